What follows belongs to an exercise in optimizing a design on an open flow for small area, a short achievable clock period and few clock cycles per item; a production flow would make more cautious choices.
RTL that was checked went through simulation tests only; none was proved equivalent to the original.
The runs stand in the order in which they began. Some may have run side by side, so a run need not build on the results above it, and the first need not be the original design.
Some runs may be left out. An edit can pass the tests and still lose a function that they never use.
Only the layout flow was run in runs 3 to 6, 8, 15 and 26 to 29; the RTL was not checked for function there.
Power is estimated from default activity; no workload was simulated.

===== flow/design.v =====
module erf_decoder (
    input  wire         clk,
    input  wire         rst,
    input  wire         in_valid,
    output wire         in_ready,
    input  wire         in_vreset,
    input  wire         in_en,
    input  wire [119:0] in_pkt,
    output reg          out_valid,
    input  wire         out_ready,
    output wire         out_trigger,
    output wire [4:0]   out_err,
    output reg  [39:0]  out_ts,
    output reg  [1:0]   out_seq,
    output reg  [7:0]   out_sync,
    output reg  [15:0]  out_crc_rx,
    output reg  [15:0]  out_crc_calc,
    output reg  [31:0]  out_flags_lo,
    output reg  [5:0]   out_flags_hi,
    output reg  [2:0]   out_grp_r,
    output reg  [2:0]   out_grp_s,
    output reg  [3:0]   out_pkt_err,
    output reg          out_mode,
    output reg  [4:0]   out_aux
);
    localparam [103:0] CRC_M0  = 104'h4fde12f9e2124f9628f81e8e39;
    localparam [103:0] CRC_M1  = 104'h9fbc25f3c4249f2c51f03d1c72;
    localparam [103:0] CRC_M2  = 104'h70a6591e6a5b71ce8b1864b6dd;
    localparam [103:0] CRC_M3  = 104'he14cb23cd4b6e39d1630c96dba;
    localparam [103:0] CRC_M4  = 104'hc2996479a96dc73a2c6192db74;
    localparam [103:0] CRC_M5  = 104'hcaecda0ab0c9c1e2703b3b38d1;
    localparam [103:0] CRC_M6  = 104'hda07a6ec8381cc52c88e68ff9b;
    localparam [103:0] CRC_M7  = 104'hb40f4dd9070398a5911cd1ff36;
    localparam [103:0] CRC_M8  = 104'h27c0894bec157edd0ac1bd7055;
    localparam [103:0] CRC_M9  = 104'h4f811297d82afdba15837ae0aa;
    localparam [103:0] CRC_M10 = 104'hd0dc37d65247b4e203feeb4f6d;
    localparam [103:0] CRC_M11 = 104'hee667d55469d26522f05c810e3;
    localparam [103:0] CRC_M12 = 104'h9312e8536f28033276f38eafff;
    localparam [103:0] CRC_M13 = 104'h69fbc25f3c4249f2c51f03d1c7;
    localparam [103:0] CRC_M14 = 104'hd3f784be788493e58a3e07a38e;
    localparam [103:0] CRC_M15 = 104'ha7ef097cf10927cb147c0f471c;
    localparam [15:0]  CRC_C   = 16'h223f;
    wire [103:0] d = in_pkt[119:16];
    wire [15:0] crc_in = {^(d & CRC_M15), ^(d & CRC_M14), ^(d & CRC_M13), ^(d & CRC_M12),
                          ^(d & CRC_M11), ^(d & CRC_M10), ^(d & CRC_M9),  ^(d & CRC_M8),
                          ^(d & CRC_M7),  ^(d & CRC_M6),  ^(d & CRC_M5),  ^(d & CRC_M4),
                          ^(d & CRC_M3),  ^(d & CRC_M2),  ^(d & CRC_M1),  ^(d & CRC_M0)} ^ CRC_C;
    wire [39:0] i_ts   = in_pkt[119:80];
    wire [1:0]  i_seq  = in_pkt[25:24];
    wire [7:0]  i_sync = in_pkt[23:16];
    wire [7:0]  b3 = in_pkt[31:24];
    wire [7:0]  b4 = in_pkt[39:32];
    wire [7:0]  b5 = in_pkt[47:40];
    wire [7:0]  b6 = in_pkt[55:48];
    wire [7:0]  b7 = in_pkt[63:56];
    wire [7:0]  b8 = in_pkt[71:64];
    wire [7:0]  b9 = in_pkt[79:72];
    wire [37:0] i_flags = {b9, b8, b7[7:1], b6[5:0], b5[7:3], b4[7:4]};
    reg          c_seq_have;
    reg  [1:0]   c_last_seq;
    reg          c_sync_have;
    reg  [7:0]   c_last_sync;
    reg  [39:0]  c_last_ts;
    reg          u_seq;    
    reg          u_sync;   
    reg          u_ts;     
    reg          r_trig;
    reg          r_seq_bad;
    reg          r_sync_rep;
    reg          r_sync_bad;
    reg          r_ts_bad;
    wire crc_ok = (out_crc_calc == out_crc_rx);
    assign out_trigger = r_trig & crc_ok;
    assign out_err     = crc_ok ? {r_ts_bad, r_sync_bad, r_sync_rep, r_seq_bad, 1'b0} : 5'h01;
    wire         e_seq  = u_seq  & crc_ok;
    wire         e_sync = u_sync & crc_ok;
    wire         e_ts   = u_ts   & crc_ok;
    wire         s_seq_have  = c_seq_have | e_seq;
    wire [1:0]   s_last_seq  = e_seq ? out_seq : c_last_seq;
    wire         s_sync_have = c_sync_have | e_sync;
    wire [7:0]   s_last_sync = e_sync ? out_sync : c_last_sync;
    wire [39:0]  s_last_ts   = e_ts ? out_ts : c_last_ts;
    assign in_ready = !out_valid || out_ready;
    wire acc     = in_valid && in_ready;
    wire acc_dec = acc && !in_vreset;
    wire ld      = acc_dec && in_en;
    wire clr     = rst || (acc && in_vreset);
    wire sync_bad = !((i_sync == 8'h55) || (i_sync == 8'hAA));
    wire seq_bad  = s_seq_have && (i_seq != s_last_seq + 2'd1);
    wire sync_rep = s_sync_have && (i_sync == s_last_sync);
    wire ts_bad   = (s_last_ts != 40'd0) && (i_ts <= s_last_ts);
    always @(posedge clk) begin
        if (clr) begin
            c_seq_have  <= 1'b0;
            c_last_seq  <= 2'd0;
            c_sync_have <= 1'b0;
            c_last_sync <= 8'h00;
            c_last_ts   <= 40'd0;
        end else begin
            c_seq_have  <= s_seq_have;
            c_last_seq  <= s_last_seq;
            c_sync_have <= s_sync_have;
            c_last_sync <= s_last_sync;
            c_last_ts   <= s_last_ts;
        end
        if (rst || !acc_dec) begin
            u_seq  <= 1'b0;
            u_sync <= 1'b0;
            u_ts   <= 1'b0;
        end else begin
            u_seq  <= in_en;
            u_sync <= in_en && !sync_bad;
            u_ts   <= in_en && !sync_bad && !ts_bad;
        end
        if (rst)
            out_valid <= 1'b0;
        else if (acc)
            out_valid <= !in_vreset;
        else if (out_ready)
            out_valid <= 1'b0;
        if (acc_dec) begin
            r_trig     <= ld && !sync_bad;
            r_seq_bad  <= ld && seq_bad;
            r_sync_bad <= ld && sync_bad;
            r_sync_rep <= ld && !sync_bad && sync_rep;
            r_ts_bad   <= ld && !sync_bad && ts_bad;
        end
        if (ld) begin
            out_ts       <= i_ts;
            out_seq      <= i_seq;
            out_sync     <= i_sync;
            out_crc_rx   <= in_pkt[15:0];
            out_crc_calc <= crc_in;
            out_flags_lo <= i_flags[31:0];
            out_flags_hi <= i_flags[37:32];
            out_grp_r    <= {b5[0], b5[1], b5[2]};
            out_grp_s    <= {b6[6], b6[7], b7[0]};
            out_pkt_err  <= b4[3:0];
            out_mode     <= b3[7];
            out_aux      <= b3[6:2];
        end else if (acc_dec) begin
            out_ts       <= 40'd0;
            out_seq      <= 2'd0;
            out_sync     <= 8'd0;
            out_crc_rx   <= 16'd0;
            out_crc_calc <= 16'd0;
            out_flags_lo <= 32'd0;
            out_flags_hi <= 6'd0;
            out_grp_r    <= 3'd0;
            out_grp_s    <= 3'd0;
            out_pkt_err  <= 4'd0;
            out_mode     <= 1'b0;
            out_aux      <= 5'd0;
        end
    end
endmodule

===== flow/run.sh =====
#!/bin/bash
# synth_recipe.tcl (not shown) runs the flow's synth.tcl, then flattens the netlist and writes it again
# the make line also repeats each setting of config.mk as NAME=value (left out here)
make -C /OpenROAD-flow-scripts/flow DESIGN_CONFIG=/design/flow/config.mk WORK_HOME=/design/flow/orfs CLKGATE_MAP_FILE= SYNTH_SCRIPT=/design/flow/synth_recipe.tcl finish

===== flow/config.mk =====
export PLATFORM = sky130hd
export DESIGN_NAME = erf_decoder
export DESIGN_NICKNAME = erf_decoder
export VERILOG_FILES = /design/flow/design.v
export SDC_FILE = /design/flow/constraint.sdc
export NUM_CORES = 4
export LEC_CHECK = 0
export CAP_MARGIN = 20
export CORE_MARGIN = 2
export CORE_UTILIZATION = 40
export PLACE_DENSITY = 0.6
export SLEW_MARGIN = 20

===== flow/constraint.sdc =====
create_clock -name core_clock -period 6.0 [get_ports {clk}]
set_input_delay 1.2000 -clock core_clock [delete_from_list [all_inputs] [get_ports {clk}]]
set_output_delay 1.2000 -clock core_clock [all_outputs]
set_load 0.01 [all_outputs]

==> results of run 1 <==
-- cells in the mapped netlist, types with 14 or more instances --
master / n / area share (%)
xor2_1: 54 / 3.8
edfxtp_1: 141 / 34
and3_1: 111 / 5.6
nor4_1: 19 / 0.95
nor2_1: 91 / 2.7
a21oi_1: 17 / 0.68
buf_2: 19 / 0.76
nand4_1: 21 / 1.1
xnor2_2: 14 / 1.8
dfxtp_1: 56 / 9.0
mux2i_1: 49 / 3.9
clkbuf_1: 35 / 1.1
xnor2_1: 352 / 25
ha_1: 48 / 4.8
nand2_1: 16 / 0.48
-- sequential cells by signal (all words and copies together), names as in the netlist, 6 cells and up --
signal	count
out_sync	8
out_crc_calc	16
out_ts	40
out_crc_rx	16
c_last_ts	40
out_flags_lo	32
out_flags_hi	6
c_last_sync	8
-- through the flow --
stage	power, mW	util (%)	std cells	hold slack (ns)	area, um^2
2_1_floorplan	3.02	-	1119	0.448	12500
3_3_place_gp	3.64	50.7	1737	0.467	15500
3_5_place_dp	3.64	50.7	1737	0.469	15500
4_1_cts	4.81	52.6	1769	0.489	16100
5_1_grt	5.01	52.6	1769	0.538	16100
6_report	4.80	52.6	1769	0.488	16100
-- where the power goes --
| part | total [mW] | internal (mW) | switching, mW |
|---|---|---|---|
| logic | 2.06 | 1.01 | 1.05 |
| clock network | 1.18 | 0.599 | 0.577 |
| registers | 1.56 | 1.53 | 0.0358 |
| total | 4.80 | 3.14 | 1.66 |
-- layout by cell type (no fill, tap or decap), types with 15 or more instances in the layout --
cell type        netlist  routed
a21oi_1               17      17
and3_1               111     111
clkbuf_16              0      17
clkdlybuf4s50_1        0     268
dfxtp_1               56      56
edfxtp_1             141     141
ha_1                  48      48
mux2i_1               49      49
nand2_1               16      15
nand4_1               21      21
nor2_1                91      89
nor4_1                19      19
xnor2_1              352     352
xor2_1                54      54
-- final cells by class --
class / instances / area (um^2)
Timing Repair Buffer: 277 / 2770
Inverter: 13 / 48.8
Clock inverter: 14 / 140
Clock buffer: 18 / 439
Fill cell: 2686 / 14500
Tap cell: 396 / 495
Multi-Input combinational cell: 854 / 6880
Sequential cell: 197 / 5360
-- per-layer routing --
metal / GRT usage (%) / up-vias
met5: 0 / -
met4: 7.00 / 0
met3: 4.43 / 39
met2: 40.3 / 307
met1: 37.0 / 4476
li1: - / 4312
-- critical path: cells and delay by family, from the launching register on --
| kind | cells | cell delay, ns |
|---|---|---|
| flip-flops | 1 | 0.40 |
| AO/OA/AOI/OAI | 6 | 1.37 |
| AND/OR/NAND/NOR | 5 | 1.46 |
| adder cells (fa/ha/maj) | 1 | 0.28 |
| buffers and inverters | 1 | 0.41 |
| multiplexers | 1 | 0.22 |
| XOR/XNOR | 1 | 0.22 |
-- cells by family after synthesis --
family / after synthesis
flops: 197
xor+xnor: 429
simple gates: 285
buf+inv: 68
fa+ha+maj: 48
mux: 50
compound gates: 42
-- worst max path at each step --
stage | endpoint | depth (start not counted)
after global placement | r_ts_bad | 15
after CTS | r_ts_bad | 15
after detailed placement | r_ts_bad | 15
final | r_ts_bad | 15
after global routing | r_ts_bad | 15
after floorplan | out_aux[0] | 3
==> run notes, run 1 <==
status no timing/DRC/antenna violations; final slew viol count 0; ys async rst share 0%; DR iter-0 viols between 700 and 800; min-delay worst type reg2reg; # IOs 270; Post-synth EDFFs between 100 and 150; CP required ~6.3 ns; P_leak slightly above 6 nW; complex-gate fraction of the synthesized area between 2 and 2.5%; PortBufs roughly 270; mean area per synthesized cell between 10 and 15 um^2; worst r2r dst r_ts_bad; Post-Syn Instances ~1100; Ys Warns 1; CTS Buffer Depth 2; VDD IR max around 200 uV; CP startpoint out_crc_rx[14]; Period minus WS final between 4 and 5 ns; Slew @ Worst Pin ~1.1 ns; largest family of logic cells by synthesized area XOR/XNOR gates; Max Cap Viol 0; ANT cells 0; origin of the critical flop-to-flop path out_crc_rx[14]; Post-Syn Nets ~1300; worst setup path class reg2reg; crit-path max cell delay about 0.62 ns; multiplexer area fraction after synthesis approximately 4%; CTS clk-pin slew, worst paths roughly 0.08 ns; Top Metal Used met4; post-synthesis cell type count 43; Slew HR 28.8%; setup slack, reg-to-reg ~1.5 ns; Worst Hold Path EP c_seq_have; largest fanout on the critical path 27; met1 wire length about 20 mm; clock sink total about 200; vias just over 9000; vias per inst ~5.2; post-synthesis register bit count roughly 200; row count 64; vias in the first global route approximately 9300; post-synthesis simple-gate area fraction around an eighth; share of cells above drive strength 1 4.88%; Setup-failing EPs final 0; GRT overflow 0; drt total wl 42.1 mm; CTS tree done; period utilisation layout between 70% and 80%; Inserted Clock Buffers 17; register area share after synthesis around 43%; Worst-Skew Late Latency about 0.46 ns; Critical Path, Cell by Cell xnor2_1 > nand4_1 > nor4_2 > nand2_2 > buf_12 > mux2i_1 > ha_1 > a21oi_1 > o21ai_0 > a21oi_1 > nor3_1 > o31a_1 > o41ai_1 > o31a_1 > and2_1; Pwr Density 297 nW/um^2; GRT Resource Usage Total 25.8%; dominant synthesized flop cell edfxtp_1; 1st-pass router iterations 5; start point of the worst hold path c_seq_have; worst reg2reg path depth 15; dpl ws between 1.5 and 2 ns; Adder-Cell Fraction of Synth Area between 4 and 5%; Fmax 221 MHz; first-pass GRT wire length 62.2 mm; cell area after synthesis between 10000 and 15000 um^2; clock skew 0.00939 ns; CTS root buffer clkbuf_16; Worst Hold Depth 2; PostCTS Resize Cnt 0; crit path launch type flip-flop; TNS Setup 0 ns; Met3 Wirelength 2.32 mm; WL met2 between 15 and 20 mm; die height 181 um; Critical-path top delay cell nand2_2; Hold Vio Cnt, Final 0; Nets ~1500; Hold-fix buffers, CTS 0; full die area about 33000 um^2; RSZ-0062 raised after global routing false; Final ANT Viol Nets 0; Routability Congestion approximately 0.92; area grow syn2layout 29.1%; DPL Wire Length approximately 33 mm; DRC errors left 0; post-CTS setup buffer count 0; die span in x about 180 um; Worst setup EP type flip-flop; pin count of the biggest net entering global routing 137; Worst Path Arrival 4.86 ns; setup ws final about 1.5 ns; initial antenna violation count 1; WL/cell roughly 24 um; core area around 31000 um^2; XOR/XNOR Fraction of Synth Area approximately a third; H-tree depth 4; Initial Utilization 40.8%
Testbench counts, summed over its fixed seeds: cycles 2,408, items 2,365.
==> run 2: changes to the inputs <==
--- a/flow/config.mk
+++ b/flow/config.mk
@@ -6,7 +6,9 @@
 export NUM_CORES = 4
 export LEC_CHECK = 0
+export ABC_CLOCK_PERIOD_IN_PS = 2500
 export CAP_MARGIN = 20
 export CORE_MARGIN = 2
 export CORE_UTILIZATION = 40
 export PLACE_DENSITY = 0.6
+export SETUP_SLACK_MARGIN = 3.5
 export SLEW_MARGIN = 20
==> run 2 against run 1 <==
- routed wire length increased by 9.1%
- die area unchanged
- register-to-register slack better by 0.86 ns
- hold slack improved by 0.0018 ns
- global-route usage increased by 2.2 points
- critical endpoint unchanged
- largest cell class unchanged
==> run notes, run 2 <==
Nets approximately 1600; area leader, netlist edfxtp_1; DR iter-0 viols between 600 and 700; Critical Path, Cell by Cell xnor2_1 > nand4_1 > nor4_4 > buf_6 > nand2_8 > buf_8 > mux2i_4 > ha_4 > a21o_1 > a21o_1 > a211oi_2 > o21ai_2 > o41ai_2 > o31a_1 > and2_1; XOR/XNOR Fraction of Synth Area a little under a third; largest fanout on the critical path 5; Hold-fix buffers, CTS 0; CTS clk-pin slew, worst paths roughly 0.080 ns; full die area roughly 33000 um^2; Worst setup EP type flip-flop; WL/cell 24.4 um; Post-Syn Nets ~1300; pin count of the biggest net entering global routing approximately 110; Setup-failing EPs final 0; H-tree depth 4; first-pass GRT wire length approximately 68 mm; worst reg2reg path depth 15; drt total wl about 46 mm; clock skew between 0.01 and 0.015 ns; mean area per synthesized cell around 11 um^2; DRC errors left 0; worst setup path class reg2reg; Initial Utilization between 40% and 50%; post-synthesis simple-gate area fraction 12.2%; PortBufs 269; 1st-pass router iterations 6; Post-synth EDFFs ~140; CP required between 6 and 7 ns; CTS root buffer clkbuf_16; Final ANT Viol Nets 0; GRT overflow 0; Worst-Skew Late Latency approximately 0.46 ns; GRT Resource Usage Total between 20 and 30%; Max Cap Viol 0; dominant synthesized flop cell edfxtp_1; CP most frequent cell a21o_1; crit-path max cell delay roughly 0.4 ns; CTS Buffer Depth 2; Post-Syn Instances between 1000 and 1500; Cell Area, Placed roughly 16000 um^2; TNS Setup 0 ns; crit path launch type flip-flop; Period minus WS final around 3.7 ns; initial antenna violation count 0; core area around 30000 um^2; status no timing/DRC/antenna violations; die height around 180 um; Hold Vio Cnt, Final 0; row count 64; ys async rst share 0%; P_leak approximately 7.8 nW; complex-gate fraction of the synthesized area about 2.1%; Post-synth top cells xnor2_1, edfxtp_1, and3_1, nor2_1, dfxtp_1; largest cells by area after synthesis edfxtp_1, xnor2_1, dfxtp_1, and3_1, ha_1; Ys Warns 1; vias per inst approximately 5.3; most common cell after layout, fill and taps aside xnor2_1; Fmax approximately 270 MHz; CTS tree done; post-route cell area between 15000 and 20000 um^2; register area share after synthesis 42.8%; Pwr Density approximately 270 nW/um^2; die span in x 181 um; multiplexer area fraction after synthesis 4.01%; Adder-Cell Fraction of Synth Area a little under 5%; # IOs 270; Worst Hold Path EP c_seq_have; commonest non-fill, non-tap cells in the layout xnor2_1, dlygate4sd2_1, edfxtp_1; vias 9962; count leader, synth xnor2_1; cell area after synthesis ~12000 um^2; period utilisation layout between 60% and 70%; Yosys top cell area share between 30% and 40%; post-synthesis cell type count between 40 and 50; area grow syn2layout 53.7%; Slew @ Worst Pin 1.06 ns; share of cells above drive strength 1 between 30% and 40%; clock sink total roughly 200; post-synthesis register bit count between 150 and 200; setup slack, reg-to-reg 2.34 ns; Worst Path Arrival between 3 and 4 ns; worst r2r dst r_ts_bad; VDD IR max approximately 190 uV; Critical-path top delay cell edfxtp_1; Worst Hold Depth 2; DPL Wire Length 32.9 mm; Routability Congestion about 0.96; RSZ-0062 raised after global routing true; origin of the critical flop-to-flop path out_crc_rx[4]; final slew viol count 0; Slew HR between 20% and 30%; min-delay worst type reg2reg; largest family of logic cells by synthesized area XOR/XNOR gates; Inserted Clock Buffers 17; start point of the worst hold path c_seq_have; vias in the first global route slightly above 10000
==> run 2: timing repair <==
item                       in CTS  in global routing
setup buffers                  85                 21
hold endpoints to repair        0                  0
pin swaps                     112                 98
gates cloned                    4                  2
setup endpoints to repair     326                 28
resized for setup             776                195
==> run 2: routing by layer <==
layer / GRT usage, % / up-vias / routed length, um
li1: - / 4557 / -
met4: 7.19 / 0 / 1060
met2: 44.9 / 398 / 21500
met3: 4.50 / 59 / 3150
met5: 0 / - / 0
met1: 39.5 / 4948 / 20200
==> run 2: logic make-up after synthesis <==
family | count (synthesis)
fa+ha+maj | 48
buf+inv | 68
simple gates | 285
flops | 197
mux | 50
xor+xnor | 429
compound gates | 42
==> run 2: stage by stage <==
stage / hold WS, ns / power [mW] / util, % / std cells / worst slack, ns
floorplan: 0.448 / 3.06 / - / 1119 / 2.16
global placement: 0.460 / 3.67 / 51.7 / 1739 / 1.63
detailed placement: 0.470 / 3.66 / 51.7 / 1739 / 1.54
CTS: 0.492 / 5.05 / 59.8 / 1859 / 2.29
global route: 0.554 / 5.44 / 62.6 / 1882 / 2.15
finish: 0.490 / 5.22 / 62.6 / 1883 / 2.34
==> run 2: layout make-up <==
| class | count | area (um^2) |
|---|---|---|
| Timing Repair Buffer | 387 | 3520 |
| Inverter | 13 | 67.6 |
| Sequential cell | 197 | 5360 |
| Clock buffer | 18 | 450 |
| Clock inverter | 13 | 111 |
| Antenna cell | 1 | 2.50 |
| Fill cell | 2496 | 11500 |
| Multi-Input combinational cell | 858 | 9200 |
| Tap cell | 396 | 495 |
==> run 2: worst max-delay path by stage <==
stage | from | endpoint | depth (start not counted)
detailed placement | out_crc_calc[4] | r_ts_bad | 14
CTS | out_crc_calc[14] | r_ts_bad | 16
global placement | in_pkt[20] | out_crc_calc[4] | 11
finish | out_crc_rx[4] | r_ts_bad | 15
floorplan | out_ready | out_aux[0] | 3
global route | out_crc_rx[4] | r_ts_bad | 16
==> run 2: worst max-delay path, delay by kind of cell, from the launching register on <==
family                   cells  cell delay (ns)
AO/OA/AOI/OAI                6             1.29
XOR/XNOR                     1             0.21
adder cells (fa/ha/maj)      1             0.24
buffers and inverters        2             0.42
flip-flops                   1             0.41
multiplexers                 1             0.21
AND/OR/NAND/NOR              4             0.78
==> run 2: power by group <==
part	leakage [nW]	switching, mW	internal [mW]
logic	5.84	1.22	1.29
clock network	0.283	0.575	0.568
registers	1.73	0.0348	1.53
total	7.85	1.83	3.39
==> run 3: changes to the inputs <==
==> flow/design.v (replaced) <==
module erf_decoder (
    input  wire         clk,
    input  wire         rst,
    input  wire         in_valid,
    output wire         in_ready,
    input  wire         in_vreset,
    input  wire         in_en,
    input  wire [119:0] in_pkt,
    output reg          out_valid,
    input  wire         out_ready,
    output wire         out_trigger,
    output wire [4:0]   out_err,
    output reg  [39:0]  out_ts,
    output reg  [1:0]   out_seq,
    output reg  [7:0]   out_sync,
    output reg  [15:0]  out_crc_rx,
    output reg  [15:0]  out_crc_calc,
    output reg  [31:0]  out_flags_lo,
    output reg  [5:0]   out_flags_hi,
    output reg  [2:0]   out_grp_r,
    output reg  [2:0]   out_grp_s,
    output reg  [3:0]   out_pkt_err,
    output reg          out_mode,
    output reg  [4:0]   out_aux
);
    wire [103:0] d = in_pkt[119:16];
    wire [15:0]  crc_in;
    wire cx0 = d[28] ^ d[76];
    wire cx1 = d[4] ^ d[75];
    wire cx2 = d[19] ^ d[70];
    wire cx3 = d[41] ^ d[102];
    wire cx4 = d[47] ^ d[95];
    wire cx5 = d[90] ^ d[103];
    wire cx6 = d[17] ^ d[48];
    wire cx7 = d[49] ^ d[97];
    wire cx8 = d[50] ^ d[78];
    wire cx9 = d[10] ^ cx0;
    wire cx10 = d[0] ^ d[6];
    wire cx11 = d[1] ^ d[7];
    wire cx12 = d[2] ^ d[8];
    wire cx13 = d[3] ^ d[9];
    wire cx14 = d[5] ^ d[11];
    wire cx15 = d[12] ^ d[56];
    wire cx16 = d[15] ^ d[89];
    wire cx17 = d[16] ^ d[91];
    wire cx18 = d[27] ^ d[46];
    wire cx19 = d[44] ^ d[54];
    wire cx20 = d[45] ^ d[55];
    wire cx21 = d[69] ^ cx4;
    wire cx22 = d[71] ^ cx1;
    wire cx23 = d[96] ^ cx2;
    wire cx24 = d[13] ^ d[73];
    wire cx25 = d[14] ^ d[74];
    wire cx26 = d[20] ^ d[72];
    wire cx27 = d[29] ^ d[30];
    wire cx28 = d[68] ^ d[94];
    wire cx29 = d[18] ^ cx7;
    wire cx30 = d[26] ^ cx5;
    wire cx31 = d[81] ^ cx3;
    wire cx32 = cx9 ^ cx14;
    wire cx33 = d[21] ^ d[31];
    wire cx34 = d[22] ^ d[32];
    wire cx35 = d[23] ^ d[33];
    wire cx36 = d[24] ^ d[34];
    wire cx37 = d[25] ^ d[87];
    wire cx38 = d[42] ^ d[52];
    wire cx39 = d[43] ^ d[53];
    wire cx40 = d[51] ^ d[79];
    wire cx41 = d[57] ^ d[84];
    wire cx42 = d[58] ^ d[82];
    wire cx43 = d[59] ^ d[83];
    wire cx44 = d[65] ^ d[100];
    wire cx45 = d[66] ^ d[101];
    wire cx46 = d[80] ^ d[98];
    wire cx47 = d[35] ^ cx8;
    wire cx48 = d[36] ^ cx17;
    wire cx49 = d[39] ^ cx16;
    wire cx50 = d[67] ^ cx6;
    wire cx51 = d[86] ^ cx10;
    wire cx52 = d[88] ^ cx12;
    wire cx53 = d[92] ^ cx27;
    wire cx54 = d[93] ^ cx18;
    wire cx55 = d[77] ^ cx22;
    wire cx56 = d[99] ^ cx31;
    wire cx57 = cx21 ^ cx54;
    wire cx58 = cx23 ^ cx29;
    wire cx59 = d[61] ^ d[85];
    wire cx60 = d[38] ^ cx37;
    wire cx61 = d[63] ^ cx11;
    wire cx62 = cx13 ^ cx44;
    wire cx63 = cx19 ^ cx25;
    wire cx64 = cx20 ^ cx26;
    wire cx65 = cx15 ^ cx47;
    wire cx66 = cx36 ^ cx50;
    wire cx67 = cx43 ^ cx51;
    wire cx68 = cx28 ^ cx57;
    wire cx69 = cx32 ^ cx53;
    wire cx70 = d[60] ^ d[94];
    wire cx71 = d[40] ^ cx38;
    wire cx72 = cx24 ^ cx39;
    wire cx73 = cx33 ^ cx40;
    wire cx74 = cx34 ^ cx41;
    wire cx75 = cx35 ^ cx45;
    wire cx76 = d[64] ^ cx30;
    wire cx77 = cx5 ^ cx48;
    wire cx78 = cx30 ^ cx42;
    wire cx79 = cx49 ^ cx52;
    wire cx80 = d[37] ^ cx67;
    wire cx81 = d[97] ^ cx56;
    wire cx82 = cx11 ^ cx66;
    wire cx83 = cx46 ^ cx58;
    wire cx84 = d[2] ^ d[67];
    wire cx85 = d[4] ^ d[66];
    wire cx86 = d[5] ^ d[76];
    wire cx87 = d[6] ^ d[43];
    wire cx88 = d[7] ^ d[21];
    wire cx89 = d[8] ^ d[13];
    wire cx90 = d[9] ^ d[14];
    wire cx91 = d[11] ^ d[19];
    wire cx92 = d[12] ^ d[32];
    wire cx93 = d[15] ^ d[59];
    wire cx94 = d[22] ^ d[55];
    wire cx95 = d[23] ^ d[86];
    wire cx96 = d[25] ^ d[52];
    wire cx97 = d[29] ^ d[102];
    wire cx98 = d[33] ^ d[35];
    wire cx99 = d[34] ^ d[40];
    wire cx100 = d[37] ^ d[91];
    wire cx101 = d[44] ^ d[72];
    wire cx102 = d[45] ^ d[78];
    wire cx103 = d[48] ^ d[60];
    wire cx104 = d[53] ^ d[85];
    wire cx105 = d[54] ^ d[62];
    wire cx106 = d[58] ^ d[87];
    wire cx107 = d[62] ^ d[73];
    wire cx108 = d[64] ^ d[69];
    wire cx109 = d[70] ^ d[74];
    wire cx110 = d[75] ^ d[92];
    wire cx111 = d[77] ^ d[100];
    wire cx112 = d[93] ^ d[99];
    wire cx113 = d[27] ^ cx40;
    wire cx114 = d[31] ^ cx16;
    wire cx115 = d[42] ^ cx41;
    wire cx116 = d[46] ^ cx70;
    wire cx117 = d[56] ^ cx8;
    wire cx118 = d[57] ^ cx45;
    wire cx119 = d[79] ^ cx20;
    wire cx120 = d[95] ^ cx42;
    wire cx121 = d[96] ^ cx0;
    wire cx122 = d[103] ^ cx59;
    wire cx123 = cx1 ^ cx15;
    wire cx124 = cx2 ^ cx104;
    wire cx125 = cx3 ^ cx7;
    wire cx126 = cx4 ^ cx96;
    wire cx127 = cx6 ^ cx13;
    wire cx128 = cx10 ^ cx33;
    wire cx129 = cx12 ^ cx35;
    wire cx130 = cx17 ^ cx107;
    wire cx131 = cx19 ^ cx26;
    wire cx132 = cx34 ^ cx46;
    wire cx133 = cx39 ^ cx99;
    wire cx134 = cx88 ^ cx105;
    wire cx135 = cx89 ^ cx94;
    wire cx136 = cx90 ^ cx95;
    wire cx137 = cx98 ^ cx109;
    wire cx138 = d[1] ^ cx64;
    wire cx139 = d[3] ^ cx23;
    wire cx140 = d[16] ^ cx71;
    wire cx141 = d[24] ^ cx22;
    wire cx142 = d[71] ^ cx73;
    wire cx143 = d[80] ^ cx62;
    wire cx144 = d[88] ^ cx63;
    wire cx145 = d[101] ^ cx9;
    wire cx146 = cx21 ^ cx131;
    wire cx147 = cx24 ^ cx60;
    wire cx148 = cx25 ^ cx117;
    wire cx149 = cx61 ^ cx75;
    wire cx150 = cx64 ^ cx93;
    wire cx151 = cx72 ^ cx74;
    wire cx152 = cx87 ^ cx120;
    wire cx153 = cx108 ^ cx122;
    wire cx154 = cx110 ^ cx121;
    wire cx155 = d[0] ^ cx55;
    wire cx156 = d[47] ^ cx32;
    wire cx157 = d[82] ^ cx76;
    wire cx158 = cx52 ^ cx55;
    wire cx159 = cx58 ^ cx114;
    wire cx160 = cx59 ^ cx77;
    wire cx161 = cx65 ^ cx116;
    wire cx162 = cx78 ^ cx119;
    wire cx163 = cx79 ^ cx118;
    wire cx164 = d[65] ^ d[90];
    wire cx165 = d[98] ^ cx70;
    wire cx166 = cx100 ^ cx164;
    wire cx167 = cx47 ^ cx113;
    wire cx168 = cx115 ^ cx127;
    wire cx169 = cx165 ^ cx166;
    wire cx170 = cx56 ^ cx146;
    wire cx171 = cx167 ^ cx168;
    wire cx172 = cx169 ^ cx69;
    wire cx173 = cx155 ^ cx159;
    wire cx174 = cx170 ^ cx171;
    wire cx175 = cx172 ^ cx173;
    wire cx176 = cx174 ^ cx175;
    assign crc_in[0] = ~cx176;
    wire cx177 = d[38] ^ d[48];
    wire cx178 = d[73] ^ cx8;
    wire cx179 = cx38 ^ cx85;
    wire cx180 = cx92 ^ cx111;
    wire cx181 = cx112 ^ cx177;
    wire cx182 = cx178 ^ cx179;
    wire cx183 = cx180 ^ cx181;
    wire cx184 = cx138 ^ cx142;
    wire cx185 = cx152 ^ cx182;
    wire cx186 = cx183 ^ cx69;
    wire cx187 = cx83 ^ cx160;
    wire cx188 = cx184 ^ cx185;
    wire cx189 = cx186 ^ cx187;
    wire cx190 = cx188 ^ cx189;
    assign crc_in[1] = ~cx190;
    wire cx191 = d[18] ^ d[90];
    wire cx192 = cx3 ^ cx38;
    wire cx193 = cx84 ^ cx103;
    wire cx194 = cx191 ^ cx49;
    wire cx195 = cx123 ^ cx134;
    wire cx196 = cx137 ^ cx192;
    wire cx197 = cx193 ^ cx57;
    wire cx198 = cx67 ^ cx143;
    wire cx199 = cx145 ^ cx151;
    wire cx200 = cx194 ^ cx195;
    wire cx201 = cx196 ^ cx197;
    wire cx202 = cx198 ^ cx199;
    wire cx203 = cx200 ^ cx201;
    wire cx204 = cx202 ^ cx203;
    assign crc_in[2] = ~cx204;
    wire cx205 = d[49] ^ d[81];
    wire cx206 = cx28 ^ cx97;
    wire cx207 = cx103 ^ cx106;
    wire cx208 = cx205 ^ cx63;
    wire cx209 = cx115 ^ cx133;
    wire cx210 = cx135 ^ cx206;
    wire cx211 = cx207 ^ cx55;
    wire cx212 = cx139 ^ cx149;
    wire cx213 = cx208 ^ cx209;
    wire cx214 = cx210 ^ cx156;
    wire cx215 = cx160 ^ cx211;
    wire cx216 = cx212 ^ cx213;
    wire cx217 = cx214 ^ cx215;
    wire cx218 = cx216 ^ cx217;
    assign crc_in[3] = ~cx218;
    wire cx219 = d[62] ^ d[76];
    wire cx220 = cx14 ^ cx19;
    wire cx221 = cx100 ^ cx219;
    wire cx222 = cx53 ^ cx125;
    wire cx223 = cx136 ^ cx220;
    wire cx224 = cx221 ^ cx65;
    wire cx225 = cx66 ^ cx150;
    wire cx226 = cx152 ^ cx153;
    wire cx227 = cx222 ^ cx223;
    wire cx228 = cx158 ^ cx224;
    wire cx229 = cx225 ^ cx226;
    wire cx230 = cx227 ^ cx228;
    wire cx231 = cx229 ^ cx230;
    assign crc_in[4] = ~cx231;
    wire cx232 = d[20] ^ d[28];
    wire cx233 = d[29] ^ d[63];
    wire cx234 = d[84] ^ cx6;
    wire cx235 = cx15 ^ cx20;
    wire cx236 = cx91 ^ cx232;
    wire cx237 = cx233 ^ cx134;
    wire cx238 = cx234 ^ cx235;
    wire cx239 = cx236 ^ cx77;
    wire cx240 = cx141 ^ cx147;
    wire cx241 = cx237 ^ cx238;
    wire cx242 = cx68 ^ cx80;
    wire cx243 = cx81 ^ cx239;
    wire cx244 = cx240 ^ cx241;
    wire cx245 = cx242 ^ cx243;
    wire cx246 = cx244 ^ cx245;
    assign crc_in[5] = ~cx246;
    wire cx247 = d[10] ^ d[85];
    wire cx248 = cx18 ^ cx91;
    wire cx249 = cx247 ^ cx49;
    wire cx250 = cx60 ^ cx61;
    wire cx251 = cx62 ^ cx73;
    wire cx252 = cx135 ^ cx248;
    wire cx253 = cx65 ^ cx144;
    wire cx254 = cx249 ^ cx250;
    wire cx255 = cx251 ^ cx252;
    wire cx256 = cx81 ^ cx155;
    wire cx257 = cx157 ^ cx253;
    wire cx258 = cx254 ^ cx255;
    wire cx259 = cx256 ^ cx257;
    wire cx260 = cx258 ^ cx259;
    assign crc_in[6] = cx260;
    wire cx261 = d[13] ^ d[78];
    wire cx262 = d[83] ^ cx44;
    wire cx263 = cx261 ^ cx48;
    wire cx264 = cx71 ^ cx113;
    wire cx265 = cx123 ^ cx132;
    wire cx266 = cx136 ^ cx262;
    wire cx267 = cx138 ^ cx263;
    wire cx268 = cx264 ^ cx265;
    wire cx269 = cx266 ^ cx156;
    wire cx270 = cx157 ^ cx163;
    wire cx271 = cx267 ^ cx268;
    wire cx272 = cx269 ^ cx270;
    wire cx273 = cx271 ^ cx272;
    assign crc_in[7] = cx273;
    wire cx274 = d[14] ^ d[30];
    wire cx275 = d[51] ^ d[83];
    wire cx276 = cx84 ^ cx106;
    wire cx277 = cx274 ^ cx275;
    wire cx278 = cx72 ^ cx75;
    wire cx279 = cx128 ^ cx276;
    wire cx280 = cx277 ^ cx140;
    wire cx281 = cx141 ^ cx146;
    wire cx282 = cx278 ^ cx279;
    wire cx283 = cx83 ^ cx161;
    wire cx284 = cx280 ^ cx281;
    wire cx285 = cx282 ^ cx283;
    wire cx286 = cx284 ^ cx285;
    assign crc_in[8] = cx286;
    wire cx287 = d[36] ^ d[50];
    wire cx288 = d[61] ^ d[68];
    wire cx289 = d[98] ^ cx86;
    wire cx290 = cx287 ^ cx288;
    wire cx291 = cx126 ^ cx289;
    wire cx292 = cx290 ^ cx139;
    wire cx293 = cx142 ^ cx144;
    wire cx294 = cx150 ^ cx151;
    wire cx295 = cx291 ^ cx81;
    wire cx296 = cx82 ^ cx292;
    wire cx297 = cx293 ^ cx294;
    wire cx298 = cx295 ^ cx296;
    wire cx299 = cx297 ^ cx298;
    assign crc_in[9] = ~cx299;
    wire cx300 = d[17] ^ cx18;
    wire cx301 = cx28 ^ cx31;
    wire cx302 = cx74 ^ cx124;
    wire cx303 = cx126 ^ cx128;
    wire cx304 = cx129 ^ cx130;
    wire cx305 = cx300 ^ cx143;
    wire cx306 = cx148 ^ cx301;
    wire cx307 = cx302 ^ cx303;
    wire cx308 = cx304 ^ cx69;
    wire cx309 = cx162 ^ cx305;
    wire cx310 = cx306 ^ cx307;
    wire cx311 = cx308 ^ cx309;
    wire cx312 = cx310 ^ cx311;
    assign crc_in[10] = cx312;
    wire cx313 = d[65] ^ d[74];
    wire cx314 = d[84] ^ d[89];
    wire cx315 = cx36 ^ cx86;
    wire cx316 = cx101 ^ cx112;
    wire cx317 = cx313 ^ cx314;
    wire cx318 = cx124 ^ cx125;
    wire cx319 = cx132 ^ cx315;
    wire cx320 = cx316 ^ cx317;
    wire cx321 = cx78 ^ cx149;
    wire cx322 = cx318 ^ cx319;
    wire cx323 = cx320 ^ cx80;
    wire cx324 = cx161 ^ cx321;
    wire cx325 = cx322 ^ cx323;
    wire cx326 = cx324 ^ cx325;
    assign crc_in[11] = cx326;
    wire cx327 = d[36] ^ d[41];
    wire cx328 = cx85 ^ cx101;
    wire cx329 = cx102 ^ cx327;
    wire cx330 = cx62 ^ cx129;
    wire cx331 = cx328 ^ cx329;
    wire cx332 = cx147 ^ cx153;
    wire cx333 = cx330 ^ cx331;
    wire cx334 = cx69 ^ cx80;
    wire cx335 = cx82 ^ cx159;
    wire cx336 = cx332 ^ cx333;
    wire cx337 = cx334 ^ cx335;
    wire cx338 = cx336 ^ cx337;
    assign crc_in[12] = cx338;
    wire cx339 = d[26] ^ d[51];
    wire cx340 = d[72] ^ cx92;
    wire cx341 = cx102 ^ cx339;
    wire cx342 = cx51 ^ cx60;
    wire cx343 = cx63 ^ cx130;
    wire cx344 = cx340 ^ cx341;
    wire cx345 = cx56 ^ cx154;
    wire cx346 = cx342 ^ cx343;
    wire cx347 = cx344 ^ cx68;
    wire cx348 = cx82 ^ cx163;
    wire cx349 = cx345 ^ cx346;
    wire cx350 = cx347 ^ cx348;
    wire cx351 = cx349 ^ cx350;
    assign crc_in[13] = ~cx351;
    wire cx352 = cx13 ^ cx24;
    wire cx353 = cx37 ^ cx97;
    wire cx354 = cx111 ^ cx29;
    wire cx355 = cx50 ^ cx61;
    wire cx356 = cx137 ^ cx352;
    wire cx357 = cx353 ^ cx79;
    wire cx358 = cx140 ^ cx154;
    wire cx359 = cx354 ^ cx355;
    wire cx360 = cx356 ^ cx68;
    wire cx361 = cx162 ^ cx357;
    wire cx362 = cx358 ^ cx359;
    wire cx363 = cx360 ^ cx361;
    wire cx364 = cx362 ^ cx363;
    assign crc_in[14] = cx364;
    wire cx365 = d[41] ^ d[89];
    wire cx366 = cx27 ^ cx43;
    wire cx367 = cx365 ^ cx48;
    wire cx368 = cx127 ^ cx133;
    wire cx369 = cx366 ^ cx76;
    wire cx370 = cx145 ^ cx148;
    wire cx371 = cx367 ^ cx368;
    wire cx372 = cx68 ^ cx83;
    wire cx373 = cx158 ^ cx369;
    wire cx374 = cx370 ^ cx371;
    wire cx375 = cx372 ^ cx373;
    wire cx376 = cx374 ^ cx375;
    assign crc_in[15] = cx376;
    wire [39:0] i_ts   = in_pkt[119:80];
    wire [1:0]  i_seq  = in_pkt[25:24];
    wire [7:0]  i_sync = in_pkt[23:16];
    wire [7:0]  b3 = in_pkt[31:24];
    wire [7:0]  b4 = in_pkt[39:32];
    wire [7:0]  b5 = in_pkt[47:40];
    wire [7:0]  b6 = in_pkt[55:48];
    wire [7:0]  b7 = in_pkt[63:56];
    wire [7:0]  b8 = in_pkt[71:64];
    wire [7:0]  b9 = in_pkt[79:72];
    wire [37:0] i_flags = {b9, b8, b7[7:1], b6[5:0], b5[7:3], b4[7:4]};
    wire [135:0] i_res = {i_ts, i_seq, i_sync, in_pkt[15:0], crc_in, i_flags,
                          b5[0], b5[1], b5[2], b6[6], b6[7], b7[0],
                          b4[3:0], b3[7], b3[6:2]};
    reg          c_seq_have;
    reg  [1:0]   c_last_seq;
    reg          c_sync_have;
    reg  [7:0]   c_last_sync;
    reg  [39:0]  c_last_ts;
    reg          u_seq;    
    reg          u_sync;   
    reg          u_ts;     
    reg          r_trig;
    reg          r_seq_bad;
    reg          r_sync_rep;
    reg          r_sync_bad;
    reg          r_ts_bad;
    wire crc_ok = (out_crc_calc == out_crc_rx);
    assign out_trigger = r_trig & crc_ok;
    assign out_err     = crc_ok ? {r_ts_bad, r_sync_bad, r_sync_rep, r_seq_bad, 1'b0} : 5'h01;
    wire         e_seq  = u_seq  & crc_ok;
    wire         e_sync = u_sync & crc_ok;
    wire         e_ts   = u_ts   & crc_ok;
    wire         s_seq_have  = c_seq_have | e_seq;
    wire [1:0]   s_last_seq  = e_seq ? out_seq : c_last_seq;
    wire         s_sync_have = c_sync_have | e_sync;
    wire [7:0]   s_last_sync = e_sync ? out_sync : c_last_sync;
    wire [39:0]  s_last_ts   = e_ts ? out_ts : c_last_ts;
    assign in_ready = !out_valid || out_ready;
    wire acc     = in_valid && in_ready;
    wire acc_dec = acc && !in_vreset;
    wire ld      = acc_dec && in_en;
    wire clr     = rst || (acc && in_vreset);
    wire tc_g0_0 = i_ts[0] & ~s_last_ts[0];
    wire tc_e0_0 = ~(i_ts[0] ^ s_last_ts[0]);
    wire tc_g1_0 = i_ts[1] & ~s_last_ts[1];
    wire tc_e1_0 = ~(i_ts[1] ^ s_last_ts[1]);
    wire tc_g2_0 = i_ts[2] & ~s_last_ts[2];
    wire tc_e2_0 = ~(i_ts[2] ^ s_last_ts[2]);
    wire tc_g3_0 = i_ts[3] & ~s_last_ts[3];
    wire tc_e3_0 = ~(i_ts[3] ^ s_last_ts[3]);
    wire tc_g4_0 = i_ts[4] & ~s_last_ts[4];
    wire tc_e4_0 = ~(i_ts[4] ^ s_last_ts[4]);
    wire tc_g5_0 = i_ts[5] & ~s_last_ts[5];
    wire tc_e5_0 = ~(i_ts[5] ^ s_last_ts[5]);
    wire tc_g6_0 = i_ts[6] & ~s_last_ts[6];
    wire tc_e6_0 = ~(i_ts[6] ^ s_last_ts[6]);
    wire tc_g7_0 = i_ts[7] & ~s_last_ts[7];
    wire tc_e7_0 = ~(i_ts[7] ^ s_last_ts[7]);
    wire tc_g8_0 = i_ts[8] & ~s_last_ts[8];
    wire tc_e8_0 = ~(i_ts[8] ^ s_last_ts[8]);
    wire tc_g9_0 = i_ts[9] & ~s_last_ts[9];
    wire tc_e9_0 = ~(i_ts[9] ^ s_last_ts[9]);
    wire tc_g10_0 = i_ts[10] & ~s_last_ts[10];
    wire tc_e10_0 = ~(i_ts[10] ^ s_last_ts[10]);
    wire tc_g11_0 = i_ts[11] & ~s_last_ts[11];
    wire tc_e11_0 = ~(i_ts[11] ^ s_last_ts[11]);
    wire tc_g12_0 = i_ts[12] & ~s_last_ts[12];
    wire tc_e12_0 = ~(i_ts[12] ^ s_last_ts[12]);
    wire tc_g13_0 = i_ts[13] & ~s_last_ts[13];
    wire tc_e13_0 = ~(i_ts[13] ^ s_last_ts[13]);
    wire tc_g14_0 = i_ts[14] & ~s_last_ts[14];
    wire tc_e14_0 = ~(i_ts[14] ^ s_last_ts[14]);
    wire tc_g15_0 = i_ts[15] & ~s_last_ts[15];
    wire tc_e15_0 = ~(i_ts[15] ^ s_last_ts[15]);
    wire tc_g16_0 = i_ts[16] & ~s_last_ts[16];
    wire tc_e16_0 = ~(i_ts[16] ^ s_last_ts[16]);
    wire tc_g17_0 = i_ts[17] & ~s_last_ts[17];
    wire tc_e17_0 = ~(i_ts[17] ^ s_last_ts[17]);
    wire tc_g18_0 = i_ts[18] & ~s_last_ts[18];
    wire tc_e18_0 = ~(i_ts[18] ^ s_last_ts[18]);
    wire tc_g19_0 = i_ts[19] & ~s_last_ts[19];
    wire tc_e19_0 = ~(i_ts[19] ^ s_last_ts[19]);
    wire tc_g20_0 = i_ts[20] & ~s_last_ts[20];
    wire tc_e20_0 = ~(i_ts[20] ^ s_last_ts[20]);
    wire tc_g21_0 = i_ts[21] & ~s_last_ts[21];
    wire tc_e21_0 = ~(i_ts[21] ^ s_last_ts[21]);
    wire tc_g22_0 = i_ts[22] & ~s_last_ts[22];
    wire tc_e22_0 = ~(i_ts[22] ^ s_last_ts[22]);
    wire tc_g23_0 = i_ts[23] & ~s_last_ts[23];
    wire tc_e23_0 = ~(i_ts[23] ^ s_last_ts[23]);
    wire tc_g24_0 = i_ts[24] & ~s_last_ts[24];
    wire tc_e24_0 = ~(i_ts[24] ^ s_last_ts[24]);
    wire tc_g25_0 = i_ts[25] & ~s_last_ts[25];
    wire tc_e25_0 = ~(i_ts[25] ^ s_last_ts[25]);
    wire tc_g26_0 = i_ts[26] & ~s_last_ts[26];
    wire tc_e26_0 = ~(i_ts[26] ^ s_last_ts[26]);
    wire tc_g27_0 = i_ts[27] & ~s_last_ts[27];
    wire tc_e27_0 = ~(i_ts[27] ^ s_last_ts[27]);
    wire tc_g28_0 = i_ts[28] & ~s_last_ts[28];
    wire tc_e28_0 = ~(i_ts[28] ^ s_last_ts[28]);
    wire tc_g29_0 = i_ts[29] & ~s_last_ts[29];
    wire tc_e29_0 = ~(i_ts[29] ^ s_last_ts[29]);
    wire tc_g30_0 = i_ts[30] & ~s_last_ts[30];
    wire tc_e30_0 = ~(i_ts[30] ^ s_last_ts[30]);
    wire tc_g31_0 = i_ts[31] & ~s_last_ts[31];
    wire tc_e31_0 = ~(i_ts[31] ^ s_last_ts[31]);
    wire tc_g32_0 = i_ts[32] & ~s_last_ts[32];
    wire tc_e32_0 = ~(i_ts[32] ^ s_last_ts[32]);
    wire tc_g33_0 = i_ts[33] & ~s_last_ts[33];
    wire tc_e33_0 = ~(i_ts[33] ^ s_last_ts[33]);
    wire tc_g34_0 = i_ts[34] & ~s_last_ts[34];
    wire tc_e34_0 = ~(i_ts[34] ^ s_last_ts[34]);
    wire tc_g35_0 = i_ts[35] & ~s_last_ts[35];
    wire tc_e35_0 = ~(i_ts[35] ^ s_last_ts[35]);
    wire tc_g36_0 = i_ts[36] & ~s_last_ts[36];
    wire tc_e36_0 = ~(i_ts[36] ^ s_last_ts[36]);
    wire tc_g37_0 = i_ts[37] & ~s_last_ts[37];
    wire tc_e37_0 = ~(i_ts[37] ^ s_last_ts[37]);
    wire tc_g38_0 = i_ts[38] & ~s_last_ts[38];
    wire tc_e38_0 = ~(i_ts[38] ^ s_last_ts[38]);
    wire tc_g39_0 = i_ts[39] & ~s_last_ts[39];
    wire tc_e39_0 = ~(i_ts[39] ^ s_last_ts[39]);
    wire tc_g0_1 = tc_g1_0 | (tc_e1_0 & tc_g0_0);
    wire tc_e0_1 = tc_e1_0 & tc_e0_0;
    wire tc_g1_1 = tc_g3_0 | (tc_e3_0 & tc_g2_0);
    wire tc_e1_1 = tc_e3_0 & tc_e2_0;
    wire tc_g2_1 = tc_g5_0 | (tc_e5_0 & tc_g4_0);
    wire tc_e2_1 = tc_e5_0 & tc_e4_0;
    wire tc_g3_1 = tc_g7_0 | (tc_e7_0 & tc_g6_0);
    wire tc_e3_1 = tc_e7_0 & tc_e6_0;
    wire tc_g4_1 = tc_g9_0 | (tc_e9_0 & tc_g8_0);
    wire tc_e4_1 = tc_e9_0 & tc_e8_0;
    wire tc_g5_1 = tc_g11_0 | (tc_e11_0 & tc_g10_0);
    wire tc_e5_1 = tc_e11_0 & tc_e10_0;
    wire tc_g6_1 = tc_g13_0 | (tc_e13_0 & tc_g12_0);
    wire tc_e6_1 = tc_e13_0 & tc_e12_0;
    wire tc_g7_1 = tc_g15_0 | (tc_e15_0 & tc_g14_0);
    wire tc_e7_1 = tc_e15_0 & tc_e14_0;
    wire tc_g8_1 = tc_g17_0 | (tc_e17_0 & tc_g16_0);
    wire tc_e8_1 = tc_e17_0 & tc_e16_0;
    wire tc_g9_1 = tc_g19_0 | (tc_e19_0 & tc_g18_0);
    wire tc_e9_1 = tc_e19_0 & tc_e18_0;
    wire tc_g10_1 = tc_g21_0 | (tc_e21_0 & tc_g20_0);
    wire tc_e10_1 = tc_e21_0 & tc_e20_0;
    wire tc_g11_1 = tc_g23_0 | (tc_e23_0 & tc_g22_0);
    wire tc_e11_1 = tc_e23_0 & tc_e22_0;
    wire tc_g12_1 = tc_g25_0 | (tc_e25_0 & tc_g24_0);
    wire tc_e12_1 = tc_e25_0 & tc_e24_0;
    wire tc_g13_1 = tc_g27_0 | (tc_e27_0 & tc_g26_0);
    wire tc_e13_1 = tc_e27_0 & tc_e26_0;
    wire tc_g14_1 = tc_g29_0 | (tc_e29_0 & tc_g28_0);
    wire tc_e14_1 = tc_e29_0 & tc_e28_0;
    wire tc_g15_1 = tc_g31_0 | (tc_e31_0 & tc_g30_0);
    wire tc_e15_1 = tc_e31_0 & tc_e30_0;
    wire tc_g16_1 = tc_g33_0 | (tc_e33_0 & tc_g32_0);
    wire tc_e16_1 = tc_e33_0 & tc_e32_0;
    wire tc_g17_1 = tc_g35_0 | (tc_e35_0 & tc_g34_0);
    wire tc_e17_1 = tc_e35_0 & tc_e34_0;
    wire tc_g18_1 = tc_g37_0 | (tc_e37_0 & tc_g36_0);
    wire tc_e18_1 = tc_e37_0 & tc_e36_0;
    wire tc_g19_1 = tc_g39_0 | (tc_e39_0 & tc_g38_0);
    wire tc_e19_1 = tc_e39_0 & tc_e38_0;
    wire tc_g0_2 = tc_g1_1 | (tc_e1_1 & tc_g0_1);
    wire tc_e0_2 = tc_e1_1 & tc_e0_1;
    wire tc_g1_2 = tc_g3_1 | (tc_e3_1 & tc_g2_1);
    wire tc_e1_2 = tc_e3_1 & tc_e2_1;
    wire tc_g2_2 = tc_g5_1 | (tc_e5_1 & tc_g4_1);
    wire tc_e2_2 = tc_e5_1 & tc_e4_1;
    wire tc_g3_2 = tc_g7_1 | (tc_e7_1 & tc_g6_1);
    wire tc_e3_2 = tc_e7_1 & tc_e6_1;
    wire tc_g4_2 = tc_g9_1 | (tc_e9_1 & tc_g8_1);
    wire tc_e4_2 = tc_e9_1 & tc_e8_1;
    wire tc_g5_2 = tc_g11_1 | (tc_e11_1 & tc_g10_1);
    wire tc_e5_2 = tc_e11_1 & tc_e10_1;
    wire tc_g6_2 = tc_g13_1 | (tc_e13_1 & tc_g12_1);
    wire tc_e6_2 = tc_e13_1 & tc_e12_1;
    wire tc_g7_2 = tc_g15_1 | (tc_e15_1 & tc_g14_1);
    wire tc_e7_2 = tc_e15_1 & tc_e14_1;
    wire tc_g8_2 = tc_g17_1 | (tc_e17_1 & tc_g16_1);
    wire tc_e8_2 = tc_e17_1 & tc_e16_1;
    wire tc_g9_2 = tc_g19_1 | (tc_e19_1 & tc_g18_1);
    wire tc_e9_2 = tc_e19_1 & tc_e18_1;
    wire tc_g0_3 = tc_g1_2 | (tc_e1_2 & tc_g0_2);
    wire tc_e0_3 = tc_e1_2 & tc_e0_2;
    wire tc_g1_3 = tc_g3_2 | (tc_e3_2 & tc_g2_2);
    wire tc_e1_3 = tc_e3_2 & tc_e2_2;
    wire tc_g2_3 = tc_g5_2 | (tc_e5_2 & tc_g4_2);
    wire tc_e2_3 = tc_e5_2 & tc_e4_2;
    wire tc_g3_3 = tc_g7_2 | (tc_e7_2 & tc_g6_2);
    wire tc_e3_3 = tc_e7_2 & tc_e6_2;
    wire tc_g4_3 = tc_g9_2 | (tc_e9_2 & tc_g8_2);
    wire tc_e4_3 = tc_e9_2 & tc_e8_2;
    wire tc_g0_4 = tc_g1_3 | (tc_e1_3 & tc_g0_3);
    wire tc_e0_4 = tc_e1_3 & tc_e0_3;
    wire tc_g1_4 = tc_g3_3 | (tc_e3_3 & tc_g2_3);
    wire tc_e1_4 = tc_e3_3 & tc_e2_3;
    wire tc_g0_5 = tc_g1_4 | (tc_e1_4 & tc_g0_4);
    wire tc_e0_5 = tc_e1_4 & tc_e0_4;
    wire tc_g0_6 = tc_g4_3 | (tc_e4_3 & tc_g0_5);
    wire ts_gt = tc_g0_6;
    wire sync_bad = !((i_sync == 8'h55) || (i_sync == 8'hAA));
    wire seq_bad  = s_seq_have && (i_seq != s_last_seq + 2'd1);
    wire sync_rep = s_sync_have && (i_sync == s_last_sync);
    wire ts_bad   = (s_last_ts != 40'd0) && !ts_gt;
    wire [135:0] res_q = {out_ts, out_seq, out_sync, out_crc_rx, out_crc_calc,
                          out_flags_hi, out_flags_lo, out_grp_r, out_grp_s,
                          out_pkt_err, out_mode, out_aux};
    wire [135:0] res_d = ({136{ld}} & i_res) | ({136{!acc}} & res_q);
    always @(posedge clk) begin
        if (clr) begin
            c_seq_have  <= 1'b0;
            c_last_seq  <= 2'd0;
            c_sync_have <= 1'b0;
            c_last_sync <= 8'h00;
            c_last_ts   <= 40'd0;
        end else begin
            c_seq_have  <= s_seq_have;
            c_last_seq  <= s_last_seq;
            c_sync_have <= s_sync_have;
            c_last_sync <= s_last_sync;
            c_last_ts   <= s_last_ts;
        end
        if (rst || !acc_dec) begin
            u_seq  <= 1'b0;
            u_sync <= 1'b0;
            u_ts   <= 1'b0;
        end else begin
            u_seq  <= in_en;
            u_sync <= in_en && !sync_bad;
            u_ts   <= in_en && !sync_bad && !ts_bad;
        end
        if (rst)
            out_valid <= 1'b0;
        else if (acc)
            out_valid <= !in_vreset;
        else if (out_ready)
            out_valid <= 1'b0;
        if (acc_dec) begin
            r_trig     <= ld && !sync_bad;
            r_seq_bad  <= ld && seq_bad;
            r_sync_bad <= ld && sync_bad;
            r_sync_rep <= ld && !sync_bad && sync_rep;
            r_ts_bad   <= ld && !sync_bad && ts_bad;
        end
        {out_ts, out_seq, out_sync, out_crc_rx, out_crc_calc,
         out_flags_hi, out_flags_lo, out_grp_r, out_grp_s,
         out_pkt_err, out_mode, out_aux} <= res_d;
    end
endmodule
--- a/flow/config.mk
+++ b/flow/config.mk
@@ -6,9 +6,8 @@
 export NUM_CORES = 4
 export LEC_CHECK = 0
-export ABC_CLOCK_PERIOD_IN_PS = 2500
 export CAP_MARGIN = 20
 export CORE_MARGIN = 2
 export CORE_UTILIZATION = 40
 export PLACE_DENSITY = 0.6
-export SETUP_SLACK_MARGIN = 3.5
+export SETUP_SLACK_MARGIN = 2.5
 export SLEW_MARGIN = 20
==> run 3 against run 2 <==
- clock skew is 0.00052 ns higher
- cell count is 9.6% lower
- still clean
- register-to-register slack better by 0.08 ns
- combinational power is 8.8% lower
- via count is 12% lower
- highest routed layer unchanged
- synthesized area is 11% lower
- count of clock-buffer cells in the layout is 1 lower
- fmax is 2.4% higher
- non-clock buffer count is 95 lower
- global-route usage is 1.8 points lower
==> run notes, run 3 <==
Inserted Clock Buffers 17; Setup-failing EPs final 0; Slew @ Worst Pin 0.910 ns; origin of the critical flop-to-flop path out_crc_calc[10]; DPL Wire Length around 29 mm; dpl ws 1.85 ns; drt total wl 38.5 mm; H-tree depth 4; CTS tree done; layout filler cell count 2391; commonest non-fill, non-tap cells in the layout xnor2_1, clkdlybuf4s50_1, dfxtp_1; largest cells by area after synthesis dfxtp_1, xnor2_1, a22o_1, xor2_1, mux2i_1; 1st-pass router iterations 5; Worst-Skew Late Latency around 0.45 ns; clock skew around 0.015 ns; Initial Utilization roughly two fifths; die span in x approximately 170 um; DR iter-0 viols 648; Sequential Area approximately 4000 um^2; share of cells above drive strength 1 9.77%; first-pass GRT wire length about 56 mm; largest fanout on the critical path 7; GRT Resource Usage Total around a quarter; CTS Buffer Depth 2; setup ws final between 2 and 2.5 ns; area grow syn2layout 36.5%; CP required approximately 6.3 ns; Max Cap Viol 0; Slew HR a little under 40%; initial antenna violation count 0; DRC errors left 0; Nets around 1500; vias per inst 5.17; vias between 8000 and 9000; Hold-fix buffers, CTS 0; count leader, synth xnor2_1; Worst setup EP type flip-flop; Post-Syn Nets around 1200; CTS root buffer clkbuf_16; post-synthesis register bit count between 150 and 200; Post-synth top cells xnor2_1, dfxtp_1, a22o_1, xor2_1, nor2_1; WL/cell roughly 23 um; ANT cells 0; Worst Hold Path EP out_crc_calc[15]; TNS Setup 0 ns; PortBufs 269; dominant synthesized flop cell dfxtp_1; post-synthesis cell type count 45; die height 170 um; ys async rst share 0%; clock sink total between 150 and 200; Hold Vio Cnt, Final 0; row count 60; full die area 29100 um^2; worst reg2reg path depth 16; vias in the first global route around 8700; register area share after synthesis about 36%; Fmax 279 MHz; worst setup path class reg2reg; min-delay worst type reg2reg; Period minus WS final between 3 and 4 ns; # IOs 270; Ys Warns 1; P_leak just under 6 nW; Yosys top cell area share about a third; core area 27100 um^2; Final ANT Viol Nets 0; area leader, netlist dfxtp_1; worst r2r dst r_ts_bad; mean area per synthesized cell 10.5 um^2; pin count of the biggest net entering global routing 73; Worst Path Arrival around 3.9 ns; multi-input logic area 7110 um^2; GRT overflow 0; status no timing/DRC/antenna violations; crit path launch type flip-flop; Post-synth EDFFs 5; Worst Hold Depth 2; final slew viol count 0; setup slack, reg-to-reg 2.42 ns; CTS clk-pin slew, worst paths about 0.08 ns; Pwr Density 326 nW/um^2; Routability Congestion a little under 0.9; period utilisation layout 59.6%; most common cell after layout, fill and taps aside xnor2_1; start point of the worst hold path out_crc_calc[15]; Post-Syn Instances between 1000 and 1500; RSZ-0062 raised after global routing true; cell area after synthesis ~11000 um^2; VDD IR max 198 uV
run 3: cell count changes after synthesis, moves of 13 or more:
cell      before  now
edfxtp_1     141    5
xnor2_1      352  283
a21o_1         3   16
xor2_1        54   75
dfxtp_1       56  192
and3_1       111    3
a22o_1         0  125
nor2_1        91   62
run 3: through the flow:
step           hold WS [ns]  std cells  cell area [um^2]  utilization, %  power [mW]
3_3_place_gp          0.456       1654             14100            52.0        3.79
2_1_floorplan         0.439       1059             11100               -        3.07
5_1_grt               0.497       1703             15100            55.8        5.18
3_5_place_dp          0.460       1654             14100            52.0        3.79
6_report              0.464       1703             15100            55.8        4.94
4_1_cts               0.469       1692             14800            54.6        4.93
run 3: metal layers:
| layer | track usage (%) | wire length (um) |
|---|---|---|
| met1 | 36.5 | 18000 |
| met2 | 41.4 | 17300 |
| met3 | 4.58 | 2370 |
| met4 | 7.58 | 847 |
| met5 | 0 | 0 |
run 3: logic make-up after synthesis:
| group | after synthesis | share of synthesized area, % |
|---|---|---|
| compound gates | 182 | 13.3 |
| xor+xnor | 388 | 33.1 |
| fa+ha+maj | 39 | 4.40 |
| buf+inv | 57 | 2.11 |
| flops | 197 | 36.0 |
| mux | 49 | 4.42 |
| simple gates | 147 | 6.63 |
run 3: worst max path at each step:
stage	from	endpoint	slack [ns]
final	out_crc_calc[10]	r_ts_bad	2.42
after global placement	out_ready	r_sync_rep	1.91
after global routing	out_crc_calc[10]	r_ts_bad	2.23
after CTS	out_crc_calc[8]	r_ts_bad	2.42
after detailed placement	out_ready	r_sync_rep	1.85
after floorplan	out_crc_calc[3]	r_ts_bad	2.51
run 3: cell type report:
type                    count  share of cell area [%]
clock buffers              17                    2.81
clock inverters            14                   0.926
inverters                   4                  0.0992
multi-input cells         807                    47.0
flip-flops and latches    197                    26.5
well taps                 372                    3.08
repair buffers            292                    19.6
run 3: worst max-delay path, stage by stage (launching register included):
cell      delay (ns)
dfxtp_4         0.36
xnor2_2         0.14
nand4_1         0.19
nor4_4          0.32
buf_6           0.21
nand2_8         0.09
buf_12          0.19
mux2i_2         0.15
ha_1            0.33
a21o_1          0.18
a21o_1          0.15
a21o_1          0.15
a21o_1          0.17
a211oi_2        0.23
o21ai_2         0.12
a22oi_2         0.27
and3_1          0.19
run 3: repair_timing:
item	in CTS	in global routing
pin swaps	7	25
gates cloned	2	2
setup buffers	5	9
resized for setup	21	55
setup endpoints to repair	66	15
run 3: where the power goes:
| group | switching [mW] | internal (mW) |
|---|---|---|
| clock | 0.588 | 0.551 |
| sequential | 0.0926 | 1.41 |
| combinational | 1.11 | 1.18 |
==> run 4: changes to the inputs <==
--- a/flow/design.v
+++ b/flow/design.v
@@ -15,5 +15,5 @@
     output reg  [7:0]   out_sync,
     output reg  [15:0]  out_crc_rx,
-    output reg  [15:0]  out_crc_calc,
+    output wire [15:0]  out_crc_calc,
     output reg  [31:0]  out_flags_lo,
     output reg  [5:0]   out_flags_hi,
@@ -430,5 +430,5 @@
     wire [7:0]  b9 = in_pkt[79:72];
     wire [37:0] i_flags = {b9, b8, b7[7:1], b6[5:0], b5[7:3], b4[7:4]};
-    wire [135:0] i_res = {i_ts, i_seq, i_sync, in_pkt[15:0], crc_in, i_flags,
+    wire [135:0] i_res = {i_ts, i_seq, i_sync, in_pkt[15:0], crc_in ^ in_pkt[15:0], i_flags,
                           b5[0], b5[1], b5[2], b6[6], b6[7], b7[0],
                           b4[3:0], b3[7], b3[6:2]};
@@ -446,7 +446,11 @@
     reg          r_sync_bad;
     reg          r_ts_bad;
-    wire crc_ok = (out_crc_calc == out_crc_rx);
+    reg  [15:0]  r_synd;
+    assign out_crc_calc = r_synd ^ out_crc_rx;
+    wire crc_ok = (r_synd == 16'd0);
     assign out_trigger = r_trig & crc_ok;
     assign out_err     = crc_ok ? {r_ts_bad, r_sync_bad, r_sync_rep, r_seq_bad, 1'b0} : 5'h01;
+    reg          c_ts_nz;
+    reg          r_ts_nz;
     wire         e_seq  = u_seq  & crc_ok;
     wire         e_sync = u_sync & crc_ok;
@@ -457,4 +461,5 @@
     wire [7:0]   s_last_sync = e_sync ? out_sync : c_last_sync;
     wire [39:0]  s_last_ts   = e_ts ? out_ts : c_last_ts;
+    wire         s_ts_nz     = e_ts ? r_ts_nz : c_ts_nz;
     assign in_ready = !out_valid || out_ready;
     wire acc     = in_valid && in_ready;
@@ -462,84 +467,84 @@
     wire ld      = acc_dec && in_en;
     wire clr     = rst || (acc && in_vreset);
-    wire tc_g0_0 = i_ts[0] & ~s_last_ts[0];
-    wire tc_e0_0 = ~(i_ts[0] ^ s_last_ts[0]);
-    wire tc_g1_0 = i_ts[1] & ~s_last_ts[1];
-    wire tc_e1_0 = ~(i_ts[1] ^ s_last_ts[1]);
-    wire tc_g2_0 = i_ts[2] & ~s_last_ts[2];
-    wire tc_e2_0 = ~(i_ts[2] ^ s_last_ts[2]);
-    wire tc_g3_0 = i_ts[3] & ~s_last_ts[3];
-    wire tc_e3_0 = ~(i_ts[3] ^ s_last_ts[3]);
-    wire tc_g4_0 = i_ts[4] & ~s_last_ts[4];
-    wire tc_e4_0 = ~(i_ts[4] ^ s_last_ts[4]);
-    wire tc_g5_0 = i_ts[5] & ~s_last_ts[5];
-    wire tc_e5_0 = ~(i_ts[5] ^ s_last_ts[5]);
-    wire tc_g6_0 = i_ts[6] & ~s_last_ts[6];
-    wire tc_e6_0 = ~(i_ts[6] ^ s_last_ts[6]);
-    wire tc_g7_0 = i_ts[7] & ~s_last_ts[7];
-    wire tc_e7_0 = ~(i_ts[7] ^ s_last_ts[7]);
-    wire tc_g8_0 = i_ts[8] & ~s_last_ts[8];
-    wire tc_e8_0 = ~(i_ts[8] ^ s_last_ts[8]);
-    wire tc_g9_0 = i_ts[9] & ~s_last_ts[9];
-    wire tc_e9_0 = ~(i_ts[9] ^ s_last_ts[9]);
-    wire tc_g10_0 = i_ts[10] & ~s_last_ts[10];
-    wire tc_e10_0 = ~(i_ts[10] ^ s_last_ts[10]);
-    wire tc_g11_0 = i_ts[11] & ~s_last_ts[11];
-    wire tc_e11_0 = ~(i_ts[11] ^ s_last_ts[11]);
-    wire tc_g12_0 = i_ts[12] & ~s_last_ts[12];
-    wire tc_e12_0 = ~(i_ts[12] ^ s_last_ts[12]);
-    wire tc_g13_0 = i_ts[13] & ~s_last_ts[13];
-    wire tc_e13_0 = ~(i_ts[13] ^ s_last_ts[13]);
-    wire tc_g14_0 = i_ts[14] & ~s_last_ts[14];
-    wire tc_e14_0 = ~(i_ts[14] ^ s_last_ts[14]);
-    wire tc_g15_0 = i_ts[15] & ~s_last_ts[15];
-    wire tc_e15_0 = ~(i_ts[15] ^ s_last_ts[15]);
-    wire tc_g16_0 = i_ts[16] & ~s_last_ts[16];
-    wire tc_e16_0 = ~(i_ts[16] ^ s_last_ts[16]);
-    wire tc_g17_0 = i_ts[17] & ~s_last_ts[17];
-    wire tc_e17_0 = ~(i_ts[17] ^ s_last_ts[17]);
-    wire tc_g18_0 = i_ts[18] & ~s_last_ts[18];
-    wire tc_e18_0 = ~(i_ts[18] ^ s_last_ts[18]);
-    wire tc_g19_0 = i_ts[19] & ~s_last_ts[19];
-    wire tc_e19_0 = ~(i_ts[19] ^ s_last_ts[19]);
-    wire tc_g20_0 = i_ts[20] & ~s_last_ts[20];
-    wire tc_e20_0 = ~(i_ts[20] ^ s_last_ts[20]);
-    wire tc_g21_0 = i_ts[21] & ~s_last_ts[21];
-    wire tc_e21_0 = ~(i_ts[21] ^ s_last_ts[21]);
-    wire tc_g22_0 = i_ts[22] & ~s_last_ts[22];
-    wire tc_e22_0 = ~(i_ts[22] ^ s_last_ts[22]);
-    wire tc_g23_0 = i_ts[23] & ~s_last_ts[23];
-    wire tc_e23_0 = ~(i_ts[23] ^ s_last_ts[23]);
-    wire tc_g24_0 = i_ts[24] & ~s_last_ts[24];
-    wire tc_e24_0 = ~(i_ts[24] ^ s_last_ts[24]);
-    wire tc_g25_0 = i_ts[25] & ~s_last_ts[25];
-    wire tc_e25_0 = ~(i_ts[25] ^ s_last_ts[25]);
-    wire tc_g26_0 = i_ts[26] & ~s_last_ts[26];
-    wire tc_e26_0 = ~(i_ts[26] ^ s_last_ts[26]);
-    wire tc_g27_0 = i_ts[27] & ~s_last_ts[27];
-    wire tc_e27_0 = ~(i_ts[27] ^ s_last_ts[27]);
-    wire tc_g28_0 = i_ts[28] & ~s_last_ts[28];
-    wire tc_e28_0 = ~(i_ts[28] ^ s_last_ts[28]);
-    wire tc_g29_0 = i_ts[29] & ~s_last_ts[29];
-    wire tc_e29_0 = ~(i_ts[29] ^ s_last_ts[29]);
-    wire tc_g30_0 = i_ts[30] & ~s_last_ts[30];
-    wire tc_e30_0 = ~(i_ts[30] ^ s_last_ts[30]);
-    wire tc_g31_0 = i_ts[31] & ~s_last_ts[31];
-    wire tc_e31_0 = ~(i_ts[31] ^ s_last_ts[31]);
-    wire tc_g32_0 = i_ts[32] & ~s_last_ts[32];
-    wire tc_e32_0 = ~(i_ts[32] ^ s_last_ts[32]);
-    wire tc_g33_0 = i_ts[33] & ~s_last_ts[33];
-    wire tc_e33_0 = ~(i_ts[33] ^ s_last_ts[33]);
-    wire tc_g34_0 = i_ts[34] & ~s_last_ts[34];
-    wire tc_e34_0 = ~(i_ts[34] ^ s_last_ts[34]);
-    wire tc_g35_0 = i_ts[35] & ~s_last_ts[35];
-    wire tc_e35_0 = ~(i_ts[35] ^ s_last_ts[35]);
-    wire tc_g36_0 = i_ts[36] & ~s_last_ts[36];
-    wire tc_e36_0 = ~(i_ts[36] ^ s_last_ts[36]);
-    wire tc_g37_0 = i_ts[37] & ~s_last_ts[37];
-    wire tc_e37_0 = ~(i_ts[37] ^ s_last_ts[37]);
-    wire tc_g38_0 = i_ts[38] & ~s_last_ts[38];
-    wire tc_e38_0 = ~(i_ts[38] ^ s_last_ts[38]);
-    wire tc_g39_0 = i_ts[39] & ~s_last_ts[39];
-    wire tc_e39_0 = ~(i_ts[39] ^ s_last_ts[39]);
+    wire tc_g0_0 = i_ts[0] & ~c_last_ts[0];
+    wire tc_e0_0 = ~(i_ts[0] ^ c_last_ts[0]);
+    wire tc_g1_0 = i_ts[1] & ~c_last_ts[1];
+    wire tc_e1_0 = ~(i_ts[1] ^ c_last_ts[1]);
+    wire tc_g2_0 = i_ts[2] & ~c_last_ts[2];
+    wire tc_e2_0 = ~(i_ts[2] ^ c_last_ts[2]);
+    wire tc_g3_0 = i_ts[3] & ~c_last_ts[3];
+    wire tc_e3_0 = ~(i_ts[3] ^ c_last_ts[3]);
+    wire tc_g4_0 = i_ts[4] & ~c_last_ts[4];
+    wire tc_e4_0 = ~(i_ts[4] ^ c_last_ts[4]);
+    wire tc_g5_0 = i_ts[5] & ~c_last_ts[5];
+    wire tc_e5_0 = ~(i_ts[5] ^ c_last_ts[5]);
+    wire tc_g6_0 = i_ts[6] & ~c_last_ts[6];
+    wire tc_e6_0 = ~(i_ts[6] ^ c_last_ts[6]);
+    wire tc_g7_0 = i_ts[7] & ~c_last_ts[7];
+    wire tc_e7_0 = ~(i_ts[7] ^ c_last_ts[7]);
+    wire tc_g8_0 = i_ts[8] & ~c_last_ts[8];
+    wire tc_e8_0 = ~(i_ts[8] ^ c_last_ts[8]);
+    wire tc_g9_0 = i_ts[9] & ~c_last_ts[9];
+    wire tc_e9_0 = ~(i_ts[9] ^ c_last_ts[9]);
+    wire tc_g10_0 = i_ts[10] & ~c_last_ts[10];
+    wire tc_e10_0 = ~(i_ts[10] ^ c_last_ts[10]);
+    wire tc_g11_0 = i_ts[11] & ~c_last_ts[11];
+    wire tc_e11_0 = ~(i_ts[11] ^ c_last_ts[11]);
+    wire tc_g12_0 = i_ts[12] & ~c_last_ts[12];
+    wire tc_e12_0 = ~(i_ts[12] ^ c_last_ts[12]);
+    wire tc_g13_0 = i_ts[13] & ~c_last_ts[13];
+    wire tc_e13_0 = ~(i_ts[13] ^ c_last_ts[13]);
+    wire tc_g14_0 = i_ts[14] & ~c_last_ts[14];
+    wire tc_e14_0 = ~(i_ts[14] ^ c_last_ts[14]);
+    wire tc_g15_0 = i_ts[15] & ~c_last_ts[15];
+    wire tc_e15_0 = ~(i_ts[15] ^ c_last_ts[15]);
+    wire tc_g16_0 = i_ts[16] & ~c_last_ts[16];
+    wire tc_e16_0 = ~(i_ts[16] ^ c_last_ts[16]);
+    wire tc_g17_0 = i_ts[17] & ~c_last_ts[17];
+    wire tc_e17_0 = ~(i_ts[17] ^ c_last_ts[17]);
+    wire tc_g18_0 = i_ts[18] & ~c_last_ts[18];
+    wire tc_e18_0 = ~(i_ts[18] ^ c_last_ts[18]);
+    wire tc_g19_0 = i_ts[19] & ~c_last_ts[19];
+    wire tc_e19_0 = ~(i_ts[19] ^ c_last_ts[19]);
+    wire tc_g20_0 = i_ts[20] & ~c_last_ts[20];
+    wire tc_e20_0 = ~(i_ts[20] ^ c_last_ts[20]);
+    wire tc_g21_0 = i_ts[21] & ~c_last_ts[21];
+    wire tc_e21_0 = ~(i_ts[21] ^ c_last_ts[21]);
+    wire tc_g22_0 = i_ts[22] & ~c_last_ts[22];
+    wire tc_e22_0 = ~(i_ts[22] ^ c_last_ts[22]);
+    wire tc_g23_0 = i_ts[23] & ~c_last_ts[23];
+    wire tc_e23_0 = ~(i_ts[23] ^ c_last_ts[23]);
+    wire tc_g24_0 = i_ts[24] & ~c_last_ts[24];
+    wire tc_e24_0 = ~(i_ts[24] ^ c_last_ts[24]);
+    wire tc_g25_0 = i_ts[25] & ~c_last_ts[25];
+    wire tc_e25_0 = ~(i_ts[25] ^ c_last_ts[25]);
+    wire tc_g26_0 = i_ts[26] & ~c_last_ts[26];
+    wire tc_e26_0 = ~(i_ts[26] ^ c_last_ts[26]);
+    wire tc_g27_0 = i_ts[27] & ~c_last_ts[27];
+    wire tc_e27_0 = ~(i_ts[27] ^ c_last_ts[27]);
+    wire tc_g28_0 = i_ts[28] & ~c_last_ts[28];
+    wire tc_e28_0 = ~(i_ts[28] ^ c_last_ts[28]);
+    wire tc_g29_0 = i_ts[29] & ~c_last_ts[29];
+    wire tc_e29_0 = ~(i_ts[29] ^ c_last_ts[29]);
+    wire tc_g30_0 = i_ts[30] & ~c_last_ts[30];
+    wire tc_e30_0 = ~(i_ts[30] ^ c_last_ts[30]);
+    wire tc_g31_0 = i_ts[31] & ~c_last_ts[31];
+    wire tc_e31_0 = ~(i_ts[31] ^ c_last_ts[31]);
+    wire tc_g32_0 = i_ts[32] & ~c_last_ts[32];
+    wire tc_e32_0 = ~(i_ts[32] ^ c_last_ts[32]);
+    wire tc_g33_0 = i_ts[33] & ~c_last_ts[33];
+    wire tc_e33_0 = ~(i_ts[33] ^ c_last_ts[33]);
+    wire tc_g34_0 = i_ts[34] & ~c_last_ts[34];
+    wire tc_e34_0 = ~(i_ts[34] ^ c_last_ts[34]);
+    wire tc_g35_0 = i_ts[35] & ~c_last_ts[35];
+    wire tc_e35_0 = ~(i_ts[35] ^ c_last_ts[35]);
+    wire tc_g36_0 = i_ts[36] & ~c_last_ts[36];
+    wire tc_e36_0 = ~(i_ts[36] ^ c_last_ts[36]);
+    wire tc_g37_0 = i_ts[37] & ~c_last_ts[37];
+    wire tc_e37_0 = ~(i_ts[37] ^ c_last_ts[37]);
+    wire tc_g38_0 = i_ts[38] & ~c_last_ts[38];
+    wire tc_e38_0 = ~(i_ts[38] ^ c_last_ts[38]);
+    wire tc_g39_0 = i_ts[39] & ~c_last_ts[39];
+    wire tc_e39_0 = ~(i_ts[39] ^ c_last_ts[39]);
     wire tc_g0_1 = tc_g1_0 | (tc_e1_0 & tc_g0_0);
     wire tc_e0_1 = tc_e1_0 & tc_e0_0;
@@ -619,10 +624,174 @@
     wire tc_e0_5 = tc_e1_4 & tc_e0_4;
     wire tc_g0_6 = tc_g4_3 | (tc_e4_3 & tc_g0_5);
-    wire ts_gt = tc_g0_6;
+    wire ts_gt_c = tc_g0_6;
+    wire to_g0_0 = i_ts[0] & ~out_ts[0];
+    wire to_e0_0 = ~(i_ts[0] ^ out_ts[0]);
+    wire to_g1_0 = i_ts[1] & ~out_ts[1];
+    wire to_e1_0 = ~(i_ts[1] ^ out_ts[1]);
+    wire to_g2_0 = i_ts[2] & ~out_ts[2];
+    wire to_e2_0 = ~(i_ts[2] ^ out_ts[2]);
+    wire to_g3_0 = i_ts[3] & ~out_ts[3];
+    wire to_e3_0 = ~(i_ts[3] ^ out_ts[3]);
+    wire to_g4_0 = i_ts[4] & ~out_ts[4];
+    wire to_e4_0 = ~(i_ts[4] ^ out_ts[4]);
+    wire to_g5_0 = i_ts[5] & ~out_ts[5];
+    wire to_e5_0 = ~(i_ts[5] ^ out_ts[5]);
+    wire to_g6_0 = i_ts[6] & ~out_ts[6];
+    wire to_e6_0 = ~(i_ts[6] ^ out_ts[6]);
+    wire to_g7_0 = i_ts[7] & ~out_ts[7];
+    wire to_e7_0 = ~(i_ts[7] ^ out_ts[7]);
+    wire to_g8_0 = i_ts[8] & ~out_ts[8];
+    wire to_e8_0 = ~(i_ts[8] ^ out_ts[8]);
+    wire to_g9_0 = i_ts[9] & ~out_ts[9];
+    wire to_e9_0 = ~(i_ts[9] ^ out_ts[9]);
+    wire to_g10_0 = i_ts[10] & ~out_ts[10];
+    wire to_e10_0 = ~(i_ts[10] ^ out_ts[10]);
+    wire to_g11_0 = i_ts[11] & ~out_ts[11];
+    wire to_e11_0 = ~(i_ts[11] ^ out_ts[11]);
+    wire to_g12_0 = i_ts[12] & ~out_ts[12];
+    wire to_e12_0 = ~(i_ts[12] ^ out_ts[12]);
+    wire to_g13_0 = i_ts[13] & ~out_ts[13];
+    wire to_e13_0 = ~(i_ts[13] ^ out_ts[13]);
+    wire to_g14_0 = i_ts[14] & ~out_ts[14];
+    wire to_e14_0 = ~(i_ts[14] ^ out_ts[14]);
+    wire to_g15_0 = i_ts[15] & ~out_ts[15];
+    wire to_e15_0 = ~(i_ts[15] ^ out_ts[15]);
+    wire to_g16_0 = i_ts[16] & ~out_ts[16];
+    wire to_e16_0 = ~(i_ts[16] ^ out_ts[16]);
+    wire to_g17_0 = i_ts[17] & ~out_ts[17];
+    wire to_e17_0 = ~(i_ts[17] ^ out_ts[17]);
+    wire to_g18_0 = i_ts[18] & ~out_ts[18];
+    wire to_e18_0 = ~(i_ts[18] ^ out_ts[18]);
+    wire to_g19_0 = i_ts[19] & ~out_ts[19];
+    wire to_e19_0 = ~(i_ts[19] ^ out_ts[19]);
+    wire to_g20_0 = i_ts[20] & ~out_ts[20];
+    wire to_e20_0 = ~(i_ts[20] ^ out_ts[20]);
+    wire to_g21_0 = i_ts[21] & ~out_ts[21];
+    wire to_e21_0 = ~(i_ts[21] ^ out_ts[21]);
+    wire to_g22_0 = i_ts[22] & ~out_ts[22];
+    wire to_e22_0 = ~(i_ts[22] ^ out_ts[22]);
+    wire to_g23_0 = i_ts[23] & ~out_ts[23];
+    wire to_e23_0 = ~(i_ts[23] ^ out_ts[23]);
+    wire to_g24_0 = i_ts[24] & ~out_ts[24];
+    wire to_e24_0 = ~(i_ts[24] ^ out_ts[24]);
+    wire to_g25_0 = i_ts[25] & ~out_ts[25];
+    wire to_e25_0 = ~(i_ts[25] ^ out_ts[25]);
+    wire to_g26_0 = i_ts[26] & ~out_ts[26];
+    wire to_e26_0 = ~(i_ts[26] ^ out_ts[26]);
+    wire to_g27_0 = i_ts[27] & ~out_ts[27];
+    wire to_e27_0 = ~(i_ts[27] ^ out_ts[27]);
+    wire to_g28_0 = i_ts[28] & ~out_ts[28];
+    wire to_e28_0 = ~(i_ts[28] ^ out_ts[28]);
+    wire to_g29_0 = i_ts[29] & ~out_ts[29];
+    wire to_e29_0 = ~(i_ts[29] ^ out_ts[29]);
+    wire to_g30_0 = i_ts[30] & ~out_ts[30];
+    wire to_e30_0 = ~(i_ts[30] ^ out_ts[30]);
+    wire to_g31_0 = i_ts[31] & ~out_ts[31];
+    wire to_e31_0 = ~(i_ts[31] ^ out_ts[31]);
+    wire to_g32_0 = i_ts[32] & ~out_ts[32];
+    wire to_e32_0 = ~(i_ts[32] ^ out_ts[32]);
+    wire to_g33_0 = i_ts[33] & ~out_ts[33];
+    wire to_e33_0 = ~(i_ts[33] ^ out_ts[33]);
+    wire to_g34_0 = i_ts[34] & ~out_ts[34];
+    wire to_e34_0 = ~(i_ts[34] ^ out_ts[34]);
+    wire to_g35_0 = i_ts[35] & ~out_ts[35];
+    wire to_e35_0 = ~(i_ts[35] ^ out_ts[35]);
+    wire to_g36_0 = i_ts[36] & ~out_ts[36];
+    wire to_e36_0 = ~(i_ts[36] ^ out_ts[36]);
+    wire to_g37_0 = i_ts[37] & ~out_ts[37];
+    wire to_e37_0 = ~(i_ts[37] ^ out_ts[37]);
+    wire to_g38_0 = i_ts[38] & ~out_ts[38];
+    wire to_e38_0 = ~(i_ts[38] ^ out_ts[38]);
+    wire to_g39_0 = i_ts[39] & ~out_ts[39];
+    wire to_e39_0 = ~(i_ts[39] ^ out_ts[39]);
+    wire to_g0_1 = to_g1_0 | (to_e1_0 & to_g0_0);
+    wire to_e0_1 = to_e1_0 & to_e0_0;
+    wire to_g1_1 = to_g3_0 | (to_e3_0 & to_g2_0);
+    wire to_e1_1 = to_e3_0 & to_e2_0;
+    wire to_g2_1 = to_g5_0 | (to_e5_0 & to_g4_0);
+    wire to_e2_1 = to_e5_0 & to_e4_0;
+    wire to_g3_1 = to_g7_0 | (to_e7_0 & to_g6_0);
+    wire to_e3_1 = to_e7_0 & to_e6_0;
+    wire to_g4_1 = to_g9_0 | (to_e9_0 & to_g8_0);
+    wire to_e4_1 = to_e9_0 & to_e8_0;
+    wire to_g5_1 = to_g11_0 | (to_e11_0 & to_g10_0);
+    wire to_e5_1 = to_e11_0 & to_e10_0;
+    wire to_g6_1 = to_g13_0 | (to_e13_0 & to_g12_0);
+    wire to_e6_1 = to_e13_0 & to_e12_0;
+    wire to_g7_1 = to_g15_0 | (to_e15_0 & to_g14_0);
+    wire to_e7_1 = to_e15_0 & to_e14_0;
+    wire to_g8_1 = to_g17_0 | (to_e17_0 & to_g16_0);
+    wire to_e8_1 = to_e17_0 & to_e16_0;
+    wire to_g9_1 = to_g19_0 | (to_e19_0 & to_g18_0);
+    wire to_e9_1 = to_e19_0 & to_e18_0;
+    wire to_g10_1 = to_g21_0 | (to_e21_0 & to_g20_0);
+    wire to_e10_1 = to_e21_0 & to_e20_0;
+    wire to_g11_1 = to_g23_0 | (to_e23_0 & to_g22_0);
+    wire to_e11_1 = to_e23_0 & to_e22_0;
+    wire to_g12_1 = to_g25_0 | (to_e25_0 & to_g24_0);
+    wire to_e12_1 = to_e25_0 & to_e24_0;
+    wire to_g13_1 = to_g27_0 | (to_e27_0 & to_g26_0);
+    wire to_e13_1 = to_e27_0 & to_e26_0;
+    wire to_g14_1 = to_g29_0 | (to_e29_0 & to_g28_0);
+    wire to_e14_1 = to_e29_0 & to_e28_0;
+    wire to_g15_1 = to_g31_0 | (to_e31_0 & to_g30_0);
+    wire to_e15_1 = to_e31_0 & to_e30_0;
+    wire to_g16_1 = to_g33_0 | (to_e33_0 & to_g32_0);
+    wire to_e16_1 = to_e33_0 & to_e32_0;
+    wire to_g17_1 = to_g35_0 | (to_e35_0 & to_g34_0);
+    wire to_e17_1 = to_e35_0 & to_e34_0;
+    wire to_g18_1 = to_g37_0 | (to_e37_0 & to_g36_0);
+    wire to_e18_1 = to_e37_0 & to_e36_0;
+    wire to_g19_1 = to_g39_0 | (to_e39_0 & to_g38_0);
+    wire to_e19_1 = to_e39_0 & to_e38_0;
+    wire to_g0_2 = to_g1_1 | (to_e1_1 & to_g0_1);
+    wire to_e0_2 = to_e1_1 & to_e0_1;
+    wire to_g1_2 = to_g3_1 | (to_e3_1 & to_g2_1);
+    wire to_e1_2 = to_e3_1 & to_e2_1;
+    wire to_g2_2 = to_g5_1 | (to_e5_1 & to_g4_1);
+    wire to_e2_2 = to_e5_1 & to_e4_1;
+    wire to_g3_2 = to_g7_1 | (to_e7_1 & to_g6_1);
+    wire to_e3_2 = to_e7_1 & to_e6_1;
+    wire to_g4_2 = to_g9_1 | (to_e9_1 & to_g8_1);
+    wire to_e4_2 = to_e9_1 & to_e8_1;
+    wire to_g5_2 = to_g11_1 | (to_e11_1 & to_g10_1);
+    wire to_e5_2 = to_e11_1 & to_e10_1;
+    wire to_g6_2 = to_g13_1 | (to_e13_1 & to_g12_1);
+    wire to_e6_2 = to_e13_1 & to_e12_1;
+    wire to_g7_2 = to_g15_1 | (to_e15_1 & to_g14_1);
+    wire to_e7_2 = to_e15_1 & to_e14_1;
+    wire to_g8_2 = to_g17_1 | (to_e17_1 & to_g16_1);
+    wire to_e8_2 = to_e17_1 & to_e16_1;
+    wire to_g9_2 = to_g19_1 | (to_e19_1 & to_g18_1);
+    wire to_e9_2 = to_e19_1 & to_e18_1;
+    wire to_g0_3 = to_g1_2 | (to_e1_2 & to_g0_2);
+    wire to_e0_3 = to_e1_2 & to_e0_2;
+    wire to_g1_3 = to_g3_2 | (to_e3_2 & to_g2_2);
+    wire to_e1_3 = to_e3_2 & to_e2_2;
+    wire to_g2_3 = to_g5_2 | (to_e5_2 & to_g4_2);
+    wire to_e2_3 = to_e5_2 & to_e4_2;
+    wire to_g3_3 = to_g7_2 | (to_e7_2 & to_g6_2);
+    wire to_e3_3 = to_e7_2 & to_e6_2;
+    wire to_g4_3 = to_g9_2 | (to_e9_2 & to_g8_2);
+    wire to_e4_3 = to_e9_2 & to_e8_2;
+    wire to_g0_4 = to_g1_3 | (to_e1_3 & to_g0_3);
+    wire to_e0_4 = to_e1_3 & to_e0_3;
+    wire to_g1_4 = to_g3_3 | (to_e3_3 & to_g2_3);
+    wire to_e1_4 = to_e3_3 & to_e2_3;
+    wire to_g0_5 = to_g1_4 | (to_e1_4 & to_g0_4);
+    wire to_e0_5 = to_e1_4 & to_e0_4;
+    wire to_g0_6 = to_g4_3 | (to_e4_3 & to_g0_5);
+    wire ts_gt_o = to_g0_6;
     wire sync_bad = !((i_sync == 8'h55) || (i_sync == 8'hAA));
-    wire seq_bad  = s_seq_have && (i_seq != s_last_seq + 2'd1);
-    wire sync_rep = s_sync_have && (i_sync == s_last_sync);
-    wire ts_bad   = (s_last_ts != 40'd0) && !ts_gt;
-    wire [135:0] res_q = {out_ts, out_seq, out_sync, out_crc_rx, out_crc_calc,
+    wire seq_bad_c  = c_seq_have && (i_seq != c_last_seq + 2'd1);
+    wire seq_bad_o  = (i_seq != out_seq + 2'd1);
+    wire seq_bad    = e_seq ? seq_bad_o : seq_bad_c;
+    wire sync_rep_c = c_sync_have && (i_sync == c_last_sync);
+    wire sync_rep_o = (i_sync == out_sync);
+    wire sync_rep   = e_sync ? sync_rep_o : sync_rep_c;
+    wire ts_bad_c   = c_ts_nz && !ts_gt_c;
+    wire ts_bad_o   = r_ts_nz && !ts_gt_o;
+    wire ts_bad     = e_ts ? ts_bad_o : ts_bad_c;
+    wire [135:0] res_q = {out_ts, out_seq, out_sync, out_crc_rx, r_synd,
                           out_flags_hi, out_flags_lo, out_grp_r, out_grp_s,
                           out_pkt_err, out_mode, out_aux};
@@ -635,4 +804,5 @@
             c_last_sync <= 8'h00;
             c_last_ts   <= 40'd0;
+            c_ts_nz     <= 1'b0;
         end else begin
             c_seq_have  <= s_seq_have;
@@ -641,4 +811,5 @@
             c_last_sync <= s_last_sync;
             c_last_ts   <= s_last_ts;
+            c_ts_nz     <= s_ts_nz;
         end
         if (rst || !acc_dec) begin
@@ -663,6 +834,7 @@
             r_sync_rep <= ld && !sync_bad && sync_rep;
             r_ts_bad   <= ld && !sync_bad && ts_bad;
+            r_ts_nz    <= ld && (i_ts != 40'd0);
         end
-        {out_ts, out_seq, out_sync, out_crc_rx, out_crc_calc,
+        {out_ts, out_seq, out_sync, out_crc_rx, r_synd,
          out_flags_hi, out_flags_lo, out_grp_r, out_grp_s,
          out_pkt_err, out_mode, out_aux} <= res_d;
==> run 4 against run 3 <==
- still clean
- combinational power grew 8.7%
- clock skew shrank 0.0021 ns
- worst setup slack gained 0.060 ns
- sequential power is essentially flat
- sequential cell count grew 2
- total power grew 5.4%
- sequential share of layout area shrank 1.6 points
- largest cell class unchanged
==> run notes, run 4 <==
status no timing/DRC/antenna violations; 1st-pass router iterations 6; post-synthesis cell type count between 40 and 50; Worst setup EP type flip-flop; vias per inst 5.18; Finished Layout Cells between 1500 and 2000; CTS tree done; CTS root buffer clkbuf_16; clock power share between 20% and 30%; PortBufs about 270; H-tree depth 4; period utilisation layout 58.6%; cell area after synthesis between 10000 and 15000 um^2; initial antenna violation count 0; Post-synth EDFFs 6; clock sink total 199; combinational cell fraction of total power a little under half; layout filler cell count about 2800; die span in x roughly 180 um; crit path launch type input pin; Fmax about 280 MHz; P_leak a little over 6 nW; core area between 30000 and 40000 um^2; CP required 6.32 ns; drt total wl ~43 mm; TNS Setup 0 ns; ys async rst share 0%; Initial Utilization between 40% and 50%; count leader, synth xnor2_1; ANT cells 0; Yosys top cell area share 30.9%; NetSw between 1.5 and 2 mW; Post-synth top cells xnor2_1, dfxtp_1, a22o_1, nand2_1, inv_1; placed insts slightly below 2000; row count 64; CTS clk-pin slew, worst paths around 0.07 ns; Post-Syn Instances ~1300; GRT Resource Usage Total between 20% and 30%; Hold Vio Cnt, Final 0; Setup-failing EPs final 0; Hold-fix buffers, CTS 0; register area share after synthesis between 30 and 40%; Flop pwr share slightly below 30%; WHS around 0.46 ns; first-pass GRT wire length roughly 65 mm; area leader, netlist dfxtp_1; Inserted Clock Buffers 17; setup ws final roughly 2.5 ns; DPL Wire Length 33.8 mm; CTS Buffer Depth 2; die height approximately 180 um; WL/cell roughly 22 um; Worst Path Arrival 3.84 ns; # IOs 270; Slew @ Worst Pin around 0.87 ns; mean area per synthesized cell roughly 9.4 um^2; Nets 1765; Period minus WS final approximately 3.5 ns; Pwr Density between 300 and 400 nW/um^2; full die area 32600 um^2; clock skew 0.0132 ns; Ys Warns 1; DRC errors left 0; Design Power 5.21 mW; Post-Syn Nets ~1500; worst setup path class in2reg; Sw Ratio between 30% and 40%; Max Cap Viol 0; Cell Int Power 3.32 mW; largest cells by area after synthesis dfxtp_1, xnor2_1, a22o_1, ha_1, xor2_1; share of cells above drive strength 1 approximately 6%; VDD IR max ~230 uV; Worst-Skew Late Latency 0.45 ns; area grow syn2layout 30.2%; dpl ws between 1.5 and 2 ns; Final ANT Viol Nets 0; final slew viol count 0; vias in the first global route roughly 10000; Util after Layout between 50% and 60%; vias around 10000; most common cell after layout, fill and taps aside xnor2_1; commonest non-fill, non-tap cells in the layout xnor2_1, clkdlybuf4s50_1, dfxtp_1; largest fanout on the critical path 6; setup slack, reg-to-reg 2.96 ns; pin count of the biggest net entering global routing approximately 70; Cell Area, Placed roughly 15000 um^2; DR iter-0 viols just under 600; Slew HR between 40% and 50%; GRT overflow 0; dominant synthesized flop cell dfxtp_1; Routability Congestion between 0.9 and 1; post-synthesis register bit count 199; post-route cell area around 16000 um^2; min-delay worst type reg2reg; RSZ-0062 raised after global routing true
run 4: cell count changes in the layout (fill, tap and decap cells not counted), sizes merged, moves of 30 or more:
cell | before | now
a21oi | 10 | 64
nor2 | 62 | 27
mux2i | 49 | 8
inv | 11 | 88
xnor2 | 301 | 331
ha | 39 | 78
nand2 | 24 | 119
run 4: final timing paths:
check	end	cells past startpoint	from
worst max-delay path	r_ts_bad	10	in_pkt[85]
worst min-delay path	c_last_ts[12]	2	c_last_ts[12]
worst max register to register	r_ts_bad	11	r_synd[9]
worst min register to register	c_last_ts[12]	2	c_last_ts[12]
run 4: what timing repair did:
action	CTS	global route
endpoints found under the setup margin	11	13
cloned	1	0
pin swaps	4	2
endpoints found under the hold margin	0	0
setup buffers	5	3
gates resized for setup	19	22
run 4: power by group through the flow:
stage	Clock, mW	Combinational [mW]	Sequential (mW)
final	1.20	2.49	1.52
after global routing	1.28	2.66	1.53
after CTS	1.23	2.47	1.52
after detailed placement	0	2.36	1.53
after global placement	0	2.35	1.53
after floorplan	0	1.63	1.54
run 4: per-layer routing:
layer	track usage (%)	wire [um]
met1	35.1	19600
met2	43.2	20400
met3	4.51	2290
met4	7.94	980
met5	0	0
run 4: critical path, cell delays in order:
cell and delay (ns):
clkdlybuf4s50_1 0.78, ha_1 0.34, a21o_1 0.16, a21o_1 0.16, a21oi_1 0.13, o21ai_0 0.15
a221oi_2 0.35, o2111ai_1 0.25, o31ai_4 0.14, and2_1 0.17
run 4: logic make-up (layout without fill, tap and decap cells):
family	Yosys count	count (layout)	synth area share, %
multiplexers	8	8	0.641
flip-flops	199	199	32.4
AO/OA/AOI/OAI	256	256	14.9
XOR/XNOR	418	418	31.3
adder cells (fa/ha/maj)	78	78	7.82
buffers and inverters	155	398	4.96
AND/OR/NAND/NOR	216	217	7.94
run 4: layout make-up:
class	instances	area (um^2)	share of cell area (%)
clock buffer	18	429	2.64
timing repair buffer	285	2850	17.5
clock inverter	14	160	0.985
tap	396	495	3.05
multi-input combinational	977	7970	49.0
sequential	199	4040	24.9
inverter	81	304	1.87
==> run 5: changes to the inputs <==
--- a/flow/design.v
+++ b/flow/design.v
@@ -467,84 +467,84 @@
     wire ld      = acc_dec && in_en;
     wire clr     = rst || (acc && in_vreset);
-    wire tc_g0_0 = i_ts[0] & ~c_last_ts[0];
-    wire tc_e0_0 = ~(i_ts[0] ^ c_last_ts[0]);
-    wire tc_g1_0 = i_ts[1] & ~c_last_ts[1];
-    wire tc_e1_0 = ~(i_ts[1] ^ c_last_ts[1]);
-    wire tc_g2_0 = i_ts[2] & ~c_last_ts[2];
-    wire tc_e2_0 = ~(i_ts[2] ^ c_last_ts[2]);
-    wire tc_g3_0 = i_ts[3] & ~c_last_ts[3];
-    wire tc_e3_0 = ~(i_ts[3] ^ c_last_ts[3]);
-    wire tc_g4_0 = i_ts[4] & ~c_last_ts[4];
-    wire tc_e4_0 = ~(i_ts[4] ^ c_last_ts[4]);
-    wire tc_g5_0 = i_ts[5] & ~c_last_ts[5];
-    wire tc_e5_0 = ~(i_ts[5] ^ c_last_ts[5]);
-    wire tc_g6_0 = i_ts[6] & ~c_last_ts[6];
-    wire tc_e6_0 = ~(i_ts[6] ^ c_last_ts[6]);
-    wire tc_g7_0 = i_ts[7] & ~c_last_ts[7];
-    wire tc_e7_0 = ~(i_ts[7] ^ c_last_ts[7]);
-    wire tc_g8_0 = i_ts[8] & ~c_last_ts[8];
-    wire tc_e8_0 = ~(i_ts[8] ^ c_last_ts[8]);
-    wire tc_g9_0 = i_ts[9] & ~c_last_ts[9];
-    wire tc_e9_0 = ~(i_ts[9] ^ c_last_ts[9]);
-    wire tc_g10_0 = i_ts[10] & ~c_last_ts[10];
-    wire tc_e10_0 = ~(i_ts[10] ^ c_last_ts[10]);
-    wire tc_g11_0 = i_ts[11] & ~c_last_ts[11];
-    wire tc_e11_0 = ~(i_ts[11] ^ c_last_ts[11]);
-    wire tc_g12_0 = i_ts[12] & ~c_last_ts[12];
-    wire tc_e12_0 = ~(i_ts[12] ^ c_last_ts[12]);
-    wire tc_g13_0 = i_ts[13] & ~c_last_ts[13];
-    wire tc_e13_0 = ~(i_ts[13] ^ c_last_ts[13]);
-    wire tc_g14_0 = i_ts[14] & ~c_last_ts[14];
-    wire tc_e14_0 = ~(i_ts[14] ^ c_last_ts[14]);
-    wire tc_g15_0 = i_ts[15] & ~c_last_ts[15];
-    wire tc_e15_0 = ~(i_ts[15] ^ c_last_ts[15]);
-    wire tc_g16_0 = i_ts[16] & ~c_last_ts[16];
-    wire tc_e16_0 = ~(i_ts[16] ^ c_last_ts[16]);
-    wire tc_g17_0 = i_ts[17] & ~c_last_ts[17];
-    wire tc_e17_0 = ~(i_ts[17] ^ c_last_ts[17]);
-    wire tc_g18_0 = i_ts[18] & ~c_last_ts[18];
-    wire tc_e18_0 = ~(i_ts[18] ^ c_last_ts[18]);
-    wire tc_g19_0 = i_ts[19] & ~c_last_ts[19];
-    wire tc_e19_0 = ~(i_ts[19] ^ c_last_ts[19]);
-    wire tc_g20_0 = i_ts[20] & ~c_last_ts[20];
-    wire tc_e20_0 = ~(i_ts[20] ^ c_last_ts[20]);
-    wire tc_g21_0 = i_ts[21] & ~c_last_ts[21];
-    wire tc_e21_0 = ~(i_ts[21] ^ c_last_ts[21]);
-    wire tc_g22_0 = i_ts[22] & ~c_last_ts[22];
-    wire tc_e22_0 = ~(i_ts[22] ^ c_last_ts[22]);
-    wire tc_g23_0 = i_ts[23] & ~c_last_ts[23];
-    wire tc_e23_0 = ~(i_ts[23] ^ c_last_ts[23]);
-    wire tc_g24_0 = i_ts[24] & ~c_last_ts[24];
-    wire tc_e24_0 = ~(i_ts[24] ^ c_last_ts[24]);
-    wire tc_g25_0 = i_ts[25] & ~c_last_ts[25];
-    wire tc_e25_0 = ~(i_ts[25] ^ c_last_ts[25]);
-    wire tc_g26_0 = i_ts[26] & ~c_last_ts[26];
-    wire tc_e26_0 = ~(i_ts[26] ^ c_last_ts[26]);
-    wire tc_g27_0 = i_ts[27] & ~c_last_ts[27];
-    wire tc_e27_0 = ~(i_ts[27] ^ c_last_ts[27]);
-    wire tc_g28_0 = i_ts[28] & ~c_last_ts[28];
-    wire tc_e28_0 = ~(i_ts[28] ^ c_last_ts[28]);
-    wire tc_g29_0 = i_ts[29] & ~c_last_ts[29];
-    wire tc_e29_0 = ~(i_ts[29] ^ c_last_ts[29]);
-    wire tc_g30_0 = i_ts[30] & ~c_last_ts[30];
-    wire tc_e30_0 = ~(i_ts[30] ^ c_last_ts[30]);
-    wire tc_g31_0 = i_ts[31] & ~c_last_ts[31];
-    wire tc_e31_0 = ~(i_ts[31] ^ c_last_ts[31]);
-    wire tc_g32_0 = i_ts[32] & ~c_last_ts[32];
-    wire tc_e32_0 = ~(i_ts[32] ^ c_last_ts[32]);
-    wire tc_g33_0 = i_ts[33] & ~c_last_ts[33];
-    wire tc_e33_0 = ~(i_ts[33] ^ c_last_ts[33]);
-    wire tc_g34_0 = i_ts[34] & ~c_last_ts[34];
-    wire tc_e34_0 = ~(i_ts[34] ^ c_last_ts[34]);
-    wire tc_g35_0 = i_ts[35] & ~c_last_ts[35];
-    wire tc_e35_0 = ~(i_ts[35] ^ c_last_ts[35]);
-    wire tc_g36_0 = i_ts[36] & ~c_last_ts[36];
-    wire tc_e36_0 = ~(i_ts[36] ^ c_last_ts[36]);
-    wire tc_g37_0 = i_ts[37] & ~c_last_ts[37];
-    wire tc_e37_0 = ~(i_ts[37] ^ c_last_ts[37]);
-    wire tc_g38_0 = i_ts[38] & ~c_last_ts[38];
-    wire tc_e38_0 = ~(i_ts[38] ^ c_last_ts[38]);
-    wire tc_g39_0 = i_ts[39] & ~c_last_ts[39];
-    wire tc_e39_0 = ~(i_ts[39] ^ c_last_ts[39]);
+    wire tc_g0_0 = i_ts[0] & ~s_last_ts[0];
+    wire tc_e0_0 = ~(i_ts[0] ^ s_last_ts[0]);
+    wire tc_g1_0 = i_ts[1] & ~s_last_ts[1];
+    wire tc_e1_0 = ~(i_ts[1] ^ s_last_ts[1]);
+    wire tc_g2_0 = i_ts[2] & ~s_last_ts[2];
+    wire tc_e2_0 = ~(i_ts[2] ^ s_last_ts[2]);
+    wire tc_g3_0 = i_ts[3] & ~s_last_ts[3];
+    wire tc_e3_0 = ~(i_ts[3] ^ s_last_ts[3]);
+    wire tc_g4_0 = i_ts[4] & ~s_last_ts[4];
+    wire tc_e4_0 = ~(i_ts[4] ^ s_last_ts[4]);
+    wire tc_g5_0 = i_ts[5] & ~s_last_ts[5];
+    wire tc_e5_0 = ~(i_ts[5] ^ s_last_ts[5]);
+    wire tc_g6_0 = i_ts[6] & ~s_last_ts[6];
+    wire tc_e6_0 = ~(i_ts[6] ^ s_last_ts[6]);
+    wire tc_g7_0 = i_ts[7] & ~s_last_ts[7];
+    wire tc_e7_0 = ~(i_ts[7] ^ s_last_ts[7]);
+    wire tc_g8_0 = i_ts[8] & ~s_last_ts[8];
+    wire tc_e8_0 = ~(i_ts[8] ^ s_last_ts[8]);
+    wire tc_g9_0 = i_ts[9] & ~s_last_ts[9];
+    wire tc_e9_0 = ~(i_ts[9] ^ s_last_ts[9]);
+    wire tc_g10_0 = i_ts[10] & ~s_last_ts[10];
+    wire tc_e10_0 = ~(i_ts[10] ^ s_last_ts[10]);
+    wire tc_g11_0 = i_ts[11] & ~s_last_ts[11];
+    wire tc_e11_0 = ~(i_ts[11] ^ s_last_ts[11]);
+    wire tc_g12_0 = i_ts[12] & ~s_last_ts[12];
+    wire tc_e12_0 = ~(i_ts[12] ^ s_last_ts[12]);
+    wire tc_g13_0 = i_ts[13] & ~s_last_ts[13];
+    wire tc_e13_0 = ~(i_ts[13] ^ s_last_ts[13]);
+    wire tc_g14_0 = i_ts[14] & ~s_last_ts[14];
+    wire tc_e14_0 = ~(i_ts[14] ^ s_last_ts[14]);
+    wire tc_g15_0 = i_ts[15] & ~s_last_ts[15];
+    wire tc_e15_0 = ~(i_ts[15] ^ s_last_ts[15]);
+    wire tc_g16_0 = i_ts[16] & ~s_last_ts[16];
+    wire tc_e16_0 = ~(i_ts[16] ^ s_last_ts[16]);
+    wire tc_g17_0 = i_ts[17] & ~s_last_ts[17];
+    wire tc_e17_0 = ~(i_ts[17] ^ s_last_ts[17]);
+    wire tc_g18_0 = i_ts[18] & ~s_last_ts[18];
+    wire tc_e18_0 = ~(i_ts[18] ^ s_last_ts[18]);
+    wire tc_g19_0 = i_ts[19] & ~s_last_ts[19];
+    wire tc_e19_0 = ~(i_ts[19] ^ s_last_ts[19]);
+    wire tc_g20_0 = i_ts[20] & ~s_last_ts[20];
+    wire tc_e20_0 = ~(i_ts[20] ^ s_last_ts[20]);
+    wire tc_g21_0 = i_ts[21] & ~s_last_ts[21];
+    wire tc_e21_0 = ~(i_ts[21] ^ s_last_ts[21]);
+    wire tc_g22_0 = i_ts[22] & ~s_last_ts[22];
+    wire tc_e22_0 = ~(i_ts[22] ^ s_last_ts[22]);
+    wire tc_g23_0 = i_ts[23] & ~s_last_ts[23];
+    wire tc_e23_0 = ~(i_ts[23] ^ s_last_ts[23]);
+    wire tc_g24_0 = i_ts[24] & ~s_last_ts[24];
+    wire tc_e24_0 = ~(i_ts[24] ^ s_last_ts[24]);
+    wire tc_g25_0 = i_ts[25] & ~s_last_ts[25];
+    wire tc_e25_0 = ~(i_ts[25] ^ s_last_ts[25]);
+    wire tc_g26_0 = i_ts[26] & ~s_last_ts[26];
+    wire tc_e26_0 = ~(i_ts[26] ^ s_last_ts[26]);
+    wire tc_g27_0 = i_ts[27] & ~s_last_ts[27];
+    wire tc_e27_0 = ~(i_ts[27] ^ s_last_ts[27]);
+    wire tc_g28_0 = i_ts[28] & ~s_last_ts[28];
+    wire tc_e28_0 = ~(i_ts[28] ^ s_last_ts[28]);
+    wire tc_g29_0 = i_ts[29] & ~s_last_ts[29];
+    wire tc_e29_0 = ~(i_ts[29] ^ s_last_ts[29]);
+    wire tc_g30_0 = i_ts[30] & ~s_last_ts[30];
+    wire tc_e30_0 = ~(i_ts[30] ^ s_last_ts[30]);
+    wire tc_g31_0 = i_ts[31] & ~s_last_ts[31];
+    wire tc_e31_0 = ~(i_ts[31] ^ s_last_ts[31]);
+    wire tc_g32_0 = i_ts[32] & ~s_last_ts[32];
+    wire tc_e32_0 = ~(i_ts[32] ^ s_last_ts[32]);
+    wire tc_g33_0 = i_ts[33] & ~s_last_ts[33];
+    wire tc_e33_0 = ~(i_ts[33] ^ s_last_ts[33]);
+    wire tc_g34_0 = i_ts[34] & ~s_last_ts[34];
+    wire tc_e34_0 = ~(i_ts[34] ^ s_last_ts[34]);
+    wire tc_g35_0 = i_ts[35] & ~s_last_ts[35];
+    wire tc_e35_0 = ~(i_ts[35] ^ s_last_ts[35]);
+    wire tc_g36_0 = i_ts[36] & ~s_last_ts[36];
+    wire tc_e36_0 = ~(i_ts[36] ^ s_last_ts[36]);
+    wire tc_g37_0 = i_ts[37] & ~s_last_ts[37];
+    wire tc_e37_0 = ~(i_ts[37] ^ s_last_ts[37]);
+    wire tc_g38_0 = i_ts[38] & ~s_last_ts[38];
+    wire tc_e38_0 = ~(i_ts[38] ^ s_last_ts[38]);
+    wire tc_g39_0 = i_ts[39] & ~s_last_ts[39];
+    wire tc_e39_0 = ~(i_ts[39] ^ s_last_ts[39]);
     wire tc_g0_1 = tc_g1_0 | (tc_e1_0 & tc_g0_0);
     wire tc_e0_1 = tc_e1_0 & tc_e0_0;
@@ -624,163 +624,5 @@
     wire tc_e0_5 = tc_e1_4 & tc_e0_4;
     wire tc_g0_6 = tc_g4_3 | (tc_e4_3 & tc_g0_5);
-    wire ts_gt_c = tc_g0_6;
-    wire to_g0_0 = i_ts[0] & ~out_ts[0];
-    wire to_e0_0 = ~(i_ts[0] ^ out_ts[0]);
-    wire to_g1_0 = i_ts[1] & ~out_ts[1];
-    wire to_e1_0 = ~(i_ts[1] ^ out_ts[1]);
-    wire to_g2_0 = i_ts[2] & ~out_ts[2];
-    wire to_e2_0 = ~(i_ts[2] ^ out_ts[2]);
-    wire to_g3_0 = i_ts[3] & ~out_ts[3];
-    wire to_e3_0 = ~(i_ts[3] ^ out_ts[3]);
-    wire to_g4_0 = i_ts[4] & ~out_ts[4];
-    wire to_e4_0 = ~(i_ts[4] ^ out_ts[4]);
-    wire to_g5_0 = i_ts[5] & ~out_ts[5];
-    wire to_e5_0 = ~(i_ts[5] ^ out_ts[5]);
-    wire to_g6_0 = i_ts[6] & ~out_ts[6];
-    wire to_e6_0 = ~(i_ts[6] ^ out_ts[6]);
-    wire to_g7_0 = i_ts[7] & ~out_ts[7];
-    wire to_e7_0 = ~(i_ts[7] ^ out_ts[7]);
-    wire to_g8_0 = i_ts[8] & ~out_ts[8];
-    wire to_e8_0 = ~(i_ts[8] ^ out_ts[8]);
-    wire to_g9_0 = i_ts[9] & ~out_ts[9];
-    wire to_e9_0 = ~(i_ts[9] ^ out_ts[9]);
-    wire to_g10_0 = i_ts[10] & ~out_ts[10];
-    wire to_e10_0 = ~(i_ts[10] ^ out_ts[10]);
-    wire to_g11_0 = i_ts[11] & ~out_ts[11];
-    wire to_e11_0 = ~(i_ts[11] ^ out_ts[11]);
-    wire to_g12_0 = i_ts[12] & ~out_ts[12];
-    wire to_e12_0 = ~(i_ts[12] ^ out_ts[12]);
-    wire to_g13_0 = i_ts[13] & ~out_ts[13];
-    wire to_e13_0 = ~(i_ts[13] ^ out_ts[13]);
-    wire to_g14_0 = i_ts[14] & ~out_ts[14];
-    wire to_e14_0 = ~(i_ts[14] ^ out_ts[14]);
-    wire to_g15_0 = i_ts[15] & ~out_ts[15];
-    wire to_e15_0 = ~(i_ts[15] ^ out_ts[15]);
-    wire to_g16_0 = i_ts[16] & ~out_ts[16];
-    wire to_e16_0 = ~(i_ts[16] ^ out_ts[16]);
-    wire to_g17_0 = i_ts[17] & ~out_ts[17];
-    wire to_e17_0 = ~(i_ts[17] ^ out_ts[17]);
-    wire to_g18_0 = i_ts[18] & ~out_ts[18];
-    wire to_e18_0 = ~(i_ts[18] ^ out_ts[18]);
-    wire to_g19_0 = i_ts[19] & ~out_ts[19];
-    wire to_e19_0 = ~(i_ts[19] ^ out_ts[19]);
-    wire to_g20_0 = i_ts[20] & ~out_ts[20];
-    wire to_e20_0 = ~(i_ts[20] ^ out_ts[20]);
-    wire to_g21_0 = i_ts[21] & ~out_ts[21];
-    wire to_e21_0 = ~(i_ts[21] ^ out_ts[21]);
-    wire to_g22_0 = i_ts[22] & ~out_ts[22];
-    wire to_e22_0 = ~(i_ts[22] ^ out_ts[22]);
-    wire to_g23_0 = i_ts[23] & ~out_ts[23];
-    wire to_e23_0 = ~(i_ts[23] ^ out_ts[23]);
-    wire to_g24_0 = i_ts[24] & ~out_ts[24];
-    wire to_e24_0 = ~(i_ts[24] ^ out_ts[24]);
-    wire to_g25_0 = i_ts[25] & ~out_ts[25];
-    wire to_e25_0 = ~(i_ts[25] ^ out_ts[25]);
-    wire to_g26_0 = i_ts[26] & ~out_ts[26];
-    wire to_e26_0 = ~(i_ts[26] ^ out_ts[26]);
-    wire to_g27_0 = i_ts[27] & ~out_ts[27];
-    wire to_e27_0 = ~(i_ts[27] ^ out_ts[27]);
-    wire to_g28_0 = i_ts[28] & ~out_ts[28];
-    wire to_e28_0 = ~(i_ts[28] ^ out_ts[28]);
-    wire to_g29_0 = i_ts[29] & ~out_ts[29];
-    wire to_e29_0 = ~(i_ts[29] ^ out_ts[29]);
-    wire to_g30_0 = i_ts[30] & ~out_ts[30];
-    wire to_e30_0 = ~(i_ts[30] ^ out_ts[30]);
-    wire to_g31_0 = i_ts[31] & ~out_ts[31];
-    wire to_e31_0 = ~(i_ts[31] ^ out_ts[31]);
-    wire to_g32_0 = i_ts[32] & ~out_ts[32];
-    wire to_e32_0 = ~(i_ts[32] ^ out_ts[32]);
-    wire to_g33_0 = i_ts[33] & ~out_ts[33];
-    wire to_e33_0 = ~(i_ts[33] ^ out_ts[33]);
-    wire to_g34_0 = i_ts[34] & ~out_ts[34];
-    wire to_e34_0 = ~(i_ts[34] ^ out_ts[34]);
-    wire to_g35_0 = i_ts[35] & ~out_ts[35];
-    wire to_e35_0 = ~(i_ts[35] ^ out_ts[35]);
-    wire to_g36_0 = i_ts[36] & ~out_ts[36];
-    wire to_e36_0 = ~(i_ts[36] ^ out_ts[36]);
-    wire to_g37_0 = i_ts[37] & ~out_ts[37];
-    wire to_e37_0 = ~(i_ts[37] ^ out_ts[37]);
-    wire to_g38_0 = i_ts[38] & ~out_ts[38];
-    wire to_e38_0 = ~(i_ts[38] ^ out_ts[38]);
-    wire to_g39_0 = i_ts[39] & ~out_ts[39];
-    wire to_e39_0 = ~(i_ts[39] ^ out_ts[39]);
-    wire to_g0_1 = to_g1_0 | (to_e1_0 & to_g0_0);
-    wire to_e0_1 = to_e1_0 & to_e0_0;
-    wire to_g1_1 = to_g3_0 | (to_e3_0 & to_g2_0);
-    wire to_e1_1 = to_e3_0 & to_e2_0;
-    wire to_g2_1 = to_g5_0 | (to_e5_0 & to_g4_0);
-    wire to_e2_1 = to_e5_0 & to_e4_0;
-    wire to_g3_1 = to_g7_0 | (to_e7_0 & to_g6_0);
-    wire to_e3_1 = to_e7_0 & to_e6_0;
-    wire to_g4_1 = to_g9_0 | (to_e9_0 & to_g8_0);
-    wire to_e4_1 = to_e9_0 & to_e8_0;
-    wire to_g5_1 = to_g11_0 | (to_e11_0 & to_g10_0);
-    wire to_e5_1 = to_e11_0 & to_e10_0;
-    wire to_g6_1 = to_g13_0 | (to_e13_0 & to_g12_0);
-    wire to_e6_1 = to_e13_0 & to_e12_0;
-    wire to_g7_1 = to_g15_0 | (to_e15_0 & to_g14_0);
-    wire to_e7_1 = to_e15_0 & to_e14_0;
-    wire to_g8_1 = to_g17_0 | (to_e17_0 & to_g16_0);
-    wire to_e8_1 = to_e17_0 & to_e16_0;
-    wire to_g9_1 = to_g19_0 | (to_e19_0 & to_g18_0);
-    wire to_e9_1 = to_e19_0 & to_e18_0;
-    wire to_g10_1 = to_g21_0 | (to_e21_0 & to_g20_0);
-    wire to_e10_1 = to_e21_0 & to_e20_0;
-    wire to_g11_1 = to_g23_0 | (to_e23_0 & to_g22_0);
-    wire to_e11_1 = to_e23_0 & to_e22_0;
-    wire to_g12_1 = to_g25_0 | (to_e25_0 & to_g24_0);
-    wire to_e12_1 = to_e25_0 & to_e24_0;
-    wire to_g13_1 = to_g27_0 | (to_e27_0 & to_g26_0);
-    wire to_e13_1 = to_e27_0 & to_e26_0;
-    wire to_g14_1 = to_g29_0 | (to_e29_0 & to_g28_0);
-    wire to_e14_1 = to_e29_0 & to_e28_0;
-    wire to_g15_1 = to_g31_0 | (to_e31_0 & to_g30_0);
-    wire to_e15_1 = to_e31_0 & to_e30_0;
-    wire to_g16_1 = to_g33_0 | (to_e33_0 & to_g32_0);
-    wire to_e16_1 = to_e33_0 & to_e32_0;
-    wire to_g17_1 = to_g35_0 | (to_e35_0 & to_g34_0);
-    wire to_e17_1 = to_e35_0 & to_e34_0;
-    wire to_g18_1 = to_g37_0 | (to_e37_0 & to_g36_0);
-    wire to_e18_1 = to_e37_0 & to_e36_0;
-    wire to_g19_1 = to_g39_0 | (to_e39_0 & to_g38_0);
-    wire to_e19_1 = to_e39_0 & to_e38_0;
-    wire to_g0_2 = to_g1_1 | (to_e1_1 & to_g0_1);
-    wire to_e0_2 = to_e1_1 & to_e0_1;
-    wire to_g1_2 = to_g3_1 | (to_e3_1 & to_g2_1);
-    wire to_e1_2 = to_e3_1 & to_e2_1;
-    wire to_g2_2 = to_g5_1 | (to_e5_1 & to_g4_1);
-    wire to_e2_2 = to_e5_1 & to_e4_1;
-    wire to_g3_2 = to_g7_1 | (to_e7_1 & to_g6_1);
-    wire to_e3_2 = to_e7_1 & to_e6_1;
-    wire to_g4_2 = to_g9_1 | (to_e9_1 & to_g8_1);
-    wire to_e4_2 = to_e9_1 & to_e8_1;
-    wire to_g5_2 = to_g11_1 | (to_e11_1 & to_g10_1);
-    wire to_e5_2 = to_e11_1 & to_e10_1;
-    wire to_g6_2 = to_g13_1 | (to_e13_1 & to_g12_1);
-    wire to_e6_2 = to_e13_1 & to_e12_1;
-    wire to_g7_2 = to_g15_1 | (to_e15_1 & to_g14_1);
-    wire to_e7_2 = to_e15_1 & to_e14_1;
-    wire to_g8_2 = to_g17_1 | (to_e17_1 & to_g16_1);
-    wire to_e8_2 = to_e17_1 & to_e16_1;
-    wire to_g9_2 = to_g19_1 | (to_e19_1 & to_g18_1);
-    wire to_e9_2 = to_e19_1 & to_e18_1;
-    wire to_g0_3 = to_g1_2 | (to_e1_2 & to_g0_2);
-    wire to_e0_3 = to_e1_2 & to_e0_2;
-    wire to_g1_3 = to_g3_2 | (to_e3_2 & to_g2_2);
-    wire to_e1_3 = to_e3_2 & to_e2_2;
-    wire to_g2_3 = to_g5_2 | (to_e5_2 & to_g4_2);
-    wire to_e2_3 = to_e5_2 & to_e4_2;
-    wire to_g3_3 = to_g7_2 | (to_e7_2 & to_g6_2);
-    wire to_e3_3 = to_e7_2 & to_e6_2;
-    wire to_g4_3 = to_g9_2 | (to_e9_2 & to_g8_2);
-    wire to_e4_3 = to_e9_2 & to_e8_2;
-    wire to_g0_4 = to_g1_3 | (to_e1_3 & to_g0_3);
-    wire to_e0_4 = to_e1_3 & to_e0_3;
-    wire to_g1_4 = to_g3_3 | (to_e3_3 & to_g2_3);
-    wire to_e1_4 = to_e3_3 & to_e2_3;
-    wire to_g0_5 = to_g1_4 | (to_e1_4 & to_g0_4);
-    wire to_e0_5 = to_e1_4 & to_e0_4;
-    wire to_g0_6 = to_g4_3 | (to_e4_3 & to_g0_5);
-    wire ts_gt_o = to_g0_6;
+    wire ts_gt = tc_g0_6;
     wire sync_bad = !((i_sync == 8'h55) || (i_sync == 8'hAA));
     wire seq_bad_c  = c_seq_have && (i_seq != c_last_seq + 2'd1);
@@ -790,7 +632,5 @@
     wire sync_rep_o = (i_sync == out_sync);
     wire sync_rep   = e_sync ? sync_rep_o : sync_rep_c;
-    wire ts_bad_c   = c_ts_nz && !ts_gt_c;
-    wire ts_bad_o   = r_ts_nz && !ts_gt_o;
-    wire ts_bad     = e_ts ? ts_bad_o : ts_bad_c;
+    wire ts_bad     = s_ts_nz && !ts_gt;
     wire [135:0] res_q = {out_ts, out_seq, out_sync, out_crc_rx, r_synd,
                           out_flags_hi, out_flags_lo, out_grp_r, out_grp_s,
==> run 5 against run 4 <==
- routed wire length decreased by 9.5%
- clock skew increased by 0.0036 ns
- cell area decreased by 6.4%
- cell count decreased by 11%
- worst setup slack improved by 0.034 ns
- still clean
- count of clock-buffer cells in the layout decreased by 1
- hold slack improved by 0.015 ns
- global-route usage increased by 0.15 points
- largest cell class unchanged
- largest power group unchanged
- combinational power decreased by 5%
- via count decreased by 11%
- total power decreased by 2.4%
- critical endpoint unchanged
==> run notes, run 5 <==
GRT Resource Usage Total approximately a quarter; Util after Layout 54.8%; count leader, synth xnor2_1; CTS clk-pin slew, worst paths 0.07 ns; setup slack, reg-to-reg ~2.6 ns; 1st-pass router iterations 4; vias 9073; VDD IR max 223 uV; Pwr Density around 330 nW/um^2; post-synthesis cell type count 45; Post-Syn Instances 1112; crit path launch type input pin; P_leak slightly below 6 nW; ys async rst share 0%; die height approximately 170 um; Ys Warns 1; register area share after synthesis approximately 36%; layout filler cell count 2549; Inserted Clock Buffers 17; Slew HR about 46%; largest family of logic cells by synthesized area XOR/XNOR gates; CTS root buffer clkbuf_16; first-pass GRT wire length 56.8 mm; Slew @ Worst Pin between 0.8 and 0.9 ns; Routability Congestion 0.989; mean area per synthesized cell roughly 10 um^2; H-tree depth 4; Hold-fix buffers, CTS 0; clock sink total roughly 200; CTS tree done; Adder-Cell Fraction of Synth Area ~4.3%; Hold Vio Cnt, Final 0; post-synthesis register bit count ~200; full die area 29600 um^2; XOR/XNOR Fraction of Synth Area between 30% and 40%; WL/cell about 22 um; TNS Setup 0 ns; Yosys top cell area share 34.2%; area leader, netlist dfxtp_1; RSZ-0062 raised after global routing true; clock skew ~0.017 ns; vias per inst between 5 and 6; initial antenna violation count 0; area grow syn2layout 34.8%; Fmax ~290 MHz; WHS approximately 0.47 ns; Period minus WS final 3.49 ns; status no timing/DRC/antenna violations; commonest non-fill, non-tap cells in the layout xnor2_1, clkdlybuf4s50_1, dfxtp_1; multi-input logic area 7120 um^2; Final ANT Viol Nets 0; share of cells above drive strength 1 6.94%; Max Cap Viol 0; most common cell after layout, fill and taps aside xnor2_1; row count 61; CTS Buffer Depth 2; drt total wl between 30 and 40 mm; period utilisation layout about three fifths; vias in the first global route a little under 9000; Worst-Skew Late Latency approximately 0.46 ns; DR iter-0 viols about 600; CP required ~6.2 ns; dominant synthesized flop cell dfxtp_1; Post-synth top cells xnor2_1, dfxtp_1, a22o_1, xor2_1, nor2_1; final slew viol count 0; largest cells by area after synthesis dfxtp_1, xnor2_1, a22o_1, xor2_1, ha_1; # IOs 270; Nets roughly 1500; worst setup path class in2reg; Initial Utilization around two fifths; die span in x roughly 170 um; min-delay worst type reg2reg; largest fanout on the critical path 6; post-synthesis simple-gate area fraction under 10%; GRT overflow 0; DRC errors left 0; Sequential Area a little over 4000 um^2; Setup-failing EPs final 0; Worst Path Arrival roughly 3.7 ns; ANT cells 0; PortBufs ~270; Post-Syn Nets 1277; DPL Wire Length 30.3 mm; core area around 28000 um^2; Finished Layout Cells approximately 1700; placed insts between 1500 and 2000; Worst setup EP type flip-flop; multiplexer area fraction after synthesis 3.64%; complex-gate fraction of the synthesized area a little over an eighth; Post-synth EDFFs 6; pin count of the biggest net entering global routing 72; cell area after synthesis 11300 um^2
## run 5: cell types whose count changed in the layout (fill, tap and decap cells not counted), moves of 8 or more
cell,previous run,this run
a21o_1,30,6
a21oi_1,64,23
clkdlybuf4s50_1,248,257
dlymetal6s2s_1,14,5
ha_1,78,39
inv_1,81,4
mux2i_1,8,40
nand2_1,118,37
nor2_1,27,55
o21ai_1,11,1
xnor2_2,22,14
## run 5: power by group
| group | total, mW | internal (mW) | switching, mW |
|---|---|---|---|
| Combinational | 2.37 | 1.23 | 1.14 |
| Clock | 1.20 | 0.571 | 0.626 |
| Sequential | 1.51 | 1.42 | 0.0912 |
## run 5: layout make-up
| cell class | instances | area share, % |
|---|---|---|
| Multi-Input combinational cell | 844 | 46.8 |
| Inverter | 4 | 0.0987 |
| Tap cell | 378 | 3.11 |
| Timing Repair Buffer | 289 | 19.4 |
| Sequential cell | 199 | 26.6 |
| Clock inverter | 15 | 1.18 |
| Clock buffer | 17 | 2.80 |
## run 5: cells by family after synthesis
| kind of cell | count (synthesis) |
|---|---|
| AOI/OAI and AO/OA | 187 |
| adders and majority gates | 39 |
| buffers and inverters | 70 |
| muxes | 41 |
| and+or+nand+nor | 157 |
| xor gates and xnor gates | 419 |
| DFF | 199 |
## run 5: worst max-delay path: stages
cell	delay [ns]
clkdlybuf4s50_1	0.66
ha_1	0.44
nand3_1	0.10
nor3_2	0.23
nand4_1	0.22
nor4_2	0.35
a211oi_2	0.15
o311a_1	0.30
## run 5: worst paths after layout
check | start | end | cells after the start
worst max-delay path | in_pkt[110] | r_ts_bad | 8
worst max register to register | r_synd[1] | r_ts_bad | 13
worst min register to register | c_last_seq[1] | c_last_seq[1] | 2
worst min-delay path | c_last_seq[1] | c_last_seq[1] | 2
## run 5: timing repair
item | 4_1_cts | 5_1_grt
pin swaps | 5 | 8
endpoints found under the setup margin | 90 | 92
resized for setup | 25 | 24
gates cloned | 2 | 1
setup buffers | 1 | 9
## run 5: per-layer routing
metal / vias up / track usage (%) / wire length, um
li1: 4307 / - / -
met1: 4421 / 36.3 / 18000
met2: 290 / 42.0 / 17800
met3: 55 / 4.44 / 2190
met4: 0 / 8.84 / 1090
met5: - / 0 / 0
## run 5: through the flow
| step | setup slack [ns] | instance area, um^2 | power [mW] |
|---|---|---|---|
| global placement | 1.77 | 14200 | 3.77 |
| detailed placement | 1.66 | 14300 | 3.78 |
| CTS | 2.48 | 15000 | 5.06 |
| floorplan | 2.65 | 11300 | 3.05 |
| finish | 2.51 | 15200 | 5.08 |
| global route | 2.41 | 15200 | 5.33 |
==> run 6: changes to the inputs <==
==> flow/flow/run.sh (new file) <==
#!/bin/bash
# Standard ORFS layout, except that the port buffers are buf_1 cells (the
# standard flow's buffer_ports picks clkdlybuf4s50_1 delay cells).
set -euo pipefail
export BUFFER_PORTS_ARGS="-buffer_cell sky130_fd_sc_hd__buf_1"
bash standard.sh > standard.log 2>&1
==> flow/standard.sh (new file) <==
#!/bin/bash
# synth_recipe.tcl (not shown) runs the flow's synth.tcl, then flattens the netlist and writes it again
# the make line also repeats each setting of config.mk as NAME=value (left out here)
make -C /OpenROAD-flow-scripts/flow DESIGN_CONFIG=/design/flow/config.mk WORK_HOME=/design/flow/orfs CLKGATE_MAP_FILE= SYNTH_SCRIPT=/design/flow/synth_recipe.tcl "${@:-finish}"
removed: flow/run.sh
==> run 6 against run 5 <==
- first-iteration DRC count up 3.0%
- still clean on timing, DRC and antenna
- cell count about the same
- largest cell class unchanged
- cell area down 12%
- hold slack worse by 0.0044 ns
- clock power about the same
- sequential share of layout area up 3.5 points
- die area unchanged
- routed wire length down 4.5%
- worst setup slack better by 0.17 ns
- highest routed layer unchanged
==> run notes, run 6 <==
status no timing/DRC/antenna violations; start point of the worst hold path c_last_sync[0]; Final ANT Viol Nets 0; Routability Congestion ~0.96; area grow syn2layout 18.8%; pin count of the biggest net entering global routing between 70 and 80; worst r2r dst r_ts_bad; CP required between 6 and 7 ns; layout filler cell count 2724; DPL Wire Length ~29 mm; Critical Path, Cell by Cell nor4_2 > and4_4 > buf_12 > nand2_8 > buf_4 > mux2i_1 > ha_1 > nand3_1 > nor3_2 > nand4_1 > nor4_2 > a211oi_2 > o311a_1; # IOs between 200 and 300; Post-Syn Instances approximately 1100; Post-synth EDFFs 6; share of cells above drive strength 1 around 6.2%; Nets 1521; largest fanout on the critical path 12; ANT cells 0; clock skew ~0.018 ns; Pwr Density roughly 360 nW/um^2; row count between 60 and 70; crit-path max cell delay ~0.34 ns; die span in x approximately 170 um; combinational cell fraction of total power 44.5%; Initial Utilization 40.6%; worst setup path class reg2reg; RSZ-0062 raised after global routing false; TNS Setup 0 ns; Post-synth top cells xnor2_1, dfxtp_1, a22o_1, xor2_1, nor2_1; core area approximately 28000 um^2; mean area per synthesized cell slightly above 10 um^2; vias between 9000 and 10000; Max Cap Viol 0; setup slack, reg-to-reg about 2.7 ns; Worst-Skew Late Latency ~0.45 ns; period utilisation layout a little under three fifths; Slew HR a little under half; drt total wl roughly 37 mm; die height around 170 um; CTS Buffer Depth 2; Slew @ Worst Pin just over 0.8 ns; Design Power slightly below 5 mW; PortBufs about 270; min-delay worst type reg2reg; Cell Int Power ~3 mW; Ys Warns 1; first-pass GRT wire length 53.9 mm; full die area 29600 um^2; Sw Ratio a little under two fifths; count leader, synth xnor2_1; origin of the critical flop-to-flop path r_synd[8]; DRC errors left 0; GRT overflow 0; Setup-failing EPs final 0; crit path launch type flip-flop; post-synthesis register bit count 199; Hold Vio Cnt, Final 0; DR iter-0 viols ~600; worst reg2reg path depth 13; Worst setup EP type flip-flop; 1st-pass router iterations 5; VDD IR max approximately 210 uV; dominant synthesized flop cell dfxtp_1; area leader, netlist dfxtp_1; Inserted Clock Buffers 17; Yosys top cell area share approximately 34%; cell area after synthesis 11300 um^2; CP most frequent cell nor4_2; Post-Syn Nets 1277; clock sink total 199; vias per inst roughly 5.2; CTS tree done; Critical-path top delay cell dfxtp_1; Fmax between 300 and 400 MHz; NetSw between 1.5 and 2 mW; Worst Path Arrival between 3 and 4 ns; H-tree depth 4; vias in the first global route between 8000 and 9000; commonest non-fill, non-tap cells in the layout xnor2_1, buf_1, dfxtp_1; P_leak between 4 and 5 nW; most common cell after layout, fill and taps aside xnor2_1; Worst Hold Path EP c_last_sync[0]; CTS clk-pin slew, worst paths around 0.090 ns; Period minus WS final around 3.3 ns; initial antenna violation count 0; CTS root buffer clkbuf_16; Worst Hold Depth 2; largest cells by area after synthesis dfxtp_1, xnor2_1, a22o_1, xor2_1, ha_1; Sequential Area approximately 4000 um^2; multi-input logic area 7070 um^2; ys async rst share 0%; WL/cell ~21 um; clock power share about a quarter; Flop pwr share a little under a third; post-synthesis cell type count 45; final slew viol count 0; register area share after synthesis a little over a third; GRT Resource Usage Total 25.0%
run 6: per-stage QoR:
stage	setup slack, ns	util, %	std cells	hold slack [ns]	cell area (um^2)
floorplan	2.65	-	1112	0.436	11300
global placement	1.85	45.2	1702	0.453	12600
detailed placement	1.79	45.3	1702	0.456	12600
CTS	2.50	47.6	1735	0.470	13200
global route	2.51	48.3	1747	0.495	13400
finish	2.69	48.3	1747	0.467	13400
run 6: critical path: cells and delay by family, from the launching register on:
kind | cells | cell delay [ns]
simple gates | 7 | 1.46
compound gates | 2 | 0.46
flops | 1 | 0.34
buf+inv | 2 | 0.34
fa+ha+maj | 1 | 0.30
mux | 1 | 0.15
run 6: repair_timing:
item,CTS,global route
pin swaps,2,6
hold buffers,0,0
endpoints found under the setup margin,2,2
resized for setup,10,12
setup buffers,0,11
gates cloned,1,1
run 6: area by class of cell:
class	instances	area share (%)
Inverter	4	0.112
Clock buffer	17	3.17
Timing Repair Buffer	290	9.02
Tap cell	378	3.53
Sequential cell	199	30.1
Clock inverter	15	1.32
Multi-Input combinational cell	844	52.7
run 6: power by group through the flow:
stage / sequential, mW / combinational (mW) / clock [mW]
after floorplan: 1.53 / 1.52 / 0
after global placement: 1.52 / 2.06 / 0
after detailed placement: 1.53 / 2.07 / 0
after CTS: 1.50 / 2.10 / 1.20
after global routing: 1.51 / 2.32 / 1.26
final: 1.50 / 2.16 / 1.19
run 6: layer usage:
metal / vias up / wire length (um) / part of all wire, % / GRT usage [%]
met5: - / 0 / 0 / 0
met4: 0 / 1230 / 3.3 / 9.79
met3: 70 / 2160 / 5.8 / 3.98
met2: 353 / 16900 / 45 / 39.7
met1: 4405 / 17000 / 46 / 34.0
li1: 4312 / - / - / -
run 6: worst max-delay path by stage:
stage | endpoint | from | slack (ns) | cells past startpoint
5_1_grt | r_ts_bad | r_synd[8] | 2.51 | 15
6_report | r_ts_bad | r_synd[8] | 2.69 | 13
3_5_place_dp | r_ts_bad | r_synd[12] | 1.79 | 13
4_1_cts | r_ts_bad | r_synd[12] | 2.50 | 13
2_1_floorplan | u_ts | r_synd[7] | 2.65 | 15
3_3_place_gp | r_ts_bad | r_synd[12] | 1.85 | 13
run 6: logic make-up (layout without fill, tap and decap cells):
family                     after synthesis  in the layout  synth area share (%)
AOI/OAI and AO/OA                      187            187                  13.0
buffers and inverters                   70            326                  2.63
xor gates and xnor gates               419            419                  34.0
muxes                                   41             41                  3.64
DFF                                    199            199                  35.8
and+or+nand+nor                        157            158                  6.62
adders and majority gates               39             39                  4.32
==> run 7: changes to the inputs <==
==> flow/design.v (replaced) <==
module erf_decoder (
    input  wire         clk,
    input  wire         rst,
    input  wire         in_valid,
    output wire         in_ready,
    input  wire         in_vreset,
    input  wire         in_en,
    input  wire [119:0] in_pkt,
    output reg          out_valid,
    input  wire         out_ready,
    output wire         out_trigger,
    output wire [4:0]   out_err,
    output reg  [39:0]  out_ts,
    output reg  [1:0]   out_seq,
    output reg  [7:0]   out_sync,
    output reg  [15:0]  out_crc_rx,
    output wire [15:0]  out_crc_calc,
    output reg  [31:0]  out_flags_lo,
    output reg  [5:0]   out_flags_hi,
    output reg  [2:0]   out_grp_r,
    output reg  [2:0]   out_grp_s,
    output reg  [3:0]   out_pkt_err,
    output reg          out_mode,
    output reg  [4:0]   out_aux
);
    wire [15:0]  synd_in;
    wire cx0 = in_pkt[44] ^ in_pkt[92];
    wire cx1 = in_pkt[20] ^ in_pkt[91];
    wire cx2 = in_pkt[35] ^ in_pkt[86];
    wire cx3 = in_pkt[57] ^ in_pkt[118];
    wire cx4 = in_pkt[63] ^ in_pkt[111];
    wire cx5 = in_pkt[106] ^ in_pkt[119];
    wire cx6 = in_pkt[33] ^ in_pkt[64];
    wire cx7 = in_pkt[65] ^ in_pkt[113];
    wire cx8 = in_pkt[66] ^ in_pkt[94];
    wire cx9 = in_pkt[26] ^ cx0;
    wire cx10 = in_pkt[16] ^ in_pkt[22];
    wire cx11 = in_pkt[17] ^ in_pkt[23];
    wire cx12 = in_pkt[18] ^ in_pkt[24];
    wire cx13 = in_pkt[19] ^ in_pkt[25];
    wire cx14 = in_pkt[21] ^ in_pkt[27];
    wire cx15 = in_pkt[28] ^ in_pkt[72];
    wire cx16 = in_pkt[31] ^ in_pkt[105];
    wire cx17 = in_pkt[32] ^ in_pkt[107];
    wire cx18 = in_pkt[43] ^ in_pkt[62];
    wire cx19 = in_pkt[60] ^ in_pkt[70];
    wire cx20 = in_pkt[61] ^ in_pkt[71];
    wire cx21 = in_pkt[85] ^ cx4;
    wire cx22 = in_pkt[87] ^ cx1;
    wire cx23 = in_pkt[112] ^ cx2;
    wire cx24 = in_pkt[29] ^ in_pkt[89];
    wire cx25 = in_pkt[30] ^ in_pkt[90];
    wire cx26 = in_pkt[36] ^ in_pkt[88];
    wire cx27 = in_pkt[45] ^ in_pkt[46];
    wire cx28 = in_pkt[84] ^ in_pkt[110];
    wire cx29 = cx5 ^ cx17;
    wire cx30 = cx7 ^ cx8;
    wire cx31 = in_pkt[97] ^ cx3;
    wire cx32 = cx9 ^ cx14;
    wire cx33 = in_pkt[34] ^ in_pkt[58];
    wire cx34 = in_pkt[37] ^ in_pkt[47];
    wire cx35 = in_pkt[38] ^ in_pkt[48];
    wire cx36 = in_pkt[39] ^ in_pkt[49];
    wire cx37 = in_pkt[40] ^ in_pkt[50];
    wire cx38 = in_pkt[41] ^ in_pkt[103];
    wire cx39 = in_pkt[42] ^ in_pkt[98];
    wire cx40 = in_pkt[59] ^ in_pkt[69];
    wire cx41 = in_pkt[67] ^ in_pkt[95];
    wire cx42 = in_pkt[68] ^ in_pkt[96];
    wire cx43 = in_pkt[73] ^ in_pkt[100];
    wire cx44 = in_pkt[74] ^ in_pkt[101];
    wire cx45 = in_pkt[75] ^ in_pkt[99];
    wire cx46 = in_pkt[81] ^ in_pkt[116];
    wire cx47 = in_pkt[82] ^ in_pkt[117];
    wire cx48 = cx6 ^ cx12;
    wire cx49 = cx13 ^ cx16;
    wire cx50 = cx18 ^ cx28;
    wire cx51 = in_pkt[51] ^ cx15;
    wire cx52 = in_pkt[83] ^ cx24;
    wire cx53 = in_pkt[102] ^ cx10;
    wire cx54 = in_pkt[108] ^ cx27;
    wire cx55 = in_pkt[114] ^ cx26;
    wire cx56 = in_pkt[52] ^ cx29;
    wire cx57 = in_pkt[109] ^ cx21;
    wire cx58 = in_pkt[54] ^ in_pkt[115];
    wire cx59 = in_pkt[55] ^ in_pkt[104];
    wire cx60 = cx11 ^ cx19;
    wire cx61 = cx22 ^ cx23;
    wire cx62 = cx25 ^ cx60;
    wire cx63 = in_pkt[45] ^ in_pkt[79];
    wire cx64 = in_pkt[56] ^ in_pkt[93];
    wire cx65 = in_pkt[76] ^ in_pkt[110];
    wire cx66 = cx5 ^ cx39;
    wire cx67 = cx20 ^ cx34;
    wire cx68 = cx33 ^ cx42;
    wire cx69 = cx35 ^ cx43;
    wire cx70 = cx36 ^ cx44;
    wire cx71 = cx38 ^ cx58;
    wire cx72 = cx30 ^ cx51;
    wire cx73 = cx31 ^ cx50;
    wire cx74 = cx49 ^ cx52;
    wire cx75 = cx32 ^ cx56;
    wire cx76 = in_pkt[92] ^ cx37;
    wire cx77 = in_pkt[93] ^ cx41;
    wire cx78 = cx45 ^ cx53;
    wire cx79 = in_pkt[19] ^ in_pkt[77];
    wire cx80 = in_pkt[20] ^ in_pkt[77];
    wire cx81 = in_pkt[21] ^ in_pkt[115];
    wire cx82 = in_pkt[22] ^ in_pkt[59];
    wire cx83 = in_pkt[23] ^ in_pkt[37];
    wire cx84 = in_pkt[24] ^ in_pkt[29];
    wire cx85 = in_pkt[25] ^ in_pkt[30];
    wire cx86 = in_pkt[27] ^ in_pkt[35];
    wire cx87 = in_pkt[28] ^ in_pkt[48];
    wire cx88 = in_pkt[31] ^ in_pkt[75];
    wire cx89 = in_pkt[32] ^ in_pkt[74];
    wire cx90 = in_pkt[34] ^ in_pkt[57];
    wire cx91 = in_pkt[38] ^ in_pkt[71];
    wire cx92 = in_pkt[39] ^ in_pkt[80];
    wire cx93 = in_pkt[47] ^ in_pkt[53];
    wire cx94 = in_pkt[49] ^ in_pkt[86];
    wire cx95 = in_pkt[53] ^ in_pkt[78];
    wire cx96 = in_pkt[56] ^ in_pkt[99];
    wire cx97 = in_pkt[58] ^ in_pkt[63];
    wire cx98 = in_pkt[60] ^ in_pkt[88];
    wire cx99 = in_pkt[61] ^ in_pkt[94];
    wire cx100 = in_pkt[64] ^ in_pkt[76];
    wire cx101 = in_pkt[78] ^ in_pkt[89];
    wire cx102 = in_pkt[80] ^ in_pkt[101];
    wire cx103 = in_pkt[85] ^ in_pkt[119];
    wire cx104 = in_pkt[91] ^ in_pkt[108];
    wire cx105 = in_pkt[96] ^ in_pkt[105];
    wire cx106 = in_pkt[98] ^ in_pkt[111];
    wire cx107 = cx0 ^ cx59;
    wire cx108 = cx1 ^ cx46;
    wire cx109 = cx7 ^ cx11;
    wire cx110 = cx8 ^ cx46;
    wire cx111 = cx12 ^ cx39;
    wire cx112 = cx13 ^ cx25;
    wire cx113 = cx15 ^ cx20;
    wire cx114 = cx16 ^ cx47;
    wire cx115 = cx19 ^ cx65;
    wire cx116 = cx37 ^ cx99;
    wire cx117 = cx40 ^ cx47;
    wire cx118 = cx44 ^ cx82;
    wire cx119 = cx45 ^ cx90;
    wire cx120 = cx63 ^ cx64;
    wire cx121 = cx84 ^ cx91;
    wire cx122 = cx85 ^ cx92;
    wire cx123 = cx21 ^ cx55;
    wire cx124 = cx22 ^ cx71;
    wire cx125 = cx23 ^ cx54;
    wire cx126 = cx30 ^ cx77;
    wire cx127 = cx31 ^ cx49;
    wire cx128 = cx48 ^ cx50;
    wire cx129 = cx48 ^ cx53;
    wire cx130 = cx55 ^ cx67;
    wire cx131 = cx56 ^ cx57;
    wire cx132 = cx57 ^ cx74;
    wire cx133 = cx61 ^ cx123;
    wire cx134 = in_pkt[104] ^ cx88;
    wire cx135 = cx76 ^ cx134;
    wire cx136 = in_pkt[112] ^ cx104;
    wire cx137 = cx107 ^ cx136;
    wire cx138 = in_pkt[113] ^ cx6;
    wire cx139 = in_pkt[79] ^ cx66;
    wire cx140 = in_pkt[102] ^ cx122;
    wire cx141 = in_pkt[0] ^ in_pkt[16];
    wire cx142 = in_pkt[43] ^ in_pkt[51];
    wire cx143 = in_pkt[81] ^ in_pkt[106];
    wire cx144 = in_pkt[107] ^ in_pkt[115];
    wire cx145 = cx6 ^ cx33;
    wire cx146 = cx43 ^ cx93;
    wire cx147 = cx141 ^ cx142;
    wire cx148 = cx143 ^ cx144;
    wire cx149 = cx54 ^ cx115;
    wire cx150 = cx145 ^ cx146;
    wire cx151 = cx147 ^ cx148;
    wire cx152 = cx32 ^ cx126;
    wire cx153 = cx127 ^ cx149;
    wire cx154 = cx150 ^ cx151;
    wire cx155 = cx133 ^ cx152;
    wire cx156 = cx153 ^ cx154;
    wire cx157 = cx155 ^ cx156;
    assign synd_in[0] = ~cx157;
    wire cx158 = in_pkt[1] ^ in_pkt[17];
    wire cx159 = in_pkt[64] ^ in_pkt[82];
    wire cx160 = in_pkt[87] ^ in_pkt[89];
    wire cx161 = in_pkt[109] ^ in_pkt[116];
    wire cx162 = cx58 ^ cx80;
    wire cx163 = cx87 ^ cx106;
    wire cx164 = cx158 ^ cx159;
    wire cx165 = cx160 ^ cx161;
    wire cx166 = cx68 ^ cx118;
    wire cx167 = cx162 ^ cx163;
    wire cx168 = cx164 ^ cx165;
    wire cx169 = cx125 ^ cx126;
    wire cx170 = cx130 ^ cx166;
    wire cx171 = cx167 ^ cx168;
    wire cx172 = cx75 ^ cx169;
    wire cx173 = cx170 ^ cx171;
    wire cx174 = cx172 ^ cx173;
    assign synd_in[1] = ~cx174;
    wire cx175 = in_pkt[2] ^ in_pkt[18];
    wire cx176 = in_pkt[55] ^ in_pkt[70];
    wire cx177 = in_pkt[78] ^ in_pkt[90];
    wire cx178 = in_pkt[106] ^ in_pkt[117];
    wire cx179 = cx3 ^ cx18;
    wire cx180 = cx40 ^ cx83;
    wire cx181 = cx94 ^ cx100;
    wire cx182 = cx175 ^ cx176;
    wire cx183 = cx177 ^ cx178;
    wire cx184 = cx9 ^ cx51;
    wire cx185 = cx68 ^ cx69;
    wire cx186 = cx108 ^ cx179;
    wire cx187 = cx180 ^ cx181;
    wire cx188 = cx182 ^ cx183;
    wire cx189 = cx78 ^ cx184;
    wire cx190 = cx185 ^ cx186;
    wire cx191 = cx187 ^ cx188;
    wire cx192 = cx132 ^ cx189;
    wire cx193 = cx190 ^ cx191;
    wire cx194 = cx192 ^ cx193;
    assign synd_in[2] = ~cx194;
    wire cx195 = in_pkt[3] ^ in_pkt[50];
    wire cx196 = in_pkt[65] ^ in_pkt[97];
    wire cx197 = in_pkt[103] ^ in_pkt[118];
    wire cx198 = cx28 ^ cx43;
    wire cx199 = cx79 ^ cx97;
    wire cx200 = cx100 ^ cx195;
    wire cx201 = cx196 ^ cx197;
    wire cx202 = cx70 ^ cx117;
    wire cx203 = cx120 ^ cx121;
    wire cx204 = cx198 ^ cx199;
    wire cx205 = cx200 ^ cx201;
    wire cx206 = cx61 ^ cx62;
    wire cx207 = cx202 ^ cx203;
    wire cx208 = cx204 ^ cx205;
    wire cx209 = cx75 ^ cx206;
    wire cx210 = cx207 ^ cx208;
    wire cx211 = cx209 ^ cx210;
    assign synd_in[3] = ~cx211;
    wire cx212 = in_pkt[4] ^ in_pkt[77];
    wire cx213 = in_pkt[83] ^ in_pkt[93];
    wire cx214 = in_pkt[107] ^ cx3;
    wire cx215 = cx14 ^ cx19;
    wire cx216 = cx20 ^ cx26;
    wire cx217 = cx95 ^ cx103;
    wire cx218 = cx106 ^ cx212;
    wire cx219 = cx213 ^ cx22;
    wire cx220 = cx48 ^ cx54;
    wire cx221 = cx118 ^ cx214;
    wire cx222 = cx215 ^ cx216;
    wire cx223 = cx217 ^ cx218;
    wire cx224 = cx72 ^ cx135;
    wire cx225 = cx140 ^ cx219;
    wire cx226 = cx220 ^ cx221;
    wire cx227 = cx222 ^ cx223;
    wire cx228 = cx224 ^ cx225;
    wire cx229 = cx226 ^ cx227;
    wire cx230 = cx228 ^ cx229;
    assign synd_in[4] = ~cx230;
    wire cx231 = in_pkt[5] ^ in_pkt[36];
    wire cx232 = in_pkt[40] ^ in_pkt[44];
    wire cx233 = in_pkt[70] ^ in_pkt[100];
    wire cx234 = cx24 ^ cx63;
    wire cx235 = cx83 ^ cx86;
    wire cx236 = cx95 ^ cx231;
    wire cx237 = cx232 ^ cx233;
    wire cx238 = cx113 ^ cx138;
    wire cx239 = cx234 ^ cx235;
    wire cx240 = cx236 ^ cx237;
    wire cx241 = cx73 ^ cx78;
    wire cx242 = cx124 ^ cx238;
    wire cx243 = cx239 ^ cx240;
    wire cx244 = cx131 ^ cx241;
    wire cx245 = cx242 ^ cx243;
    wire cx246 = cx244 ^ cx245;
    assign synd_in[5] = ~cx246;
    wire cx247 = in_pkt[6] ^ in_pkt[16];
    wire cx248 = in_pkt[26] ^ in_pkt[113];
    wire cx249 = cx18 ^ cx34;
    wire cx250 = cx59 ^ cx86;
    wire cx251 = cx102 ^ cx247;
    wire cx252 = cx248 ^ cx51;
    wire cx253 = cx77 ^ cx110;
    wire cx254 = cx121 ^ cx249;
    wire cx255 = cx250 ^ cx251;
    wire cx256 = cx62 ^ cx124;
    wire cx257 = cx127 ^ cx139;
    wire cx258 = cx252 ^ cx253;
    wire cx259 = cx254 ^ cx255;
    wire cx260 = cx256 ^ cx257;
    wire cx261 = cx258 ^ cx259;
    wire cx262 = cx260 ^ cx261;
    assign synd_in[6] = cx262;
    wire cx263 = in_pkt[7] ^ in_pkt[17];
    wire cx264 = in_pkt[29] ^ in_pkt[43];
    wire cx265 = in_pkt[73] ^ in_pkt[94];
    wire cx266 = cx35 ^ cx41;
    wire cx267 = cx42 ^ cx59;
    wire cx268 = cx96 ^ cx97;
    wire cx269 = cx263 ^ cx264;
    wire cx270 = cx265 ^ cx55;
    wire cx271 = cx108 ^ cx111;
    wire cx272 = cx113 ^ cx114;
    wire cx273 = cx266 ^ cx267;
    wire cx274 = cx268 ^ cx269;
    wire cx275 = cx140 ^ cx270;
    wire cx276 = cx271 ^ cx272;
    wire cx277 = cx273 ^ cx274;
    wire cx278 = cx75 ^ cx275;
    wire cx279 = cx276 ^ cx277;
    wire cx280 = cx278 ^ cx279;
    assign synd_in[7] = cx280;
    wire cx281 = in_pkt[8] ^ in_pkt[18];
    wire cx282 = in_pkt[30] ^ in_pkt[40];
    wire cx283 = in_pkt[46] ^ in_pkt[62];
    wire cx284 = in_pkt[67] ^ in_pkt[103];
    wire cx285 = cx10 ^ cx34;
    wire cx286 = cx36 ^ cx89;
    wire cx287 = cx96 ^ cx281;
    wire cx288 = cx282 ^ cx283;
    wire cx289 = cx284 ^ cx52;
    wire cx290 = cx68 ^ cx115;
    wire cx291 = cx117 ^ cx285;
    wire cx292 = cx286 ^ cx287;
    wire cx293 = cx288 ^ cx72;
    wire cx294 = cx289 ^ cx290;
    wire cx295 = cx291 ^ cx292;
    wire cx296 = cx133 ^ cx293;
    wire cx297 = cx294 ^ cx295;
    wire cx298 = cx296 ^ cx297;
    assign synd_in[8] = cx298;
    wire cx299 = in_pkt[9] ^ in_pkt[41];
    wire cx300 = in_pkt[52] ^ in_pkt[66];
    wire cx301 = in_pkt[68] ^ in_pkt[84];
    wire cx302 = in_pkt[87] ^ cx4;
    wire cx303 = cx40 ^ cx41;
    wire cx304 = cx79 ^ cx81;
    wire cx305 = cx299 ^ cx300;
    wire cx306 = cx301 ^ cx23;
    wire cx307 = cx31 ^ cx52;
    wire cx308 = cx69 ^ cx138;
    wire cx309 = cx302 ^ cx303;
    wire cx310 = cx304 ^ cx305;
    wire cx311 = cx62 ^ cx130;
    wire cx312 = cx135 ^ cx306;
    wire cx313 = cx307 ^ cx308;
    wire cx314 = cx309 ^ cx310;
    wire cx315 = cx311 ^ cx312;
    wire cx316 = cx313 ^ cx314;
    wire cx317 = cx315 ^ cx316;
    assign synd_in[9] = ~cx317;
    wire cx318 = in_pkt[10] ^ in_pkt[33];
    wire cx319 = in_pkt[41] ^ in_pkt[69];
    wire cx320 = in_pkt[72] ^ in_pkt[95];
    wire cx321 = cx2 ^ cx4;
    wire cx322 = cx10 ^ cx42;
    wire cx323 = cx101 ^ cx318;
    wire cx324 = cx319 ^ cx320;
    wire cx325 = cx29 ^ cx54;
    wire cx326 = cx67 ^ cx69;
    wire cx327 = cx70 ^ cx110;
    wire cx328 = cx111 ^ cx112;
    wire cx329 = cx321 ^ cx322;
    wire cx330 = cx323 ^ cx324;
    wire cx331 = cx32 ^ cx73;
    wire cx332 = cx325 ^ cx326;
    wire cx333 = cx327 ^ cx328;
    wire cx334 = cx329 ^ cx330;
    wire cx335 = cx331 ^ cx332;
    wire cx336 = cx333 ^ cx334;
    wire cx337 = cx335 ^ cx336;
    assign synd_in[10] = cx337;
    wire cx338 = in_pkt[11] ^ in_pkt[53];
    wire cx339 = in_pkt[62] ^ in_pkt[69];
    wire cx340 = in_pkt[81] ^ in_pkt[90];
    wire cx341 = in_pkt[100] ^ in_pkt[109];
    wire cx342 = in_pkt[114] ^ cx2;
    wire cx343 = cx3 ^ cx11;
    wire cx344 = cx35 ^ cx47;
    wire cx345 = cx65 ^ cx81;
    wire cx346 = cx98 ^ cx105;
    wire cx347 = cx338 ^ cx339;
    wire cx348 = cx340 ^ cx341;
    wire cx349 = cx70 ^ cx76;
    wire cx350 = cx342 ^ cx343;
    wire cx351 = cx344 ^ cx345;
    wire cx352 = cx346 ^ cx347;
    wire cx353 = cx348 ^ cx72;
    wire cx354 = cx78 ^ cx139;
    wire cx355 = cx349 ^ cx350;
    wire cx356 = cx351 ^ cx352;
    wire cx357 = cx353 ^ cx354;
    wire cx358 = cx355 ^ cx356;
    wire cx359 = cx357 ^ cx358;
    assign synd_in[11] = cx359;
    wire cx360 = in_pkt[12] ^ in_pkt[52];
    wire cx361 = in_pkt[54] ^ in_pkt[82];
    wire cx362 = cx36 ^ cx38;
    wire cx363 = cx46 ^ cx80;
    wire cx364 = cx93 ^ cx98;
    wire cx365 = cx102 ^ cx103;
    wire cx366 = cx360 ^ cx361;
    wire cx367 = cx109 ^ cx116;
    wire cx368 = cx119 ^ cx362;
    wire cx369 = cx363 ^ cx364;
    wire cx370 = cx365 ^ cx366;
    wire cx371 = cx32 ^ cx74;
    wire cx372 = cx125 ^ cx129;
    wire cx373 = cx367 ^ cx368;
    wire cx374 = cx369 ^ cx370;
    wire cx375 = cx371 ^ cx372;
    wire cx376 = cx373 ^ cx374;
    wire cx377 = cx375 ^ cx376;
    assign synd_in[12] = cx377;
    wire cx378 = in_pkt[13] ^ in_pkt[42];
    wire cx379 = in_pkt[67] ^ in_pkt[73];
    wire cx380 = in_pkt[83] ^ in_pkt[88];
    wire cx381 = cx17 ^ cx87;
    wire cx382 = cx101 ^ cx378;
    wire cx383 = cx379 ^ cx380;
    wire cx384 = cx71 ^ cx114;
    wire cx385 = cx116 ^ cx381;
    wire cx386 = cx382 ^ cx383;
    wire cx387 = cx57 ^ cx62;
    wire cx388 = cx73 ^ cx129;
    wire cx389 = cx137 ^ cx384;
    wire cx390 = cx385 ^ cx386;
    wire cx391 = cx387 ^ cx388;
    wire cx392 = cx389 ^ cx390;
    wire cx393 = cx391 ^ cx392;
    assign synd_in[13] = ~cx393;
    wire cx394 = in_pkt[14] ^ in_pkt[51];
    wire cx395 = in_pkt[68] ^ in_pkt[90];
    wire cx396 = in_pkt[95] ^ in_pkt[116];
    wire cx397 = in_pkt[118] ^ cx20;
    wire cx398 = cx33 ^ cx38;
    wire cx399 = cx89 ^ cx94;
    wire cx400 = cx394 ^ cx395;
    wire cx401 = cx396 ^ cx66;
    wire cx402 = cx109 ^ cx120;
    wire cx403 = cx397 ^ cx398;
    wire cx404 = cx399 ^ cx400;
    wire cx405 = cx128 ^ cx137;
    wire cx406 = cx401 ^ cx402;
    wire cx407 = cx403 ^ cx404;
    wire cx408 = cx132 ^ cx405;
    wire cx409 = cx406 ^ cx407;
    wire cx410 = cx408 ^ cx409;
    assign synd_in[14] = cx410;
    wire cx411 = in_pkt[15] ^ in_pkt[42];
    wire cx412 = in_pkt[50] ^ in_pkt[72];
    wire cx413 = in_pkt[80] ^ in_pkt[104];
    wire cx414 = in_pkt[114] ^ in_pkt[117];
    wire cx415 = cx27 ^ cx40;
    wire cx416 = cx64 ^ cx105;
    wire cx417 = cx411 ^ cx412;
    wire cx418 = cx413 ^ cx414;
    wire cx419 = cx9 ^ cx30;
    wire cx420 = cx112 ^ cx119;
    wire cx421 = cx415 ^ cx416;
    wire cx422 = cx417 ^ cx418;
    wire cx423 = cx61 ^ cx128;
    wire cx424 = cx419 ^ cx420;
    wire cx425 = cx421 ^ cx422;
    wire cx426 = cx131 ^ cx423;
    wire cx427 = cx424 ^ cx425;
    wire cx428 = cx426 ^ cx427;
    assign synd_in[15] = cx428;
    wire [3:0]   synd_nz_in = {|synd_in[15:12], |synd_in[11:8], |synd_in[7:4], |synd_in[3:0]};
    wire [39:0] i_ts   = in_pkt[119:80];
    wire [1:0]  i_seq  = in_pkt[25:24];
    wire [7:0]  i_sync = in_pkt[23:16];
    wire [7:0]  b3 = in_pkt[31:24];
    wire [7:0]  b4 = in_pkt[39:32];
    wire [7:0]  b5 = in_pkt[47:40];
    wire [7:0]  b6 = in_pkt[55:48];
    wire [7:0]  b7 = in_pkt[63:56];
    wire [7:0]  b8 = in_pkt[71:64];
    wire [7:0]  b9 = in_pkt[79:72];
    wire [37:0] i_flags = {b9, b8, b7[7:1], b6[5:0], b5[7:3], b4[7:4]};
    wire [135:0] i_res = {i_ts, i_seq, i_sync, in_pkt[15:0], synd_in, i_flags,
                          b5[0], b5[1], b5[2], b6[6], b6[7], b7[0],
                          b4[3:0], b3[7], b3[6:2]};
    reg          c_seq_have;
    reg  [1:0]   c_last_seq;
    reg          c_sync_have;
    reg  [7:0]   c_last_sync;
    reg  [39:0]  c_last_ts;
    reg          u_seq;    
    reg          u_sync;   
    reg          u_ts;     
    reg          r_trig;
    reg          r_seq_bad;
    reg          r_sync_rep;
    reg          r_sync_bad;
    reg          r_ts_bad;
    reg  [15:0]  r_synd;
    reg  [3:0]   r_synd_nz;
    assign out_crc_calc = r_synd ^ out_crc_rx;
    wire crc_ok = (r_synd_nz == 4'd0);
    assign out_trigger = r_trig & crc_ok;
    assign out_err     = crc_ok ? {r_ts_bad, r_sync_bad, r_sync_rep, r_seq_bad, 1'b0} : 5'h01;
    reg          c_ts_nz;
    reg          r_ts_nz;
    wire         e_seq  = u_seq  & crc_ok;
    wire         e_sync = u_sync & crc_ok;
    wire         e_ts   = u_ts   & crc_ok;
    wire         s_seq_have  = c_seq_have | e_seq;
    wire [1:0]   s_last_seq  = e_seq ? out_seq : c_last_seq;
    wire         s_sync_have = c_sync_have | e_sync;
    wire [7:0]   s_last_sync = e_sync ? out_sync : c_last_sync;
    wire [39:0]  s_last_ts   = e_ts ? out_ts : c_last_ts;
    wire         s_ts_nz     = e_ts ? r_ts_nz : c_ts_nz;
    assign in_ready = !out_valid || out_ready;
    wire acc     = in_valid && in_ready;
    wire acc_dec = acc && !in_vreset;
    wire clr     = rst || (acc && in_vreset);
    wire hold    = out_valid && !out_ready;
    wire ld      = !hold && in_en;
    wire tc_g0_0 = i_ts[0] & ~s_last_ts[0];
    wire tc_p0_0 = i_ts[0] | ~s_last_ts[0];
    wire tc_g1_0 = i_ts[1] & ~s_last_ts[1];
    wire tc_p1_0 = i_ts[1] | ~s_last_ts[1];
    wire tc_g2_0 = i_ts[2] & ~s_last_ts[2];
    wire tc_p2_0 = i_ts[2] | ~s_last_ts[2];
    wire tc_g3_0 = i_ts[3] & ~s_last_ts[3];
    wire tc_p3_0 = i_ts[3] | ~s_last_ts[3];
    wire tc_g4_0 = i_ts[4] & ~s_last_ts[4];
    wire tc_p4_0 = i_ts[4] | ~s_last_ts[4];
    wire tc_g5_0 = i_ts[5] & ~s_last_ts[5];
    wire tc_p5_0 = i_ts[5] | ~s_last_ts[5];
    wire tc_g6_0 = i_ts[6] & ~s_last_ts[6];
    wire tc_p6_0 = i_ts[6] | ~s_last_ts[6];
    wire tc_g7_0 = i_ts[7] & ~s_last_ts[7];
    wire tc_p7_0 = i_ts[7] | ~s_last_ts[7];
    wire tc_g8_0 = i_ts[8] & ~s_last_ts[8];
    wire tc_p8_0 = i_ts[8] | ~s_last_ts[8];
    wire tc_g9_0 = i_ts[9] & ~s_last_ts[9];
    wire tc_p9_0 = i_ts[9] | ~s_last_ts[9];
    wire tc_g10_0 = i_ts[10] & ~s_last_ts[10];
    wire tc_p10_0 = i_ts[10] | ~s_last_ts[10];
    wire tc_g11_0 = i_ts[11] & ~s_last_ts[11];
    wire tc_p11_0 = i_ts[11] | ~s_last_ts[11];
    wire tc_g12_0 = i_ts[12] & ~s_last_ts[12];
    wire tc_p12_0 = i_ts[12] | ~s_last_ts[12];
    wire tc_g13_0 = i_ts[13] & ~s_last_ts[13];
    wire tc_p13_0 = i_ts[13] | ~s_last_ts[13];
    wire tc_g14_0 = i_ts[14] & ~s_last_ts[14];
    wire tc_p14_0 = i_ts[14] | ~s_last_ts[14];
    wire tc_g15_0 = i_ts[15] & ~s_last_ts[15];
    wire tc_p15_0 = i_ts[15] | ~s_last_ts[15];
    wire tc_g16_0 = i_ts[16] & ~s_last_ts[16];
    wire tc_p16_0 = i_ts[16] | ~s_last_ts[16];
    wire tc_g17_0 = i_ts[17] & ~s_last_ts[17];
    wire tc_p17_0 = i_ts[17] | ~s_last_ts[17];
    wire tc_g18_0 = i_ts[18] & ~s_last_ts[18];
    wire tc_p18_0 = i_ts[18] | ~s_last_ts[18];
    wire tc_g19_0 = i_ts[19] & ~s_last_ts[19];
    wire tc_p19_0 = i_ts[19] | ~s_last_ts[19];
    wire tc_g20_0 = i_ts[20] & ~s_last_ts[20];
    wire tc_p20_0 = i_ts[20] | ~s_last_ts[20];
    wire tc_g21_0 = i_ts[21] & ~s_last_ts[21];
    wire tc_p21_0 = i_ts[21] | ~s_last_ts[21];
    wire tc_g22_0 = i_ts[22] & ~s_last_ts[22];
    wire tc_p22_0 = i_ts[22] | ~s_last_ts[22];
    wire tc_g23_0 = i_ts[23] & ~s_last_ts[23];
    wire tc_p23_0 = i_ts[23] | ~s_last_ts[23];
    wire tc_g24_0 = i_ts[24] & ~s_last_ts[24];
    wire tc_p24_0 = i_ts[24] | ~s_last_ts[24];
    wire tc_g25_0 = i_ts[25] & ~s_last_ts[25];
    wire tc_p25_0 = i_ts[25] | ~s_last_ts[25];
    wire tc_g26_0 = i_ts[26] & ~s_last_ts[26];
    wire tc_p26_0 = i_ts[26] | ~s_last_ts[26];
    wire tc_g27_0 = i_ts[27] & ~s_last_ts[27];
    wire tc_p27_0 = i_ts[27] | ~s_last_ts[27];
    wire tc_g28_0 = i_ts[28] & ~s_last_ts[28];
    wire tc_p28_0 = i_ts[28] | ~s_last_ts[28];
    wire tc_g29_0 = i_ts[29] & ~s_last_ts[29];
    wire tc_p29_0 = i_ts[29] | ~s_last_ts[29];
    wire tc_g30_0 = i_ts[30] & ~s_last_ts[30];
    wire tc_p30_0 = i_ts[30] | ~s_last_ts[30];
    wire tc_g31_0 = i_ts[31] & ~s_last_ts[31];
    wire tc_p31_0 = i_ts[31] | ~s_last_ts[31];
    wire tc_g32_0 = i_ts[32] & ~s_last_ts[32];
    wire tc_p32_0 = i_ts[32] | ~s_last_ts[32];
    wire tc_g33_0 = i_ts[33] & ~s_last_ts[33];
    wire tc_p33_0 = i_ts[33] | ~s_last_ts[33];
    wire tc_g34_0 = i_ts[34] & ~s_last_ts[34];
    wire tc_p34_0 = i_ts[34] | ~s_last_ts[34];
    wire tc_g35_0 = i_ts[35] & ~s_last_ts[35];
    wire tc_p35_0 = i_ts[35] | ~s_last_ts[35];
    wire tc_g36_0 = i_ts[36] & ~s_last_ts[36];
    wire tc_p36_0 = i_ts[36] | ~s_last_ts[36];
    wire tc_g37_0 = i_ts[37] & ~s_last_ts[37];
    wire tc_p37_0 = i_ts[37] | ~s_last_ts[37];
    wire tc_g38_0 = i_ts[38] & ~s_last_ts[38];
    wire tc_p38_0 = i_ts[38] | ~s_last_ts[38];
    wire tc_g39_0 = i_ts[39] & ~s_last_ts[39];
    wire tc_p39_0 = i_ts[39] | ~s_last_ts[39];
    wire tc_g0_1 = tc_g1_0 | (tc_p1_0 & tc_g0_0);
    wire tc_p0_1 = tc_p1_0 & tc_p0_0;
    wire tc_g1_1 = tc_g3_0 | (tc_p3_0 & tc_g2_0);
    wire tc_p1_1 = tc_p3_0 & tc_p2_0;
    wire tc_g2_1 = tc_g5_0 | (tc_p5_0 & tc_g4_0);
    wire tc_p2_1 = tc_p5_0 & tc_p4_0;
    wire tc_g3_1 = tc_g7_0 | (tc_p7_0 & tc_g6_0);
    wire tc_p3_1 = tc_p7_0 & tc_p6_0;
    wire tc_g4_1 = tc_g9_0 | (tc_p9_0 & tc_g8_0);
    wire tc_p4_1 = tc_p9_0 & tc_p8_0;
    wire tc_g5_1 = tc_g11_0 | (tc_p11_0 & tc_g10_0);
    wire tc_p5_1 = tc_p11_0 & tc_p10_0;
    wire tc_g6_1 = tc_g13_0 | (tc_p13_0 & tc_g12_0);
    wire tc_p6_1 = tc_p13_0 & tc_p12_0;
    wire tc_g7_1 = tc_g15_0 | (tc_p15_0 & tc_g14_0);
    wire tc_p7_1 = tc_p15_0 & tc_p14_0;
    wire tc_g8_1 = tc_g17_0 | (tc_p17_0 & tc_g16_0);
    wire tc_p8_1 = tc_p17_0 & tc_p16_0;
    wire tc_g9_1 = tc_g19_0 | (tc_p19_0 & tc_g18_0);
    wire tc_p9_1 = tc_p19_0 & tc_p18_0;
    wire tc_g10_1 = tc_g21_0 | (tc_p21_0 & tc_g20_0);
    wire tc_p10_1 = tc_p21_0 & tc_p20_0;
    wire tc_g11_1 = tc_g23_0 | (tc_p23_0 & tc_g22_0);
    wire tc_p11_1 = tc_p23_0 & tc_p22_0;
    wire tc_g12_1 = tc_g25_0 | (tc_p25_0 & tc_g24_0);
    wire tc_p12_1 = tc_p25_0 & tc_p24_0;
    wire tc_g13_1 = tc_g27_0 | (tc_p27_0 & tc_g26_0);
    wire tc_p13_1 = tc_p27_0 & tc_p26_0;
    wire tc_g14_1 = tc_g29_0 | (tc_p29_0 & tc_g28_0);
    wire tc_p14_1 = tc_p29_0 & tc_p28_0;
    wire tc_g15_1 = tc_g31_0 | (tc_p31_0 & tc_g30_0);
    wire tc_p15_1 = tc_p31_0 & tc_p30_0;
    wire tc_g16_1 = tc_g33_0 | (tc_p33_0 & tc_g32_0);
    wire tc_p16_1 = tc_p33_0 & tc_p32_0;
    wire tc_g17_1 = tc_g35_0 | (tc_p35_0 & tc_g34_0);
    wire tc_p17_1 = tc_p35_0 & tc_p34_0;
    wire tc_g18_1 = tc_g37_0 | (tc_p37_0 & tc_g36_0);
    wire tc_p18_1 = tc_p37_0 & tc_p36_0;
    wire tc_g19_1 = tc_g39_0 | (tc_p39_0 & tc_g38_0);
    wire tc_p19_1 = tc_p39_0 & tc_p38_0;
    wire tc_g0_2 = tc_g1_1 | (tc_p1_1 & tc_g0_1);
    wire tc_p0_2 = tc_p1_1 & tc_p0_1;
    wire tc_g1_2 = tc_g3_1 | (tc_p3_1 & tc_g2_1);
    wire tc_p1_2 = tc_p3_1 & tc_p2_1;
    wire tc_g2_2 = tc_g5_1 | (tc_p5_1 & tc_g4_1);
    wire tc_p2_2 = tc_p5_1 & tc_p4_1;
    wire tc_g3_2 = tc_g7_1 | (tc_p7_1 & tc_g6_1);
    wire tc_p3_2 = tc_p7_1 & tc_p6_1;
    wire tc_g4_2 = tc_g9_1 | (tc_p9_1 & tc_g8_1);
    wire tc_p4_2 = tc_p9_1 & tc_p8_1;
    wire tc_g5_2 = tc_g11_1 | (tc_p11_1 & tc_g10_1);
    wire tc_p5_2 = tc_p11_1 & tc_p10_1;
    wire tc_g6_2 = tc_g13_1 | (tc_p13_1 & tc_g12_1);
    wire tc_p6_2 = tc_p13_1 & tc_p12_1;
    wire tc_g7_2 = tc_g15_1 | (tc_p15_1 & tc_g14_1);
    wire tc_p7_2 = tc_p15_1 & tc_p14_1;
    wire tc_g8_2 = tc_g17_1 | (tc_p17_1 & tc_g16_1);
    wire tc_p8_2 = tc_p17_1 & tc_p16_1;
    wire tc_g9_2 = tc_g19_1 | (tc_p19_1 & tc_g18_1);
    wire tc_p9_2 = tc_p19_1 & tc_p18_1;
    wire tc_g0_3 = tc_g1_2 | (tc_p1_2 & tc_g0_2);
    wire tc_p0_3 = tc_p1_2 & tc_p0_2;
    wire tc_g1_3 = tc_g3_2 | (tc_p3_2 & tc_g2_2);
    wire tc_p1_3 = tc_p3_2 & tc_p2_2;
    wire tc_g2_3 = tc_g5_2 | (tc_p5_2 & tc_g4_2);
    wire tc_p2_3 = tc_p5_2 & tc_p4_2;
    wire tc_g3_3 = tc_g7_2 | (tc_p7_2 & tc_g6_2);
    wire tc_p3_3 = tc_p7_2 & tc_p6_2;
    wire tc_g4_3 = tc_g9_2 | (tc_p9_2 & tc_g8_2);
    wire tc_p4_3 = tc_p9_2 & tc_p8_2;
    wire tc_g0_4 = tc_g1_3 | (tc_p1_3 & tc_g0_3);
    wire tc_p0_4 = tc_p1_3 & tc_p0_3;
    wire tc_g1_4 = tc_g3_3 | (tc_p3_3 & tc_g2_3);
    wire tc_p1_4 = tc_p3_3 & tc_p2_3;
    wire tc_g0_5 = tc_g1_4 | (tc_p1_4 & tc_g0_4);
    wire tc_p0_5 = tc_p1_4 & tc_p0_4;
    wire tc_g0_6 = tc_g4_3 | (tc_p4_3 & tc_g0_5);
    wire ts_gt = tc_g0_6;
    wire sync_bad = !((i_sync == 8'h55) || (i_sync == 8'hAA));
    wire seq_bad_c  = c_seq_have && (i_seq != c_last_seq + 2'd1);
    wire seq_bad_o  = (i_seq != out_seq + 2'd1);
    wire seq_bad    = e_seq ? seq_bad_o : seq_bad_c;
    wire sync_rep_c = c_sync_have && (i_sync == c_last_sync);
    wire sync_rep_o = (i_sync == out_sync);
    wire sync_rep   = e_sync ? sync_rep_o : sync_rep_c;
    wire ts_bad     = s_ts_nz && !ts_gt;
    wire [135:0] res_q = {out_ts, out_seq, out_sync, out_crc_rx, r_synd,
                          out_flags_hi, out_flags_lo, out_grp_r, out_grp_s,
                          out_pkt_err, out_mode, out_aux};
    wire [135:0] res_d = ({136{ld}} & i_res) | ({136{hold}} & res_q);
    always @(posedge clk) begin
        if (clr) begin
            c_seq_have  <= 1'b0;
            c_last_seq  <= 2'd0;
            c_sync_have <= 1'b0;
            c_last_sync <= 8'h00;
            c_last_ts   <= 40'd0;
            c_ts_nz     <= 1'b0;
        end else begin
            c_seq_have  <= s_seq_have;
            c_last_seq  <= s_last_seq;
            c_sync_have <= s_sync_have;
            c_last_sync <= s_last_sync;
            c_last_ts   <= s_last_ts;
            c_ts_nz     <= s_ts_nz;
        end
        if (rst || !acc_dec) begin
            u_seq  <= 1'b0;
            u_sync <= 1'b0;
            u_ts   <= 1'b0;
        end else begin
            u_seq  <= in_en;
            u_sync <= in_en && !sync_bad;
            u_ts   <= in_en && !sync_bad && !ts_bad;
        end
        if (rst)
            out_valid <= 1'b0;
        else if (acc)
            out_valid <= !in_vreset;
        else if (out_ready)
            out_valid <= 1'b0;
        if (!hold) begin
            r_trig     <= in_en && !sync_bad;
            r_seq_bad  <= in_en && seq_bad;
            r_sync_bad <= in_en && sync_bad;
            r_sync_rep <= in_en && !sync_bad && sync_rep;
            r_ts_bad   <= in_en && !sync_bad && ts_bad;
            r_ts_nz    <= in_en && (i_ts != 40'd0);
            r_synd_nz  <= {4{in_en}} & synd_nz_in;
        end
        {out_ts, out_seq, out_sync, out_crc_rx, r_synd,
         out_flags_hi, out_flags_lo, out_grp_r, out_grp_s,
         out_pkt_err, out_mode, out_aux} <= res_d;
    end
endmodule
--- a/flow/config.mk
+++ b/flow/config.mk
@@ -10,4 +10,4 @@
 export CORE_UTILIZATION = 40
 export PLACE_DENSITY = 0.6
-export SETUP_SLACK_MARGIN = 2.5
+export SETUP_SLACK_MARGIN = 3.2
 export SLEW_MARGIN = 20
==> run 7 against run 6 <==
- still clean
- cell area up 27%
- via count increased by 21%
- clock power grew 19%
- routed wire length up 24%
- cell count grew 22%
- first-iteration DRC count is 41% higher
- global-route usage increased by 4.0 points
- hold slack lost 0.031 ns
- worst setup slack better by 0.25 ns
- synthesized cell count increased by 28%
- critical path type is now reg2out
- highest routed layer unchanged
==> run notes, run 7 <==
Fmax 326 MHz; PortBufs roughly 270; post-synthesis register bit count 203; worst setup path class reg2out; vias about 11000; Initial Utilization between 40% and 50%; WHS between 0.4 and 0.5 ns; count leader, synth xnor2_1; WL met2 22.4 mm; Finished Layout Cells about 2100; Post-synth EDFFs 10; CTS Buffer Depth 3; start point of the worst hold path out_flags_hi[4]; 1st-pass router iterations 7; Post-Syn Instances 1422; # IOs 270; die height ~180 um; Max Cap Viol 0; core area 28800 um^2; Routability Congestion around 1; Flop pwr share 25.2%; setup slack, reg-to-reg between 2 and 3 ns; ANT cells 0; GRT overflow 0; most common cell after layout, fill and taps aside nand2_1; CP required between 4 and 5 ns; status no timing/DRC/antenna violations; dominant synthesized flop cell dfxtp_1; crit path launch type flip-flop; register area share after synthesis between 30% and 40%; combinational cell fraction of total power 52.2%; TNS Setup 0 ns; WL/cell 21.8 um; Setup-failing EPs final 0; placed insts approximately 2000; Cell Int Power slightly below 4 mW; CTS tree done; area grow syn2layout 45.5%; largest fanout on the critical path 5; clock skew about 0.010 ns; Final ANT Viol Nets 0; vias per inst ~5.2; commonest non-fill, non-tap cells in the layout nand2_1, dfxtp_1, xnor2_1; Post-synth top cells xnor2_1, nand2_1, dfxtp_1, nand3_1, xor2_1; mean area per synthesized cell roughly 8.2 um^2; period utilisation layout between 50% and 60%; Nets about 1900; full die area 30600 um^2; Top Metal Used met4; drt total wl roughly 46 mm; CP most frequent cell buf_6; Period minus WS final roughly 3 ns; Ys Warns 1; dpl ws 1.94 ns; clock power share between 20% and 30%; Worst-Skew Late Latency 0.53 ns; GRT Resource Usage Total about 29%; die span in x around 180 um; vias in the first global route 10598; Post-Syn Nets 1548; DPL Wire Length between 30 and 40 mm; initial antenna violation count 0; worst reg2reg path depth 13; met1 wire length roughly 19 mm; RSZ-0062 raised after global routing true; final slew viol count 0; pin count of the biggest net entering global routing 86; Inserted Clock Buffers 23; cell area after synthesis 11700 um^2; Slew @ Worst Pin a little over 0.9 ns; Slew HR approximately two fifths; ys async rst share 0%; Sw Ratio between 30% and 40%; largest cells by area after synthesis dfxtp_1, xnor2_1, nand2_1, xor2_1, nand3_1; crit-path max cell delay between 0.4 and 0.5 ns; Critical Path, Cell by Cell nor4_4 > buf_6 > buf_8 > and2_4 > buf_6; Met3 Wirelength about 3.1 mm; min-delay worst type reg2reg; VDD IR max around 220 uV; share of cells above drive strength 1 a little over a quarter; origin of the critical flop-to-flop path r_synd_nz[3]; H-tree depth 1; Hold Vio Cnt, Final 0; NetSw 2.30 mW; first-pass GRT wire length ~66 mm; Yosys top cell area share about a third; Worst Path Arrival 1.87 ns; DRC errors left 0; row count 62; P_leak 7.19 nW; Worst setup EP type primary output; Pwr Density between 300 and 400 nW/um^2; clock sink total between 200 and 250; Critical-path top delay cell edfxtp_1; DR iter-0 viols around 870; Worst Hold Path EP out_flags_hi[4]; setup ws final 2.93 ns; CTS root buffer clkbuf_16; area leader, netlist dfxtp_1; Hold-fix buffers, CTS 0; CTS clk-pin slew, worst paths around 0.060 ns; post-synthesis cell type count 55; Worst Hold Depth 2; worst r2r dst r_ts_bad
## run 7: cell count changes after synthesis, moves of 13 or more
cell      delta
clkbuf_1    +34
nand2_1    +257
xnor2_1     -13
ha_1        -39
xor2_1      +21
a22o_1     -123
nand3_1    +133
## run 7: logic make-up after synthesis
| kind of cell | count (synthesis) | synth area share [%] |
|---|---|---|
| xor gates and xnor gates | 412 | 31.2 |
| AOI/OAI and AO/OA | 90 | 4.92 |
| and+or+nand+nor | 568 | 21.2 |
| buffers and inverters | 111 | 3.83 |
| muxes | 33 | 2.82 |
| adders and majority gates | 5 | 0.438 |
| DFF | 203 | 35.6 |
## run 7: worst max-delay path: cells and delay by family (launching register included)
family | cells | cell delay (ns)
buf+inv | 3 | 0.46
flops | 1 | 0.42
simple gates | 2 | 0.44
## run 7: timing repair
item	CTS	global route
cloned	5	1
setup endpoints to repair	129	20
setup buffers	62	36
resized for setup	293	133
pin swaps	78	87
## run 7: area by class of cell
| cell class | instances | area (um^2) |
|---|---|---|
| Sequential cell | 203 | 4170 |
| Timing Repair inverter | 2 | 20.0 |
| Clock buffer | 33 | 686 |
| Tap cell | 384 | 480 |
| Multi-Input combinational cell | 1109 | 9140 |
| Fill cell | 2484 | 11800 |
| Inverter | 7 | 60.1 |
| Timing Repair Buffer | 380 | 2410 |
| Clock inverter | 7 | 63.8 |
## run 7: metrics by stage
stage / power (mW) / area, um^2 / util (%)
after CTS: 5.88 / 15900 / 55.3
after global placement: 3.91 / 13200 / 46.0
after floorplan: 3.32 / 12300 / -
after global routing: 6.52 / 17000 / 59.2
final: 6.27 / 17000 / 59.2
after detailed placement: 3.91 / 13200 / 46.0
## run 7: power by group through the flow
stage                     Combinational, mW  Clock, mW  Sequential (mW)
after floorplan                        1.71          0             1.61
after global placement                 2.31          0             1.60
after detailed placement               2.30          0             1.61
after CTS                              2.87       1.43             1.58
after global routing                   3.44       1.48             1.59
final                                  3.27       1.42             1.58
## run 7: per-layer routing
metal | up-vias | track usage [%]
met5 | - | 0
met4 | 0 | 11.8
met3 | 109 | 4.70
met2 | 493 | 48.8
met1 | 5263 | 37.0
li1 | 5214 | -
## run 7: worst max path at each step
stage | start | end | slack [ns]
after floorplan | in_pkt[86] | r_synd_nz[0] | 2.83
after global placement | in_pkt[25] | r_synd_nz[1] | 1.93
after detailed placement | in_pkt[116] | r_synd_nz[1] | 1.94
after CTS | r_synd_nz[3] | out_err[3] | 2.95
after global routing | r_synd_nz[3] | r_ts_bad | 2.82
final | r_synd_nz[3] | out_err[3] | 2.93
Testbench counts for the RTL of run 7, summed over its fixed seeds: cycles 2,408, items 2,365.
==> run 8: changes to the inputs <==
--- a/flow/design.v
+++ b/flow/design.v
@@ -81,393 +81,353 @@
     wire cx54 = in_pkt[108] ^ cx27;
     wire cx55 = in_pkt[114] ^ cx26;
-    wire cx56 = in_pkt[52] ^ cx29;
-    wire cx57 = in_pkt[109] ^ cx21;
-    wire cx58 = in_pkt[54] ^ in_pkt[115];
-    wire cx59 = in_pkt[55] ^ in_pkt[104];
-    wire cx60 = cx11 ^ cx19;
-    wire cx61 = cx22 ^ cx23;
-    wire cx62 = cx25 ^ cx60;
-    wire cx63 = in_pkt[45] ^ in_pkt[79];
-    wire cx64 = in_pkt[56] ^ in_pkt[93];
-    wire cx65 = in_pkt[76] ^ in_pkt[110];
-    wire cx66 = cx5 ^ cx39;
-    wire cx67 = cx20 ^ cx34;
-    wire cx68 = cx33 ^ cx42;
-    wire cx69 = cx35 ^ cx43;
-    wire cx70 = cx36 ^ cx44;
-    wire cx71 = cx38 ^ cx58;
-    wire cx72 = cx30 ^ cx51;
-    wire cx73 = cx31 ^ cx50;
-    wire cx74 = cx49 ^ cx52;
-    wire cx75 = cx32 ^ cx56;
-    wire cx76 = in_pkt[92] ^ cx37;
-    wire cx77 = in_pkt[93] ^ cx41;
-    wire cx78 = cx45 ^ cx53;
-    wire cx79 = in_pkt[19] ^ in_pkt[77];
-    wire cx80 = in_pkt[20] ^ in_pkt[77];
-    wire cx81 = in_pkt[21] ^ in_pkt[115];
-    wire cx82 = in_pkt[22] ^ in_pkt[59];
-    wire cx83 = in_pkt[23] ^ in_pkt[37];
-    wire cx84 = in_pkt[24] ^ in_pkt[29];
-    wire cx85 = in_pkt[25] ^ in_pkt[30];
-    wire cx86 = in_pkt[27] ^ in_pkt[35];
-    wire cx87 = in_pkt[28] ^ in_pkt[48];
-    wire cx88 = in_pkt[31] ^ in_pkt[75];
-    wire cx89 = in_pkt[32] ^ in_pkt[74];
-    wire cx90 = in_pkt[34] ^ in_pkt[57];
-    wire cx91 = in_pkt[38] ^ in_pkt[71];
-    wire cx92 = in_pkt[39] ^ in_pkt[80];
-    wire cx93 = in_pkt[47] ^ in_pkt[53];
-    wire cx94 = in_pkt[49] ^ in_pkt[86];
-    wire cx95 = in_pkt[53] ^ in_pkt[78];
-    wire cx96 = in_pkt[56] ^ in_pkt[99];
+    wire cx56 = cx19 ^ cx22;
+    wire cx57 = in_pkt[52] ^ cx23;
+    wire cx58 = in_pkt[109] ^ cx21;
+    wire cx59 = in_pkt[115] ^ cx31;
+    wire cx60 = in_pkt[55] ^ in_pkt[104];
+    wire cx61 = cx11 ^ cx25;
+    wire cx62 = in_pkt[54] ^ cx38;
+    wire cx63 = cx20 ^ cx29;
+    wire cx64 = cx41 ^ cx55;
+    wire cx65 = cx45 ^ cx53;
+    wire cx66 = cx32 ^ cx54;
+    wire cx67 = cx50 ^ cx58;
+    wire cx68 = in_pkt[93] ^ cx30;
+    wire cx69 = in_pkt[77] ^ cx57;
+    wire cx70 = in_pkt[45] ^ in_pkt[79];
+    wire cx71 = in_pkt[76] ^ in_pkt[110];
+    wire cx72 = cx5 ^ cx39;
+    wire cx73 = cx33 ^ cx42;
+    wire cx74 = cx35 ^ cx43;
+    wire cx75 = cx36 ^ cx44;
+    wire cx76 = cx49 ^ cx52;
+    wire cx77 = in_pkt[53] ^ cx37;
+    wire cx78 = in_pkt[56] ^ cx40;
+    wire cx79 = in_pkt[80] ^ cx46;
+    wire cx80 = cx3 ^ cx51;
+    wire cx81 = cx59 ^ cx61;
+    wire cx82 = cx48 ^ cx67;
+    wire cx83 = in_pkt[20] ^ in_pkt[82];
+    wire cx84 = in_pkt[21] ^ in_pkt[92];
+    wire cx85 = in_pkt[22] ^ in_pkt[59];
+    wire cx86 = in_pkt[23] ^ in_pkt[37];
+    wire cx87 = in_pkt[24] ^ in_pkt[29];
+    wire cx88 = in_pkt[25] ^ in_pkt[30];
+    wire cx89 = in_pkt[27] ^ in_pkt[35];
+    wire cx90 = in_pkt[28] ^ in_pkt[48];
+    wire cx91 = in_pkt[31] ^ in_pkt[75];
+    wire cx92 = in_pkt[32] ^ in_pkt[74];
+    wire cx93 = in_pkt[34] ^ in_pkt[57];
+    wire cx94 = in_pkt[38] ^ in_pkt[71];
+    wire cx95 = in_pkt[39] ^ in_pkt[102];
+    wire cx96 = in_pkt[49] ^ in_pkt[86];
     wire cx97 = in_pkt[58] ^ in_pkt[63];
     wire cx98 = in_pkt[60] ^ in_pkt[88];
     wire cx99 = in_pkt[61] ^ in_pkt[94];
     wire cx100 = in_pkt[64] ^ in_pkt[76];
-    wire cx101 = in_pkt[78] ^ in_pkt[89];
-    wire cx102 = in_pkt[80] ^ in_pkt[101];
-    wire cx103 = in_pkt[85] ^ in_pkt[119];
-    wire cx104 = in_pkt[91] ^ in_pkt[108];
-    wire cx105 = in_pkt[96] ^ in_pkt[105];
-    wire cx106 = in_pkt[98] ^ in_pkt[111];
-    wire cx107 = cx0 ^ cx59;
-    wire cx108 = cx1 ^ cx46;
-    wire cx109 = cx7 ^ cx11;
-    wire cx110 = cx8 ^ cx46;
-    wire cx111 = cx12 ^ cx39;
-    wire cx112 = cx13 ^ cx25;
-    wire cx113 = cx15 ^ cx20;
-    wire cx114 = cx16 ^ cx47;
-    wire cx115 = cx19 ^ cx65;
-    wire cx116 = cx37 ^ cx99;
-    wire cx117 = cx40 ^ cx47;
-    wire cx118 = cx44 ^ cx82;
-    wire cx119 = cx45 ^ cx90;
-    wire cx120 = cx63 ^ cx64;
-    wire cx121 = cx84 ^ cx91;
-    wire cx122 = cx85 ^ cx92;
-    wire cx123 = cx21 ^ cx55;
-    wire cx124 = cx22 ^ cx71;
-    wire cx125 = cx23 ^ cx54;
-    wire cx126 = cx30 ^ cx77;
-    wire cx127 = cx31 ^ cx49;
-    wire cx128 = cx48 ^ cx50;
-    wire cx129 = cx48 ^ cx53;
-    wire cx130 = cx55 ^ cx67;
-    wire cx131 = cx56 ^ cx57;
-    wire cx132 = cx57 ^ cx74;
-    wire cx133 = cx61 ^ cx123;
-    wire cx134 = in_pkt[104] ^ cx88;
-    wire cx135 = cx76 ^ cx134;
-    wire cx136 = in_pkt[112] ^ cx104;
-    wire cx137 = cx107 ^ cx136;
-    wire cx138 = in_pkt[113] ^ cx6;
-    wire cx139 = in_pkt[79] ^ cx66;
-    wire cx140 = in_pkt[102] ^ cx122;
-    wire cx141 = in_pkt[0] ^ in_pkt[16];
-    wire cx142 = in_pkt[43] ^ in_pkt[51];
-    wire cx143 = in_pkt[81] ^ in_pkt[106];
-    wire cx144 = in_pkt[107] ^ in_pkt[115];
-    wire cx145 = cx6 ^ cx33;
-    wire cx146 = cx43 ^ cx93;
-    wire cx147 = cx141 ^ cx142;
-    wire cx148 = cx143 ^ cx144;
-    wire cx149 = cx54 ^ cx115;
-    wire cx150 = cx145 ^ cx146;
-    wire cx151 = cx147 ^ cx148;
-    wire cx152 = cx32 ^ cx126;
-    wire cx153 = cx127 ^ cx149;
-    wire cx154 = cx150 ^ cx151;
-    wire cx155 = cx133 ^ cx152;
-    wire cx156 = cx153 ^ cx154;
-    wire cx157 = cx155 ^ cx156;
-    assign synd_in[0] = ~cx157;
-    wire cx158 = in_pkt[1] ^ in_pkt[17];
-    wire cx159 = in_pkt[64] ^ in_pkt[82];
-    wire cx160 = in_pkt[87] ^ in_pkt[89];
-    wire cx161 = in_pkt[109] ^ in_pkt[116];
-    wire cx162 = cx58 ^ cx80;
-    wire cx163 = cx87 ^ cx106;
-    wire cx164 = cx158 ^ cx159;
-    wire cx165 = cx160 ^ cx161;
-    wire cx166 = cx68 ^ cx118;
-    wire cx167 = cx162 ^ cx163;
-    wire cx168 = cx164 ^ cx165;
-    wire cx169 = cx125 ^ cx126;
-    wire cx170 = cx130 ^ cx166;
-    wire cx171 = cx167 ^ cx168;
-    wire cx172 = cx75 ^ cx169;
+    wire cx101 = in_pkt[70] ^ in_pkt[78];
+    wire cx102 = in_pkt[78] ^ in_pkt[83];
+    wire cx103 = in_pkt[80] ^ in_pkt[104];
+    wire cx104 = in_pkt[85] ^ in_pkt[119];
+    wire cx105 = in_pkt[91] ^ in_pkt[108];
+    wire cx106 = in_pkt[93] ^ in_pkt[118];
+    wire cx107 = in_pkt[96] ^ in_pkt[105];
+    wire cx108 = in_pkt[98] ^ in_pkt[111];
+    wire cx109 = in_pkt[109] ^ in_pkt[115];
+    wire cx110 = cx0 ^ cx60;
+    wire cx111 = cx4 ^ cx34;
+    wire cx112 = cx7 ^ cx11;
+    wire cx113 = cx12 ^ cx39;
+    wire cx114 = cx13 ^ cx25;
+    wire cx115 = cx16 ^ cx47;
+    wire cx116 = cx19 ^ cx37;
+    wire cx117 = cx20 ^ cx91;
+    wire cx118 = cx44 ^ cx85;
+    wire cx119 = cx47 ^ cx71;
+    wire cx120 = cx70 ^ cx106;
+    wire cx121 = cx86 ^ cx101;
+    wire cx122 = cx87 ^ cx94;
+    wire cx123 = cx88 ^ cx95;
+    wire cx124 = cx21 ^ cx23;
+    wire cx125 = cx29 ^ cx78;
+    wire cx126 = cx30 ^ cx119;
+    wire cx127 = cx48 ^ cx77;
+    wire cx128 = cx62 ^ cx79;
+    wire cx129 = cx74 ^ cx111;
+    wire cx130 = cx56 ^ cx68;
+    wire cx131 = cx63 ^ cx64;
+    wire cx132 = cx65 ^ cx76;
+    wire cx133 = cx66 ^ cx69;
+    wire cx134 = in_pkt[51] ^ cx33;
+    wire cx135 = in_pkt[52] ^ cx15;
+    wire cx136 = in_pkt[53] ^ cx6;
+    wire cx137 = in_pkt[69] ^ cx2;
+    wire cx138 = cx75 ^ cx137;
+    wire cx139 = in_pkt[89] ^ cx90;
+    wire cx140 = in_pkt[90] ^ cx96;
+    wire cx141 = in_pkt[112] ^ cx105;
+    wire cx142 = cx110 ^ cx141;
+    wire cx143 = in_pkt[113] ^ cx89;
+    wire cx144 = in_pkt[114] ^ cx107;
+    wire cx145 = cx34 ^ cx51;
+    wire cx146 = cx56 ^ cx145;
+    wire cx147 = cx42 ^ cx113;
+    wire cx148 = cx108 ^ cx118;
+    wire cx149 = cx59 ^ cx136;
+    wire cx150 = in_pkt[16] ^ cx49;
+    wire cx151 = in_pkt[18] ^ cx73;
+    wire cx152 = in_pkt[72] ^ cx114;
+    wire cx153 = in_pkt[73] ^ cx115;
+    wire cx154 = in_pkt[79] ^ cx72;
+    wire cx155 = in_pkt[117] ^ cx9;
+    wire cx156 = cx32 ^ cx97;
+    wire cx157 = cx104 ^ cx127;
+    wire cx158 = cx81 ^ cx116;
+    wire cx159 = cx82 ^ cx142;
+    wire cx160 = in_pkt[41] ^ cx129;
+    wire cx161 = in_pkt[50] ^ cx125;
+    wire cx162 = in_pkt[62] ^ cx126;
+    wire cx163 = in_pkt[100] ^ cx65;
+    wire cx164 = in_pkt[101] ^ cx128;
+    wire cx165 = in_pkt[17] ^ cx131;
+    wire cx166 = in_pkt[19] ^ cx69;
+    wire cx167 = in_pkt[107] ^ cx130;
+    wire cx168 = in_pkt[0] ^ in_pkt[43];
+    wire cx169 = in_pkt[47] ^ in_pkt[81];
+    wire cx170 = in_pkt[106] ^ cx43;
+    wire cx171 = cx71 ^ cx168;
+    wire cx172 = cx169 ^ cx134;
     wire cx173 = cx170 ^ cx171;
-    wire cx174 = cx172 ^ cx173;
-    assign synd_in[1] = ~cx174;
-    wire cx175 = in_pkt[2] ^ in_pkt[18];
-    wire cx176 = in_pkt[55] ^ in_pkt[70];
-    wire cx177 = in_pkt[78] ^ in_pkt[90];
-    wire cx178 = in_pkt[106] ^ in_pkt[117];
-    wire cx179 = cx3 ^ cx18;
-    wire cx180 = cx40 ^ cx83;
-    wire cx181 = cx94 ^ cx100;
-    wire cx182 = cx175 ^ cx176;
-    wire cx183 = cx177 ^ cx178;
-    wire cx184 = cx9 ^ cx51;
-    wire cx185 = cx68 ^ cx69;
-    wire cx186 = cx108 ^ cx179;
-    wire cx187 = cx180 ^ cx181;
-    wire cx188 = cx182 ^ cx183;
-    wire cx189 = cx78 ^ cx184;
-    wire cx190 = cx185 ^ cx186;
-    wire cx191 = cx187 ^ cx188;
-    wire cx192 = cx132 ^ cx189;
-    wire cx193 = cx190 ^ cx191;
-    wire cx194 = cx192 ^ cx193;
-    assign synd_in[2] = ~cx194;
-    wire cx195 = in_pkt[3] ^ in_pkt[50];
-    wire cx196 = in_pkt[65] ^ in_pkt[97];
-    wire cx197 = in_pkt[103] ^ in_pkt[118];
-    wire cx198 = cx28 ^ cx43;
-    wire cx199 = cx79 ^ cx97;
-    wire cx200 = cx100 ^ cx195;
-    wire cx201 = cx196 ^ cx197;
-    wire cx202 = cx70 ^ cx117;
-    wire cx203 = cx120 ^ cx121;
-    wire cx204 = cx198 ^ cx199;
-    wire cx205 = cx200 ^ cx201;
-    wire cx206 = cx61 ^ cx62;
-    wire cx207 = cx202 ^ cx203;
-    wire cx208 = cx204 ^ cx205;
-    wire cx209 = cx75 ^ cx206;
-    wire cx210 = cx207 ^ cx208;
-    wire cx211 = cx209 ^ cx210;
-    assign synd_in[3] = ~cx211;
-    wire cx212 = in_pkt[4] ^ in_pkt[77];
-    wire cx213 = in_pkt[83] ^ in_pkt[93];
-    wire cx214 = in_pkt[107] ^ cx3;
-    wire cx215 = cx14 ^ cx19;
-    wire cx216 = cx20 ^ cx26;
-    wire cx217 = cx95 ^ cx103;
-    wire cx218 = cx106 ^ cx212;
-    wire cx219 = cx213 ^ cx22;
-    wire cx220 = cx48 ^ cx54;
-    wire cx221 = cx118 ^ cx214;
-    wire cx222 = cx215 ^ cx216;
-    wire cx223 = cx217 ^ cx218;
-    wire cx224 = cx72 ^ cx135;
-    wire cx225 = cx140 ^ cx219;
-    wire cx226 = cx220 ^ cx221;
-    wire cx227 = cx222 ^ cx223;
-    wire cx228 = cx224 ^ cx225;
-    wire cx229 = cx226 ^ cx227;
-    wire cx230 = cx228 ^ cx229;
-    assign synd_in[4] = ~cx230;
-    wire cx231 = in_pkt[5] ^ in_pkt[36];
-    wire cx232 = in_pkt[40] ^ in_pkt[44];
-    wire cx233 = in_pkt[70] ^ in_pkt[100];
-    wire cx234 = cx24 ^ cx63;
-    wire cx235 = cx83 ^ cx86;
-    wire cx236 = cx95 ^ cx231;
-    wire cx237 = cx232 ^ cx233;
-    wire cx238 = cx113 ^ cx138;
-    wire cx239 = cx234 ^ cx235;
-    wire cx240 = cx236 ^ cx237;
-    wire cx241 = cx73 ^ cx78;
-    wire cx242 = cx124 ^ cx238;
-    wire cx243 = cx239 ^ cx240;
-    wire cx244 = cx131 ^ cx241;
-    wire cx245 = cx242 ^ cx243;
-    wire cx246 = cx244 ^ cx245;
-    assign synd_in[5] = ~cx246;
-    wire cx247 = in_pkt[6] ^ in_pkt[16];
-    wire cx248 = in_pkt[26] ^ in_pkt[113];
-    wire cx249 = cx18 ^ cx34;
-    wire cx250 = cx59 ^ cx86;
-    wire cx251 = cx102 ^ cx247;
-    wire cx252 = cx248 ^ cx51;
-    wire cx253 = cx77 ^ cx110;
-    wire cx254 = cx121 ^ cx249;
-    wire cx255 = cx250 ^ cx251;
-    wire cx256 = cx62 ^ cx124;
-    wire cx257 = cx127 ^ cx139;
-    wire cx258 = cx252 ^ cx253;
-    wire cx259 = cx254 ^ cx255;
-    wire cx260 = cx256 ^ cx257;
-    wire cx261 = cx258 ^ cx259;
-    wire cx262 = cx260 ^ cx261;
-    assign synd_in[6] = cx262;
-    wire cx263 = in_pkt[7] ^ in_pkt[17];
-    wire cx264 = in_pkt[29] ^ in_pkt[43];
-    wire cx265 = in_pkt[73] ^ in_pkt[94];
-    wire cx266 = cx35 ^ cx41;
-    wire cx267 = cx42 ^ cx59;
-    wire cx268 = cx96 ^ cx97;
-    wire cx269 = cx263 ^ cx264;
-    wire cx270 = cx265 ^ cx55;
-    wire cx271 = cx108 ^ cx111;
-    wire cx272 = cx113 ^ cx114;
-    wire cx273 = cx266 ^ cx267;
-    wire cx274 = cx268 ^ cx269;
-    wire cx275 = cx140 ^ cx270;
-    wire cx276 = cx271 ^ cx272;
-    wire cx277 = cx273 ^ cx274;
-    wire cx278 = cx75 ^ cx275;
-    wire cx279 = cx276 ^ cx277;
-    wire cx280 = cx278 ^ cx279;
-    assign synd_in[7] = cx280;
-    wire cx281 = in_pkt[8] ^ in_pkt[18];
-    wire cx282 = in_pkt[30] ^ in_pkt[40];
-    wire cx283 = in_pkt[46] ^ in_pkt[62];
-    wire cx284 = in_pkt[67] ^ in_pkt[103];
-    wire cx285 = cx10 ^ cx34;
-    wire cx286 = cx36 ^ cx89;
-    wire cx287 = cx96 ^ cx281;
-    wire cx288 = cx282 ^ cx283;
-    wire cx289 = cx284 ^ cx52;
-    wire cx290 = cx68 ^ cx115;
-    wire cx291 = cx117 ^ cx285;
-    wire cx292 = cx286 ^ cx287;
-    wire cx293 = cx288 ^ cx72;
-    wire cx294 = cx289 ^ cx290;
-    wire cx295 = cx291 ^ cx292;
-    wire cx296 = cx133 ^ cx293;
-    wire cx297 = cx294 ^ cx295;
-    wire cx298 = cx296 ^ cx297;
-    assign synd_in[8] = cx298;
-    wire cx299 = in_pkt[9] ^ in_pkt[41];
-    wire cx300 = in_pkt[52] ^ in_pkt[66];
-    wire cx301 = in_pkt[68] ^ in_pkt[84];
-    wire cx302 = in_pkt[87] ^ cx4;
-    wire cx303 = cx40 ^ cx41;
-    wire cx304 = cx79 ^ cx81;
-    wire cx305 = cx299 ^ cx300;
-    wire cx306 = cx301 ^ cx23;
-    wire cx307 = cx31 ^ cx52;
-    wire cx308 = cx69 ^ cx138;
-    wire cx309 = cx302 ^ cx303;
-    wire cx310 = cx304 ^ cx305;
-    wire cx311 = cx62 ^ cx130;
-    wire cx312 = cx135 ^ cx306;
-    wire cx313 = cx307 ^ cx308;
-    wire cx314 = cx309 ^ cx310;
-    wire cx315 = cx311 ^ cx312;
-    wire cx316 = cx313 ^ cx314;
-    wire cx317 = cx315 ^ cx316;
-    assign synd_in[9] = ~cx317;
-    wire cx318 = in_pkt[10] ^ in_pkt[33];
-    wire cx319 = in_pkt[41] ^ in_pkt[69];
-    wire cx320 = in_pkt[72] ^ in_pkt[95];
-    wire cx321 = cx2 ^ cx4;
-    wire cx322 = cx10 ^ cx42;
-    wire cx323 = cx101 ^ cx318;
-    wire cx324 = cx319 ^ cx320;
-    wire cx325 = cx29 ^ cx54;
-    wire cx326 = cx67 ^ cx69;
-    wire cx327 = cx70 ^ cx110;
-    wire cx328 = cx111 ^ cx112;
-    wire cx329 = cx321 ^ cx322;
-    wire cx330 = cx323 ^ cx324;
-    wire cx331 = cx32 ^ cx73;
-    wire cx332 = cx325 ^ cx326;
-    wire cx333 = cx327 ^ cx328;
-    wire cx334 = cx329 ^ cx330;
-    wire cx335 = cx331 ^ cx332;
-    wire cx336 = cx333 ^ cx334;
-    wire cx337 = cx335 ^ cx336;
-    assign synd_in[10] = cx337;
-    wire cx338 = in_pkt[11] ^ in_pkt[53];
-    wire cx339 = in_pkt[62] ^ in_pkt[69];
-    wire cx340 = in_pkt[81] ^ in_pkt[90];
-    wire cx341 = in_pkt[100] ^ in_pkt[109];
-    wire cx342 = in_pkt[114] ^ cx2;
-    wire cx343 = cx3 ^ cx11;
-    wire cx344 = cx35 ^ cx47;
-    wire cx345 = cx65 ^ cx81;
-    wire cx346 = cx98 ^ cx105;
-    wire cx347 = cx338 ^ cx339;
-    wire cx348 = cx340 ^ cx341;
-    wire cx349 = cx70 ^ cx76;
-    wire cx350 = cx342 ^ cx343;
-    wire cx351 = cx344 ^ cx345;
-    wire cx352 = cx346 ^ cx347;
-    wire cx353 = cx348 ^ cx72;
-    wire cx354 = cx78 ^ cx139;
-    wire cx355 = cx349 ^ cx350;
-    wire cx356 = cx351 ^ cx352;
-    wire cx357 = cx353 ^ cx354;
+    wire cx174 = cx64 ^ cx124;
+    wire cx175 = cx150 ^ cx172;
+    wire cx176 = cx173 ^ cx66;
+    wire cx177 = cx149 ^ cx174;
+    wire cx178 = cx175 ^ cx167;
+    wire cx179 = cx176 ^ cx177;
+    wire cx180 = cx178 ^ cx179;
+    assign synd_in[0] = ~cx180;
+    wire cx181 = in_pkt[1] ^ in_pkt[54];
+    wire cx182 = in_pkt[64] ^ in_pkt[87];
+    wire cx183 = in_pkt[116] ^ cx34;
+    wire cx184 = cx83 ^ cx109;
+    wire cx185 = cx181 ^ cx182;
+    wire cx186 = cx73 ^ cx139;
+    wire cx187 = cx183 ^ cx184;
+    wire cx188 = cx185 ^ cx68;
+    wire cx189 = cx148 ^ cx186;
+    wire cx190 = cx187 ^ cx188;
+    wire cx191 = cx189 ^ cx133;
+    wire cx192 = cx165 ^ cx190;
+    wire cx193 = cx191 ^ cx192;
+    assign synd_in[1] = ~cx193;
+    wire cx194 = in_pkt[2] ^ in_pkt[55];
+    wire cx195 = in_pkt[106] ^ cx1;
+    wire cx196 = cx18 ^ cx40;
+    wire cx197 = cx46 ^ cx100;
+    wire cx198 = cx194 ^ cx74;
+    wire cx199 = cx121 ^ cx140;
+    wire cx200 = cx195 ^ cx196;
+    wire cx201 = cx197 ^ cx58;
+    wire cx202 = cx80 ^ cx151;
+    wire cx203 = cx155 ^ cx198;
+    wire cx204 = cx199 ^ cx200;
+    wire cx205 = cx132 ^ cx201;
+    wire cx206 = cx202 ^ cx203;
+    wire cx207 = cx204 ^ cx205;
+    wire cx208 = cx206 ^ cx207;
+    assign synd_in[2] = ~cx208;
+    wire cx209 = in_pkt[3] ^ in_pkt[65];
+    wire cx210 = in_pkt[97] ^ in_pkt[103];
+    wire cx211 = cx28 ^ cx43;
+    wire cx212 = cx47 ^ cx100;
+    wire cx213 = cx209 ^ cx210;
+    wire cx214 = cx61 ^ cx75;
+    wire cx215 = cx120 ^ cx122;
+    wire cx216 = cx211 ^ cx212;
+    wire cx217 = cx213 ^ cx56;
+    wire cx218 = cx214 ^ cx215;
+    wire cx219 = cx216 ^ cx156;
+    wire cx220 = cx161 ^ cx217;
+    wire cx221 = cx218 ^ cx166;
+    wire cx222 = cx219 ^ cx220;
+    wire cx223 = cx221 ^ cx222;
+    assign synd_in[3] = ~cx223;
+    wire cx224 = in_pkt[4] ^ in_pkt[77];
+    wire cx225 = in_pkt[92] ^ cx14;
+    wire cx226 = cx26 ^ cx102;
+    wire cx227 = cx103 ^ cx224;
+    wire cx228 = cx54 ^ cx117;
+    wire cx229 = cx123 ^ cx225;
+    wire cx230 = cx226 ^ cx227;
+    wire cx231 = cx80 ^ cx148;
+    wire cx232 = cx228 ^ cx229;
+    wire cx233 = cx230 ^ cx157;
+    wire cx234 = cx231 ^ cx232;
+    wire cx235 = cx167 ^ cx233;
+    wire cx236 = cx234 ^ cx235;
+    assign synd_in[4] = ~cx236;
+    wire cx237 = in_pkt[5] ^ in_pkt[36];
+    wire cx238 = in_pkt[40] ^ in_pkt[44];
+    wire cx239 = cx24 ^ cx70;
+    wire cx240 = cx237 ^ cx238;
+    wire cx241 = cx22 ^ cx62;
+    wire cx242 = cx121 ^ cx135;
+    wire cx243 = cx143 ^ cx239;
+    wire cx244 = cx240 ^ cx63;
+    wire cx245 = cx241 ^ cx242;
+    wire cx246 = cx243 ^ cx67;
+    wire cx247 = cx149 ^ cx163;
+    wire cx248 = cx244 ^ cx245;
+    wire cx249 = cx246 ^ cx247;
+    wire cx250 = cx248 ^ cx249;
+    assign synd_in[5] = ~cx250;
+    wire cx251 = in_pkt[6] ^ in_pkt[26];
+    wire cx252 = in_pkt[93] ^ cx8;
+    wire cx253 = cx18 ^ cx41;
+    wire cx254 = cx60 ^ cx251;
+    wire cx255 = cx122 ^ cx143;
+    wire cx256 = cx252 ^ cx253;
+    wire cx257 = cx254 ^ cx150;
+    wire cx258 = cx154 ^ cx255;
+    wire cx259 = cx256 ^ cx81;
+    wire cx260 = cx146 ^ cx164;
+    wire cx261 = cx257 ^ cx258;
+    wire cx262 = cx259 ^ cx260;
+    wire cx263 = cx261 ^ cx262;
+    assign synd_in[6] = cx263;
+    wire cx264 = in_pkt[7] ^ in_pkt[29];
+    wire cx265 = in_pkt[43] ^ in_pkt[56];
+    wire cx266 = in_pkt[94] ^ in_pkt[99];
+    wire cx267 = cx1 ^ cx35;
+    wire cx268 = cx60 ^ cx264;
+    wire cx269 = cx265 ^ cx266;
+    wire cx270 = cx79 ^ cx123;
+    wire cx271 = cx135 ^ cx267;
+    wire cx272 = cx268 ^ cx269;
+    wire cx273 = cx147 ^ cx153;
+    wire cx274 = cx270 ^ cx271;
+    wire cx275 = cx272 ^ cx156;
+    wire cx276 = cx273 ^ cx274;
+    wire cx277 = cx165 ^ cx275;
+    wire cx278 = cx276 ^ cx277;
+    assign synd_in[7] = cx278;
+    wire cx279 = in_pkt[8] ^ in_pkt[30];
+    wire cx280 = in_pkt[40] ^ in_pkt[46];
+    wire cx281 = in_pkt[67] ^ in_pkt[99];
+    wire cx282 = in_pkt[103] ^ cx10;
+    wire cx283 = cx36 ^ cx92;
+    wire cx284 = cx279 ^ cx280;
+    wire cx285 = cx281 ^ cx52;
+    wire cx286 = cx55 ^ cx78;
+    wire cx287 = cx282 ^ cx283;
+    wire cx288 = cx284 ^ cx124;
+    wire cx289 = cx151 ^ cx285;
+    wire cx290 = cx286 ^ cx287;
+    wire cx291 = cx146 ^ cx162;
+    wire cx292 = cx288 ^ cx289;
+    wire cx293 = cx290 ^ cx291;
+    wire cx294 = cx292 ^ cx293;
+    assign synd_in[8] = cx294;
+    wire cx295 = in_pkt[9] ^ in_pkt[66];
+    wire cx296 = in_pkt[68] ^ in_pkt[84];
+    wire cx297 = in_pkt[87] ^ in_pkt[104];
+    wire cx298 = in_pkt[113] ^ cx6;
+    wire cx299 = cx40 ^ cx84;
+    wire cx300 = cx295 ^ cx296;
+    wire cx301 = cx297 ^ cx52;
+    wire cx302 = cx117 ^ cx298;
+    wire cx303 = cx299 ^ cx300;
+    wire cx304 = cx64 ^ cx301;
+    wire cx305 = cx302 ^ cx303;
+    wire cx306 = cx160 ^ cx304;
+    wire cx307 = cx305 ^ cx158;
+    wire cx308 = cx166 ^ cx306;
+    wire cx309 = cx307 ^ cx308;
+    assign synd_in[9] = ~cx309;
+    wire cx310 = in_pkt[10] ^ in_pkt[33];
+    wire cx311 = in_pkt[78] ^ in_pkt[89];
+    wire cx312 = in_pkt[95] ^ cx8;
+    wire cx313 = cx10 ^ cx46;
+    wire cx314 = cx310 ^ cx311;
+    wire cx315 = cx31 ^ cx50;
+    wire cx316 = cx312 ^ cx313;
+    wire cx317 = cx314 ^ cx63;
+    wire cx318 = cx138 ^ cx147;
+    wire cx319 = cx152 ^ cx315;
+    wire cx320 = cx316 ^ cx66;
+    wire cx321 = cx160 ^ cx317;
+    wire cx322 = cx318 ^ cx319;
+    wire cx323 = cx320 ^ cx321;
+    wire cx324 = cx322 ^ cx323;
+    assign synd_in[10] = cx324;
+    wire cx325 = in_pkt[11] ^ in_pkt[81];
+    wire cx326 = in_pkt[90] ^ cx11;
+    wire cx327 = cx35 ^ cx84;
+    wire cx328 = cx98 ^ cx109;
+    wire cx329 = cx325 ^ cx77;
+    wire cx330 = cx144 ^ cx326;
+    wire cx331 = cx327 ^ cx328;
+    wire cx332 = cx80 ^ cx138;
+    wire cx333 = cx154 ^ cx329;
+    wire cx334 = cx330 ^ cx331;
+    wire cx335 = cx162 ^ cx163;
+    wire cx336 = cx332 ^ cx333;
+    wire cx337 = cx334 ^ cx335;
+    wire cx338 = cx336 ^ cx337;
+    assign synd_in[11] = cx338;
+    wire cx339 = in_pkt[12] ^ in_pkt[47];
+    wire cx340 = cx36 ^ cx83;
+    wire cx341 = cx93 ^ cx98;
+    wire cx342 = cx99 ^ cx339;
+    wire cx343 = cx112 ^ cx340;
+    wire cx344 = cx341 ^ cx342;
+    wire cx345 = cx343 ^ cx344;
+    wire cx346 = cx132 ^ cx157;
+    wire cx347 = cx164 ^ cx345;
+    wire cx348 = cx133 ^ cx346;
+    wire cx349 = cx347 ^ cx348;
+    assign synd_in[12] = cx349;
+    wire cx350 = in_pkt[13] ^ in_pkt[42];
+    wire cx351 = in_pkt[67] ^ in_pkt[88];
+    wire cx352 = cx17 ^ cx99;
+    wire cx353 = cx102 ^ cx350;
+    wire cx354 = cx351 ^ cx53;
+    wire cx355 = cx62 ^ cx139;
+    wire cx356 = cx352 ^ cx353;
+    wire cx357 = cx153 ^ cx354;
     wire cx358 = cx355 ^ cx356;
     wire cx359 = cx357 ^ cx358;
-    assign synd_in[11] = cx359;
-    wire cx360 = in_pkt[12] ^ in_pkt[52];
-    wire cx361 = in_pkt[54] ^ in_pkt[82];
-    wire cx362 = cx36 ^ cx38;
-    wire cx363 = cx46 ^ cx80;
-    wire cx364 = cx93 ^ cx98;
-    wire cx365 = cx102 ^ cx103;
-    wire cx366 = cx360 ^ cx361;
-    wire cx367 = cx109 ^ cx116;
-    wire cx368 = cx119 ^ cx362;
-    wire cx369 = cx363 ^ cx364;
+    wire cx360 = cx158 ^ cx359;
+    wire cx361 = cx159 ^ cx360;
+    assign synd_in[13] = ~cx361;
+    wire cx362 = in_pkt[14] ^ in_pkt[56];
+    wire cx363 = in_pkt[68] ^ in_pkt[95];
+    wire cx364 = in_pkt[116] ^ cx20;
+    wire cx365 = cx38 ^ cx92;
+    wire cx366 = cx362 ^ cx363;
+    wire cx367 = cx72 ^ cx112;
+    wire cx368 = cx120 ^ cx134;
+    wire cx369 = cx140 ^ cx364;
     wire cx370 = cx365 ^ cx366;
-    wire cx371 = cx32 ^ cx74;
-    wire cx372 = cx125 ^ cx129;
-    wire cx373 = cx367 ^ cx368;
-    wire cx374 = cx369 ^ cx370;
-    wire cx375 = cx371 ^ cx372;
-    wire cx376 = cx373 ^ cx374;
-    wire cx377 = cx375 ^ cx376;
-    assign synd_in[12] = cx377;
-    wire cx378 = in_pkt[13] ^ in_pkt[42];
-    wire cx379 = in_pkt[67] ^ in_pkt[73];
-    wire cx380 = in_pkt[83] ^ in_pkt[88];
-    wire cx381 = cx17 ^ cx87;
-    wire cx382 = cx101 ^ cx378;
-    wire cx383 = cx379 ^ cx380;
-    wire cx384 = cx71 ^ cx114;
-    wire cx385 = cx116 ^ cx381;
-    wire cx386 = cx382 ^ cx383;
-    wire cx387 = cx57 ^ cx62;
-    wire cx388 = cx73 ^ cx129;
-    wire cx389 = cx137 ^ cx384;
-    wire cx390 = cx385 ^ cx386;
-    wire cx391 = cx387 ^ cx388;
-    wire cx392 = cx389 ^ cx390;
-    wire cx393 = cx391 ^ cx392;
-    assign synd_in[13] = ~cx393;
-    wire cx394 = in_pkt[14] ^ in_pkt[51];
-    wire cx395 = in_pkt[68] ^ in_pkt[90];
-    wire cx396 = in_pkt[95] ^ in_pkt[116];
-    wire cx397 = in_pkt[118] ^ cx20;
-    wire cx398 = cx33 ^ cx38;
-    wire cx399 = cx89 ^ cx94;
-    wire cx400 = cx394 ^ cx395;
-    wire cx401 = cx396 ^ cx66;
-    wire cx402 = cx109 ^ cx120;
-    wire cx403 = cx397 ^ cx398;
-    wire cx404 = cx399 ^ cx400;
-    wire cx405 = cx128 ^ cx137;
-    wire cx406 = cx401 ^ cx402;
-    wire cx407 = cx403 ^ cx404;
-    wire cx408 = cx132 ^ cx405;
-    wire cx409 = cx406 ^ cx407;
-    wire cx410 = cx408 ^ cx409;
-    assign synd_in[14] = cx410;
-    wire cx411 = in_pkt[15] ^ in_pkt[42];
-    wire cx412 = in_pkt[50] ^ in_pkt[72];
-    wire cx413 = in_pkt[80] ^ in_pkt[104];
-    wire cx414 = in_pkt[114] ^ in_pkt[117];
-    wire cx415 = cx27 ^ cx40;
-    wire cx416 = cx64 ^ cx105;
-    wire cx417 = cx411 ^ cx412;
-    wire cx418 = cx413 ^ cx414;
-    wire cx419 = cx9 ^ cx30;
-    wire cx420 = cx112 ^ cx119;
-    wire cx421 = cx415 ^ cx416;
-    wire cx422 = cx417 ^ cx418;
-    wire cx423 = cx61 ^ cx128;
-    wire cx424 = cx419 ^ cx420;
-    wire cx425 = cx421 ^ cx422;
-    wire cx426 = cx131 ^ cx423;
-    wire cx427 = cx424 ^ cx425;
-    wire cx428 = cx426 ^ cx427;
-    assign synd_in[15] = cx428;
+    wire cx371 = cx76 ^ cx367;
+    wire cx372 = cx368 ^ cx369;
+    wire cx373 = cx370 ^ cx371;
+    wire cx374 = cx372 ^ cx373;
+    wire cx375 = cx159 ^ cx374;
+    assign synd_in[14] = cx375;
+    wire cx376 = in_pkt[15] ^ in_pkt[42];
+    wire cx377 = cx27 ^ cx45;
+    wire cx378 = cx93 ^ cx103;
+    wire cx379 = cx376 ^ cx22;
+    wire cx380 = cx144 ^ cx377;
+    wire cx381 = cx378 ^ cx57;
+    wire cx382 = cx68 ^ cx152;
+    wire cx383 = cx155 ^ cx379;
+    wire cx384 = cx380 ^ cx161;
+    wire cx385 = cx381 ^ cx382;
+    wire cx386 = cx383 ^ cx82;
+    wire cx387 = cx384 ^ cx385;
+    wire cx388 = cx386 ^ cx387;
+    assign synd_in[15] = cx388;
     wire [3:0]   synd_nz_in = {|synd_in[15:12], |synd_in[11:8], |synd_in[7:4], |synd_in[3:0]};
     wire [39:0] i_ts   = in_pkt[119:80];
==> run 8 against run 7 <==
- first-iteration DRC count fell by 1.2%
- count of clock-buffer cells in the layout rose by 1
- total power rose by 0.48%
- non-clock buffer count fell by 4
- hold slack got worse by 0.0053 ns
- utilization fell by 1.3 points
- routed wire length fell by 3.2%
- critical path type is now reg2reg
- highest routed layer unchanged
==> run notes, run 8 <==
status no timing/DRC/antenna violations; Worst Hold Path EP out_flags_lo[9]; Initial Utilization between 40% and 50%; cell area after synthesis between 10000 and 15000 um^2; DPL Wire Length around 32 mm; CTS root buffer clkbuf_16; commonest non-fill, non-tap cells in the layout nand2_1, dfxtp_1, xnor2_1; clock power share a little under a quarter; Worst Hold Depth 2; largest cells by area after synthesis dfxtp_1, xnor2_1, nand2_1, xor2_1, nand3_1; Ys Warns 1; drt total wl approximately 45 mm; period utilisation layout about half; share of cells above drive strength 1 27.0%; Flop pwr share 25.1%; post-route cell area 17100 um^2; die span in x 176 um; post-synthesis register bit count about 200; CTS tree done; vias around 11000; clock sink total 203; Routability Congestion ~0.95; Pwr Density 369 nW/um^2; WL/cell 21.0 um; count leader, synth xnor2_1; CTS clk-pin slew, worst paths 0.06 ns; core area 29500 um^2; DRC errors left 0; Inserted Clock Buffers 24; Post-synth top cells xnor2_1, nand2_1, dfxtp_1, nand3_1, xor2_1; largest fanout on the critical path 10; area grow syn2layout 43.5%; PortBufs 269; Final ANT Viol Nets 0; worst r2r dst r_ts_bad; register area share after synthesis a little over a third; Worst-Skew Late Latency approximately 0.52 ns; die height 176 um; min-delay worst type reg2reg; dominant synthesized flop cell dfxtp_1; DR iter-0 viols between 800 and 900; combinational cell fraction of total power about half; Post-Syn Instances about 1400; GRT Resource Usage Total 27.8%; vias in the first global route approximately 11000; vias per inst between 5 and 6; Post-Syn Nets ~1600; VDD IR max about 200 uV; row count 63; Cell Area, Placed between 10000 and 15000 um^2; clock skew approximately 0.014 ns; Worst setup EP type flip-flop; Setup-failing EPs final 0; CP required between 6 and 7 ns; Period minus WS final 3.05 ns; first-pass GRT wire length between 60 and 70 mm; mean area per synthesized cell between 8 and 9 um^2; CTS Buffer Depth 3; Worst Path Arrival 3.31 ns; initial antenna violation count 0; Hold-fix buffers, CTS 0; 1st-pass router iterations 5; Slew HR 36.4%; CP startpoint r_synd_nz[1]; GRT overflow 0; most common cell after layout, fill and taps aside nand2_1; TNS Setup 0 ns; crit path launch type flip-flop; origin of the critical flop-to-flop path r_synd_nz[1]; ANT cells 0; Fmax about 330 MHz; full die area around 31000 um^2; Max Cap Viol 0; Design Power 6.30 mW; post-synthesis cell type count between 60 and 70; Nets around 1900; NetSw approximately 2.2 mW; # IOs 270; Cell Int Power approximately 4.0 mW; Yosys top cell area share between 30% and 40%; area leader, netlist dfxtp_1; RSZ-0062 raised after global routing true; P_leak a little over 7 nW; H-tree depth 1; pin count of the biggest net entering global routing 84; worst reg2reg path depth 11; start point of the worst hold path out_flags_lo[9]; Hold Vio Cnt, Final 0; final slew viol count 0; Sw Ratio between 30% and 40%; setup slack, reg-to-reg between 2 and 3 ns; ys async rst share 0%; Slew @ Worst Pin approximately 0.95 ns; worst setup path class reg2reg; Post-synth EDFFs 10
## run 8: cell types whose count changed in the layout (fill, tap and decap cells not counted), moves of 8 or more
cell,change
xnor2_2,+10
xor2_4,-9
mux2i_1,-11
nor2_1,-16
xor2_2,+8
## run 8: layer usage
metal	part of all wire, %	GRT usage (%)	vias up
met1	41	34.9	5278
met2	49	48.0	415
met4	4.8	11.3	0
met3	5.9	3.70	111
li1	-	-	5252
met5	0	0	-
## run 8: timing repair
item	4_1_cts	5_1_grt
setup endpoints to repair	29	51
pin swaps	86	92
gates cloned	2	0
resized for setup	255	164
endpoints found under the hold margin	0	0
setup buffers	58	35
## run 8: cell type report
cell class,instances,area (um^2)
Fill cell,2650,12400
Multi-Input combinational cell,1117,9280
Sequential cell,203,4170
Timing Repair Buffer,376,2260
Clock buffer,34,709
Tap cell,390,488
Clock inverter,9,101
Inverter,6,38.8
Timing Repair inverter,2,17.5
## run 8: per-stage QoR
step / hold WS [ns] / worst slack (ns) / utilization [%] / instances
6_report: 0.431 / 2.95 / 57.9 / 2137
2_1_floorplan: 0.430 / 2.59 / - / 1434
5_1_grt: 0.456 / 2.87 / 57.9 / 2137
3_5_place_dp: 0.428 / 1.87 / 45.9 / 1999
4_1_cts: 0.436 / 2.94 / 54.2 / 2102
3_3_place_gp: 0.421 / 1.91 / 45.9 / 1999
## run 8: worst max-delay path by stage
stage                        end  slack (ns)  cells past startpoint
floorplan           r_synd_nz[0]        2.59                      9
global placement    r_synd_nz[0]        1.91                      9
detailed placement  r_synd_nz[0]        1.87                      9
CTS                   out_err[4]        2.94                      5
global route            r_ts_bad        2.87                     13
finish                  r_ts_bad        2.95                     11
## run 8: cells by family (layout without fill, tap and decap cells)
family                   after synthesis  in the layout  share of synthesized area, %
AO/OA/AOI/OAI                        102            102                          5.98
AND/OR/NAND/NOR                      565            565                          21.1
buffers and inverters                114            427                          3.81
adder cells (fa/ha/maj)                7              7                         0.589
XOR/XNOR                             413            413                          30.9
multiplexers                          30             30                          2.58
flip-flops                           203            203                          35.0
## run 8: critical path, stage by stage, from the launching register on
cell and delay [ns]:
edfxtp_1 0.41, nor4_4 0.30, buf_6 0.19, nand2_8 0.09, buf_12 0.19, clkbuf_4 0.19
buf_4 0.16, mux2_2 0.32, a2111oi_4 0.39, nand2_1 0.16, o31ai_4 0.27, a21oi_1 0.09
## run 8: power by group through the flow
stage | combinational [mW] | sequential [mW] | clock (mW)
finish | 3.22 | 1.58 | 1.50
global route | 3.41 | 1.59 | 1.58
CTS | 2.83 | 1.58 | 1.52
detailed placement | 2.31 | 1.61 | 0
global placement | 2.29 | 1.60 | 0
floorplan | 1.75 | 1.61 | 0
==> run 9: changes to the inputs <==
==> flow/design.v: back to that of run 7 <==
==> flow/flow/run.sh (replaced) <==
#!/bin/bash
# ORFS layout with two changes:
#  - synthesis maps the logic with flow/map.abc (structural choices and
#    area-recovering mapping, keeping the XOR network of the RTL) instead of
#    ORFS's delay-first ABC script; everything else in synthesis, including
#    the flip-flop mapping, is synth_recipe.tcl unchanged;
#  - the port buffers are buf_1 cells (buffer_ports otherwise picks
#    clkdlybuf4s50_1 delay cells).
set -euo pipefail
W=$(pwd)
{
  echo "proc abc {args} { set i [lsearch \$args -script]; if {\$i >= 0} { lset args [expr {\$i+1}] $W/flow/map.abc }; yosys abc {*}\$args }"
  cat synth_recipe.tcl
} > flow_synth.tcl
sed "s#SYNTH_SCRIPT=[^ ]*#SYNTH_SCRIPT=$W/flow_synth.tcl#" standard.sh > flow_standard.sh
grep -q "SYNTH_SCRIPT=$W/flow_synth.tcl" flow_standard.sh
export BUFFER_PORTS_ARGS="-buffer_cell sky130_fd_sc_hd__buf_1"
bash flow_standard.sh > standard.log 2>&1
==> flow/flow/map.abc (new file) <==
&get -n
&st
&dch
&nf
&put
--- a/flow/config.mk
+++ b/flow/config.mk
@@ -10,4 +10,4 @@
 export CORE_UTILIZATION = 40
 export PLACE_DENSITY = 0.6
-export SETUP_SLACK_MARGIN = 3.2
+export SETUP_SLACK_MARGIN = 2.5
 export SLEW_MARGIN = 20
==> run 9 against run 8 <==
- worst setup slack worse by 0.37 ns
- routed wire length down 12%
- non-clock buffer count decreased by 91
- sequential cell count is the same
- synthesized area decreased by 6.7%
- combinational power shrank 28%
- first-iteration DRC count shrank 27%
- total power fell by 14%
==> run notes, run 9 <==
VDD IR max between 150 and 200 uV; crit path launch type input pin; Worst setup endpoint r_synd_nz[3]; vias in the first global route roughly 8900; Setup-failing EPs final 0; Worst setup EP type flip-flop; Worst Path Arrival between 3 and 4 ns; CTS root buffer clkbuf_16; CTS tree done; Post-Syn Instances 1090; Pwr Density between 300 and 400 nW/um^2; GRT met1 Usage 36.1%; Finished Layout Cells about 1800; GR Util met3 under 10%; RSZ-0062 raised after global routing false; ys async rst share 0%; Slew HR a little under a third; DR iter-0 viols approximately 630; PortBufs between 200 and 300; clock sink total 203; layout filler cell count 2639; initial antenna violation count 0; crit-path max cell delay roughly 0.44 ns; worst setup path class in2reg; Fmax ~290 MHz; largest cells by area after synthesis dfxtp_1, xnor2_1, a22o_1, xor2_1, mux2i_1; Final ANT Viol Nets 0; core area between 20000 and 30000 um^2; met2 Use GR 43.1%; Nets 1526; min-delay worst type reg2reg; clock power share about 27%; full die area slightly below 30000 um^2; Post-Syn Nets 1216; Period minus WS final 3.43 ns; Yosys top cell area share a little over a third; Inserted Clock Buffers 22; cell area after synthesis roughly 11000 um^2; GRT overflow 0; Initial Utilization around two fifths; GRT Resource Usage Total 26.4%; H-tree depth 1; area leader, netlist dfxtp_1; largest fanout on the critical path 4; commonest non-fill, non-tap cells in the layout xnor2_1, buf_1, dfxtp_1; combinational cell fraction of total power between 40 and 50%; Max Cap Viol 0; area grow syn2layout 23.8%; post-synthesis register bit count roughly 200; setup slack, reg-to-reg ~2.7 ns; CP most frequent cell xnor2_1; Stages on worst setup path 9; Sw Ratio 36.0%; Hold Vio Cnt, Final 0; # IOs 270; row count 60; CP required around 6.3 ns; DRC errors left 0; CTS Buffer Depth 3; P_leak approximately 5.2 nW; Critical Path, Cell by Cell buf_1 > xnor2_2 > xnor2_1 > xnor2_1 > xnor2_1 > xnor3_1 > xnor2_1 > nor4_1 > nor2_1; Routability Congestion 1.03; CTS clk-pin slew, worst paths 0.06 ns; vias per inst approximately 5.2; count leader, synth xnor2_1; Util after Layout about half; Hold-fix buffers, CTS 0; share of cells above drive strength 1 around 5.7%; register area share after synthesis 37.5%; drt total wl roughly 40 mm; final slew viol count 0; Cell Int Power between 3 and 4 mW; period utilisation layout a little under three fifths; CP top delay family XOR/XNOR gates; Flop pwr share 29.4%; vias a little over 9000; Ys Warns 1; Slew @ Worst Pin roughly 1.0 ns; 1st-pass router iterations 5; WP buf/inv 1; mean area per synthesized cell about 10 um^2; gr busiest metal met2; Post-synth EDFFs 10; CP startpoint in_pkt[69]; most common cell after layout, fill and taps aside xnor2_1; post-synthesis cell type count 40; pin count of the biggest net entering global routing 73; die span in x 171 um; origin of the critical flop-to-flop path r_synd_nz[0]; ANT cells 0; DPL Wire Length 31.4 mm; placed insts 1740; die height 171 um; worst reg2reg path depth 12; TNS Setup 0 ns; first-pass GRT wire length 56.7 mm; worst r2r dst r_ts_bad; Post-synth top cells xnor2_1, dfxtp_1, a22o_1, xor2_1, nor2_1; Critical-path top delay cell buf_1; Worst-Skew Late Latency between 0.5 and 0.6 ns; clock skew 0.0160 ns; status no timing/DRC/antenna violations; NetSw roughly 1.9 mW; dominant synthesized flop cell dfxtp_1; WL/cell approximately 22 um
[run 9: cell count changes after synthesis, sizes merged, moves of 9 or more]
| cell | delta |
|---|---|
| nand3 | -142 |
| a21oi | -19 |
| a22o | +131 |
| nor2 | +38 |
| xor2 | +30 |
| buf | -27 |
| clkbuf | -81 |
| nand2 | -274 |
| nor3 | +20 |
| mux2i | +9 |
| xnor2 | +16 |
[run 9: power groups by stage]
stage	Clock (mW)	Combinational, mW	Sequential, mW
5_1_grt	1.55	2.49	1.60
3_5_place_dp	0	2.28	1.62
3_3_place_gp	0	2.28	1.62
2_1_floorplan	0	1.66	1.62
4_1_cts	1.50	2.31	1.59
6_report	1.48	2.33	1.59
[run 9: worst min-delay path by stage]
| stage | start | to | slack (ns) | cells past startpoint |
|---|---|---|---|---|
| 2_1_floorplan | r_synd[11] | r_synd[11] | 0.44 | 2 |
| 3_3_place_gp | out_flags_lo[9] | out_flags_lo[9] | 0.46 | 1 |
| 3_5_place_dp | r_synd[9] | r_synd[9] | 0.46 | 2 |
| 4_1_cts | r_synd[9] | r_synd[9] | 0.47 | 2 |
| 5_1_grt | r_synd[9] | r_synd[9] | 0.49 | 2 |
| 6_report | r_synd[9] | r_synd[9] | 0.47 | 2 |
[run 9: layout make-up]
cell class | instances | area (um^2) | share of cell area [%]
flip-flops and latches | 203 | 4170 | 30.3
repair buffers | 285 | 1160 | 8.45
well taps | 372 | 465 | 3.39
inverters | 5 | 22.5 | 0.164
clock inverters | 8 | 97.6 | 0.711
clock buffers | 32 | 711 | 5.18
multi-input cells | 883 | 7100 | 51.8
[run 9: per-stage QoR]
| stage | hold slack [ns] | instance area, um^2 | setup WS, ns | power, mW |
|---|---|---|---|---|
| after floorplan | 0.439 | 11100 | -0.115 | 3.28 |
| after global placement | 0.459 | 12700 | 1.85 | 3.90 |
| after detailed placement | 0.458 | 12700 | 1.86 | 3.90 |
| after CTS | 0.467 | 13500 | 2.47 | 5.39 |
| after global routing | 0.490 | 13700 | 2.51 | 5.64 |
| final | 0.473 | 13700 | 2.57 | 5.40 |
[run 9: kinds of logic after synthesis]
family                 synth area share (%)
multiplexers                           3.34
buffers and inverters                 0.169
flip-flops                             37.5
XOR/XNOR                               36.7
AO/OA/AOI/OAI                          14.5
AND/OR/NAND/NOR                        7.72
[run 9: per-layer routing]
| metal | vias to the layer above | part of all wire [%] |
|---|---|---|
| met5 | - | 0 |
| li1 | 4468 | - |
| met2 | 293 | 47 |
| met1 | 4538 | 45 |
| met3 | 59 | 5.6 |
| met4 | 0 | 2.5 |
[run 9: what timing repair did]
item,CTS,global route
pin swaps,1,3
endpoints found under the setup margin,9,4
hold endpoints to repair,0,0
gates cloned,0,1
setup buffers,2,5
resized for setup,4,21
[run 9: worst min-delay path, delay by kind of cell (launching register included)]
kind,cells,cell delay [ns]
flip-flops,1,0.32
AO/OA/AOI/OAI,1,0.05
AND/OR/NAND/NOR,1,0.05
Testbench counts for the RTL of run 9, summed over its fixed seeds: cycles 2,408, items 2,365.
==> run 10: changes to the inputs <==
--- a/flow/config.mk
+++ b/flow/config.mk
@@ -10,4 +10,4 @@
 export CORE_UTILIZATION = 40
 export PLACE_DENSITY = 0.6
-export SETUP_SLACK_MARGIN = 2.5
+export SETUP_SLACK_MARGIN = 2.9
 export SLEW_MARGIN = 20
==> run 10 against run 9 <==
- first-iteration DRC count grew 19%
- routed wire length is 1.7% lower
- sequential share of layout area fell by 1.6 points
- critical endpoint is now r_synd_nz[1]
==> run notes, run 10 <==
worst setup path class in2reg; TNS Setup 0 ns; PortBufs 269; Max Cap Viol 0; area grow syn2layout 30.7%; WL/cell about 22 um; Cell Area, Placed approximately 13000 um^2; multi-input logic area 7630 um^2; setup ws final roughly 2.9 ns; register area share after synthesis approximately 38%; P_leak 5.66 nW; min-delay worst type reg2reg; status no timing/DRC/antenna violations; post-synthesis cell type count 40; CTS tree done; Fmax 320 MHz; clock skew 0.0181 ns; count leader, synth xnor2_1; die span in x between 150 and 200 um; Inserted Clock Buffers 23; pin count of the biggest net entering global routing between 70 and 80; Design Power roughly 5.5 mW; CTS clk-pin slew, worst paths roughly 0.07 ns; drt total wl 38.9 mm; Initial Utilization 40.9%; commonest non-fill, non-tap cells in the layout xnor2_1, buf_1, dfxtp_1; DPL Wire Length just under 30 mm; full die area about 29000 um^2; most common cell after layout, fill and taps aside xnor2_1; die height about 170 um; 1st-pass router iterations 5; post-route cell area around 15000 um^2; dominant synthesized flop cell dfxtp_1; Pwr Density around 380 nW/um^2; Sequential Area between 4000 and 5000 um^2; RSZ-0062 raised after global routing true; Worst-Skew Late Latency between 0.5 and 0.6 ns; ys async rst share 0%; largest cells by area after synthesis dfxtp_1, xnor2_1, a22o_1, xor2_1, mux2i_1; CP most frequent cell xnor2_1; WHS 0.470 ns; Nets 1545; Worst Path Arrival ~3.4 ns; vias around 9500; core area ~27000 um^2; dpl ws ~2 ns; Slew HR 47.5%; Worst setup EP type flip-flop; Ys Warns 1; VDD IR max 189 uV; layout filler cell count 2511; DR iter-0 viols between 700 and 800; CTS Buffer Depth 3; Post-Syn Nets approximately 1200; Hold Vio Cnt, Final 0; mean area per synthesized cell approximately 10 um^2; Routability Congestion 1.03; H-tree depth 1; Post-Syn Instances approximately 1100; Setup-failing EPs final 0; DRC errors left 0; Final ANT Viol Nets 0; vias in the first global route 9050; Period minus WS final 3.13 ns; period utilisation layout about 52%; Critical-path top delay cell xnor2_1; area leader, netlist dfxtp_1; crit-path max cell delay a little over 0.6 ns; clock sink total about 200; Critical Path, Cell by Cell buf_1 > xnor2_1 > xnor2_1 > xnor2_1 > xnor2_1 > xnor2_1 > xnor2_1 > a31oi_1; # IOs between 200 and 300; cell area after synthesis between 10000 and 15000 um^2; CTS root buffer clkbuf_16; placed insts between 1500 and 2000; GRT overflow 0; ANT cells 0; Finished Layout Cells between 1500 and 2000; CP required between 6 and 7 ns; Util after Layout 53.5%; largest fanout on the critical path 7; initial antenna violation count 0; Post-synth EDFFs 10; post-synthesis register bit count ~200; GRT Resource Usage Total between 20% and 30%; share of cells above drive strength 1 between 10% and 20%; Post-synth top cells xnor2_1, dfxtp_1, a22o_1, xor2_1, nor2_1; Yosys top cell area share 34.8%; final slew viol count 0; first-pass GRT wire length 55.8 mm; row count 60; crit path launch type input pin; vias per inst around 5.3; Slew @ Worst Pin ~0.8 ns
==> run 10: cell counts after synthesis <==
Identical to the previous run, type by type.
==> run 10: worst paths after layout <==
check	endpoint	cells after the start	start	slack, ns
max reg2reg	r_ts_bad	11	r_synd_nz[1]	2.94
min	r_synd[2]	2	r_synd[2]	0.47
min reg2reg	r_synd[2]	2	r_synd[2]	0.47
max	r_synd_nz[1]	8	in_pkt[21]	2.87
==> run 10: worst max-delay path: cells and delay by family <==
kind,cells,cell delay (ns)
buffers and inverters,1,0.22
xor gates and xnor gates,6,1.84
AOI/OAI and AO/OA,1,0.12
==> run 10: what timing repair did <==
item	4_1_cts	5_1_grt
endpoints found under the setup margin	97	8
resized for setup	48	109
hold buffers	0	0
setup buffers	6	17
cloned	1	3
pin swaps	7	17
==> run 10: cells by family after synthesis <==
logic type,share of synthesized area (%)
xor gates and xnor gates,36.7
DFF,37.5
AOI/OAI and AO/OA,14.5
and+or+nand+nor,7.72
muxes,3.34
buffers and inverters,0.169
==> run 10: per-layer routing <==
metal | vias to the layer above | part of all wire (%) | wire, um | GRT usage, %
met5 | - | 0 | 0 | 0
met4 | 0 | 2.5 | 985 | 7.21
met3 | 63 | 7.1 | 2780 | 3.56
met2 | 391 | 47 | 18200 | 41.7
met1 | 4600 | 43 | 16900 | 35.2
li1 | 4488 | - | - | -
==> run 10: final cells by class <==
class                      instances  share of cell area (%)
clock buffer                      27                    4.44
sequential                       203                    28.7
tap                              372                    3.21
multi-input combinational        885                    52.6
clock inverter                    14                    1.28
inverter                           5                   0.216
timing repair buffer             301                    9.53
==> run 10: power by group <==
| group | internal [mW] | switching (mW) | total (mW) |
|---|---|---|---|
| sequential | 1.49 | 0.0927 | 1.59 |
| clock | 0.944 | 0.589 | 1.53 |
| combinational | 1.13 | 1.30 | 2.43 |
==> run 11: changes to the inputs <==
--- a/flow/config.mk
+++ b/flow/config.mk
@@ -8,6 +8,7 @@
 export CAP_MARGIN = 20
 export CORE_MARGIN = 2
-export CORE_UTILIZATION = 40
-export PLACE_DENSITY = 0.6
+export CORE_UTILIZATION = 60
+export CTS_BUF_LIST = sky130_fd_sc_hd__clkbuf_4 sky130_fd_sc_hd__clkbuf_8
+export PLACE_DENSITY = 0.7
 export SETUP_SLACK_MARGIN = 2.9
 export SLEW_MARGIN = 20
==> run 11 against run 10 <==
- still clean
- synthesized area did not move
- non-clock buffer count down 13
- utilization up 23 points
- critical path depth rose by 7
- cell area shrank 4.4%
- sequential power about the same
- clock power decreased by 15%
- cell count shrank 7.7%
- combinational power about the same
- first-iteration DRC count shrank 2.3%
- clock skew is 0.0082 ns lower
- critical endpoint is now u_ts
- largest cell class unchanged
- highest routed layer unchanged
==> run notes, run 11 <==
status no timing/DRC/antenna violations; # IOs between 200 and 300; post-synthesis cell type count 40; initial antenna violation count 0; clock sink total a little over 200; Post-Syn Nets roughly 1200; start point of the worst hold path r_synd[5]; VDD IR max approximately 320 uV; register area share after synthesis between 30 and 40%; WL/cell 21.9 um; clock skew a little under 0.01 ns; min-delay worst type reg2reg; Pwr Density around 380 nW/um^2; CTS Buffer Depth 3; most common cell after layout, fill and taps aside xnor2_1; vias 9751; Worst setup EP type flip-flop; Final ANT Viol Nets 0; area leader, netlist dfxtp_1; 1st-pass router iterations 5; Period minus WS final approximately 3.2 ns; Util after Layout approximately 77%; Flop pwr share a little under a third; Sw Ratio between 30% and 40%; Worst Hold Depth 2; count leader, synth xnor2_1; vias per inst about 5.8; mean area per synthesized cell around 10 um^2; dominant synthesized flop cell dfxtp_1; Inserted Clock Buffers 34; DR iter-0 viols about 730; PortBufs between 200 and 300; share of cells above drive strength 1 between 10 and 15%; Yosys top cell area share 34.8%; clock power share 24.6%; combinational cell fraction of total power 45.4%; GRT Resource Usage Total roughly 36%; Hold-fix buffers, CTS 0; Worst-Skew Late Latency 0.52 ns; H-tree depth 2; ys async rst share 0%; core area roughly 18000 um^2; worst reg2reg path depth 15; Cell Int Power 3.35 mW; Ys Warns 1; Initial Utilization between 60% and 70%; die span in x around 140 um; Max Cap Viol 0; CTS tree done; Post-Syn Instances 1090; Hold Vio Cnt, Final 0; P_leak around 5.5 nW; Setup-failing EPs final 0; die height 140 um; Fmax between 300 and 400 MHz; drt total wl roughly 37 mm; full die area slightly below 20000 um^2; CP required 6.40 ns; Routability Congestion around 1.0; Slew @ Worst Pin roughly 0.82 ns; crit path launch type flip-flop; DPL Wire Length between 20 and 30 mm; DRC errors left 0; Post-synth top cells xnor2_1, dfxtp_1, a22o_1, xor2_1, nor2_1; row count slightly below 50; first-pass GRT wire length around 55 mm; area grow syn2layout 25.0%; origin of the critical flop-to-flop path r_synd_nz[2]; NetSw 1.95 mW; Nets 1541; cell area after synthesis approximately 11000 um^2; vias in the first global route 9323; largest fanout on the critical path 7; CTS clk-pin slew, worst paths approximately 0.060 ns; worst setup path class reg2reg; Slew HR a little under half; commonest non-fill, non-tap cells in the layout xnor2_1, buf_1, dfxtp_1; worst r2r dst u_ts; Worst Hold Path EP r_synd[5]; final slew viol count 0; pin count of the biggest net entering global routing about 80; post-synthesis register bit count ~200; post-route cell area about 14000 um^2; setup slack, reg-to-reg 2.85 ns; Worst Path Arrival 3.55 ns; largest cells by area after synthesis dfxtp_1, xnor2_1, a22o_1, xor2_1, mux2i_1; Cell Area, Placed around 13000 um^2; GRT overflow 0; CTS root buffer clkbuf_8; period utilisation layout 52.5%; Post-synth EDFFs 10; ANT cells 0; RSZ-0062 raised after global routing true
[run 11: cell counts after synthesis]
No cell type changed its count.
[run 11: final cells by class]
type | instances | area [um^2]
clock buffers | 54 | 674
fillers | 1358 | 4160
well taps | 229 | 287
flip-flops and latches | 203 | 4170
multi-input cells | 883 | 7450
clock inverters | 6 | 57.6
inverters | 5 | 31.3
repair buffers | 288 | 1200
[run 11: power groups by stage]
stage	logic, mW	registers, mW	clock network (mW)
after floorplan	1.67	1.62	0
after detailed placement	2.27	1.61	0
after global routing	2.55	1.60	1.37
after CTS	2.32	1.58	1.31
after global placement	2.26	1.61	0
final	2.41	1.59	1.30
[run 11: critical path: stages, from the launching register on]
cell and delay [ns]:
edfxtp_1 0.44, nor4_4 0.30, buf_6 0.19, buf_8 0.15, buf_4 0.11, a21oi_1 0.09, or3_4 0.36, o221a_1 0.15
o21ai_2 0.08, buf_4 0.13, a31oi_1 0.03, a211o_1 0.33, nand4b_1 0.17, a211oi_2 0.11, buf_4 0.15, o31a_1 0.23
[run 11: cell families (layout without fill, tap and decap cells)]
kind of cell / after synthesis / in the layout / share of synthesized area (%)
xor+xnor: 459 / 459 / 36.7
compound gates: 199 / 199 / 14.5
flops: 203 / 203 / 37.5
simple gates: 187 / 188 / 7.72
buf+inv: 5 / 353 / 0.169
mux: 37 / 37 / 3.34
[run 11: worst max path at each step]
stage,start,endpoint,depth (start not counted)
2_1_floorplan,out_ready,out_aux[0],3
3_3_place_gp,in_pkt[118],r_synd_nz[1],8
3_5_place_dp,in_pkt[113],r_synd_nz[1],8
4_1_cts,in_pkt[86],r_synd_nz[3],9
5_1_grt,r_synd_nz[2],u_ts,14
6_report,r_synd_nz[2],u_ts,15
[run 11: metrics by stage]
step                power, mW  hold slack, ns  setup TNS [ns]  instances  setup WS, ns
finish                   5.30           0.462               0       1668          2.85
global route             5.52           0.490               0       1668          2.76
CTS                      5.22           0.464               0       1662          2.90
detailed placement       3.88           0.456               0       1597          2.12
global placement         3.87           0.452               0       1597          2.06
floorplan                3.28           0.439          -14.99       1090        -0.115
[run 11: timing repair]
item,in CTS,in global routing
setup endpoints to repair,17,11
resized for setup,36,64
gates cloned,1,0
setup buffers,4,6
pin swaps,2,9
hold endpoints to repair,0,0
[run 11: layer usage]
| metal | vias to the layer above | routed length [um] | share of wire [%] | GRT usage, % |
|---|---|---|---|---|
| met5 | - | 0 | 0 | 0 |
| met4 | 0 | 1200 | 3.3 | 11.5 |
| met3 | 76 | 2990 | 8.2 | 5.88 |
| met2 | 491 | 17200 | 47 | 59.6 |
| met1 | 4700 | 15100 | 41 | 49.2 |
| li1 | 4484 | - | - | - |
==> run 12: changes to the inputs <==
--- a/flow/flow/run.sh
+++ b/flow/flow/run.sh
@@ -6,5 +6,6 @@
 #    the flip-flop mapping, is synth_recipe.tcl unchanged;
 #  - the port buffers are buf_1 cells (buffer_ports otherwise picks
-#    clkdlybuf4s50_1 delay cells).
+#    clkdlybuf4s50_1 delay cells);
+#  - clock tree synthesis inserts no dummy loads.
 set -euo pipefail
 W=$(pwd)
@@ -16,3 +17,4 @@
 grep -q "SYNTH_SCRIPT=$W/flow_synth.tcl" flow_standard.sh
 export BUFFER_PORTS_ARGS="-buffer_cell sky130_fd_sc_hd__buf_1"
+export CTS_ARGS="-sink_clustering_enable -repair_clock_nets -buf_list {sky130_fd_sc_hd__clkbuf_8 sky130_fd_sc_hd__clkbuf_16} -dont_use_dummy_load"
 bash flow_standard.sh > standard.log 2>&1
--- a/flow/config.mk
+++ b/flow/config.mk
@@ -9,5 +9,4 @@
 export CORE_MARGIN = 2
 export CORE_UTILIZATION = 60
-export CTS_BUF_LIST = sky130_fd_sc_hd__clkbuf_4 sky130_fd_sc_hd__clkbuf_8
 export PLACE_DENSITY = 0.7
 export SETUP_SLACK_MARGIN = 2.9
==> run 12 against run 11 <==
- non-clock buffer count is 5 higher
- worst setup slack gained 0.043 ns
- total power down 2.5%
- utilization rose by 0.69 points
- cell count down 2.0%
- synthesized area unchanged
- critical path depth shrank 2
- die area stayed put
- critical endpoint unchanged
- highest routed layer unchanged
==> run notes, run 12 <==
Critical-path top delay cell edfxtp_1; layout filler cell count 1327; Worst Hold Depth 2; min-delay worst type reg2reg; vias per inst a little under 6; Worst Hold Path EP r_synd[5]; full die area roughly 20000 um^2; most common cell after layout, fill and taps aside xnor2_1; Max Cap Viol 0; Post-Syn Nets between 1000 and 1500; largest fanout on the critical path 7; clock sink total between 200 and 250; CTS tree done; start point of the worst hold path r_synd[5]; die span in x between 100 and 150 um; Critical Path, Cell by Cell nor4_4 > buf_6 > buf_12 > a21oi_1 > or3_1 > o221ai_1 > o211ai_1 > a21o_1 > a211o_1 > nand4b_1 > a211oi_2 > buf_4 > o31a_1; RSZ-0062 raised after global routing true; DR iter-0 viols 695; period utilisation layout about half; first-pass GRT wire length roughly 54 mm; Util after Layout 77.6%; Setup-failing EPs final 0; die height ~140 um; Worst setup EP type flip-flop; Fmax roughly 320 MHz; Post-Syn Instances 1090; pin count of the biggest net entering global routing 79; area grow syn2layout 26.2%; mean area per synthesized cell roughly 10 um^2; vias in the first global route 9232; Nets 1534; Worst-Skew Late Latency a little over 0.5 ns; # IOs 270; WL/cell approximately 22 um; Ys Warns 1; H-tree depth 1; CP required 6.39 ns; count leader, synth xnor2_1; CTS Buffer Depth 3; initial antenna violation count 0; 1st-pass router iterations 6; dpl ws between 2 and 2.5 ns; GRT overflow 0; ys async rst share 0%; row count roughly 50; share of cells above drive strength 1 between 10% and 20%; DPL Wire Length around 28 mm; origin of the critical flop-to-flop path r_synd_nz[3]; Hold Vio Cnt, Final 0; WHS roughly 0.46 ns; CTS clk-pin slew, worst paths 0.06 ns; area leader, netlist dfxtp_1; Slew @ Worst Pin about 0.80 ns; post-synthesis cell type count 40; Initial Utilization between 60% and 70%; worst r2r dst u_ts; Yosys top cell area share about a third; Worst Path Arrival roughly 3.5 ns; crit path launch type flip-flop; Period minus WS final roughly 3.1 ns; Pwr Density around 370 nW/um^2; CTS root buffer clkbuf_16; dominant synthesized flop cell dfxtp_1; Post-synth EDFFs 10; ANT cells 0; cell area after synthesis 11100 um^2; clock skew ~0.028 ns; final slew viol count 0; crit-path max cell delay approximately 0.47 ns; core area 18000 um^2; Routability Congestion 1.03; drt total wl between 30 and 40 mm; status no timing/DRC/antenna violations; setup ws final ~2.9 ns; Final ANT Viol Nets 0; Post-synth top cells xnor2_1, dfxtp_1, a22o_1, xor2_1, nor2_1; commonest non-fill, non-tap cells in the layout xnor2_1, buf_1, dfxtp_1; TNS Setup 0 ns; post-synthesis register bit count roughly 200; Hold-fix buffers, CTS 0; GRT Resource Usage Total 35.8%; Inserted Clock Buffers 21; largest cells by area after synthesis dfxtp_1, xnor2_1, a22o_1, xor2_1, mux2i_1; VDD IR max 324 uV; worst reg2reg path depth 13; register area share after synthesis 37.5%; PortBufs about 270; worst setup path class reg2reg; Slew HR a little under half; DRC errors left 0; vias 9686; P_leak ~5.5 nW; setup slack, reg-to-reg ~2.9 ns
==> run 12: cells by family (layout without fill, tap and decap cells) <==
logic type             Yosys count  in the layout  synth area share, %
flip-flops                     203            203                 37.5
buffers and inverters            5            319                0.169
multiplexers                    37             37                 3.34
AO/OA/AOI/OAI                  199            199                 14.5
XOR/XNOR                       459            459                 36.7
AND/OR/NAND/NOR                187            189                 7.72
==> run 12: how the worst max path moves through the flow <==
stage | slack, ns | from | depth (start not counted) | end
after floorplan | -0.12 | out_ready | 3 | out_aux[0]
after global placement | 2.06 | in_pkt[118] | 8 | r_synd_nz[1]
after detailed placement | 2.12 | in_pkt[113] | 8 | r_synd_nz[1]
after CTS | 2.90 | in_pkt[101] | 9 | r_synd_nz[2]
after global routing | 2.80 | r_synd_nz[1] | 14 | u_ts
final | 2.89 | r_synd_nz[3] | 13 | u_ts
==> run 12: what timing repair did <==
| item | 4_1_cts | 5_1_grt |
|---|---|---|
| pin swaps | 2 | 14 |
| setup endpoints to repair | 20 | 8 |
| setup buffers | 4 | 11 |
| hold endpoints to repair | 0 | 0 |
| gates cloned | 1 | 1 |
| resized for setup | 41 | 102 |
==> run 12: cell type report <==
class | instances | area [um^2] | area share [%]
Multi-Input combinational cell | 884 | 7710 | 55.1
Sequential cell | 203 | 4170 | 29.8
Timing Repair Buffer | 293 | 1270 | 9.07
Clock buffer | 21 | 526 | 3.76
Tap cell | 229 | 287 | 2.05
Inverter | 5 | 31.3 | 0.224
==> run 12: worst max-delay path, delay by kind of cell (launching register included) <==
family | cells | cell delay (ns)
flops | 1 | 0.47
simple gates | 3 | 0.77
compound gates | 7 | 1.23
buf+inv | 3 | 0.50
==> run 12: through the flow <==
step / cells / power (mW) / cell area [um^2]
6_report: 1635 / 5.16 / 14000
5_1_grt: 1635 / 5.36 / 14000
4_1_cts: 1623 / 5.02 / 13300
3_5_place_dp: 1597 / 3.88 / 12500
3_3_place_gp: 1597 / 3.87 / 12500
2_1_floorplan: 1090 / 3.28 / 11200
==> run 12: report_power, final <==
part           internal (mW)  switching (mW)
clock network          0.613           0.487
logic                   1.12            1.36
registers               1.49          0.0936
==> run 12: layer usage <==
metal	global-route usage, %	vias to the layer above	share of wire [%]
met2	59.3	497	48
met4	10.8	0	3.3
li1	-	4455	-
met3	5.50	85	8.3
met5	0	-	0
met1	48.7	4649	41
==> run 13: changes to the inputs <==
--- a/flow/config.mk
+++ b/flow/config.mk
@@ -10,4 +10,4 @@
 export CORE_UTILIZATION = 60
 export PLACE_DENSITY = 0.7
-export SETUP_SLACK_MARGIN = 2.9
+export SETUP_SLACK_MARGIN = 2.6
 export SLEW_MARGIN = 20
==> run 13 against run 12 <==
- die area unchanged
- clock power about the same
- global-route usage increased by 0.16 points
- largest cell class unchanged
==> run notes, run 13 <==
status no timing/DRC/antenna violations; WHS 0.465 ns; Design Power just over 5 mW; Inserted Clock Buffers 21; setup ws final 2.64 ns; area leader, netlist dfxtp_1; P_leak 5.07 nW; crit-path max cell delay 0.49 ns; CTS tree done; clock skew roughly 0.035 ns; Pwr Density about 380 nW/um^2; Period minus WS final 3.36 ns; H-tree depth 1; Routability Congestion ~1.0; Worst setup EP type flip-flop; period utilisation layout 55.9%; cell area after synthesis 11100 um^2; Critical Path, Cell by Cell buf_1 > xnor2_1 > xor2_2 > xnor2_1 > xnor2_1 > xnor3_1 > xnor2_1 > a31oi_1; worst setup path class in2reg; Post-Syn Nets approximately 1200; largest fanout on the critical path 8; Fmax just under 300 MHz; row count 49; Post-synth EDFFs 10; WL/cell approximately 23 um; vias per inst a little under 6; CP most frequent cell xnor2_1; core area 18000 um^2; crit path launch type input pin; min-delay worst type reg2reg; Setup-failing EPs final 0; DRC errors left 0; share of cells above drive strength 1 4.39%; drt total wl between 30 and 40 mm; Worst-Skew Late Latency 0.51 ns; layout filler cell count 1388; Max Cap Viol 0; CTS clk-pin slew, worst paths approximately 0.060 ns; area grow syn2layout 19.2%; mean area per synthesized cell between 10 and 15 um^2; CTS Buffer Depth 3; Nets roughly 1500; GRT overflow 0; ANT cells 0; CTS root buffer clkbuf_16; ys async rst share 0%; initial antenna violation count 0; count leader, synth xnor2_1; Critical-path top delay cell xnor2_1; vias around 9600; clock sink total 203; VDD IR max approximately 460 uV; post-synthesis cell type count 40; PortBufs around 270; CP required just over 6 ns; Final ANT Viol Nets 0; commonest non-fill, non-tap cells in the layout xnor2_1, buf_1, dfxtp_1; GRT Resource Usage Total ~36%; largest cells by area after synthesis dfxtp_1, xnor2_1, a22o_1, xor2_1, mux2i_1; most common cell after layout, fill and taps aside xnor2_1; full die area 19600 um^2; Post-Syn Instances 1090; Post-synth top cells xnor2_1, dfxtp_1, a22o_1, xor2_1, nor2_1; vias in the first global route about 9300; Ys Warns 1; post-synthesis register bit count slightly above 200; # IOs 270; final slew viol count 0; DR iter-0 viols between 600 and 700; Yosys top cell area share between 30% and 40%; dpl ws around 1.9 ns; dominant synthesized flop cell dfxtp_1; die height about 140 um; Slew HR between 30 and 40%; DPL Wire Length 28.3 mm; first-pass GRT wire length 54.6 mm; Initial Utilization between 60% and 70%; Hold Vio Cnt, Final 0; pin count of the biggest net entering global routing 74; RSZ-0062 raised after global routing true; die span in x ~140 um; Util after Layout approximately three quarters; register area share after synthesis a little under two fifths; 1st-pass router iterations 5; Worst Path Arrival between 3 and 4 ns; Slew @ Worst Pin about 1 ns; Hold-fix buffers, CTS 0
[run 13: cell counts after synthesis]
No cell type changed its count.
[run 13: worst paths after layout]
check,from,to,slack (ns),cells after the start
worst min register to register,r_synd[9],r_synd[9],0.46,2
worst min-delay path,r_synd[9],r_synd[9],0.46,2
worst max-delay path,in_pkt[115],r_synd_nz[1],2.64,8
worst max register to register,r_synd_nz[2],r_ts_bad,2.86,11
[run 13: layout make-up]
cell class / count / area, um^2 / share of cell area [%]
tap: 229 / 287 / 2.17
multi-input combinational: 882 / 7130 / 54.0
sequential: 203 / 4160 / 31.5
inverter: 5 / 20.0 / 0.151
timing repair buffer: 277 / 1090 / 8.23
clock buffer: 21 / 526 / 3.98
[run 13: routing by layer]
metal  part of all wire (%)  wire [um]  up-vias  GRT usage (%)
met5                      0          0        -              0
met2                     47      17000      472           58.7
li1                       -          -     4414              -
met4                    4.2       1530        0           15.2
met1                     41      14800     4589           46.8
met3                    8.7       3170       88           7.15
[run 13: power by group]
part	leakage, nW	switching, mW	internal [mW]
sequential	1.70	0.0880	1.49
clock	0.259	0.489	0.614
combinational	3.11	1.29	1.06
total	5.07	1.87	3.17
[run 13: worst max-delay path: cells and delay by family]
family                 cells  cell delay (ns)
XOR/XNOR                   6             1.82
AO/OA/AOI/OAI              1             0.13
buffers and inverters      1             0.42
[run 13: kinds of logic (layout without fill, tap and decap cells)]
family	Yosys count	count (layout)	share of synthesized area [%]
simple gates	187	187	7.72
mux	37	37	3.34
flops	203	203	37.5
buf+inv	5	303	0.169
compound gates	199	199	14.5
xor+xnor	459	459	36.7
[run 13: metrics by stage]
step                      std cells  cell area (um^2)  TNS (ns)
after CTS                      1617             13100         0
after global placement         1593             12500         0
after floorplan                1090             11100    -14.99
final                          1617             13200         0
after detailed placement       1593             12500         0
after global routing           1617             13200         0
[run 13: repair_timing]
action                     in CTS  in global routing
pin swaps                       1                  0
gates resized for setup         9                 21
setup buffers                   3                  0
setup endpoints to repair      12                  5
==> run 14: changes to the inputs <==
==> flow/flow/run.sh (replaced) <==
#!/bin/bash
# ORFS layout with these changes:
#  - synthesis maps the logic with flow/map.abc (structural choices and
#    area-recovering mapping, keeping the XOR network of the RTL) instead of
#    ORFS's delay-first ABC script; everything else in synthesis, including
#    the flip-flop mapping, is synth_recipe.tcl unchanged;
#  - the port buffers are buf_1 cells (buffer_ports otherwise picks
#    clkdlybuf4s50_1 delay cells).
set -euo pipefail
W=$(pwd)
{
  echo "proc abc {args} { set i [lsearch \$args -script]; if {\$i >= 0} { lset args [expr {\$i+1}] $W/flow/map.abc }; yosys abc {*}\$args }"
  cat synth_recipe.tcl
} > flow_synth.tcl
sed "s#SYNTH_SCRIPT=[^ ]*#SYNTH_SCRIPT=$W/flow_synth.tcl#" standard.sh > flow_standard.sh
grep -q "SYNTH_SCRIPT=$W/flow_synth.tcl" flow_standard.sh
export BUFFER_PORTS_ARGS="-buffer_cell sky130_fd_sc_hd__buf_1"
bash flow_standard.sh > standard.log 2>&1
--- a/flow/config.mk
+++ b/flow/config.mk
@@ -9,5 +9,6 @@
 export CORE_MARGIN = 2
 export CORE_UTILIZATION = 60
+export CTS_BUF_LIST = sky130_fd_sc_hd__clkbuf_4 sky130_fd_sc_hd__clkbuf_8
 export PLACE_DENSITY = 0.7
-export SETUP_SLACK_MARGIN = 2.6
+export SETUP_SLACK_MARGIN = 2.9
 export SLEW_MARGIN = 20
==> run 14 against run 13 <==
- still clean
- register-to-register slack about the same
- non-clock buffer count increased by 11
- total power rose by 5.2%
- critical path type is now reg2reg
- critical endpoint is now u_ts
==> run notes, run 14 <==
vias per inst just under 6; RSZ-0062 raised after global routing true; commonest non-fill, non-tap cells in the layout xnor2_1, buf_1, dfxtp_1; vias between 9000 and 10000; Final ANT Viol Nets 0; post-synthesis cell type count 40; crit-path max cell delay approximately 0.44 ns; largest cells by area after synthesis dfxtp_1, xnor2_1, a22o_1, xor2_1, mux2i_1; WL/cell between 20 and 25 um; status no timing/DRC/antenna violations; CP required roughly 6.4 ns; area leader, netlist dfxtp_1; cell area after synthesis 11100 um^2; VDD IR max between 300 and 400 uV; 1st-pass router iterations 5; Post-synth top cells xnor2_1, dfxtp_1, a22o_1, xor2_1, nor2_1; Finished Layout Cells 1668; Worst-Skew Late Latency roughly 0.52 ns; worst setup path class reg2reg; die span in x between 100 and 150 um; core area around 18000 um^2; CP most frequent cell buf_4; DRC errors left 0; Routability Congestion 1.03; Initial Utilization 61.5%; CP top delay family compound AO/OA/AOI/OAI gates; Fmax ~320 MHz; Yosys top cell area share 34.8%; initial antenna violation count 0; ys async rst share 0%; CTS tree done; placed insts 1597; GRT Resource Usage Total roughly 36%; row count 49; Post-Syn Nets between 1000 and 1500; Design Power around 5.3 mW; Util after Layout about three quarters; most common cell after layout, fill and taps aside xnor2_1; setup ws final 2.85 ns; Slew HR 45.5%; clock skew slightly below 0.01 ns; CTS Buffer Depth 3; P_leak 5.51 nW; WP buf/inv 5; count leader, synth xnor2_1; Period minus WS final 3.15 ns; Setup-failing EPs final 0; pin count of the biggest net entering global routing 79; H-tree depth 2; mean area per synthesized cell ~10 um^2; area grow syn2layout 25.0%; DPL Wire Length approximately 28 mm; Critical Path, Cell by Cell nor4_4 > buf_6 > buf_8 > buf_4 > a21oi_1 > or3_4 > o221a_1 > o21ai_2 > buf_4 > a31oi_1 > a211o_1 > nand4b_1 > a211oi_2 > buf_4 > o31a_1; vias in the first global route slightly above 9000; full die area 19600 um^2; final slew viol count 0; CTS root buffer clkbuf_8; Post-Syn Instances between 1000 and 1500; GRT overflow 0; setup slack, reg-to-reg roughly 2.8 ns; Nets 1541; crit path launch type flip-flop; register area share after synthesis 37.5%; CTS clk-pin slew, worst paths around 0.060 ns; Hold Vio Cnt, Final 0; # IOs 270; DR iter-0 viols 732; Critical-path top delay cell edfxtp_1; clock sink total ~200; drt total wl approximately 37 mm; first-pass GRT wire length ~55 mm; period utilisation layout a little over half; Pwr Density 382 nW/um^2; dpl ws ~2.1 ns; share of cells above drive strength 1 around an eighth; ANT cells 0; Slew @ Worst Pin about 0.82 ns; Post-synth EDFFs 10; PortBufs between 200 and 300; largest fanout on the critical path 7; Worst Path Arrival around 3.6 ns; Worst setup EP type flip-flop; Hold-fix buffers, CTS 0; min-delay worst type reg2reg; post-synthesis register bit count 203; die height about 140 um; Max Cap Viol 0; dominant synthesized flop cell dfxtp_1; Inserted Clock Buffers 34; Ys Warns 1
==> run 14: cell counts after synthesis <==
No cell type changed its count.
==> run 14: where the power goes <==
part	internal (mW)	total [mW]	switching, mW
Sequential	1.49	1.59	0.0923
Clock	0.756	1.30	0.547
Combinational	1.10	2.41	1.31
Total	3.35	5.30	1.95
==> run 14: repair_timing <==
| action | in CTS | in global routing |
|---|---|---|
| setup endpoints to repair | 17 | 11 |
| resized for setup | 36 | 64 |
| setup buffers | 4 | 6 |
| cloned | 1 | 0 |
| pin swaps | 2 | 9 |
==> run 14: final timing paths <==
| path | start | endpoint | cells after the start |
|---|---|---|---|
| worst max-delay path | r_synd_nz[2] | u_ts | 15 |
| worst min-delay path | r_synd[5] | r_synd[5] | 2 |
| worst max register to register | r_synd_nz[2] | u_ts | 15 |
| worst min register to register | r_synd[5] | r_synd[5] | 2 |
==> run 14: metal layers <==
metal  GRT usage (%)  part of all wire [%]  up-vias
met2            59.6                    47      491
met4            11.5                   3.3        0
met5               0                     0        -
met1            49.2                    41     4700
li1                -                     -     4484
met3            5.88                   8.2       76
==> run 14: final cells by class <==
cell class	count	area, um^2
multi-input combinational	883	7450
clock inverter	6	57.6
sequential	203	4170
fill	1358	4160
tap	229	287
inverter	5	31.3
timing repair buffer	288	1200
clock buffer	54	674
==> run 14: worst min-delay path, stage by stage, from the launching register on <==
cell and delay, ns:
dfxtp_1 0.32, nand2_1 0.05, o21ai_1 0.05
==> run 14: cells by family after synthesis <==
family	count (synthesis)	synth area share (%)
and+or+nand+nor	187	7.72
DFF	203	37.5
AOI/OAI and AO/OA	199	14.5
muxes	37	3.34
xor gates and xnor gates	459	36.7
buffers and inverters	5	0.169
==> run 14: through the flow <==
stage | hold slack (ns) | cell area (um^2) | setup TNS (ns)
after detailed placement | 0.456 | 12500 | 0
after floorplan | 0.439 | 11200 | -14.99
after CTS | 0.464 | 13500 | 0
after global routing | 0.490 | 13900 | 0
after global placement | 0.452 | 12500 | 0
final | 0.462 | 13900 | 0
==> run 15: changes to the inputs <==
--- a/flow/design.v
+++ b/flow/design.v
@@ -488,5 +488,5 @@
     reg  [1:0]   c_last_seq;
     reg          c_sync_have;
-    reg  [7:0]   c_last_sync;
+    reg          c_last_sync;   
     reg  [39:0]  c_last_ts;
     reg          u_seq;    
@@ -512,5 +512,5 @@
     wire [1:0]   s_last_seq  = e_seq ? out_seq : c_last_seq;
     wire         s_sync_have = c_sync_have | e_sync;
-    wire [7:0]   s_last_sync = e_sync ? out_sync : c_last_sync;
+    wire         s_last_sync = e_sync ? out_sync[0] : c_last_sync;
     wire [39:0]  s_last_ts   = e_ts ? out_ts : c_last_ts;
     wire         s_ts_nz     = e_ts ? r_ts_nz : c_ts_nz;
@@ -683,6 +683,6 @@
     wire seq_bad_o  = (i_seq != out_seq + 2'd1);
     wire seq_bad    = e_seq ? seq_bad_o : seq_bad_c;
-    wire sync_rep_c = c_sync_have && (i_sync == c_last_sync);
-    wire sync_rep_o = (i_sync == out_sync);
+    wire sync_rep_c = c_sync_have && (i_sync[0] == c_last_sync);
+    wire sync_rep_o = (i_sync[0] == out_sync[0]);
     wire sync_rep   = e_sync ? sync_rep_o : sync_rep_c;
     wire ts_bad     = s_ts_nz && !ts_gt;
@@ -696,5 +696,5 @@
             c_last_seq  <= 2'd0;
             c_sync_have <= 1'b0;
-            c_last_sync <= 8'h00;
+            c_last_sync <= 1'b0;
             c_last_ts   <= 40'd0;
             c_ts_nz     <= 1'b0;
==> run 15 against run 14 <==
- largest cell class unchanged
- highest routed layer is now met5
- total power is 9.1% lower
- critical endpoint unchanged
- synthesized cell count shrank 4.8%
- worst setup slack got worse by 0.019 ns
==> run notes, run 15 <==
share of cells above drive strength 1 between 10% and 20%; WL/cell 22.9 um; area leader, netlist dfxtp_1; vias in the first global route approximately 9000; post-synthesis cell type count between 40 and 50; Worst-Skew Late Latency 0.50 ns; dominant synthesized flop cell dfxtp_1; Fmax between 300 and 400 MHz; ys async rst share 0%; worst setup path class reg2reg; Inserted Clock Buffers 17; count leader, synth xnor2_1; Hold Vio Cnt, Final 0; drt total wl 36.6 mm; P_leak between 5 and 6 nW; most common cell after layout, fill and taps aside xnor2_1; core area 17400 um^2; mean area per synthesized cell a little over 10 um^2; crit path launch type flip-flop; H-tree depth 4; Hold-fix buffers, CTS 0; Period minus WS final 3.17 ns; cell area after synthesis ~11000 um^2; GRT Resource Usage Total between 30% and 40%; initial antenna violation count 1; Slew @ Worst Pin around 0.91 ns; WHS 0.472 ns; Ys Warns 1; Nets ~1500; GRT overflow 0; Pwr Density roughly 350 nW/um^2; pin count of the biggest net entering global routing 87; Post-synth EDFFs 10; layout filler cell count between 1000 and 1500; ANT cells 0; origin of the critical flop-to-flop path r_synd_nz[2]; CTS tree done; commonest non-fill, non-tap cells in the layout xnor2_1, buf_1, dfxtp_1; CTS root buffer clkbuf_8; multi-input logic area 7650 um^2; clock skew 0.0198 ns; Worst Path Arrival approximately 3.6 ns; clock sink total just under 200; period utilisation layout 52.8%; CP startpoint r_synd_nz[2]; full die area 19000 um^2; Util after Layout between 70% and 80%; area grow syn2layout 28.6%; final slew viol count 0; 1st-pass router iterations 8; Initial Utilization between 60 and 70%; min-delay worst type reg2reg; DPL Wire Length approximately 27 mm; first-pass GRT wire length between 50 and 60 mm; Slew HR roughly two fifths; Worst setup EP type flip-flop; DRC errors left 0; CTS Buffer Depth 2; Max Cap Viol 0; DR iter-0 viols about 830; die height ~140 um; Yosys top cell area share about a third; status no timing/DRC/antenna violations; CTS clk-pin slew, worst paths about 0.11 ns; # IOs 270; vias ~9500; Routability Congestion around 1.1; Final ANT Viol Nets 0; Post-Syn Nets 1164; CP required about 6.4 ns; largest cells by area after synthesis dfxtp_1, xnor2_1, a22o_1, xor2_1, mux2i_1; start point of the worst hold path r_synd[1]; row count 48; Cell Area, Placed between 10000 and 15000 um^2; Post-synth top cells xnor2_1, dfxtp_1, a22o_1, xor2_1, nor2_1; Sequential Area a little over 4000 um^2; RSZ-0062 raised after global routing true; Post-Syn Instances 1038; register area share after synthesis a little under two fifths; die span in x about 140 um; post-route cell area 13800 um^2; VDD IR max about 220 uV; Setup-failing EPs final 0; PortBufs approximately 270; largest fanout on the critical path 8; vias per inst just under 6; post-synthesis register bit count about 200
[run 15: cell count changes in the layout (fill, tap and decap cells not counted), moves of 10 or more]
| cell | before | now |
|---|---|---|
| buf_1 | 243 | 227 |
| buf_2 | 11 | 26 |
| clkbuf_4 | 11 | 1 |
| clkbuf_8 | 43 | 18 |
| mux2i_4 | 1 | 12 |
| nor2_1 | 88 | 77 |
| nor3_1 | 21 | 9 |
| xnor2_1 | 288 | 278 |
| xor2_1 | 116 | 93 |
[run 15: through the flow]
stage                     setup WS, ns  instances  setup TNS [ns]  power (mW)
after floorplan                -0.0457       1038           -5.80        3.22
after global placement            1.83       1540               0        3.77
after detailed placement          1.98       1540               0        3.79
after CTS                         2.84       1589               0        4.73
after global routing              2.70       1597               0        5.03
final                             2.83       1597               0        4.82
[run 15: final cells by class]
| type | count | share of cell area, % |
|---|---|---|
| clock buffer | 19 | 1.85 |
| clock inverter | 13 | 1.02 |
| inverter | 8 | 0.245 |
| multi-input combinational | 839 | 55.5 |
| sequential | 196 | 29.2 |
| tap | 225 | 2.04 |
| timing repair buffer | 297 | 10.2 |
[run 15: kinds of logic (layout without fill, tap and decap cells)]
kind of cell               count (synthesis)  count (layout)  share of synthesized area, %
xor gates and xnor gates                 443             443                          36.9
AOI/OAI and AO/OA                        202             202                          15.2
buffers and inverters                      8             337                         0.280
DFF                                      196             196                          37.5
adders and majority gates                  2               2                         0.187
muxes                                     40              40                          3.73
and+or+nand+nor                          147             152                          6.16
[run 15: critical path, cell delays in order, from the launching register on]
cell,delay (ns)
edfxtp_1,0.43
nor4_4,0.29
buf_6,0.23
buf_12,0.17
and3_4,0.20
a211oi_2,0.04
maj3_2,0.31
a21o_1,0.18
a211o_1,0.24
a41o_1,0.25
a211oi_4,0.37
o41ai_4,0.15
o21a_1,0.20
[run 15: power by group]
group | leakage (nW) | internal (mW) | switching [mW]
Sequential | 1.65 | 1.45 | 0.0935
Clock | 0.191 | 0.325 | 0.538
Combinational | 3.53 | 1.12 | 1.29
Total | 5.36 | 2.89 | 1.92
[run 15: final timing paths]
check	end	slack, ns	cells past startpoint
max reg2reg	u_ts	2.83	12
min	r_synd[1]	0.47	2
max	u_ts	2.83	12
min reg2reg	r_synd[1]	0.47	2
[run 15: routing by layer]
layer,up-vias,share of wire (%),GRT usage (%),wire (um)
li1,4305,-,-,-
met1,4628,40,48.9,14800
met2,494,47,61.4,17200
met3,104,8.1,6.48,2960
met4,2,4.6,15.8,1680
met5,-,0.030,0,11
[run 15: what timing repair did]
| action | 4_1_cts | 5_1_grt |
|---|---|---|
| cloned | 5 | 2 |
| endpoints found under the setup margin | 12 | 77 |
| pin swaps | 10 | 8 |
| setup buffers | 12 | 6 |
| resized for setup | 108 | 71 |
==> run 16: changes to the inputs <==
==> flow/design.v (replaced) <==
module erf_decoder (
    input  wire         clk,
    input  wire         rst,
    input  wire         in_valid,
    output wire         in_ready,
    input  wire         in_vreset,
    input  wire         in_en,
    input  wire [119:0] in_pkt,
    output reg          out_valid,
    input  wire         out_ready,
    output wire         out_trigger,
    output wire [4:0]   out_err,
    output reg  [39:0]  out_ts,
    output reg  [1:0]   out_seq,
    output reg  [7:0]   out_sync,
    output reg  [15:0]  out_crc_rx,
    output wire [15:0]  out_crc_calc,
    output reg  [31:0]  out_flags_lo,
    output reg  [5:0]   out_flags_hi,
    output reg  [2:0]   out_grp_r,
    output reg  [2:0]   out_grp_s,
    output reg  [3:0]   out_pkt_err,
    output reg          out_mode,
    output reg  [4:0]   out_aux
);
    wire [15:0]  synd_in;
    wire cx0 = in_pkt[64] ^ in_pkt[92];
    wire cx1 = in_pkt[20] ^ in_pkt[91];
    wire cx2 = in_pkt[35] ^ in_pkt[113];
    wire cx3 = in_pkt[57] ^ in_pkt[118];
    wire cx4 = in_pkt[106] ^ in_pkt[119];
    wire cx5 = in_pkt[44] ^ in_pkt[63];
    wire cx6 = in_pkt[89] ^ in_pkt[111];
    wire cx7 = in_pkt[86] ^ in_pkt[112];
    wire cx8 = in_pkt[43] ^ cx5;
    wire cx9 = in_pkt[88] ^ in_pkt[94];
    wire cx10 = in_pkt[71] ^ cx4;
    wire cx11 = in_pkt[85] ^ cx0;
    wire cx12 = in_pkt[25] ^ in_pkt[105];
    wire cx13 = in_pkt[45] ^ in_pkt[65];
    wire cx14 = in_pkt[23] ^ in_pkt[29];
    wire cx15 = in_pkt[72] ^ cx1;
    wire cx16 = in_pkt[66] ^ in_pkt[87];
    wire cx17 = in_pkt[33] ^ in_pkt[61];
    wire cx18 = in_pkt[16] ^ in_pkt[62];
    wire cx19 = in_pkt[26] ^ in_pkt[27];
    wire cx20 = in_pkt[24] ^ in_pkt[30];
    wire cx21 = in_pkt[19] ^ in_pkt[90];
    wire cx22 = in_pkt[32] ^ in_pkt[107];
    wire cx23 = in_pkt[22] ^ in_pkt[28];
    wire cx24 = in_pkt[60] ^ in_pkt[70];
    wire cx25 = in_pkt[47] ^ cx2;
    wire cx26 = in_pkt[18] ^ in_pkt[83];
    wire cx27 = cx3 ^ cx18;
    wire cx28 = in_pkt[37] ^ cx6;
    wire cx29 = in_pkt[31] ^ in_pkt[104];
    wire cx30 = in_pkt[17] ^ in_pkt[21];
    wire cx31 = in_pkt[93] ^ cx13;
    wire cx32 = in_pkt[82] ^ cx9;
    wire cx33 = in_pkt[41] ^ cx17;
    wire cx34 = in_pkt[84] ^ in_pkt[110];
    wire cx35 = in_pkt[34] ^ cx7;
    wire cx36 = in_pkt[67] ^ cx24;
    wire cx37 = in_pkt[96] ^ in_pkt[99];
    wire cx38 = in_pkt[95] ^ cx19;
    wire cx39 = in_pkt[59] ^ in_pkt[69];
    wire cx40 = in_pkt[49] ^ in_pkt[74];
    wire cx41 = in_pkt[97] ^ in_pkt[115];
    wire cx42 = in_pkt[46] ^ in_pkt[108];
    wire cx43 = in_pkt[40] ^ in_pkt[50];
    wire cx44 = in_pkt[52] ^ cx30;
    wire cx45 = in_pkt[73] ^ in_pkt[100];
    wire cx46 = in_pkt[42] ^ in_pkt[98];
    wire cx47 = in_pkt[117] ^ cx37;
    wire cx48 = in_pkt[48] ^ in_pkt[68];
    wire cx49 = in_pkt[116] ^ cx12;
    wire cx50 = in_pkt[102] ^ cx23;
    wire cx51 = in_pkt[39] ^ in_pkt[101];
    wire cx52 = cx14 ^ cx21;
    wire cx53 = cx22 ^ cx34;
    wire cx54 = cx16 ^ cx25;
    wire cx55 = in_pkt[38] ^ in_pkt[81];
    wire cx56 = cx8 ^ cx11;
    wire cx57 = in_pkt[36] ^ in_pkt[114];
    wire cx58 = in_pkt[51] ^ in_pkt[76];
    wire cx59 = cx15 ^ cx20;
    wire cx60 = in_pkt[78] ^ cx50;
    wire cx61 = in_pkt[75] ^ in_pkt[109];
    wire cx62 = cx31 ^ cx35;
    wire cx63 = in_pkt[54] ^ in_pkt[103];
    wire cx64 = in_pkt[56] ^ in_pkt[58];
    wire cx65 = cx46 ^ cx55;
    wire cx66 = cx10 ^ cx38;
    wire cx67 = cx27 ^ cx65;
    wire cx68 = cx49 ^ cx52;
    wire cx69 = in_pkt[75] ^ in_pkt[77];
    wire cx70 = cx43 ^ cx69;
    wire cx71 = cx33 ^ cx53;
    wire cx72 = cx40 ^ cx64;
    wire cx73 = cx32 ^ cx44;
    wire cx74 = in_pkt[55] ^ cx29;
    wire cx75 = cx48 ^ cx57;
    wire cx76 = in_pkt[110] ^ cx58;
    wire cx77 = cx56 ^ cx62;
    wire cx78 = cx39 ^ cx45;
    wire cx79 = cx42 ^ cx51;
    wire cx80 = cx41 ^ cx63;
    wire cx81 = cx15 ^ cx28;
    wire cx82 = cx2 ^ cx61;
    wire cx83 = in_pkt[38] ^ cx7;
    wire cx84 = cx66 ^ cx67;
    wire cx85 = cx78 ^ cx83;
    wire cx86 = cx0 ^ cx44;
    wire cx87 = in_pkt[23] ^ in_pkt[105];
    wire cx88 = in_pkt[68] ^ cx26;
    wire cx89 = in_pkt[79] ^ cx10;
    wire cx90 = in_pkt[71] ^ cx29;
    wire cx91 = cx36 ^ cx80;
    wire cx92 = in_pkt[18] ^ in_pkt[92];
    wire cx93 = in_pkt[17] ^ in_pkt[79];
    wire cx94 = in_pkt[29] ^ in_pkt[39];
    wire cx95 = in_pkt[53] ^ in_pkt[99];
    wire cx96 = cx72 ^ cx88;
    wire cx97 = in_pkt[28] ^ in_pkt[80];
    wire cx98 = cx14 ^ cx95;
    wire cx99 = cx47 ^ cx82;
    wire cx100 = in_pkt[58] ^ in_pkt[106];
    wire cx101 = in_pkt[114] ^ cx4;
    wire cx102 = in_pkt[66] ^ in_pkt[69];
    wire cx103 = in_pkt[20] ^ in_pkt[44];
    wire cx104 = in_pkt[35] ^ in_pkt[97];
    wire cx105 = in_pkt[96] ^ in_pkt[116];
    wire cx106 = in_pkt[91] ^ in_pkt[108];
    wire cx107 = in_pkt[16] ^ in_pkt[31];
    wire cx108 = cx6 ^ cx106;
    wire cx109 = in_pkt[32] ^ in_pkt[103];
    wire cx110 = cx40 ^ cx102;
    wire cx111 = in_pkt[74] ^ in_pkt[98];
    wire cx112 = in_pkt[48] ^ in_pkt[90];
    wire cx113 = in_pkt[21] ^ in_pkt[53];
    wire cx114 = cx56 ^ cx60;
    wire cx115 = in_pkt[80] ^ in_pkt[119];
    wire cx116 = cx11 ^ cx70;
    wire cx117 = cx3 ^ cx9;
    wire cx118 = cx85 ^ cx86;
    wire cx119 = cx43 ^ cx112;
    wire cx120 = in_pkt[33] ^ in_pkt[111];
    wire cx121 = cx12 ^ cx120;
    wire cx122 = cx26 ^ cx115;
    wire cx123 = cx32 ^ cx76;
    wire cx124 = cx28 ^ cx75;
    wire cx125 = in_pkt[72] ^ in_pkt[86];
    wire cx126 = in_pkt[19] ^ in_pkt[81];
    wire cx127 = cx20 ^ cx104;
    wire cx128 = cx54 ^ cx124;
    wire cx129 = cx79 ^ cx122;
    wire cx130 = in_pkt[61] ^ in_pkt[67];
    wire cx131 = cx22 ^ cx130;
    wire cx132 = in_pkt[30] ^ in_pkt[63];
    wire cx133 = in_pkt[40] ^ in_pkt[85];
    wire cx134 = cx116 ^ cx129;
    wire cx135 = cx66 ^ cx73;
    wire cx136 = in_pkt[51] ^ in_pkt[113];
    wire cx137 = cx107 ^ cx126;
    wire cx138 = in_pkt[46] ^ cx39;
    wire cx139 = in_pkt[27] ^ in_pkt[36];
    wire cx140 = in_pkt[0] ^ in_pkt[107];
    wire cx141 = cx1 ^ cx41;
    wire cx142 = cx42 ^ cx45;
    wire cx143 = cx57 ^ cx100;
    wire cx144 = cx113 ^ cx140;
    wire cx145 = cx36 ^ cx38;
    wire cx146 = cx76 ^ cx117;
    wire cx147 = cx121 ^ cx137;
    wire cx148 = cx141 ^ cx142;
    wire cx149 = cx143 ^ cx144;
    wire cx150 = cx54 ^ cx145;
    wire cx151 = cx146 ^ cx147;
    wire cx152 = cx148 ^ cx149;
    wire cx153 = cx77 ^ cx150;
    wire cx154 = cx151 ^ cx152;
    wire cx155 = cx153 ^ cx154;
    assign synd_in[0] = ~cx155;
    wire cx156 = in_pkt[1] ^ in_pkt[54];
    wire cx157 = in_pkt[58] ^ in_pkt[59];
    wire cx158 = in_pkt[77] ^ in_pkt[101];
    wire cx159 = in_pkt[109] ^ in_pkt[115];
    wire cx160 = cx0 ^ cx23;
    wire cx161 = cx42 ^ cx103;
    wire cx162 = cx105 ^ cx111;
    wire cx163 = cx156 ^ cx157;
    wire cx164 = cx158 ^ cx159;
    wire cx165 = cx131 ^ cx160;
    wire cx166 = cx161 ^ cx162;
    wire cx167 = cx163 ^ cx164;
    wire cx168 = cx62 ^ cx165;
    wire cx169 = cx166 ^ cx167;
    wire cx170 = cx128 ^ cx135;
    wire cx171 = cx168 ^ cx169;
    wire cx172 = cx170 ^ cx171;
    assign synd_in[1] = ~cx172;
    wire cx173 = in_pkt[2] ^ in_pkt[26];
    wire cx174 = in_pkt[31] ^ in_pkt[34];
    wire cx175 = in_pkt[49] ^ in_pkt[55];
    wire cx176 = in_pkt[70] ^ in_pkt[86];
    wire cx177 = cx26 ^ cx48;
    wire cx178 = cx55 ^ cx58;
    wire cx179 = cx61 ^ cx100;
    wire cx180 = cx173 ^ cx174;
    wire cx181 = cx175 ^ cx176;
    wire cx182 = cx27 ^ cx47;
    wire cx183 = cx78 ^ cx177;
    wire cx184 = cx178 ^ cx179;
    wire cx185 = cx180 ^ cx181;
    wire cx186 = cx68 ^ cx81;
    wire cx187 = cx182 ^ cx183;
    wire cx188 = cx184 ^ cx185;
    wire cx189 = cx114 ^ cx186;
    wire cx190 = cx187 ^ cx188;
    wire cx191 = cx189 ^ cx190;
    assign synd_in[2] = ~cx191;
    wire cx192 = in_pkt[3] ^ in_pkt[50];
    wire cx193 = in_pkt[76] ^ in_pkt[77];
    wire cx194 = in_pkt[82] ^ in_pkt[87];
    wire cx195 = in_pkt[103] ^ in_pkt[117];
    wire cx196 = in_pkt[118] ^ cx1;
    wire cx197 = cx5 ^ cx19;
    wire cx198 = cx24 ^ cx51;
    wire cx199 = cx192 ^ cx193;
    wire cx200 = cx194 ^ cx195;
    wire cx201 = cx31 ^ cx52;
    wire cx202 = cx53 ^ cx72;
    wire cx203 = cx127 ^ cx196;
    wire cx204 = cx197 ^ cx198;
    wire cx205 = cx199 ^ cx200;
    wire cx206 = cx89 ^ cx201;
    wire cx207 = cx202 ^ cx203;
    wire cx208 = cx204 ^ cx205;
    wire cx209 = cx118 ^ cx206;
    wire cx210 = cx207 ^ cx208;
    wire cx211 = cx209 ^ cx210;
    assign synd_in[3] = ~cx211;
    wire cx212 = in_pkt[4] ^ in_pkt[25];
    wire cx213 = in_pkt[59] ^ in_pkt[107];
    wire cx214 = in_pkt[111] ^ cx16;
    wire cx215 = cx17 ^ cx24;
    wire cx216 = cx111 ^ cx113;
    wire cx217 = cx136 ^ cx139;
    wire cx218 = cx212 ^ cx213;
    wire cx219 = cx31 ^ cx90;
    wire cx220 = cx117 ^ cx214;
    wire cx221 = cx215 ^ cx216;
    wire cx222 = cx217 ^ cx218;
    wire cx223 = cx59 ^ cx60;
    wire cx224 = cx219 ^ cx220;
    wire cx225 = cx221 ^ cx222;
    wire cx226 = cx134 ^ cx223;
    wire cx227 = cx224 ^ cx225;
    wire cx228 = cx226 ^ cx227;
    assign synd_in[4] = ~cx228;
    wire cx229 = in_pkt[5] ^ in_pkt[45];
    wire cx230 = in_pkt[52] ^ in_pkt[64];
    wire cx231 = in_pkt[70] ^ in_pkt[87];
    wire cx232 = in_pkt[100] ^ cx133;
    wire cx233 = cx139 ^ cx229;
    wire cx234 = cx230 ^ cx231;
    wire cx235 = cx8 ^ cx27;
    wire cx236 = cx80 ^ cx82;
    wire cx237 = cx98 ^ cx232;
    wire cx238 = cx233 ^ cx234;
    wire cx239 = cx60 ^ cx71;
    wire cx240 = cx81 ^ cx89;
    wire cx241 = cx235 ^ cx236;
    wire cx242 = cx237 ^ cx238;
    wire cx243 = cx239 ^ cx240;
    wire cx244 = cx241 ^ cx242;
    wire cx245 = cx243 ^ cx244;
    assign synd_in[5] = ~cx245;
    wire cx246 = in_pkt[6] ^ in_pkt[37];
    wire cx247 = in_pkt[41] ^ in_pkt[43];
    wire cx248 = in_pkt[51] ^ in_pkt[93];
    wire cx249 = in_pkt[94] ^ in_pkt[101];
    wire cx250 = cx93 ^ cx97;
    wire cx251 = cx246 ^ cx247;
    wire cx252 = cx248 ^ cx249;
    wire cx253 = cx74 ^ cx250;
    wire cx254 = cx251 ^ cx252;
    wire cx255 = cx54 ^ cx59;
    wire cx256 = cx68 ^ cx91;
    wire cx257 = cx253 ^ cx254;
    wire cx258 = cx84 ^ cx255;
    wire cx259 = cx256 ^ cx257;
    wire cx260 = cx258 ^ cx259;
    assign synd_in[6] = cx260;
    wire cx261 = in_pkt[7] ^ in_pkt[73];
    wire cx262 = in_pkt[102] ^ cx64;
    wire cx263 = cx92 ^ cx94;
    wire cx264 = cx97 ^ cx261;
    wire cx265 = cx8 ^ cx47;
    wire cx266 = cx49 ^ cx65;
    wire cx267 = cx74 ^ cx75;
    wire cx268 = cx131 ^ cx262;
    wire cx269 = cx263 ^ cx264;
    wire cx270 = cx59 ^ cx265;
    wire cx271 = cx266 ^ cx267;
    wire cx272 = cx268 ^ cx269;
    wire cx273 = cx135 ^ cx270;
    wire cx274 = cx271 ^ cx272;
    wire cx275 = cx273 ^ cx274;
    assign synd_in[7] = cx275;
    wire cx276 = in_pkt[8] ^ in_pkt[65];
    wire cx277 = cx18 ^ cx23;
    wire cx278 = cx57 ^ cx94;
    wire cx279 = cx109 ^ cx132;
    wire cx280 = cx133 ^ cx276;
    wire cx281 = cx35 ^ cx36;
    wire cx282 = cx47 ^ cx138;
    wire cx283 = cx277 ^ cx278;
    wire cx284 = cx279 ^ cx280;
    wire cx285 = cx54 ^ cx81;
    wire cx286 = cx96 ^ cx123;
    wire cx287 = cx281 ^ cx282;
    wire cx288 = cx283 ^ cx284;
    wire cx289 = cx285 ^ cx286;
    wire cx290 = cx287 ^ cx288;
    wire cx291 = cx289 ^ cx290;
    assign synd_in[8] = cx291;
    wire cx292 = in_pkt[9] ^ in_pkt[83];
    wire cx293 = in_pkt[84] ^ in_pkt[88];
    wire cx294 = in_pkt[95] ^ cx3;
    wire cx295 = cx41 ^ cx132;
    wire cx296 = cx292 ^ cx293;
    wire cx297 = cx33 ^ cx36;
    wire cx298 = cx52 ^ cx70;
    wire cx299 = cx90 ^ cx294;
    wire cx300 = cx295 ^ cx296;
    wire cx301 = cx297 ^ cx298;
    wire cx302 = cx299 ^ cx300;
    wire cx303 = cx118 ^ cx128;
    wire cx304 = cx301 ^ cx302;
    wire cx305 = cx303 ^ cx304;
    assign synd_in[9] = ~cx305;
    wire cx306 = in_pkt[10] ^ in_pkt[21];
    wire cx307 = in_pkt[22] ^ in_pkt[25];
    wire cx308 = in_pkt[45] ^ in_pkt[47];
    wire cx309 = in_pkt[78] ^ in_pkt[94];
    wire cx310 = cx21 ^ cx45;
    wire cx311 = cx48 ^ cx92;
    wire cx312 = cx105 ^ cx125;
    wire cx313 = cx306 ^ cx307;
    wire cx314 = cx308 ^ cx309;
    wire cx315 = cx8 ^ cx28;
    wire cx316 = cx79 ^ cx110;
    wire cx317 = cx127 ^ cx310;
    wire cx318 = cx311 ^ cx312;
    wire cx319 = cx313 ^ cx314;
    wire cx320 = cx71 ^ cx315;
    wire cx321 = cx316 ^ cx317;
    wire cx322 = cx318 ^ cx319;
    wire cx323 = cx84 ^ cx320;
    wire cx324 = cx321 ^ cx322;
    wire cx325 = cx323 ^ cx324;
    assign synd_in[10] = cx325;
    wire cx326 = in_pkt[11] ^ in_pkt[53];
    wire cx327 = in_pkt[60] ^ in_pkt[65];
    wire cx328 = in_pkt[79] ^ in_pkt[92];
    wire cx329 = in_pkt[100] ^ in_pkt[115];
    wire cx330 = cx30 ^ cx51;
    wire cx331 = cx87 ^ cx125;
    wire cx332 = cx326 ^ cx327;
    wire cx333 = cx328 ^ cx329;
    wire cx334 = cx50 ^ cx101;
    wire cx335 = cx110 ^ cx119;
    wire cx336 = cx330 ^ cx331;
    wire cx337 = cx332 ^ cx333;
    wire cx338 = cx67 ^ cx99;
    wire cx339 = cx123 ^ cx334;
    wire cx340 = cx335 ^ cx336;
    wire cx341 = cx337 ^ cx338;
    wire cx342 = cx339 ^ cx340;
    wire cx343 = cx341 ^ cx342;
    assign synd_in[11] = cx343;
    wire cx344 = in_pkt[12] ^ in_pkt[22];
    wire cx345 = in_pkt[24] ^ in_pkt[49];
    wire cx346 = in_pkt[57] ^ in_pkt[60];
    wire cx347 = in_pkt[89] ^ in_pkt[102];
    wire cx348 = cx13 ^ cx19;
    wire cx349 = cx63 ^ cx103;
    wire cx350 = cx344 ^ cx345;
    wire cx351 = cx346 ^ cx347;
    wire cx352 = cx25 ^ cx33;
    wire cx353 = cx35 ^ cx49;
    wire cx354 = cx98 ^ cx137;
    wire cx355 = cx348 ^ cx349;
    wire cx356 = cx350 ^ cx351;
    wire cx357 = cx73 ^ cx352;
    wire cx358 = cx353 ^ cx354;
    wire cx359 = cx355 ^ cx356;
    wire cx360 = cx134 ^ cx357;
    wire cx361 = cx358 ^ cx359;
    wire cx362 = cx360 ^ cx361;
    assign synd_in[12] = cx362;
    wire cx363 = in_pkt[13] ^ in_pkt[17];
    wire cx364 = in_pkt[42] ^ in_pkt[55];
    wire cx365 = in_pkt[73] ^ in_pkt[109];
    wire cx366 = in_pkt[112] ^ in_pkt[117];
    wire cx367 = cx20 ^ cx26;
    wire cx368 = cx29 ^ cx87;
    wire cx369 = cx363 ^ cx364;
    wire cx370 = cx365 ^ cx366;
    wire cx371 = cx27 ^ cx32;
    wire cx372 = cx108 ^ cx119;
    wire cx373 = cx367 ^ cx368;
    wire cx374 = cx369 ^ cx370;
    wire cx375 = cx71 ^ cx91;
    wire cx376 = cx371 ^ cx372;
    wire cx377 = cx373 ^ cx374;
    wire cx378 = cx114 ^ cx375;
    wire cx379 = cx376 ^ cx377;
    wire cx380 = cx378 ^ cx379;
    assign synd_in[13] = ~cx380;
    wire cx381 = in_pkt[14] ^ in_pkt[24];
    wire cx382 = in_pkt[62] ^ in_pkt[95];
    wire cx383 = in_pkt[109] ^ in_pkt[118];
    wire cx384 = cx34 ^ cx46;
    wire cx385 = cx93 ^ cx109;
    wire cx386 = cx136 ^ cx381;
    wire cx387 = cx382 ^ cx383;
    wire cx388 = cx10 ^ cx33;
    wire cx389 = cx74 ^ cx108;
    wire cx390 = cx384 ^ cx385;
    wire cx391 = cx386 ^ cx387;
    wire cx392 = cx68 ^ cx96;
    wire cx393 = cx388 ^ cx389;
    wire cx394 = cx390 ^ cx391;
    wire cx395 = cx77 ^ cx392;
    wire cx396 = cx393 ^ cx394;
    wire cx397 = cx395 ^ cx396;
    assign synd_in[14] = cx397;
    wire cx398 = in_pkt[15] ^ in_pkt[18];
    wire cx399 = in_pkt[26] ^ in_pkt[42];
    wire cx400 = in_pkt[50] ^ in_pkt[52];
    wire cx401 = in_pkt[56] ^ in_pkt[57];
    wire cx402 = in_pkt[62] ^ in_pkt[80];
    wire cx403 = in_pkt[94] ^ in_pkt[104];
    wire cx404 = cx16 ^ cx21;
    wire cx405 = cx398 ^ cx399;
    wire cx406 = cx400 ^ cx401;
    wire cx407 = cx402 ^ cx403;
    wire cx408 = cx53 ^ cx101;
    wire cx409 = cx121 ^ cx138;
    wire cx410 = cx404 ^ cx405;
    wire cx411 = cx406 ^ cx407;
    wire cx412 = cx59 ^ cx99;
    wire cx413 = cx408 ^ cx409;
    wire cx414 = cx410 ^ cx411;
    wire cx415 = cx77 ^ cx412;
    wire cx416 = cx413 ^ cx414;
    wire cx417 = cx415 ^ cx416;
    assign synd_in[15] = cx417;
    wire [3:0]   synd_nz_in = {|synd_in[15:12], |synd_in[11:8], |synd_in[7:4], |synd_in[3:0]};
    wire [39:0] i_ts   = in_pkt[119:80];
    wire [1:0]  i_seq  = in_pkt[25:24];
    wire [7:0]  i_sync = in_pkt[23:16];
    wire [7:0]  b3 = in_pkt[31:24];
    wire [7:0]  b4 = in_pkt[39:32];
    wire [7:0]  b5 = in_pkt[47:40];
    wire [7:0]  b6 = in_pkt[55:48];
    wire [7:0]  b7 = in_pkt[63:56];
    wire [7:0]  b8 = in_pkt[71:64];
    wire [7:0]  b9 = in_pkt[79:72];
    wire [37:0] i_flags = {b9, b8, b7[7:1], b6[5:0], b5[7:3], b4[7:4]};
    wire [135:0] i_res = {i_ts, i_seq, i_sync, in_pkt[15:0], synd_in, i_flags,
                          b5[0], b5[1], b5[2], b6[6], b6[7], b7[0],
                          b4[3:0], b3[7], b3[6:2]};
    reg          c_seq_have;
    reg  [1:0]   c_last_seq;
    reg          c_sync_have;
    reg          c_last_sync;   
    reg  [39:0]  c_last_ts;
    reg          u_seq;    
    reg          u_sync;   
    reg          u_ts;     
    reg          r_trig;
    reg          r_seq_bad;
    reg          r_sync_rep;
    reg          r_sync_bad;
    reg          r_ts_bad;
    reg  [15:0]  r_synd;
    reg  [3:0]   r_synd_nz;
    assign out_crc_calc = r_synd ^ out_crc_rx;
    wire crc_ok = (r_synd_nz == 4'd0);
    assign out_trigger = r_trig & crc_ok;
    assign out_err     = crc_ok ? {r_ts_bad, r_sync_bad, r_sync_rep, r_seq_bad, 1'b0} : 5'h01;
    reg          c_ts_nz;
    reg          r_ts_nz;
    wire         e_seq  = u_seq  & crc_ok;
    wire         e_sync = u_sync & crc_ok;
    wire         e_ts   = u_ts   & crc_ok;
    wire         s_seq_have  = c_seq_have | e_seq;
    wire [1:0]   s_last_seq  = e_seq ? out_seq : c_last_seq;
    wire         s_sync_have = c_sync_have | e_sync;
    wire         s_last_sync = e_sync ? out_sync[0] : c_last_sync;
    wire [39:0]  s_last_ts   = e_ts ? out_ts : c_last_ts;
    wire         s_ts_nz     = e_ts ? r_ts_nz : c_ts_nz;
    assign in_ready = !out_valid || out_ready;
    wire acc     = in_valid && in_ready;
    wire acc_dec = acc && !in_vreset;
    wire clr     = rst || (acc && in_vreset);
    wire hold    = out_valid && !out_ready;
    wire ld      = !hold && in_en;
    wire tc_g0_0 = i_ts[0] & ~s_last_ts[0];
    wire tc_p0_0 = i_ts[0] | ~s_last_ts[0];
    wire tc_g1_0 = i_ts[1] & ~s_last_ts[1];
    wire tc_p1_0 = i_ts[1] | ~s_last_ts[1];
    wire tc_g2_0 = i_ts[2] & ~s_last_ts[2];
    wire tc_p2_0 = i_ts[2] | ~s_last_ts[2];
    wire tc_g3_0 = i_ts[3] & ~s_last_ts[3];
    wire tc_p3_0 = i_ts[3] | ~s_last_ts[3];
    wire tc_g4_0 = i_ts[4] & ~s_last_ts[4];
    wire tc_p4_0 = i_ts[4] | ~s_last_ts[4];
    wire tc_g5_0 = i_ts[5] & ~s_last_ts[5];
    wire tc_p5_0 = i_ts[5] | ~s_last_ts[5];
    wire tc_g6_0 = i_ts[6] & ~s_last_ts[6];
    wire tc_p6_0 = i_ts[6] | ~s_last_ts[6];
    wire tc_g7_0 = i_ts[7] & ~s_last_ts[7];
    wire tc_p7_0 = i_ts[7] | ~s_last_ts[7];
    wire tc_g8_0 = i_ts[8] & ~s_last_ts[8];
    wire tc_p8_0 = i_ts[8] | ~s_last_ts[8];
    wire tc_g9_0 = i_ts[9] & ~s_last_ts[9];
    wire tc_p9_0 = i_ts[9] | ~s_last_ts[9];
    wire tc_g10_0 = i_ts[10] & ~s_last_ts[10];
    wire tc_p10_0 = i_ts[10] | ~s_last_ts[10];
    wire tc_g11_0 = i_ts[11] & ~s_last_ts[11];
    wire tc_p11_0 = i_ts[11] | ~s_last_ts[11];
    wire tc_g12_0 = i_ts[12] & ~s_last_ts[12];
    wire tc_p12_0 = i_ts[12] | ~s_last_ts[12];
    wire tc_g13_0 = i_ts[13] & ~s_last_ts[13];
    wire tc_p13_0 = i_ts[13] | ~s_last_ts[13];
    wire tc_g14_0 = i_ts[14] & ~s_last_ts[14];
    wire tc_p14_0 = i_ts[14] | ~s_last_ts[14];
    wire tc_g15_0 = i_ts[15] & ~s_last_ts[15];
    wire tc_p15_0 = i_ts[15] | ~s_last_ts[15];
    wire tc_g16_0 = i_ts[16] & ~s_last_ts[16];
    wire tc_p16_0 = i_ts[16] | ~s_last_ts[16];
    wire tc_g17_0 = i_ts[17] & ~s_last_ts[17];
    wire tc_p17_0 = i_ts[17] | ~s_last_ts[17];
    wire tc_g18_0 = i_ts[18] & ~s_last_ts[18];
    wire tc_p18_0 = i_ts[18] | ~s_last_ts[18];
    wire tc_g19_0 = i_ts[19] & ~s_last_ts[19];
    wire tc_p19_0 = i_ts[19] | ~s_last_ts[19];
    wire tc_g20_0 = i_ts[20] & ~s_last_ts[20];
    wire tc_p20_0 = i_ts[20] | ~s_last_ts[20];
    wire tc_g21_0 = i_ts[21] & ~s_last_ts[21];
    wire tc_p21_0 = i_ts[21] | ~s_last_ts[21];
    wire tc_g22_0 = i_ts[22] & ~s_last_ts[22];
    wire tc_p22_0 = i_ts[22] | ~s_last_ts[22];
    wire tc_g23_0 = i_ts[23] & ~s_last_ts[23];
    wire tc_p23_0 = i_ts[23] | ~s_last_ts[23];
    wire tc_g24_0 = i_ts[24] & ~s_last_ts[24];
    wire tc_p24_0 = i_ts[24] | ~s_last_ts[24];
    wire tc_g25_0 = i_ts[25] & ~s_last_ts[25];
    wire tc_p25_0 = i_ts[25] | ~s_last_ts[25];
    wire tc_g26_0 = i_ts[26] & ~s_last_ts[26];
    wire tc_p26_0 = i_ts[26] | ~s_last_ts[26];
    wire tc_g27_0 = i_ts[27] & ~s_last_ts[27];
    wire tc_p27_0 = i_ts[27] | ~s_last_ts[27];
    wire tc_g28_0 = i_ts[28] & ~s_last_ts[28];
    wire tc_p28_0 = i_ts[28] | ~s_last_ts[28];
    wire tc_g29_0 = i_ts[29] & ~s_last_ts[29];
    wire tc_p29_0 = i_ts[29] | ~s_last_ts[29];
    wire tc_g30_0 = i_ts[30] & ~s_last_ts[30];
    wire tc_p30_0 = i_ts[30] | ~s_last_ts[30];
    wire tc_g31_0 = i_ts[31] & ~s_last_ts[31];
    wire tc_p31_0 = i_ts[31] | ~s_last_ts[31];
    wire tc_g32_0 = i_ts[32] & ~s_last_ts[32];
    wire tc_p32_0 = i_ts[32] | ~s_last_ts[32];
    wire tc_g33_0 = i_ts[33] & ~s_last_ts[33];
    wire tc_p33_0 = i_ts[33] | ~s_last_ts[33];
    wire tc_g34_0 = i_ts[34] & ~s_last_ts[34];
    wire tc_p34_0 = i_ts[34] | ~s_last_ts[34];
    wire tc_g35_0 = i_ts[35] & ~s_last_ts[35];
    wire tc_p35_0 = i_ts[35] | ~s_last_ts[35];
    wire tc_g36_0 = i_ts[36] & ~s_last_ts[36];
    wire tc_p36_0 = i_ts[36] | ~s_last_ts[36];
    wire tc_g37_0 = i_ts[37] & ~s_last_ts[37];
    wire tc_p37_0 = i_ts[37] | ~s_last_ts[37];
    wire tc_g38_0 = i_ts[38] & ~s_last_ts[38];
    wire tc_p38_0 = i_ts[38] | ~s_last_ts[38];
    wire tc_g39_0 = i_ts[39] & ~s_last_ts[39];
    wire tc_p39_0 = i_ts[39] | ~s_last_ts[39];
    wire tc_g0_1 = tc_g1_0 | (tc_p1_0 & tc_g0_0);
    wire tc_p0_1 = tc_p1_0 & tc_p0_0;
    wire tc_g1_1 = tc_g3_0 | (tc_p3_0 & tc_g2_0);
    wire tc_p1_1 = tc_p3_0 & tc_p2_0;
    wire tc_g2_1 = tc_g5_0 | (tc_p5_0 & tc_g4_0);
    wire tc_p2_1 = tc_p5_0 & tc_p4_0;
    wire tc_g3_1 = tc_g7_0 | (tc_p7_0 & tc_g6_0);
    wire tc_p3_1 = tc_p7_0 & tc_p6_0;
    wire tc_g4_1 = tc_g9_0 | (tc_p9_0 & tc_g8_0);
    wire tc_p4_1 = tc_p9_0 & tc_p8_0;
    wire tc_g5_1 = tc_g11_0 | (tc_p11_0 & tc_g10_0);
    wire tc_p5_1 = tc_p11_0 & tc_p10_0;
    wire tc_g6_1 = tc_g13_0 | (tc_p13_0 & tc_g12_0);
    wire tc_p6_1 = tc_p13_0 & tc_p12_0;
    wire tc_g7_1 = tc_g15_0 | (tc_p15_0 & tc_g14_0);
    wire tc_p7_1 = tc_p15_0 & tc_p14_0;
    wire tc_g8_1 = tc_g17_0 | (tc_p17_0 & tc_g16_0);
    wire tc_p8_1 = tc_p17_0 & tc_p16_0;
    wire tc_g9_1 = tc_g19_0 | (tc_p19_0 & tc_g18_0);
    wire tc_p9_1 = tc_p19_0 & tc_p18_0;
    wire tc_g10_1 = tc_g21_0 | (tc_p21_0 & tc_g20_0);
    wire tc_p10_1 = tc_p21_0 & tc_p20_0;
    wire tc_g11_1 = tc_g23_0 | (tc_p23_0 & tc_g22_0);
    wire tc_p11_1 = tc_p23_0 & tc_p22_0;
    wire tc_g12_1 = tc_g25_0 | (tc_p25_0 & tc_g24_0);
    wire tc_p12_1 = tc_p25_0 & tc_p24_0;
    wire tc_g13_1 = tc_g27_0 | (tc_p27_0 & tc_g26_0);
    wire tc_p13_1 = tc_p27_0 & tc_p26_0;
    wire tc_g14_1 = tc_g29_0 | (tc_p29_0 & tc_g28_0);
    wire tc_p14_1 = tc_p29_0 & tc_p28_0;
    wire tc_g15_1 = tc_g31_0 | (tc_p31_0 & tc_g30_0);
    wire tc_p15_1 = tc_p31_0 & tc_p30_0;
    wire tc_g16_1 = tc_g33_0 | (tc_p33_0 & tc_g32_0);
    wire tc_p16_1 = tc_p33_0 & tc_p32_0;
    wire tc_g17_1 = tc_g35_0 | (tc_p35_0 & tc_g34_0);
    wire tc_p17_1 = tc_p35_0 & tc_p34_0;
    wire tc_g18_1 = tc_g37_0 | (tc_p37_0 & tc_g36_0);
    wire tc_p18_1 = tc_p37_0 & tc_p36_0;
    wire tc_g19_1 = tc_g39_0 | (tc_p39_0 & tc_g38_0);
    wire tc_p19_1 = tc_p39_0 & tc_p38_0;
    wire tc_g0_2 = tc_g1_1 | (tc_p1_1 & tc_g0_1);
    wire tc_p0_2 = tc_p1_1 & tc_p0_1;
    wire tc_g1_2 = tc_g3_1 | (tc_p3_1 & tc_g2_1);
    wire tc_p1_2 = tc_p3_1 & tc_p2_1;
    wire tc_g2_2 = tc_g5_1 | (tc_p5_1 & tc_g4_1);
    wire tc_p2_2 = tc_p5_1 & tc_p4_1;
    wire tc_g3_2 = tc_g7_1 | (tc_p7_1 & tc_g6_1);
    wire tc_p3_2 = tc_p7_1 & tc_p6_1;
    wire tc_g4_2 = tc_g9_1 | (tc_p9_1 & tc_g8_1);
    wire tc_p4_2 = tc_p9_1 & tc_p8_1;
    wire tc_g5_2 = tc_g11_1 | (tc_p11_1 & tc_g10_1);
    wire tc_p5_2 = tc_p11_1 & tc_p10_1;
    wire tc_g6_2 = tc_g13_1 | (tc_p13_1 & tc_g12_1);
    wire tc_p6_2 = tc_p13_1 & tc_p12_1;
    wire tc_g7_2 = tc_g15_1 | (tc_p15_1 & tc_g14_1);
    wire tc_p7_2 = tc_p15_1 & tc_p14_1;
    wire tc_g8_2 = tc_g17_1 | (tc_p17_1 & tc_g16_1);
    wire tc_p8_2 = tc_p17_1 & tc_p16_1;
    wire tc_g9_2 = tc_g19_1 | (tc_p19_1 & tc_g18_1);
    wire tc_p9_2 = tc_p19_1 & tc_p18_1;
    wire tc_g0_3 = tc_g1_2 | (tc_p1_2 & tc_g0_2);
    wire tc_p0_3 = tc_p1_2 & tc_p0_2;
    wire tc_g1_3 = tc_g3_2 | (tc_p3_2 & tc_g2_2);
    wire tc_p1_3 = tc_p3_2 & tc_p2_2;
    wire tc_g2_3 = tc_g5_2 | (tc_p5_2 & tc_g4_2);
    wire tc_p2_3 = tc_p5_2 & tc_p4_2;
    wire tc_g3_3 = tc_g7_2 | (tc_p7_2 & tc_g6_2);
    wire tc_p3_3 = tc_p7_2 & tc_p6_2;
    wire tc_g4_3 = tc_g9_2 | (tc_p9_2 & tc_g8_2);
    wire tc_p4_3 = tc_p9_2 & tc_p8_2;
    wire tc_g0_4 = tc_g1_3 | (tc_p1_3 & tc_g0_3);
    wire tc_p0_4 = tc_p1_3 & tc_p0_3;
    wire tc_g1_4 = tc_g3_3 | (tc_p3_3 & tc_g2_3);
    wire tc_p1_4 = tc_p3_3 & tc_p2_3;
    wire tc_g0_5 = tc_g1_4 | (tc_p1_4 & tc_g0_4);
    wire tc_p0_5 = tc_p1_4 & tc_p0_4;
    wire tc_g0_6 = tc_g4_3 | (tc_p4_3 & tc_g0_5);
    wire ts_gt = tc_g0_6;
    wire sync_bad = !((i_sync == 8'h55) || (i_sync == 8'hAA));
    wire seq_bad_c  = c_seq_have && (i_seq != c_last_seq + 2'd1);
    wire seq_bad_o  = (i_seq != out_seq + 2'd1);
    wire seq_bad    = e_seq ? seq_bad_o : seq_bad_c;
    wire sync_rep_c = c_sync_have && (i_sync[0] == c_last_sync);
    wire sync_rep_o = (i_sync[0] == out_sync[0]);
    wire sync_rep   = e_sync ? sync_rep_o : sync_rep_c;
    wire ts_bad     = s_ts_nz && !ts_gt;
    wire [135:0] res_q = {out_ts, out_seq, out_sync, out_crc_rx, r_synd,
                          out_flags_hi, out_flags_lo, out_grp_r, out_grp_s,
                          out_pkt_err, out_mode, out_aux};
    wire [135:0] res_d = ({136{ld}} & i_res) | ({136{hold}} & res_q);
    always @(posedge clk) begin
        if (clr) begin
            c_seq_have  <= 1'b0;
            c_last_seq  <= 2'd0;
            c_sync_have <= 1'b0;
            c_last_sync <= 1'b0;
            c_last_ts   <= 40'd0;
            c_ts_nz     <= 1'b0;
        end else begin
            c_seq_have  <= s_seq_have;
            c_last_seq  <= s_last_seq;
            c_sync_have <= s_sync_have;
            c_last_sync <= s_last_sync;
            c_last_ts   <= s_last_ts;
            c_ts_nz     <= s_ts_nz;
        end
        if (rst || !acc_dec) begin
            u_seq  <= 1'b0;
            u_sync <= 1'b0;
            u_ts   <= 1'b0;
        end else begin
            u_seq  <= in_en;
            u_sync <= in_en && !sync_bad;
            u_ts   <= in_en && !sync_bad && !ts_bad;
        end
        if (rst)
            out_valid <= 1'b0;
        else if (acc)
            out_valid <= !in_vreset;
        else if (out_ready)
            out_valid <= 1'b0;
        if (!hold) begin
            r_trig     <= in_en && !sync_bad;
            r_seq_bad  <= in_en && seq_bad;
            r_sync_bad <= in_en && sync_bad;
            r_sync_rep <= in_en && !sync_bad && sync_rep;
            r_ts_bad   <= in_en && !sync_bad && ts_bad;
            r_ts_nz    <= in_en && (i_ts != 40'd0);
            r_synd_nz  <= {4{in_en}} & synd_nz_in;
        end
        {out_ts, out_seq, out_sync, out_crc_rx, r_synd,
         out_flags_hi, out_flags_lo, out_grp_r, out_grp_s,
         out_pkt_err, out_mode, out_aux} <= res_d;
    end
endmodule
--- a/flow/config.mk
+++ b/flow/config.mk
@@ -8,7 +8,7 @@
 export CAP_MARGIN = 20
 export CORE_MARGIN = 2
-export CORE_UTILIZATION = 60
-export CTS_BUF_LIST = sky130_fd_sc_hd__clkbuf_4 sky130_fd_sc_hd__clkbuf_8
-export PLACE_DENSITY = 0.7
+export CORE_UTILIZATION = 75
+export CTS_BUF_LIST = sky130_fd_sc_hd__clkbuf_8
+export PLACE_DENSITY = 0.8
 export SETUP_SLACK_MARGIN = 2.9
 export SLEW_MARGIN = 20
==> run 16 against run 15 <==
- the flow now stops in global routing
- synthesized area down 1.1%
- synthesized cell count down 1.2%
==> run notes, run 16 <==
status aborted with a tool error; last step reached global routing; Error [ERROR GRT-0232] Routing congestion too high. Check the congestion heatmap in the GUI.; Post-synth EDFFs 10; largest cells by area after synthesis dfxtp_1, xnor2_1, a22o_1, xor2_1, mux2i_1; critical endpoint after global-route timing repair r_ts_bad$_DFFE_PN_/D; multiplexer area fraction after synthesis between 3 and 4%; placed insts 1481; Worst EP kind sequential cell input; Post-Syn Nets 1152; dominant synthesized flop cell dfxtp_1; register area share after synthesis 37.9%; complex-gate fraction of the synthesized area approximately 16%; clock sink total around 200; CTS root buffer clkbuf_8; count leader, synth xnor2_1; Post-synth top cells xnor2_1, dfxtp_1, a22o_1, xor2_1, nor2_1; Hold-fix buffers, CTS 0; PortBufs 269; Adder-Cell Fraction of Synth Area 0%; die height between 100 and 150 um; dpl ws 1.92 ns; pin count of the biggest net entering global routing 70; post-synthesis simple-gate area fraction between 5 and 6%; largest family of logic cells by synthesized area XOR/XNOR gates; H-tree depth 4; GRT overflow approximately 1400; Initial Utilization around three quarters; Post-Syn Instances about 1000; # IOs 270; mean area per synthesized cell slightly above 10 um^2; Yosys top cell area share approximately a third; post-synthesis register bit count a little under 200; row count between 40 and 50; DPL Wire Length between 20 and 30 mm; cell area after synthesis roughly 11000 um^2; ys async rst share 0%; post-synthesis cell type count 39; Inserted Clock Buffers 17; Routability Congestion between 1 and 1.5; GRT Resource Usage Total 101%; Ys Warns 1; die span in x about 120 um; XOR/XNOR Fraction of Synth Area between 30% and 40%; area leader, netlist dfxtp_1; CTS Buffer Depth 2
run 16: kinds of logic after synthesis:
family | after synthesis
XOR/XNOR | 432
flip-flops | 196
multiplexers | 38
buffers and inverters | 10
AO/OA/AOI/OAI | 209
AND/OR/NAND/NOR | 141
run 16: metal layers:
metal | GRT overflow | track usage (%)
met5 | 2 | 30.6
met4 | 328 | 120
met3 | 20 | 72.8
met2 | 1006 | 134
met1 | 8 | 89.4
run 16: repair_timing:
item	CTS
gates resized for setup	73
setup buffers	17
pin swaps	5
setup endpoints to repair	23
cloned	5
run 16: worst max-delay path by stage:
stage / from / end / depth (start not counted)
after CTS: r_synd_nz[1] / r_ts_bad / 12
after detailed placement: in_pkt[86] / r_synd_nz[3] / 9
after global placement: in_pkt[86] / r_synd_nz[3] / 9
after floorplan: out_ready / out_aux[0] / 3
run 16: power by group through the flow:
stage	Sequential (mW)	Clock (mW)	Combinational, mW
after floorplan	1.57	0	1.64
after global placement	1.56	0	2.13
after detailed placement	1.56	0	2.18
after CTS	1.54	0.838	2.30
run 16: through the flow:
| step | cell area, um^2 | setup TNS [ns] |
|---|---|---|
| after floorplan | 10700 | -19.89 |
| after CTS | 13000 | 0 |
| after global placement | 12000 | 0 |
| after detailed placement | 12000 | 0 |
Testbench counts for the RTL of run 16, summed over its fixed seeds: cycles 2,408, items 2,365.
==> run 17: changes to the inputs <==
--- a/flow/config.mk
+++ b/flow/config.mk
@@ -8,7 +8,7 @@
 export CAP_MARGIN = 20
 export CORE_MARGIN = 2
-export CORE_UTILIZATION = 75
+export CORE_UTILIZATION = 60
 export CTS_BUF_LIST = sky130_fd_sc_hd__clkbuf_8
-export PLACE_DENSITY = 0.8
+export PLACE_DENSITY = 0.7
 export SETUP_SLACK_MARGIN = 2.9
 export SLEW_MARGIN = 20
==> run 17 against run 16 <==
- the run now finishes clean
- synthesized area stayed put
- synthesized cell count stayed put
==> run notes, run 17 <==
Worst setup EP type flip-flop; post-synthesis register bit count about 200; status no timing/DRC/antenna violations; pin count of the biggest net entering global routing 71; dominant synthesized flop cell dfxtp_1; CTS Buffer Depth 2; Slew @ Worst Pin ~1.2 ns; multi-input logic area 7310 um^2; Period minus WS final 3.11 ns; final slew viol count 0; placed insts approximately 1500; die span in x roughly 140 um; Adder-Cell Fraction of Synth Area 0%; Fmax approximately 320 MHz; most common cell after layout, fill and taps aside xnor2_1; TNS Setup 0 ns; ANT cells 0; GRT met1 Usage a little under half; Worst-Skew Late Latency 0.50 ns; Post-synth top cells xnor2_1, dfxtp_1, a22o_1, xor2_1, nor2_1; Post-Syn Instances just over 1000; P_leak 5.18 nW; Initial Utilization 61.4%; Design Power between 4 and 5 mW; start point of the worst hold path r_synd[0]; Inserted Clock Buffers 17; Setup-failing EPs final 0; multiplexer area fraction after synthesis between 3 and 4%; GR Util met3 between 5 and 6%; GRT Resource Usage Total a little over a third; CTS tree done; clock sink total about 200; Worst Path Arrival 3.35 ns; ys async rst share 0%; post-route cell area ~13000 um^2; commonest non-fill, non-tap cells in the layout xnor2_1, buf_1, dfxtp_1; GRT overflow 0; Slew HR a little over a fifth; RSZ-0062 raised after global routing true; DPL Wire Length approximately 26 mm; Sequential Area ~4000 um^2; Nets around 1500; share of cells above drive strength 1 13.6%; area grow syn2layout 24.9%; initial antenna violation count 0; Cell Area, Placed between 10000 and 15000 um^2; min-delay worst type reg2reg; Finished Layout Cells 1568; Util after Layout around 77%; Final ANT Viol Nets 0; Ys Warns 1; largest family of logic cells by synthesized area XOR/XNOR gates; origin of the critical flop-to-flop path r_synd_nz[1]; CP startpoint in_pkt[28]; 1st-pass router iterations 5; Yosys top cell area share a little over a third; # IOs 270; period utilisation layout between 50% and 60%; met2 Use GR about three fifths; vias per inst approximately 5.9; core area roughly 17000 um^2; complex-gate fraction of the synthesized area ~16%; mean area per synthesized cell ~10 um^2; gr busiest metal met2; die height 137 um; Hold Vio Cnt, Final 0; area leader, netlist dfxtp_1; Routability Congestion ~1.0; count leader, synth xnor2_1; DRC errors left 0; PortBufs around 270; layout filler cell count 1321; CTS root buffer clkbuf_8; post-synthesis simple-gate area fraction under 10%; CTS clk-pin slew, worst paths approximately 0.10 ns; Post-synth EDFFs 10; WL/cell approximately 22 um; DR iter-0 viols 833; worst setup path class in2reg; largest cells by area after synthesis dfxtp_1, xnor2_1, a22o_1, xor2_1, mux2i_1; CP required 6.24 ns; vias in the first global route approximately 8400; post-synthesis cell type count 39; VDD IR max 257 uV; cell area after synthesis ~11000 um^2; XOR/XNOR Fraction of Synth Area a little over a third; Hold-fix buffers, CTS 0; drt total wl between 30 and 40 mm; crit path launch type input pin; H-tree depth 4; row count 48; Post-Syn Nets approximately 1200; full die area between 15000 and 20000 um^2; clock skew about 0.018 ns; Max Cap Viol 0; vias a little over 9000; largest fanout on the critical path 3; register area share after synthesis between 30% and 40%; first-pass GRT wire length just under 50 mm; Pwr Density ~360 nW/um^2
[run 17: cell families after synthesis]
kind of cell / count (synthesis)
xor gates and xnor gates: 432
AOI/OAI and AO/OA: 209
DFF: 196
and+or+nand+nor: 141
muxes: 38
buffers and inverters: 10
[run 17: path summary, 6_finish.rpt]
kind | end | slack, ns | cells past startpoint
worst min register to register | r_synd[0] | 0.47 | 2
worst min-delay path | r_synd[0] | 0.47 | 2
worst max-delay path | r_synd_nz[3] | 2.89 | 9
worst max register to register | r_ts_bad | 2.91 | 11
[run 17: stage by stage]
step,setup WS (ns),hold WS [ns]
6_report,2.89,0.472
3_5_place_dp,1.93,0.459
3_3_place_gp,1.89,0.449
5_1_grt,2.77,0.495
4_1_cts,2.87,0.473
2_1_floorplan,-0.157,0.438
[run 17: final cells by class]
class | count | area share, %
inverter | 10 | 0.340
sequential | 196 | 30.4
multi-input combinational | 822 | 55.2
clock inverter | 15 | 1.08
timing repair buffer | 283 | 9.18
tap | 225 | 2.12
clock buffer | 17 | 1.77
[run 17: metal layers]
layer / part of all wire, % / vias up
li1: - / 4219
met1: 41 / 4454
met5: 0 / -
met2: 48 / 454
met3: 7.0 / 77
met4: 3.6 / 0
[run 17: timing repair]
| action | CTS | global route |
|---|---|---|
| setup endpoints to repair | 24 | 101 |
| gates cloned | 0 | 2 |
| pin swaps | 5 | 7 |
| setup buffers | 4 | 5 |
| hold endpoints to repair | 0 | 0 |
| resized for setup | 55 | 81 |
[run 17: power breakdown]
part / internal, mW / total [mW] / switching [mW]
Clock: 0.306 / 0.845 / 0.539
Sequential: 1.45 / 1.53 / 0.0896
Combinational: 1.09 / 2.37 / 1.27
[run 17: worst max-delay path: stages]
cell and delay (ns):
buf_1 0.28, xor2_4 0.18, xnor2_2 0.32, xor2_2 0.34, xor2_1 0.41, xnor2_1 0.15
xnor2_1 0.16, nor4_1 0.23, nor2_1 0.07
==> run 18: changes to the inputs <==
--- a/flow/flow/run.sh
+++ b/flow/flow/run.sh
@@ -1,5 +1,5 @@
 #!/bin/bash
 # ORFS layout with these changes:
-#  - synthesis maps the logic with flow/map.abc (structural choices and
+#  - synthesis maps the logic with flow/map.abc (synch2 restructuring and
 #    area-recovering mapping, keeping the XOR network of the RTL) instead of
 #    ORFS's delay-first ABC script; everything else in synthesis, including
==> flow/flow/map.abc (replaced) <==
&get -n
&st
&synch2
&nf
&put
==> run 18 against run 17 <==
- cell count is 1.7% higher
- non-clock buffer count is 25 higher
- still clean
- clock skew rose by 0.00077 ns
- die area decreased by 1.8%
- synthesized area down 1.9%
- largest cell class unchanged
==> run notes, run 18 <==
Post-Syn Instances 1027; final slew viol count 0; origin of the critical flop-to-flop path r_synd_nz[0]; Worst-Skew Late Latency a little under 0.5 ns; clock skew 0.0192 ns; period utilisation layout 53.4%; largest fanout on the critical path 3; vias in the first global route between 8000 and 9000; Sequential Area between 4000 and 5000 um^2; ys async rst share 0%; pin count of the biggest net entering global routing 79; GRT Resource Usage Total between 30% and 40%; CTS Buffer Depth 2; PortBufs between 200 and 300; P_leak between 5 and 6 nW; status no timing/DRC/antenna violations; Worst Hold Depth 2; commonest non-fill, non-tap cells in the layout xnor2_1, buf_1, dfxtp_1; die height about 140 um; Slew @ Worst Pin roughly 1.0 ns; placed insts about 1500; Inserted Clock Buffers 17; worst r2r dst u_ts; min-delay worst type reg2reg; Critical Path, Cell by Cell buf_2 > xor2_4 > xnor2_2 > xnor2_2 > xnor2_1 > xnor2_1 > xnor2_1 > xnor3_1 > xor2_1 > o41a_1; Final ANT Viol Nets 0; VDD IR max around 250 uV; worst setup path class in2reg; Worst Path Arrival 3.44 ns; drt total wl approximately 34 mm; area grow syn2layout 30.9%; Post-Syn Nets ~1200; setup ws final around 2.8 ns; cell area after synthesis 10400 um^2; Fmax between 300 and 400 MHz; Initial Utilization 60.8%; H-tree depth 4; full die area between 15000 and 20000 um^2; Period minus WS final approximately 3.2 ns; clock sink total roughly 200; Max Cap Viol 0; CP top delay family XOR/XNOR gates; CTS tree done; Design Power about 4.9 mW; ANT cells 0; CP most frequent cell xnor2_1; most common cell after layout, fill and taps aside xnor2_1; Yosys top cell area share a little over a third; area leader, netlist dfxtp_1; vias just over 9000; Worst Hold Path EP r_synd[4]; Post-synth top cells xnor2_1, dfxtp_1, a22o_1, xor2_1, nor2_1; DR iter-0 viols about 760; multi-input logic area between 7000 and 8000 um^2; Nets between 1000 and 1500; # IOs 270; initial antenna violation count 1; DRC errors left 0; RSZ-0062 raised after global routing true; share of cells above drive strength 1 between 10% and 20%; worst reg2reg path depth 13; layout filler cell count approximately 1200; Hold-fix buffers, CTS 0; die span in x 136 um; Routability Congestion ~1.1; GRT overflow 0; post-synthesis cell type count 41; largest cells by area after synthesis dfxtp_1, xnor2_1, a22o_1, xor2_1, mux2i_1; Ys Warns 1; start point of the worst hold path r_synd[4]; Hold Vio Cnt, Final 0; first-pass GRT wire length a little under 50 mm; post-synthesis register bit count a little under 200; CP required slightly above 6 ns; mean area per synthesized cell 10.1 um^2; dpl ws roughly 1.8 ns; WL/cell 21.5 um; TNS Setup 0 ns; setup slack, reg-to-reg 2.92 ns; row count 48; Finished Layout Cells between 1500 and 2000; crit path launch type input pin; Setup-failing EPs final 0; core area 17100 um^2; CTS clk-pin slew, worst paths around 0.10 ns; Slew HR around 30%; WP buf/inv 1; 1st-pass router iterations 7; crit-path max cell delay roughly 0.33 ns; DPL Wire Length around 26 mm; CTS root buffer clkbuf_8; vias per inst ~5.8; dominant synthesized flop cell dfxtp_1; Post-synth EDFFs 10; Critical-path top delay cell o41a_1; Worst setup EP type flip-flop; Pwr Density approximately 360 nW/um^2; register area share after synthesis 38.6%; count leader, synth xnor2_1
-- run 18: cell count changes after synthesis, sizes merged, moves of 6 or more --
cell | before | now
a21oi | 7 | 14
a22o | 131 | 121
o21ai | 15 | 9
nand2 | 23 | 60
a22oi | 12 | 3
nor3 | 7 | 1
nand3 | 2 | 22
o22ai | 6 | 12
xor2 | 121 | 79
xnor2 | 307 | 319
-- run 18: worst min-delay path: cells and delay by family, from the launching register on --
kind             cells  cell delay, ns
and+or+nand+nor      2            0.09
DFF                  1            0.33
-- run 18: metal layers --
layer  wire [um]  track usage [%]
met2       16500             60.0
met5           0                0
met1       14300             48.5
met4        1210             14.8
met3        2390             5.57
-- run 18: how the worst max path moves through the flow --
stage / startpoint / to / slack [ns] / cells after the start
finish: in_pkt[32] / r_synd_nz[3] / 2.79 / 10
global route: r_synd_nz[0] / out_err[4] / 2.80 / 6
CTS: r_synd_nz[2] / out_err[4] / 2.87 / 6
detailed placement: in_pkt[110] / r_synd_nz[3] / 1.78 / 10
global placement: in_pkt[110] / r_synd_nz[3] / 1.77 / 10
floorplan: out_ready / in_ready / 0.84 / 2
-- run 18: cell type report --
class / count / share of cell area [%]
flip-flops and latches: 196 / 29.5
multi-input cells: 828 / 54.4
repair buffers: 308 / 10.6
clock inverters: 14 / 1.33
inverters: 6 / 0.211
clock buffers: 18 / 1.82
well taps: 225 / 2.06
-- run 18: stage by stage --
| step | area (um^2) | hold slack, ns | util (%) |
|---|---|---|---|
| after floorplan | 10800 | 0.430 | - |
| after global placement | 12200 | 0.439 | 71.0 |
| after detailed placement | 12200 | 0.443 | 71.0 |
| after CTS | 13200 | 0.458 | 77.1 |
| after global routing | 13600 | 0.473 | 79.7 |
| final | 13600 | 0.454 | 79.7 |
-- run 18: what timing repair did --
item,in CTS,in global routing
setup buffers,19,9
resized for setup,110,65
pin swaps,18,15
gates cloned,2,1
endpoints found under the setup margin,14,12
-- run 18: logic make-up (layout without fill, tap and decap cells) --
logic type               after synthesis  after routing  share of synthesized area [%]
flip-flops                           196            196                           38.6
adder cells (fa/ha/maj)                3              3                          0.288
XOR/XNOR                             400            400                           33.9
multiplexers                          39             39                           3.76
buffers and inverters                  6            346                          0.216
AND/OR/NAND/NOR                      190            193                           8.13
AO/OA/AOI/OAI                        193            193                           15.1
-- run 18: power breakdown --
| group | internal (mW) | leakage (nW) | switching [mW] | total [mW] |
|---|---|---|---|---|
| sequential | 1.44 | 1.65 | 0.0847 | 1.53 |
| clock | 0.369 | 0.217 | 0.544 | 0.914 |
| combinational | 1.13 | 3.60 | 1.31 | 2.44 |
==> run 19: changes to the inputs <==
--- a/flow/flow/run.sh
+++ b/flow/flow/run.sh
@@ -1,5 +1,5 @@
 #!/bin/bash
 # ORFS layout with these changes:
-#  - synthesis maps the logic with flow/map.abc (synch2 restructuring and
+#  - synthesis maps the logic with flow/map.abc (structural choices and
 #    area-recovering mapping, keeping the XOR network of the RTL) instead of
 #    ORFS's delay-first ABC script; everything else in synthesis, including
==> flow/flow/map.abc (replaced) <==
&get -n
&st
&dch
&nf
&put
--- a/flow/config.mk
+++ b/flow/config.mk
@@ -11,4 +11,4 @@
 export CTS_BUF_LIST = sky130_fd_sc_hd__clkbuf_8
 export PLACE_DENSITY = 0.7
-export SETUP_SLACK_MARGIN = 2.9
+export SETUP_SLACK_MARGIN = 3.05
 export SLEW_MARGIN = 20
==> run 19 against run 18 <==
- routed wire length increased by 4.0%
- critical path depth increased by 3
- critical endpoint is now r_ts_bad
- first-iteration DRC count unchanged
- total power increased by 3.3%
- via count increased by 2.1%
- combinational power increased by 7%
==> run notes, run 19 <==
DR iter-0 viols approximately 760; worst setup path class reg2reg; VDD IR max ~240 uV; origin of the critical flop-to-flop path r_synd_nz[1]; Slew HR between 40 and 50%; core area 17300 um^2; Worst setup endpoint r_ts_bad; CTS Buffer Depth 2; WL/cell around 22 um; Worst setup EP type flip-flop; vias per inst around 5.9; Post-synth EDFFs 10; clock skew 0.0169 ns; DRC errors left 0; mean area per synthesized cell 10.3 um^2; pin count of the biggest net entering global routing 69; P_leak between 5 and 6 nW; worst r2r dst r_ts_bad; setup ws final approximately 2.9 ns; area leader, netlist dfxtp_1; final slew viol count 0; Ys Warns 1; crit-path max cell delay 0.43 ns; Final ANT Viol Nets 0; TNS Setup 0 ns; H-tree depth 4; vias in the first global route a little under 9000; post-synthesis register bit count approximately 200; dpl ws 2.02 ns; die height 137 um; ys async rst share 0%; Critical Path, Cell by Cell nor4_4 > buf_6 > buf_12 > nand2_8 > buf_6 > mux2i_1 > o22ai_1 > o21ai_0 > a21o_1 > a211oi_2 > o41a_1 > nor4_4 > nor4_2; Slew @ Worst Pin around 0.82 ns; largest fanout on the critical path 6; CP required between 6 and 7 ns; commonest non-fill, non-tap cells in the layout xnor2_1, buf_1, dfxtp_1; Worst-Skew Late Latency around 0.51 ns; crit path launch type flip-flop; CP startpoint r_synd_nz[1]; first-pass GRT wire length approximately 51 mm; Worst Path Arrival between 3 and 4 ns; Yosys top cell area share between 30% and 40%; 1st-pass router iterations 5; cell area after synthesis between 10000 and 15000 um^2; vias 9474; register area share after synthesis 37.9%; status no timing/DRC/antenna violations; Initial Utilization 61.4%; Nets approximately 1500; Fmax approximately 320 MHz; RSZ-0062 raised after global routing true; Hold Vio Cnt, Final 0; period utilisation layout between 50 and 60%; most common cell after layout, fill and taps aside xnor2_1; GRT overflow 0; CTS clk-pin slew, worst paths ~0.12 ns; Inserted Clock Buffers 17; initial antenna violation count 0; Post-Syn Instances 1026; clock sink total 196; CTS root buffer clkbuf_8; CTS tree done; share of cells above drive strength 1 20.7%; Routability Congestion between 1 and 1.5; GRT Resource Usage Total 36.5%; full die area roughly 19000 um^2; Post-Syn Nets ~1200; drt total wl 35.7 mm; WHS 0.480 ns; setup slack, reg-to-reg approximately 2.9 ns; Max Cap Viol 0; Post-synth top cells xnor2_1, dfxtp_1, a22o_1, xor2_1, nor2_1; ANT cells 0; post-synthesis cell type count 39; die span in x roughly 140 um; Period minus WS final 3.10 ns; Setup-failing EPs final 0; count leader, synth xnor2_1; # IOs 270; area grow syn2layout 32.7%; row count 48; largest cells by area after synthesis dfxtp_1, xnor2_1, a22o_1, xor2_1, mux2i_1; dominant synthesized flop cell dfxtp_1; Pwr Density 358 nW/um^2; worst reg2reg path depth 13; min-delay worst type reg2reg; DPL Wire Length between 20 and 30 mm; Critical-path top delay cell edfxtp_1; PortBufs around 270
-- run 19: cell types whose count changed after synthesis, moves of 6 or more --
cell     delta
o21ai_0     +6
a22o_1     +10
a21oi_1     -7
nand3_1    -20
a22oi_1     +9
nand2_1    -37
nor3_1      +6
xnor2_1    -12
o22ai_1     -6
xor2_1     +42
-- run 19: worst min-delay path by stage --
stage / from / end / slack, ns / cells past startpoint
floorplan: r_synd[0] / r_synd[0] / 0.44 / 2
global placement: c_seq_have / c_seq_have / 0.45 / 2
detailed placement: c_sync_have / c_sync_have / 0.46 / 2
CTS: r_synd[1] / r_synd[1] / 0.47 / 2
global route: out_flags_hi[3] / out_flags_hi[3] / 0.51 / 1
finish: r_synd[11] / r_synd[11] / 0.48 / 2
-- run 19: layer usage --
metal,wire length [um],GRT usage (%),vias up
met1,13900,46.5,4609
met2,17400,60.4,504
met5,0,0,-
met4,1490,17.0,0
met3,2890,6.11,88
li1,-,-,4273
-- run 19: cells by family (layout without fill, tap and decap cells) --
logic type                count (synthesis)  after routing  share of synthesized area, %
DFF                                     196            196                          37.9
AOI/OAI and AO/OA                       209            209                          16.0
and+or+nand+nor                         141            143                          5.98
buffers and inverters                    10            357                         0.354
xor gates and xnor gates                432            432                          36.2
muxes                                    38             38                          3.58
-- run 19: worst max-delay path, delay by kind of cell, from the launching register on --
kind	cells	cell delay (ns)
AND/OR/NAND/NOR	4	0.69
AO/OA/AOI/OAI	5	0.96
multiplexers	1	0.27
flip-flops	1	0.43
buffers and inverters	3	0.50
-- run 19: stage by stage --
step | power, mW | instances | area (um^2) | utilization (%)
2_1_floorplan | 3.22 | 1026 | 10900 | -
3_3_place_gp | 3.79 | 1527 | 12200 | 70.7
3_5_place_dp | 3.81 | 1527 | 12200 | 70.7
4_1_cts | 4.85 | 1581 | 13300 | 76.7
5_1_grt | 5.23 | 1600 | 14100 | 81.4
6_report | 5.04 | 1600 | 14100 | 81.4
-- run 19: where the power goes --
group / internal (mW) / total (mW) / switching (mW) / leakage (nW)
combinational: 1.23 / 2.60 / 1.37 / 3.70
sequential: 1.45 / 1.54 / 0.0911 / 1.65
clock: 0.357 / 0.905 / 0.548 / 0.204
-- run 19: timing repair --
item                                    CTS  global route
gates cloned                              2             1
resized for setup                        95           127
hold buffers                              0             0
endpoints found under the setup margin   24            13
pin swaps                                11            35
setup buffers                            20            18
-- run 19: final cells by class --
cell class | instances | area, um^2
multi-input cells | 822 | 7770
flip-flops and latches | 196 | 4020
fillers | 1118 | 3220
repair buffers | 315 | 1550
well taps | 225 | 282
clock buffers | 17 | 234
clock inverters | 15 | 180
inverters | 10 | 40.0
==> run 20: changes to the inputs <==
--- a/flow/config.mk
+++ b/flow/config.mk
@@ -11,4 +11,4 @@
 export CTS_BUF_LIST = sky130_fd_sc_hd__clkbuf_8
 export PLACE_DENSITY = 0.7
-export SETUP_SLACK_MARGIN = 3.05
+export SETUP_SLACK_MARGIN = 2.6
 export SLEW_MARGIN = 20
==> run 20 against run 19 <==
- still clean on timing, DRC and antenna
- non-clock buffer count is 31 lower
- hold slack worse by 0.012 ns
- sequential share of layout area is 3.0 points higher
- via count is 3.9% lower
- global-route usage is 2.0 points lower
- critical path type is now in2reg
==> run notes, run 20 <==
status no timing/DRC/antenna violations; Inserted Clock Buffers 17; area leader, netlist dfxtp_1; Max Cap Viol 0; die height around 140 um; CP required 6.22 ns; core area between 15000 and 20000 um^2; vias per inst between 5 and 6; # IOs between 200 and 300; CTS clk-pin slew, worst paths roughly 0.11 ns; ys async rst share 0%; setup ws final roughly 2.6 ns; post-synthesis register bit count 196; drt total wl 33.2 mm; WL/cell 21.2 um; dpl ws 2.00 ns; Final ANT Viol Nets 0; Post-Syn Nets ~1200; ANT cells 0; clock skew roughly 0.020 ns; most common cell after layout, fill and taps aside xnor2_1; vias between 9000 and 10000; P_leak slightly below 5 nW; Post-synth top cells xnor2_1, dfxtp_1, a22o_1, xor2_1, nor2_1; full die area roughly 19000 um^2; Hold Vio Cnt, Final 0; GRT Resource Usage Total 34.5%; Routability Congestion 1.04; Fmax ~300 MHz; mean area per synthesized cell 10.3 um^2; cell area after synthesis between 10000 and 15000 um^2; Period minus WS final approximately 3.4 ns; Worst-Skew Late Latency around 0.48 ns; PortBufs 269; H-tree depth 4; post-route cell area between 10000 and 15000 um^2; Worst setup EP type flip-flop; first-pass GRT wire length 48.1 mm; layout filler cell count between 1000 and 1500; GRT overflow 0; Slew HR about 40%; largest cells by area after synthesis dfxtp_1, xnor2_1, a22o_1, xor2_1, mux2i_1; Pwr Density around 370 nW/um^2; largest fanout on the critical path 4; Design Power ~4.7 mW; worst setup path class in2reg; period utilisation layout between 50% and 60%; Cell Area, Placed 12000 um^2; row count 48; DRC errors left 0; area grow syn2layout 19.9%; RSZ-0062 raised after global routing false; Nets approximately 1500; commonest non-fill, non-tap cells in the layout xnor2_1, buf_1, dfxtp_1; CTS Buffer Depth 2; dominant synthesized flop cell dfxtp_1; VDD IR max roughly 330 uV; crit path launch type input pin; CTS tree done; register area share after synthesis 37.9%; count leader, synth xnor2_1; 1st-pass router iterations 5; pin count of the biggest net entering global routing just over 80; Ys Warns 1; origin of the critical flop-to-flop path r_synd_nz[1]; Slew @ Worst Pin slightly below 0.9 ns; post-synthesis cell type count 39; vias in the first global route just over 8000; CP startpoint in_pkt[44]; clock sink total 196; DPL Wire Length between 20 and 30 mm; share of cells above drive strength 1 between 6 and 7%; CTS root buffer clkbuf_8; initial antenna violation count 0; min-delay worst type reg2reg; die span in x 137 um; start point of the worst hold path r_synd[1]; Yosys top cell area share between 30% and 40%; Setup-failing EPs final 0; DR iter-0 viols 640; Initial Utilization between 60% and 70%; Post-synth EDFFs 10; Post-Syn Instances roughly 1000; Worst Path Arrival ~3.6 ns; final slew viol count 0
## run 20: final timing paths
check                                    end  slack, ns  cells after the start
worst min-delay path               r_synd[1]       0.47                      2
worst max-delay path            r_synd_nz[3]       2.64                      9
worst min register to register     r_synd[1]       0.47                      2
worst max register to register      r_ts_bad       2.76                     12
## run 20: logic make-up after synthesis
family / count (synthesis) / share of synthesized area (%)
xor+xnor: 432 / 36.2
compound gates: 209 / 16.0
flops: 196 / 37.9
simple gates: 141 / 5.98
mux: 38 / 3.58
buf+inv: 10 / 0.354
## run 20: area by class of cell
cell class / count / area (um^2) / area share (%)
Sequential cell: 196 / 4020 / 31.6
Tap cell: 225 / 282 / 2.21
Timing Repair Buffer: 284 / 1140 / 9.00
Multi-Input combinational cell: 821 / 6840 / 53.7
Inverter: 10 / 38.8 / 0.305
Clock buffer: 17 / 234 / 1.84
Clock inverter: 15 / 168 / 1.32
## run 20: per-layer routing
layer	GRT usage [%]	share of wire, %	vias to the layer above	routed length, um
li1	-	-	4237	-
met3	5.59	7.8	55	2600
met4	10.3	2.8	0	938
met5	0	0	-	0
met2	57.7	49	438	16300
met1	45.9	40	4376	13400
## run 20: metrics by stage
stage | setup TNS, ns | cells | util, % | hold WS (ns)
6_report | 0 | 1568 | 73.6 | 0.468
5_1_grt | 0 | 1568 | 73.6 | 0.493
4_1_cts | 0 | 1559 | 72.3 | 0.468
3_5_place_dp | 0 | 1525 | 69.7 | 0.454
3_3_place_gp | 0 | 1524 | 69.5 | 0.450
2_1_floorplan | -19.89 | 1026 | - | 0.438
## run 20: critical path, cell delays in order
cell,delay (ns)
buf_1,0.20
xor2_1,0.48
xnor2_1,0.36
xor2_1,0.31
xor2_1,0.38
xnor2_1,0.15
xnor2_1,0.16
nor4_1,0.29
nor2_1,0.06
## run 20: power breakdown
group          internal [mW]  switching [mW]
combinational           1.04            1.23
sequential              1.45          0.0853
clock                  0.349           0.533
## run 20: timing repair
action | CTS | global route
endpoints found under the setup margin | 12 | 6
setup buffers | 2 | 8
hold buffers | 0 | 0
pin swaps | 1 | 1
cloned | 0 | 1
gates resized for setup | 8 | 27
==> run 21: changes to the inputs <==
--- a/flow/config.mk
+++ b/flow/config.mk
@@ -11,4 +11,4 @@
 export CTS_BUF_LIST = sky130_fd_sc_hd__clkbuf_8
 export PLACE_DENSITY = 0.7
-export SETUP_SLACK_MARGIN = 2.6
+export SETUP_SLACK_MARGIN = 2.4
 export SLEW_MARGIN = 20
==> run 21 against run 20 <==
- still clean
- clock skew decreased by 0.0024 ns
- utilization decreased by 1.4 points
- clock power increased by 0.9%
- hold slack improved by 0.0027 ns
- total power decreased by 0.28%
- fmax decreased by 6.1%
- non-clock buffer count decreased by 7
- routed wire length decreased by 0.51%
- critical path depth decreased by 1
- critical path type unchanged
- largest cell class unchanged
==> run notes, run 21 <==
Fmax around 280 MHz; ANT cells 0; post-synthesis register bit count 196; post-synthesis cell type count 39; min-delay worst type reg2reg; crit path launch type input pin; die span in x roughly 140 um; Worst setup EP type flip-flop; status no timing/DRC/antenna violations; P_leak between 4 and 5 nW; Post-Syn Instances slightly above 1000; dominant synthesized flop cell dfxtp_1; dpl ws 1.70 ns; worst setup path class in2reg; row count 48; vias per inst 5.73; vias in the first global route around 8400; Pwr Density around 370 nW/um^2; drt total wl around 33 mm; initial antenna violation count 0; largest fanout on the critical path 8; vias a little under 9000; Post-synth top cells xnor2_1, dfxtp_1, a22o_1, xor2_1, nor2_1; mean area per synthesized cell roughly 10 um^2; share of cells above drive strength 1 between 3 and 4%; Final ANT Viol Nets 0; WL met2 between 15 and 20 mm; Ys Warns 1; Post-synth EDFFs 10; Routability Congestion 1.03; TNS Setup 0 ns; Top Metal Used met4; Slew @ Worst Pin 0.790 ns; # IOs 270; H-tree depth 4; Nets roughly 1400; Inserted Clock Buffers 17; CP required between 6 and 7 ns; count leader, synth xnor2_1; area leader, netlist dfxtp_1; 1st-pass router iterations 5; Hold Vio Cnt, Final 0; Slew HR 47.3%; GRT overflow 0; final slew viol count 0; full die area about 19000 um^2; GRT Resource Usage Total around a third; DR iter-0 viols 612; Met3 Wirelength 2.11 mm; VDD IR max approximately 360 uV; Period minus WS final about 3.6 ns; cell area after synthesis 10600 um^2; Setup-failing EPs final 0; commonest non-fill, non-tap cells in the layout xnor2_1, buf_1, dfxtp_1; WL/cell between 20 and 25 um; Max Cap Viol 0; first-pass GRT wire length between 40 and 50 mm; layout filler cell count between 1000 and 1500; pin count of the biggest net entering global routing 70; Initial Utilization about three fifths; CTS Buffer Depth 2; DPL Wire Length between 20 and 30 mm; Post-Syn Nets 1152; largest cells by area after synthesis dfxtp_1, xnor2_1, a22o_1, xor2_1, mux2i_1; most common cell after layout, fill and taps aside xnor2_1; die height roughly 140 um; Util after Layout 72.1%; CTS clk-pin slew, worst paths ~0.12 ns; Design Power roughly 4.7 mW; area grow syn2layout 17.6%; DRC errors left 0; met1 wire length around 14 mm; clock skew around 0.018 ns; period utilisation layout about three fifths; RSZ-0062 raised after global routing true; CTS tree done; setup ws final ~2.4 ns; core area approximately 17000 um^2; Yosys top cell area share between 30% and 40%; Worst-Skew Late Latency between 0.4 and 0.5 ns; Worst Path Arrival approximately 3.8 ns; ys async rst share 0%; PortBufs between 200 and 300; register area share after synthesis 37.9%; clock sink total about 200; CTS root buffer clkbuf_8
-- run 21: cell counts after synthesis --
No cell type changed its count.
-- run 21: path summary, 6_finish.rpt --
| kind | end | cells after the start | slack [ns] | from |
|---|---|---|---|---|
| worst max-delay path | r_synd_nz[2] | 8 | 2.42 | in_pkt[94] |
| worst min-delay path | r_synd[0] | 2 | 0.47 | r_synd[0] |
| worst max register to register | r_ts_bad | 11 | 2.49 | r_synd_nz[2] |
| worst min register to register | r_synd[0] | 2 | 0.47 | r_synd[0] |
-- run 21: repair_timing --
action                                  CTS  global route
gates resized for setup                   1             5
pin swaps                                 1             0
setup buffers                             3             0
endpoints found under the setup margin    2             4
hold buffers                              0             0
-- run 21: layout make-up --
class,count,area (um^2),share of cell area (%)
tap,225,282,2.26
sequential,196,4020,32.2
multi-input combinational,820,6630,53.1
timing repair buffer,277,1080,8.67
inverter,10,41.3,0.331
clock buffer,18,248,1.99
clock inverter,14,174,1.39
-- run 21: layer usage --
metal	vias to the layer above	GRT usage [%]
met3	71	6.00
met5	-	0
met2	374	56.9
met1	4283	45.3
met4	0	13.5
li1	4216	-
-- run 21: metrics by stage --
step / hold slack (ns) / area (um^2) / std cells
after detailed placement: 0.454 / 12000 / 1525
after global placement: 0.447 / 12000 / 1525
after CTS: 0.470 / 12500 / 1560
after global routing: 0.493 / 12500 / 1560
final: 0.471 / 12500 / 1560
after floorplan: 0.438 / 10700 / 1026
-- run 21: critical path, cell delays in order --
cell and delay, ns:
buf_1 0.40, xor2_1 0.38, xnor2_2 0.21, xor2_1 0.52, xnor3_1 0.52, xnor2_1 0.26
xnor2_1 0.20, a31oi_1 0.11
-- run 21: logic make-up (layout without fill, tap and decap cells) --
logic type / count (synthesis) / after routing / share of synthesized area (%)
compound gates: 209 / 209 / 16.0
xor+xnor: 432 / 432 / 36.2
buf+inv: 10 / 319 / 0.354
flops: 196 / 196 / 37.9
mux: 38 / 38 / 3.58
simple gates: 141 / 141 / 5.98
-- run 21: report_power, final --
part	leakage (nW)	switching (mW)	total [mW]	internal, mW
logic	2.91	1.22	2.25	1.03
clock network	0.208	0.555	0.889	0.333
registers	1.65	0.0842	1.53	1.45
==> run 22: changes to the inputs <==
--- a/flow/config.mk
+++ b/flow/config.mk
@@ -11,4 +11,4 @@
 export CTS_BUF_LIST = sky130_fd_sc_hd__clkbuf_8
 export PLACE_DENSITY = 0.7
-export SETUP_SLACK_MARGIN = 2.4
+export SETUP_SLACK_MARGIN = 2.75
 export SLEW_MARGIN = 20
==> run 22 against run 21 <==
- count of clock-buffer cells in the layout fell by 1
- sequential cell count did not move
- critical path type unchanged
- sequential power barely moved
- clock power rose by 1%
- sequential share of layout area fell by 1.1 points
- first-iteration DRC count fell by 5.6%
- cell area rose by 3.4%
- critical endpoint unchanged
==> run notes, run 22 <==
period utilisation layout around 53%; Worst-Skew Late Latency around 0.5 ns; Nets ~1500; min-delay worst type reg2reg; Initial Utilization between 60% and 70%; worst reg2reg path depth 12; ys async rst share 0%; count leader, synth xnor2_1; Inserted Clock Buffers 17; CTS Buffer Depth 2; Critical-path top delay cell xnor2_1; crit-path max cell delay 0.43 ns; TNS Setup 0 ns; Hold Vio Cnt, Final 0; Fmax 315 MHz; Pwr Density ~370 nW/um^2; multi-input logic area between 7000 and 8000 um^2; P_leak a little under 5 nW; first-pass GRT wire length a little under 50 mm; crit path launch type input pin; Stages on worst setup path 9; Sequential Area about 4000 um^2; commonest non-fill, non-tap cells in the layout xnor2_1, buf_1, dfxtp_1; post-synthesis cell type count 39; CTS tree done; worst setup path class in2reg; DPL Wire Length 25.8 mm; GRT Resource Usage Total 34.9%; origin of the critical flop-to-flop path r_synd_nz[2]; area grow syn2layout 21.6%; clock power share a little under a fifth; Flop pwr share between 30% and 40%; layout filler cell count between 1000 and 1500; clock sink total ~200; PortBufs about 270; CTS clk-pin slew, worst paths between 0.1 and 0.15 ns; CP required 6.24 ns; Slew @ Worst Pin around 1 ns; Worst Hold Path EP r_synd[0]; full die area approximately 19000 um^2; RSZ-0062 raised after global routing true; area leader, netlist dfxtp_1; combinational cell fraction of total power about half; setup slack, reg-to-reg 2.90 ns; VDD IR max 255 uV; status no timing/DRC/antenna violations; CP most frequent cell xnor2_1; DR iter-0 viols approximately 580; cell area after synthesis 10600 um^2; Max Cap Viol 0; GRT overflow 0; Cell Int Power between 2 and 3 mW; Post-synth top cells xnor2_1, dfxtp_1, a22o_1, xor2_1, nor2_1; Worst Path Arrival between 3 and 4 ns; largest cells by area after synthesis dfxtp_1, xnor2_1, a22o_1, xor2_1, mux2i_1; die height 137 um; largest fanout on the critical path 4; Post-Syn Instances roughly 1000; vias in the first global route 8469; final slew viol count 0; mean area per synthesized cell between 10 and 15 um^2; Final ANT Viol Nets 0; core area about 17000 um^2; row count 48; Worst Hold Depth 2; Yosys top cell area share 35.1%; die span in x roughly 140 um; CTS root buffer clkbuf_8; drt total wl between 30 and 40 mm; register area share after synthesis a little under two fifths; Sw Ratio about two fifths; Setup-failing EPs final 0; Finished Layout Cells roughly 1600; vias about 9100; WP buf/inv 1; worst r2r dst r_ts_bad; Routability Congestion 1.01; most common cell after layout, fill and taps aside xnor2_1; DRC errors left 0; Post-Syn Nets 1152; H-tree depth 4; vias per inst slightly below 6; Post-synth EDFFs 10; Critical Path, Cell by Cell buf_1 > xor2_1 > xor2_2 > xnor2_1 > xor2_1 > xnor2_1 > xnor2_1 > nor2_1 > a31oi_1; placed insts around 1500; pin count of the biggest net entering global routing between 70 and 80; start point of the worst hold path r_synd[0]; NetSw ~1.9 mW; share of cells above drive strength 1 under 10%; clock skew between 0.015 and 0.02 ns; Period minus WS final 3.18 ns; ANT cells 0; # IOs between 200 and 300; dominant synthesized flop cell dfxtp_1; CP top delay family XOR/XNOR gates; Slew HR about a third; Worst setup EP type flip-flop; WL/cell 21.3 um; initial antenna violation count 0; Ys Warns 1; 1st-pass router iterations 5; post-synthesis register bit count slightly below 200; Hold-fix buffers, CTS 0
[run 22: cell counts after synthesis]
Identical to the previous run, type by type.
[run 22: final cells by class]
class / count / area share [%]
inverters: 10 / 0.310
flip-flops and latches: 196 / 31.2
clock buffers: 17 / 1.81
multi-input cells: 822 / 54.3
clock inverters: 15 / 1.43
well taps: 225 / 2.18
repair buffers: 283 / 8.77
[run 22: worst register-to-register path: stages (launching register included)]
cell      delay [ns]
edfxtp_1        0.44
nor4_4          0.28
buf_4           0.18
buf_6           0.17
nand2_8         0.15
mux2i_4         0.24
o22ai_1         0.11
or3_1           0.39
a31oi_1         0.15
a211oi_1        0.11
o41a_1          0.36
nor4_2          0.20
nor4_1          0.08
[run 22: worst max-delay path by stage]
| stage | start | end | slack [ns] |
|---|---|---|---|
| finish | in_pkt[49] | r_synd_nz[2] | 2.82 |
| global route | in_pkt[22] | r_synd_nz[3] | 2.73 |
| CTS | in_pkt[45] | r_synd_nz[3] | 2.67 |
| detailed placement | in_pkt[86] | r_synd_nz[3] | 1.86 |
| global placement | in_pkt[86] | r_synd_nz[3] | 1.89 |
| floorplan | out_ready | out_aux[0] | -0.16 |
[run 22: logic make-up after synthesis]
group / Yosys count / synth area share [%]
flops: 196 / 37.9
xor+xnor: 432 / 36.2
buf+inv: 10 / 0.354
mux: 38 / 3.58
compound gates: 209 / 16.0
simple gates: 141 / 5.98
[run 22: metrics by stage]
stage          total power, mW  util [%]  hold slack, ns  area [um^2]  setup slack (ns)
3_3_place_gp              3.74      69.6           0.448        12000              1.89
5_1_grt                   4.93      74.6           0.493        12900              2.73
3_5_place_dp              3.75      69.6           0.457        12000              1.86
4_1_cts                   4.67      72.7           0.476        12600              2.67
2_1_floorplan             3.20         -           0.438        10700            -0.157
6_report                  4.71      74.6           0.476        12900              2.82
[run 22: layer usage]
| metal | global-route usage (%) | share of wire (%) | wire length [um] |
|---|---|---|---|
| met1 | 46.2 | 42 | 14100 |
| met2 | 56.9 | 48 | 16100 |
| met3 | 4.67 | 5.9 | 1950 |
| met4 | 15.2 | 3.6 | 1190 |
| met5 | 0 | 0 | 0 |
[run 22: repair_timing]
action                                  in CTS  in global routing
setup buffers                                1                  6
hold endpoints to repair                     0                  0
endpoints found under the setup margin      11                 13
resized for setup                           18                 48
pin swaps                                    1                  3
gates cloned                                 1                  2
[run 22: power by group through the flow]
| stage | combinational (mW) | sequential, mW | clock [mW] |
|---|---|---|---|
| after global routing | 2.43 | 1.54 | 0.952 |
| after CTS | 2.23 | 1.53 | 0.907 |
| after floorplan | 1.64 | 1.57 | 0 |
| after detailed placement | 2.19 | 1.56 | 0 |
| final | 2.28 | 1.53 | 0.902 |
| after global placement | 2.18 | 1.56 | 0 |
==> run 23: changes to the inputs <==
--- a/flow/config.mk
+++ b/flow/config.mk
@@ -11,4 +11,4 @@
 export CTS_BUF_LIST = sky130_fd_sc_hd__clkbuf_8
 export PLACE_DENSITY = 0.7
-export SETUP_SLACK_MARGIN = 2.75
+export SETUP_SLACK_MARGIN = 2.85
 export SLEW_MARGIN = 20
==> run 23 against run 22 <==
- utilization rose by 0.27 points
- fmax fell by 0.98%
- via count rose by 0.49%
- global-route usage rose by 0.15 points
- largest cell class unchanged
==> run notes, run 23 <==
status no timing/DRC/antenna violations; origin of the critical flop-to-flop path r_synd_nz[1]; Pwr Density 362 nW/um^2; ys async rst share 0%; core area 17300 um^2; # IOs 270; Worst setup endpoint r_synd_nz[3]; worst r2r dst u_ts; vias per inst ~5.8; Hold Vio Cnt, Final 0; Nets approximately 1500; 1st-pass router iterations 7; Hold-fix buffers, CTS 0; die span in x between 100 and 150 um; mean area per synthesized cell approximately 10 um^2; Setup-failing EPs final 0; Worst setup EP type flip-flop; DR iter-0 viols between 700 and 800; Slew HR roughly a fifth; Ys Warns 1; worst setup path class in2reg; first-pass GRT wire length between 40 and 50 mm; Routability Congestion 1.02; Critical-path top delay cell xor2_2; largest fanout on the critical path 6; GRT Resource Usage Total 35.0%; largest cells by area after synthesis dfxtp_1, xnor2_1, a22o_1, xor2_1, mux2i_1; CP startpoint in_pkt[22]; Post-synth EDFFs 10; period utilisation layout 53.5%; CTS Buffer Depth 2; area leader, netlist dfxtp_1; most common cell after layout, fill and taps aside xnor2_1; RSZ-0062 raised after global routing true; post-synthesis cell type count 39; full die area between 15000 and 20000 um^2; post-synthesis register bit count about 200; drt total wl 34.1 mm; DPL Wire Length ~26 mm; register area share after synthesis approximately 38%; clock skew 0.0194 ns; dpl ws a little under 2 ns; final slew viol count 0; P_leak 4.99 nW; Post-Syn Nets around 1200; H-tree depth 4; crit-path max cell delay around 0.38 ns; WL/cell approximately 22 um; clock sink total roughly 200; CTS clk-pin slew, worst paths approximately 0.09 ns; Initial Utilization between 60% and 70%; Max Cap Viol 0; dominant synthesized flop cell dfxtp_1; count leader, synth xnor2_1; Critical Path, Cell by Cell buf_1 > xor2_2 > xnor2_2 > xor2_2 > xor2_1 > xnor2_1 > xnor2_1 > nor4_1 > nor2_1; die height roughly 140 um; VDD IR max 260 uV; ANT cells 0; crit path launch type input pin; Slew @ Worst Pin roughly 1.2 ns; share of cells above drive strength 1 10.0%; PortBufs around 270; DRC errors left 0; worst reg2reg path depth 11; setup ws final roughly 2.8 ns; row count 48; GRT overflow 0; CTS root buffer clkbuf_8; commonest non-fill, non-tap cells in the layout xnor2_1, buf_1, dfxtp_1; cell area after synthesis between 10000 and 15000 um^2; Worst-Skew Late Latency 0.49 ns; Yosys top cell area share between 30% and 40%; Fmax between 300 and 400 MHz; Final ANT Viol Nets 0; pin count of the biggest net entering global routing 71; Inserted Clock Buffers 17; Worst Path Arrival roughly 3.4 ns; Period minus WS final about 3.2 ns; min-delay worst type reg2reg; Post-Syn Instances between 1000 and 1500; Post-synth top cells xnor2_1, dfxtp_1, a22o_1, xor2_1, nor2_1; CTS tree done; initial antenna violation count 0; area grow syn2layout 22.1%; vias in the first global route between 8000 and 9000; vias between 9000 and 10000; setup slack, reg-to-reg 2.95 ns; WHS 0.475 ns; CP required 6.23 ns
## run 23: cell types whose count changed in the layout (fill, tap and decap cells not counted), moves of 3 or more
cell	delta
buf_1	-11
buf_2	+7
buf_4	-6
clkbuf_2	+3
clkinv_2	+3
xnor2_1	-4
xnor2_2	+3
xor2_1	-8
xor2_2	+8
## run 23: layout make-up
class | instances | area [um^2]
tap | 225 | 282
fill | 1349 | 4340
clock buffer | 17 | 234
timing repair buffer | 277 | 1120
clock inverter | 15 | 143
multi-input combinational | 823 | 7110
sequential | 196 | 4020
inverter | 10 | 42.5
## run 23: metal layers
| metal | GRT usage (%) | vias to the layer above | wire (um) |
|---|---|---|---|
| met5 | 0 | - | 0 |
| met4 | 14.0 | 0 | 1180 |
| met3 | 5.11 | 71 | 2380 |
| met2 | 57.9 | 417 | 16400 |
| met1 | 46.1 | 4409 | 14200 |
| li1 | - | 4212 | - |
## run 23: worst min path at each step
stage,cells after the start,endpoint,start
final,2,r_synd[0],r_synd[0]
after global routing,2,r_synd[0],r_synd[0]
after CTS,2,r_synd[0],r_synd[0]
after detailed placement,2,r_synd[0],r_synd[0]
after global placement,2,c_sync_have,c_sync_have
after floorplan,2,r_synd[0],r_synd[0]
## run 23: kinds of logic after synthesis
logic type	share of synthesized area [%]
flip-flops	37.9
XOR/XNOR	36.2
buffers and inverters	0.354
AO/OA/AOI/OAI	16.0
multiplexers	3.58
AND/OR/NAND/NOR	5.98
## run 23: repair_timing
action / CTS / global route
pin swaps: 3 / 2
setup buffers: 3 / 0
gates cloned: 0 / 3
gates resized for setup: 42 / 45
endpoints found under the setup margin: 20 / 99
## run 23: worst max-delay path, delay by kind of cell
kind                      cells  cell delay [ns]
xor gates and xnor gates      6             1.61
buffers and inverters         1             0.32
and+or+nand+nor               2             0.30
## run 23: stage by stage
stage,instance area [um^2],power (mW),utilization [%],std cells,TNS (ns)
after floorplan,10700,3.20,-,1026,-19.89
after global placement,12100,3.75,69.7,1525,0
after detailed placement,12100,3.76,69.7,1525,0
after CTS,12700,4.62,73.3,1560,0
after global routing,13000,4.90,74.9,1563,0
final,13000,4.70,74.9,1563,0
## run 23: power breakdown
| group | internal, mW | leakage, nW | switching (mW) |
|---|---|---|---|
| sequential | 1.45 | 1.65 | 0.0895 |
| combinational | 1.08 | 3.16 | 1.24 |
| clock | 0.306 | 0.190 | 0.535 |
==> run 24: changes to the inputs <==
--- a/flow/config.mk
+++ b/flow/config.mk
@@ -8,7 +8,7 @@
 export CAP_MARGIN = 20
 export CORE_MARGIN = 2
-export CORE_UTILIZATION = 60
+export CORE_UTILIZATION = 65
 export CTS_BUF_LIST = sky130_fd_sc_hd__clkbuf_8
 export PLACE_DENSITY = 0.7
-export SETUP_SLACK_MARGIN = 2.85
+export SETUP_SLACK_MARGIN = 2.75
 export SLEW_MARGIN = 20
==> run 24 against run 23 <==
- global-route usage is 2.2 points higher
- count of clock-buffer cells in the layout stayed put
- hold slack better by 0.0048 ns
- highest routed layer unchanged
- synthesized cell count stayed put
- total power is 0.64% higher
- routed wire length is 1.5% lower
- worst setup slack worse by 0.082 ns
- register-to-register slack worse by 0.24 ns
- fmax is 2.5% lower
- clock power is 5.1% higher
==> run notes, run 24 <==
status no timing/DRC/antenna violations; die span in x 132 um; first-pass GRT wire length between 40 and 50 mm; Slew @ Worst Pin 0.757 ns; PortBufs approximately 270; 1st-pass router iterations 5; Pwr Density roughly 360 nW/um^2; Setup-failing EPs final 0; Period minus WS final approximately 3.3 ns; CTS Buffer Depth 2; Fmax 304 MHz; CTS root buffer clkbuf_8; Worst Path Arrival roughly 3.5 ns; DPL Wire Length around 25 mm; Cell Area, Placed around 12000 um^2; Worst setup EP type flip-flop; crit-path max cell delay around 0.44 ns; multi-input logic area about 7000 um^2; cell area after synthesis between 10000 and 15000 um^2; Yosys top cell area share 35.1%; die height ~130 um; Ys Warns 1; worst reg2reg path depth 13; Util after Layout 81.2%; CP required 6.25 ns; post-synthesis simple-gate area fraction 5.98%; GRT met1 Usage between 40% and 50%; setup ws final about 2.7 ns; largest cells by area after synthesis dfxtp_1, xnor2_1, a22o_1, xor2_1, mux2i_1; area leader, netlist dfxtp_1; Design Power approximately 4.7 mW; share of cells above drive strength 1 just under 9%; mean area per synthesized cell 10.3 um^2; post-synthesis cell type count 39; GRT Resource Usage Total between 30% and 40%; VDD IR max approximately 230 uV; row count 46; worst r2r dst r_ts_bad; WP buf/inv 3; crit path launch type flip-flop; setup slack, reg-to-reg roughly 2.7 ns; Worst-Skew Late Latency ~0.49 ns; Hold Vio Cnt, Final 0; Initial Utilization approximately 67%; Post-synth EDFFs 10; initial antenna violation count 0; WL/cell between 20 and 25 um; CP most frequent cell buf_12; post-synthesis register bit count between 150 and 200; GRT overflow 0; ANT cells 0; P_leak between 5 and 6 nW; vias in the first global route between 8000 and 9000; Critical Path, Cell by Cell nor4_4 > buf_6 > buf_12 > nand2_8 > buf_12 > mux2i_4 > o22ai_1 > or3_1 > a31oi_2 > a211oi_2 > o41a_1 > nor4_2 > nor4_1; count leader, synth xnor2_1; CTS tree done; post-route cell area approximately 13000 um^2; H-tree depth 4; clock skew 0.0183 ns; dpl ws 1.90 ns; CP top delay family simple AND/OR/NAND/NOR gates; Inserted Clock Buffers 17; multiplexer area fraction after synthesis 3.58%; largest family of logic cells by synthesized area XOR/XNOR gates; CTS clk-pin slew, worst paths around 0.11 ns; vias just over 9000; core area about 16000 um^2; vias per inst a little under 6; Worst setup endpoint r_ts_bad; full die area roughly 17000 um^2; layout filler cell count approximately 1100; Stages on worst setup path 13; Routability Congestion roughly 1; clock sink total 196; most common cell after layout, fill and taps aside xnor2_1; complex-gate fraction of the synthesized area roughly 16%; Final ANT Viol Nets 0; Post-Syn Instances 1026; RSZ-0062 raised after global routing true; dominant synthesized flop cell dfxtp_1; gr busiest metal met2; worst setup path class reg2reg; drt total wl between 30 and 40 mm; origin of the critical flop-to-flop path r_synd_nz[2]; GR Util met3 approximately 7.1%; Finished Layout Cells about 1600; final slew viol count 0; Adder-Cell Fraction of Synth Area 0%; # IOs 270; XOR/XNOR Fraction of Synth Area a little over a third; period utilisation layout between 50% and 60%; largest fanout on the critical path 7; placed insts roughly 1500; met2 Use GR a little over three fifths; commonest non-fill, non-tap cells in the layout xnor2_1, buf_1, dfxtp_1; Nets approximately 1500; TNS Setup 0 ns; Hold-fix buffers, CTS 0; DR iter-0 viols 692; Slew HR approximately 50%; Post-synth top cells xnor2_1, dfxtp_1, a22o_1, xor2_1, nor2_1; register area share after synthesis approximately 38%; ys async rst share 0%; Max Cap Viol 0; WHS ~0.48 ns; min-delay worst type reg2reg; Sequential Area 4020 um^2; pin count of the biggest net entering global routing ~70; area grow syn2layout 22.0%; DRC errors left 0; Post-Syn Nets around 1200; CP startpoint r_synd_nz[2]; Critical-path top delay cell edfxtp_1
run 24: cell count changes in the layout (fill, tap and decap cells not counted), sizes merged:
cell and delta:
inv +1, clkinv -3, bufinv +2, nor2 -1
nand2 -1, buf +12, clkbuf +1
run 24: final cells by class:
class | count | share of cell area (%)
sequential | 196 | 31.1
tap | 216 | 2.09
timing repair buffer | 290 | 9.64
clock buffer | 17 | 1.81
inverter | 10 | 0.309
clock inverter | 15 | 1.35
multi-input combinational | 821 | 53.7
run 24: repair_timing:
item                                    CTS  global route
setup buffers                             1            14
cloned                                    1             1
resized for setup                        21            46
pin swaps                                 1             5
endpoints found under the setup margin   11             9
run 24: cells by family (layout without fill, tap and decap cells):
group | after synthesis | after routing
DFF | 196 | 196
xor gates and xnor gates | 432 | 432
buffers and inverters | 10 | 332
AOI/OAI and AO/OA | 209 | 209
and+or+nand+nor | 141 | 142
muxes | 38 | 38
run 24: how the worst min path moves through the flow:
| stage | from | end | slack (ns) | depth (start not counted) |
|---|---|---|---|---|
| detailed placement | out_flags_lo[13] | out_flags_lo[13] | 0.46 | 1 |
| floorplan | r_synd[0] | r_synd[0] | 0.44 | 2 |
| global placement | c_sync_have | c_sync_have | 0.45 | 2 |
| global route | out_flags_lo[26] | out_flags_lo[26] | 0.50 | 1 |
| finish | r_synd[10] | r_synd[10] | 0.48 | 2 |
| CTS | r_synd[10] | r_synd[10] | 0.48 | 2 |
run 24: metal layers:
layer  vias to the layer above  routed length [um]
met2                       494               16400
met5                         -                   0
met4                         0                1290
li1                       4239                   -
met1                      4511               13400
met3                        83                2560
run 24: worst reg2reg max path: stages, from the launching register on:
cell and delay (ns):
edfxtp_1 0.44, nor4_4 0.30, buf_6 0.17, buf_12 0.14, nand2_8 0.10, buf_12 0.19, mux2i_4 0.20, o22ai_1 0.14
or3_1 0.39, a31oi_2 0.16, a211oi_2 0.08, o41a_1 0.36, nor4_2 0.32, nor4_1 0.08
run 24: power by group:
part	total, mW	switching (mW)	internal [mW]
sequential	1.54	0.0901	1.45
combinational	2.31	1.24	1.06
clock	0.885	0.502	0.383
==> run 25: changes to the inputs <==
--- a/flow/config.mk
+++ b/flow/config.mk
@@ -8,5 +8,5 @@
 export CAP_MARGIN = 20
 export CORE_MARGIN = 2
-export CORE_UTILIZATION = 65
+export CORE_UTILIZATION = 52
 export CTS_BUF_LIST = sky130_fd_sc_hd__clkbuf_8
 export PLACE_DENSITY = 0.7
==> run 25 against run 24 <==
- worst setup slack better by 0.053 ns
- routed wire length is 1.1% higher
- synthesized area stayed put
- combinational power hardly changed
- via count is 4.4% lower
- largest cell class unchanged
- utilization is 16 points lower
- cell count is 2.9% higher
- sequential share of layout area is 0.34 points lower
- non-clock buffer count is 8 lower
- sequential power hardly changed
==> run notes, run 25 <==
CTS clk-pin slew, worst paths 0.10 ns; RSZ-0062 raised after global routing true; Post-Syn Instances just over 1000; most common cell after layout, fill and taps aside xnor2_1; ANT cells 0; status no timing/DRC/antenna violations; H-tree depth 4; clock skew roughly 0.013 ns; Ys Warns 1; largest fanout on the critical path 4; Post-synth top cells xnor2_1, dfxtp_1, a22o_1, xor2_1, nor2_1; Hold Vio Cnt, Final 0; largest cells by area after synthesis dfxtp_1, xnor2_1, a22o_1, xor2_1, mux2i_1; Post-Syn Nets 1152; Nets approximately 1500; VDD IR max ~180 uV; Initial Utilization a little over half; CTS Buffer Depth 2; worst setup path class in2reg; core area around 20000 um^2; Design Power roughly 4.8 mW; Slew HR about two fifths; layout filler cell count approximately 1800; full die area roughly 22000 um^2; DR iter-0 viols 555; period utilisation layout ~54%; clock sink total roughly 200; 1st-pass router iterations 5; TNS Setup 0 ns; commonest non-fill, non-tap cells in the layout xnor2_1, buf_1, dfxtp_1; min-delay worst type reg2reg; WHS around 0.47 ns; # IOs 270; vias per inst approximately 5.5; final slew viol count 0; area grow syn2layout 23.4%; WL/cell between 20 and 25 um; vias roughly 8900; P_leak about 5 nW; Worst setup EP type flip-flop; pin count of the biggest net entering global routing between 80 and 90; drt total wl 34.0 mm; post-synthesis cell type count 39; CTS tree done; Max Cap Viol 0; mean area per synthesized cell approximately 10 um^2; Fmax 309 MHz; Setup-failing EPs final 0; Inserted Clock Buffers 17; post-synthesis register bit count a little under 200; Pwr Density approximately 360 nW/um^2; cell area after synthesis 10600 um^2; DPL Wire Length about 26 mm; crit path launch type input pin; GRT Resource Usage Total a little under a third; register area share after synthesis 37.9%; Final ANT Viol Nets 0; vias in the first global route 8554; Slew @ Worst Pin between 0.9 and 1 ns; Routability Congestion a little under 1; count leader, synth xnor2_1; CTS root buffer clkbuf_8; dominant synthesized flop cell dfxtp_1; area leader, netlist dfxtp_1; Worst Path Arrival ~3.5 ns; Worst-Skew Late Latency 0.48 ns; initial antenna violation count 0; row count between 50 and 60; DRC errors left 0; GRT overflow 0; Period minus WS final between 3 and 4 ns; die span in x between 100 and 150 um; Yosys top cell area share between 30% and 40%; ys async rst share 0%; CP required just over 6 ns; Post-synth EDFFs 10; die height around 150 um; PortBufs approximately 270; share of cells above drive strength 1 9.47%; first-pass GRT wire length 50.1 mm
==> run 25: cell count changes in the layout (fill, tap and decap cells not counted), sizes merged <==
| cell | previous run | this run |
|---|---|---|
| clkinv | 13 | 16 |
| clkinvlp | 2 | 1 |
| inv | 8 | 6 |
| clkbuf | 29 | 28 |
| buf | 278 | 271 |
==> run 25: critical path, stage by stage <==
cell and delay, ns:
buf_1 0.37, xor2_2 0.29, xor2_2 0.28, xor2_1 0.21, xnor2_1 0.10, xnor2_1 0.29
xnor2_1 0.21, xnor2_1 0.13, nor2_1 0.25, a31oi_1 0.12
==> run 25: through the flow <==
step / cells / utilization (%) / area (um^2) / setup WS (ns)
2_1_floorplan: 1026 / - / 10700 / -0.157
5_1_grt: 1611 / 65.1 / 13100 / 2.73
4_1_cts: 1605 / 63.4 / 12700 / 2.69
6_report: 1611 / 65.1 / 13100 / 2.76
3_3_place_gp: 1572 / 60.2 / 12100 / 1.95
3_5_place_dp: 1572 / 60.2 / 12100 / 1.90
==> run 25: cell families (layout without fill, tap and decap cells) <==
family,Yosys count,in the layout,share of synthesized area [%]
simple gates,141,142,5.98
buf+inv,10,324,0.354
compound gates,209,209,16.0
mux,38,38,3.58
xor+xnor,432,432,36.2
flops,196,196,37.9
==> run 25: where the power goes <==
group	internal (mW)	switching, mW
clock network	0.396	0.542
registers	1.45	0.0838
logic	1.06	1.25
total	2.90	1.87
==> run 25: timing repair <==
item,4_1_cts,5_1_grt
setup endpoints to repair,6,8
cloned,1,2
pin swaps,1,1
setup buffers,0,4
hold buffers,0,0
endpoints found under the hold margin,0,0
resized for setup,33,44
==> run 25: worst paths after layout <==
| kind | start | end | slack, ns | cells after the start |
|---|---|---|---|---|
| setup / recovery | in_pkt[49] | r_synd_nz[0] | 2.76 | 10 |
| hold / removal | r_synd[0] | r_synd[0] | 0.47 | 2 |
| setup reg to reg | r_synd_nz[2] | r_ts_bad | 2.92 | 10 |
| hold reg to reg | r_synd[0] | r_synd[0] | 0.47 | 2 |
==> run 25: layer usage <==
metal / track usage [%] / vias to the layer above / share of wire [%]
met2: 50.0 / 349 / 47
met3: 5.31 / 70 / 6.4
met4: 11.6 / 0 / 3.9
met1: 40.2 / 4280 / 42
li1: - / 4213 / -
met5: 0 / - / 0
==> run 25: layout make-up <==
cell class / instances / area, um^2 / share of cell area (%)
multi-input combinational: 821 / 7070 / 54.0
sequential: 196 / 4020 / 30.7
timing repair buffer: 282 / 1180 / 9.00
tap: 270 / 338 / 2.58
clock buffer: 17 / 234 / 1.79
clock inverter: 15 / 208 / 1.59
inverter: 10 / 37.5 / 0.287
==> run 26: changes to the inputs <==
--- a/flow/design.v
+++ b/flow/design.v
@@ -680,4 +680,9 @@
                           out_pkt_err, out_mode, out_aux};
     wire [135:0] res_d = ({136{ld}} & i_res) | ({136{hold}} & res_q);
+    wire [9:0] i_flg = {!sync_bad, seq_bad, sync_bad, !sync_bad && sync_rep,
+                        !sync_bad && ts_bad, i_ts != 40'd0, synd_nz_in};
+    wire [9:0] flg_q = {r_trig, r_seq_bad, r_sync_bad, r_sync_rep, r_ts_bad, r_ts_nz,
+                        r_synd_nz};
+    wire [9:0] flg_d = ({10{ld}} & i_flg) | ({10{hold}} & flg_q);
     always @(posedge clk) begin
         if (clr) begin
@@ -711,13 +716,6 @@
         else if (out_ready)
             out_valid <= 1'b0;
-        if (!hold) begin
-            r_trig     <= in_en && !sync_bad;
-            r_seq_bad  <= in_en && seq_bad;
-            r_sync_bad <= in_en && sync_bad;
-            r_sync_rep <= in_en && !sync_bad && sync_rep;
-            r_ts_bad   <= in_en && !sync_bad && ts_bad;
-            r_ts_nz    <= in_en && (i_ts != 40'd0);
-            r_synd_nz  <= {4{in_en}} & synd_nz_in;
-        end
+        {r_trig, r_seq_bad, r_sync_bad, r_sync_rep, r_ts_bad, r_ts_nz,
+         r_synd_nz} <= flg_d;
         {out_ts, out_seq, out_sync, out_crc_rx, r_synd,
          out_flags_hi, out_flags_lo, out_grp_r, out_grp_s,
--- a/flow/config.mk
+++ b/flow/config.mk
@@ -8,7 +8,7 @@
 export CAP_MARGIN = 20
 export CORE_MARGIN = 2
-export CORE_UTILIZATION = 52
+export CORE_UTILIZATION = 60
 export CTS_BUF_LIST = sky130_fd_sc_hd__clkbuf_8
 export PLACE_DENSITY = 0.7
-export SETUP_SLACK_MARGIN = 2.75
+export SETUP_SLACK_MARGIN = 2.85
 export SLEW_MARGIN = 20
==> run 26 against run 25 <==
- still clean on timing, DRC and antenna
- die area decreased by 14%
- hold slack got worse by 0.019 ns
- global-route usage is 5.4 points higher
- critical endpoint is now r_synd_nz[3]
==> run notes, run 26 <==
status no timing/DRC/antenna violations; Post-synth top cells xnor2_1, dfxtp_1, xor2_1, a22o_1, nor2_1; Slew @ Worst Pin 1.05 ns; CTS tree done; period utilisation layout a little over half; full die area about 19000 um^2; TNS Setup 0 ns; Max Cap Viol 0; Yosys top cell area share 37.3%; drt total wl ~35 mm; Pwr Density 350 nW/um^2; dominant synthesized flop cell dfxtp_1; most common cell after layout, fill and taps aside xnor2_1; dpl ws between 1.5 and 2 ns; count leader, synth xnor2_1; Setup-failing EPs final 0; met2 Use GR around three fifths; # IOs 270; post-route cell area ~13000 um^2; PortBufs 269; pin count of the biggest net entering global routing a little under 80; Design Power between 4 and 5 mW; min-delay worst type reg2reg; CTS clk-pin slew, worst paths roughly 0.11 ns; Slew HR about 30%; initial antenna violation count 0; largest fanout on the critical path 4; DR iter-0 viols between 700 and 800; CTS root buffer clkbuf_8; WHS approximately 0.45 ns; Flop pwr share 33.2%; CP required between 6 and 7 ns; GRT overflow 0; Hold-fix buffers, CTS 0; Worst-Skew Late Latency approximately 0.5 ns; 1st-pass router iterations 5; Worst Path Arrival roughly 3.5 ns; combinational cell fraction of total power a little under half; share of cells above drive strength 1 between 10% and 20%; area leader, netlist dfxtp_1; DPL Wire Length around 25 mm; Ys Warns 1; GR Util met3 between 4 and 5%; post-synthesis cell type count 37; VDD IR max approximately 200 uV; gr busiest metal met2; Sw Ratio approximately 40%; Final ANT Viol Nets 0; DRC errors left 0; final slew viol count 0; ANT cells 0; Post-Syn Nets 1173; cell area after synthesis about 11000 um^2; post-synthesis register bit count around 200; vias about 9400; ys async rst share 0%; commonest non-fill, non-tap cells in the layout xnor2_1, buf_1, dfxtp_1; Nets roughly 1500; Cell Area, Placed 11900 um^2; first-pass GRT wire length between 40 and 50 mm; worst setup path class in2reg; Fmax approximately 320 MHz; row count 48; P_leak slightly above 5 nW; setup ws final approximately 2.9 ns; H-tree depth 4; Routability Congestion approximately 1.1; core area between 15000 and 20000 um^2; area grow syn2layout 23.9%; Post-Syn Instances between 1000 and 1500; Period minus WS final 3.15 ns; clock skew around 0.018 ns; Inserted Clock Buffers 17; GRT met1 Usage ~47%; largest cells by area after synthesis dfxtp_1, xnor2_1, xor2_1, a22o_1, mux2i_1; CTS Buffer Depth 2; WL/cell 21.7 um; Worst setup EP type flip-flop; clock power share 20.1%; crit path launch type input pin; setup slack, reg-to-reg slightly below 3 ns; GRT Resource Usage Total roughly 36%; register area share after synthesis between 30% and 40%; clock sink total 196; Cell Int Power 2.74 mW; mean area per synthesized cell 10.1 um^2; die height between 100 and 150 um; RSZ-0062 raised after global routing true; die span in x between 100 and 150 um; Post-synth EDFFs 0; vias in the first global route around 8600; Hold Vio Cnt, Final 0; vias per inst about 5.9; NetSw about 1.8 mW; Initial Utilization about 61%
run 26: power by group through the flow:
stage / Clock (mW) / Sequential [mW] / Combinational [mW]
final: 0.918 / 1.52 / 2.14
after global routing: 0.966 / 1.53 / 2.28
after CTS: 0.920 / 1.51 / 2.08
after detailed placement: 0 / 1.54 / 2.04
after global placement: 0 / 1.54 / 2.03
after floorplan: 0 / 1.55 / 1.48
run 26: critical path: stages:
cell	delay [ns]
buf_1	0.41
xnor2_1	0.21
xnor2_1	0.52
xnor2_1	0.26
xnor2_1	0.19
xnor2_1	0.15
xnor2_1	0.15
nand2_2	0.08
nand3_1	0.09
a211o_1	0.26
run 26: final timing paths:
check | startpoint | end | cells past startpoint
setup reg to reg | r_synd_nz[3] | r_ts_bad | 12
hold / removal | r_trig | r_trig | 2
setup / recovery | in_pkt[49] | r_synd_nz[3] | 10
hold reg to reg | r_trig | r_trig | 2
run 26: cell families (layout without fill, tap and decap cells):
kind of cell,count (synthesis),in the layout,synth area share (%)
XOR/XNOR,426,426,36.0
flip-flops,196,196,37.3
AO/OA/AOI/OAI,206,206,15.4
multiplexers,43,43,4.09
buffers and inverters,3,323,0.107
AND/OR/NAND/NOR,173,175,7.24
run 26: layout make-up:
cell class	count	area, um^2
multi-input combinational	850	7150
fill	1308	4190
sequential	196	3930
timing repair buffer	288	1250
tap	225	282
clock buffer	18	248
clock inverter	14	179
inverter	3	12.5
run 26: metrics by stage:
| step | util, % | std cells |
|---|---|---|
| finish | 75.7 | 1594 |
| global route | 75.7 | 1594 |
| CTS | 73.4 | 1590 |
| detailed placement | 69.0 | 1548 |
| floorplan | - | 1047 |
| global placement | 69.0 | 1548 |
run 26: repair_timing:
| item | CTS | global route |
|---|---|---|
| cloned | 3 | 1 |
| setup buffers | 7 | 3 |
| endpoints found under the setup margin | 29 | 17 |
| pin swaps | 2 | 6 |
| resized for setup | 38 | 61 |
run 26: per-layer routing:
metal | wire, um | vias up | share of wire (%)
li1 | - | 4287 | -
met1 | 13800 | 4530 | 40
met2 | 16700 | 461 | 48
met3 | 2760 | 84 | 8.0
met4 | 1330 | 0 | 3.8
met5 | 0 | - | 0
==> run 27: changes to the inputs <==
--- a/flow/config.mk
+++ b/flow/config.mk
@@ -11,4 +11,4 @@
 export CTS_BUF_LIST = sky130_fd_sc_hd__clkbuf_8
 export PLACE_DENSITY = 0.7
-export SETUP_SLACK_MARGIN = 2.85
+export SETUP_SLACK_MARGIN = 2.75
 export SLEW_MARGIN = 20
==> run 27 against run 26 <==
- critical path depth is 1 lower
- first-iteration DRC count down 5.0%
- global-route usage fell by 0.079 points
- synthesized cell count did not move
- combinational power about the same
- non-clock buffer count down 2
- die area unchanged
- synthesized area did not move
==> run notes, run 27 <==
Post-Syn Instances about 1000; CTS Buffer Depth 2; Period minus WS final between 3 and 4 ns; # IOs 270; drt total wl between 30 and 40 mm; WL/cell about 21 um; dpl ws around 2.0 ns; vias per inst 5.87; worst reg2reg path depth 12; first-pass GRT wire length 49.4 mm; full die area 18600 um^2; RSZ-0062 raised after global routing false; cell area after synthesis 10500 um^2; vias in the first global route about 8600; Ys Warns 1; setup ws final about 2.7 ns; pin count of the biggest net entering global routing between 70 and 80; ANT cells 0; Worst-Skew Late Latency approximately 0.50 ns; WHS ~0.45 ns; CP top delay family simple AND/OR/NAND/NOR gates; clock skew between 0.015 and 0.02 ns; final slew viol count 0; Stages on worst setup path 9; mean area per synthesized cell 10.1 um^2; Initial Utilization about three fifths; Post-synth top cells xnor2_1, dfxtp_1, xor2_1, a22o_1, nor2_1; Worst setup EP type flip-flop; core area ~17000 um^2; Fmax between 300 and 400 MHz; Max Cap Viol 0; GRT overflow 0; Routability Congestion 1.06; dominant synthesized flop cell dfxtp_1; worst r2r dst u_ts; Flop pwr share 33.4%; Sw Ratio approximately 40%; Slew @ Worst Pin ~1.0 ns; Slew HR a little under a third; P_leak 5.01 nW; Yosys top cell area share 37.3%; Inserted Clock Buffers 17; DPL Wire Length approximately 25 mm; share of cells above drive strength 1 approximately 7.5%; TNS Setup 0 ns; GRT Resource Usage Total 35.8%; clock power share around a fifth; post-route cell area roughly 13000 um^2; commonest non-fill, non-tap cells in the layout xnor2_1, buf_1, dfxtp_1; register area share after synthesis 37.3%; post-synthesis cell type count 37; area leader, netlist dfxtp_1; setup slack, reg-to-reg about 2.8 ns; CP startpoint in_pkt[95]; worst setup path class in2reg; CTS clk-pin slew, worst paths between 0.1 and 0.15 ns; largest cells by area after synthesis dfxtp_1, xnor2_1, xor2_1, a22o_1, mux2i_1; NetSw 1.82 mW; CTS root buffer clkbuf_8; Setup-failing EPs final 0; die height around 140 um; row count 48; largest fanout on the critical path 8; crit path launch type input pin; Worst Path Arrival 3.71 ns; Hold Vio Cnt, Final 0; Final ANT Viol Nets 0; Critical-path top delay cell or4_1; origin of the critical flop-to-flop path r_synd_nz[3]; clock sink total ~200; status no timing/DRC/antenna violations; period utilisation layout 54.5%; Critical Path, Cell by Cell buf_1 > o22ai_2 > or3_4 > or4_1 > a21oi_2 > o31ai_1 > a2111o_1 > nand3_1 > and2_0; Nets between 1000 and 1500; H-tree depth 4; 1st-pass router iterations 5; count leader, synth xnor2_1; area grow syn2layout 21.5%; PortBufs 269; Cell Int Power around 2.7 mW; ys async rst share 0%; post-synthesis register bit count between 150 and 200; Post-synth EDFFs 0; WP buf/inv 1; CTS tree done; DR iter-0 viols 721; Post-Syn Nets 1173; VDD IR max 202 uV; vias between 9000 and 10000; most common cell after layout, fill and taps aside xnor2_1; Worst setup endpoint u_ts; DRC errors left 0; crit-path max cell delay 0.53 ns; die span in x 136 um; Pwr Density ~360 nW/um^2; CP required roughly 6.4 ns; combinational cell fraction of total power 46.4%; Util after Layout 74.2%; min-delay worst type reg2reg; Cell Area, Placed about 12000 um^2; initial antenna violation count 0
==> run 27: worst min-delay path, cell delays in order, from the launching register on <==
cell and delay [ns]:
dfxtp_1 0.32, nand2_1 0.05, nand2_1 0.04
==> run 27: layout make-up <==
type | instances | area (um^2)
multi-input combinational | 850 | 6930
fill | 1356 | 4440
sequential | 196 | 3930
timing repair buffer | 286 | 1210
tap | 225 | 282
clock buffer | 18 | 248
clock inverter | 14 | 179
inverter | 3 | 11.3
==> run 27: logic make-up after synthesis <==
kind of cell / Yosys count / share of synthesized area (%)
compound gates: 206 / 15.4
xor+xnor: 426 / 36.0
buf+inv: 3 / 0.107
flops: 196 / 37.3
mux: 43 / 4.09
simple gates: 173 / 7.24
==> run 27: power by group through the flow <==
stage | clock [mW] | combinational (mW) | sequential [mW]
after floorplan | 0 | 1.48 | 1.55
after global placement | 0 | 2.03 | 1.54
after detailed placement | 0 | 2.04 | 1.54
after CTS | 0.920 | 2.07 | 1.51
after global routing | 0.971 | 2.26 | 1.53
final | 0.914 | 2.11 | 1.52
==> run 27: layer usage <==
metal,GRT usage [%],vias to the layer above,wire [um],part of all wire [%]
met5,0,-,0,0
met4,14.6,0,1340,3.9
met3,5.82,83,2400,7.0
met2,59.2,463,16400,48
met1,46.4,4518,14000,41
li1,-,4285,-,-
==> run 27: stage by stage <==
stage,total power [mW],std cells
2_1_floorplan,3.03,1047
3_3_place_gp,3.57,1548
3_5_place_dp,3.58,1548
4_1_cts,4.50,1585
6_report,4.54,1592
5_1_grt,4.77,1592
==> run 27: timing repair <==
action                                  4_1_cts  5_1_grt
gates resized for setup                      19       39
pin swaps                                     1        4
gates cloned                                  3        1
endpoints found under the setup margin        8       12
setup buffers                                 2        6
hold buffers                                  0        0
==> run 27: worst min path at each step <==
stage,start,to,slack (ns),cells after the start
floorplan,r_trig,r_trig,0.42,2
global placement,r_trig,r_trig,0.43,2
detailed placement,r_trig,r_trig,0.43,2
CTS,r_trig,r_trig,0.45,2
global route,r_synd[6],r_synd[6],0.47,2
finish,r_trig,r_trig,0.45,2
==> run 28: changes to the inputs <==
--- a/flow/config.mk
+++ b/flow/config.mk
@@ -11,4 +11,5 @@
 export CTS_BUF_LIST = sky130_fd_sc_hd__clkbuf_8
 export PLACE_DENSITY = 0.7
-export SETUP_SLACK_MARGIN = 2.75
+export SETUP_SLACK_MARGIN = 2.85
 export SLEW_MARGIN = 20
+export TNS_END_PERCENT = 5
==> run 28 against run 27 <==
- still clean
- sequential power hardly changed
- sequential share of layout area is 0.081 points higher
- register-to-register slack better by 0.02 ns
- non-clock buffer count is 3 higher
- total power is 1.6% lower
- count of clock-buffer cells in the layout is 1 lower
- synthesized area stayed put
- sequential cell count stayed put
- hold slack better by 0.0037 ns
- synthesized cell count stayed put
- clock power is 7.2% lower
- critical path type unchanged
- highest routed layer unchanged
==> run notes, run 28 <==
die height between 100 and 150 um; Final ANT Viol Nets 0; full die area ~19000 um^2; area grow syn2layout 21.2%; most common cell after layout, fill and taps aside xnor2_1; TNS Setup 0 ns; PortBufs roughly 270; clock skew about 0.014 ns; Ys Warns 1; Setup-failing EPs final 0; largest cells by area after synthesis dfxtp_1, xnor2_1, xor2_1, a22o_1, mux2i_1; DR iter-0 viols around 650; CTS root buffer clkbuf_8; Sequential Area slightly below 4000 um^2; cell area after synthesis 10500 um^2; ANT cells 0; vias in the first global route 8537; Post-Syn Nets 1173; area leader, netlist dfxtp_1; setup slack, reg-to-reg ~2.8 ns; min-delay worst type reg2reg; vias roughly 9000; ys async rst share 0%; period utilisation layout a little over half; drt total wl between 30 and 40 mm; RSZ-0062 raised after global routing true; die span in x roughly 140 um; Worst-Skew Late Latency 0.48 ns; Cell Area, Placed about 12000 um^2; Inserted Clock Buffers 17; Post-Syn Instances 1047; WP buf/inv 1; layout filler cell count between 1000 and 1500; pin count of the biggest net entering global routing 83; post-synthesis cell type count 37; worst setup path class in2reg; Post-synth top cells xnor2_1, dfxtp_1, xor2_1, a22o_1, nor2_1; mean area per synthesized cell 10.1 um^2; clock power share between 10% and 20%; Cell Int Power roughly 2.7 mW; combinational cell fraction of total power a little under half; dominant synthesized flop cell dfxtp_1; first-pass GRT wire length 48.3 mm; vias per inst 5.77; Flop pwr share between 30 and 40%; Critical Path, Cell by Cell buf_1 > xor2_1 > xnor2_2 > xor2_2 > xor2_1 > xnor2_1 > xnor2_1 > nor2_1 > a21oi_1 > nand4_1; Hold-fix buffers, CTS 0; CTS clk-pin slew, worst paths about 0.10 ns; CP required 6.33 ns; Yosys top cell area share approximately 37%; post-synthesis register bit count roughly 200; Fmax 304 MHz; multi-input logic area between 6000 and 7000 um^2; Sw Ratio between 40 and 50%; commonest non-fill, non-tap cells in the layout xnor2_1, buf_1, dfxtp_1; initial antenna violation count 0; Slew HR about 39%; Pwr Density roughly 350 nW/um^2; Worst setup EP type flip-flop; Worst Path Arrival about 3.6 ns; register area share after synthesis between 30% and 40%; P_leak 5.06 nW; count leader, synth xnor2_1; Slew @ Worst Pin 0.911 ns; # IOs 270; post-route cell area 12800 um^2; 1st-pass router iterations 6; Hold Vio Cnt, Final 0; Initial Utilization ~61%; crit path launch type input pin; Period minus WS final about 3.3 ns; GRT overflow 0; CP top delay family XOR/XNOR gates; crit-path max cell delay between 0.4 and 0.5 ns; largest fanout on the critical path 7; Post-synth EDFFs 0; clock sink total ~200; CTS Buffer Depth 2; Routability Congestion 0.974; NetSw around 1.8 mW; GRT Resource Usage Total a little over a third; Nets ~1500; VDD IR max ~220 uV; placed insts roughly 1500; final slew viol count 0; share of cells above drive strength 1 between 7 and 8%; DRC errors left 0; status no timing/DRC/antenna violations; Design Power 4.47 mW; H-tree depth 4; WL/cell between 20 and 25 um; core area 17200 um^2; Max Cap Viol 0; Critical-path top delay cell xor2_1; row count 48; DPL Wire Length around 25 mm; Finished Layout Cells around 1600; CTS tree done
## run 28: cell types whose count changed in the layout (fill, tap and decap cells not counted), moves of 3 or more
cell,previous run,this run
mux2i_1,34,40
mux2i_2,6,1
inv_6,6,2
clkbuf_2,5,2
clkinv_4,1,4
## run 28: logic make-up (layout without fill, tap and decap cells)
| family | after synthesis | count (layout) | synth area share [%] |
|---|---|---|---|
| buffers and inverters | 3 | 324 | 0.107 |
| flip-flops | 196 | 196 | 37.3 |
| XOR/XNOR | 426 | 426 | 36.0 |
| AND/OR/NAND/NOR | 173 | 175 | 7.24 |
| multiplexers | 43 | 43 | 4.09 |
| AO/OA/AOI/OAI | 206 | 206 | 15.4 |
## run 28: final timing paths
| check | startpoint | endpoint | cells past startpoint |
|---|---|---|---|
| setup / recovery | in_pkt[91] | r_synd_nz[0] | 10 |
| hold / removal | r_trig | r_trig | 2 |
| setup reg to reg | r_synd_nz[0] | u_ts | 13 |
| hold reg to reg | r_trig | r_trig | 2 |
## run 28: worst register-to-register path, stage by stage, from the launching register on
cell and delay (ns):
dfxtp_2 0.35, nor4_4 0.29, buf_6 0.17, nand2_8 0.10, buf_12 0.17, mux2i_4 0.18, o22ai_2 0.10, or3_1 0.40
or4_1 0.51, a21oi_1 0.14, o31ai_1 0.10, a2111o_1 0.38, nand3_1 0.09, and2_0 0.14
## run 28: what timing repair did
item / in CTS / in global routing
setup buffers: 5 / 5
resized for setup: 33 / 14
pin swaps: 2 / 4
setup endpoints to repair: 20 / 24
gates cloned: 3 / 1
## run 28: layout make-up
| class | count | area share (%) |
|---|---|---|
| inverter | 3 | 0.0883 |
| sequential | 196 | 30.8 |
| clock buffer | 17 | 1.83 |
| clock inverter | 15 | 1.30 |
| multi-input combinational | 850 | 53.9 |
| timing repair buffer | 289 | 9.86 |
| tap | 225 | 2.21 |
## run 28: power by group through the flow
| stage | combinational (mW) | clock, mW | sequential [mW] |
|---|---|---|---|
| 3_5_place_dp | 2.04 | 0 | 1.54 |
| 6_report | 2.11 | 0.848 | 1.51 |
| 3_3_place_gp | 2.03 | 0 | 1.53 |
| 4_1_cts | 2.08 | 0.851 | 1.51 |
| 5_1_grt | 2.24 | 0.905 | 1.53 |
| 2_1_floorplan | 1.48 | 0 | 1.55 |
## run 28: routing by layer
| layer | global-route usage, % | wire length, um | vias up |
|---|---|---|---|
| met1 | 44.4 | 13800 | 4421 |
| met4 | 14.7 | 1370 | 0 |
| li1 | - | - | 4290 |
| met5 | 0 | 0 | - |
| met3 | 6.00 | 2230 | 93 |
| met2 | 57.7 | 16100 | 393 |
## run 28: stage by stage
| stage | setup WS [ns] | util (%) | hold WS, ns |
|---|---|---|---|
| finish | 2.71 | 74.0 | 0.452 |
| global route | 2.68 | 74.0 | 0.470 |
| CTS | 2.77 | 73.2 | 0.453 |
| detailed placement | 1.84 | 69.1 | 0.438 |
| global placement | 1.94 | 69.1 | 0.427 |
| floorplan | 1.36 | - | 0.416 |
==> run 29: changes to the inputs <==
--- a/flow/config.mk
+++ b/flow/config.mk
@@ -6,5 +6,5 @@
 export NUM_CORES = 4
 export LEC_CHECK = 0
-export CAP_MARGIN = 20
+export CAP_MARGIN = 5
 export CORE_MARGIN = 2
 export CORE_UTILIZATION = 60
@@ -12,4 +12,4 @@
 export PLACE_DENSITY = 0.7
 export SETUP_SLACK_MARGIN = 2.85
-export SLEW_MARGIN = 20
+export SLEW_MARGIN = 5
 export TNS_END_PERCENT = 5
==> run 29 against run 28 <==
- still clean on timing, DRC and antenna
- non-clock buffer count unchanged
- global-route usage stayed put
- clock power about the same
- utilization did not move
- die area unchanged
- sequential power about the same
- routed wire length stayed put
- synthesized area stayed put
- synthesized cell count unchanged
- cell area unchanged
- sequential share of layout area stayed put
- critical path type unchanged
- highest routed layer unchanged
==> run notes, run 29 <==
status no timing/DRC/antenna violations; Post-synth EDFFs 0; Post-synth top cells xnor2_1, dfxtp_1, xor2_1, a22o_1, nor2_1; CTS Buffer Depth 2; Cell Area, Placed approximately 12000 um^2; GRT Resource Usage Total between 30% and 40%; Util after Layout 74.0%; clock sink total 196; final slew viol count 0; pin count of the biggest net entering global routing between 80 and 90; largest cells by area after synthesis dfxtp_1, xnor2_1, xor2_1, a22o_1, mux2i_1; Fmax 304 MHz; H-tree depth 4; Period minus WS final around 3.3 ns; row count 48; mean area per synthesized cell 10.1 um^2; most common cell after layout, fill and taps aside xnor2_1; DRC errors left 0; Post-Syn Nets about 1200; share of cells above drive strength 1 7.01%; VDD IR max 217 uV; register area share after synthesis a little under two fifths; full die area 18600 um^2; vias in the first global route approximately 8500; Worst-Skew Late Latency about 0.48 ns; initial antenna violation count 0; DPL Wire Length 25.3 mm; PortBufs between 200 and 300; cell area after synthesis between 10000 and 15000 um^2; 1st-pass router iterations 6; vias approximately 9200; Routability Congestion 0.974; clock skew between 0.01 and 0.015 ns; area leader, netlist dfxtp_1; min-delay worst type reg2reg; CTS root buffer clkbuf_8; TNS Setup 0 ns; die height roughly 140 um; Hold Vio Cnt, Final 0; Slew HR around 39%; area grow syn2layout 21.2%; post-route cell area 12800 um^2; GRT overflow 0; WL/cell around 21 um; RSZ-0062 raised after global routing true; Slew @ Worst Pin between 0.9 and 1 ns; CTS tree done; Setup-failing EPs final 0; largest fanout on the critical path 7; Final ANT Viol Nets 0; Inserted Clock Buffers 17; dominant synthesized flop cell dfxtp_1; Nets around 1500; CTS clk-pin slew, worst paths approximately 0.1 ns; period utilisation layout 54.8%; layout filler cell count 1368; Max Cap Viol 0; Yosys top cell area share between 30% and 40%; die span in x between 100 and 150 um; worst setup path class in2reg; DR iter-0 viols about 650; vias per inst approximately 5.8; Ys Warns 1; drt total wl roughly 33 mm; ANT cells 0; count leader, synth xnor2_1; P_leak a little over 5 nW; core area roughly 17000 um^2; first-pass GRT wire length between 40 and 50 mm; commonest non-fill, non-tap cells in the layout xnor2_1, buf_1, dfxtp_1; post-synthesis cell type count 37; Hold-fix buffers, CTS 0; # IOs between 200 and 300; Worst Path Arrival around 3.6 ns; crit path launch type input pin; CP required roughly 6.3 ns; Initial Utilization between 60% and 70%; Worst setup EP type flip-flop; ys async rst share 0%; Pwr Density around 350 nW/um^2; Post-Syn Instances 1047; post-synthesis register bit count around 200
run 29: cell counts after synthesis:
Identical to the previous run, type by type.
run 29: repair_timing:
| item | 4_1_cts | 5_1_grt |
|---|---|---|
| setup endpoints to repair | 20 | 24 |
| gates cloned | 3 | 1 |
| gates resized for setup | 33 | 14 |
| pin swaps | 2 | 4 |
| setup buffers | 5 | 5 |
run 29: worst max-delay path: stages:
cell and delay (ns):
buf_1 0.39, xor2_1 0.45, xnor2_2 0.23, xor2_2 0.33, xor2_1 0.21, xnor2_1 0.17
xnor2_1 0.14, nor2_1 0.08, a21oi_1 0.26, nand4_1 0.16
run 29: layout make-up:
type                       instances  area, um^2  area share [%]
tap                              225         282            2.21
multi-input combinational        850        6880            53.9
inverter                           3        11.3          0.0883
clock inverter                    15         166            1.30
sequential                       196        3930            30.8
timing repair buffer             289        1260            9.86
clock buffer                      17         234            1.83
run 29: final timing paths:
| path | slack, ns | cells past startpoint | endpoint | startpoint |
|---|---|---|---|---|
| max | 2.71 | 10 | r_synd_nz[0] | in_pkt[91] |
| min | 0.45 | 2 | r_trig | r_trig |
| max reg2reg | 2.82 | 13 | u_ts | r_synd_nz[0] |
| min reg2reg | 0.45 | 2 | r_trig | r_trig |
run 29: metrics by stage:
step,setup slack [ns],hold WS (ns),cells,power (mW)
2_1_floorplan,1.36,0.416,1047,3.03
3_3_place_gp,1.94,0.427,1549,3.57
3_5_place_dp,1.84,0.438,1549,3.58
4_1_cts,2.77,0.453,1589,4.44
5_1_grt,2.68,0.470,1595,4.67
6_report,2.71,0.452,1595,4.47
run 29: logic make-up after synthesis:
kind of cell,count (synthesis),synth area share [%]
buf+inv,3,0.107
flops,196,37.3
compound gates,206,15.4
xor+xnor,426,36.0
mux,43,4.09
simple gates,173,7.24
run 29: layer usage:
metal	up-vias	part of all wire (%)	GRT usage [%]
li1	4290	-	-
met1	4421	41	44.4
met2	393	48	57.7
met3	93	6.7	6.00
met4	0	4.1	14.7
met5	-	0	0
run 29: where the power goes:
group          total [mW]  internal, mW  switching, mW
clock network       0.848         0.312          0.536
logic                2.11         0.931           1.18
registers            1.51          1.43         0.0848
==> run 30: changes to the inputs <==
--- a/flow/design.v
+++ b/flow/design.v
@@ -680,9 +680,4 @@
                           out_pkt_err, out_mode, out_aux};
     wire [135:0] res_d = ({136{ld}} & i_res) | ({136{hold}} & res_q);
-    wire [9:0] i_flg = {!sync_bad, seq_bad, sync_bad, !sync_bad && sync_rep,
-                        !sync_bad && ts_bad, i_ts != 40'd0, synd_nz_in};
-    wire [9:0] flg_q = {r_trig, r_seq_bad, r_sync_bad, r_sync_rep, r_ts_bad, r_ts_nz,
-                        r_synd_nz};
-    wire [9:0] flg_d = ({10{ld}} & i_flg) | ({10{hold}} & flg_q);
     always @(posedge clk) begin
         if (clr) begin
@@ -716,6 +711,13 @@
         else if (out_ready)
             out_valid <= 1'b0;
-        {r_trig, r_seq_bad, r_sync_bad, r_sync_rep, r_ts_bad, r_ts_nz,
-         r_synd_nz} <= flg_d;
+        if (!hold) begin
+            r_trig     <= in_en && !sync_bad;
+            r_seq_bad  <= in_en && seq_bad;
+            r_sync_bad <= in_en && sync_bad;
+            r_sync_rep <= in_en && !sync_bad && sync_rep;
+            r_ts_bad   <= in_en && !sync_bad && ts_bad;
+            r_ts_nz    <= in_en && (i_ts != 40'd0);
+            r_synd_nz  <= {4{in_en}} & synd_nz_in;
+        end
         {out_ts, out_seq, out_sync, out_crc_rx, r_synd,
          out_flags_hi, out_flags_lo, out_grp_r, out_grp_s,
--- a/flow/config.mk
+++ b/flow/config.mk
@@ -6,10 +6,10 @@
 export NUM_CORES = 4
 export LEC_CHECK = 0
-export CAP_MARGIN = 5
+export CAP_MARGIN = 20
 export CORE_MARGIN = 2
 export CORE_UTILIZATION = 60
 export CTS_BUF_LIST = sky130_fd_sc_hd__clkbuf_8
+export GPL_ROUTABILITY_DRIVEN = 0
 export PLACE_DENSITY = 0.7
-export SETUP_SLACK_MARGIN = 2.85
-export SLEW_MARGIN = 5
-export TNS_END_PERCENT = 5
+export SETUP_SLACK_MARGIN = 2.75
+export SLEW_MARGIN = 20
==> run 30 against run 29 <==
- hold slack improved by 0.028 ns
- sequential share of layout area rose by 0.71 points
- die area rose by 0.78%
- worst setup slack better by 0.050 ns
- routed wire length fell by 2.5%
- critical path depth fell by 1
- sequential cell count is the same
==> run notes, run 30 <==
post-route cell area between 10000 and 15000 um^2; status no timing/DRC/antenna violations; Inserted Clock Buffers 17; ANT cells 0; initial antenna violation count 0; 1st-pass router iterations 5; Period minus WS final 3.24 ns; vias in the first global route approximately 8500; Worst-Skew Late Latency 0.48 ns; Fmax around 310 MHz; H-tree depth 4; Cell Area, Placed 12000 um^2; die span in x 137 um; Post-synth EDFFs 10; post-synthesis cell type count 39; core area approximately 17000 um^2; largest cells by area after synthesis dfxtp_1, xnor2_1, a22o_1, xor2_1, mux2i_1; final slew viol count 0; DR iter-0 viols 683; VDD IR max 245 uV; pin count of the biggest net entering global routing 75; Hold-fix buffers, CTS 0; Final ANT Viol Nets 0; dominant synthesized flop cell dfxtp_1; first-pass GRT wire length between 40 and 50 mm; placed insts ~1500; # IOs between 200 and 300; Post-synth top cells xnor2_1, dfxtp_1, a22o_1, xor2_1, nor2_1; clock sink total 196; area leader, netlist dfxtp_1; register area share after synthesis a little under two fifths; count leader, synth xnor2_1; vias 9071; P_leak just under 5 nW; Post-Syn Instances a little over 1000; period utilisation layout ~54%; largest fanout on the critical path 5; share of cells above drive strength 1 about 7.5%; worst reg2reg path depth 12; Hold Vio Cnt, Final 0; Util after Layout between 70% and 80%; Slew @ Worst Pin between 0.8 and 0.9 ns; crit path launch type input pin; Ys Warns 1; die height between 100 and 150 um; post-synthesis register bit count a little under 200; CTS root buffer clkbuf_8; Post-Syn Nets about 1200; full die area approximately 19000 um^2; RSZ-0062 raised after global routing true; min-delay worst type reg2reg; CTS tree done; worst setup path class in2reg; Setup-failing EPs final 0; dpl ws 1.94 ns; commonest non-fill, non-tap cells in the layout xnor2_1, buf_1, dfxtp_1; setup ws final around 2.8 ns; Initial Utilization about three fifths; DPL Wire Length around 25 mm; Worst Hold Depth 2; Worst setup EP type flip-flop; Max Cap Viol 0; Pwr Density between 300 and 400 nW/um^2; Nets ~1500; ys async rst share 0%; CTS clk-pin slew, worst paths ~0.10 ns; DRC errors left 0; cell area after synthesis 10600 um^2; drt total wl 32.6 mm; CP required between 6 and 7 ns; area grow syn2layout 20.5%; vias per inst approximately 5.8; most common cell after layout, fill and taps aside xnor2_1; row count between 40 and 50; TNS Setup 0 ns; mean area per synthesized cell a little over 10 um^2; Finished Layout Cells about 1600; Yosys top cell area share 35.1%; GRT Resource Usage Total around 34%; GRT overflow 0; Slew HR 44.6%; PortBufs roughly 270; clock skew between 0.01 and 0.015 ns; CTS Buffer Depth 2; Worst Path Arrival roughly 3.5 ns; WL/cell between 20 and 25 um
[run 30: changes by cell type in the layout (fill, tap and decap cells not counted), moves of 7 or more]
cell	delta
a21oi_1	-13
o21ai_1	+9
mux2i_1	-7
nand2_1	-24
dfxtp_1	-9
xnor2_1	+9
o21ai_0	-8
edfxtp_1	+10
a22o_1	+10
xor2_1	-8
[run 30: worst max-delay path, cell delays in order]
cell and delay [ns]:
buf_1 0.43, xor2_2 0.24, xnor2_2 0.35, xor2_1 0.37, xnor2_1 0.13, xnor2_1 0.23
xnor2_1 0.13, nor2_1 0.24, a31oi_1 0.12
[run 30: layout make-up]
type,instances,area [um^2]
Sequential cell,196,4020
Multi-Input combinational cell,821,6900
Clock buffer,18,248
Clock inverter,14,143
Timing Repair Buffer,283,1150
Fill cell,1368,4510
Inverter,10,40.0
Tap cell,225,282
[run 30: timing repair]
action / 4_1_cts / 5_1_grt
cloned: 0 / 1
gates resized for setup: 17 / 30
pin swaps: 1 / 2
setup buffers: 1 / 8
setup endpoints to repair: 16 / 8
endpoints found under the hold margin: 0 / 0
[run 30: final timing paths]
check / startpoint / end / slack, ns
setup / recovery: in_pkt[20] / r_synd_nz[2] / 2.76
hold / removal: r_synd[0] / r_synd[0] / 0.48
setup reg to reg: r_synd_nz[1] / r_ts_bad / 2.91
hold reg to reg: r_synd[0] / r_synd[0] / 0.48
[run 30: kinds of logic (layout without fill, tap and decap cells)]
logic type / count (synthesis) / count (layout) / synth area share, %
buffers and inverters: 10 / 325 / 0.354
AOI/OAI and AO/OA: 209 / 209 / 16.0
muxes: 38 / 38 / 3.58
xor gates and xnor gates: 432 / 432 / 36.2
DFF: 196 / 196 / 37.9
and+or+nand+nor: 141 / 142 / 5.98
[run 30: per-layer routing]
metal / track usage, % / part of all wire, % / vias up
met2: 54.6 / 47 / 391
li1: - / - / 4230
met1: 44.2 / 42 / 4361
met3: 5.44 / 6.4 / 89
met5: 0 / 0 / -
met4: 17.1 / 4.4 / 0
[run 30: through the flow]
stage                     hold WS [ns]  power (mW)
after floorplan                  0.438        3.20
after global placement           0.449        3.72
after detailed placement         0.458        3.74
after CTS                        0.472        4.63
after global routing             0.498        4.89
final                            0.480        4.68
[run 30: where the power goes]
part           internal, mW  leakage (nW)  switching, mW
combinational          1.05          3.09           1.23
sequential             1.45          1.65         0.0879
clock                 0.354         0.203          0.504
Testbench counts for the RTL of run 30, summed over its fixed seeds: cycles 2,408, items 2,365.
==> run 31: changes to the inputs <==
--- a/flow/config.mk
+++ b/flow/config.mk
@@ -10,5 +10,6 @@
 export CORE_UTILIZATION = 60
 export CTS_BUF_LIST = sky130_fd_sc_hd__clkbuf_8
-export GPL_ROUTABILITY_DRIVEN = 0
+export CTS_CLUSTER_DIAMETER = 60
+export CTS_CLUSTER_SIZE = 30
 export PLACE_DENSITY = 0.7
 export SETUP_SLACK_MARGIN = 2.75
==> run 31 against run 30 <==
- via count barely moved
- count of clock-buffer cells in the layout fell by 1
- die area is the same
- utilization increased by 0.72 points
- synthesized cell count did not move
- clock skew rose by 0.0024 ns
- cell area up 0.97%
- register-to-register slack about the same
- cell count barely moved
- clock power up 5.1%
- largest power group unchanged
- highest routed layer unchanged
==> run notes, run 31 <==
TNS Setup 0 ns; CTS tree done; initial antenna violation count 0; CTS Buffer Depth 2; RSZ-0062 raised after global routing true; Util after Layout 74.6%; period utilisation layout 53.0%; Yosys top cell area share between 30% and 40%; CP most frequent cell xnor2_1; Cell Int Power approximately 2.9 mW; Worst-Skew Late Latency 0.50 ns; largest cells by area after synthesis dfxtp_1, xnor2_1, a22o_1, xor2_1, mux2i_1; combinational cell fraction of total power about half; Post-synth EDFFs 10; Slew @ Worst Pin 1.01 ns; DRC errors left 0; DPL Wire Length ~26 mm; vias ~9100; start point of the worst hold path r_synd[0]; Worst Path Arrival 3.42 ns; worst reg2reg path depth 12; min-delay worst type reg2reg; post-synthesis register bit count between 150 and 200; Routability Congestion just over 1; Critical-path top delay cell xnor2_1; Final ANT Viol Nets 0; CP required ~6.2 ns; Slew HR about a third; largest fanout on the critical path 4; Nets ~1500; worst setup path class in2reg; Initial Utilization a little over 60%; vias in the first global route between 8000 and 9000; row count between 40 and 50; pin count of the biggest net entering global routing 77; vias per inst roughly 5.8; most common cell after layout, fill and taps aside xnor2_1; Ys Warns 1; Setup-failing EPs final 0; origin of the critical flop-to-flop path r_synd_nz[2]; Worst Hold Path EP r_synd[0]; WL/cell 21.3 um; clock skew 0.0167 ns; Sw Ratio around 39%; commonest non-fill, non-tap cells in the layout xnor2_1, buf_1, dfxtp_1; Period minus WS final ~3.2 ns; die height between 100 and 150 um; die span in x about 140 um; Worst Hold Depth 2; GRT overflow 0; Max Cap Viol 0; setup ws final between 2 and 3 ns; area leader, netlist dfxtp_1; WHS roughly 0.48 ns; crit path launch type input pin; clock sink total slightly below 200; H-tree depth 4; setup slack, reg-to-reg slightly below 3 ns; dominant synthesized flop cell dfxtp_1; 1st-pass router iterations 5; Pwr Density ~370 nW/um^2; Post-Syn Nets ~1200; PortBufs approximately 270; core area between 15000 and 20000 um^2; Inserted Clock Buffers 17; Critical Path, Cell by Cell buf_1 > xor2_1 > xor2_2 > xnor2_1 > xor2_1 > xnor2_1 > xnor2_1 > nor2_1 > a31oi_1; Flop pwr share between 30% and 40%; CTS root buffer clkbuf_8; ANT cells 0; final slew viol count 0; drt total wl 33.3 mm; worst r2r dst r_ts_bad; GRT Resource Usage Total between 30% and 40%; crit-path max cell delay between 0.4 and 0.5 ns; share of cells above drive strength 1 around 8.6%; ys async rst share 0%; mean area per synthesized cell between 10 and 15 um^2; Fmax 315 MHz; CTS clk-pin slew, worst paths 0.11 ns; NetSw between 1.5 and 2 mW; Post-Syn Instances slightly above 1000; Post-synth top cells xnor2_1, dfxtp_1, a22o_1, xor2_1, nor2_1; Worst setup EP type flip-flop; post-synthesis cell type count 39; VDD IR max 255 uV; Design Power approximately 4.7 mW; Hold-fix buffers, CTS 0; P_leak 4.96 nW; register area share after synthesis 37.9%; count leader, synth xnor2_1; full die area about 19000 um^2; status no timing/DRC/antenna violations; # IOs 270; first-pass GRT wire length roughly 49 mm; dpl ws roughly 1.9 ns; clock power share between 10% and 20%; cell area after synthesis 10600 um^2; area grow syn2layout 21.6%; DR iter-0 viols between 500 and 600; Hold Vio Cnt, Final 0
-- run 31: cell counts after synthesis --
Identical to the previous run, type by type.
-- run 31: cell families after synthesis --
family	Yosys count	synth area share, %
AO/OA/AOI/OAI	209	16.0
XOR/XNOR	432	36.2
buffers and inverters	10	0.354
flip-flops	196	37.9
multiplexers	38	3.58
AND/OR/NAND/NOR	141	5.98
-- run 31: final cells by class --
| cell class | instances | area [um^2] |
|---|---|---|
| multi-input cells | 822 | 7010 |
| fillers | 1327 | 4390 |
| flip-flops and latches | 196 | 4020 |
| repair buffers | 283 | 1130 |
| well taps | 225 | 282 |
| clock buffers | 17 | 234 |
| clock inverters | 15 | 185 |
| inverters | 10 | 40.0 |
-- run 31: through the flow --
stage                     cell area, um^2  std cells
after floorplan                     10700       1026
after global placement              12000       1525
after detailed placement            12000       1526
after CTS                           12600       1560
after global routing                12900       1568
final                               12900       1568
-- run 31: metal layers --
layer / track usage, % / share of wire [%] / wire [um] / up-vias
met5: 0 / 0 / 0 / -
met4: 15.2 / 3.6 / 1190 / 0
met3: 4.67 / 5.9 / 1950 / 62
met2: 56.9 / 48 / 16100 / 375
met1: 46.2 / 42 / 14100 / 4397
li1: - / - / - / 4231
-- run 31: worst max-delay path: cells and delay by family --
family                 cells  cell delay (ns)
AO/OA/AOI/OAI              1             0.12
XOR/XNOR                   6             1.50
buffers and inverters      1             0.33
AND/OR/NAND/NOR            1             0.26
-- run 31: power groups by stage --
stage | clock [mW] | combinational, mW | sequential, mW
floorplan | 0 | 1.64 | 1.57
global placement | 0 | 2.18 | 1.56
detailed placement | 0 | 2.19 | 1.56
CTS | 0.907 | 2.23 | 1.53
global route | 0.952 | 2.43 | 1.54
finish | 0.902 | 2.28 | 1.53
-- run 31: repair_timing --
| action | in CTS | in global routing |
|---|---|---|
| pin swaps | 1 | 3 |
| resized for setup | 18 | 48 |
| setup buffers | 1 | 6 |
| endpoints found under the setup margin | 11 | 13 |
| gates cloned | 1 | 2 |
-- run 31: how the worst max path moves through the flow --
stage | endpoint | cells past startpoint | startpoint | slack (ns)
3_3_place_gp | r_synd_nz[3] | 9 | in_pkt[86] | 1.89
6_report | r_synd_nz[2] | 9 | in_pkt[49] | 2.82
3_5_place_dp | r_synd_nz[3] | 9 | in_pkt[86] | 1.86
5_1_grt | r_synd_nz[3] | 9 | in_pkt[22] | 2.73
4_1_cts | r_synd_nz[3] | 9 | in_pkt[45] | 2.67
2_1_floorplan | out_aux[0] | 3 | out_ready | -0.16

separate check: timing with driven ports:
In the flow no input, the clock included, has a driving cell. The finished layouts below were timed again as built, in two steps.
Step 1 assumes that a clkbuf_16 drives the clock port and a buf_2 every other input.
Step 2 moves the port delays by t, midway between the first and last clock arrival at a register: inputs arrive t later, outputs are due t later. That takes back most of the time a late clock gives input paths.
a / b / c = no drivers / after step 1 / after step 2; a / b = the first two.
| run | shift t [ns] | setup slack, ns | hold WS [ns] | worst slew at a driven data input, ns |
|---|---|---|---|---|
| run 1 | 0.507 | 1.478 / 1.478 / 1.478 | 0.488 / 0.488 / 0.488 | 0.06 |
| run 2 | 0.505 | 2.337 / 2.322 / 2.337 | 0.490 / 0.490 / 0.490 | 0.10 |
| run 3 | 0.490 | 2.421 / 2.421 / 2.062 | 0.464 / 0.464 / 0.464 | 0.08 |
| run 4 | 0.495 | 2.481 / 2.508 / 2.013 | 0.456 / 0.456 / 0.456 | 0.05 |
| run 5 | 0.498 | 2.515 / 2.543 / 2.045 | 0.472 / 0.472 / 0.472 | 0.05 |
| run 6 | 0.493 | 2.686 / 2.686 / 2.257 | 0.467 / 0.467 / 0.467 | 0.05 |
| run 7 | 0.575 | 2.934 / 2.882 / 2.430 | 0.437 / 0.437 / 0.437 | 0.08 |
| run 8 | 0.569 | 2.946 / 2.898 / 2.387 | 0.431 / 0.431 / 0.431 | 0.06 |
| run 9 | 0.557 | 2.574 / 2.597 / 2.039 | 0.473 / 0.473 / 0.473 | 0.06 |
| run 10 | 0.566 | 2.872 / 2.872 / 2.334 | 0.470 / 0.470 / 0.470 | 0.06 |
| run 11 | 0.560 | 2.848 / 2.843 / 2.394 | 0.462 / 0.462 / 0.462 | 0.06 |
| run 12 | 0.540 | 2.891 / 2.854 / 2.372 | 0.463 / 0.463 / 0.463 | 0.06 |
| run 13 | 0.542 | 2.643 / 2.668 / 2.126 | 0.465 / 0.465 / 0.465 | 0.05 |
| run 14 | 0.560 | 2.848 / 2.843 / 2.394 | 0.462 / 0.462 / 0.462 | 0.06 |
| run 15 | 0.534 | 2.830 / 2.793 / 2.341 | 0.472 / 0.472 / 0.472 | 0.05 |
| run 17 | 0.534 | 2.886 / 2.860 / 2.369 | 0.472 / 0.472 / 0.472 | 0.05 |
| run 18 | 0.526 | 2.793 / 2.789 / 2.293 | 0.454 / 0.454 / 0.454 | 0.06 |
| run 19 | 0.545 | 2.899 / 2.868 / 2.471 | 0.480 / 0.480 / 0.480 | 0.05 |
| run 20 | 0.519 | 2.636 / 2.648 / 2.129 | 0.468 / 0.468 / 0.468 | 0.04 |
| run 21 | 0.532 | 2.418 / 2.440 / 1.908 | 0.471 / 0.471 / 0.471 | 0.06 |
| run 22 | 0.532 | 2.822 / 2.834 / 2.312 | 0.476 / 0.476 / 0.476 | 0.06 |
| run 23 | 0.528 | 2.790 / 2.805 / 2.277 | 0.475 / 0.475 / 0.475 | 0.05 |
| run 24 | 0.524 | 2.709 / 2.709 / 2.283 | 0.480 / 0.480 / 0.480 | 0.05 |
| run 25 | 0.516 | 2.762 / 2.776 / 2.260 | 0.469 / 0.469 / 0.469 | 0.05 |
| run 26 | 0.534 | 2.851 / 2.811 / 2.335 | 0.450 / 0.450 / 0.450 | 0.04 |
| run 27 | 0.530 | 2.731 / 2.747 / 2.217 | 0.448 / 0.448 / 0.448 | 0.04 |
| run 28 | 0.519 | 2.714 / 2.734 / 2.215 | 0.452 / 0.452 / 0.452 | 0.04 |
| run 29 | 0.519 | 2.714 / 2.734 / 2.215 | 0.452 / 0.452 / 0.452 | 0.04 |
| run 30 | 0.516 | 2.765 / 2.784 / 2.268 | 0.480 / 0.480 / 0.480 | 0.05 |
| run 31 | 0.532 | 2.822 / 2.834 / 2.312 | 0.476 / 0.476 / 0.476 | 0.06 |
After both steps every run listed still meets setup and hold. The setup slack of run 8, which loses most, moves by -0.048 ns with the drivers and by -0.559 ns with both steps.
